This design comes from an exercise in tuning for small area, a short achievable clock period and few clock cycles on the open sky130 flow, not from production work.
At most, simulation tests tie the RTL to the original design; equivalence was not proved.
Runs are listed by start time; runs that overlapped did not see each other's results, and the first one shown may already differ from the original design.
Not every run is shown, and edits may drop behaviour that the tests do not exercise.
The RTL of runs 1, 2, 5, 6 and 9 to 17 was laid out without a check of its function.

[design/flow/config.mk]
export PLATFORM = sky130hd
export DESIGN_NAME = uhre_fxu
export DESIGN_NICKNAME = uhre_fxu
export VERILOG_FILES = /design/flow/design.v
export SDC_FILE = /design/flow/constraint.sdc
export NUM_CORES = 8
export LEC_CHECK = 0
export CAP_MARGIN = 20
export CORE_MARGIN = 2
export CORE_UTILIZATION = 40
export SETUP_SLACK_MARGIN = 0.3
export SLEW_MARGIN = 20
[design/flow/constraint.sdc]
create_clock -name core_clock -period 14.0 [get_ports {clk}]
set_input_delay 2.8000 -clock core_clock [delete_from_list [all_inputs] [get_ports {clk}]]
set_output_delay 2.8000 -clock core_clock [all_outputs]
set_load 0.01 [all_outputs]
[design/flow/design.v]
module uhre_fxu (
    input  wire        clk,
    input  wire        rst,         
    input  wire        cmd_valid,
    input  wire [15:0] cmd_word,
    output wire        cmd_ready,
    output reg         done,
    input  wire        wr_en,
    input  wire [4:0]  wr_addr,
    input  wire [15:0] wr_data,
    input  wire [4:0]  rd_addr,
    output reg  [15:0] rd_data
);
    localparam [4:0] OP_NOP    = 5'd0,  OP_FADD  = 5'd1,  OP_FSUB  = 5'd2,
                     OP_FMUL   = 5'd3,  OP_FDIV  = 5'd4,  OP_AADD  = 5'd5,
                     OP_FSIN   = 5'd6,  OP_FCOS  = 5'd7,  OP_ITOF  = 5'd8,
                     OP_FTOI   = 5'd9,  OP_MID   = 5'd10, OP_MROT  = 5'd11,
                     OP_MTRANS = 5'd12, OP_MSCALE= 5'd13, OP_XFORM = 5'd14,
                     OP_PROJ   = 5'd15;
    localparam [2:0] CL_FMUL = 3'd0, CL_PROJ = 3'd1, CL_XFORM = 3'd2, CL_MSCALE = 3'd3,
                     CL_MROT = 3'd4, CL_MTRANS = 3'd5, CL_FDIV = 3'd6;
    function [8:0] quarter_lo(input [5:0] i);
        case (i)
            6'd0: quarter_lo = 9'd0;
            6'd1: quarter_lo = 9'd6;
            6'd2: quarter_lo = 9'd13;
            6'd3: quarter_lo = 9'd19;
            6'd4: quarter_lo = 9'd25;
            6'd5: quarter_lo = 9'd31;
            6'd6: quarter_lo = 9'd38;
            6'd7: quarter_lo = 9'd44;
            6'd8: quarter_lo = 9'd50;
            6'd9: quarter_lo = 9'd56;
            6'd10: quarter_lo = 9'd62;
            6'd11: quarter_lo = 9'd68;
            6'd12: quarter_lo = 9'd74;
            6'd13: quarter_lo = 9'd80;
            6'd14: quarter_lo = 9'd86;
            6'd15: quarter_lo = 9'd92;
            6'd16: quarter_lo = 9'd98;
            6'd17: quarter_lo = 9'd104;
            6'd18: quarter_lo = 9'd109;
            6'd19: quarter_lo = 9'd115;
            6'd20: quarter_lo = 9'd121;
            6'd21: quarter_lo = 9'd126;
            6'd22: quarter_lo = 9'd132;
            6'd23: quarter_lo = 9'd137;
            6'd24: quarter_lo = 9'd142;
            6'd25: quarter_lo = 9'd147;
            6'd26: quarter_lo = 9'd152;
            6'd27: quarter_lo = 9'd157;
            6'd28: quarter_lo = 9'd162;
            6'd29: quarter_lo = 9'd167;
            6'd30: quarter_lo = 9'd172;
            6'd31: quarter_lo = 9'd177;
            6'd32: quarter_lo = 9'd181;
            6'd33: quarter_lo = 9'd185;
            6'd34: quarter_lo = 9'd190;
            6'd35: quarter_lo = 9'd194;
            6'd36: quarter_lo = 9'd198;
            6'd37: quarter_lo = 9'd202;
            6'd38: quarter_lo = 9'd206;
            6'd39: quarter_lo = 9'd209;
            6'd40: quarter_lo = 9'd213;
            6'd41: quarter_lo = 9'd216;
            6'd42: quarter_lo = 9'd220;
            6'd43: quarter_lo = 9'd223;
            6'd44: quarter_lo = 9'd226;
            6'd45: quarter_lo = 9'd229;
            6'd46: quarter_lo = 9'd231;
            6'd47: quarter_lo = 9'd234;
            6'd48: quarter_lo = 9'd237;
            6'd49: quarter_lo = 9'd239;
            6'd50: quarter_lo = 9'd241;
            6'd51: quarter_lo = 9'd243;
            6'd52: quarter_lo = 9'd245;
            6'd53: quarter_lo = 9'd247;
            6'd54: quarter_lo = 9'd248;
            6'd55: quarter_lo = 9'd250;
            6'd56: quarter_lo = 9'd251;
            6'd57: quarter_lo = 9'd252;
            6'd58: quarter_lo = 9'd253;
            6'd59: quarter_lo = 9'd254;
            6'd60: quarter_lo = 9'd255;
            6'd61: quarter_lo = 9'd255;
            6'd62: quarter_lo = 9'd256;
            6'd63: quarter_lo = 9'd256;
            default: quarter_lo = 9'd0;
        endcase
    endfunction
    function [8:0] quarter_hi(input [5:0] i);
        case (i)
            6'd0: quarter_hi = 9'd256;
            6'd1: quarter_hi = 9'd256;
            6'd2: quarter_hi = 9'd256;
            6'd3: quarter_hi = 9'd255;
            6'd4: quarter_hi = 9'd255;
            6'd5: quarter_hi = 9'd254;
            6'd6: quarter_hi = 9'd253;
            6'd7: quarter_hi = 9'd252;
            6'd8: quarter_hi = 9'd251;
            6'd9: quarter_hi = 9'd250;
            6'd10: quarter_hi = 9'd248;
            6'd11: quarter_hi = 9'd247;
            6'd12: quarter_hi = 9'd245;
            6'd13: quarter_hi = 9'd243;
            6'd14: quarter_hi = 9'd241;
            6'd15: quarter_hi = 9'd239;
            6'd16: quarter_hi = 9'd237;
            6'd17: quarter_hi = 9'd234;
            6'd18: quarter_hi = 9'd231;
            6'd19: quarter_hi = 9'd229;
            6'd20: quarter_hi = 9'd226;
            6'd21: quarter_hi = 9'd223;
            6'd22: quarter_hi = 9'd220;
            6'd23: quarter_hi = 9'd216;
            6'd24: quarter_hi = 9'd213;
            6'd25: quarter_hi = 9'd209;
            6'd26: quarter_hi = 9'd206;
            6'd27: quarter_hi = 9'd202;
            6'd28: quarter_hi = 9'd198;
            6'd29: quarter_hi = 9'd194;
            6'd30: quarter_hi = 9'd190;
            6'd31: quarter_hi = 9'd185;
            6'd32: quarter_hi = 9'd181;
            6'd33: quarter_hi = 9'd177;
            6'd34: quarter_hi = 9'd172;
            6'd35: quarter_hi = 9'd167;
            6'd36: quarter_hi = 9'd162;
            6'd37: quarter_hi = 9'd157;
            6'd38: quarter_hi = 9'd152;
            6'd39: quarter_hi = 9'd147;
            6'd40: quarter_hi = 9'd142;
            6'd41: quarter_hi = 9'd137;
            6'd42: quarter_hi = 9'd132;
            6'd43: quarter_hi = 9'd126;
            6'd44: quarter_hi = 9'd121;
            6'd45: quarter_hi = 9'd115;
            6'd46: quarter_hi = 9'd109;
            6'd47: quarter_hi = 9'd104;
            6'd48: quarter_hi = 9'd98;
            6'd49: quarter_hi = 9'd92;
            6'd50: quarter_hi = 9'd86;
            6'd51: quarter_hi = 9'd80;
            6'd52: quarter_hi = 9'd74;
            6'd53: quarter_hi = 9'd68;
            6'd54: quarter_hi = 9'd62;
            6'd55: quarter_hi = 9'd56;
            6'd56: quarter_hi = 9'd50;
            6'd57: quarter_hi = 9'd44;
            6'd58: quarter_hi = 9'd38;
            6'd59: quarter_hi = 9'd31;
            6'd60: quarter_hi = 9'd25;
            6'd61: quarter_hi = 9'd19;
            6'd62: quarter_hi = 9'd13;
            6'd63: quarter_hi = 9'd6;
            default: quarter_hi = 9'd0;
        endcase
    endfunction
    function legal(input [15:0] w);
        begin
            case (w[15:11])
                OP_NOP, OP_MID:                      legal = (w[10:0] == 11'd0);
                OP_FADD, OP_FSUB, OP_FMUL, OP_FDIV,
                OP_AADD:                             legal = (w[1:0] == 2'd0);
                OP_FSIN, OP_FCOS, OP_ITOF, OP_FTOI,
                OP_XFORM, OP_PROJ:                   legal = (w[4:0] == 5'd0);
                OP_MROT:                             legal = (w[10:8] == 3'd0) && (w[4:2] == 3'd0)
                                                             && (w[1:0] != 2'd3);
                OP_MTRANS, OP_MSCALE:                legal = (w[10:8] == 3'd0) && (w[4:0] == 5'd0);
                default:                             legal = 1'b0;
            endcase
        end
    endfunction
    reg [127:0] rf;           
    reg [191:0] ee;           
    reg [15:0]  psx, psy, cx, cy;
    reg         flag_ov, flag_dz, flag_ill;
    reg        busy;
    reg [2:0]  cls;
    reg [3:0]  step;
    reg [2:0]  rd_q, rs1_q;
    reg [1:0]  fn_q;
    reg [15:0] xa, xb, y0, y1, y2;
    reg [33:0] acc_a, acc_b;
    reg [15:0] dv_d, dv_r;
    reg [24:0] dv_nq;
    reg        dv_neg;
    assign cmd_ready = ~busy;
    wire [4:0] w_op  = cmd_word[15:11];
    wire [2:0] w_rd  = cmd_word[10:8];
    wire [2:0] w_rs1 = cmd_word[7:5];
    wire [2:0] w_rs2 = cmd_word[4:2];
    wire [1:0] w_fn  = cmd_word[1:0];
    wire       w_legal = legal(cmd_word);
    wire       accept  = ~busy & cmd_valid;
    wire       acc_ok  = accept & w_legal;
    wire       hw      = ~busy & wr_en;           
    wire [2:0]  pa_off = (cls == CL_XFORM) ? 3'd2 : step[2:0];
    wire [2:0]  pa_idx = busy ? rs1_q + pa_off : w_rs1;
    wire [15:0] pa     = rf[16*pa_idx +: 16];
    wire [2:0]  pb_idx = (w_op == OP_PROJ || w_op == OP_XFORM) ? w_rs1 + 3'd1 : w_rs2;
    wire [15:0] pb     = rf[16*pb_idx +: 16];
    wire [8:0]  q_lo  = quarter_lo(pa[5:0]);
    wire [8:0]  q_hi  = quarter_hi(pa[5:0]);
    wire [8:0]  s_mag = pa[6] ? q_hi : q_lo;
    wire [8:0]  c_mag = pa[6] ? q_lo : q_hi;
    wire        s_neg = pa[7];
    wire        c_neg = pa[7] ^ pa[6];
    wire [15:0] sin_v = s_neg ? 16'd0 - {7'd0, s_mag} : {7'd0, s_mag};
    wire [15:0] cos_v = c_neg ? 16'd0 - {7'd0, c_mag} : {7'd0, c_mag};
    wire        sp_neg = s_neg ^ (w_fn == 2'd1);      
    wire [15:0] sp_v  = sp_neg ? 16'd0 - {7'd0, s_mag} : {7'd0, s_mag};
    wire [16:0] add_s  = {pa[15], pa} + {pb[15], pb};
    wire [16:0] sub_s  = {pa[15], pa} - {pb[15], pb};
    wire [7:0]  ang_s  = pa[7:0] + pb[7:0];
    wire [16:0] ftoi_s = {pa[15], pa} + 17'd127 + {16'd0, ~pa[15]};
    wire        itof_ov = !((pa[15:7] == 9'h000) || (pa[15:7] == 9'h1FF));
    reg [15:0] alu_v;
    reg        alu_ov;
    always @(*) begin
        alu_v  = 16'd0;
        alu_ov = 1'b0;
        case (w_op)
            OP_FADD: begin alu_v = add_s[15:0]; alu_ov = add_s[16] ^ add_s[15]; end
            OP_FSUB: begin alu_v = sub_s[15:0]; alu_ov = sub_s[16] ^ sub_s[15]; end
            OP_AADD: alu_v = {8'd0, ang_s};
            OP_FSIN: alu_v = sin_v;
            OP_FCOS: alu_v = cos_v;
            OP_ITOF: begin alu_v = {pa[7:0], 8'd0}; alu_ov = itof_ov; end
            OP_FTOI: alu_v = {{8{ftoi_s[16]}}, ftoi_s[15:8]};
            default: alu_v = pa[15] ? 16'h8000 : 16'h7FFF;    
        endcase
    end
    wire [15:0] mt_t = ~busy ? ee[16*9 +: 16] : (step[0] ? ee[16*10 +: 16] : ee[16*11 +: 16]);
    wire [16:0] mt_s = {mt_t[15], mt_t} + {pa[15], pa};
    wire        mt_ov = mt_s[16] ^ mt_s[15];
    wire is_xform = (cls == CL_XFORM);
    wire is_mrot  = (cls == CL_MROT);
    wire is_msc   = (cls == CL_MSCALE);
    wire is_proj  = (cls == CL_PROJ);
    wire is_fmul  = (cls == CL_FMUL);
    wire        joined = is_mrot | (is_xform & step[2]);
    wire        negb   = is_mrot & step[0];
    wire [15:0] yb     = (is_xform & ~step[2]) ? y0 : y1;
    wire [33:0] t0s = {{10{ee[16*9+15]}},  ee[16*9  +: 16], 8'd0};
    wire [33:0] t1s = {{10{ee[16*10+15]}}, ee[16*10 +: 16], 8'd0};
    wire [33:0] t2s = {{10{ee[16*11+15]}}, ee[16*11 +: 16], 8'd0};
    reg [33:0] za, zb;
    reg        rnd8a, rnd16a, rnd8b, rnd16b;
    always @(*) begin
        za = 34'd0; zb = 34'd0;
        rnd8a = 1'b0; rnd16a = 1'b0; rnd8b = 1'b0; rnd16b = 1'b0;
        if (is_xform) begin
            case (step)
                4'd1: begin za = t0s; zb = t1s; end
                4'd2: begin za = acc_a; zb = acc_b; end
                4'd3: begin za = acc_a; zb = acc_b; rnd8a = 1'b1; rnd8b = 1'b1; end
                4'd4: za = t2s;
                default: begin za = acc_a; rnd8a = 1'b1; end
            endcase
        end
        if (is_proj) begin
            za = {{2{cx[15]}}, cx, 16'd0};
            zb = {{2{cy[15]}}, cy, 16'd0};
            rnd16a = 1'b1; rnd16b = 1'b1;
        end
        if (is_fmul | is_mrot) rnd8a = 1'b1;
        if (is_msc) begin rnd8a = 1'b1; rnd8b = 1'b1; end
    end
    wire [33:0] b_s, b_c, sum_a, sum_b;
    fxu_lane_b u_lane_b (.x(xb), .y(yb), .z(zb), .k7(rnd8b | rnd16b), .k15(rnd16b), .negb(negb),
                         .s(b_s), .c(b_c), .sum(sum_b));
    fxu_lane_a u_lane_a (.x(xa), .y(y0), .z(za), .k7(rnd8a | rnd16a), .k15(rnd16a),
                         .ls(b_s & {34{joined}}), .lc(b_c & {34{joined}}),
                         .s(), .c(), .sum(sum_a));
    wire pnn_a = ~(xa[15] ^ y0[15]) | (xa == 16'd0) | (y0 == 16'd0);
    wire pnn_b = ~(xb[15] ^ yb[15]) | (xb == 16'd0) | (yb == 16'd0);
    wire [25:0] ha  = sum_a[33:8] + {25'd0, (sum_a[7:0] == 8'hFF) & ~sum_a[33]};
    wire [25:0] hb  = sum_b[33:8] + {25'd0, (sum_b[7:0] == 8'hFF) & ~sum_b[33]};
    wire        ova = !((ha[25:15] == 11'h000) || (ha[25:15] == 11'h7FF));
    wire        ovb = !((hb[25:15] == 11'h000) || (hb[25:15] == 11'h7FF));
    wire [17:0] ga  = sum_a[33:16] + {17'd0, (sum_a[15:0] == 16'hFFFF) & pnn_a};
    wire [17:0] gb  = sum_b[33:16] + {17'd0, (sum_b[15:0] == 16'hFFFF) & pnn_b};
    wire [15:0] cla = (ga[17:10] == 8'h00 || ga[17:10] == 8'hFF) ? ga[15:0] :
                      (ga[17] ? 16'hFC00 : 16'h03FF);
    wire [15:0] clb = (gb[17:10] == 8'h00 || gb[17:10] == 8'hFF) ? gb[15:0] :
                      (gb[17] ? 16'hFC00 : 16'h03FF);
    wire [15:0] ra  = is_proj ? cla : ha[15:0];
    wire [15:0] rb  = is_proj ? clb : hb[15:0];
    reg [15:0] dr_n;
    reg [24:0] dq_n;
    reg [16:0] dt;
    reg [17:0] dd;
    integer i;
    always @(*) begin
        dr_n = dv_r;
        dq_n = dv_nq;
        for (i = 0; i < 2; i = i + 1) begin
            dt   = {dr_n, dq_n[24]};
            dd   = {1'b0, dt} - {2'b0, dv_d};
            dr_n = dd[17] ? dt[15:0] : dd[15:0];
            dq_n = {dq_n[23:0], ~dd[17]};
        end
    end
    wire [24:0] dv_q   = dv_nq[24:1] + {23'd0, dv_nq[0]};    
    wire [25:0] dv_res = dv_neg ? 26'd0 - {1'b0, dv_q} : {1'b0, dv_q};
    wire        dv_ov  = !((dv_res[25:15] == 11'h000) || (dv_res[25:15] == 11'h7FF));
    wire [15:0] abs_pa = pa[15] ? 16'd0 - pa : pa;
    wire [15:0] abs_pb = pb[15] ? 16'd0 - pb : pb;
    reg [3:0] last_step;
    always @(*) begin
        case (cls)
            CL_FMUL, CL_PROJ: last_step = 4'd1;
            CL_XFORM:         last_step = 4'd5;
            CL_MSCALE:        last_step = 4'd6;
            CL_MROT:          last_step = 4'd8;
            CL_MTRANS:        last_step = 4'd2;
            default:          last_step = 4'd14;
        endcase
    end
    wire at_last = (step == last_step);
    reg       w_multi;
    reg [2:0] w_cls;
    always @(*) begin
        w_multi = 1'b0;
        w_cls   = CL_FMUL;
        if (w_legal) begin
            case (w_op)
                OP_FMUL:   begin w_multi = 1'b1; w_cls = CL_FMUL;   end
                OP_PROJ:   begin w_multi = 1'b1; w_cls = CL_PROJ;   end
                OP_XFORM:  begin w_multi = 1'b1; w_cls = CL_XFORM;  end
                OP_MSCALE: begin w_multi = 1'b1; w_cls = CL_MSCALE; end
                OP_MROT:   begin w_multi = 1'b1; w_cls = CL_MROT;   end
                OP_MTRANS: begin w_multi = 1'b1; w_cls = CL_MTRANS; end
                OP_FDIV:   begin w_multi = (pb != 16'd0); w_cls = CL_FDIV; end
                default: ;
            endcase
        end
    end
    wire [2:0] ld_cls  = busy ? cls : w_cls;
    wire [3:0] ld_step = busy ? step + 4'd1 : 4'd1;
    wire [1:0] ld_fn   = busy ? fn_q : w_fn;
    function [3:0] rot_idx(input [1:0] axis, input sel_q, input [1:0] col);
        reg [1:0] row;
        begin
            case (axis)
                2'd0:    row = sel_q ? 2'd2 : 2'd1;
                2'd1:    row = sel_q ? 2'd2 : 2'd0;
                default: row = sel_q ? 2'd1 : 2'd0;
            endcase
            rot_idx = (col == 2'd3) ? 4'd9 + {2'd0, row} : {row, 1'b0} + {2'd0, row} + {2'd0, col};
        end
    endfunction
    reg [3:0] ia, ib;
    always @(*) begin
        ia = 4'd0; ib = 4'd0;
        case (ld_cls)
            CL_MROT: begin
                ia = rot_idx(ld_fn, ~ld_step[0], ld_step[2:1] - {1'b0, ~ld_step[0]});
                ib = rot_idx(ld_fn,  ld_step[0], ld_step[2:1] - {1'b0, ~ld_step[0]});
            end
            CL_MSCALE: begin
                ia = {ld_step[2:0] - 3'd1, 1'b0};
                ib = {ld_step[2:0] - 3'd1, 1'b1};
            end
            default: begin   
                case (ld_step)
                    4'd1: begin ia = 4'd0; ib = 4'd3; end
                    4'd2: begin ia = 4'd1; ib = 4'd4; end
                    4'd3: begin ia = 4'd2; ib = 4'd5; end
                    4'd4: begin ia = 4'd6; ib = 4'd7; end
                    default: begin ia = 4'd0; ib = 4'd8; end
                endcase
            end
        endcase
    end
    wire [15:0] ea = ee[16*ia +: 16];
    wire [15:0] eb = ee[16*ib +: 16];
    reg        wp, ws;
    reg [2:0]  tp;
    reg [15:0] vp;
    reg        ov_set;
    reg        e_we_rot, e_we_msc, e_we_mt;
    reg [3:0]  e_idx;
    always @(*) begin
        wp = 1'b0; ws = 1'b0; tp = rd_q; vp = ra;
        ov_set = 1'b0;
        e_we_rot = 1'b0; e_we_msc = 1'b0; e_we_mt = 1'b0; e_idx = 4'd0;
        if (busy) begin
            case (cls)
                CL_FMUL:  begin wp = 1'b1; ov_set = ova; end
                CL_PROJ:  begin wp = 1'b1; ws = 1'b1; end
                CL_XFORM: begin
                    if (step == 4'd3) begin wp = 1'b1; ws = 1'b1; ov_set = ova | ovb; end
                    if (step == 4'd5) begin wp = 1'b1; tp = rd_q + 3'd2; ov_set = ova; end
                end
                CL_MSCALE: begin e_we_msc = 1'b1; ov_set = ova | ovb; end
                CL_MROT: begin
                    e_we_rot = 1'b1; ov_set = ova;
                    e_idx = rot_idx(fn_q, ~step[0], step[2:1] - {1'b0, ~step[0]});
                end
                CL_MTRANS: begin
                    e_we_mt = 1'b1; ov_set = mt_ov;
                    e_idx = step[0] ? 4'd10 : 4'd11;
                end
                default: begin   
                    if (at_last) begin wp = 1'b1; vp = dv_res[15:0]; ov_set = dv_ov; end
                end
            endcase
        end else if (acc_ok) begin
            tp = w_rd;
            vp = alu_v;
            case (w_op)
                OP_FADD, OP_FSUB, OP_AADD, OP_FSIN, OP_FCOS, OP_ITOF, OP_FTOI: begin
                    wp = 1'b1; ov_set = alu_ov;
                end
                OP_FDIV: wp = (pb == 16'd0);
                OP_MTRANS: begin e_we_mt = 1'b1; e_idx = 4'd9; ov_set = mt_ov; end
                default: ;
            endcase
        end
    end
    wire [2:0]  ts   = rd_q + 3'd1;
    wire [15:0] vs   = rb;
    wire [15:0] bus_re = hw ? wr_data : (tp[0] ? vs : vp);
    wire [15:0] bus_ro = hw ? wr_data : (tp[0] ? vp : vs);
    wire        mid  = acc_ok & (w_op == OP_MID);
    wire [15:0] bus_ee = hw ? wr_data : e_we_mt ? mt_s[15:0] : ra;
    wire [15:0] bus_eo = hw ? wr_data : e_we_mt ? mt_s[15:0] : e_we_msc ? rb : ra;
    genvar g;
    generate
        for (g = 0; g < 8; g = g + 1) begin : g_rf
            wire we = rst | (hw & (wr_addr == g)) | (wp & (tp == g)) | (ws & (ts == g));
            always @(posedge clk)
                if (we) rf[16*g +: 16] <= rst ? 16'd0 : ((g % 2) ? bus_ro : bus_re);
        end
        for (g = 0; g < 12; g = g + 1) begin : g_ee
            wire we = rst | mid | (hw & (wr_addr == g + 8)) |
                      ((e_we_rot | e_we_mt) & (e_idx == g)) |
                      (e_we_msc & ((g / 2) + 1 == step));
            wire [15:0] init = (g == 0 || g == 4 || g == 8) ? 16'h0100 : 16'h0000;
            always @(posedge clk)
                if (we) ee[16*g +: 16] <= (rst | mid) ? init : ((g % 2) ? bus_eo : bus_ee);
        end
    endgenerate
    always @(posedge clk) begin
        if (rst) begin
            psx <= 16'h0100; psy <= 16'h0100; cx <= 16'd0; cy <= 16'd0;
        end else if (hw) begin
            if (wr_addr == 5'd20) psx <= wr_data;
            if (wr_addr == 5'd21) psy <= wr_data;
            if (wr_addr == 5'd22) cx  <= wr_data;
            if (wr_addr == 5'd23) cy  <= wr_data;
        end
    end
    always @(posedge clk) begin
        if (rst) begin
            flag_ov <= 1'b0; flag_dz <= 1'b0; flag_ill <= 1'b0;
        end else if (hw && wr_addr == 5'd24) begin
            {flag_ill, flag_dz, flag_ov} <= wr_data[2:0];
        end else begin
            if (ov_set) flag_ov <= 1'b1;
            if (acc_ok && w_op == OP_FDIV && pb == 16'd0) flag_dz <= 1'b1;
            if (accept && !w_legal) flag_ill <= 1'b1;
        end
    end
    always @(posedge clk) begin
        if (rst) begin
            busy <= 1'b0;
            done <= 1'b0;
            step <= 4'd0;
            cls  <= CL_FMUL;
        end else if (busy) begin
            done <= at_last;
            busy <= ~at_last;
            step <= step + 4'd1;
        end else begin
            done <= accept & ~w_multi;
            busy <= accept & w_multi;
            step <= 4'd1;
            if (accept) cls <= w_cls;
        end
    end
    always @(posedge clk) begin
        if (accept) begin
            rd_q  <= w_rd;
            rs1_q <= w_rs1;
            fn_q  <= w_fn;
        end
    end
    always @(posedge clk) begin
        if (~busy) begin
            case (w_op)
                OP_FMUL:   begin xa <= pb; y0 <= pa; end
                OP_PROJ:   begin xa <= psx; xb <= psy; y0 <= pa; y1 <= pb; end
                OP_MSCALE: begin xa <= ea; xb <= eb; y0 <= pa; y1 <= pa; end
                OP_MROT:   begin xa <= ea; xb <= eb; y0 <= cos_v; y1 <= sp_v; end
                default:   begin xa <= ea; xb <= eb; y0 <= pa; y1 <= pb; end    
            endcase
        end else begin
            xa <= (ld_cls == CL_XFORM && ld_step == 4'd5) ? 16'd0 : ea;
            xb <= eb;
            if (is_xform) begin
                y0 <= y1;
                y1 <= (step == 4'd1) ? pa : y2;
                y2 <= y0;
            end
        end
    end
    always @(posedge clk) begin
        if (busy & is_xform) begin
            acc_a <= sum_a;
            acc_b <= sum_b;
        end
    end
    always @(posedge clk) begin
        if (~busy) begin
            dv_neg <= pa[15] ^ pb[15];
            dv_d   <= abs_pb;
            dv_r   <= 16'd0;
            dv_nq  <= {abs_pa, 9'd0};
        end else if (cls == CL_FDIV) begin
            dv_r  <= dr_n;
            dv_nq <= dq_n;
        end
    end
    always @(*) begin
        case (rd_addr)
            5'd0:  rd_data = rf[16*0 +: 16];
            5'd1:  rd_data = rf[16*1 +: 16];
            5'd2:  rd_data = rf[16*2 +: 16];
            5'd3:  rd_data = rf[16*3 +: 16];
            5'd4:  rd_data = rf[16*4 +: 16];
            5'd5:  rd_data = rf[16*5 +: 16];
            5'd6:  rd_data = rf[16*6 +: 16];
            5'd7:  rd_data = rf[16*7 +: 16];
            5'd8:  rd_data = ee[16*0 +: 16];
            5'd9:  rd_data = ee[16*1 +: 16];
            5'd10: rd_data = ee[16*2 +: 16];
            5'd11: rd_data = ee[16*3 +: 16];
            5'd12: rd_data = ee[16*4 +: 16];
            5'd13: rd_data = ee[16*5 +: 16];
            5'd14: rd_data = ee[16*6 +: 16];
            5'd15: rd_data = ee[16*7 +: 16];
            5'd16: rd_data = ee[16*8 +: 16];
            5'd17: rd_data = ee[16*9 +: 16];
            5'd18: rd_data = ee[16*10 +: 16];
            5'd19: rd_data = ee[16*11 +: 16];
            5'd20: rd_data = psx;
            5'd21: rd_data = psy;
            5'd22: rd_data = cx;
            5'd23: rd_data = cy;
            5'd24: rd_data = {13'd0, flag_ill, flag_dz, flag_ov};
            default: rd_data = 16'd0;
        endcase
    end
endmodule
module fxu_lane_b (input [15:0] x, input [15:0] y, input [33:0] z, input k7, input k15, input negb, output [33:0] s, output [33:0] c, output [33:0] sum);
    wire lb_one0 = y[0] ^ 1'b0;
    wire lb_two0 = (y[1] & ~y[0] & ~1'b0) | (~y[1] & y[0] & 1'b0);
    wire lb_neg0 = y[1] ^ negb;
    wire lb_pp0_0 = ((((lb_one0 & x[0]) | (lb_two0 & 1'b0)) ^ lb_neg0));
    wire lb_pp0_1 = ((((lb_one0 & x[1]) | (lb_two0 & x[0])) ^ lb_neg0));
    wire lb_pp0_2 = ((((lb_one0 & x[2]) | (lb_two0 & x[1])) ^ lb_neg0));
    wire lb_pp0_3 = ((((lb_one0 & x[3]) | (lb_two0 & x[2])) ^ lb_neg0));
    wire lb_pp0_4 = ((((lb_one0 & x[4]) | (lb_two0 & x[3])) ^ lb_neg0));
    wire lb_pp0_5 = ((((lb_one0 & x[5]) | (lb_two0 & x[4])) ^ lb_neg0));
    wire lb_pp0_6 = ((((lb_one0 & x[6]) | (lb_two0 & x[5])) ^ lb_neg0));
    wire lb_pp0_7 = ((((lb_one0 & x[7]) | (lb_two0 & x[6])) ^ lb_neg0));
    wire lb_pp0_8 = ((((lb_one0 & x[8]) | (lb_two0 & x[7])) ^ lb_neg0));
    wire lb_pp0_9 = ((((lb_one0 & x[9]) | (lb_two0 & x[8])) ^ lb_neg0));
    wire lb_pp0_10 = ((((lb_one0 & x[10]) | (lb_two0 & x[9])) ^ lb_neg0));
    wire lb_pp0_11 = ((((lb_one0 & x[11]) | (lb_two0 & x[10])) ^ lb_neg0));
    wire lb_pp0_12 = ((((lb_one0 & x[12]) | (lb_two0 & x[11])) ^ lb_neg0));
    wire lb_pp0_13 = ((((lb_one0 & x[13]) | (lb_two0 & x[12])) ^ lb_neg0));
    wire lb_pp0_14 = ((((lb_one0 & x[14]) | (lb_two0 & x[13])) ^ lb_neg0));
    wire lb_pp0_15 = ((((lb_one0 & x[15]) | (lb_two0 & x[14])) ^ lb_neg0));
    wire lb_pp0_16 = ~((((lb_one0 & x[15]) | (lb_two0 & x[15])) ^ lb_neg0));
    wire lb_one1 = y[2] ^ y[1];
    wire lb_two1 = (y[3] & ~y[2] & ~y[1]) | (~y[3] & y[2] & y[1]);
    wire lb_neg1 = y[3] ^ negb;
    wire lb_pp1_0 = ((((lb_one1 & x[0]) | (lb_two1 & 1'b0)) ^ lb_neg1));
    wire lb_pp1_1 = ((((lb_one1 & x[1]) | (lb_two1 & x[0])) ^ lb_neg1));
    wire lb_pp1_2 = ((((lb_one1 & x[2]) | (lb_two1 & x[1])) ^ lb_neg1));
    wire lb_pp1_3 = ((((lb_one1 & x[3]) | (lb_two1 & x[2])) ^ lb_neg1));
    wire lb_pp1_4 = ((((lb_one1 & x[4]) | (lb_two1 & x[3])) ^ lb_neg1));
    wire lb_pp1_5 = ((((lb_one1 & x[5]) | (lb_two1 & x[4])) ^ lb_neg1));
    wire lb_pp1_6 = ((((lb_one1 & x[6]) | (lb_two1 & x[5])) ^ lb_neg1));
    wire lb_pp1_7 = ((((lb_one1 & x[7]) | (lb_two1 & x[6])) ^ lb_neg1));
    wire lb_pp1_8 = ((((lb_one1 & x[8]) | (lb_two1 & x[7])) ^ lb_neg1));
    wire lb_pp1_9 = ((((lb_one1 & x[9]) | (lb_two1 & x[8])) ^ lb_neg1));
    wire lb_pp1_10 = ((((lb_one1 & x[10]) | (lb_two1 & x[9])) ^ lb_neg1));
    wire lb_pp1_11 = ((((lb_one1 & x[11]) | (lb_two1 & x[10])) ^ lb_neg1));
    wire lb_pp1_12 = ((((lb_one1 & x[12]) | (lb_two1 & x[11])) ^ lb_neg1));
    wire lb_pp1_13 = ((((lb_one1 & x[13]) | (lb_two1 & x[12])) ^ lb_neg1));
    wire lb_pp1_14 = ((((lb_one1 & x[14]) | (lb_two1 & x[13])) ^ lb_neg1));
    wire lb_pp1_15 = ((((lb_one1 & x[15]) | (lb_two1 & x[14])) ^ lb_neg1));
    wire lb_pp1_16 = ~((((lb_one1 & x[15]) | (lb_two1 & x[15])) ^ lb_neg1));
    wire lb_one2 = y[4] ^ y[3];
    wire lb_two2 = (y[5] & ~y[4] & ~y[3]) | (~y[5] & y[4] & y[3]);
    wire lb_neg2 = y[5] ^ negb;
    wire lb_pp2_0 = ((((lb_one2 & x[0]) | (lb_two2 & 1'b0)) ^ lb_neg2));
    wire lb_pp2_1 = ((((lb_one2 & x[1]) | (lb_two2 & x[0])) ^ lb_neg2));
    wire lb_pp2_2 = ((((lb_one2 & x[2]) | (lb_two2 & x[1])) ^ lb_neg2));
    wire lb_pp2_3 = ((((lb_one2 & x[3]) | (lb_two2 & x[2])) ^ lb_neg2));
    wire lb_pp2_4 = ((((lb_one2 & x[4]) | (lb_two2 & x[3])) ^ lb_neg2));
    wire lb_pp2_5 = ((((lb_one2 & x[5]) | (lb_two2 & x[4])) ^ lb_neg2));
    wire lb_pp2_6 = ((((lb_one2 & x[6]) | (lb_two2 & x[5])) ^ lb_neg2));
    wire lb_pp2_7 = ((((lb_one2 & x[7]) | (lb_two2 & x[6])) ^ lb_neg2));
    wire lb_pp2_8 = ((((lb_one2 & x[8]) | (lb_two2 & x[7])) ^ lb_neg2));
    wire lb_pp2_9 = ((((lb_one2 & x[9]) | (lb_two2 & x[8])) ^ lb_neg2));
    wire lb_pp2_10 = ((((lb_one2 & x[10]) | (lb_two2 & x[9])) ^ lb_neg2));
    wire lb_pp2_11 = ((((lb_one2 & x[11]) | (lb_two2 & x[10])) ^ lb_neg2));
    wire lb_pp2_12 = ((((lb_one2 & x[12]) | (lb_two2 & x[11])) ^ lb_neg2));
    wire lb_pp2_13 = ((((lb_one2 & x[13]) | (lb_two2 & x[12])) ^ lb_neg2));
    wire lb_pp2_14 = ((((lb_one2 & x[14]) | (lb_two2 & x[13])) ^ lb_neg2));
    wire lb_pp2_15 = ((((lb_one2 & x[15]) | (lb_two2 & x[14])) ^ lb_neg2));
    wire lb_pp2_16 = ~((((lb_one2 & x[15]) | (lb_two2 & x[15])) ^ lb_neg2));
    wire lb_one3 = y[6] ^ y[5];
    wire lb_two3 = (y[7] & ~y[6] & ~y[5]) | (~y[7] & y[6] & y[5]);
    wire lb_neg3 = y[7] ^ negb;
    wire lb_pp3_0 = ((((lb_one3 & x[0]) | (lb_two3 & 1'b0)) ^ lb_neg3));
    wire lb_pp3_1 = ((((lb_one3 & x[1]) | (lb_two3 & x[0])) ^ lb_neg3));
    wire lb_pp3_2 = ((((lb_one3 & x[2]) | (lb_two3 & x[1])) ^ lb_neg3));
    wire lb_pp3_3 = ((((lb_one3 & x[3]) | (lb_two3 & x[2])) ^ lb_neg3));
    wire lb_pp3_4 = ((((lb_one3 & x[4]) | (lb_two3 & x[3])) ^ lb_neg3));
    wire lb_pp3_5 = ((((lb_one3 & x[5]) | (lb_two3 & x[4])) ^ lb_neg3));
    wire lb_pp3_6 = ((((lb_one3 & x[6]) | (lb_two3 & x[5])) ^ lb_neg3));
    wire lb_pp3_7 = ((((lb_one3 & x[7]) | (lb_two3 & x[6])) ^ lb_neg3));
    wire lb_pp3_8 = ((((lb_one3 & x[8]) | (lb_two3 & x[7])) ^ lb_neg3));
    wire lb_pp3_9 = ((((lb_one3 & x[9]) | (lb_two3 & x[8])) ^ lb_neg3));
    wire lb_pp3_10 = ((((lb_one3 & x[10]) | (lb_two3 & x[9])) ^ lb_neg3));
    wire lb_pp3_11 = ((((lb_one3 & x[11]) | (lb_two3 & x[10])) ^ lb_neg3));
    wire lb_pp3_12 = ((((lb_one3 & x[12]) | (lb_two3 & x[11])) ^ lb_neg3));
    wire lb_pp3_13 = ((((lb_one3 & x[13]) | (lb_two3 & x[12])) ^ lb_neg3));
    wire lb_pp3_14 = ((((lb_one3 & x[14]) | (lb_two3 & x[13])) ^ lb_neg3));
    wire lb_pp3_15 = ((((lb_one3 & x[15]) | (lb_two3 & x[14])) ^ lb_neg3));
    wire lb_pp3_16 = ~((((lb_one3 & x[15]) | (lb_two3 & x[15])) ^ lb_neg3));
    wire lb_one4 = y[8] ^ y[7];
    wire lb_two4 = (y[9] & ~y[8] & ~y[7]) | (~y[9] & y[8] & y[7]);
    wire lb_neg4 = y[9] ^ negb;
    wire lb_pp4_0 = ((((lb_one4 & x[0]) | (lb_two4 & 1'b0)) ^ lb_neg4));
    wire lb_pp4_1 = ((((lb_one4 & x[1]) | (lb_two4 & x[0])) ^ lb_neg4));
    wire lb_pp4_2 = ((((lb_one4 & x[2]) | (lb_two4 & x[1])) ^ lb_neg4));
    wire lb_pp4_3 = ((((lb_one4 & x[3]) | (lb_two4 & x[2])) ^ lb_neg4));
    wire lb_pp4_4 = ((((lb_one4 & x[4]) | (lb_two4 & x[3])) ^ lb_neg4));
    wire lb_pp4_5 = ((((lb_one4 & x[5]) | (lb_two4 & x[4])) ^ lb_neg4));
    wire lb_pp4_6 = ((((lb_one4 & x[6]) | (lb_two4 & x[5])) ^ lb_neg4));
    wire lb_pp4_7 = ((((lb_one4 & x[7]) | (lb_two4 & x[6])) ^ lb_neg4));
    wire lb_pp4_8 = ((((lb_one4 & x[8]) | (lb_two4 & x[7])) ^ lb_neg4));
    wire lb_pp4_9 = ((((lb_one4 & x[9]) | (lb_two4 & x[8])) ^ lb_neg4));
    wire lb_pp4_10 = ((((lb_one4 & x[10]) | (lb_two4 & x[9])) ^ lb_neg4));
    wire lb_pp4_11 = ((((lb_one4 & x[11]) | (lb_two4 & x[10])) ^ lb_neg4));
    wire lb_pp4_12 = ((((lb_one4 & x[12]) | (lb_two4 & x[11])) ^ lb_neg4));
    wire lb_pp4_13 = ((((lb_one4 & x[13]) | (lb_two4 & x[12])) ^ lb_neg4));
    wire lb_pp4_14 = ((((lb_one4 & x[14]) | (lb_two4 & x[13])) ^ lb_neg4));
    wire lb_pp4_15 = ((((lb_one4 & x[15]) | (lb_two4 & x[14])) ^ lb_neg4));
    wire lb_pp4_16 = ~((((lb_one4 & x[15]) | (lb_two4 & x[15])) ^ lb_neg4));
    wire lb_one5 = y[10] ^ y[9];
    wire lb_two5 = (y[11] & ~y[10] & ~y[9]) | (~y[11] & y[10] & y[9]);
    wire lb_neg5 = y[11] ^ negb;
    wire lb_pp5_0 = ((((lb_one5 & x[0]) | (lb_two5 & 1'b0)) ^ lb_neg5));
    wire lb_pp5_1 = ((((lb_one5 & x[1]) | (lb_two5 & x[0])) ^ lb_neg5));
    wire lb_pp5_2 = ((((lb_one5 & x[2]) | (lb_two5 & x[1])) ^ lb_neg5));
    wire lb_pp5_3 = ((((lb_one5 & x[3]) | (lb_two5 & x[2])) ^ lb_neg5));
    wire lb_pp5_4 = ((((lb_one5 & x[4]) | (lb_two5 & x[3])) ^ lb_neg5));
    wire lb_pp5_5 = ((((lb_one5 & x[5]) | (lb_two5 & x[4])) ^ lb_neg5));
    wire lb_pp5_6 = ((((lb_one5 & x[6]) | (lb_two5 & x[5])) ^ lb_neg5));
    wire lb_pp5_7 = ((((lb_one5 & x[7]) | (lb_two5 & x[6])) ^ lb_neg5));
    wire lb_pp5_8 = ((((lb_one5 & x[8]) | (lb_two5 & x[7])) ^ lb_neg5));
    wire lb_pp5_9 = ((((lb_one5 & x[9]) | (lb_two5 & x[8])) ^ lb_neg5));
    wire lb_pp5_10 = ((((lb_one5 & x[10]) | (lb_two5 & x[9])) ^ lb_neg5));
    wire lb_pp5_11 = ((((lb_one5 & x[11]) | (lb_two5 & x[10])) ^ lb_neg5));
    wire lb_pp5_12 = ((((lb_one5 & x[12]) | (lb_two5 & x[11])) ^ lb_neg5));
    wire lb_pp5_13 = ((((lb_one5 & x[13]) | (lb_two5 & x[12])) ^ lb_neg5));
    wire lb_pp5_14 = ((((lb_one5 & x[14]) | (lb_two5 & x[13])) ^ lb_neg5));
    wire lb_pp5_15 = ((((lb_one5 & x[15]) | (lb_two5 & x[14])) ^ lb_neg5));
    wire lb_pp5_16 = ~((((lb_one5 & x[15]) | (lb_two5 & x[15])) ^ lb_neg5));
    wire lb_one6 = y[12] ^ y[11];
    wire lb_two6 = (y[13] & ~y[12] & ~y[11]) | (~y[13] & y[12] & y[11]);
    wire lb_neg6 = y[13] ^ negb;
    wire lb_pp6_0 = ((((lb_one6 & x[0]) | (lb_two6 & 1'b0)) ^ lb_neg6));
    wire lb_pp6_1 = ((((lb_one6 & x[1]) | (lb_two6 & x[0])) ^ lb_neg6));
    wire lb_pp6_2 = ((((lb_one6 & x[2]) | (lb_two6 & x[1])) ^ lb_neg6));
    wire lb_pp6_3 = ((((lb_one6 & x[3]) | (lb_two6 & x[2])) ^ lb_neg6));
    wire lb_pp6_4 = ((((lb_one6 & x[4]) | (lb_two6 & x[3])) ^ lb_neg6));
    wire lb_pp6_5 = ((((lb_one6 & x[5]) | (lb_two6 & x[4])) ^ lb_neg6));
    wire lb_pp6_6 = ((((lb_one6 & x[6]) | (lb_two6 & x[5])) ^ lb_neg6));
    wire lb_pp6_7 = ((((lb_one6 & x[7]) | (lb_two6 & x[6])) ^ lb_neg6));
    wire lb_pp6_8 = ((((lb_one6 & x[8]) | (lb_two6 & x[7])) ^ lb_neg6));
    wire lb_pp6_9 = ((((lb_one6 & x[9]) | (lb_two6 & x[8])) ^ lb_neg6));
    wire lb_pp6_10 = ((((lb_one6 & x[10]) | (lb_two6 & x[9])) ^ lb_neg6));
    wire lb_pp6_11 = ((((lb_one6 & x[11]) | (lb_two6 & x[10])) ^ lb_neg6));
    wire lb_pp6_12 = ((((lb_one6 & x[12]) | (lb_two6 & x[11])) ^ lb_neg6));
    wire lb_pp6_13 = ((((lb_one6 & x[13]) | (lb_two6 & x[12])) ^ lb_neg6));
    wire lb_pp6_14 = ((((lb_one6 & x[14]) | (lb_two6 & x[13])) ^ lb_neg6));
    wire lb_pp6_15 = ((((lb_one6 & x[15]) | (lb_two6 & x[14])) ^ lb_neg6));
    wire lb_pp6_16 = ~((((lb_one6 & x[15]) | (lb_two6 & x[15])) ^ lb_neg6));
    wire lb_one7 = y[14] ^ y[13];
    wire lb_two7 = (y[15] & ~y[14] & ~y[13]) | (~y[15] & y[14] & y[13]);
    wire lb_neg7 = y[15] ^ negb;
    wire lb_pp7_0 = ((((lb_one7 & x[0]) | (lb_two7 & 1'b0)) ^ lb_neg7));
    wire lb_pp7_1 = ((((lb_one7 & x[1]) | (lb_two7 & x[0])) ^ lb_neg7));
    wire lb_pp7_2 = ((((lb_one7 & x[2]) | (lb_two7 & x[1])) ^ lb_neg7));
    wire lb_pp7_3 = ((((lb_one7 & x[3]) | (lb_two7 & x[2])) ^ lb_neg7));
    wire lb_pp7_4 = ((((lb_one7 & x[4]) | (lb_two7 & x[3])) ^ lb_neg7));
    wire lb_pp7_5 = ((((lb_one7 & x[5]) | (lb_two7 & x[4])) ^ lb_neg7));
    wire lb_pp7_6 = ((((lb_one7 & x[6]) | (lb_two7 & x[5])) ^ lb_neg7));
    wire lb_pp7_7 = ((((lb_one7 & x[7]) | (lb_two7 & x[6])) ^ lb_neg7));
    wire lb_pp7_8 = ((((lb_one7 & x[8]) | (lb_two7 & x[7])) ^ lb_neg7));
    wire lb_pp7_9 = ((((lb_one7 & x[9]) | (lb_two7 & x[8])) ^ lb_neg7));
    wire lb_pp7_10 = ((((lb_one7 & x[10]) | (lb_two7 & x[9])) ^ lb_neg7));
    wire lb_pp7_11 = ((((lb_one7 & x[11]) | (lb_two7 & x[10])) ^ lb_neg7));
    wire lb_pp7_12 = ((((lb_one7 & x[12]) | (lb_two7 & x[11])) ^ lb_neg7));
    wire lb_pp7_13 = ((((lb_one7 & x[13]) | (lb_two7 & x[12])) ^ lb_neg7));
    wire lb_pp7_14 = ((((lb_one7 & x[14]) | (lb_two7 & x[13])) ^ lb_neg7));
    wire lb_pp7_15 = ((((lb_one7 & x[15]) | (lb_two7 & x[14])) ^ lb_neg7));
    wire lb_pp7_16 = ~((((lb_one7 & x[15]) | (lb_two7 & x[15])) ^ lb_neg7));
    wire lb_1 = k15 ^ z[12];
    wire lb_2 = k15 & z[12];
    wire lb_3 = k15 ^ z[13];
    wire lb_4 = k15 & z[13];
    wire lb_5 = k15 ^ z[14] ^ lb_neg7;
    wire lb_6 = (k15 & z[14]) | (k15 & lb_neg7) | (z[14] & lb_neg7);
    wire lb_7 = lb_pp0_14 ^ lb_pp1_12;
    wire lb_8 = lb_pp0_14 & lb_pp1_12;
    wire lb_9 = z[15] ^ lb_pp0_15 ^ lb_pp1_13;
    wire lb_10 = (z[15] & lb_pp0_15) | (z[15] & lb_pp1_13) | (lb_pp0_15 & lb_pp1_13);
    wire lb_11 = 1'b1 ^ z[16] ^ lb_pp0_16;
    wire lb_12 = (1'b1 & z[16]) | (1'b1 & lb_pp0_16) | (z[16] & lb_pp0_16);
    wire lb_13 = 1'b1 ^ z[17];
    wire lb_14 = 1'b1 & z[17];
    wire lb_15 = k7 ^ z[6];
    wire lb_16 = k7 & z[6];
    wire lb_17 = k15 ^ z[7];
    wire lb_18 = k15 & z[7];
    wire lb_19 = k15 ^ z[8] ^ lb_neg4;
    wire lb_20 = (k15 & z[8]) | (k15 & lb_neg4) | (z[8] & lb_neg4);
    wire lb_21 = lb_pp0_8 ^ lb_pp1_6;
    wire lb_22 = lb_pp0_8 & lb_pp1_6;
    wire lb_23 = k15 ^ z[9] ^ lb_pp0_9;
    wire lb_24 = (k15 & z[9]) | (k15 & lb_pp0_9) | (z[9] & lb_pp0_9);
    wire lb_25 = lb_pp1_7 ^ lb_pp2_5;
    wire lb_26 = lb_pp1_7 & lb_pp2_5;
    wire lb_27 = k15 ^ z[10] ^ lb_neg5;
    wire lb_28 = (k15 & z[10]) | (k15 & lb_neg5) | (z[10] & lb_neg5);
    wire lb_29 = lb_pp0_10 ^ lb_pp1_8 ^ lb_pp2_6;
    wire lb_30 = (lb_pp0_10 & lb_pp1_8) | (lb_pp0_10 & lb_pp2_6) | (lb_pp1_8 & lb_pp2_6);
    wire lb_31 = lb_pp3_4 ^ lb_pp4_2;
    wire lb_32 = lb_pp3_4 & lb_pp4_2;
    wire lb_33 = k15 ^ z[11] ^ lb_pp0_11;
    wire lb_34 = (k15 & z[11]) | (k15 & lb_pp0_11) | (z[11] & lb_pp0_11);
    wire lb_35 = lb_pp1_9 ^ lb_pp2_7 ^ lb_pp3_5;
    wire lb_36 = (lb_pp1_9 & lb_pp2_7) | (lb_pp1_9 & lb_pp3_5) | (lb_pp2_7 & lb_pp3_5);
    wire lb_37 = lb_pp4_3 ^ lb_pp5_1;
    wire lb_38 = lb_pp4_3 & lb_pp5_1;
    wire lb_39 = lb_1 ^ lb_neg6 ^ lb_pp0_12;
    wire lb_40 = (lb_1 & lb_neg6) | (lb_1 & lb_pp0_12) | (lb_neg6 & lb_pp0_12);
    wire lb_41 = lb_pp1_10 ^ lb_pp2_8 ^ lb_pp3_6;
    wire lb_42 = (lb_pp1_10 & lb_pp2_8) | (lb_pp1_10 & lb_pp3_6) | (lb_pp2_8 & lb_pp3_6);
    wire lb_43 = lb_pp4_4 ^ lb_pp5_2 ^ lb_pp6_0;
    wire lb_44 = (lb_pp4_4 & lb_pp5_2) | (lb_pp4_4 & lb_pp6_0) | (lb_pp5_2 & lb_pp6_0);
    wire lb_45 = lb_2 ^ lb_3 ^ lb_pp0_13;
    wire lb_46 = (lb_2 & lb_3) | (lb_2 & lb_pp0_13) | (lb_3 & lb_pp0_13);
    wire lb_47 = lb_pp1_11 ^ lb_pp2_9 ^ lb_pp3_7;
    wire lb_48 = (lb_pp1_11 & lb_pp2_9) | (lb_pp1_11 & lb_pp3_7) | (lb_pp2_9 & lb_pp3_7);
    wire lb_49 = lb_pp4_5 ^ lb_pp5_3 ^ lb_pp6_1;
    wire lb_50 = (lb_pp4_5 & lb_pp5_3) | (lb_pp4_5 & lb_pp6_1) | (lb_pp5_3 & lb_pp6_1);
    wire lb_51 = lb_4 ^ lb_pp2_10 ^ lb_pp3_8;
    wire lb_52 = (lb_4 & lb_pp2_10) | (lb_4 & lb_pp3_8) | (lb_pp2_10 & lb_pp3_8);
    wire lb_53 = lb_pp4_6 ^ lb_pp5_4 ^ lb_pp6_2;
    wire lb_54 = (lb_pp4_6 & lb_pp5_4) | (lb_pp4_6 & lb_pp6_2) | (lb_pp5_4 & lb_pp6_2);
    wire lb_55 = lb_pp7_0 ^ lb_7 ^ lb_5;
    wire lb_56 = (lb_pp7_0 & lb_7) | (lb_pp7_0 & lb_5) | (lb_7 & lb_5);
    wire lb_57 = lb_pp2_11 ^ lb_pp3_9 ^ lb_pp4_7;
    wire lb_58 = (lb_pp2_11 & lb_pp3_9) | (lb_pp2_11 & lb_pp4_7) | (lb_pp3_9 & lb_pp4_7);
    wire lb_59 = lb_pp5_5 ^ lb_pp6_3 ^ lb_pp7_1;
    wire lb_60 = (lb_pp5_5 & lb_pp6_3) | (lb_pp5_5 & lb_pp7_1) | (lb_pp6_3 & lb_pp7_1);
    wire lb_61 = lb_8 ^ lb_6 ^ lb_9;
    wire lb_62 = (lb_8 & lb_6) | (lb_8 & lb_9) | (lb_6 & lb_9);
    wire lb_63 = lb_pp1_14 ^ lb_pp2_12 ^ lb_pp3_10;
    wire lb_64 = (lb_pp1_14 & lb_pp2_12) | (lb_pp1_14 & lb_pp3_10) | (lb_pp2_12 & lb_pp3_10);
    wire lb_65 = lb_pp4_8 ^ lb_pp5_6 ^ lb_pp6_4;
    wire lb_66 = (lb_pp4_8 & lb_pp5_6) | (lb_pp4_8 & lb_pp6_4) | (lb_pp5_6 & lb_pp6_4);
    wire lb_67 = lb_pp7_2 ^ lb_10 ^ lb_11;
    wire lb_68 = (lb_pp7_2 & lb_10) | (lb_pp7_2 & lb_11) | (lb_10 & lb_11);
    wire lb_69 = lb_13 ^ lb_pp1_15 ^ lb_pp2_13;
    wire lb_70 = (lb_13 & lb_pp1_15) | (lb_13 & lb_pp2_13) | (lb_pp1_15 & lb_pp2_13);
    wire lb_71 = lb_pp3_11 ^ lb_pp4_9 ^ lb_pp5_7;
    wire lb_72 = (lb_pp3_11 & lb_pp4_9) | (lb_pp3_11 & lb_pp5_7) | (lb_pp4_9 & lb_pp5_7);
    wire lb_73 = lb_pp6_5 ^ lb_pp7_3 ^ lb_12;
    wire lb_74 = (lb_pp6_5 & lb_pp7_3) | (lb_pp6_5 & lb_12) | (lb_pp7_3 & lb_12);
    wire lb_75 = z[18] ^ lb_14 ^ lb_pp1_16;
    wire lb_76 = (z[18] & lb_14) | (z[18] & lb_pp1_16) | (lb_14 & lb_pp1_16);
    wire lb_77 = lb_pp2_14 ^ lb_pp3_12 ^ lb_pp4_10;
    wire lb_78 = (lb_pp2_14 & lb_pp3_12) | (lb_pp2_14 & lb_pp4_10) | (lb_pp3_12 & lb_pp4_10);
    wire lb_79 = lb_pp5_8 ^ lb_pp6_6 ^ lb_pp7_4;
    wire lb_80 = (lb_pp5_8 & lb_pp6_6) | (lb_pp5_8 & lb_pp7_4) | (lb_pp6_6 & lb_pp7_4);
    wire lb_81 = 1'b1 ^ z[19] ^ lb_pp2_15;
    wire lb_82 = (1'b1 & z[19]) | (1'b1 & lb_pp2_15) | (z[19] & lb_pp2_15);
    wire lb_83 = lb_pp3_13 ^ lb_pp4_11 ^ lb_pp5_9;
    wire lb_84 = (lb_pp3_13 & lb_pp4_11) | (lb_pp3_13 & lb_pp5_9) | (lb_pp4_11 & lb_pp5_9);
    wire lb_85 = lb_pp6_7 ^ lb_pp7_5;
    wire lb_86 = lb_pp6_7 & lb_pp7_5;
    wire lb_87 = z[20] ^ lb_pp2_16 ^ lb_pp3_14;
    wire lb_88 = (z[20] & lb_pp2_16) | (z[20] & lb_pp3_14) | (lb_pp2_16 & lb_pp3_14);
    wire lb_89 = lb_pp4_12 ^ lb_pp5_10 ^ lb_pp6_8;
    wire lb_90 = (lb_pp4_12 & lb_pp5_10) | (lb_pp4_12 & lb_pp6_8) | (lb_pp5_10 & lb_pp6_8);
    wire lb_91 = 1'b1 ^ z[21] ^ lb_pp3_15;
    wire lb_92 = (1'b1 & z[21]) | (1'b1 & lb_pp3_15) | (z[21] & lb_pp3_15);
    wire lb_93 = lb_pp4_13 ^ lb_pp5_11;
    wire lb_94 = lb_pp4_13 & lb_pp5_11;
    wire lb_95 = z[22] ^ lb_pp3_16 ^ lb_pp4_14;
    wire lb_96 = (z[22] & lb_pp3_16) | (z[22] & lb_pp4_14) | (lb_pp3_16 & lb_pp4_14);
    wire lb_97 = 1'b1 ^ z[23];
    wire lb_98 = 1'b1 & z[23];
    wire lb_99 = k7 ^ z[2];
    wire lb_100 = k7 & z[2];
    wire lb_101 = k7 ^ z[3];
    wire lb_102 = k7 & z[3];
    wire lb_103 = k7 ^ z[4] ^ lb_neg2;
    wire lb_104 = (k7 & z[4]) | (k7 & lb_neg2) | (z[4] & lb_neg2);
    wire lb_105 = lb_pp0_4 ^ lb_pp1_2;
    wire lb_106 = lb_pp0_4 & lb_pp1_2;
    wire lb_107 = k7 ^ z[5] ^ lb_pp0_5;
    wire lb_108 = (k7 & z[5]) | (k7 & lb_pp0_5) | (z[5] & lb_pp0_5);
    wire lb_109 = lb_pp1_3 ^ lb_pp2_1;
    wire lb_110 = lb_pp1_3 & lb_pp2_1;
    wire lb_111 = lb_15 ^ lb_neg3 ^ lb_pp0_6;
    wire lb_112 = (lb_15 & lb_neg3) | (lb_15 & lb_pp0_6) | (lb_neg3 & lb_pp0_6);
    wire lb_113 = lb_pp1_4 ^ lb_pp2_2 ^ lb_pp3_0;
    wire lb_114 = (lb_pp1_4 & lb_pp2_2) | (lb_pp1_4 & lb_pp3_0) | (lb_pp2_2 & lb_pp3_0);
    wire lb_115 = lb_16 ^ lb_17 ^ lb_pp0_7;
    wire lb_116 = (lb_16 & lb_17) | (lb_16 & lb_pp0_7) | (lb_17 & lb_pp0_7);
    wire lb_117 = lb_pp1_5 ^ lb_pp2_3 ^ lb_pp3_1;
    wire lb_118 = (lb_pp1_5 & lb_pp2_3) | (lb_pp1_5 & lb_pp3_1) | (lb_pp2_3 & lb_pp3_1);
    wire lb_119 = lb_18 ^ lb_pp2_4 ^ lb_pp3_2;
    wire lb_120 = (lb_18 & lb_pp2_4) | (lb_18 & lb_pp3_2) | (lb_pp2_4 & lb_pp3_2);
    wire lb_121 = lb_pp4_0 ^ lb_21 ^ lb_19;
    wire lb_122 = (lb_pp4_0 & lb_21) | (lb_pp4_0 & lb_19) | (lb_21 & lb_19);
    wire lb_123 = lb_pp3_3 ^ lb_pp4_1 ^ lb_22;
    wire lb_124 = (lb_pp3_3 & lb_pp4_1) | (lb_pp3_3 & lb_22) | (lb_pp4_1 & lb_22);
    wire lb_125 = lb_25 ^ lb_20 ^ lb_23;
    wire lb_126 = (lb_25 & lb_20) | (lb_25 & lb_23) | (lb_20 & lb_23);
    wire lb_127 = lb_pp5_0 ^ lb_26 ^ lb_31;
    wire lb_128 = (lb_pp5_0 & lb_26) | (lb_pp5_0 & lb_31) | (lb_26 & lb_31);
    wire lb_129 = lb_24 ^ lb_27 ^ lb_29;
    wire lb_130 = (lb_24 & lb_27) | (lb_24 & lb_29) | (lb_27 & lb_29);
    wire lb_131 = lb_32 ^ lb_37 ^ lb_28;
    wire lb_132 = (lb_32 & lb_37) | (lb_32 & lb_28) | (lb_37 & lb_28);
    wire lb_133 = lb_30 ^ lb_33 ^ lb_35;
    wire lb_134 = (lb_30 & lb_33) | (lb_30 & lb_35) | (lb_33 & lb_35);
    wire lb_135 = lb_38 ^ lb_34 ^ lb_36;
    wire lb_136 = (lb_38 & lb_34) | (lb_38 & lb_36) | (lb_34 & lb_36);
    wire lb_137 = lb_39 ^ lb_41 ^ lb_43;
    wire lb_138 = (lb_39 & lb_41) | (lb_39 & lb_43) | (lb_41 & lb_43);
    wire lb_139 = lb_40 ^ lb_42 ^ lb_44;
    wire lb_140 = (lb_40 & lb_42) | (lb_40 & lb_44) | (lb_42 & lb_44);
    wire lb_141 = lb_45 ^ lb_47 ^ lb_49;
    wire lb_142 = (lb_45 & lb_47) | (lb_45 & lb_49) | (lb_47 & lb_49);
    wire lb_143 = lb_46 ^ lb_48 ^ lb_50;
    wire lb_144 = (lb_46 & lb_48) | (lb_46 & lb_50) | (lb_48 & lb_50);
    wire lb_145 = lb_51 ^ lb_53 ^ lb_55;
    wire lb_146 = (lb_51 & lb_53) | (lb_51 & lb_55) | (lb_53 & lb_55);
    wire lb_147 = lb_52 ^ lb_54 ^ lb_57;
    wire lb_148 = (lb_52 & lb_54) | (lb_52 & lb_57) | (lb_54 & lb_57);
    wire lb_149 = lb_59 ^ lb_56 ^ lb_61;
    wire lb_150 = (lb_59 & lb_56) | (lb_59 & lb_61) | (lb_56 & lb_61);
    wire lb_151 = lb_58 ^ lb_60 ^ lb_63;
    wire lb_152 = (lb_58 & lb_60) | (lb_58 & lb_63) | (lb_60 & lb_63);
    wire lb_153 = lb_65 ^ lb_62 ^ lb_67;
    wire lb_154 = (lb_65 & lb_62) | (lb_65 & lb_67) | (lb_62 & lb_67);
    wire lb_155 = lb_64 ^ lb_66 ^ lb_69;
    wire lb_156 = (lb_64 & lb_66) | (lb_64 & lb_69) | (lb_66 & lb_69);
    wire lb_157 = lb_71 ^ lb_68 ^ lb_73;
    wire lb_158 = (lb_71 & lb_68) | (lb_71 & lb_73) | (lb_68 & lb_73);
    wire lb_159 = lb_70 ^ lb_72 ^ lb_75;
    wire lb_160 = (lb_70 & lb_72) | (lb_70 & lb_75) | (lb_72 & lb_75);
    wire lb_161 = lb_77 ^ lb_79 ^ lb_74;
    wire lb_162 = (lb_77 & lb_79) | (lb_77 & lb_74) | (lb_79 & lb_74);
    wire lb_163 = lb_85 ^ lb_76 ^ lb_78;
    wire lb_164 = (lb_85 & lb_76) | (lb_85 & lb_78) | (lb_76 & lb_78);
    wire lb_165 = lb_80 ^ lb_81 ^ lb_83;
    wire lb_166 = (lb_80 & lb_81) | (lb_80 & lb_83) | (lb_81 & lb_83);
    wire lb_167 = lb_pp7_6 ^ lb_86 ^ lb_82;
    wire lb_168 = (lb_pp7_6 & lb_86) | (lb_pp7_6 & lb_82) | (lb_86 & lb_82);
    wire lb_169 = lb_84 ^ lb_87 ^ lb_89;
    wire lb_170 = (lb_84 & lb_87) | (lb_84 & lb_89) | (lb_87 & lb_89);
    wire lb_171 = lb_pp6_9 ^ lb_pp7_7 ^ lb_93;
    wire lb_172 = (lb_pp6_9 & lb_pp7_7) | (lb_pp6_9 & lb_93) | (lb_pp7_7 & lb_93);
    wire lb_173 = lb_88 ^ lb_90 ^ lb_91;
    wire lb_174 = (lb_88 & lb_90) | (lb_88 & lb_91) | (lb_90 & lb_91);
    wire lb_175 = lb_pp5_12 ^ lb_pp6_10 ^ lb_pp7_8;
    wire lb_176 = (lb_pp5_12 & lb_pp6_10) | (lb_pp5_12 & lb_pp7_8) | (lb_pp6_10 & lb_pp7_8);
    wire lb_177 = lb_94 ^ lb_92 ^ lb_95;
    wire lb_178 = (lb_94 & lb_92) | (lb_94 & lb_95) | (lb_92 & lb_95);
    wire lb_179 = lb_97 ^ lb_pp4_15 ^ lb_pp5_13;
    wire lb_180 = (lb_97 & lb_pp4_15) | (lb_97 & lb_pp5_13) | (lb_pp4_15 & lb_pp5_13);
    wire lb_181 = lb_pp6_11 ^ lb_pp7_9 ^ lb_96;
    wire lb_182 = (lb_pp6_11 & lb_pp7_9) | (lb_pp6_11 & lb_96) | (lb_pp7_9 & lb_96);
    wire lb_183 = z[24] ^ lb_98 ^ lb_pp4_16;
    wire lb_184 = (z[24] & lb_98) | (z[24] & lb_pp4_16) | (lb_98 & lb_pp4_16);
    wire lb_185 = lb_pp5_14 ^ lb_pp6_12 ^ lb_pp7_10;
    wire lb_186 = (lb_pp5_14 & lb_pp6_12) | (lb_pp5_14 & lb_pp7_10) | (lb_pp6_12 & lb_pp7_10);
    wire lb_187 = 1'b1 ^ z[25] ^ lb_pp5_15;
    wire lb_188 = (1'b1 & z[25]) | (1'b1 & lb_pp5_15) | (z[25] & lb_pp5_15);
    wire lb_189 = lb_pp6_13 ^ lb_pp7_11;
    wire lb_190 = lb_pp6_13 & lb_pp7_11;
    wire lb_191 = z[26] ^ lb_pp5_16 ^ lb_pp6_14;
    wire lb_192 = (z[26] & lb_pp5_16) | (z[26] & lb_pp6_14) | (lb_pp5_16 & lb_pp6_14);
    wire lb_193 = 1'b1 ^ z[27];
    wire lb_194 = 1'b1 & z[27];
    wire lb_195 = k7 ^ z[0];
    wire lb_196 = k7 & z[0];
    wire lb_197 = k7 ^ z[1];
    wire lb_198 = k7 & z[1];
    wire lb_199 = lb_99 ^ lb_neg1 ^ lb_pp0_2;
    wire lb_200 = (lb_99 & lb_neg1) | (lb_99 & lb_pp0_2) | (lb_neg1 & lb_pp0_2);
    wire lb_201 = lb_100 ^ lb_101 ^ lb_pp0_3;
    wire lb_202 = (lb_100 & lb_101) | (lb_100 & lb_pp0_3) | (lb_101 & lb_pp0_3);
    wire lb_203 = lb_102 ^ lb_pp2_0 ^ lb_105;
    wire lb_204 = (lb_102 & lb_pp2_0) | (lb_102 & lb_105) | (lb_pp2_0 & lb_105);
    wire lb_205 = lb_106 ^ lb_109 ^ lb_104;
    wire lb_206 = (lb_106 & lb_109) | (lb_106 & lb_104) | (lb_109 & lb_104);
    wire lb_207 = lb_110 ^ lb_108 ^ lb_111;
    wire lb_208 = (lb_110 & lb_108) | (lb_110 & lb_111) | (lb_108 & lb_111);
    wire lb_209 = lb_112 ^ lb_114 ^ lb_115;
    wire lb_210 = (lb_112 & lb_114) | (lb_112 & lb_115) | (lb_114 & lb_115);
    wire lb_211 = lb_116 ^ lb_118 ^ lb_119;
    wire lb_212 = (lb_116 & lb_118) | (lb_116 & lb_119) | (lb_118 & lb_119);
    wire lb_213 = lb_120 ^ lb_123 ^ lb_122;
    wire lb_214 = (lb_120 & lb_123) | (lb_120 & lb_122) | (lb_123 & lb_122);
    wire lb_215 = lb_124 ^ lb_127 ^ lb_126;
    wire lb_216 = (lb_124 & lb_127) | (lb_124 & lb_126) | (lb_127 & lb_126);
    wire lb_217 = lb_128 ^ lb_130 ^ lb_131;
    wire lb_218 = (lb_128 & lb_130) | (lb_128 & lb_131) | (lb_130 & lb_131);
    wire lb_219 = lb_132 ^ lb_134 ^ lb_135;
    wire lb_220 = (lb_132 & lb_134) | (lb_132 & lb_135) | (lb_134 & lb_135);
    wire lb_221 = lb_136 ^ lb_138 ^ lb_139;
    wire lb_222 = (lb_136 & lb_138) | (lb_136 & lb_139) | (lb_138 & lb_139);
    wire lb_223 = lb_140 ^ lb_142 ^ lb_143;
    wire lb_224 = (lb_140 & lb_142) | (lb_140 & lb_143) | (lb_142 & lb_143);
    wire lb_225 = lb_144 ^ lb_147 ^ lb_146;
    wire lb_226 = (lb_144 & lb_147) | (lb_144 & lb_146) | (lb_147 & lb_146);
    wire lb_227 = lb_148 ^ lb_151 ^ lb_150;
    wire lb_228 = (lb_148 & lb_151) | (lb_148 & lb_150) | (lb_151 & lb_150);
    wire lb_229 = lb_152 ^ lb_155 ^ lb_154;
    wire lb_230 = (lb_152 & lb_155) | (lb_152 & lb_154) | (lb_155 & lb_154);
    wire lb_231 = lb_156 ^ lb_159 ^ lb_158;
    wire lb_232 = (lb_156 & lb_159) | (lb_156 & lb_158) | (lb_159 & lb_158);
    wire lb_233 = lb_160 ^ lb_163 ^ lb_165;
    wire lb_234 = (lb_160 & lb_163) | (lb_160 & lb_165) | (lb_163 & lb_165);
    wire lb_235 = lb_164 ^ lb_166 ^ lb_167;
    wire lb_236 = (lb_164 & lb_166) | (lb_164 & lb_167) | (lb_166 & lb_167);
    wire lb_237 = lb_171 ^ lb_168 ^ lb_170;
    wire lb_238 = (lb_171 & lb_168) | (lb_171 & lb_170) | (lb_168 & lb_170);
    wire lb_239 = lb_175 ^ lb_172 ^ lb_174;
    wire lb_240 = (lb_175 & lb_172) | (lb_175 & lb_174) | (lb_172 & lb_174);
    wire lb_241 = lb_176 ^ lb_179 ^ lb_178;
    wire lb_242 = (lb_176 & lb_179) | (lb_176 & lb_178) | (lb_179 & lb_178);
    wire lb_243 = lb_180 ^ lb_183 ^ lb_185;
    wire lb_244 = (lb_180 & lb_183) | (lb_180 & lb_185) | (lb_183 & lb_185);
    wire lb_245 = lb_189 ^ lb_184 ^ lb_186;
    wire lb_246 = (lb_189 & lb_184) | (lb_189 & lb_186) | (lb_184 & lb_186);
    wire lb_247 = lb_pp7_12 ^ lb_190 ^ lb_188;
    wire lb_248 = (lb_pp7_12 & lb_190) | (lb_pp7_12 & lb_188) | (lb_190 & lb_188);
    wire lb_249 = lb_193 ^ lb_pp6_15 ^ lb_pp7_13;
    wire lb_250 = (lb_193 & lb_pp6_15) | (lb_193 & lb_pp7_13) | (lb_pp6_15 & lb_pp7_13);
    wire lb_251 = z[28] ^ lb_194 ^ lb_pp6_16;
    wire lb_252 = (z[28] & lb_194) | (z[28] & lb_pp6_16) | (lb_194 & lb_pp6_16);
    wire lb_253 = 1'b1 ^ z[29];
    wire lb_254 = 1'b1 & z[29];
    wire lb_255 = lb_195 ^ lb_neg0;
    wire lb_256 = lb_195 & lb_neg0;
    wire lb_257 = lb_196 ^ lb_197 ^ lb_pp0_1;
    wire lb_258 = (lb_196 & lb_197) | (lb_196 & lb_pp0_1) | (lb_197 & lb_pp0_1);
    wire lb_259 = lb_198 ^ lb_pp1_0 ^ lb_199;
    wire lb_260 = (lb_198 & lb_pp1_0) | (lb_198 & lb_199) | (lb_pp1_0 & lb_199);
    wire lb_261 = lb_pp1_1 ^ lb_200 ^ lb_201;
    wire lb_262 = (lb_pp1_1 & lb_200) | (lb_pp1_1 & lb_201) | (lb_200 & lb_201);
    wire lb_263 = lb_103 ^ lb_202 ^ lb_203;
    wire lb_264 = (lb_103 & lb_202) | (lb_103 & lb_203) | (lb_202 & lb_203);
    wire lb_265 = lb_107 ^ lb_204 ^ lb_205;
    wire lb_266 = (lb_107 & lb_204) | (lb_107 & lb_205) | (lb_204 & lb_205);
    wire lb_267 = lb_113 ^ lb_206 ^ lb_207;
    wire lb_268 = (lb_113 & lb_206) | (lb_113 & lb_207) | (lb_206 & lb_207);
    wire lb_269 = lb_117 ^ lb_208 ^ lb_209;
    wire lb_270 = (lb_117 & lb_208) | (lb_117 & lb_209) | (lb_208 & lb_209);
    wire lb_271 = lb_121 ^ lb_210 ^ lb_211;
    wire lb_272 = (lb_121 & lb_210) | (lb_121 & lb_211) | (lb_210 & lb_211);
    wire lb_273 = lb_125 ^ lb_212 ^ lb_213;
    wire lb_274 = (lb_125 & lb_212) | (lb_125 & lb_213) | (lb_212 & lb_213);
    wire lb_275 = lb_129 ^ lb_214 ^ lb_215;
    wire lb_276 = (lb_129 & lb_214) | (lb_129 & lb_215) | (lb_214 & lb_215);
    wire lb_277 = lb_133 ^ lb_216 ^ lb_217;
    wire lb_278 = (lb_133 & lb_216) | (lb_133 & lb_217) | (lb_216 & lb_217);
    wire lb_279 = lb_137 ^ lb_218 ^ lb_219;
    wire lb_280 = (lb_137 & lb_218) | (lb_137 & lb_219) | (lb_218 & lb_219);
    wire lb_281 = lb_141 ^ lb_220 ^ lb_221;
    wire lb_282 = (lb_141 & lb_220) | (lb_141 & lb_221) | (lb_220 & lb_221);
    wire lb_283 = lb_145 ^ lb_222 ^ lb_223;
    wire lb_284 = (lb_145 & lb_222) | (lb_145 & lb_223) | (lb_222 & lb_223);
    wire lb_285 = lb_149 ^ lb_224 ^ lb_225;
    wire lb_286 = (lb_149 & lb_224) | (lb_149 & lb_225) | (lb_224 & lb_225);
    wire lb_287 = lb_153 ^ lb_226 ^ lb_227;
    wire lb_288 = (lb_153 & lb_226) | (lb_153 & lb_227) | (lb_226 & lb_227);
    wire lb_289 = lb_157 ^ lb_228 ^ lb_229;
    wire lb_290 = (lb_157 & lb_228) | (lb_157 & lb_229) | (lb_228 & lb_229);
    wire lb_291 = lb_161 ^ lb_230 ^ lb_231;
    wire lb_292 = (lb_161 & lb_230) | (lb_161 & lb_231) | (lb_230 & lb_231);
    wire lb_293 = lb_162 ^ lb_233 ^ lb_232;
    wire lb_294 = (lb_162 & lb_233) | (lb_162 & lb_232) | (lb_233 & lb_232);
    wire lb_295 = lb_169 ^ lb_234 ^ lb_235;
    wire lb_296 = (lb_169 & lb_234) | (lb_169 & lb_235) | (lb_234 & lb_235);
    wire lb_297 = lb_173 ^ lb_236 ^ lb_237;
    wire lb_298 = (lb_173 & lb_236) | (lb_173 & lb_237) | (lb_236 & lb_237);
    wire lb_299 = lb_177 ^ lb_238 ^ lb_239;
    wire lb_300 = (lb_177 & lb_238) | (lb_177 & lb_239) | (lb_238 & lb_239);
    wire lb_301 = lb_181 ^ lb_240 ^ lb_241;
    wire lb_302 = (lb_181 & lb_240) | (lb_181 & lb_241) | (lb_240 & lb_241);
    wire lb_303 = lb_182 ^ lb_243 ^ lb_242;
    wire lb_304 = (lb_182 & lb_243) | (lb_182 & lb_242) | (lb_243 & lb_242);
    wire lb_305 = lb_187 ^ lb_244 ^ lb_245;
    wire lb_306 = (lb_187 & lb_244) | (lb_187 & lb_245) | (lb_244 & lb_245);
    wire lb_307 = lb_191 ^ lb_246 ^ lb_247;
    wire lb_308 = (lb_191 & lb_246) | (lb_191 & lb_247) | (lb_246 & lb_247);
    wire lb_309 = lb_192 ^ lb_249 ^ lb_248;
    wire lb_310 = (lb_192 & lb_249) | (lb_192 & lb_248) | (lb_249 & lb_248);
    wire lb_311 = lb_pp7_14 ^ lb_250 ^ lb_251;
    wire lb_312 = (lb_pp7_14 & lb_250) | (lb_pp7_14 & lb_251) | (lb_250 & lb_251);
    wire lb_313 = lb_253 ^ lb_pp7_15 ^ lb_252;
    wire lb_314 = (lb_253 & lb_pp7_15) | (lb_253 & lb_252) | (lb_pp7_15 & lb_252);
    wire lb_315 = z[30] ^ lb_254 ^ lb_pp7_16;
    wire lb_316 = (z[30] & lb_254) | (z[30] & lb_pp7_16) | (lb_254 & lb_pp7_16);
    wire lb_317 = 1'b1 ^ z[31];
    wire lb_318 = 1'b1 & z[31];
    wire lb_319 = 1'b1 ^ z[32];
    wire lb_320 = 1'b1 & z[32];
    wire lb_321 = 1'b1 ^ z[33];
    wire lb_322 = 1'b1 & z[33];
    assign s = {lb_321, lb_319, lb_317, lb_315, lb_313, lb_311, lb_309, lb_307, lb_305, lb_303, lb_301, lb_299, lb_297, lb_295, lb_293, lb_291, lb_289, lb_287, lb_285, lb_283, lb_281, lb_279, lb_277, lb_275, lb_273, lb_271, lb_269, lb_267, lb_265, lb_263, lb_261, lb_259, lb_257, lb_255};
    assign c = {lb_320, lb_318, lb_316, lb_314, lb_312, lb_310, lb_308, lb_306, lb_304, lb_302, lb_300, lb_298, lb_296, lb_294, lb_292, lb_290, lb_288, lb_286, lb_284, lb_282, lb_280, lb_278, lb_276, lb_274, lb_272, lb_270, lb_268, lb_266, lb_264, lb_262, lb_260, lb_258, lb_256, lb_pp0_0};
    assign sum = s + c;
endmodule
module fxu_lane_a (input [15:0] x, input [15:0] y, input [33:0] z, input k7, input k15, input [33:0] ls, input [33:0] lc, output [33:0] s, output [33:0] c, output [33:0] sum);
    wire la_one0 = y[0] ^ 1'b0;
    wire la_two0 = (y[1] & ~y[0] & ~1'b0) | (~y[1] & y[0] & 1'b0);
    wire la_neg0 = y[1];
    wire la_pp0_0 = ((((la_one0 & x[0]) | (la_two0 & 1'b0)) ^ la_neg0));
    wire la_pp0_1 = ((((la_one0 & x[1]) | (la_two0 & x[0])) ^ la_neg0));
    wire la_pp0_2 = ((((la_one0 & x[2]) | (la_two0 & x[1])) ^ la_neg0));
    wire la_pp0_3 = ((((la_one0 & x[3]) | (la_two0 & x[2])) ^ la_neg0));
    wire la_pp0_4 = ((((la_one0 & x[4]) | (la_two0 & x[3])) ^ la_neg0));
    wire la_pp0_5 = ((((la_one0 & x[5]) | (la_two0 & x[4])) ^ la_neg0));
    wire la_pp0_6 = ((((la_one0 & x[6]) | (la_two0 & x[5])) ^ la_neg0));
    wire la_pp0_7 = ((((la_one0 & x[7]) | (la_two0 & x[6])) ^ la_neg0));
    wire la_pp0_8 = ((((la_one0 & x[8]) | (la_two0 & x[7])) ^ la_neg0));
    wire la_pp0_9 = ((((la_one0 & x[9]) | (la_two0 & x[8])) ^ la_neg0));
    wire la_pp0_10 = ((((la_one0 & x[10]) | (la_two0 & x[9])) ^ la_neg0));
    wire la_pp0_11 = ((((la_one0 & x[11]) | (la_two0 & x[10])) ^ la_neg0));
    wire la_pp0_12 = ((((la_one0 & x[12]) | (la_two0 & x[11])) ^ la_neg0));
    wire la_pp0_13 = ((((la_one0 & x[13]) | (la_two0 & x[12])) ^ la_neg0));
    wire la_pp0_14 = ((((la_one0 & x[14]) | (la_two0 & x[13])) ^ la_neg0));
    wire la_pp0_15 = ((((la_one0 & x[15]) | (la_two0 & x[14])) ^ la_neg0));
    wire la_pp0_16 = ~((((la_one0 & x[15]) | (la_two0 & x[15])) ^ la_neg0));
    wire la_one1 = y[2] ^ y[1];
    wire la_two1 = (y[3] & ~y[2] & ~y[1]) | (~y[3] & y[2] & y[1]);
    wire la_neg1 = y[3];
    wire la_pp1_0 = ((((la_one1 & x[0]) | (la_two1 & 1'b0)) ^ la_neg1));
    wire la_pp1_1 = ((((la_one1 & x[1]) | (la_two1 & x[0])) ^ la_neg1));
    wire la_pp1_2 = ((((la_one1 & x[2]) | (la_two1 & x[1])) ^ la_neg1));
    wire la_pp1_3 = ((((la_one1 & x[3]) | (la_two1 & x[2])) ^ la_neg1));
    wire la_pp1_4 = ((((la_one1 & x[4]) | (la_two1 & x[3])) ^ la_neg1));
    wire la_pp1_5 = ((((la_one1 & x[5]) | (la_two1 & x[4])) ^ la_neg1));
    wire la_pp1_6 = ((((la_one1 & x[6]) | (la_two1 & x[5])) ^ la_neg1));
    wire la_pp1_7 = ((((la_one1 & x[7]) | (la_two1 & x[6])) ^ la_neg1));
    wire la_pp1_8 = ((((la_one1 & x[8]) | (la_two1 & x[7])) ^ la_neg1));
    wire la_pp1_9 = ((((la_one1 & x[9]) | (la_two1 & x[8])) ^ la_neg1));
    wire la_pp1_10 = ((((la_one1 & x[10]) | (la_two1 & x[9])) ^ la_neg1));
    wire la_pp1_11 = ((((la_one1 & x[11]) | (la_two1 & x[10])) ^ la_neg1));
    wire la_pp1_12 = ((((la_one1 & x[12]) | (la_two1 & x[11])) ^ la_neg1));
    wire la_pp1_13 = ((((la_one1 & x[13]) | (la_two1 & x[12])) ^ la_neg1));
    wire la_pp1_14 = ((((la_one1 & x[14]) | (la_two1 & x[13])) ^ la_neg1));
    wire la_pp1_15 = ((((la_one1 & x[15]) | (la_two1 & x[14])) ^ la_neg1));
    wire la_pp1_16 = ~((((la_one1 & x[15]) | (la_two1 & x[15])) ^ la_neg1));
    wire la_one2 = y[4] ^ y[3];
    wire la_two2 = (y[5] & ~y[4] & ~y[3]) | (~y[5] & y[4] & y[3]);
    wire la_neg2 = y[5];
    wire la_pp2_0 = ((((la_one2 & x[0]) | (la_two2 & 1'b0)) ^ la_neg2));
    wire la_pp2_1 = ((((la_one2 & x[1]) | (la_two2 & x[0])) ^ la_neg2));
    wire la_pp2_2 = ((((la_one2 & x[2]) | (la_two2 & x[1])) ^ la_neg2));
    wire la_pp2_3 = ((((la_one2 & x[3]) | (la_two2 & x[2])) ^ la_neg2));
    wire la_pp2_4 = ((((la_one2 & x[4]) | (la_two2 & x[3])) ^ la_neg2));
    wire la_pp2_5 = ((((la_one2 & x[5]) | (la_two2 & x[4])) ^ la_neg2));
    wire la_pp2_6 = ((((la_one2 & x[6]) | (la_two2 & x[5])) ^ la_neg2));
    wire la_pp2_7 = ((((la_one2 & x[7]) | (la_two2 & x[6])) ^ la_neg2));
    wire la_pp2_8 = ((((la_one2 & x[8]) | (la_two2 & x[7])) ^ la_neg2));
    wire la_pp2_9 = ((((la_one2 & x[9]) | (la_two2 & x[8])) ^ la_neg2));
    wire la_pp2_10 = ((((la_one2 & x[10]) | (la_two2 & x[9])) ^ la_neg2));
    wire la_pp2_11 = ((((la_one2 & x[11]) | (la_two2 & x[10])) ^ la_neg2));
    wire la_pp2_12 = ((((la_one2 & x[12]) | (la_two2 & x[11])) ^ la_neg2));
    wire la_pp2_13 = ((((la_one2 & x[13]) | (la_two2 & x[12])) ^ la_neg2));
    wire la_pp2_14 = ((((la_one2 & x[14]) | (la_two2 & x[13])) ^ la_neg2));
    wire la_pp2_15 = ((((la_one2 & x[15]) | (la_two2 & x[14])) ^ la_neg2));
    wire la_pp2_16 = ~((((la_one2 & x[15]) | (la_two2 & x[15])) ^ la_neg2));
    wire la_one3 = y[6] ^ y[5];
    wire la_two3 = (y[7] & ~y[6] & ~y[5]) | (~y[7] & y[6] & y[5]);
    wire la_neg3 = y[7];
    wire la_pp3_0 = ((((la_one3 & x[0]) | (la_two3 & 1'b0)) ^ la_neg3));
    wire la_pp3_1 = ((((la_one3 & x[1]) | (la_two3 & x[0])) ^ la_neg3));
    wire la_pp3_2 = ((((la_one3 & x[2]) | (la_two3 & x[1])) ^ la_neg3));
    wire la_pp3_3 = ((((la_one3 & x[3]) | (la_two3 & x[2])) ^ la_neg3));
    wire la_pp3_4 = ((((la_one3 & x[4]) | (la_two3 & x[3])) ^ la_neg3));
    wire la_pp3_5 = ((((la_one3 & x[5]) | (la_two3 & x[4])) ^ la_neg3));
    wire la_pp3_6 = ((((la_one3 & x[6]) | (la_two3 & x[5])) ^ la_neg3));
    wire la_pp3_7 = ((((la_one3 & x[7]) | (la_two3 & x[6])) ^ la_neg3));
    wire la_pp3_8 = ((((la_one3 & x[8]) | (la_two3 & x[7])) ^ la_neg3));
    wire la_pp3_9 = ((((la_one3 & x[9]) | (la_two3 & x[8])) ^ la_neg3));
    wire la_pp3_10 = ((((la_one3 & x[10]) | (la_two3 & x[9])) ^ la_neg3));
    wire la_pp3_11 = ((((la_one3 & x[11]) | (la_two3 & x[10])) ^ la_neg3));
    wire la_pp3_12 = ((((la_one3 & x[12]) | (la_two3 & x[11])) ^ la_neg3));
    wire la_pp3_13 = ((((la_one3 & x[13]) | (la_two3 & x[12])) ^ la_neg3));
    wire la_pp3_14 = ((((la_one3 & x[14]) | (la_two3 & x[13])) ^ la_neg3));
    wire la_pp3_15 = ((((la_one3 & x[15]) | (la_two3 & x[14])) ^ la_neg3));
    wire la_pp3_16 = ~((((la_one3 & x[15]) | (la_two3 & x[15])) ^ la_neg3));
    wire la_one4 = y[8] ^ y[7];
    wire la_two4 = (y[9] & ~y[8] & ~y[7]) | (~y[9] & y[8] & y[7]);
    wire la_neg4 = y[9];
    wire la_pp4_0 = ((((la_one4 & x[0]) | (la_two4 & 1'b0)) ^ la_neg4));
    wire la_pp4_1 = ((((la_one4 & x[1]) | (la_two4 & x[0])) ^ la_neg4));
    wire la_pp4_2 = ((((la_one4 & x[2]) | (la_two4 & x[1])) ^ la_neg4));
    wire la_pp4_3 = ((((la_one4 & x[3]) | (la_two4 & x[2])) ^ la_neg4));
    wire la_pp4_4 = ((((la_one4 & x[4]) | (la_two4 & x[3])) ^ la_neg4));
    wire la_pp4_5 = ((((la_one4 & x[5]) | (la_two4 & x[4])) ^ la_neg4));
    wire la_pp4_6 = ((((la_one4 & x[6]) | (la_two4 & x[5])) ^ la_neg4));
    wire la_pp4_7 = ((((la_one4 & x[7]) | (la_two4 & x[6])) ^ la_neg4));
    wire la_pp4_8 = ((((la_one4 & x[8]) | (la_two4 & x[7])) ^ la_neg4));
    wire la_pp4_9 = ((((la_one4 & x[9]) | (la_two4 & x[8])) ^ la_neg4));
    wire la_pp4_10 = ((((la_one4 & x[10]) | (la_two4 & x[9])) ^ la_neg4));
    wire la_pp4_11 = ((((la_one4 & x[11]) | (la_two4 & x[10])) ^ la_neg4));
    wire la_pp4_12 = ((((la_one4 & x[12]) | (la_two4 & x[11])) ^ la_neg4));
    wire la_pp4_13 = ((((la_one4 & x[13]) | (la_two4 & x[12])) ^ la_neg4));
    wire la_pp4_14 = ((((la_one4 & x[14]) | (la_two4 & x[13])) ^ la_neg4));
    wire la_pp4_15 = ((((la_one4 & x[15]) | (la_two4 & x[14])) ^ la_neg4));
    wire la_pp4_16 = ~((((la_one4 & x[15]) | (la_two4 & x[15])) ^ la_neg4));
    wire la_one5 = y[10] ^ y[9];
    wire la_two5 = (y[11] & ~y[10] & ~y[9]) | (~y[11] & y[10] & y[9]);
    wire la_neg5 = y[11];
    wire la_pp5_0 = ((((la_one5 & x[0]) | (la_two5 & 1'b0)) ^ la_neg5));
    wire la_pp5_1 = ((((la_one5 & x[1]) | (la_two5 & x[0])) ^ la_neg5));
    wire la_pp5_2 = ((((la_one5 & x[2]) | (la_two5 & x[1])) ^ la_neg5));
    wire la_pp5_3 = ((((la_one5 & x[3]) | (la_two5 & x[2])) ^ la_neg5));
    wire la_pp5_4 = ((((la_one5 & x[4]) | (la_two5 & x[3])) ^ la_neg5));
    wire la_pp5_5 = ((((la_one5 & x[5]) | (la_two5 & x[4])) ^ la_neg5));
    wire la_pp5_6 = ((((la_one5 & x[6]) | (la_two5 & x[5])) ^ la_neg5));
    wire la_pp5_7 = ((((la_one5 & x[7]) | (la_two5 & x[6])) ^ la_neg5));
    wire la_pp5_8 = ((((la_one5 & x[8]) | (la_two5 & x[7])) ^ la_neg5));
    wire la_pp5_9 = ((((la_one5 & x[9]) | (la_two5 & x[8])) ^ la_neg5));
    wire la_pp5_10 = ((((la_one5 & x[10]) | (la_two5 & x[9])) ^ la_neg5));
    wire la_pp5_11 = ((((la_one5 & x[11]) | (la_two5 & x[10])) ^ la_neg5));
    wire la_pp5_12 = ((((la_one5 & x[12]) | (la_two5 & x[11])) ^ la_neg5));
    wire la_pp5_13 = ((((la_one5 & x[13]) | (la_two5 & x[12])) ^ la_neg5));
    wire la_pp5_14 = ((((la_one5 & x[14]) | (la_two5 & x[13])) ^ la_neg5));
    wire la_pp5_15 = ((((la_one5 & x[15]) | (la_two5 & x[14])) ^ la_neg5));
    wire la_pp5_16 = ~((((la_one5 & x[15]) | (la_two5 & x[15])) ^ la_neg5));
    wire la_one6 = y[12] ^ y[11];
    wire la_two6 = (y[13] & ~y[12] & ~y[11]) | (~y[13] & y[12] & y[11]);
    wire la_neg6 = y[13];
    wire la_pp6_0 = ((((la_one6 & x[0]) | (la_two6 & 1'b0)) ^ la_neg6));
    wire la_pp6_1 = ((((la_one6 & x[1]) | (la_two6 & x[0])) ^ la_neg6));
    wire la_pp6_2 = ((((la_one6 & x[2]) | (la_two6 & x[1])) ^ la_neg6));
    wire la_pp6_3 = ((((la_one6 & x[3]) | (la_two6 & x[2])) ^ la_neg6));
    wire la_pp6_4 = ((((la_one6 & x[4]) | (la_two6 & x[3])) ^ la_neg6));
    wire la_pp6_5 = ((((la_one6 & x[5]) | (la_two6 & x[4])) ^ la_neg6));
    wire la_pp6_6 = ((((la_one6 & x[6]) | (la_two6 & x[5])) ^ la_neg6));
    wire la_pp6_7 = ((((la_one6 & x[7]) | (la_two6 & x[6])) ^ la_neg6));
    wire la_pp6_8 = ((((la_one6 & x[8]) | (la_two6 & x[7])) ^ la_neg6));
    wire la_pp6_9 = ((((la_one6 & x[9]) | (la_two6 & x[8])) ^ la_neg6));
    wire la_pp6_10 = ((((la_one6 & x[10]) | (la_two6 & x[9])) ^ la_neg6));
    wire la_pp6_11 = ((((la_one6 & x[11]) | (la_two6 & x[10])) ^ la_neg6));
    wire la_pp6_12 = ((((la_one6 & x[12]) | (la_two6 & x[11])) ^ la_neg6));
    wire la_pp6_13 = ((((la_one6 & x[13]) | (la_two6 & x[12])) ^ la_neg6));
    wire la_pp6_14 = ((((la_one6 & x[14]) | (la_two6 & x[13])) ^ la_neg6));
    wire la_pp6_15 = ((((la_one6 & x[15]) | (la_two6 & x[14])) ^ la_neg6));
    wire la_pp6_16 = ~((((la_one6 & x[15]) | (la_two6 & x[15])) ^ la_neg6));
    wire la_one7 = y[14] ^ y[13];
    wire la_two7 = (y[15] & ~y[14] & ~y[13]) | (~y[15] & y[14] & y[13]);
    wire la_neg7 = y[15];
    wire la_pp7_0 = ((((la_one7 & x[0]) | (la_two7 & 1'b0)) ^ la_neg7));
    wire la_pp7_1 = ((((la_one7 & x[1]) | (la_two7 & x[0])) ^ la_neg7));
    wire la_pp7_2 = ((((la_one7 & x[2]) | (la_two7 & x[1])) ^ la_neg7));
    wire la_pp7_3 = ((((la_one7 & x[3]) | (la_two7 & x[2])) ^ la_neg7));
    wire la_pp7_4 = ((((la_one7 & x[4]) | (la_two7 & x[3])) ^ la_neg7));
    wire la_pp7_5 = ((((la_one7 & x[5]) | (la_two7 & x[4])) ^ la_neg7));
    wire la_pp7_6 = ((((la_one7 & x[6]) | (la_two7 & x[5])) ^ la_neg7));
    wire la_pp7_7 = ((((la_one7 & x[7]) | (la_two7 & x[6])) ^ la_neg7));
    wire la_pp7_8 = ((((la_one7 & x[8]) | (la_two7 & x[7])) ^ la_neg7));
    wire la_pp7_9 = ((((la_one7 & x[9]) | (la_two7 & x[8])) ^ la_neg7));
    wire la_pp7_10 = ((((la_one7 & x[10]) | (la_two7 & x[9])) ^ la_neg7));
    wire la_pp7_11 = ((((la_one7 & x[11]) | (la_two7 & x[10])) ^ la_neg7));
    wire la_pp7_12 = ((((la_one7 & x[12]) | (la_two7 & x[11])) ^ la_neg7));
    wire la_pp7_13 = ((((la_one7 & x[13]) | (la_two7 & x[12])) ^ la_neg7));
    wire la_pp7_14 = ((((la_one7 & x[14]) | (la_two7 & x[13])) ^ la_neg7));
    wire la_pp7_15 = ((((la_one7 & x[15]) | (la_two7 & x[14])) ^ la_neg7));
    wire la_pp7_16 = ~((((la_one7 & x[15]) | (la_two7 & x[15])) ^ la_neg7));
    wire la_1 = k15 ^ z[12];
    wire la_2 = k15 & z[12];
    wire la_3 = k15 ^ z[13];
    wire la_4 = k15 & z[13];
    wire la_5 = k15 ^ z[14] ^ la_neg7;
    wire la_6 = (k15 & z[14]) | (k15 & la_neg7) | (z[14] & la_neg7);
    wire la_7 = la_pp0_14 ^ la_pp1_12;
    wire la_8 = la_pp0_14 & la_pp1_12;
    wire la_9 = z[15] ^ la_pp0_15 ^ la_pp1_13;
    wire la_10 = (z[15] & la_pp0_15) | (z[15] & la_pp1_13) | (la_pp0_15 & la_pp1_13);
    wire la_11 = 1'b1 ^ z[16] ^ la_pp0_16;
    wire la_12 = (1'b1 & z[16]) | (1'b1 & la_pp0_16) | (z[16] & la_pp0_16);
    wire la_13 = 1'b1 ^ z[17];
    wire la_14 = 1'b1 & z[17];
    wire la_15 = k7 ^ z[6];
    wire la_16 = k7 & z[6];
    wire la_17 = k15 ^ z[7];
    wire la_18 = k15 & z[7];
    wire la_19 = k15 ^ z[8] ^ la_neg4;
    wire la_20 = (k15 & z[8]) | (k15 & la_neg4) | (z[8] & la_neg4);
    wire la_21 = la_pp0_8 ^ la_pp1_6;
    wire la_22 = la_pp0_8 & la_pp1_6;
    wire la_23 = k15 ^ z[9] ^ la_pp0_9;
    wire la_24 = (k15 & z[9]) | (k15 & la_pp0_9) | (z[9] & la_pp0_9);
    wire la_25 = la_pp1_7 ^ la_pp2_5;
    wire la_26 = la_pp1_7 & la_pp2_5;
    wire la_27 = k15 ^ z[10] ^ la_neg5;
    wire la_28 = (k15 & z[10]) | (k15 & la_neg5) | (z[10] & la_neg5);
    wire la_29 = la_pp0_10 ^ la_pp1_8 ^ la_pp2_6;
    wire la_30 = (la_pp0_10 & la_pp1_8) | (la_pp0_10 & la_pp2_6) | (la_pp1_8 & la_pp2_6);
    wire la_31 = la_pp3_4 ^ la_pp4_2;
    wire la_32 = la_pp3_4 & la_pp4_2;
    wire la_33 = k15 ^ z[11] ^ la_pp0_11;
    wire la_34 = (k15 & z[11]) | (k15 & la_pp0_11) | (z[11] & la_pp0_11);
    wire la_35 = la_pp1_9 ^ la_pp2_7 ^ la_pp3_5;
    wire la_36 = (la_pp1_9 & la_pp2_7) | (la_pp1_9 & la_pp3_5) | (la_pp2_7 & la_pp3_5);
    wire la_37 = la_pp4_3 ^ la_pp5_1;
    wire la_38 = la_pp4_3 & la_pp5_1;
    wire la_39 = la_1 ^ la_neg6 ^ la_pp0_12;
    wire la_40 = (la_1 & la_neg6) | (la_1 & la_pp0_12) | (la_neg6 & la_pp0_12);
    wire la_41 = la_pp1_10 ^ la_pp2_8 ^ la_pp3_6;
    wire la_42 = (la_pp1_10 & la_pp2_8) | (la_pp1_10 & la_pp3_6) | (la_pp2_8 & la_pp3_6);
    wire la_43 = la_pp4_4 ^ la_pp5_2 ^ la_pp6_0;
    wire la_44 = (la_pp4_4 & la_pp5_2) | (la_pp4_4 & la_pp6_0) | (la_pp5_2 & la_pp6_0);
    wire la_45 = la_2 ^ la_3 ^ la_pp0_13;
    wire la_46 = (la_2 & la_3) | (la_2 & la_pp0_13) | (la_3 & la_pp0_13);
    wire la_47 = la_pp1_11 ^ la_pp2_9 ^ la_pp3_7;
    wire la_48 = (la_pp1_11 & la_pp2_9) | (la_pp1_11 & la_pp3_7) | (la_pp2_9 & la_pp3_7);
    wire la_49 = la_pp4_5 ^ la_pp5_3 ^ la_pp6_1;
    wire la_50 = (la_pp4_5 & la_pp5_3) | (la_pp4_5 & la_pp6_1) | (la_pp5_3 & la_pp6_1);
    wire la_51 = la_4 ^ la_pp2_10 ^ la_pp3_8;
    wire la_52 = (la_4 & la_pp2_10) | (la_4 & la_pp3_8) | (la_pp2_10 & la_pp3_8);
    wire la_53 = la_pp4_6 ^ la_pp5_4 ^ la_pp6_2;
    wire la_54 = (la_pp4_6 & la_pp5_4) | (la_pp4_6 & la_pp6_2) | (la_pp5_4 & la_pp6_2);
    wire la_55 = la_pp7_0 ^ la_7 ^ la_5;
    wire la_56 = (la_pp7_0 & la_7) | (la_pp7_0 & la_5) | (la_7 & la_5);
    wire la_57 = la_pp2_11 ^ la_pp3_9 ^ la_pp4_7;
    wire la_58 = (la_pp2_11 & la_pp3_9) | (la_pp2_11 & la_pp4_7) | (la_pp3_9 & la_pp4_7);
    wire la_59 = la_pp5_5 ^ la_pp6_3 ^ la_pp7_1;
    wire la_60 = (la_pp5_5 & la_pp6_3) | (la_pp5_5 & la_pp7_1) | (la_pp6_3 & la_pp7_1);
    wire la_61 = la_8 ^ la_6 ^ la_9;
    wire la_62 = (la_8 & la_6) | (la_8 & la_9) | (la_6 & la_9);
    wire la_63 = la_pp1_14 ^ la_pp2_12 ^ la_pp3_10;
    wire la_64 = (la_pp1_14 & la_pp2_12) | (la_pp1_14 & la_pp3_10) | (la_pp2_12 & la_pp3_10);
    wire la_65 = la_pp4_8 ^ la_pp5_6 ^ la_pp6_4;
    wire la_66 = (la_pp4_8 & la_pp5_6) | (la_pp4_8 & la_pp6_4) | (la_pp5_6 & la_pp6_4);
    wire la_67 = la_pp7_2 ^ la_10 ^ la_11;
    wire la_68 = (la_pp7_2 & la_10) | (la_pp7_2 & la_11) | (la_10 & la_11);
    wire la_69 = la_13 ^ la_pp1_15 ^ la_pp2_13;
    wire la_70 = (la_13 & la_pp1_15) | (la_13 & la_pp2_13) | (la_pp1_15 & la_pp2_13);
    wire la_71 = la_pp3_11 ^ la_pp4_9 ^ la_pp5_7;
    wire la_72 = (la_pp3_11 & la_pp4_9) | (la_pp3_11 & la_pp5_7) | (la_pp4_9 & la_pp5_7);
    wire la_73 = la_pp6_5 ^ la_pp7_3 ^ la_12;
    wire la_74 = (la_pp6_5 & la_pp7_3) | (la_pp6_5 & la_12) | (la_pp7_3 & la_12);
    wire la_75 = z[18] ^ la_14 ^ la_pp1_16;
    wire la_76 = (z[18] & la_14) | (z[18] & la_pp1_16) | (la_14 & la_pp1_16);
    wire la_77 = la_pp2_14 ^ la_pp3_12 ^ la_pp4_10;
    wire la_78 = (la_pp2_14 & la_pp3_12) | (la_pp2_14 & la_pp4_10) | (la_pp3_12 & la_pp4_10);
    wire la_79 = la_pp5_8 ^ la_pp6_6 ^ la_pp7_4;
    wire la_80 = (la_pp5_8 & la_pp6_6) | (la_pp5_8 & la_pp7_4) | (la_pp6_6 & la_pp7_4);
    wire la_81 = 1'b1 ^ z[19] ^ la_pp2_15;
    wire la_82 = (1'b1 & z[19]) | (1'b1 & la_pp2_15) | (z[19] & la_pp2_15);
    wire la_83 = la_pp3_13 ^ la_pp4_11 ^ la_pp5_9;
    wire la_84 = (la_pp3_13 & la_pp4_11) | (la_pp3_13 & la_pp5_9) | (la_pp4_11 & la_pp5_9);
    wire la_85 = la_pp6_7 ^ la_pp7_5;
    wire la_86 = la_pp6_7 & la_pp7_5;
    wire la_87 = z[20] ^ la_pp2_16 ^ la_pp3_14;
    wire la_88 = (z[20] & la_pp2_16) | (z[20] & la_pp3_14) | (la_pp2_16 & la_pp3_14);
    wire la_89 = la_pp4_12 ^ la_pp5_10 ^ la_pp6_8;
    wire la_90 = (la_pp4_12 & la_pp5_10) | (la_pp4_12 & la_pp6_8) | (la_pp5_10 & la_pp6_8);
    wire la_91 = 1'b1 ^ z[21] ^ la_pp3_15;
    wire la_92 = (1'b1 & z[21]) | (1'b1 & la_pp3_15) | (z[21] & la_pp3_15);
    wire la_93 = la_pp4_13 ^ la_pp5_11;
    wire la_94 = la_pp4_13 & la_pp5_11;
    wire la_95 = z[22] ^ la_pp3_16 ^ la_pp4_14;
    wire la_96 = (z[22] & la_pp3_16) | (z[22] & la_pp4_14) | (la_pp3_16 & la_pp4_14);
    wire la_97 = 1'b1 ^ z[23];
    wire la_98 = 1'b1 & z[23];
    wire la_99 = k7 ^ z[2];
    wire la_100 = k7 & z[2];
    wire la_101 = k7 ^ z[3];
    wire la_102 = k7 & z[3];
    wire la_103 = k7 ^ z[4] ^ la_neg2;
    wire la_104 = (k7 & z[4]) | (k7 & la_neg2) | (z[4] & la_neg2);
    wire la_105 = la_pp0_4 ^ la_pp1_2;
    wire la_106 = la_pp0_4 & la_pp1_2;
    wire la_107 = k7 ^ z[5] ^ la_pp0_5;
    wire la_108 = (k7 & z[5]) | (k7 & la_pp0_5) | (z[5] & la_pp0_5);
    wire la_109 = la_pp1_3 ^ la_pp2_1;
    wire la_110 = la_pp1_3 & la_pp2_1;
    wire la_111 = la_15 ^ la_neg3 ^ la_pp0_6;
    wire la_112 = (la_15 & la_neg3) | (la_15 & la_pp0_6) | (la_neg3 & la_pp0_6);
    wire la_113 = la_pp1_4 ^ la_pp2_2 ^ la_pp3_0;
    wire la_114 = (la_pp1_4 & la_pp2_2) | (la_pp1_4 & la_pp3_0) | (la_pp2_2 & la_pp3_0);
    wire la_115 = la_16 ^ la_17 ^ la_pp0_7;
    wire la_116 = (la_16 & la_17) | (la_16 & la_pp0_7) | (la_17 & la_pp0_7);
    wire la_117 = la_pp1_5 ^ la_pp2_3 ^ la_pp3_1;
    wire la_118 = (la_pp1_5 & la_pp2_3) | (la_pp1_5 & la_pp3_1) | (la_pp2_3 & la_pp3_1);
    wire la_119 = la_18 ^ la_pp2_4 ^ la_pp3_2;
    wire la_120 = (la_18 & la_pp2_4) | (la_18 & la_pp3_2) | (la_pp2_4 & la_pp3_2);
    wire la_121 = la_pp4_0 ^ la_21 ^ la_19;
    wire la_122 = (la_pp4_0 & la_21) | (la_pp4_0 & la_19) | (la_21 & la_19);
    wire la_123 = la_pp3_3 ^ la_pp4_1 ^ la_22;
    wire la_124 = (la_pp3_3 & la_pp4_1) | (la_pp3_3 & la_22) | (la_pp4_1 & la_22);
    wire la_125 = la_25 ^ la_20 ^ la_23;
    wire la_126 = (la_25 & la_20) | (la_25 & la_23) | (la_20 & la_23);
    wire la_127 = la_pp5_0 ^ la_26 ^ la_31;
    wire la_128 = (la_pp5_0 & la_26) | (la_pp5_0 & la_31) | (la_26 & la_31);
    wire la_129 = la_24 ^ la_27 ^ la_29;
    wire la_130 = (la_24 & la_27) | (la_24 & la_29) | (la_27 & la_29);
    wire la_131 = la_32 ^ la_37 ^ la_28;
    wire la_132 = (la_32 & la_37) | (la_32 & la_28) | (la_37 & la_28);
    wire la_133 = la_30 ^ la_33 ^ la_35;
    wire la_134 = (la_30 & la_33) | (la_30 & la_35) | (la_33 & la_35);
    wire la_135 = la_38 ^ la_34 ^ la_36;
    wire la_136 = (la_38 & la_34) | (la_38 & la_36) | (la_34 & la_36);
    wire la_137 = la_39 ^ la_41 ^ la_43;
    wire la_138 = (la_39 & la_41) | (la_39 & la_43) | (la_41 & la_43);
    wire la_139 = la_40 ^ la_42 ^ la_44;
    wire la_140 = (la_40 & la_42) | (la_40 & la_44) | (la_42 & la_44);
    wire la_141 = la_45 ^ la_47 ^ la_49;
    wire la_142 = (la_45 & la_47) | (la_45 & la_49) | (la_47 & la_49);
    wire la_143 = la_46 ^ la_48 ^ la_50;
    wire la_144 = (la_46 & la_48) | (la_46 & la_50) | (la_48 & la_50);
    wire la_145 = la_51 ^ la_53 ^ la_55;
    wire la_146 = (la_51 & la_53) | (la_51 & la_55) | (la_53 & la_55);
    wire la_147 = la_52 ^ la_54 ^ la_57;
    wire la_148 = (la_52 & la_54) | (la_52 & la_57) | (la_54 & la_57);
    wire la_149 = la_59 ^ la_56 ^ la_61;
    wire la_150 = (la_59 & la_56) | (la_59 & la_61) | (la_56 & la_61);
    wire la_151 = la_58 ^ la_60 ^ la_63;
    wire la_152 = (la_58 & la_60) | (la_58 & la_63) | (la_60 & la_63);
    wire la_153 = la_65 ^ la_62 ^ la_67;
    wire la_154 = (la_65 & la_62) | (la_65 & la_67) | (la_62 & la_67);
    wire la_155 = la_64 ^ la_66 ^ la_69;
    wire la_156 = (la_64 & la_66) | (la_64 & la_69) | (la_66 & la_69);
    wire la_157 = la_71 ^ la_68 ^ la_73;
    wire la_158 = (la_71 & la_68) | (la_71 & la_73) | (la_68 & la_73);
    wire la_159 = la_70 ^ la_72 ^ la_75;
    wire la_160 = (la_70 & la_72) | (la_70 & la_75) | (la_72 & la_75);
    wire la_161 = la_77 ^ la_79 ^ la_74;
    wire la_162 = (la_77 & la_79) | (la_77 & la_74) | (la_79 & la_74);
    wire la_163 = la_85 ^ la_76 ^ la_78;
    wire la_164 = (la_85 & la_76) | (la_85 & la_78) | (la_76 & la_78);
    wire la_165 = la_80 ^ la_81 ^ la_83;
    wire la_166 = (la_80 & la_81) | (la_80 & la_83) | (la_81 & la_83);
    wire la_167 = la_pp7_6 ^ la_86 ^ la_82;
    wire la_168 = (la_pp7_6 & la_86) | (la_pp7_6 & la_82) | (la_86 & la_82);
    wire la_169 = la_84 ^ la_87 ^ la_89;
    wire la_170 = (la_84 & la_87) | (la_84 & la_89) | (la_87 & la_89);
    wire la_171 = la_pp6_9 ^ la_pp7_7 ^ la_93;
    wire la_172 = (la_pp6_9 & la_pp7_7) | (la_pp6_9 & la_93) | (la_pp7_7 & la_93);
    wire la_173 = la_88 ^ la_90 ^ la_91;
    wire la_174 = (la_88 & la_90) | (la_88 & la_91) | (la_90 & la_91);
    wire la_175 = la_pp5_12 ^ la_pp6_10 ^ la_pp7_8;
    wire la_176 = (la_pp5_12 & la_pp6_10) | (la_pp5_12 & la_pp7_8) | (la_pp6_10 & la_pp7_8);
    wire la_177 = la_94 ^ la_92 ^ la_95;
    wire la_178 = (la_94 & la_92) | (la_94 & la_95) | (la_92 & la_95);
    wire la_179 = la_97 ^ la_pp4_15 ^ la_pp5_13;
    wire la_180 = (la_97 & la_pp4_15) | (la_97 & la_pp5_13) | (la_pp4_15 & la_pp5_13);
    wire la_181 = la_pp6_11 ^ la_pp7_9 ^ la_96;
    wire la_182 = (la_pp6_11 & la_pp7_9) | (la_pp6_11 & la_96) | (la_pp7_9 & la_96);
    wire la_183 = z[24] ^ la_98 ^ la_pp4_16;
    wire la_184 = (z[24] & la_98) | (z[24] & la_pp4_16) | (la_98 & la_pp4_16);
    wire la_185 = la_pp5_14 ^ la_pp6_12 ^ la_pp7_10;
    wire la_186 = (la_pp5_14 & la_pp6_12) | (la_pp5_14 & la_pp7_10) | (la_pp6_12 & la_pp7_10);
    wire la_187 = 1'b1 ^ z[25] ^ la_pp5_15;
    wire la_188 = (1'b1 & z[25]) | (1'b1 & la_pp5_15) | (z[25] & la_pp5_15);
    wire la_189 = la_pp6_13 ^ la_pp7_11;
    wire la_190 = la_pp6_13 & la_pp7_11;
    wire la_191 = z[26] ^ la_pp5_16 ^ la_pp6_14;
    wire la_192 = (z[26] & la_pp5_16) | (z[26] & la_pp6_14) | (la_pp5_16 & la_pp6_14);
    wire la_193 = 1'b1 ^ z[27];
    wire la_194 = 1'b1 & z[27];
    wire la_195 = k7 ^ z[0];
    wire la_196 = k7 & z[0];
    wire la_197 = k7 ^ z[1];
    wire la_198 = k7 & z[1];
    wire la_199 = la_99 ^ la_neg1 ^ la_pp0_2;
    wire la_200 = (la_99 & la_neg1) | (la_99 & la_pp0_2) | (la_neg1 & la_pp0_2);
    wire la_201 = la_100 ^ la_101 ^ la_pp0_3;
    wire la_202 = (la_100 & la_101) | (la_100 & la_pp0_3) | (la_101 & la_pp0_3);
    wire la_203 = la_102 ^ la_pp2_0 ^ la_105;
    wire la_204 = (la_102 & la_pp2_0) | (la_102 & la_105) | (la_pp2_0 & la_105);
    wire la_205 = la_106 ^ la_109 ^ la_104;
    wire la_206 = (la_106 & la_109) | (la_106 & la_104) | (la_109 & la_104);
    wire la_207 = la_110 ^ la_108 ^ la_111;
    wire la_208 = (la_110 & la_108) | (la_110 & la_111) | (la_108 & la_111);
    wire la_209 = la_112 ^ la_114 ^ la_115;
    wire la_210 = (la_112 & la_114) | (la_112 & la_115) | (la_114 & la_115);
    wire la_211 = la_116 ^ la_118 ^ la_119;
    wire la_212 = (la_116 & la_118) | (la_116 & la_119) | (la_118 & la_119);
    wire la_213 = la_120 ^ la_123 ^ la_122;
    wire la_214 = (la_120 & la_123) | (la_120 & la_122) | (la_123 & la_122);
    wire la_215 = la_124 ^ la_127 ^ la_126;
    wire la_216 = (la_124 & la_127) | (la_124 & la_126) | (la_127 & la_126);
    wire la_217 = la_128 ^ la_130 ^ la_131;
    wire la_218 = (la_128 & la_130) | (la_128 & la_131) | (la_130 & la_131);
    wire la_219 = la_132 ^ la_134 ^ la_135;
    wire la_220 = (la_132 & la_134) | (la_132 & la_135) | (la_134 & la_135);
    wire la_221 = la_136 ^ la_138 ^ la_139;
    wire la_222 = (la_136 & la_138) | (la_136 & la_139) | (la_138 & la_139);
    wire la_223 = la_140 ^ la_142 ^ la_143;
    wire la_224 = (la_140 & la_142) | (la_140 & la_143) | (la_142 & la_143);
    wire la_225 = la_144 ^ la_147 ^ la_146;
    wire la_226 = (la_144 & la_147) | (la_144 & la_146) | (la_147 & la_146);
    wire la_227 = la_148 ^ la_151 ^ la_150;
    wire la_228 = (la_148 & la_151) | (la_148 & la_150) | (la_151 & la_150);
    wire la_229 = la_152 ^ la_155 ^ la_154;
    wire la_230 = (la_152 & la_155) | (la_152 & la_154) | (la_155 & la_154);
    wire la_231 = la_156 ^ la_159 ^ la_158;
    wire la_232 = (la_156 & la_159) | (la_156 & la_158) | (la_159 & la_158);
    wire la_233 = la_160 ^ la_163 ^ la_165;
    wire la_234 = (la_160 & la_163) | (la_160 & la_165) | (la_163 & la_165);
    wire la_235 = la_164 ^ la_166 ^ la_167;
    wire la_236 = (la_164 & la_166) | (la_164 & la_167) | (la_166 & la_167);
    wire la_237 = la_171 ^ la_168 ^ la_170;
    wire la_238 = (la_171 & la_168) | (la_171 & la_170) | (la_168 & la_170);
    wire la_239 = la_175 ^ la_172 ^ la_174;
    wire la_240 = (la_175 & la_172) | (la_175 & la_174) | (la_172 & la_174);
    wire la_241 = la_176 ^ la_179 ^ la_178;
    wire la_242 = (la_176 & la_179) | (la_176 & la_178) | (la_179 & la_178);
    wire la_243 = la_180 ^ la_183 ^ la_185;
    wire la_244 = (la_180 & la_183) | (la_180 & la_185) | (la_183 & la_185);
    wire la_245 = la_189 ^ la_184 ^ la_186;
    wire la_246 = (la_189 & la_184) | (la_189 & la_186) | (la_184 & la_186);
    wire la_247 = la_pp7_12 ^ la_190 ^ la_188;
    wire la_248 = (la_pp7_12 & la_190) | (la_pp7_12 & la_188) | (la_190 & la_188);
    wire la_249 = la_193 ^ la_pp6_15 ^ la_pp7_13;
    wire la_250 = (la_193 & la_pp6_15) | (la_193 & la_pp7_13) | (la_pp6_15 & la_pp7_13);
    wire la_251 = z[28] ^ la_194 ^ la_pp6_16;
    wire la_252 = (z[28] & la_194) | (z[28] & la_pp6_16) | (la_194 & la_pp6_16);
    wire la_253 = 1'b1 ^ z[29];
    wire la_254 = 1'b1 & z[29];
    wire la_255 = la_195 ^ la_neg0;
    wire la_256 = la_195 & la_neg0;
    wire la_257 = la_196 ^ la_197 ^ la_pp0_1;
    wire la_258 = (la_196 & la_197) | (la_196 & la_pp0_1) | (la_197 & la_pp0_1);
    wire la_259 = la_198 ^ la_pp1_0 ^ la_199;
    wire la_260 = (la_198 & la_pp1_0) | (la_198 & la_199) | (la_pp1_0 & la_199);
    wire la_261 = la_pp1_1 ^ la_200 ^ la_201;
    wire la_262 = (la_pp1_1 & la_200) | (la_pp1_1 & la_201) | (la_200 & la_201);
    wire la_263 = la_103 ^ la_202 ^ la_203;
    wire la_264 = (la_103 & la_202) | (la_103 & la_203) | (la_202 & la_203);
    wire la_265 = la_107 ^ la_204 ^ la_205;
    wire la_266 = (la_107 & la_204) | (la_107 & la_205) | (la_204 & la_205);
    wire la_267 = la_113 ^ la_206 ^ la_207;
    wire la_268 = (la_113 & la_206) | (la_113 & la_207) | (la_206 & la_207);
    wire la_269 = la_117 ^ la_208 ^ la_209;
    wire la_270 = (la_117 & la_208) | (la_117 & la_209) | (la_208 & la_209);
    wire la_271 = la_121 ^ la_210 ^ la_211;
    wire la_272 = (la_121 & la_210) | (la_121 & la_211) | (la_210 & la_211);
    wire la_273 = la_125 ^ la_212 ^ la_213;
    wire la_274 = (la_125 & la_212) | (la_125 & la_213) | (la_212 & la_213);
    wire la_275 = la_129 ^ la_214 ^ la_215;
    wire la_276 = (la_129 & la_214) | (la_129 & la_215) | (la_214 & la_215);
    wire la_277 = la_133 ^ la_216 ^ la_217;
    wire la_278 = (la_133 & la_216) | (la_133 & la_217) | (la_216 & la_217);
    wire la_279 = la_137 ^ la_218 ^ la_219;
    wire la_280 = (la_137 & la_218) | (la_137 & la_219) | (la_218 & la_219);
    wire la_281 = la_141 ^ la_220 ^ la_221;
    wire la_282 = (la_141 & la_220) | (la_141 & la_221) | (la_220 & la_221);
    wire la_283 = la_145 ^ la_222 ^ la_223;
    wire la_284 = (la_145 & la_222) | (la_145 & la_223) | (la_222 & la_223);
    wire la_285 = la_149 ^ la_224 ^ la_225;
    wire la_286 = (la_149 & la_224) | (la_149 & la_225) | (la_224 & la_225);
    wire la_287 = la_153 ^ la_226 ^ la_227;
    wire la_288 = (la_153 & la_226) | (la_153 & la_227) | (la_226 & la_227);
    wire la_289 = la_157 ^ la_228 ^ la_229;
    wire la_290 = (la_157 & la_228) | (la_157 & la_229) | (la_228 & la_229);
    wire la_291 = la_161 ^ la_230 ^ la_231;
    wire la_292 = (la_161 & la_230) | (la_161 & la_231) | (la_230 & la_231);
    wire la_293 = la_162 ^ la_233 ^ la_232;
    wire la_294 = (la_162 & la_233) | (la_162 & la_232) | (la_233 & la_232);
    wire la_295 = la_169 ^ la_234 ^ la_235;
    wire la_296 = (la_169 & la_234) | (la_169 & la_235) | (la_234 & la_235);
    wire la_297 = la_173 ^ la_236 ^ la_237;
    wire la_298 = (la_173 & la_236) | (la_173 & la_237) | (la_236 & la_237);
    wire la_299 = la_177 ^ la_238 ^ la_239;
    wire la_300 = (la_177 & la_238) | (la_177 & la_239) | (la_238 & la_239);
    wire la_301 = la_181 ^ la_240 ^ la_241;
    wire la_302 = (la_181 & la_240) | (la_181 & la_241) | (la_240 & la_241);
    wire la_303 = la_182 ^ la_243 ^ la_242;
    wire la_304 = (la_182 & la_243) | (la_182 & la_242) | (la_243 & la_242);
    wire la_305 = la_187 ^ la_244 ^ la_245;
    wire la_306 = (la_187 & la_244) | (la_187 & la_245) | (la_244 & la_245);
    wire la_307 = la_191 ^ la_246 ^ la_247;
    wire la_308 = (la_191 & la_246) | (la_191 & la_247) | (la_246 & la_247);
    wire la_309 = la_192 ^ la_249 ^ la_248;
    wire la_310 = (la_192 & la_249) | (la_192 & la_248) | (la_249 & la_248);
    wire la_311 = la_pp7_14 ^ la_250 ^ la_251;
    wire la_312 = (la_pp7_14 & la_250) | (la_pp7_14 & la_251) | (la_250 & la_251);
    wire la_313 = la_253 ^ la_pp7_15 ^ la_252;
    wire la_314 = (la_253 & la_pp7_15) | (la_253 & la_252) | (la_pp7_15 & la_252);
    wire la_315 = z[30] ^ la_254 ^ la_pp7_16;
    wire la_316 = (z[30] & la_254) | (z[30] & la_pp7_16) | (la_254 & la_pp7_16);
    wire la_317 = 1'b1 ^ z[31];
    wire la_318 = 1'b1 & z[31];
    wire la_319 = 1'b1 ^ z[32];
    wire la_320 = 1'b1 & z[32];
    wire la_321 = 1'b1 ^ z[33];
    wire la_322 = 1'b1 & z[33];
    wire la_323 = la_255 ^ la_pp0_0;
    wire la_324 = la_255 & la_pp0_0;
    wire la_325 = la_256 ^ la_257 ^ lc[1];
    wire la_326 = (la_256 & la_257) | (la_256 & lc[1]) | (la_257 & lc[1]);
    wire la_327 = la_258 ^ la_259 ^ lc[2];
    wire la_328 = (la_258 & la_259) | (la_258 & lc[2]) | (la_259 & lc[2]);
    wire la_329 = la_260 ^ la_261 ^ lc[3];
    wire la_330 = (la_260 & la_261) | (la_260 & lc[3]) | (la_261 & lc[3]);
    wire la_331 = la_262 ^ la_263 ^ lc[4];
    wire la_332 = (la_262 & la_263) | (la_262 & lc[4]) | (la_263 & lc[4]);
    wire la_333 = la_264 ^ la_265 ^ lc[5];
    wire la_334 = (la_264 & la_265) | (la_264 & lc[5]) | (la_265 & lc[5]);
    wire la_335 = la_266 ^ la_267 ^ lc[6];
    wire la_336 = (la_266 & la_267) | (la_266 & lc[6]) | (la_267 & lc[6]);
    wire la_337 = la_268 ^ la_269 ^ lc[7];
    wire la_338 = (la_268 & la_269) | (la_268 & lc[7]) | (la_269 & lc[7]);
    wire la_339 = la_270 ^ la_271 ^ lc[8];
    wire la_340 = (la_270 & la_271) | (la_270 & lc[8]) | (la_271 & lc[8]);
    wire la_341 = la_272 ^ la_273 ^ lc[9];
    wire la_342 = (la_272 & la_273) | (la_272 & lc[9]) | (la_273 & lc[9]);
    wire la_343 = la_274 ^ la_275 ^ lc[10];
    wire la_344 = (la_274 & la_275) | (la_274 & lc[10]) | (la_275 & lc[10]);
    wire la_345 = la_276 ^ la_277 ^ lc[11];
    wire la_346 = (la_276 & la_277) | (la_276 & lc[11]) | (la_277 & lc[11]);
    wire la_347 = la_278 ^ la_279 ^ lc[12];
    wire la_348 = (la_278 & la_279) | (la_278 & lc[12]) | (la_279 & lc[12]);
    wire la_349 = la_280 ^ la_281 ^ lc[13];
    wire la_350 = (la_280 & la_281) | (la_280 & lc[13]) | (la_281 & lc[13]);
    wire la_351 = la_282 ^ la_283 ^ lc[14];
    wire la_352 = (la_282 & la_283) | (la_282 & lc[14]) | (la_283 & lc[14]);
    wire la_353 = la_284 ^ la_285 ^ lc[15];
    wire la_354 = (la_284 & la_285) | (la_284 & lc[15]) | (la_285 & lc[15]);
    wire la_355 = la_286 ^ la_287 ^ lc[16];
    wire la_356 = (la_286 & la_287) | (la_286 & lc[16]) | (la_287 & lc[16]);
    wire la_357 = la_288 ^ la_289 ^ lc[17];
    wire la_358 = (la_288 & la_289) | (la_288 & lc[17]) | (la_289 & lc[17]);
    wire la_359 = la_290 ^ la_291 ^ lc[18];
    wire la_360 = (la_290 & la_291) | (la_290 & lc[18]) | (la_291 & lc[18]);
    wire la_361 = la_292 ^ la_293 ^ lc[19];
    wire la_362 = (la_292 & la_293) | (la_292 & lc[19]) | (la_293 & lc[19]);
    wire la_363 = la_294 ^ la_295 ^ lc[20];
    wire la_364 = (la_294 & la_295) | (la_294 & lc[20]) | (la_295 & lc[20]);
    wire la_365 = la_296 ^ la_297 ^ lc[21];
    wire la_366 = (la_296 & la_297) | (la_296 & lc[21]) | (la_297 & lc[21]);
    wire la_367 = la_298 ^ la_299 ^ lc[22];
    wire la_368 = (la_298 & la_299) | (la_298 & lc[22]) | (la_299 & lc[22]);
    wire la_369 = la_300 ^ la_301 ^ lc[23];
    wire la_370 = (la_300 & la_301) | (la_300 & lc[23]) | (la_301 & lc[23]);
    wire la_371 = la_302 ^ la_303 ^ lc[24];
    wire la_372 = (la_302 & la_303) | (la_302 & lc[24]) | (la_303 & lc[24]);
    wire la_373 = la_304 ^ la_305 ^ lc[25];
    wire la_374 = (la_304 & la_305) | (la_304 & lc[25]) | (la_305 & lc[25]);
    wire la_375 = la_306 ^ la_307 ^ lc[26];
    wire la_376 = (la_306 & la_307) | (la_306 & lc[26]) | (la_307 & lc[26]);
    wire la_377 = la_308 ^ la_309 ^ lc[27];
    wire la_378 = (la_308 & la_309) | (la_308 & lc[27]) | (la_309 & lc[27]);
    wire la_379 = la_310 ^ la_311 ^ lc[28];
    wire la_380 = (la_310 & la_311) | (la_310 & lc[28]) | (la_311 & lc[28]);
    wire la_381 = la_312 ^ la_313 ^ lc[29];
    wire la_382 = (la_312 & la_313) | (la_312 & lc[29]) | (la_313 & lc[29]);
    wire la_383 = la_314 ^ la_315 ^ lc[30];
    wire la_384 = (la_314 & la_315) | (la_314 & lc[30]) | (la_315 & lc[30]);
    wire la_385 = la_316 ^ la_317 ^ lc[31];
    wire la_386 = (la_316 & la_317) | (la_316 & lc[31]) | (la_317 & lc[31]);
    wire la_387 = la_318 ^ la_319 ^ lc[32];
    wire la_388 = (la_318 & la_319) | (la_318 & lc[32]) | (la_319 & lc[32]);
    wire la_389 = la_320 ^ la_321 ^ lc[33];
    wire la_390 = (la_320 & la_321) | (la_320 & lc[33]) | (la_321 & lc[33]);
    wire la_391 = lc[0] ^ ls[0];
    wire la_392 = lc[0] & ls[0];
    wire la_393 = ls[1] ^ la_324 ^ la_325;
    wire la_394 = (ls[1] & la_324) | (ls[1] & la_325) | (la_324 & la_325);
    wire la_395 = ls[2] ^ la_326 ^ la_327;
    wire la_396 = (ls[2] & la_326) | (ls[2] & la_327) | (la_326 & la_327);
    wire la_397 = ls[3] ^ la_328 ^ la_329;
    wire la_398 = (ls[3] & la_328) | (ls[3] & la_329) | (la_328 & la_329);
    wire la_399 = ls[4] ^ la_330 ^ la_331;
    wire la_400 = (ls[4] & la_330) | (ls[4] & la_331) | (la_330 & la_331);
    wire la_401 = ls[5] ^ la_332 ^ la_333;
    wire la_402 = (ls[5] & la_332) | (ls[5] & la_333) | (la_332 & la_333);
    wire la_403 = ls[6] ^ la_334 ^ la_335;
    wire la_404 = (ls[6] & la_334) | (ls[6] & la_335) | (la_334 & la_335);
    wire la_405 = ls[7] ^ la_336 ^ la_337;
    wire la_406 = (ls[7] & la_336) | (ls[7] & la_337) | (la_336 & la_337);
    wire la_407 = ls[8] ^ la_338 ^ la_339;
    wire la_408 = (ls[8] & la_338) | (ls[8] & la_339) | (la_338 & la_339);
    wire la_409 = ls[9] ^ la_340 ^ la_341;
    wire la_410 = (ls[9] & la_340) | (ls[9] & la_341) | (la_340 & la_341);
    wire la_411 = ls[10] ^ la_342 ^ la_343;
    wire la_412 = (ls[10] & la_342) | (ls[10] & la_343) | (la_342 & la_343);
    wire la_413 = ls[11] ^ la_344 ^ la_345;
    wire la_414 = (ls[11] & la_344) | (ls[11] & la_345) | (la_344 & la_345);
    wire la_415 = ls[12] ^ la_346 ^ la_347;
    wire la_416 = (ls[12] & la_346) | (ls[12] & la_347) | (la_346 & la_347);
    wire la_417 = ls[13] ^ la_348 ^ la_349;
    wire la_418 = (ls[13] & la_348) | (ls[13] & la_349) | (la_348 & la_349);
    wire la_419 = ls[14] ^ la_350 ^ la_351;
    wire la_420 = (ls[14] & la_350) | (ls[14] & la_351) | (la_350 & la_351);
    wire la_421 = ls[15] ^ la_352 ^ la_353;
    wire la_422 = (ls[15] & la_352) | (ls[15] & la_353) | (la_352 & la_353);
    wire la_423 = ls[16] ^ la_354 ^ la_355;
    wire la_424 = (ls[16] & la_354) | (ls[16] & la_355) | (la_354 & la_355);
    wire la_425 = ls[17] ^ la_356 ^ la_357;
    wire la_426 = (ls[17] & la_356) | (ls[17] & la_357) | (la_356 & la_357);
    wire la_427 = ls[18] ^ la_358 ^ la_359;
    wire la_428 = (ls[18] & la_358) | (ls[18] & la_359) | (la_358 & la_359);
    wire la_429 = ls[19] ^ la_360 ^ la_361;
    wire la_430 = (ls[19] & la_360) | (ls[19] & la_361) | (la_360 & la_361);
    wire la_431 = ls[20] ^ la_362 ^ la_363;
    wire la_432 = (ls[20] & la_362) | (ls[20] & la_363) | (la_362 & la_363);
    wire la_433 = ls[21] ^ la_364 ^ la_365;
    wire la_434 = (ls[21] & la_364) | (ls[21] & la_365) | (la_364 & la_365);
    wire la_435 = ls[22] ^ la_366 ^ la_367;
    wire la_436 = (ls[22] & la_366) | (ls[22] & la_367) | (la_366 & la_367);
    wire la_437 = ls[23] ^ la_368 ^ la_369;
    wire la_438 = (ls[23] & la_368) | (ls[23] & la_369) | (la_368 & la_369);
    wire la_439 = ls[24] ^ la_370 ^ la_371;
    wire la_440 = (ls[24] & la_370) | (ls[24] & la_371) | (la_370 & la_371);
    wire la_441 = ls[25] ^ la_372 ^ la_373;
    wire la_442 = (ls[25] & la_372) | (ls[25] & la_373) | (la_372 & la_373);
    wire la_443 = ls[26] ^ la_374 ^ la_375;
    wire la_444 = (ls[26] & la_374) | (ls[26] & la_375) | (la_374 & la_375);
    wire la_445 = ls[27] ^ la_376 ^ la_377;
    wire la_446 = (ls[27] & la_376) | (ls[27] & la_377) | (la_376 & la_377);
    wire la_447 = ls[28] ^ la_378 ^ la_379;
    wire la_448 = (ls[28] & la_378) | (ls[28] & la_379) | (la_378 & la_379);
    wire la_449 = ls[29] ^ la_380 ^ la_381;
    wire la_450 = (ls[29] & la_380) | (ls[29] & la_381) | (la_380 & la_381);
    wire la_451 = ls[30] ^ la_382 ^ la_383;
    wire la_452 = (ls[30] & la_382) | (ls[30] & la_383) | (la_382 & la_383);
    wire la_453 = ls[31] ^ la_384 ^ la_385;
    wire la_454 = (ls[31] & la_384) | (ls[31] & la_385) | (la_384 & la_385);
    wire la_455 = ls[32] ^ la_386 ^ la_387;
    wire la_456 = (ls[32] & la_386) | (ls[32] & la_387) | (la_386 & la_387);
    wire la_457 = ls[33] ^ la_388 ^ la_389;
    wire la_458 = (ls[33] & la_388) | (ls[33] & la_389) | (la_388 & la_389);
    assign s = {la_457, la_455, la_453, la_451, la_449, la_447, la_445, la_443, la_441, la_439, la_437, la_435, la_433, la_431, la_429, la_427, la_425, la_423, la_421, la_419, la_417, la_415, la_413, la_411, la_409, la_407, la_405, la_403, la_401, la_399, la_397, la_395, la_393, la_391};
    assign c = {la_456, la_454, la_452, la_450, la_448, la_446, la_444, la_442, la_440, la_438, la_436, la_434, la_432, la_430, la_428, la_426, la_424, la_422, la_420, la_418, la_416, la_414, la_412, la_410, la_408, la_406, la_404, la_402, la_400, la_398, la_396, la_394, la_392, la_323};
    assign sum = s + c;
endmodule
[design/flow/run.sh]
#!/bin/bash
# synth_recipe.tcl (not shown) runs the flow's synth.tcl, then flattens the netlist and writes it again
# the make line also repeats each setting of config.mk as NAME=value (left out here)
make -C /OpenROAD-flow-scripts/flow DESIGN_CONFIG=/design/flow/config.mk WORK_HOME=/design/flow/orfs CLKGATE_MAP_FILE= SYNTH_SCRIPT=/design/flow/synth_recipe.tcl finish
==> results.txt, run 1 <==
* Ports at 64
* Setup Skew at 0.103 ns
* Core area at 165000 um^2
* Max Cap Viol at 0
* Pre-antenna DRT Iters at 7
* Worst path required time at 14.60 ns
* Cell Area, Synth at 66500 um^2
* GRT Overall Usage at 42.5%
* Clk sink count at 610
* Clk slew on worst S/H paths at 0.06 ns
* Max incr delay on CP at 0.80 ns
* Setup crit start: cls[1]
* Full die area at 169000 um^2
* Initial antenna violation count at 37
* Vias per inst at 6.89
* Reg2Reg Setup Slack at 0.37 ns
* CTS tree: built
* Number of global-route vias before repair at 64.0k
* Post-synth EDFFs at 493
* Share of the synthesized area in the top cell type at 22.3%
* CTS buffer count at 79
* Hold path startpoint: dv_r[15]
* Clk root buf: clkbuf_16
* Max-slew violation count at 0
* Critical-path top delay cell: o41ai_1
* Status: timing/DRC/antenna clean
* Max clock buf depth at 3
* DRT antenna net count at 0
* Largest net degree at the start of global routing at 82
* Synth Flop Type: edfxtp_1
* Std cell rows at 149
* Unrepaired setup endpoints after global routing: yes
* Max H-tree Level at 3
* # DRC at 0
* Aggregate negative setup slack at 0 ns
* Min Tclk post-route at 13.63 ns
* FF-to-FF Start: cls[1]
* Routability congestion estimate at 1.15
* Detail-routed net length per standard cell at 37.0 um
* Buffers on Ports at 63
* Critical path's most frequent cell: fa_1
* Post-synthesis instance total at 7883
* Worst hold path class: register to register
* Number of distinct library cells after synthesis at 129
* Syn_area_per_cell at 8.43 um^2
* Crit-path leading delay family: compound AO/OA/AOI/OAI gates
* # nets final at 8333
* Commonest non-fill, non-tap cell in the layout: nand2_1
* Tcrit/Tclk final at 97.4%
* CP Class: register to register
* Commonest cells after routing, fill and taps aside: nand2_1 (950), nor2_1 (537), a21oi_1 (531)
* Yosys warns at 1
* Hold Vio Cnt, Final at 0
* DRT iter0 DRCs at 11.0k
* Critical Path End Type: register
* DIE WIDTH at 412 um
* Fillers at 16.3k
* Final setup viols at 0
* Via count at 68.9k
* Slew @ Worst Pin at 1.32 ns
* Share of cells above drive strength 1 at 9.43%
* Flop and latch count out of synthesis at 610
* CP startpoint kind: register
* First-pass GRT wire length at 507 mm
* HPWL after DPL at 279 mm
* Relative slew slack at 11.9%
* Postcts setup bufs at 0
* Chip Height at 412 um
* Sequential share of the synthesized area at 25.8%
* # hold bufs at CTS at 0
* Aggregate routed wire length at 370 mm
* Crit Path Max Fanout at 19
* PostCTS Resize Cnt at 0
* Largest area contributor in the netlist: edfxtp_1
* Worst-Skew Late Latency at 0.79 ns
* Initial core utilization at 40.3%
* Buf/Inv on CP at 3
* Worst EP arrival at 14.23 ns
* GRT overflow at 0
* F_max at 0.0734 GHz
* Area Growth Syn to Fin at 10.2%
* Ranking of synthesized cells by area: edfxtp_1 (22%), fa_1 (9.9%), nand2_1 (5.4%)
* Share of async-settable or async-resettable flops after synthesis at 0%
* Post-layout util at 44.4%
==> flip-flops by register name, summed over array words and instances, names as in the netlist, 2 cells and up <==
| name | count |
|---|---|
| ee | 192 |
| rf | 128 |
| acc_a | 34 |
| acc_b | 34 |
| dv_nq | 25 |
| cx | 16 |
| cy | 16 |
| dv_d | 16 |
| dv_r | 16 |
| psx | 16 |
| psy | 16 |
| xa | 16 |
| xb | 16 |
| y0 | 16 |
| y1 | 16 |
| y2 | 16 |
| step | 4 |
| cls | 3 |
| rd_q | 3 |
| rs1_q | 3 |
| fn_q | 2 |
==> stage by stage <==
stage	area, um^2	setup WS, ns	hold WS, ns	cells
after global placement	70300	0.955	0.458	9828
after detailed placement	70400	0.868	0.469	9832
after floorplan	66500	2.98	0.424	7886
final	73200	0.369	0.478	9999
after global routing	73200	0.305	0.501	9986
after CTS	73100	0.785	0.480	9980
==> metal layers <==
metal / GRT usage [%] / part of all wire (%) / up-vias
li1: - / - / 28569
met1: 50.9 / 36 / 33884
met2: 62.9 / 42 / 5058
met3: 14.6 / 13 / 1326
met4: 31.6 / 9.5 / 39
met5: 0.537 / 0.11 / -
==> worst paths after layout <==
check	to	depth (start not counted)
setup / recovery	rf[120]	34
hold reg to reg	dv_r[15]	2
setup reg to reg	rf[120]	34
hold / removal	dv_r[15]	2
==> synthesized netlist by cell type (117+ instances only) <==
cell      instances
nor2_1          554
xor2_1          159
nor3_1          134
a22oi_1         325
nand3_1         218
a21oi_1         535
inv_1           499
fa_1            328
mux2i_1         141
dfxtp_1         117
o21ai_0         442
edfxtp_1        493
xnor2_1         274
nand2_1         951
ha_1            231
clkbuf_1        463
and2_1          134
==> cell families (layout without fill, tap and decap cells) <==
logic type	after synthesis	in the layout	share of synthesized area, %
other	2	20	0.0113
buffers and inverters	1111	1020	6.43
and+or+nand+nor	2472	2472	17.3
DFF	610	610	25.8
muxes	265	265	5.63
xor gates and xnor gates	434	434	5.73
AOI/OAI and AO/OA	2390	2390	24.2
adders and majority gates	599	599	14.8
==> worst register-to-register path, delay by kind of cell, from the launching register on <==
kind,cells,cell delay [ns]
adders and majority gates,8,3.68
and+or+nand+nor,6,2.21
AOI/OAI and AO/OA,13,4.69
DFF,1,0.66
buffers and inverters,3,0.67
xor gates and xnor gates,3,0.92
muxes,1,0.60
==> final cells by class <==
cell class                      instances  area, um^2  area share [%]
Antenna cell                           15        37.5          0.0512
Timing Repair Buffer                  358        2940            4.01
Inverter                              514        1930            2.64
Clock buffer                          103        2140            2.92
Multi-Input combinational cell       6165       45800            62.5
Clock inverter                         45         553           0.755
Tap cell                             2189        2740            3.74
Sequential cell                       610       17200            23.4
Power of run 1 is not shown: default switching activity piles up to over one toggle a cycle in this logic, so the estimate is an artifact.
==> run 2: too many edits to list; what changed since run 1 <==
design/flow/design.v: 1668 -> 1784 lines; modules unchanged: 0
  uhre_fxu: edited, 558 -> 610 lines, not shown
  fxu_lane_b: edited, 487 -> 464 lines, not shown
  fxu_lane_a: edited, 623 -> 530 lines, shown in part
  fxu_fadd: new, 180 lines
==> module fxu_lane_a as of run 2, first 25 of 530 lines <==
module fxu_lane_a (input [15:0] x, input [7:0] one, input [7:0] two, input [7:0] neg, input [33:0] z, input [33:0] zx, input k7, input k15, input cin0, output [33:0] s, output [33:0] c);
    wire pp0_0 = (((one[0] & x[0]) | (two[0] & 1'b0)) ^ neg[0]);
    wire pp0_1 = (((one[0] & x[1]) | (two[0] & x[0])) ^ neg[0]);
    wire pp0_2 = (((one[0] & x[2]) | (two[0] & x[1])) ^ neg[0]);
    wire pp0_3 = (((one[0] & x[3]) | (two[0] & x[2])) ^ neg[0]);
    wire pp0_4 = (((one[0] & x[4]) | (two[0] & x[3])) ^ neg[0]);
    wire pp0_5 = (((one[0] & x[5]) | (two[0] & x[4])) ^ neg[0]);
    wire pp0_6 = (((one[0] & x[6]) | (two[0] & x[5])) ^ neg[0]);
    wire pp0_7 = (((one[0] & x[7]) | (two[0] & x[6])) ^ neg[0]);
    wire pp0_8 = (((one[0] & x[8]) | (two[0] & x[7])) ^ neg[0]);
    wire pp0_9 = (((one[0] & x[9]) | (two[0] & x[8])) ^ neg[0]);
    wire pp0_10 = (((one[0] & x[10]) | (two[0] & x[9])) ^ neg[0]);
    wire pp0_11 = (((one[0] & x[11]) | (two[0] & x[10])) ^ neg[0]);
    wire pp0_12 = (((one[0] & x[12]) | (two[0] & x[11])) ^ neg[0]);
    wire pp0_13 = (((one[0] & x[13]) | (two[0] & x[12])) ^ neg[0]);
    wire pp0_14 = (((one[0] & x[14]) | (two[0] & x[13])) ^ neg[0]);
    wire pp0_15 = (((one[0] & x[15]) | (two[0] & x[14])) ^ neg[0]);
    wire pp0_16 = ~(((one[0] & x[15]) | (two[0] & x[15])) ^ neg[0]);
    wire pp1_0 = (((one[1] & x[0]) | (two[1] & 1'b0)) ^ neg[1]);
    wire pp1_1 = (((one[1] & x[1]) | (two[1] & x[0])) ^ neg[1]);
    wire pp1_2 = (((one[1] & x[2]) | (two[1] & x[1])) ^ neg[1]);
    wire pp1_3 = (((one[1] & x[3]) | (two[1] & x[2])) ^ neg[1]);
    wire pp1_4 = (((one[1] & x[4]) | (two[1] & x[3])) ^ neg[1]);
    wire pp1_5 = (((one[1] & x[5]) | (two[1] & x[4])) ^ neg[1]);
    wire pp1_6 = (((one[1] & x[6]) | (two[1] & x[5])) ^ neg[1]);
==> module fxu_fadd as of run 2 <==
module fxu_fadd (input [33:0] s, input [33:0] c, input rnd8, output [33:0] sum);
    wire [33:0] g0 = s & c;
    wire [33:0] p0 = s ^ c;
    wire lg0_1 = g0[1] | (p0[1] & g0[0]);
    wire lp0_1 = p0[1] & p0[0];
    wire lg0_3 = g0[3] | (p0[3] & g0[2]);
    wire lp0_3 = p0[3] & p0[2];
    wire lg0_5 = g0[5] | (p0[5] & g0[4]);
    wire lp0_5 = p0[5] & p0[4];
    wire lg0_7 = g0[7] | (p0[7] & g0[6]);
    wire lp0_7 = p0[7] & p0[6];
    wire lg1_2 = g0[2] | (p0[2] & lg0_1);
    wire lp1_2 = p0[2] & lp0_1;
    wire lg1_3 = lg0_3 | (lp0_3 & lg0_1);
    wire lp1_3 = lp0_3 & lp0_1;
    wire lg1_6 = g0[6] | (p0[6] & lg0_5);
    wire lp1_6 = p0[6] & lp0_5;
    wire lg1_7 = lg0_7 | (lp0_7 & lg0_5);
    wire lp1_7 = lp0_7 & lp0_5;
    wire lg2_4 = g0[4] | (p0[4] & lg1_3);
    wire lp2_4 = p0[4] & lp1_3;
    wire lg2_5 = lg0_5 | (lp0_5 & lg1_3);
    wire lp2_5 = lp0_5 & lp1_3;
    wire lg2_6 = lg1_6 | (lp1_6 & lg1_3);
    wire lp2_6 = lp1_6 & lp1_3;
    wire lg2_7 = lg1_7 | (lp1_7 & lg1_3);
    wire lp2_7 = lp1_7 & lp1_3;
    wire hg0_9 = g0[9] | (p0[9] & g0[8]);
    wire hp0_9 = p0[9] & p0[8];
    wire hg0_11 = g0[11] | (p0[11] & g0[10]);
    wire hp0_11 = p0[11] & p0[10];
    wire hg0_13 = g0[13] | (p0[13] & g0[12]);
    wire hp0_13 = p0[13] & p0[12];
    wire hg0_15 = g0[15] | (p0[15] & g0[14]);
    wire hp0_15 = p0[15] & p0[14];
    wire hg0_17 = g0[17] | (p0[17] & g0[16]);
    wire hp0_17 = p0[17] & p0[16];
    wire hg0_19 = g0[19] | (p0[19] & g0[18]);
    wire hp0_19 = p0[19] & p0[18];
    wire hg0_21 = g0[21] | (p0[21] & g0[20]);
    wire hp0_21 = p0[21] & p0[20];
    wire hg0_23 = g0[23] | (p0[23] & g0[22]);
    wire hp0_23 = p0[23] & p0[22];
    wire hg0_25 = g0[25] | (p0[25] & g0[24]);
    wire hp0_25 = p0[25] & p0[24];
    wire hg0_27 = g0[27] | (p0[27] & g0[26]);
    wire hp0_27 = p0[27] & p0[26];
    wire hg0_29 = g0[29] | (p0[29] & g0[28]);
    wire hp0_29 = p0[29] & p0[28];
    wire hg0_31 = g0[31] | (p0[31] & g0[30]);
    wire hp0_31 = p0[31] & p0[30];
    wire hg0_33 = g0[33] | (p0[33] & g0[32]);
    wire hp0_33 = p0[33] & p0[32];
    wire hg1_10 = g0[10] | (p0[10] & hg0_9);
    wire hp1_10 = p0[10] & hp0_9;
    wire hg1_11 = hg0_11 | (hp0_11 & hg0_9);
    wire hp1_11 = hp0_11 & hp0_9;
    wire hg1_14 = g0[14] | (p0[14] & hg0_13);
    wire hp1_14 = p0[14] & hp0_13;
    wire hg1_15 = hg0_15 | (hp0_15 & hg0_13);
    wire hp1_15 = hp0_15 & hp0_13;
    wire hg1_18 = g0[18] | (p0[18] & hg0_17);
    wire hp1_18 = p0[18] & hp0_17;
    wire hg1_19 = hg0_19 | (hp0_19 & hg0_17);
    wire hp1_19 = hp0_19 & hp0_17;
    wire hg1_22 = g0[22] | (p0[22] & hg0_21);
    wire hp1_22 = p0[22] & hp0_21;
    wire hg1_23 = hg0_23 | (hp0_23 & hg0_21);
    wire hp1_23 = hp0_23 & hp0_21;
    wire hg1_26 = g0[26] | (p0[26] & hg0_25);
    wire hp1_26 = p0[26] & hp0_25;
    wire hg1_27 = hg0_27 | (hp0_27 & hg0_25);
    wire hp1_27 = hp0_27 & hp0_25;
    wire hg1_30 = g0[30] | (p0[30] & hg0_29);
    wire hp1_30 = p0[30] & hp0_29;
    wire hg1_31 = hg0_31 | (hp0_31 & hg0_29);
    wire hp1_31 = hp0_31 & hp0_29;
    wire hg2_12 = g0[12] | (p0[12] & hg1_11);
    wire hp2_12 = p0[12] & hp1_11;
    wire hg2_13 = hg0_13 | (hp0_13 & hg1_11);
    wire hp2_13 = hp0_13 & hp1_11;
    wire hg2_14 = hg1_14 | (hp1_14 & hg1_11);
    wire hp2_14 = hp1_14 & hp1_11;
    wire hg2_15 = hg1_15 | (hp1_15 & hg1_11);
    wire hp2_15 = hp1_15 & hp1_11;
    wire hg2_20 = g0[20] | (p0[20] & hg1_19);
    wire hp2_20 = p0[20] & hp1_19;
    wire hg2_21 = hg0_21 | (hp0_21 & hg1_19);
    wire hp2_21 = hp0_21 & hp1_19;
    wire hg2_22 = hg1_22 | (hp1_22 & hg1_19);
    wire hp2_22 = hp1_22 & hp1_19;
    wire hg2_23 = hg1_23 | (hp1_23 & hg1_19);
    wire hp2_23 = hp1_23 & hp1_19;
    wire hg2_28 = g0[28] | (p0[28] & hg1_27);
    wire hp2_28 = p0[28] & hp1_27;
    wire hg2_29 = hg0_29 | (hp0_29 & hg1_27);
    wire hp2_29 = hp0_29 & hp1_27;
    wire hg2_30 = hg1_30 | (hp1_30 & hg1_27);
    wire hp2_30 = hp1_30 & hp1_27;
    wire hg2_31 = hg1_31 | (hp1_31 & hg1_27);
    wire hp2_31 = hp1_31 & hp1_27;
    wire hg3_16 = g0[16] | (p0[16] & hg2_15);
    wire hp3_16 = p0[16] & hp2_15;
    wire hg3_17 = hg0_17 | (hp0_17 & hg2_15);
    wire hp3_17 = hp0_17 & hp2_15;
    wire hg3_18 = hg1_18 | (hp1_18 & hg2_15);
    wire hp3_18 = hp1_18 & hp2_15;
    wire hg3_19 = hg1_19 | (hp1_19 & hg2_15);
    wire hp3_19 = hp1_19 & hp2_15;
    wire hg3_20 = hg2_20 | (hp2_20 & hg2_15);
    wire hp3_20 = hp2_20 & hp2_15;
    wire hg3_21 = hg2_21 | (hp2_21 & hg2_15);
    wire hp3_21 = hp2_21 & hp2_15;
    wire hg3_22 = hg2_22 | (hp2_22 & hg2_15);
    wire hp3_22 = hp2_22 & hp2_15;
    wire hg3_23 = hg2_23 | (hp2_23 & hg2_15);
    wire hp3_23 = hp2_23 & hp2_15;
    wire hg3_32 = g0[32] | (p0[32] & hg2_31);
    wire hp3_32 = p0[32] & hp2_31;
    wire hg3_33 = hg0_33 | (hp0_33 & hg2_31);
    wire hp3_33 = hp0_33 & hp2_31;
    wire hg4_24 = g0[24] | (p0[24] & hg3_23);
    wire hp4_24 = p0[24] & hp3_23;
    wire hg4_25 = hg0_25 | (hp0_25 & hg3_23);
    wire hp4_25 = hp0_25 & hp3_23;
    wire hg4_26 = hg1_26 | (hp1_26 & hg3_23);
    wire hp4_26 = hp1_26 & hp3_23;
    wire hg4_27 = hg1_27 | (hp1_27 & hg3_23);
    wire hp4_27 = hp1_27 & hp3_23;
    wire hg4_28 = hg2_28 | (hp2_28 & hg3_23);
    wire hp4_28 = hp2_28 & hp3_23;
    wire hg4_29 = hg2_29 | (hp2_29 & hg3_23);
    wire hp4_29 = hp2_29 & hp3_23;
    wire hg4_30 = hg2_30 | (hp2_30 & hg3_23);
    wire hp4_30 = hp2_30 & hp3_23;
    wire hg4_31 = hg2_31 | (hp2_31 & hg3_23);
    wire hp4_31 = hp2_31 & hp3_23;
    wire hg4_32 = hg3_32 | (hp3_32 & hg3_23);
    wire hp4_32 = hp3_32 & hp3_23;
    wire hg4_33 = hg3_33 | (hp3_33 & hg3_23);
    wire hp4_33 = hp3_33 & hp3_23;
    wire cout7 = lg2_7;
    wire ff = &p0[7:0];
    wire msb0 = p0[33] ^ hg4_32;
    wire cin = (rnd8 & ff) ? ~msb0 : cout7;
    assign sum[0] = p0[0];
    assign sum[1] = p0[1] ^ g0[0];
    assign sum[2] = p0[2] ^ lg0_1;
    assign sum[3] = p0[3] ^ lg1_2;
    assign sum[4] = p0[4] ^ lg1_3;
    assign sum[5] = p0[5] ^ lg2_4;
    assign sum[6] = p0[6] ^ lg2_5;
    assign sum[7] = p0[7] ^ lg2_6;
    assign sum[8] = p0[8] ^ cin;
    assign sum[9] = p0[9] ^ (g0[8] | (p0[8] & cin));
    assign sum[10] = p0[10] ^ (hg0_9 | (hp0_9 & cin));
    assign sum[11] = p0[11] ^ (hg1_10 | (hp1_10 & cin));
    assign sum[12] = p0[12] ^ (hg1_11 | (hp1_11 & cin));
    assign sum[13] = p0[13] ^ (hg2_12 | (hp2_12 & cin));
    assign sum[14] = p0[14] ^ (hg2_13 | (hp2_13 & cin));
    assign sum[15] = p0[15] ^ (hg2_14 | (hp2_14 & cin));
    assign sum[16] = p0[16] ^ (hg2_15 | (hp2_15 & cin));
    assign sum[17] = p0[17] ^ (hg3_16 | (hp3_16 & cin));
    assign sum[18] = p0[18] ^ (hg3_17 | (hp3_17 & cin));
    assign sum[19] = p0[19] ^ (hg3_18 | (hp3_18 & cin));
    assign sum[20] = p0[20] ^ (hg3_19 | (hp3_19 & cin));
    assign sum[21] = p0[21] ^ (hg3_20 | (hp3_20 & cin));
    assign sum[22] = p0[22] ^ (hg3_21 | (hp3_21 & cin));
    assign sum[23] = p0[23] ^ (hg3_22 | (hp3_22 & cin));
    assign sum[24] = p0[24] ^ (hg3_23 | (hp3_23 & cin));
    assign sum[25] = p0[25] ^ (hg4_24 | (hp4_24 & cin));
    assign sum[26] = p0[26] ^ (hg4_25 | (hp4_25 & cin));
    assign sum[27] = p0[27] ^ (hg4_26 | (hp4_26 & cin));
    assign sum[28] = p0[28] ^ (hg4_27 | (hp4_27 & cin));
    assign sum[29] = p0[29] ^ (hg4_28 | (hp4_28 & cin));
    assign sum[30] = p0[30] ^ (hg4_29 | (hp4_29 & cin));
    assign sum[31] = p0[31] ^ (hg4_30 | (hp4_30 & cin));
    assign sum[32] = p0[32] ^ (hg4_31 | (hp4_31 & cin));
    assign sum[33] = p0[33] ^ (hg4_32 | (hp4_32 & cin));
endmodule
removed: design/flow/run.sh
==> design/flow/flow/run.sh (new file) <==
#!/bin/bash
set -euo pipefail
export SETUP_SLACK_MARGIN=7
bash standard.sh > make.log 2>&1
==> design/flow/standard.sh (new file) <==
#!/bin/bash
# synth_recipe.tcl (not shown) runs the flow's synth.tcl, then flattens the netlist and writes it again
# the make line also repeats each setting of config.mk as NAME=value (left out here)
make -C /OpenROAD-flow-scripts/flow DESIGN_CONFIG=/design/flow/config.mk WORK_HOME=/design/flow/orfs CLKGATE_MAP_FILE= SYNTH_SCRIPT=/design/flow/synth_recipe.tcl "${@:-finish}"
--- a/design/flow/config.mk
+++ b/design/flow/config.mk
@@ -7,6 +7,7 @@
 export LEC_CHECK = 0
+export ABC_AREA = 1
 export CAP_MARGIN = 20
 export CORE_MARGIN = 2
-export CORE_UTILIZATION = 40
-export SETUP_SLACK_MARGIN = 0.3
+export CORE_UTILIZATION = 45
+export PLACE_DENSITY = 0.62
 export SLEW_MARGIN = 20
==> run 2 against run 1 <==
Still clean on timing, DRC and antenna. Worst hold slack gained 0.015 ns. Non-clock buffer count grew 500. Flip-flop and latch count grew 22. Wire length grew 16%. Global-route usage grew 9.1 points. Fmax grew 76%. Count of clock-buffer cells in the layout shrank 10. Register-to-register slack gained 6.3 ns. Die area shrank 6.6%.
==> results.txt, run 2 <==
* Synth Flop Type: edfxtp_1 (unchanged)
* Area Growth Syn to Fin at 27.0% (was 10.2%)
* Ranking of synthesized cells by area: edfxtp_1 (19%), nand2_1 (12%), fa_1 (9.1%) (was edfxtp_1 (22%), fa_1 (9.9%), nand2_1 (5.4%))
* Critical Path End Type: output pin (was register)
* Share of cells above drive strength 1 at 20.9% (was 9.43%)
* Vias per inst at 6.57 (was 6.89)
* Worst EP arrival at 4.95 ns (was 14.23 ns)
* Largest register FFs at 192 (unchanged)
* Top cells by count, synth: nand2_1 (2191), inv_1 (1446), o21ai_0 (761), a21oi_1 (698), nor2_1 (649) (was nand2_1 (951), nor2_1 (554), a21oi_1 (535), inv_1 (499), edfxtp_1 (493))
* Worst path required time at 11.20 ns (was 14.60 ns)
* Top Registers: ee (192), rf (128) (unchanged)
* Reg2Reg Depth at 41 (was 34)
* Unrepaired setup endpoints after global routing: yes (unchanged)
* Max Cap Viol at 0 (unchanged)
* Clk root buf: clkbuf_16 (unchanged)
* Reg2Reg Capture Point: rf[35] (was rf[120])
* Critical-path top delay cell: nor4_4 (was o41ai_1)
* Relative slew slack at 5.32% (was 11.9%)
* CTS tree: built (unchanged)
* DIE WIDTH at 398 um (was 412 um)
* Buf/Inv on CP at 5 (was 3)
* Most common cell in the synthesized netlist: nand2_1 (unchanged)
* Seq. cell area at 17200 um^2 (about the same)
* Max H-tree Level at 3 (unchanged)
* # hold bufs at CTS at 0 (unchanged)
* HPWL after DPL at 314 mm (was 279 mm)
* Initial antenna violation count at 27 (was 37)
* Std cell rows at 144 (was 149)
* Hold path startpoint: fn_q[0] (was dv_r[15])
* # nets final at 11.1k (was 8333)
* Full die area at 158000 um^2 (was 169000 um^2)
* Setup crit start: rd_addr[0] (was cls[1])
* Via count at 82.3k (was 68.9k)
* Buffers on Ports at 63 (unchanged)
* CP Class: input pin to output pin (was register to register)
* GRT overflow at 0 (unchanged)
* Syn_area_per_cell at 7.06 um^2 (was 8.43 um^2)
* Crit-path leading delay family: simple AND/OR/NAND/NOR gates (was compound AO/OA/AOI/OAI gates)
* Commonest non-fill, non-tap cell in the layout: nand2_1 (unchanged)
* Setup Skew at 0.0676 ns (was 0.103 ns)
* Fillers at 14.3k (was 16.3k)
* Sequential share of the synthesized area at 24.6% (was 25.8%)
* Post-synthesis instance total at 9881 (was 7883)
* Core area at 154000 um^2 (was 165000 um^2)
* Aggregate negative setup slack at 0 ns (unchanged)
* Min Tclk post-route at 7.75 ns (was 13.63 ns)
* Max-slew violation count at 0 (unchanged)
* Worst hold path class: register to register (unchanged)
* Status: timing/DRC/antenna clean (unchanged)
* Worst-Skew Late Latency at 0.75 ns (was 0.79 ns)
* Largest Register: ee (unchanged)
* Pre-antenna DRT Iters at 10 (was 7)
* Largest area contributor in the netlist: edfxtp_1 (unchanged)
* Multi-input gate area at 51600 um^2 (was 45800 um^2)
* Hold WS at 0.493 ns (was 0.478 ns)
* Detail-routed net length per standard cell at 34.3 um (was 37.0 um)
* # DRC at 0 (unchanged)
* Aggregate routed wire length at 429 mm (was 370 mm)
* Yosys warns at 1 (unchanged)
* Crit path cell chain: buf_12, clkinv_8, nand3_1, nor2_2, buf_6, clkinvlp_4, o22ai_1, a21oi_1, nand2_2, nor4_4, o2111ai_2, buf_2
* Worst Setup EP: rd_data[11] (was rf[120])
* Crit Path Max Fanout at 9 (was 19)
* Max incr delay on CP at 0.42 ns (was 0.80 ns)
* Clk sink count at 632 (was 610)
* Routability congestion estimate at 1.11 (was 1.15)
* Commonest cells after routing, fill and taps aside: nand2_1 (1946), inv_1 (1297), o21ai_0 (656) (was nand2_1 (950), nor2_1 (537), a21oi_1 (531))
* Number of distinct library cells after synthesis at 74 (was 129)
* CP startpoint kind: input pin (was register)
* Hold Vio Cnt, Final at 0 (unchanged)
* Share of async-settable or async-resettable flops after synthesis at 0% (unchanged)
* Share of the synthesized area in the top cell type at 19.4% (was 22.3%)
* Clk slew on worst S/H paths at 0.06 ns (about the same)
* Initial core utilization at 45.3% (was 40.3%)
* CTS buffer count at 81 (was 79)
* Final setup viols at 0 (unchanged)
* Ports at 64 (unchanged)
* FF-to-FF Start: ya[8] (was cls[1])
* Cell Area, Synth at 69800 um^2 (was 66500 um^2)
* Crit. path cell count at 12 (was 34)
* DRT iter0 DRCs at 13.7k (was 11.0k)
* Number of global-route vias before repair at 74.2k (was 64.0k)
* Slew @ Worst Pin at 1.42 ns (was 1.32 ns)
* Tcrit/Tclk final at 55.4% (was 97.4%)
* F_max at 0.129 GHz (was 0.0734 GHz)
* GRT Overall Usage at 51.6% (was 42.5%)
* Chip Height at 398 um (was 412 um)
* Post-synth EDFFs at 451 (was 493)
* Max clock buf depth at 3 (unchanged)
* Largest net degree at the start of global routing at 167 (was 82)
* Reg2Reg Setup Slack at 6.70 ns (was 0.37 ns)
* First-pass GRT wire length at 575 mm (was 507 mm)
* Flop and latch count out of synthesis at 632 (was 610)
* DRT antenna net count at 0 (unchanged)
run 2: changes by cell type after synthesis, sizes merged, moves of 133 or more:
cell	previous run	this run
a22oi	327	46
a21oi	538	702
xnor2	274	79
o211ai	70	248
xor2	160	375
o21ai	476	824
nand3	220	481
inv	510	1485
nand2	956	2219
mux2i	143	4
clkbuf	463	286
o22ai	111	335
and2	136	3
run 2: cells by family after synthesis:
kind of cell | count (synthesis) | share of synthesized area (%)
adders and majority gates | 678 | 15.6
xor gates and xnor gates | 454 | 5.70
AOI/OAI and AO/OA | 2550 | 21.8
DFF | 632 | 24.6
and+or+nand+nor | 3597 | 21.3
muxes | 5 | 0.0735
buffers and inverters | 1965 | 11.0
run 2: worst register-to-register path: cells and delay by family (launching register included):
family / cells / cell delay, ns
adder cells (fa/ha/maj): 6 / 2.56
AND/OR/NAND/NOR: 22 / 2.06
buffers and inverters: 9 / 1.23
flip-flops: 1 / 0.49
AO/OA/AOI/OAI: 3 / 0.47
XOR/XNOR: 1 / 0.19
run 2: how the worst min path moves through the flow:
| stage | to | slack (ns) | cells after the start |
|---|---|---|---|
| floorplan | fn_q[0] | 0.43 | 2 |
| global placement | fn_q[0] | 0.46 | 2 |
| detailed placement | fn_q[0] | 0.47 | 2 |
| CTS | rs1_q[0] | 0.49 | 2 |
| global route | fn_q[0] | 0.52 | 2 |
| finish | fn_q[0] | 0.49 | 2 |
run 2: area by class of cell:
| cell class | instances | share of cell area (%) |
|---|---|---|
| multi-input cells | 7294 | 58.2 |
| clock buffers | 93 | 2.36 |
| inverters | 1519 | 6.93 |
| clock inverters | 57 | 0.769 |
| well taps | 2044 | 2.89 |
| repair inverters | 5 | 0.0325 |
| repair buffers | 858 | 9.43 |
| flip-flops and latches | 632 | 19.4 |
| diodes | 11 | 0.0311 |
run 2: stage by stage:
step                      util (%)  area, um^2  instances  setup WS, ns
after floorplan                  -       69800       9881          7.05
after global placement        47.3       72800      11739          4.60
after detailed placement      47.3       72900      11739          4.50
after CTS                     53.8       82900      12291          6.34
after global routing          57.5       88600      12504          6.28
final                         57.5       88600      12513          6.25
run 2: repair_timing:
| item | 4_1_cts | 5_1_grt |
|---|---|---|
| resized for setup | 1024 | 882 |
| gates cloned | 21 | 13 |
| setup endpoints to repair | 619 | 431 |
| setup buffers | 381 | 195 |
| pin swaps | 199 | 316 |
run 2: layer usage:
metal  wire length [um]  global-route usage [%]
met5                282                       0
met4              51600                    46.6
met3              59900                    17.0
met2             169000                    73.2
met1             148000                    61.9
Power of run 2 is left out for the same reason.
==> run 3: changes to the inputs <==
--- a/design/flow/design.v
+++ b/design/flow/design.v
@@ -259,5 +259,6 @@
     wire [15:0] pa     = rf[16*pa_idx +: 16];
-    wire [15:0] pb     = rf[16*w_rs2 +: 16];
-    wire [2:0]  pc_idx = w_rs1 + 3'd1;
-    wire [15:0] pc     = rf[16*pc_idx +: 16];         
+    wire        w_pc   = (w_op == OP_PROJ) || (w_op == OP_MTRANS);
+    wire [2:0]  pb_idx = w_pc ? w_rs1 + 3'd1 : w_rs2;
+    wire [15:0] pb     = rf[16*pb_idx +: 16];
+    wire [15:0] pc     = pb;
     wire [8:0]  q_lo  = quarter_lo(pa[5:0]);
@@ -579,30 +580,38 @@
         if (~busy) d_neg <= pa[15] ^ pb[15];
+    wire [15:0] rd_mux;
+    fxu_rdmux u_rdmux (.a(rd_addr), .rf(rf), .ee(ee), .psx(psx), .psy(psy), .cx(cx), .cy(cy),
+                       .st({flag_ill, flag_dz, flag_ov}), .d(rd_mux));
+    always @(*) rd_data = rd_mux;
+endmodule
+module fxu_rdmux (input [4:0] a, input [127:0] rf, input [191:0] ee, input [15:0] psx,
+                  input [15:0] psy, input [15:0] cx, input [15:0] cy, input [2:0] st,
+                  output reg [15:0] d);
     always @(*) begin
-        case (rd_addr)
-            5'd0:  rd_data = rf[16*0 +: 16];
-            5'd1:  rd_data = rf[16*1 +: 16];
-            5'd2:  rd_data = rf[16*2 +: 16];
-            5'd3:  rd_data = rf[16*3 +: 16];
-            5'd4:  rd_data = rf[16*4 +: 16];
-            5'd5:  rd_data = rf[16*5 +: 16];
-            5'd6:  rd_data = rf[16*6 +: 16];
-            5'd7:  rd_data = rf[16*7 +: 16];
-            5'd8:  rd_data = ee[16*0 +: 16];
-            5'd9:  rd_data = ee[16*1 +: 16];
-            5'd10: rd_data = ee[16*2 +: 16];
-            5'd11: rd_data = ee[16*3 +: 16];
-            5'd12: rd_data = ee[16*4 +: 16];
-            5'd13: rd_data = ee[16*5 +: 16];
-            5'd14: rd_data = ee[16*6 +: 16];
-            5'd15: rd_data = ee[16*7 +: 16];
-            5'd16: rd_data = ee[16*8 +: 16];
-            5'd17: rd_data = ee[16*9 +: 16];
-            5'd18: rd_data = ee[16*10 +: 16];
-            5'd19: rd_data = ee[16*11 +: 16];
-            5'd20: rd_data = psx;
-            5'd21: rd_data = psy;
-            5'd22: rd_data = cx;
-            5'd23: rd_data = cy;
-            5'd24: rd_data = {13'd0, flag_ill, flag_dz, flag_ov};
-            default: rd_data = 16'd0;
+        case (a)
+            5'd0:  d = rf[16*0 +: 16];
+            5'd1:  d = rf[16*1 +: 16];
+            5'd2:  d = rf[16*2 +: 16];
+            5'd3:  d = rf[16*3 +: 16];
+            5'd4:  d = rf[16*4 +: 16];
+            5'd5:  d = rf[16*5 +: 16];
+            5'd6:  d = rf[16*6 +: 16];
+            5'd7:  d = rf[16*7 +: 16];
+            5'd8:  d = ee[16*0 +: 16];
+            5'd9:  d = ee[16*1 +: 16];
+            5'd10: d = ee[16*2 +: 16];
+            5'd11: d = ee[16*3 +: 16];
+            5'd12: d = ee[16*4 +: 16];
+            5'd13: d = ee[16*5 +: 16];
+            5'd14: d = ee[16*6 +: 16];
+            5'd15: d = ee[16*7 +: 16];
+            5'd16: d = ee[16*8 +: 16];
+            5'd17: d = ee[16*9 +: 16];
+            5'd18: d = ee[16*10 +: 16];
+            5'd19: d = ee[16*11 +: 16];
+            5'd20: d = psx;
+            5'd21: d = psy;
+            5'd22: d = cx;
+            5'd23: d = cy;
+            5'd24: d = {13'd0, st};
+            default: d = 16'd0;
         endcase
==> design/flow/flow/run.sh (replaced) <==
#!/bin/bash
set -euo pipefail
export SETUP_SLACK_MARGIN=6.3
bash standard.sh > make.log 2>&1
--- a/design/flow/config.mk
+++ b/design/flow/config.mk
@@ -10,4 +10,4 @@
 export CORE_MARGIN = 2
-export CORE_UTILIZATION = 45
-export PLACE_DENSITY = 0.62
+export CORE_UTILIZATION = 42
+export PLACE_DENSITY = 0.6
 export SLEW_MARGIN = 20
==> run 3 against run 2 <==
Global-route usage decreased by 6.7 points. Clock skew increased by 0.026 ns. Synthesized cell count decreased by 3.4%. Wire length decreased by 8.9%. Still clean. Register-to-register slack got worse by 0.44 ns. Sequential share of layout area increased by 2.0 points.
==> results.txt, run 3 <==
* Status: timing/DRC/antenna clean (unchanged)
* Worst path required time at 11.20 ns (about the same)
* Worst hold path class: register to register (unchanged)
* Share of async-settable or async-resettable flops after synthesis at 0% (unchanged)
* # nets final at 10.5k (was 11.1k)
* Placed Instance Area at 71800 um^2 (was 72900 um^2)
* Fin area at 80200 um^2 (was 88600 um^2)
* Inst Count DP at 11.6k (was 11.7k)
* Via count at 77.1k (was 82.3k)
* Final setup viols at 0 (unchanged)
* Top Registers: ee (192), rf (128) (unchanged)
* Post-synth EDFFs at 451 (unchanged)
* Cell Area, Synth at 68400 um^2 (was 69800 um^2)
* Crit Path Max Fanout at 8 (was 9)
* Setup Skew at 0.0934 ns (was 0.0676 ns)
* Clk slew on worst S/H paths at 0.07 ns (was 0.06 ns)
* Area Growth Syn to Fin at 17.2% (was 27.0%)
* Chip Height at 408 um (was 398 um)
* Slew @ Worst Pin at 1.23 ns (was 1.42 ns)
* Ports at 64 (unchanged)
* DRT iter0 DRCs at 12.9k (was 13.7k)
* # hold bufs at CTS at 0 (unchanged)
* Min Tclk post-route at 7.99 ns (was 7.75 ns)
* Flop and latch count out of synthesis at 632 (unchanged)
* CP startpoint kind: input pin (unchanged)
* Initial core utilization at 42.2% (was 45.3%)
* Reg2Reg Capture Point: rf[34] (was rf[35])
* Crit path cell chain: buf_6, inv_4, nor2_4, buf_6, clkinvlp_4, buf_12, nor2_4, buf_8, a221oi_2, nand4_1, nor4_4, nand4_1, buf_2 (was buf_12, clkinv_8, nand3_1, nor2_2, buf_6, clkinvlp_4, o22ai_1, a21oi_1, nand2_2, nor4_4, o2111ai_2, buf_2)
* Number of global-route vias before repair at 69.9k (was 74.2k)
* Hold Vio Cnt, Final at 0 (unchanged)
* WHS Path Cells at 2 (unchanged)
* Buf/Inv on CP at 7 (was 5)
* Share of the synthesized area in the top cell type at 19.8% (was 19.4%)
* Aggregate routed wire length at 390 mm (was 429 mm)
* Routability congestion estimate at 1.17 (was 1.11)
* Sequential share of the synthesized area at 25.1% (was 24.6%)
* Critical Path End Type: output pin (unchanged)
* Post-layout util at 49.5% (was 57.5%)
* Aggregate negative setup slack at 0 ns (unchanged)
* Share of cells above drive strength 1 at 12.8% (was 20.9%)
* Initial antenna violation count at 24 (was 27)
* Vias per inst at 6.39 (was 6.57)
* Yosys warns at 2 (was 1)
* Reg2Reg Setup Slack at 6.26 ns (was 6.70 ns)
* Largest register FFs at 192 (unchanged)
* Buffers on Ports at 63 (unchanged)
* Unrepaired setup endpoints after global routing: yes (unchanged)
* Worst-Skew Late Latency at 0.75 ns (about the same)
* GRT Overall Usage at 44.9% (was 51.6%)
* F_max at 0.125 GHz (was 0.129 GHz)
* Tcrit/Tclk final at 57.0% (was 55.4%)
* Top cells by count, synth: nand2_1 (1999), inv_1 (1450), o21ai_0 (792), a21oi_1 (635), nor2_1 (614) (was nand2_1 (2191), inv_1 (1446), o21ai_0 (761), a21oi_1 (698), nor2_1 (649))
* Number of distinct library cells after synthesis at 77 (was 74)
* First-pass GRT wire length at 532 mm (was 575 mm)
* Largest net degree at the start of global routing at 102 (was 167)
* Post-Layout Cell Count at 12.1k (was 12.5k)
* Worst EP arrival at 5.19 ns (was 4.95 ns)
* Reg2Reg Depth at 37 (was 41)
* Post-synthesis instance total at 9543 (was 9881)
* Max Cap Viol at 0 (unchanged)
* # DRC at 0 (unchanged)
* DIE WIDTH at 408 um (was 398 um)
* Commonest cells after routing, fill and taps aside: nand2_1 (1918), inv_1 (1369), o21ai_0 (697) (was nand2_1 (1946), inv_1 (1297), o21ai_0 (656))
* Critical-path top delay cell: nor4_4 (unchanged)
* Crit. path cell count at 13 (was 12)
* Max clock buf depth at 3 (unchanged)
* Relative slew slack at 17.8% (was 5.32%)
* CP Class: input pin to output pin (unchanged)
* CTS buffer count at 79 (was 81)
* WHS Endpoint: fn_q[0] (unchanged)
* GRT overflow at 0 (unchanged)
* Synth Flop Type: edfxtp_1 (unchanged)
* HPWL after DPL at 292 mm (was 314 mm)
* Commonest non-fill, non-tap cell in the layout: nand2_1 (unchanged)
* CTS tree: built (unchanged)
* Max-slew violation count at 0 (unchanged)
* Clk sink count at 632 (unchanged)
* Max incr delay on CP at 0.47 ns (was 0.42 ns)
* Max H-tree Level at 3 (unchanged)
* Ranking of synthesized cells by area: edfxtp_1 (20%), nand2_1 (11%), fa_1 (9.3%) (was edfxtp_1 (19%), nand2_1 (12%), fa_1 (9.1%))
* Syn_area_per_cell at 7.17 um^2 (was 7.06 um^2)
* Largest Register: ee (unchanged)
* DRT antenna net count at 0 (unchanged)
* Crit-path leading delay family: simple AND/OR/NAND/NOR gates (unchanged)
* Detail-routed net length per standard cell at 32.4 um (was 34.3 um)
* Pre-antenna DRT Iters at 12 (was 10)
* FF-to-FF Start: xa[11] (was ya[8])
* Core area at 162000 um^2 (was 154000 um^2)
* Largest area contributor in the netlist: edfxtp_1 (unchanged)
* Full die area at 166000 um^2 (was 158000 um^2)
* Hold path startpoint: fn_q[0] (unchanged)
* Most common cell in the synthesized netlist: nand2_1 (unchanged)
* Clk root buf: clkbuf_16 (unchanged)
* Std cell rows at 148 (was 144)
-- run 3: how the worst max path moves through the flow --
stage / to / slack (ns) / startpoint
detailed placement: ee[60] / 4.02 / cmd_word[14]
global route: rd_data[11] / 6.11 / rd_addr[2]
floorplan: rf[111] / 6.39 / cmd_word[15]
finish: rd_data[11] / 6.01 / rd_addr[2]
CTS: rd_data[11] / 6.15 / rd_addr[2]
global placement: rf[108] / 4.10 / cmd_word[14]
-- run 3: kinds of logic after synthesis --
kind of cell / after synthesis / share of synthesized area (%)
AND/OR/NAND/NOR: 3340 / 20.3
AO/OA/AOI/OAI: 2495 / 21.8
buffers and inverters: 1940 / 11.0
adder cells (fa/ha/maj): 687 / 16.1
flip-flops: 632 / 25.1
XOR/XNOR: 446 / 5.72
multiplexers: 3 / 0.0457
-- run 3: final cells by class --
class,instances,area (um^2)
multi-input combinational,6984,46300
timing repair inverter,7,43.8
clock buffer,102,2190
sequential,632,17200
inverter,1525,6070
fill,16251,82000
tap,2175,2720
clock inverter,46,432
antenna,12,30.0
timing repair buffer,570,5230
-- run 3: metrics by stage --
stage	setup WS (ns)	hold slack, ns
2_1_floorplan	6.39	0.426
3_3_place_gp	4.10	0.442
3_5_place_dp	4.02	0.447
4_1_cts	6.15	0.464
5_1_grt	6.11	0.496
6_report	6.01	0.466
-- run 3: metal layers --
metal | GRT usage [%] | share of wire [%] | up-vias
met5 | 0 | 0.059 | -
met4 | 36.9 | 11 | 30
met3 | 14.5 | 14 | 1562
met2 | 63.2 | 39 | 6248
met1 | 55.8 | 36 | 36488
li1 | - | - | 32730
-- run 3: worst min-delay path: stages, from the launching register on --
cell	delay, ns
dfxtp_1	0.31
mux2i_1	0.06
inv_1	0.06
-- run 3: timing repair --
item	4_1_cts	5_1_grt
endpoints found under the setup margin	419	385
gates resized for setup	452	403
endpoints found under the hold margin	0	0
setup buffers	181	121
pin swaps	51	92
gates cloned	8	15
Testbench counts for the RTL of run 3, summed over its fixed seeds: cycles 11,086.
Power of run 3 is left out for the same reason.
==> run 4: changes to the inputs <==
==> design/flow/flow/run.sh (replaced) <==
#!/bin/bash
set -euo pipefail
export SETUP_SLACK_MARGIN=5.8
bash standard.sh > make.log 2>&1
--- a/design/flow/config.mk
+++ b/design/flow/config.mk
@@ -11,2 +11,3 @@
 export CORE_UTILIZATION = 42
+export CTS_BUF_LIST = sky130_fd_sc_hd__clkbuf_8 sky130_fd_sc_hd__clkbuf_4
 export PLACE_DENSITY = 0.6
==> run 4 against run 3 <==
Die area did not move. Synthesized area did not move. Synthesized cell count did not move. Critical endpoint is now rd_data[14]. Largest cell class unchanged. Highest routed layer unchanged.
==> results.txt, run 4 <==
* Status: timing/DRC/antenna clean (unchanged)
* Std cell rows at 148 (unchanged)
* # DRC at 0 (unchanged)
* Largest register FFs at 192 (unchanged)
* Yosys warns at 2 (unchanged)
* Unrepaired setup endpoints after global routing: yes (unchanged)
* Max clock buf depth at 3 (unchanged)
* Ports at 64 (unchanged)
* Max H-tree Level at 4 (was 3)
* Commonest non-fill, non-tap cell in the layout: nand2_1 (unchanged)
* Routability congestion estimate at 1.17 (unchanged)
* Full die area at 166000 um^2 (unchanged)
* Share of async-settable or async-resettable flops after synthesis at 0% (unchanged)
* Critical Path End Type: output pin (unchanged)
* GRT Overall Usage at 44.5% (was 44.9%)
* Worst hold path class: register to register (unchanged)
* Relative slew slack at 11.1% (was 17.8%)
* Setup Skew at 0.0595 ns (was 0.0934 ns)
* Pre-CTS setup slack at 4.02 ns (unchanged)
* Worst-Skew Late Latency at 0.93 ns (was 0.75 ns)
* DRT iter0 DRCs at 12.4k (was 12.9k)
* Crit Path Max Fanout at 13 (was 8)
* Vias per inst at 6.36 (was 6.39)
* Sequential share of the synthesized area at 25.1% (unchanged)
* First-pass GRT wire length at 528 mm (was 532 mm)
* # nets final at 10.5k (about the same)
* CP startpoint kind: input pin (unchanged)
* Worst path required time at 11.20 ns (about the same)
* Share of the synthesized area in the top cell type at 19.8% (unchanged)
* DIE WIDTH at 408 um (unchanged)
* Number of distinct library cells after synthesis at 77 (unchanged)
* Top cells by count, synth: nand2_1 (1999), inv_1 (1450), o21ai_0 (792), a21oi_1 (635), nor2_1 (614) (unchanged)
* Max-slew violation count at 0 (unchanged)
* HPWL after DPL at 292 mm (unchanged)
* Hold Vio Cnt, Final at 0 (unchanged)
* Buffers on Ports at 63 (unchanged)
* Post-synth EDFFs at 451 (unchanged)
* CTS buffer count at 130 (was 79)
* Area Growth Syn to Fin at 13.8% (was 17.2%)
* Largest net degree at the start of global routing at 102 (unchanged)
* Setup WS post-layout at 5.67 ns (was 6.01 ns)
* GRT overflow at 0 (unchanged)
* Max Cap Viol at 0 (unchanged)
* Ranking of synthesized cells by area: edfxtp_1 (20%), nand2_1 (11%), fa_1 (9.3%) (unchanged)
* Commonest cells after routing, fill and taps aside: nand2_1 (1959), inv_1 (1394), o21ai_0 (738) (was nand2_1 (1918), inv_1 (1369), o21ai_0 (697))
* Worst EP arrival at 5.53 ns (was 5.19 ns)
* Top Registers: ee (192), rf (128) (unchanged)
* Syn_area_per_cell at 7.17 um^2 (unchanged)
* Cell Area, Synth at 68400 um^2 (unchanged)
* Slew @ Worst Pin at 1.32 ns (was 1.23 ns)
* Clk sink count at 632 (unchanged)
* Initial antenna violation count at 25 (was 24)
* Clk slew on worst S/H paths at 0.06 ns (was 0.07 ns)
* Synth Flop Type: edfxtp_1 (unchanged)
* Aggregate routed wire length at 385 mm (was 390 mm)
* Number of global-route vias before repair at 69.7k (was 69.9k)
* Detail-routed net length per standard cell at 32.0 um (was 32.4 um)
* Final setup viols at 0 (unchanged)
* DRT antenna net count at 0 (unchanged)
* Chip Height at 408 um (unchanged)
* Largest area contributor in the netlist: edfxtp_1 (unchanged)
* F_max at 0.120 GHz (was 0.125 GHz)
* Clk root buf: clkbuf_8 (was clkbuf_16)
* Via count at 76.5k (was 77.1k)
* Pre-antenna DRT Iters at 9 (was 12)
* Largest Register: ee (unchanged)
* Aggregate negative setup slack at 0 ns (unchanged)
* CP Class: input pin to output pin (unchanged)
* CTS tree: built (unchanged)
* Initial core utilization at 42.2% (unchanged)
* Share of cells above drive strength 1 at 10.3% (was 12.8%)
* Post-synthesis instance total at 9543 (unchanged)
* Core area at 162000 um^2 (unchanged)
* Min Tclk post-route at 8.33 ns (was 7.99 ns)
* Flop and latch count out of synthesis at 632 (unchanged)
* Tcrit/Tclk final at 59.5% (was 57.0%)
* Most common cell in the synthesized netlist: nand2_1 (unchanged)
-- run 4: layout make-up --
| cell class | count | area, um^2 |
|---|---|---|
| Sequential cell | 632 | 17200 |
| Tap cell | 2175 | 2720 |
| Clock inverter | 49 | 622 |
| Fill cell | 16488 | 84300 |
| Inverter | 1525 | 5950 |
| Antenna cell | 21 | 52.6 |
| Clock buffer | 180 | 2230 |
| Multi-Input combinational cell | 6976 | 45000 |
| Timing Repair inverter | 2 | 12.5 |
| Timing Repair Buffer | 465 | 4110 |
-- run 4: cells by family after synthesis --
kind of cell | Yosys count | synth area share, %
compound gates | 2495 | 21.8
xor+xnor | 446 | 5.72
fa+ha+maj | 687 | 16.1
buf+inv | 1940 | 11.0
flops | 632 | 25.1
mux | 3 | 0.0457
simple gates | 3340 | 20.3
-- run 4: repair_timing --
action / in CTS / in global routing
pin swaps: 21 / 30
endpoints found under the setup margin: 354 / 364
setup buffers: 106 / 93
hold buffers: 0 / 0
gates cloned: 1 / 7
resized for setup: 213 / 169
-- run 4: final timing paths --
| path | cells past startpoint | slack (ns) | end | startpoint |
|---|---|---|---|---|
| worst max-delay path | 14 | 5.67 | rd_data[14] | rd_addr[2] |
| worst min-delay path | 2 | 0.46 | fn_q[0] | fn_q[0] |
| worst max register to register | 37 | 5.96 | flag_ov | xa[5] |
| worst min register to register | 2 | 0.46 | fn_q[0] | fn_q[0] |
-- run 4: worst max-delay path, cell delays in order --
cell           delay, ns
dlygate4sd2_1       0.27
inv_2               0.07
nor2_1              0.05
buf_6               0.13
clkinvlp_4          0.09
buf_12              0.11
nor2_2              0.05
buf_12              0.16
clkinvlp_4          0.09
buf_4               0.14
o21ai_2             0.08
a2111oi_4           0.82
nand4_1             0.37
buf_2               0.25
-- run 4: per-layer routing --
| metal | global-route usage [%] | up-vias | share of wire, % |
|---|---|---|---|
| met5 | 0.0287 | - | 0.013 |
| met4 | 35.4 | 8 | 10 |
| met3 | 14.0 | 1517 | 14 |
| met2 | 63.1 | 6194 | 40 |
| met1 | 55.5 | 36165 | 36 |
| li1 | - | 32606 | - |
-- run 4: stage by stage --
stage / std cells / instance area, um^2 / utilization, % / hold slack, ns
after detailed placement: 11563 / 71800 / 44.2 / 0.447
after CTS: 11899 / 76200 / 47.0 / 0.461
final: 12025 / 77900 / 48.0 / 0.464
after global routing: 12011 / 77900 / 48.0 / 0.493
after floorplan: 9543 / 68400 / - / 0.426
after global placement: 11561 / 71800 / 44.2 / 0.442
Power of run 4 is left out for the same reason.
==> run 5: changes to the inputs <==
--- a/design/flow/design.v
+++ b/design/flow/design.v
@@ -245,3 +245,3 @@
     wire [17:0] d_d3 = zb[33:16];
-    wire [29:0] d_nq = za[29:0];
+    wire [31:0] d_nq = za[31:0];
     wire [15:0] d_d  = xb;
@@ -331,8 +331,8 @@
     endfunction
-    wire [17:0] dst1 = r4step(d_r, d_nq[29:28], d_d, d_d3);
-    wire [15:0] d_r2  = div_first ? d_init[45:30] : dst1[15:0];
-    wire [1:0]  d_nb2 = div_first ? d_init[29:28] : d_nq[27:26];
+    wire [17:0] dst1 = r4step(d_r, d_nq[31:30], d_d, d_d3);
+    wire [15:0] d_r2  = div_first ? d_init[47:32] : dst1[15:0];
+    wire [1:0]  d_nb2 = div_first ? d_init[31:30] : d_nq[29:28];
     wire [17:0] d_d32 = div_first ? d_3d : d_d3;
     wire [17:0] dst2 = r4step(d_r2, d_nb2, d_d, d_d32);
-    wire [24:0] d_q    = d_nq[24:0];
+    wire [24:0] d_q    = {d_nq[22:0], dst1[17:16]};
     wire [25:0] d_res  = ({2'b0, d_q[24:1]} ^ {26{d_neg}}) + {25'd0, d_q[0] ^ d_neg};
@@ -343,5 +343,5 @@
     wire [4:0]  d_lb   = blen(xb);
-    wire [5:0]  d_gsum = {1'b0, d_lb} + 6'd20 - {1'b0, d_la};
+    wire [5:0]  d_gsum = {1'b0, d_lb} + 6'd22 - {1'b0, d_la};
     wire [2:0]  d_gh   = (d_gsum[5:2] > 4'd7) ? 3'd7 : d_gsum[4:2];      
-    wire [45:0] d_init = {16'd0, 5'd0, za[15:0], 9'd0} << {d_gh, 2'b00};
+    wire [47:0] d_init = {16'd0, 7'd0, za[15:0], 9'd0} << {d_gh, 2'b00};
     wire [17:0] d_3d   = {2'b0, xb} + {1'b0, xb, 1'b0};
@@ -536,4 +536,4 @@
               ({34{div_acc}}  & {18'd0, abs_pa}) |
-              ({34{div_first}} & {4'd0, d_init[27:0], dst2[17:16]}) |
-              ({34{div_iter}} & {4'd0, d_nq[25:0], dst1[17:16], dst2[17:16]});
+              ({34{div_first}} & {2'd0, d_init[29:0], dst2[17:16]}) |
+              ({34{div_iter}} & {2'd0, d_nq[27:0], dst1[17:16], dst2[17:16]});
         zb <= ({34{n_zb_t1}}  & {{10{ee[16*10+15]}}, ee[16*10 +: 16], 8'd0}) |
@@ -587,33 +587,18 @@
                   input [15:0] psy, input [15:0] cx, input [15:0] cy, input [2:0] st,
-                  output reg [15:0] d);
-    always @(*) begin
-        case (a)
-            5'd0:  d = rf[16*0 +: 16];
-            5'd1:  d = rf[16*1 +: 16];
-            5'd2:  d = rf[16*2 +: 16];
-            5'd3:  d = rf[16*3 +: 16];
-            5'd4:  d = rf[16*4 +: 16];
-            5'd5:  d = rf[16*5 +: 16];
-            5'd6:  d = rf[16*6 +: 16];
-            5'd7:  d = rf[16*7 +: 16];
-            5'd8:  d = ee[16*0 +: 16];
-            5'd9:  d = ee[16*1 +: 16];
-            5'd10: d = ee[16*2 +: 16];
-            5'd11: d = ee[16*3 +: 16];
-            5'd12: d = ee[16*4 +: 16];
-            5'd13: d = ee[16*5 +: 16];
-            5'd14: d = ee[16*6 +: 16];
-            5'd15: d = ee[16*7 +: 16];
-            5'd16: d = ee[16*8 +: 16];
-            5'd17: d = ee[16*9 +: 16];
-            5'd18: d = ee[16*10 +: 16];
-            5'd19: d = ee[16*11 +: 16];
-            5'd20: d = psx;
-            5'd21: d = psy;
-            5'd22: d = cx;
-            5'd23: d = cy;
-            5'd24: d = {13'd0, st};
-            default: d = 16'd0;
-        endcase
-    end
+                  output [15:0] d);
+    wire [511:0] regs = {112'd0, {13'd0, st}, cy, cx, psy, psx, ee, rf};    
+    wire [127:0] l1;     
+    wire [31:0]  l2;     
+    genvar g;
+    generate
+        for (g = 0; g < 8; g = g + 1) begin : g_l1
+            wire [63:0] q = regs[64*g +: 64];
+            assign l1[16*g +: 16] = a[1] ? (a[0] ? q[63:48] : q[47:32]) : (a[0] ? q[31:16] : q[15:0]);
+        end
+        for (g = 0; g < 2; g = g + 1) begin : g_l2
+            wire [63:0] q = l1[64*g +: 64];
+            assign l2[16*g +: 16] = a[3] ? (a[2] ? q[63:48] : q[47:32]) : (a[2] ? q[31:16] : q[15:0]);
+        end
+    endgenerate
+    assign d = a[4] ? l2[31:16] : l2[15:0];
 endmodule
==> design/flow/flow/run.sh (replaced) <==
#!/bin/bash
set -euo pipefail
export SETUP_SLACK_MARGIN=6.3
bash standard.sh > make.log 2>&1
--- a/design/flow/config.mk
+++ b/design/flow/config.mk
@@ -11,3 +11,2 @@
 export CORE_UTILIZATION = 42
-export CTS_BUF_LIST = sky130_fd_sc_hd__clkbuf_8 sky130_fd_sc_hd__clkbuf_4
 export PLACE_DENSITY = 0.6
==> run 5 against run 4 <==
Still clean. Non-clock buffer count rose by 75. Clock skew rose by 0.012 ns. Global-route usage fell by 0.62 points. Core utilization rose by 0.99 points.
==> results.txt, run 5 <==
* Status: timing/DRC/antenna clean (unchanged)
* CP startpoint kind: input pin (unchanged)
* Post-synth EDFFs at 451 (unchanged)
* Aggregate routed wire length at 384 mm (was 385 mm)
* Final setup viols at 0 (unchanged)
* Post-synthesis instance total at 9721 (was 9543)
* Buffers on Ports at 63 (unchanged)
* Largest area contributor in the netlist: edfxtp_1 (unchanged)
* Chip Height at 410 um (was 408 um)
* Max clock buf depth at 3 (unchanged)
* Share of the synthesized area in the top cell type at 19.5% (was 19.8%)
* Yosys warns at 1 (was 2)
* Setup Skew at 0.0710 ns (was 0.0595 ns)
* Max-slew violation count at 0 (unchanged)
* DRT antenna net count at 0 (unchanged)
* GRT overflow at 0 (unchanged)
* Worst hold path class: register to register (unchanged)
* Vias per inst at 6.34 (was 6.36)
* Tcrit/Tclk final at 56.8% (was 59.5%)
* DIE WIDTH at 410 um (was 408 um)
* F_max at 0.126 GHz (was 0.120 GHz)
* Pre-antenna DRT Iters at 9 (unchanged)
* Number of global-route vias before repair at 70.3k (was 69.7k)
* Clk sink count at 632 (unchanged)
* # DRC at 0 (unchanged)
* Min Tclk post-route at 7.96 ns (was 8.33 ns)
* Crit Path Max Fanout at 21 (was 13)
* Via count at 77.0k (was 76.5k)
* Number of distinct library cells after synthesis at 72 (was 77)
* Syn_area_per_cell at 7.13 um^2 (was 7.17 um^2)
* Commonest non-fill, non-tap cell in the layout: nand2_1 (unchanged)
* CTS buffer count at 82 (was 130)
* Share of cells above drive strength 1 at 11.3% (was 10.3%)
* Largest net degree at the start of global routing at 85 (was 102)
* Unrepaired setup endpoints after global routing: yes (unchanged)
* Relative slew slack at 16.5% (was 11.1%)
* Critical Path End Type: output pin (unchanged)
* Clk root buf: clkbuf_16 (was clkbuf_8)
* Max H-tree Level at 3 (was 4)
* Flop and latch count out of synthesis at 632 (unchanged)
* First-pass GRT wire length at 527 mm (was 528 mm)
* DRT iter0 DRCs at 12.1k (was 12.4k)
* CP Class: input pin to output pin (unchanged)
* HPWL after DPL at 285 mm (was 292 mm)
* Ports at 64 (unchanged)
* Top cells by count, synth: nand2_1 (2029), inv_1 (1343), o21ai_0 (803), a21oi_1 (695), nor2_1 (623) (was nand2_1 (1999), inv_1 (1450), o21ai_0 (792), a21oi_1 (635), nor2_1 (614))
* Sequential share of the synthesized area at 24.8% (was 25.1%)
* Core area at 164000 um^2 (was 162000 um^2)
* Worst EP arrival at 5.16 ns (was 5.53 ns)
* Clk slew on worst S/H paths at 0.06 ns (about the same)
* Max incr delay on CP at 0.58 ns (was 0.82 ns)
* Commonest cells after routing, fill and taps aside: nand2_1 (1964), inv_1 (1287), o21ai_0 (744) (was nand2_1 (1959), inv_1 (1394), o21ai_0 (738))
* Worst-Skew Late Latency at 0.75 ns (was 0.93 ns)
* # nets final at 10.6k (was 10.5k)
* Initial core utilization at 42.1% (was 42.2%)
* Max Cap Viol at 0 (unchanged)
* Share of async-settable or async-resettable flops after synthesis at 0% (unchanged)
* Most common cell in the synthesized netlist: nand2_1 (unchanged)
* Critical-path top delay cell: clkdlybuf4s50_1 (was a2111oi_4)
* Top Registers: ee (192), rf (128) (unchanged)
* Detail-routed net length per standard cell at 31.6 um (was 32.0 um)
* Ranking of synthesized cells by area: edfxtp_1 (20%), nand2_1 (11%), fa_1 (9.2%) (was edfxtp_1 (20%), nand2_1 (11%), fa_1 (9.3%))
* Largest register FFs at 192 (unchanged)
* Crit path cell chain: clkdlybuf4s50_1, buf_12, inv_1, buf_12, o211ai_1, o21ai_1, a32o_1, clkdlybuf4s50_1 (was dlygate4sd2_1, inv_2, nor2_1, buf_6, clkinvlp_4, buf_12, nor2_2, buf_12, clkinvlp_4, buf_4, o21ai_2, a2111oi_4, nand4_1, buf_2)
* Routability congestion estimate at 1.09 (was 1.17)
* Slew @ Worst Pin at 1.24 ns (was 1.32 ns)
* Std cell rows at 149 (was 148)
* Hold Vio Cnt, Final at 0 (unchanged)
* Full die area at 168000 um^2 (was 166000 um^2)
* Synth Flop Type: edfxtp_1 (unchanged)
* GRT Overall Usage at 43.8% (was 44.5%)
* Largest Register: ee (unchanged)
* Area Growth Syn to Fin at 16.3% (was 13.8%)
* CTS tree: built (unchanged)
* Aggregate negative setup slack at 0 ns (unchanged)
* Initial antenna violation count at 25 (unchanged)
* Cell Area, Synth at 69300 um^2 (was 68400 um^2)
* Worst path required time at 11.20 ns (about the same)
run 5: changes by cell type in the layout (fill, tap and decap cells not counted), sizes merged, moves of 61 or more:
cell and delta:
o211ai +140, inv -99, nand3 +98, clkbuf -76, buf +63, a21oi +61
o22ai -61
run 5: logic make-up after synthesis:
logic type	share of synthesized area, %
compound gates	22.3
flops	24.8
xor+xnor	5.80
simple gates	20.6
mux	0.0451
fa+ha+maj	15.7
buf+inv	10.7
run 5: layout make-up:
class                           count  area (um^2)
Multi-Input combinational cell   7185        46600
Inverter                         1428         5650
Clock buffer                       97         2190
Clock inverter                     56          609
Antenna cell                       17         42.5
Fill cell                       16480        83800
Sequential cell                   632        17200
Tap cell                         2189         2740
Timing Repair Buffer              540         5500
Timing Repair inverter              4         27.5
run 5: repair_timing:
| item | 4_1_cts | 5_1_grt |
|---|---|---|
| hold buffers | 0 | 0 |
| setup buffers | 187 | 96 |
| gates resized for setup | 336 | 316 |
| pin swaps | 33 | 69 |
| gates cloned | 17 | 10 |
| setup endpoints to repair | 413 | 377 |
run 5: per-layer routing:
metal	part of all wire (%)	global-route usage (%)	up-vias
met5	0.035	0	-
li1	-	-	33251
met2	41	62.8	5765
met1	37	56.1	36747
met3	13	12.2	1254
met4	8.9	32.4	20
run 5: path summary, 6_finish.rpt:
check / slack, ns / from / endpoint / depth (start not counted)
setup / recovery: 6.04 / rd_addr[3] / rd_data[14] / 8
hold / removal: 0.48 / fn_q[0] / fn_q[0] / 2
setup reg to reg: 6.40 / xa[13] / rf[97] / 34
hold reg to reg: 0.48 / fn_q[0] / fn_q[0] / 2
run 5: stage by stage:
stage	hold slack [ns]	worst slack (ns)	cell area (um^2)	cells	util, %
3_5_place_dp	0.463	3.95	72200	11664	43.9
5_1_grt	0.498	6.10	80500	12131	49.0
3_3_place_gp	0.456	4.04	72200	11663	43.9
4_1_cts	0.479	6.14	78300	12021	47.6
6_report	0.483	6.04	80600	12148	49.0
2_1_floorplan	0.426	6.83	69300	9721	-
run 5: worst max-delay path: cells and delay by family:
family,cells,cell delay (ns)
buffers and inverters,5,1.51
AOI/OAI and AO/OA,3,0.80
Power of run 5 is left out for the same reason.
==> run 6: changes to the inputs <==
--- a/design/flow/config.mk
+++ b/design/flow/config.mk
@@ -10,4 +10,4 @@
 export CORE_MARGIN = 2
-export CORE_UTILIZATION = 42
-export PLACE_DENSITY = 0.6
+export CORE_UTILIZATION = 50
+export PLACE_DENSITY = 0.66
 export SLEW_MARGIN = 20
==> run 6 against run 5 <==
Fmax up 1.9%. Flip-flop and latch count unchanged. Critical path depth up 13. Global-route usage up 5.7 points. Non-clock buffer count down 62. Worst hold slack worse by 0.015 ns. Count of clock-buffer cells in the layout up 3. Cell area down 2.3%. Synthesized cell count unchanged. Core utilization up 8.3 points. Setup slack better by 0.15 ns. Synthesized area unchanged. Still clean on timing, DRC and antenna.
==> results.txt, run 6 <==
* Clk slew on worst S/H paths at 0.06 ns (about the same)
* Clk sink count at 632 (unchanged)
* Flop and latch count out of synthesis at 632 (unchanged)
* Largest register FFs at 192 (unchanged)
* Initial antenna violation count at 16 (was 25)
* GRT Overall Usage at 49.6% (was 43.8%)
* Share of cells above drive strength 1 at 10.1% (was 11.3%)
* Core area at 137000 um^2 (was 164000 um^2)
* Synth Flop Type: edfxtp_1 (unchanged)
* Worst-Skew Late Latency at 0.74 ns (was 0.75 ns)
* Post-synthesis instance total at 9721 (unchanged)
* Crit Path Max Fanout at 34 (was 21)
* Max-slew violation count at 0 (unchanged)
* Clk root buf: clkbuf_16 (unchanged)
* First-pass GRT wire length at 504 mm (was 527 mm)
* Buffers on Ports at 63 (unchanged)
* Tcrit/Tclk final at 55.8% (was 56.8%)
* # hold bufs at CTS at 0 (unchanged)
* Status: timing/DRC/antenna clean (unchanged)
* Relative slew slack at 12.9% (was 16.5%)
* Post-Layout Cell Count at 11.7k (was 12.1k)
* Initial core utilization at 50.4% (was 42.1%)
* Commonest cells after routing, fill and taps aside: nand2_1 (1980), inv_1 (1284), o21ai_0 (727) (was nand2_1 (1964), inv_1 (1287), o21ai_0 (744))
* Ranking of synthesized cells by area: edfxtp_1 (20%), nand2_1 (11%), fa_1 (9.2%) (unchanged)
* Largest Register: ee (unchanged)
* Min Tclk post-route at 7.81 ns (was 7.96 ns)
* Slew @ Worst Pin at 1.30 ns (was 1.24 ns)
* Number of global-route vias before repair at 69.5k (was 70.3k)
* GRT overflow at 0 (unchanged)
* # nets final at 10.5k (was 10.6k)
* Pre-antenna DRT Iters at 8 (was 9)
* Aggregate negative setup slack at 0 ns (unchanged)
* DRT antenna net count at 0 (unchanged)
* Aggregate routed wire length at 365 mm (was 384 mm)
* HPWL after DPL at 271 mm (was 285 mm)
* Share of async-settable or async-resettable flops after synthesis at 0% (unchanged)
* Commonest non-fill, non-tap cell in the layout: nand2_1 (unchanged)
* CP Class: input pin to register (was input pin to output pin)
* Inst Count DP at 11.3k (was 11.7k)
* CP startpoint kind: input pin (unchanged)
* Unrepaired setup endpoints after global routing: yes (unchanged)
* Max clock buf depth at 3 (unchanged)
* Std cell rows at 136 (was 149)
* Share of the synthesized area in the top cell type at 19.5% (unchanged)
* Hold Vio Cnt, Final at 0 (unchanged)
* Via count at 76.9k (was 77.0k)
* Cell Area, Synth at 69300 um^2 (unchanged)
* Setup Skew at 0.0642 ns (was 0.0710 ns)
* CTS buffer count at 78 (was 82)
* Yosys warns at 1 (unchanged)
* Max H-tree Level at 3 (unchanged)
* # DRC at 0 (unchanged)
* Most common cell in the synthesized netlist: nand2_1 (unchanged)
* Chip Height at 376 um (was 410 um)
* Number of distinct library cells after synthesis at 72 (unchanged)
* DRT iter0 DRCs at 13.5k (was 12.1k)
* Critical Path End Type: register (was output pin)
* Routability congestion estimate at 1.12 (was 1.09)
* Area Growth Syn to Fin at 13.7% (was 16.3%)
* Final setup viols at 0 (unchanged)
* Full die area at 142000 um^2 (was 168000 um^2)
* Ports at 64 (unchanged)
* Max Cap Viol at 0 (unchanged)
* F_max at 0.128 GHz (was 0.126 GHz)
* Worst path required time at 14.37 ns (was 11.20 ns)
* Top Registers: ee (192), rf (128) (unchanged)
* Worst EP arrival at 8.18 ns (was 5.16 ns)
* Post-layout util at 57.3% (was 49.0%)
* Vias per inst at 6.59 (was 6.34)
* Largest net degree at the start of global routing at 92 (was 85)
* Sequential share of the synthesized area at 24.8% (unchanged)
* Largest area contributor in the netlist: edfxtp_1 (unchanged)
* Worst hold path class: register to register (unchanged)
* Syn_area_per_cell at 7.13 um^2 (unchanged)
* CTS tree: built (unchanged)
* Top cells by count, synth: nand2_1 (2029), inv_1 (1343), o21ai_0 (803), a21oi_1 (695), nor2_1 (623) (unchanged)
* Detail-routed net length per standard cell at 31.2 um (was 31.6 um)
* Post-synth EDFFs at 451 (unchanged)
* DIE WIDTH at 376 um (was 410 um)
==> run 6: cell counts after synthesis <==
No cell type changed its count.
==> run 6: repair_timing <==
action	4_1_cts	5_1_grt
endpoints found under the setup margin	414	375
pin swaps	23	37
gates resized for setup	301	260
gates cloned	11	10
setup buffers	139	103
==> run 6: area by class of cell <==
| type | instances | area [um^2] |
|---|---|---|
| fill | 13028 | 58700 |
| multi-input combinational | 7187 | 46300 |
| sequential | 632 | 17200 |
| inverter | 1428 | 5630 |
| timing repair buffer | 478 | 4580 |
| tap | 1794 | 2240 |
| clock buffer | 100 | 2120 |
| clock inverter | 46 | 626 |
| antenna | 10 | 25.0 |
| timing repair inverter | 3 | 22.5 |
==> run 6: logic make-up (layout without fill, tap and decap cells) <==
| kind of cell | Yosys count | count (layout) | synth area share (%) |
|---|---|---|---|
| flops | 632 | 632 | 24.8 |
| buf+inv | 1909 | 2055 | 10.7 |
| xor+xnor | 459 | 459 | 5.80 |
| fa+ha+maj | 681 | 681 | 15.7 |
| mux | 3 | 3 | 0.0451 |
| compound gates | 2595 | 2595 | 22.3 |
| other cells | 0 | 10 | 0 |
| simple gates | 3442 | 3449 | 20.6 |
==> run 6: stage by stage <==
stage | cell area [um^2] | hold WS (ns) | setup WS (ns)
2_1_floorplan | 69300 | 0.426 | 6.83
3_3_place_gp | 71600 | 0.453 | 3.93
3_5_place_dp | 71600 | 0.448 | 3.79
4_1_cts | 76800 | 0.463 | 6.20
5_1_grt | 78700 | 0.497 | 6.17
6_report | 78800 | 0.468 | 6.19
==> run 6: critical path: stages <==
cell           delay [ns]
dlygate4sd2_1        0.35
or2_1                0.31
nor2_2               0.13
nand2_1              0.23
nor2_2               0.14
buf_4                0.38
inv_4                0.31
nand2_1              0.13
a21boi_1             0.13
nor2_2               0.21
nand2_4              0.13
nor2_2               0.41
inv_2                0.28
nand4_4              0.16
buf_4                0.40
inv_1                0.29
buf_4                0.29
o211ai_1             0.12
a21oi_1              0.10
o21ai_1              0.52
nand2_1              0.27
==> run 6: final timing paths <==
check,from,to,slack (ns),cells after the start
max,cmd_word[14],xb[4],6.19,21
min,fn_q[0],fn_q[0],0.47,2
max reg2reg,xb[14],ee[36],6.32,29
min reg2reg,fn_q[0],fn_q[0],0.47,2
==> run 6: routing by layer <==
metal | routed length, um | track usage, % | share of wire [%] | vias up
met5 | 190 | 0.0686 | 0.052 | -
met4 | 36600 | 37.5 | 10 | 12
met3 | 54200 | 15.6 | 15 | 1460
met2 | 143000 | 69.6 | 39 | 6314
met1 | 130000 | 63.3 | 36 | 36044
li1 | - | - | - | 33109
Power of run 6 is left out for the same reason.
==> run 7: changes to the inputs <==
--- a/design/flow/design.v
+++ b/design/flow/design.v
@@ -234,3 +234,3 @@
     reg [23:0] ya, yb;            
-    reg [15:0] v0, v1, v2;        
+    reg [15:0] v0;                
     reg [33:0] za, zb;            
@@ -397,3 +397,3 @@
             CL_XFORM: begin
-                n_pidx = ld_rs1 + ld_step[2:0];
+                n_pidx = ld_rs1 + ((ld_step == 4'd3) ? 3'd1 : ld_step[2:0]);
                 case (ld_step)
@@ -404,3 +404,3 @@
                                 ia = 4'd2; ib = 4'd5; end
-                    4'd4: begin n_za_t2 = 1'b1; ia = 4'd6; ib = 4'd7; end
+                    4'd4: begin n_za_t2 = 1'b1; ia = 4'd8; ib = 4'd7; end
                     default: begin
@@ -408,3 +408,3 @@
                                 n_wp = 1'b1; n_tp = ld_rd + 3'd2; n_ova = 1'b1; n_last = 1'b1;
-                                ia = 4'd8; end
+                                ia = 4'd6; end
                 endcase
@@ -568,6 +568,5 @@
                     case (step)
-                        4'd1: begin ya <= benc(pa, 1'b0); yb <= benc(pa, 1'b0); v1 <= pa; end
-                        4'd2: begin ya <= benc(pa, 1'b0); yb <= benc(pa, 1'b0); v2 <= pa; end
-                        4'd3: begin ya <= benc(v0, 1'b0); yb <= benc(v1, 1'b0); end
-                        default: begin ya <= benc(v2, 1'b0); end
+                        4'd1, 4'd2: begin ya <= benc(pa, 1'b0); yb <= benc(pa, 1'b0); end
+                        4'd3: yb <= benc(pa, 1'b0);
+                        default: ya <= benc(v0, 1'b0);
                     endcase
--- a/design/flow/config.mk
+++ b/design/flow/config.mk
@@ -10,4 +10,4 @@
 export CORE_MARGIN = 2
-export CORE_UTILIZATION = 50
-export PLACE_DENSITY = 0.66
+export CORE_UTILIZATION = 42
+export PLACE_DENSITY = 0.6
 export SLEW_MARGIN = 20
==> run 7 against run 6 <==
Synthesized area is 1.6% lower. First-iteration DRC count fell by 17%. Non-clock buffer count rose by 57. Flip-flop and latch count fell by 32. Fmax fell by 2.2%. Die area up 17%. Sequential share of layout area shrank 1.4 points. Wire length grew 5.7%. Critical endpoint is now rd_data[3].
==> results.txt, run 7 <==
* Status: timing/DRC/antenna clean (unchanged)
* Placed Instance Area at 71000 um^2 (was 71600 um^2)
* Relative slew slack at 12.1% (was 12.9%)
* Pre-antenna DRT Iters at 7 (was 8)
* Initial antenna violation count at 29 (was 16)
* Top cells by count, synth: nand2_1 (2052), inv_1 (1320), o21ai_0 (766), a21oi_1 (666), nor2_1 (628) (was nand2_1 (2029), inv_1 (1343), o21ai_0 (803), a21oi_1 (695), nor2_1 (623))
* Post-synth EDFFs at 419 (was 451)
* Worst path required time at 11.20 ns (was 14.37 ns)
* Seq. cell area at 16200 um^2 (was 17200 um^2)
* Yosys warns at 1 (unchanged)
* Hold Vio Cnt, Final at 0 (unchanged)
* Ports at 64 (unchanged)
* GRT Overall Usage at 44.9% (was 49.6%)
* Share of the synthesized area in the top cell type at 18.4% (was 19.5%)
* Clk root buf: clkbuf_16 (unchanged)
* DRT antenna net count at 0 (unchanged)
* Critical Path End Type: output pin (was register)
* Reg2Reg Depth at 26 (was 29)
* Worst-Skew Late Latency at 0.73 ns (was 0.74 ns)
* Largest net degree at the start of global routing at 100 (was 92)
* # hold bufs at CTS at 0 (unchanged)
* CTS tree: built (unchanged)
* WHS Path Cells at 2 (unchanged)
* Crit Path Max Fanout at 8 (was 34)
* Worst EP arrival at 5.19 ns (was 8.18 ns)
* Final setup viols at 0 (unchanged)
* Aggregate negative setup slack at 0 ns (unchanged)
* Slew @ Worst Pin at 1.32 ns (was 1.30 ns)
* Clk sink count at 600 (was 632)
* Aggregate routed wire length at 386 mm (was 365 mm)
* Max Cap Viol at 0 (unchanged)
* Max H-tree Level at 3 (unchanged)
* Tcrit/Tclk final at 57.1% (was 55.8%)
* Share of async-settable or async-resettable flops after synthesis at 0% (unchanged)
* F_max at 0.125 GHz (was 0.128 GHz)
* Fin area at 79400 um^2 (was 78800 um^2)
* Commonest non-fill, non-tap cell in the layout: nand2_1 (unchanged)
* Flop and latch count out of synthesis at 600 (was 632)
* Detail-routed net length per standard cell at 32.0 um (was 31.2 um)
* Most common cell in the synthesized netlist: nand2_1 (unchanged)
* Largest register FFs at 192 (unchanged)
* Max clock buf depth at 3 (unchanged)
* Fillers at 16.2k (was 13.0k)
* Max-slew violation count at 0 (unchanged)
* Core area at 161000 um^2 (was 137000 um^2)
* Syn_area_per_cell at 7.08 um^2 (was 7.13 um^2)
* Number of distinct library cells after synthesis at 78 (was 72)
* CP Class: input pin to output pin (was input pin to register)
* Full die area at 166000 um^2 (was 142000 um^2)
* Top Registers: ee (192), rf (128) (unchanged)
* Clk slew on worst S/H paths at 0.06 ns (about the same)
* CTS buffer count at 77 (was 78)
* Area Growth Syn to Fin at 16.4% (was 13.7%)
* Post-synthesis instance total at 9639 (was 9721)
* DIE WIDTH at 407 um (was 376 um)
* CP startpoint kind: input pin (unchanged)
* Ranking of synthesized cells by area: edfxtp_1 (18%), nand2_1 (11%), fa_1 (9.3%) (was edfxtp_1 (20%), nand2_1 (11%), fa_1 (9.2%))
* Largest Register: ee (unchanged)
* Share of cells above drive strength 1 at 11.7% (was 10.1%)
* Multi-input gate area at 46800 um^2 (was 46300 um^2)
* Vias per inst at 6.34 (was 6.59)
* Setup WS post-layout at 6.01 ns (was 6.19 ns)
* Setup Skew at 0.0581 ns (was 0.0642 ns)
* Via count at 76.3k (was 76.9k)
* Buffers on Ports at 63 (unchanged)
* GRT overflow at 0 (unchanged)
* First-pass GRT wire length at 525 mm (was 504 mm)
* DRT iter0 DRCs at 11.3k (was 13.5k)
* Routability congestion estimate at 1.08 (was 1.12)
* HPWL after DPL at 286 mm (was 271 mm)
* Commonest cells after routing, fill and taps aside: nand2_1 (1986), inv_1 (1253), o21ai_0 (713) (was nand2_1 (1980), inv_1 (1284), o21ai_0 (727))
* # nets final at 10.5k (about the same)
* Min Tclk post-route at 7.99 ns (was 7.81 ns)
* Worst hold path class: register to register (unchanged)
* Std cell rows at 147 (was 136)
* Cell Area, Synth at 68200 um^2 (was 69300 um^2)
* Chip Height at 407 um (was 376 um)
* Sequential share of the synthesized area at 23.8% (was 24.8%)
* Unrepaired setup endpoints after global routing: yes (unchanged)
* Pre-CTS setup slack at 4.04 ns (was 3.79 ns)
* Largest area contributor in the netlist: edfxtp_1 (unchanged)
* Synth Flop Type: edfxtp_1 (unchanged)
* # DRC at 0 (unchanged)
* Number of global-route vias before repair at 69.5k (about the same)
* Initial core utilization at 42.4% (was 50.4%)
==> run 7: cell count changes in the layout (fill, tap and decap cells not counted), sizes merged, moves of 29 or more <==
| cell | previous run | this run |
|---|---|---|
| a21oi | 696 | 667 |
| buf | 407 | 461 |
| edfxtp | 451 | 419 |
| inv | 1348 | 1304 |
| nand2 | 2046 | 2092 |
| nand3 | 560 | 647 |
| o211ai | 349 | 286 |
| o21ai | 893 | 835 |
==> run 7: final cells by class <==
cell class	instances	share of cell area, %
multi-input combinational	7199	59.0
sequential	600	20.4
antenna	9	0.0284
clock inverter	42	0.772
timing repair inverter	6	0.0536
timing repair buffer	535	6.77
clock buffer	101	2.58
inverter	1382	6.99
tap	2160	3.40
==> run 7: critical path, stage by stage <==
cell,delay [ns]
buf_16,0.16
inv_16,0.08
buf_16,0.17
buf_12,0.15
o21ai_2,0.11
o22ai_1,0.11
o211ai_1,0.84
o21ai_1,0.17
a32o_2,0.38
buf_6,0.16
==> run 7: cell families (layout without fill, tap and decap cells) <==
logic type	Yosys count	after routing	synth area share [%]
adders and majority gates	689	689	16.1
and+or+nand+nor	3594	3604	22.1
other	0	9	0
muxes	3	3	0.0459
AOI/OAI and AO/OA	2434	2434	21.2
buffers and inverters	1850	2066	10.7
xor gates and xnor gates	469	469	6.03
DFF	600	600	23.8
==> run 7: per-layer routing <==
metal	track usage (%)	vias to the layer above	part of all wire [%]
met5	0	-	0.036
met3	10.6	1282	12
li1	-	32886	-
met1	57.8	36421	37
met4	34.3	20	9.5
met2	64.9	5662	41
==> run 7: what timing repair did <==
item                                    4_1_cts  5_1_grt
setup buffers                               180      113
gates resized for setup                     326      335
cloned                                       19       15
pin swaps                                    28       64
endpoints found under the setup margin      399      379
==> run 7: through the flow <==
step | cells | utilization (%) | hold WS, ns
after floorplan | 9639 | - | 0.435
after global placement | 11554 | 44.1 | 0.453
after detailed placement | 11554 | 44.1 | 0.473
after CTS | 11896 | 47.8 | 0.485
after global routing | 12025 | 49.3 | 0.505
final | 12034 | 49.3 | 0.485
==> run 7: worst paths after layout <==
check,from,to,slack [ns]
max,rd_addr[0],rd_data[3],6.01
min,rs1_q[0],rs1_q[0],0.48
max reg2reg,za[14],ee[50],6.39
min reg2reg,rs1_q[0],rs1_q[0],0.48
Testbench counts for the RTL of run 7, summed over its fixed seeds: cycles 10,997.
Power of run 7 is left out for the same reason.
==> run 8: changes to the inputs <==
==> design/flow/flow/run.sh (replaced) <==
#!/bin/bash
set -euo pipefail
export SETUP_SLACK_MARGIN=6.3
export BUFFER_PORTS_ARGS="-buffer_cell sky130_fd_sc_hd__buf_4"
bash standard.sh > make.log 2>&1
==> run 8 against run 7 <==
Synthesized cell count is the same. Worst hold slack gained 0.0018 ns. First-iteration DRC count fell by 2.2%. Core utilization down 1.4 points. Critical endpoint unchanged. Die area is the same. Cell area decreased by 2.7%. Still clean on timing, DRC and antenna.
==> results.txt, run 8 <==
* Status: timing/DRC/antenna clean (unchanged)
* Pre-antenna DRT Iters at 7 (unchanged)
* Number of global-route vias before repair at 68.7k (was 69.5k)
* Largest net degree at the start of global routing at 88 (was 100)
* Slew @ Worst Pin at 1.20 ns (was 1.32 ns)
* Max H-tree Level at 3 (unchanged)
* Number of distinct library cells after synthesis at 78 (unchanged)
* Share of async-settable or async-resettable flops after synthesis at 0% (unchanged)
* Via count at 75.4k (was 76.3k)
* CP Class: input pin to output pin (unchanged)
* # nets final at 10.4k (was 10.5k)
* Crit Path Max Fanout at 30 (was 8)
* Clk sink count at 600 (unchanged)
* Final setup viols at 0 (unchanged)
* Fillers at 16.4k (was 16.2k)
* Detail-routed net length per standard cell at 32.7 um (was 32.0 um)
* Sequential share of the synthesized area at 23.8% (unchanged)
* Area Growth Syn to Fin at 13.2% (was 16.4%)
* Syn_area_per_cell at 7.08 um^2 (unchanged)
* Clk root buf: clkbuf_16 (unchanged)
* Share of the synthesized area in the top cell type at 18.4% (unchanged)
* F_max at 0.127 GHz (was 0.125 GHz)
* Critical Path End Type: output pin (unchanged)
* Worst path required time at 11.20 ns (about the same)
* Core area at 161000 um^2 (unchanged)
* Largest register FFs at 192 (unchanged)
* Ranking of synthesized cells by area: edfxtp_1 (18%), nand2_1 (11%), fa_1 (9.3%) (unchanged)
* Worst-Skew Late Latency at 0.74 ns (was 0.73 ns)
* Crit-path leading delay family: compound AO/OA/AOI/OAI gates (unchanged)
* Chip Height at 407 um (unchanged)
* DRT iter0 DRCs at 11.0k (was 11.3k)
* Aggregate negative setup slack at 0 ns (unchanged)
* Routability congestion estimate at 1.09 (was 1.08)
* HPWL after DPL at 296 mm (was 286 mm)
* Yosys warns at 1 (unchanged)
* Worst hold path class: register to register (unchanged)
* # DRC at 0 (unchanged)
* Critical-path top delay cell: o211ai_1 (unchanged)
* Synth Flop Type: edfxtp_1 (unchanged)
* Largest area contributor in the netlist: edfxtp_1 (unchanged)
* Full die area at 166000 um^2 (unchanged)
* Flop and latch count out of synthesis at 600 (unchanged)
* Unrepaired setup endpoints after global routing: yes (unchanged)
* Most common cell in the synthesized netlist: nand2_1 (unchanged)
* Max clock buf depth at 3 (unchanged)
* GRT overflow at 0 (unchanged)
* Setup Skew at 0.0565 ns (was 0.0581 ns)
* First-pass GRT wire length at 529 mm (was 525 mm)
* Min Tclk post-route at 7.87 ns (was 7.99 ns)
* Post-synth EDFFs at 419 (unchanged)
* Initial core utilization at 42.4% (unchanged)
* Crit path cell chain: buf_16, inv_16, o21ai_1, o22ai_1, o211ai_1, o21ai_1, a32o_2, buf_4 (was buf_16, inv_16, buf_16, buf_12, o21ai_2, o22ai_1, o211ai_1, o21ai_1, a32o_2, buf_6)
* CP startpoint kind: input pin (unchanged)
* Top Registers: ee (192), rf (128) (unchanged)
* Clk slew on worst S/H paths at 0.06 ns (about the same)
* Buf/Inv on CP at 3 (was 5)
* Max Cap Viol at 0 (unchanged)
* Critical path's most frequent cell: o21ai_1 (was buf_16)
* Buffers on Ports at 63 (unchanged)
* Initial antenna violation count at 39 (was 29)
* Top cells by count, synth: nand2_1 (2052), inv_1 (1320), o21ai_0 (766), a21oi_1 (666), nor2_1 (628) (unchanged)
* DRT antenna net count at 0 (unchanged)
* DIE WIDTH at 407 um (unchanged)
* Cell Area, Synth at 68200 um^2 (unchanged)
* Ports at 64 (unchanged)
* Max-slew violation count at 0 (unchanged)
* Relative slew slack at 19.7% (was 12.1%)
* Tcrit/Tclk final at 56.2% (was 57.1%)
* Commonest cells after routing, fill and taps aside: nand2_1 (2013), inv_1 (1261), o21ai_0 (721) (was nand2_1 (1986), inv_1 (1253), o21ai_0 (713))
* # hold bufs at CTS at 0 (unchanged)
* Vias per inst at 6.33 (was 6.34)
* Commonest non-fill, non-tap cell in the layout: nand2_1 (unchanged)
* Post-synthesis instance total at 9639 (unchanged)
* Max incr delay on CP at 0.91 ns (was 0.84 ns)
* Share of cells above drive strength 1 at 10.2% (was 11.7%)
* CTS buffer count at 76 (was 77)
* Hold Vio Cnt, Final at 0 (unchanged)
* Std cell rows at 147 (unchanged)
* Worst EP arrival at 5.07 ns (was 5.19 ns)
* Largest Register: ee (unchanged)
* Aggregate routed wire length at 389 mm (was 386 mm)
* CTS tree: built (unchanged)
* GRT Overall Usage at 45.4% (was 44.9%)
run 8: cell type report:
cell class | instances | area (um^2) | area share [%]
clock buffers | 97 | 2060 | 2.67
diodes | 14 | 35.0 | 0.0454
clock inverters | 43 | 400 | 0.518
repair buffers | 430 | 4060 | 5.26
well taps | 2160 | 2700 | 3.50
inverters | 1382 | 5460 | 7.07
multi-input cells | 7190 | 46200 | 59.9
repair inverters | 5 | 53.8 | 0.0697
flip-flops and latches | 600 | 16200 | 21.0
run 8: final timing paths:
path	startpoint	to	slack, ns	cells after the start
setup / recovery	rd_addr[0]	rd_data[3]	6.13	8
hold / removal	cx[5]	cx[5]	0.49	2
setup reg to reg	zb[14]	rf[115]	6.48	26
hold reg to reg	cx[5]	cx[5]	0.49	2
run 8: cell families after synthesis:
group / count (synthesis) / share of synthesized area, %
compound gates: 2434 / 21.2
simple gates: 3594 / 22.1
flops: 600 / 23.8
mux: 3 / 0.0459
xor+xnor: 469 / 6.03
fa+ha+maj: 689 / 16.1
buf+inv: 1850 / 10.7
run 8: metal layers:
layer | routed length (um) | global-route usage (%) | up-vias
met2 | 159000 | 65.9 | 5324
met4 | 35300 | 33.4 | 30
met5 | 201 | 0 | -
li1 | - | - | 32631
met1 | 149000 | 58.3 | 36214
met3 | 45700 | 11.4 | 1203
run 8: per-stage QoR:
step	utilization, %	std cells	hold slack, ns	setup WS (ns)	instance area [um^2]
4_1_cts	47.0	11836	0.483	6.29	75600
6_report	48.0	11921	0.487	6.13	77200
5_1_grt	48.0	11907	0.508	6.21	77200
3_5_place_dp	44.1	11565	0.474	4.23	70900
3_3_place_gp	44.1	11565	0.468	4.32	70900
2_1_floorplan	-	9639	0.435	6.89	68200
run 8: repair_timing:
action | in CTS | in global routing
endpoints found under the setup margin | 385 | 351
pin swaps | 16 | 29
setup buffers | 119 | 63
cloned | 12 | 8
gates resized for setup | 240 | 216
run 8: worst reg2reg max path, cell delays in order, from the launching register on:
cell     delay, ns
dfxtp_1       0.74
nand2_1       0.18
fa_1          0.59
fa_1          0.50
fa_1          0.55
inv_1         0.06
fa_1          0.49
fa_1          0.54
ha_1          0.36
inv_1         0.14
nor3_2        0.44
nand3_2       0.31
nor3_1        0.23
nand3_1       0.15
nand2_1       0.16
nand2_1       0.08
nand2_2       0.20
nand2_1       0.09
nor2_1        0.14
nand2_2       0.15
buf_4         0.19
a21oi_1       0.27
o21ai_4       0.12
nand2_1       0.08
nand2_1       0.15
nor2_1        0.22
nor2_2        0.09
Power of run 8 is left out for the same reason.
==> run 9: changes to the inputs <==
--- a/design/flow/design.v
+++ b/design/flow/design.v
@@ -259,6 +259,5 @@
     wire [15:0] pa     = rf[16*pa_idx +: 16];
-    wire        w_pc   = (w_op == OP_PROJ) || (w_op == OP_MTRANS);
-    wire [2:0]  pb_idx = w_pc ? w_rs1 + 3'd1 : w_rs2;
-    wire [15:0] pb     = rf[16*pb_idx +: 16];
-    wire [15:0] pc     = pb;
+    wire [15:0] pb     = rf[16*w_rs2 +: 16];
+    wire [2:0]  pc_idx = w_rs1 + 3'd1;
+    wire [15:0] pc     = rf[16*pc_idx +: 16];         
     wire [8:0]  q_lo  = quarter_lo(pa[5:0]);
==> run 9 against run 8 <==
Still clean. Global-route usage shrank 0.17 points. Worst hold slack lost 0.0071 ns. Register-to-register slack got worse by 0.11 ns. Cell area rose by 2.3%. Via count up 4.1%. Wire length increased by 2.3%. Synthesized cell count grew 4.0%. Count of clock-buffer cells in the layout grew 1. Non-clock buffer count is 21 higher. Synthesized area is 2.1% higher. Flip-flop and latch count unchanged. First-iteration DRC count is 11% higher. Critical path type unchanged. Largest cell class unchanged.
==> results.txt, run 9 <==
* Sequential share of the synthesized area at 23.3% (was 23.8%)
* Largest net degree at the start of global routing at 102 (was 88)
* Syn_area_per_cell at 6.95 um^2 (was 7.08 um^2)
* Routability congestion estimate at 1.08 (was 1.09)
* Area Growth Syn to Fin at 13.4% (was 13.2%)
* Largest register FFs at 192 (unchanged)
* Aggregate negative setup slack at 0 ns (unchanged)
* DIE WIDTH at 411 um (was 407 um)
* Critical Path End Type: output pin (unchanged)
* Pre-antenna DRT Iters at 9 (was 7)
* Share of cells above drive strength 1 at 10.7% (was 10.2%)
* Worst hold path class: register to register (unchanged)
* Flop and latch count out of synthesis at 600 (unchanged)
* Yosys warns at 1 (unchanged)
* Clk root buf: clkbuf_16 (unchanged)
* Post-Layout Cell Count at 12.3k (was 11.9k)
* Placed Instance Area at 72300 um^2 (was 70900 um^2)
* Crit path cell chain: buf_4, inv_1, buf_4, nor2_2, buf_4, nand2_1, nand3_1, a32o_1, buf_4 (was buf_16, inv_16, o21ai_1, o22ai_1, o211ai_1, o21ai_1, a32o_2, buf_4)
* Cell Area, Synth at 69700 um^2 (was 68200 um^2)
* CP Class: input pin to output pin (unchanged)
* Number of distinct library cells after synthesis at 80 (was 78)
* Full die area at 169000 um^2 (was 166000 um^2)
* Number of global-route vias before repair at 71.9k (was 68.7k)
* Max incr delay on CP at 0.35 ns (was 0.91 ns)
* Final setup viols at 0 (unchanged)
* Max Cap Viol at 0 (unchanged)
* # nets final at 10.8k (was 10.4k)
* DRT iter0 DRCs at 12.2k (was 11.0k)
* Unrepaired setup endpoints after global routing: yes (unchanged)
* Worst path required time at 11.20 ns (about the same)
* Max H-tree Level at 3 (unchanged)
* Fin area at 79000 um^2 (was 77200 um^2)
* Post-layout util at 47.9% (was 48.0%)
* Setup Skew at 0.0446 ns (was 0.0565 ns)
* F_max at 0.127 GHz (about the same)
* Buffers on Ports at 63 (unchanged)
* Worst EP arrival at 5.05 ns (was 5.07 ns)
* CTS tree: built (unchanged)
* Hold Vio Cnt, Final at 0 (unchanged)
* Min Tclk post-route at 7.85 ns (was 7.87 ns)
* Initial antenna violation count at 25 (was 39)
* Max clock buf depth at 3 (unchanged)
* First-pass GRT wire length at 545 mm (was 529 mm)
* Ports at 64 (unchanged)
* Critical path's most frequent cell: buf_4 (was o21ai_1)
* Clk sink count at 600 (unchanged)
* GRT overflow at 0 (unchanged)
* DRT antenna net count at 0 (unchanged)
* Slew @ Worst Pin at 1.31 ns (was 1.20 ns)
* Largest Register: ee (unchanged)
* Detail-routed net length per standard cell at 32.3 um (was 32.7 um)
* CP startpoint kind: input pin (unchanged)
* Largest area contributor in the netlist: edfxtp_1 (unchanged)
* GRT Overall Usage at 45.3% (was 45.4%)
* Std cell rows at 149 (was 147)
* Ranking of synthesized cells by area: edfxtp_1 (18%), nand2_1 (11%), fa_1 (9.1%) (was edfxtp_1 (18%), nand2_1 (11%), fa_1 (9.3%))
* Inst Count DP at 11.9k (was 11.6k)
* Commonest non-fill, non-tap cell in the layout: nand2_1 (unchanged)
* # hold bufs at CTS at 0 (unchanged)
* Max-slew violation count at 0 (unchanged)
* # DRC at 0 (unchanged)
* CTS buffer count at 79 (was 76)
* Status: timing/DRC/antenna clean (unchanged)
* Top cells by count, synth: nand2_1 (2055), inv_1 (1423), o21ai_0 (877), a21oi_1 (831), nand3_1 (673) (was nand2_1 (2052), inv_1 (1320), o21ai_0 (766), a21oi_1 (666), nor2_1 (628))
* Relative slew slack at 12.4% (was 19.7%)
* Post-synthesis instance total at 10.0k (was 9639)
* Top Registers: ee (192), rf (128) (unchanged)
* Tcrit/Tclk final at 56.1% (was 56.2%)
* Worst-Skew Late Latency at 0.73 ns (was 0.74 ns)
* Commonest cells after routing, fill and taps aside: nand2_1 (1990), inv_1 (1358), o21ai_0 (827) (was nand2_1 (2013), inv_1 (1261), o21ai_0 (721))
* HPWL after DPL at 297 mm (was 296 mm)
* Share of async-settable or async-resettable flops after synthesis at 0% (unchanged)
* Vias per inst at 6.37 (was 6.33)
* Initial core utilization at 42.3% (was 42.4%)
* Crit Path Max Fanout at 18 (was 30)
* Core area at 165000 um^2 (was 161000 um^2)
* Aggregate routed wire length at 399 mm (was 389 mm)
* Share of the synthesized area in the top cell type at 18.1% (was 18.4%)
* Synth Flop Type: edfxtp_1 (unchanged)
* Critical-path top delay cell: buf_4 (was o211ai_1)
* Post-synth EDFFs at 419 (unchanged)
* Via count at 78.5k (was 75.4k)
* Clk slew on worst S/H paths at 0.06 ns (about the same)
* Most common cell in the synthesized netlist: nand2_1 (unchanged)
* Chip Height at 411 um (was 407 um)
-- run 9: cell families (layout without fill, tap and decap cells) --
logic type / Yosys count / in the layout / synth area share (%)
AOI/OAI and AO/OA: 2628 / 2629 / 21.8
xor gates and xnor gates: 447 / 447 / 5.65
adders and majority gates: 679 / 679 / 15.6
buffers and inverters: 2013 / 2108 / 11.3
DFF: 600 / 600 / 23.3
muxes: 3 / 3 / 0.0449
other: 0 / 16 / 0
and+or+nand+nor: 3654 / 3663 / 22.4
-- run 9: cell type report --
cell class	instances	area (um^2)
Antenna cell	16	40.0
Multi-Input combinational cell	7421	47200
Sequential cell	600	16200
Inverter	1509	5920
Clock buffer	98	2090
Fill cell	16699	85800
Timing Repair Buffer	451	4170
Clock inverter	47	582
Tap cell	2189	2740
Timing Repair inverter	3	23.8
-- run 9: repair_timing --
action,CTS,global route
gates resized for setup,237,256
pin swaps,12,38
endpoints found under the setup margin,417,382
setup buffers,112,94
cloned,5,14
-- run 9: per-layer routing --
metal	up-vias	part of all wire (%)	global-route usage [%]
li1	33866	-	-
met1	37217	37	58.0
met2	6000	41	65.5
met3	1412	13	11.9
met4	20	9.4	33.0
met5	-	0.029	0.0283
-- run 9: per-stage QoR --
step | hold WS [ns] | setup slack, ns
after floorplan | 0.426 | 6.88
after global placement | 0.460 | 4.50
after detailed placement | 0.469 | 4.54
after CTS | 0.479 | 6.20
after global routing | 0.500 | 6.21
final | 0.479 | 6.15
-- run 9: worst paths after layout --
| check | from | end | slack [ns] | cells past startpoint |
|---|---|---|---|---|
| max | rd_addr[3] | rd_data[10] | 6.15 | 9 |
| min | rs1_q[0] | rs1_q[0] | 0.48 | 2 |
| max reg2reg | step[0] | xa[7] | 6.37 | 23 |
| min reg2reg | rs1_q[0] | rs1_q[0] | 0.48 | 2 |
-- run 9: critical path, delay by kind of cell --
| family | cells | cell delay [ns] |
|---|---|---|
| AO/OA/AOI/OAI | 1 | 0.33 |
| buffers and inverters | 5 | 1.39 |
| AND/OR/NAND/NOR | 3 | 0.49 |
Power of run 9 is left out for the same reason.
==> run 10: changes to the inputs <==
==> design/flow/flow/run.sh (replaced) <==
#!/bin/bash
set -euo pipefail
export SETUP_SLACK_MARGIN=6.6
export BUFFER_PORTS_ARGS="-buffer_cell sky130_fd_sc_hd__buf_4"
bash standard.sh > make.log 2>&1
==> run 10 against run 9 <==
Global-route usage is 0.83 points higher. Synthesized area is the same. Sequential share of layout area down 0.59 points. Final cell count is 0.88% higher. Die area did not move. Clock skew up 0.0083 ns. Core utilization up 1.4 points. Non-clock buffer count increased by 105. Register-to-register slack better by 0.30 ns. First-iteration DRC count grew 0.95%. Wire length up 2.0%. Cell area grew 3.0%. Critical endpoint is now rd_data[0]. Highest routed layer unchanged.
==> results.txt, run 10 <==
* Status: timing/DRC/antenna clean (unchanged)
* Max H-tree Level at 3 (unchanged)
* Max-slew violation count at 0 (unchanged)
* DRT iter0 DRCs at 12.3k (was 12.2k)
* Chip Height at 411 um (unchanged)
* Aggregate negative setup slack at 0 ns (unchanged)
* FF-to-FF Start: xa[9] (was step[0])
* Share of async-settable or async-resettable flops after synthesis at 0% (unchanged)
* Largest area contributor in the netlist: edfxtp_1 (unchanged)
* Worst-Skew Late Latency at 0.73 ns (about the same)
* Vias per inst at 6.41 (was 6.37)
* Max Cap Viol at 0 (unchanged)
* Largest net degree at the start of global routing at 102 (unchanged)
* Full die area at 169000 um^2 (unchanged)
* Tcrit/Tclk final at 53.8% (was 56.1%)
* Largest Register: ee (unchanged)
* Synth Flop Type: edfxtp_1 (unchanged)
* Max clock buf depth at 3 (unchanged)
* Std cell rows at 149 (unchanged)
* Routability congestion estimate at 1.08 (unchanged)
* Post-synthesis instance total at 10.0k (unchanged)
* DRT antenna net count at 0 (unchanged)
* Worst EP arrival at 4.73 ns (was 5.05 ns)
* Critical Path End Type: output pin (unchanged)
* Commonest non-fill, non-tap cell in the layout: nand2_1 (unchanged)
* Clk sink count at 600 (unchanged)
* Ranking of synthesized cells by area: edfxtp_1 (18%), nand2_1 (11%), fa_1 (9.1%) (unchanged)
* # hold bufs at CTS at 0 (unchanged)
* Final setup viols at 0 (unchanged)
* GRT Overall Usage at 46.1% (was 45.3%)
* Reg2Reg Setup Slack at 6.67 ns (was 6.37 ns)
* Relative slew slack at 12.6% (was 12.4%)
* F_max at 0.133 GHz (was 0.127 GHz)
* CTS buffer count at 79 (unchanged)
* # nets final at 10.9k (was 10.8k)
* Largest register FFs at 192 (unchanged)
* Core area at 165000 um^2 (unchanged)
* Clk slew on worst S/H paths at 0.06 ns (about the same)
* Cell Area, Synth at 69700 um^2 (unchanged)
* Via count at 79.8k (was 78.5k)
* Pre-antenna DRT Iters at 8 (was 9)
* Worst hold path class: register to register (unchanged)
* Top Registers: ee (192), rf (128) (unchanged)
* Share of cells above drive strength 1 at 13.2% (was 10.7%)
* WHS Path Cells at 2 (unchanged)
* GRT overflow at 0 (unchanged)
* Syn_area_per_cell at 6.95 um^2 (unchanged)
* Buffers on Ports at 63 (unchanged)
* HPWL after DPL at 297 mm (unchanged)
* Worst Setup EP: rd_data[0] (was rd_data[10])
* Flop and latch count out of synthesis at 600 (unchanged)
* First-pass GRT wire length at 554 mm (was 545 mm)
* Unrepaired setup endpoints after global routing: yes (unchanged)
* Crit Path Max Fanout at 18 (unchanged)
* Setup Skew at 0.0529 ns (was 0.0446 ns)
* Min Tclk post-route at 7.53 ns (was 7.85 ns)
* Clk root buf: clkbuf_16 (unchanged)
* Top cells by count, synth: nand2_1 (2055), inv_1 (1423), o21ai_0 (877), a21oi_1 (831), nand3_1 (673) (unchanged)
* Post-synth EDFFs at 419 (unchanged)
* CTS tree: built (unchanged)
* Initial core utilization at 42.3% (unchanged)
* Sequential share of the synthesized area at 23.3% (unchanged)
* CP startpoint kind: input pin (unchanged)
* DIE WIDTH at 411 um (unchanged)
* Ports at 64 (unchanged)
* Initial antenna violation count at 30 (was 25)
* Yosys warns at 1 (unchanged)
* Hold path startpoint: cx[7] (was rs1_q[0])
* Slew @ Worst Pin at 1.31 ns (about the same)
* Number of global-route vias before repair at 72.7k (was 71.9k)
* Reg2Reg Capture Point: ee[59] (was xa[7])
* Hold Vio Cnt, Final at 0 (unchanged)
* Detail-routed net length per standard cell at 32.7 um (was 32.3 um)
* Most common cell in the synthesized netlist: nand2_1 (unchanged)
* Commonest cells after routing, fill and taps aside: nand2_1 (1962), inv_1 (1344), a21oi_1 (802) (was nand2_1 (1990), inv_1 (1358), o21ai_0 (827))
* Setup crit start: rd_addr[3] (unchanged)
* Worst path required time at 11.20 ns (about the same)
* Aggregate routed wire length at 407 mm (was 399 mm)
* Number of distinct library cells after synthesis at 80 (unchanged)
* Share of the synthesized area in the top cell type at 18.1% (unchanged)
* # DRC at 0 (unchanged)
* CP Class: input pin to output pin (unchanged)
* Reg2Reg Depth at 31 (was 23)
* Area Growth Syn to Fin at 16.8% (was 13.4%)
## run 10: kinds of logic (layout without fill, tap and decap cells)
| logic type | after synthesis | count (layout) | synth area share, % |
|---|---|---|---|
| compound gates | 2628 | 2629 | 21.8 |
| xor+xnor | 447 | 447 | 5.65 |
| fa+ha+maj | 679 | 679 | 15.6 |
| buf+inv | 2013 | 2215 | 11.3 |
| flops | 600 | 600 | 23.3 |
| mux | 3 | 3 | 0.0449 |
| other cells | 0 | 15 | 0 |
| simple gates | 3654 | 3665 | 22.4 |
## run 10: per-stage QoR
stage,instance area [um^2],util [%],setup slack (ns),hold slack [ns],std cells
after global routing,81300,49.3,6.50,0.522,12427
final,81400,49.4,6.47,0.481,12442
after detailed placement,72300,43.9,4.54,0.469,11947
after floorplan,69700,-,6.88,0.426,10024
after CTS,78400,47.5,6.51,0.479,12268
after global placement,72300,43.9,4.50,0.460,11945
## run 10: worst min path at each step
stage	slack [ns]	end
3_5_place_dp	0.47	rs1_q[0]
3_3_place_gp	0.46	rs1_q[0]
6_report	0.48	cx[7]
5_1_grt	0.52	flag_ill
4_1_cts	0.48	cx[7]
2_1_floorplan	0.43	fn_q[0]
## run 10: worst max-delay path: stages
cell and delay, ns:
buf_6 0.17, inv_1 0.19, buf_6 0.41, nor2_4 0.09, nand2_1 0.12, nor2_1 0.05
a311oi_1 0.55, a31oi_4 0.11, buf_4 0.19
## run 10: repair_timing
item / CTS / global route
endpoints found under the setup margin: 435 / 385
hold endpoints to repair: 0 / 0
pin swaps: 33 / 93
cloned: 19 / 15
resized for setup: 411 / 392
setup buffers: 157 / 144
## run 10: layer usage
| layer | GRT usage (%) | part of all wire, % |
|---|---|---|
| met2 | 66.1 | 40 |
| met1 | 58.5 | 37 |
| met3 | 13.0 | 13 |
| met5 | 0 | 0.049 |
| met4 | 35.0 | 9.8 |
## run 10: final cells by class
type | instances | area [um^2]
Antenna cell | 15 | 37.5
Multi-Input combinational cell | 7423 | 48200
Timing Repair Buffer | 556 | 5530
Clock buffer | 98 | 2090
Tap cell | 2189 | 2740
Fill cell | 16537 | 83400
Clock inverter | 47 | 582
Timing Repair inverter | 5 | 40.0
Sequential cell | 600 | 16200
Inverter | 1509 | 5970
Power of run 10 is left out for the same reason.
==> run 11: changes to the inputs <==
--- a/design/flow/design.v
+++ b/design/flow/design.v
@@ -259,5 +259,6 @@
     wire [15:0] pa     = rf[16*pa_idx +: 16];
-    wire [15:0] pb     = rf[16*w_rs2 +: 16];
-    wire [2:0]  pc_idx = w_rs1 + 3'd1;
-    wire [15:0] pc     = rf[16*pc_idx +: 16];         
+    wire        w_pc   = (w_op == OP_PROJ) || (w_op == OP_MTRANS);
+    wire [2:0]  pb_idx = w_pc ? w_rs1 + 3'd1 : w_rs2;
+    wire [15:0] pb     = rf[16*pb_idx +: 16];
+    wire [15:0] pc     = pb;
     wire [8:0]  q_lo  = quarter_lo(pa[5:0]);
@@ -544,2 +545,4 @@
     wire [15:0] eb = ee[16*ib +: 16];
+    wire [15:0] e0 = ee[16*0 +: 16];
+    wire [15:0] e3 = ee[16*3 +: 16];
     always @(posedge clk) begin
@@ -550,5 +553,6 @@
                 OP_PROJ:   begin xa <= psx; xb <= psy; ya <= benc(pa, 1'b0); yb <= benc(pc, 1'b0); end
-                OP_MROT:   begin xa <= ea;  xb <= eb;
+                OP_MROT:   begin xa <= (w_fn == 2'd0) ? e3 : e0;  xb <= (w_fn == 2'd0) ? e3 : e0;
                                  ya <= benc(cos_v, 1'b0); yb <= benc({7'd0, s_mag}, sp_neg); end
-                default:   begin xa <= ea;  xb <= eb;  ya <= benc(pa, 1'b0); yb <= benc(pa, 1'b0); end
+                default:   begin xa <= (w_op == OP_MSCALE) ? e3 : e0;  xb <= (w_op == OP_MSCALE) ? e0 : e3;
+                                 ya <= benc(pa, 1'b0); yb <= benc(pa, 1'b0); end
             endcase
==> run 11 against run 10 <==
Count of clock-buffer cells in the layout is 5 higher. Global-route usage is 1.4 points higher. Critical endpoint is now rd_data[5]. Setup slack worse by 0.19 ns. Synthesized cell count is 1.7% lower. Wire length is 2.7% higher. Worst hold slack hardly changed. First-iteration DRC count is 3.6% higher. Final cell count is 0.31% lower. Critical path type unchanged. Cell area is 1.8% higher.
==> results.txt, run 11 <==
* Core area at 163000 um^2 (was 165000 um^2)
* Most common cell in the synthesized netlist: nand2_1 (unchanged)
* CP Class: input pin to output pin (unchanged)
* Detail-routed net length per standard cell at 33.7 um (was 32.7 um)
* Slew @ Worst Pin at 1.17 ns (was 1.31 ns)
* Clk slew on worst S/H paths at 0.06 ns (about the same)
* F_max at 0.130 GHz (was 0.133 GHz)
* Aggregate routed wire length at 417 mm (was 407 mm)
* Cell Area, Synth at 69100 um^2 (was 69700 um^2)
* Via count at 80.0k (was 79.8k)
* Area Growth Syn to Fin at 19.8% (was 16.8%)
* Flop and latch count out of synthesis at 600 (unchanged)
* Hold Vio Cnt, Final at 0 (unchanged)
* GRT overflow at 0 (unchanged)
* Status: timing/DRC/antenna clean (unchanged)
* Post-layout util at 50.8% (was 49.4%)
* Clk sink count at 600 (unchanged)
* Tcrit/Tclk final at 55.1% (was 53.8%)
* Crit Path Max Fanout at 58 (was 18)
* Sequential share of the synthesized area at 23.4% (was 23.3%)
* Relative slew slack at 19.8% (was 12.6%)
* Number of global-route vias before repair at 72.8k (was 72.7k)
* Top cells by count, synth: nand2_1 (2085), inv_1 (1390), o21ai_0 (839), nand3_1 (678), a21oi_1 (668) (was nand2_1 (2055), inv_1 (1423), o21ai_0 (877), a21oi_1 (831), nand3_1 (673))
* CP startpoint kind: input pin (unchanged)
* # DRC at 0 (unchanged)
* Routability congestion estimate at 1.12 (was 1.08)
* Aggregate negative setup slack at 0 ns (unchanged)
* Syn_area_per_cell at 7.02 um^2 (was 6.95 um^2)
* Initial core utilization at 42.4% (was 42.3%)
* GRT Overall Usage at 47.5% (was 46.1%)
* Max-slew violation count at 0 (unchanged)
* Chip Height at 410 um (was 411 um)
* Max H-tree Level at 3 (unchanged)
* Share of the synthesized area in the top cell type at 18.2% (was 18.1%)
* Full die area at 168000 um^2 (was 169000 um^2)
* Final setup viols at 0 (unchanged)
* Unrepaired setup endpoints after global routing: yes (unchanged)
* CTS buffer count at 77 (was 79)
* Worst hold path class: register to register (unchanged)
* Yosys warns at 1 (unchanged)
* # nets final at 10.9k (about the same)
* Buffers on Ports at 63 (unchanged)
* Share of cells above drive strength 1 at 15.2% (was 13.2%)
* Critical Path End Type: output pin (unchanged)
* Post-synth EDFFs at 419 (unchanged)
* Share of async-settable or async-resettable flops after synthesis at 0% (unchanged)
* Max clock buf depth at 3 (unchanged)
* Initial antenna violation count at 31 (was 30)
* Number of distinct library cells after synthesis at 85 (was 80)
* Pre-antenna DRT Iters at 13 (was 8)
* Vias per inst at 6.45 (was 6.41)
* Worst-Skew Late Latency at 0.76 ns (was 0.73 ns)
* Largest Register: ee (unchanged)
* Setup Skew at 0.0886 ns (was 0.0529 ns)
* First-pass GRT wire length at 565 mm (was 554 mm)
* Std cell rows at 148 (was 149)
* Worst EP arrival at 4.91 ns (was 4.73 ns)
* Ports at 64 (unchanged)
* Top Registers: ee (192), rf (128) (unchanged)
* Synth Flop Type: edfxtp_1 (unchanged)
* Largest register FFs at 192 (unchanged)
* DRT antenna net count at 0 (unchanged)
* Max Cap Viol at 0 (unchanged)
* CTS tree: built (unchanged)
* HPWL after DPL at 307 mm (was 297 mm)
* Commonest cells after routing, fill and taps aside: nand2_1 (1975), inv_1 (1290), o21ai_0 (747) (was nand2_1 (1962), inv_1 (1344), a21oi_1 (802))
* Min Tclk post-route at 7.71 ns (was 7.53 ns)
* Clk root buf: clkbuf_16 (unchanged)
* Ranking of synthesized cells by area: edfxtp_1 (18%), nand2_1 (11%), fa_1 (9.2%) (was edfxtp_1 (18%), nand2_1 (11%), fa_1 (9.1%))
* Post-synthesis instance total at 9851 (was 10.0k)
* DIE WIDTH at 410 um (was 411 um)
* Worst path required time at 11.20 ns (about the same)
* Commonest non-fill, non-tap cell in the layout: nand2_1 (unchanged)
* Largest net degree at the start of global routing at 108 (was 102)
* Largest area contributor in the netlist: edfxtp_1 (unchanged)
* DRT iter0 DRCs at 12.8k (was 12.3k)
## run 11: cell types whose count changed in the layout (fill, tap and decap cells not counted), sizes merged, moves of 14 or more
cell | previous run | this run
a21oi | 832 | 670
buf | 541 | 684
o211ai | 189 | 311
nand4 | 131 | 64
o21ai | 965 | 901
inv | 1430 | 1367
nor2 | 595 | 616
a22oi | 58 | 38
a2111oi | 3 | 22
nand2 | 2094 | 2110
o2111ai | 29 | 43
## run 11: critical path: stages
cell and delay [ns]:
buf_16 0.14, inv_16 0.11, nor2_1 0.13, o21ai_1 0.09, o211ai_1 0.88, o21ai_2 0.22, a32o_2 0.35, buf_6 0.14
## run 11: worst paths after layout
check             slack [ns]    endpoint  cells after the start       start
setup / recovery        6.29  rd_data[5]                      8  rd_addr[0]
hold / removal          0.48    rs1_q[0]                      2    rs1_q[0]
setup reg to reg        6.56     ee[162]                     31       xa[6]
hold reg to reg         0.48    rs1_q[0]                      2    rs1_q[0]
## run 11: timing repair
item	4_1_cts	5_1_grt
gates cloned	13	11
hold buffers	0	0
setup buffers	262	160
resized for setup	522	451
pin swaps	52	129
setup endpoints to repair	426	385
## run 11: cell families after synthesis
logic type,count (synthesis),synth area share [%]
AOI/OAI and AO/OA,2533,21.8
xor gates and xnor gates,453,5.74
adders and majority gates,688,15.9
buffers and inverters,1952,11.0
DFF,600,23.4
muxes,1,0.0163
and+or+nand+nor,3624,22.0
## run 11: layout make-up
type | count | area (um^2)
tap | 2175 | 2720
antenna | 18 | 45.0
multi-input combinational | 7307 | 48400
inverter | 1463 | 5890
clock buffer | 103 | 2050
fill | 16072 | 80300
sequential | 600 | 16200
timing repair inverter | 2 | 12.5
clock inverter | 39 | 618
timing repair buffer | 696 | 6860
## run 11: metrics by stage
step / std cells / hold slack (ns) / area [um^2] / worst slack (ns)
6_report: 12403 / 0.481 / 82800 / 6.29
5_1_grt: 12387 / 0.513 / 82800 / 6.47
4_1_cts: 12211 / 0.483 / 79500 / 6.45
3_5_place_dp: 11794 / 0.458 / 72100 / 3.92
3_3_place_gp: 11794 / 0.455 / 72100 / 4.00
2_1_floorplan: 9851 / 0.435 / 69100 / 6.73
## run 11: per-layer routing
layer	wire (um)	track usage [%]	part of all wire, %
met1	144000	56.5	35
met2	167000	67.8	40
met3	58300	16.8	14
met4	47300	41.2	11
met5	216	0	0.052
Power of run 11 is left out for the same reason.
==> run 12: changes to the inputs <==
==> design/flow/flow/run.sh (replaced) <==
#!/bin/bash
set -euo pipefail
export SETUP_SLACK_MARGIN=6.6
export BUFFER_PORTS_ARGS="-buffer_cell sky130_fd_sc_hd__buf_4"
export CTS_ARGS="-sink_clustering_enable -repair_clock_nets -sink_clustering_size 30 -sink_clustering_max_diameter 80 -dont_use_dummy_load"
bash standard.sh > make.log 2>&1
==> run 12 against run 11 <==
Clock skew increased by 0.061 ns. Flip-flop and latch count unchanged. Wire length increased by 0.14%. Register-to-register slack improved by 0.03 ns. Critical path type unchanged.
==> results.txt, run 12 <==
* Status: timing/DRC/antenna clean (unchanged)
* First-pass GRT wire length at 564 mm (was 565 mm)
* # DRC at 0 (unchanged)
* Crit-path leading delay family: compound AO/OA/AOI/OAI gates (unchanged)
* Worst-Skew Late Latency at 0.76 ns (about the same)
* Hold Vio Cnt, Final at 0 (unchanged)
* Worst Setup EP: rd_data[5] (unchanged)
* Clk slew on worst S/H paths at 0.06 ns (about the same)
* Largest net degree at the start of global routing at 108 (unchanged)
* Share of the synthesized area in the top cell type at 18.2% (unchanged)
* Max H-tree Level at 2 (was 3)
* CP startpoint kind: input pin (unchanged)
* Top cells by count, synth: nand2_1 (2085), inv_1 (1390), o21ai_0 (839), nand3_1 (678), a21oi_1 (668) (unchanged)
* Core area at 163000 um^2 (unchanged)
* Synth Flop Type: edfxtp_1 (unchanged)
* Post-layout util at 50.3% (was 50.8%)
* Setup Skew at 0.149 ns (was 0.0886 ns)
* Crit Path Max Fanout at 6 (was 58)
* Syn_area_per_cell at 7.02 um^2 (unchanged)
* Max-slew violation count at 0 (unchanged)
* Fillers at 16.1k (about the same)
* Largest register FFs at 192 (unchanged)
* # nets final at 10.9k (about the same)
* Post-synth EDFFs at 419 (unchanged)
* Reg2Reg Setup Slack at 6.59 ns (was 6.56 ns)
* Worst hold path class: register to register (unchanged)
* Hold path startpoint: rs1_q[0] (unchanged)
* HPWL after DPL at 307 mm (unchanged)
* CTS buffer count at 53 (was 77)
* Crit. path cell count at 9 (was 8)
* Detail-routed net length per standard cell at 33.9 um (was 33.7 um)
* Share of async-settable or async-resettable flops after synthesis at 0% (unchanged)
* Area Growth Syn to Fin at 18.6% (was 19.8%)
* Number of global-route vias before repair at 72.3k (was 72.8k)
* Setup crit start: rd_addr[0] (unchanged)
* Most common cell in the synthesized netlist: nand2_1 (unchanged)
* Buffers on Ports at 63 (unchanged)
* Routability congestion estimate at 1.12 (unchanged)
* Tcrit/Tclk final at 55.7% (was 55.1%)
* Share of cells above drive strength 1 at 15.2% (about the same)
* Buf/Inv on CP at 4 (was 3)
* Critical-path top delay cell: o211ai_1 (unchanged)
* GRT overflow at 0 (unchanged)
* Full die area at 168000 um^2 (unchanged)
* Max clock buf depth at 3 (unchanged)
* Top Registers: ee (192), rf (128) (unchanged)
* Crit path cell chain: buf_16, buf_12, clkinv_16, nor2_4, o21ai_1, o211ai_1, o21ai_2, a32o_2, buf_6 (was buf_16, inv_16, nor2_1, o21ai_1, o211ai_1, o21ai_2, a32o_2, buf_6)
* Std cell rows at 148 (unchanged)
* Aggregate negative setup slack at 0 ns (unchanged)
* Vias per inst at 6.49 (was 6.45)
* Max incr delay on CP at 0.97 ns (was 0.88 ns)
* Yosys warns at 1 (unchanged)
* Ranking of synthesized cells by area: edfxtp_1 (18%), nand2_1 (11%), fa_1 (9.2%) (unchanged)
* Clk sink count at 600 (unchanged)
* Worst path required time at 11.20 ns (about the same)
* Commonest cells after routing, fill and taps aside: nand2_1 (1965), inv_1 (1286), o21ai_0 (738) (was nand2_1 (1975), inv_1 (1290), o21ai_0 (747))
* Sequential share of the synthesized area at 23.4% (unchanged)
* Initial antenna violation count at 31 (unchanged)
* Number of distinct library cells after synthesis at 85 (unchanged)
* F_max at 0.128 GHz (was 0.130 GHz)
* DIE WIDTH at 410 um (unchanged)
* Pre-antenna DRT Iters at 14 (was 13)
* Chip Height at 410 um (unchanged)
* Relative slew slack at 10.7% (was 19.8%)
* Flop and latch count out of synthesis at 600 (unchanged)
* Max Cap Viol at 0 (unchanged)
* Via count at 80.0k (about the same)
* DRT iter0 DRCs at 12.7k (was 12.8k)
* Largest Register: ee (unchanged)
* Multi-input gate area at 48700 um^2 (was 48400 um^2)
* Reg2Reg Capture Point: ee[48] (was ee[162])
* Aggregate routed wire length at 418 mm (was 417 mm)
* GRT Overall Usage at 47.5% (about the same)
* Ports at 64 (unchanged)
* Hold WS at 0.484 ns (was 0.481 ns)
* Slew @ Worst Pin at 1.34 ns (was 1.17 ns)
* CP Class: input pin to output pin (unchanged)
* Cell Area, Synth at 69100 um^2 (unchanged)
* Clk root buf: clkbuf_16 (unchanged)
* DRT antenna net count at 0 (unchanged)
* Critical Path End Type: output pin (unchanged)
* Reg2Reg Depth at 31 (unchanged)
* Final setup viols at 0 (unchanged)
* WHS Path Cells at 2 (unchanged)
* Unrepaired setup endpoints after global routing: yes (unchanged)
* Commonest non-fill, non-tap cell in the layout: nand2_1 (unchanged)
* Worst EP arrival at 5.00 ns (was 4.91 ns)
* Initial core utilization at 42.4% (unchanged)
* CTS tree: built (unchanged)
* Seq. cell area at 16200 um^2 (unchanged)
* FF-to-FF Start: xa[13] (was xa[6])
* Largest area contributor in the netlist: edfxtp_1 (unchanged)
* # hold bufs at CTS at 0 (unchanged)
* Min Tclk post-route at 7.80 ns (was 7.71 ns)
* Post-synthesis instance total at 9851 (unchanged)
## run 12: cell counts after synthesis
No cell type changed its count.
## run 12: worst min-delay path, cell delays in order (launching register included)
cell     delay (ns)
dfxtp_1        0.32
a21oi_1        0.07
inv_1          0.06
## run 12: final cells by class
class	instances	share of cell area [%]
diodes	24	0.0732
clock buffers	53	1.62
inverters	1463	7.21
multi-input cells	7308	59.4
flip-flops and latches	600	19.8
well taps	2175	3.32
repair buffers	700	8.55
repair inverters	4	0.0427
## run 12: cells by family (layout without fill, tap and decap cells)
| logic type | after synthesis | after routing | share of synthesized area, % |
|---|---|---|---|
| AOI/OAI and AO/OA | 2533 | 2534 | 21.8 |
| xor gates and xnor gates | 453 | 453 | 5.74 |
| adders and majority gates | 688 | 688 | 15.9 |
| buffers and inverters | 1952 | 2220 | 11.0 |
| DFF | 600 | 600 | 23.4 |
| muxes | 1 | 1 | 0.0163 |
| other | 0 | 24 | 0 |
| and+or+nand+nor | 3624 | 3632 | 22.0 |
## run 12: what timing repair did
action,CTS,global route
pin swaps,53,172
setup endpoints to repair,427,388
resized for setup,529,544
cloned,16,12
setup buffers,273,154
## run 12: worst min-delay path by stage
stage / endpoint / slack [ns]
5_1_grt: psx[2] / 0.51
3_5_place_dp: rs1_q[0] / 0.46
3_3_place_gp: rs1_q[0] / 0.45
4_1_cts: rs1_q[0] / 0.48
6_report: rs1_q[0] / 0.48
2_1_floorplan: rs1_q[0] / 0.43
## run 12: metrics by stage
stage | std cells | area [um^2] | setup slack, ns
6_report | 12327 | 82000 | 6.20
5_1_grt | 12306 | 82000 | 6.31
4_1_cts | 12136 | 78300 | 6.45
3_5_place_dp | 11794 | 72100 | 3.92
3_3_place_gp | 11794 | 72100 | 4.00
2_1_floorplan | 9851 | 69100 | 6.73
## run 12: layer usage
| layer | global-route usage, % | part of all wire, % |
|---|---|---|
| met1 | 56.4 | 35 |
| met2 | 68.0 | 40 |
| met3 | 16.7 | 14 |
| met4 | 40.8 | 11 |
| met5 | 0 | 0.11 |
Power of run 12 is left out for the same reason.
==> run 13: changes to the inputs <==
--- a/design/flow/flow/run.sh
+++ b/design/flow/flow/run.sh
@@ -2,3 +2,3 @@
 set -euo pipefail
-export SETUP_SLACK_MARGIN=6.6
+export SETUP_SLACK_MARGIN=6.3
 export BUFFER_PORTS_ARGS="-buffer_cell sky130_fd_sc_hd__buf_4"
==> run 13 against run 12 <==
Still clean. Non-clock buffer count decreased by 110. Synthesized cell count stayed put. Die area unchanged. Register-to-register slack lost 0.25 ns. Setup slack worse by 0.028 ns. Worst hold slack improved by 0.0084 ns. Final cell count fell by 0.93%.
==> results.txt, run 13 <==
* CP startpoint kind: input pin (unchanged)
* Worst hold path class: register to register (unchanged)
* Busiest grt layer: met2 (unchanged)
* Share of cells above drive strength 1 at 11.9% (was 15.2%)
* WHS Path Cells at 2 (unchanged)
* Reg2Reg Depth at 28 (was 31)
* Clk sink count at 600 (unchanged)
* Buffers on Ports at 63 (unchanged)
* Tcrit/Tclk final at 55.9% (was 55.7%)
* Post-synth EDFFs at 419 (unchanged)
* Most common cell in the synthesized netlist: nand2_1 (unchanged)
* GR Util met3 at 15.9% (was 16.7%)
* GR Layer Usage met2 at 66.8% (was 68.0%)
* Hold path startpoint: psx[2] (was rs1_q[0])
* Post-synthesis instance total at 9851 (unchanged)
* Max Cap Viol at 0 (unchanged)
* Worst EP arrival at 5.03 ns (was 5.00 ns)
* Cell Area, Synth at 69100 um^2 (unchanged)
* Synth Flop Type: edfxtp_1 (unchanged)
* Full die area at 168000 um^2 (unchanged)
* Clk slew on worst S/H paths at 0.06 ns (about the same)
* Std cell rows at 148 (unchanged)
* HPWL after DPL at 307 mm (unchanged)
* Aggregate routed wire length at 409 mm (was 418 mm)
* Met1 Usage GRT at 55.7% (was 56.4%)
* Vias per inst at 6.45 (was 6.49)
* Fin area at 79200 um^2 (was 82000 um^2)
* Via count at 78.7k (was 80.0k)
* CTS tree: built (unchanged)
* Area Growth Syn to Fin at 14.5% (was 18.6%)
* WHS Endpoint: psx[2] (was rs1_q[0])
* Critical Path End Type: output pin (unchanged)
* First-pass GRT wire length at 555 mm (was 564 mm)
* Post-Layout Cell Count at 12.2k (was 12.3k)
* Ranking of synthesized cells by area: edfxtp_1 (18%), nand2_1 (11%), fa_1 (9.2%) (unchanged)
* Detail-routed net length per standard cell at 33.5 um (was 33.9 um)
* Clk root buf: clkbuf_16 (unchanged)
* Number of global-route vias before repair at 71.4k (was 72.3k)
* Pre-antenna DRT Iters at 10 (was 14)
* DIE WIDTH at 410 um (unchanged)
* Largest net degree at the start of global routing at 108 (unchanged)
* Final setup viols at 0 (unchanged)
* Placed Instance Area at 72100 um^2 (unchanged)
* Yosys warns at 1 (unchanged)
* Status: timing/DRC/antenna clean (unchanged)
* Max-slew violation count at 0 (unchanged)
* Fillers at 16.4k (was 16.1k)
* CTS buffer count at 53 (unchanged)
* Worst-Skew Late Latency at 0.78 ns (was 0.76 ns)
* Number of distinct library cells after synthesis at 85 (unchanged)
* Commonest non-fill, non-tap cell in the layout: nand2_1 (unchanged)
* Largest Register: ee (unchanged)
* Crit Path Max Fanout at 6 (unchanged)
* Core area at 163000 um^2 (unchanged)
* Worst path required time at 11.20 ns (about the same)
* Sequential share of the synthesized area at 23.4% (unchanged)
* Hold Vio Cnt, Final at 0 (unchanged)
* F_max at 0.128 GHz (about the same)
* Routability congestion estimate at 1.12 (unchanged)
* Aggregate negative setup slack at 0 ns (unchanged)
* Initial core utilization at 42.4% (unchanged)
* DRT antenna net count at 0 (unchanged)
* Max clock buf depth at 3 (unchanged)
* DRT iter0 DRCs at 12.2k (was 12.7k)
* # DRC at 0 (unchanged)
* Slew @ Worst Pin at 1.30 ns (was 1.34 ns)
* Inst Count DP at 11.8k (unchanged)
* Relative slew slack at 13.1% (was 10.7%)
* Min Tclk post-route at 7.83 ns (was 7.80 ns)
* Commonest cells after routing, fill and taps aside: nand2_1 (2011), inv_1 (1312), o21ai_0 (775) (was nand2_1 (1965), inv_1 (1286), o21ai_0 (738))
* Largest register FFs at 192 (unchanged)
* Setup Skew at 0.144 ns (was 0.149 ns)
* Post-layout util at 48.5% (was 50.3%)
* Reg2Reg Capture Point: ee[48] (unchanged)
* Largest area contributor in the netlist: edfxtp_1 (unchanged)
* Top cells by count, synth: nand2_1 (2085), inv_1 (1390), o21ai_0 (839), nand3_1 (678), a21oi_1 (668) (unchanged)
* GRT Overall Usage at 46.7% (was 47.5%)
* Ports at 64 (unchanged)
* Share of the synthesized area in the top cell type at 18.2% (unchanged)
* CP Class: input pin to output pin (unchanged)
* Syn_area_per_cell at 7.02 um^2 (unchanged)
* Max H-tree Level at 2 (unchanged)
* Unrepaired setup endpoints after global routing: yes (unchanged)
* Reg2Reg Setup Slack at 6.34 ns (was 6.59 ns)
* Initial antenna violation count at 40 (was 31)
* FF-to-FF Start: ya[3] (was xa[13])
* # nets final at 10.7k (was 10.9k)
* Share of async-settable or async-resettable flops after synthesis at 0% (unchanged)
* Chip Height at 410 um (unchanged)
* Flop and latch count out of synthesis at 600 (unchanged)
* Top Registers: ee (192), rf (128) (unchanged)
* GRT overflow at 0 (unchanged)
## run 13: cell counts after synthesis
No cell type changed its count.
## run 13: cells by family (layout without fill, tap and decap cells)
group | after synthesis | count (layout) | synth area share (%)
multiplexers | 1 | 1 | 0.0163
other | 0 | 24 | 0
adder cells (fa/ha/maj) | 688 | 688 | 15.9
AO/OA/AOI/OAI | 2533 | 2533 | 21.8
XOR/XNOR | 453 | 453 | 5.74
flip-flops | 600 | 600 | 23.4
AND/OR/NAND/NOR | 3624 | 3627 | 22.0
buffers and inverters | 1952 | 2111 | 11.0
## run 13: repair_timing
| item | in CTS | in global routing |
|---|---|---|
| resized for setup | 302 | 342 |
| setup buffers | 168 | 153 |
| hold buffers | 0 | 0 |
| pin swaps | 24 | 62 |
| setup endpoints to repair | 386 | 365 |
| cloned | 8 | 10 |
| hold endpoints to repair | 0 | 0 |
## run 13: layout make-up
cell class | instances | area [um^2] | share of cell area [%]
multi-input combinational | 7302 | 47400 | 59.8
sequential | 600 | 16200 | 20.5
tap | 2175 | 2720 | 3.44
clock buffer | 53 | 1330 | 1.67
timing repair inverter | 5 | 32.5 | 0.0411
inverter | 1463 | 5830 | 7.36
timing repair buffer | 590 | 5640 | 7.13
antenna | 24 | 60.1 | 0.0758
## run 13: stage by stage
step           worst slack [ns]  hold WS (ns)
6_report                   6.17         0.492
3_5_place_dp               3.92         0.458
5_1_grt                    6.17         0.514
3_3_place_gp               4.00         0.455
4_1_cts                    6.17         0.486
2_1_floorplan              6.73         0.435
## run 13: how the worst max path moves through the flow
| stage | start | to | cells after the start |
|---|---|---|---|
| after floorplan | cmd_word[15] | rf[125] | 32 |
| after global placement | cmd_word[15] | rf[127] | 28 |
| after detailed placement | cmd_word[15] | rf[111] | 27 |
| after CTS | ya[9] | ee[186] | 36 |
| after global routing | cmd_word[6] | ee[46] | 29 |
| final | rd_addr[1] | rd_data[5] | 9 |
## run 13: worst max-delay path, stage by stage
cell and delay [ns]:
buf_16 0.15, buf_16 0.16, a21oi_2 0.04, o21ai_1 0.08, o21ai_1 0.08, o211ai_1 0.96
o21ai_2 0.23, a32o_2 0.36, buf_6 0.15
## run 13: metal layers
| metal | routed length (um) | part of all wire (%) | vias to the layer above |
|---|---|---|---|
| met3 | 54800 | 13 | 1597 |
| met1 | 144000 | 35 | 37367 |
| met5 | 180 | 0.044 | - |
| met2 | 165000 | 40 | 6223 |
| met4 | 44900 | 11 | 22 |
| li1 | - | - | 33521 |
Power of run 13 is left out for the same reason.
==> run 14: changes to the inputs <==
--- a/design/flow/flow/run.sh
+++ b/design/flow/flow/run.sh
@@ -2,3 +2,3 @@
 set -euo pipefail
-export SETUP_SLACK_MARGIN=6.3
+export SETUP_SLACK_MARGIN=6.0
 export BUFFER_PORTS_ARGS="-buffer_cell sky130_fd_sc_hd__buf_4"
==> run 14 against run 13 <==
Still clean on timing, DRC and antenna. Wire length fell by 1.6%. Final cell count fell by 0.90%. Core utilization down 1.2 points. Count of clock-buffer cells in the layout did not move. Setup slack worse by 0.38 ns. Non-clock buffer count decreased by 104. Sequential share of layout area is 0.52 points higher. Critical path type unchanged. Largest cell class unchanged.
==> results.txt, run 14 <==
* Share of the synthesized area in the top cell type at 18.2% (unchanged)
* Max-slew violation count at 0 (unchanged)
* HPWL after DPL at 307 mm (unchanged)
* Setup Skew at 0.146 ns (was 0.144 ns)
* GR Util met3 at 14.5% (was 15.9%)
* Share of async-settable or async-resettable flops after synthesis at 0% (unchanged)
* Initial antenna violation count at 32 (was 40)
* Syn_area_per_cell at 7.02 um^2 (unchanged)
* CTS tree: built (unchanged)
* Commonest cells after routing, fill and taps aside: nand2_1 (2036), inv_1 (1327), o21ai_0 (795) (was nand2_1 (2011), inv_1 (1312), o21ai_0 (775))
* Max H-tree Level at 2 (unchanged)
* Slew @ Worst Pin at 1.28 ns (was 1.30 ns)
* Sequential share of the synthesized area at 23.4% (unchanged)
* Worst-Skew Late Latency at 0.75 ns (was 0.78 ns)
* GRT overflow at 0 (unchanged)
* GR Layer Usage met2 at 66.6% (was 66.8%)
* Relative slew slack at 13.5% (was 13.1%)
* Clk slew on worst S/H paths at 0.06 ns (about the same)
* Aggregate negative setup slack at 0 ns (unchanged)
* Max incr delay on CP at 0.92 ns (was 0.96 ns)
* # DRC at 0 (unchanged)
* CP startpoint kind: input pin (unchanged)
* Share of cells above drive strength 1 at 9.77% (was 11.9%)
* Clk root buf: clkbuf_16 (unchanged)
* Tcrit/Tclk final at 58.7% (was 55.9%)
* Worst hold path class: register to register (unchanged)
* Initial core utilization at 42.4% (unchanged)
* Number of distinct library cells after synthesis at 85 (unchanged)
* Top cells by count, synth: nand2_1 (2085), inv_1 (1390), o21ai_0 (839), nand3_1 (678), a21oi_1 (668) (unchanged)
* Buffers on Ports at 63 (unchanged)
* Critical-path top delay cell: o211ai_1 (unchanged)
* Largest area contributor in the netlist: edfxtp_1 (unchanged)
* Busiest grt layer: met2 (unchanged)
* Unrepaired setup endpoints after global routing: yes (unchanged)
* Worst EP arrival at 5.41 ns (was 5.03 ns)
* Vias per inst at 6.42 (was 6.45)
* Number of global-route vias before repair at 70.7k (was 71.4k)
* Worst path required time at 11.20 ns (about the same)
* Met1 Usage GRT at 55.9% (was 55.7%)
* Pre-antenna DRT Iters at 9 (was 10)
* Crit Path Max Fanout at 37 (was 6)
* Yosys warns at 1 (unchanged)
* First-pass GRT wire length at 550 mm (was 555 mm)
* DRT iter0 DRCs at 12.5k (was 12.2k)
* Final setup viols at 0 (unchanged)
* Ranking of synthesized cells by area: edfxtp_1 (18%), nand2_1 (11%), fa_1 (9.2%) (unchanged)
* Via count at 77.6k (was 78.7k)
* Std cell rows at 148 (unchanged)
* Post-synth EDFFs at 419 (unchanged)
* Aggregate routed wire length at 402 mm (was 409 mm)
* Area Growth Syn to Fin at 11.7% (was 14.5%)
* Synth Flop Type: edfxtp_1 (unchanged)
* Flop and latch count out of synthesis at 600 (unchanged)
* Commonest non-fill, non-tap cell in the layout: nand2_1 (unchanged)
* Full die area at 168000 um^2 (unchanged)
* Routability congestion estimate at 1.12 (unchanged)
* CTS buffer count at 53 (unchanged)
* Largest Register: ee (unchanged)
* Min Tclk post-route at 8.21 ns (was 7.83 ns)
* Detail-routed net length per standard cell at 33.2 um (was 33.5 um)
* Max clock buf depth at 3 (unchanged)
* Post-synthesis instance total at 9851 (unchanged)
* # nets final at 10.6k (was 10.7k)
* Max Cap Viol at 0 (unchanged)
* GRT Overall Usage at 46.2% (was 46.7%)
* Largest register FFs at 192 (unchanged)
* Largest net degree at the start of global routing at 113 (was 108)
* Top Registers: ee (192), rf (128) (unchanged)
* Ports at 64 (unchanged)
* F_max at 0.122 GHz (was 0.128 GHz)
* Critical path's most frequent cell: o21ai_0
* Critical Path End Type: output pin (unchanged)
* Status: timing/DRC/antenna clean (unchanged)
* Cell Area, Synth at 69100 um^2 (unchanged)
* DIE WIDTH at 410 um (unchanged)
* Hold Vio Cnt, Final at 0 (unchanged)
* Chip Height at 410 um (unchanged)
* Crit path cell chain: buf_12, inv_12, buf_6, o21ai_0, o22ai_1, o211ai_1, o21ai_0, a32o_1, buf_4 (was buf_16, buf_16, a21oi_2, o21ai_1, o21ai_1, o211ai_1, o21ai_2, a32o_2, buf_6)
* CP Class: input pin to output pin (unchanged)
* # hold bufs at CTS at 0 (unchanged)
* Core area at 163000 um^2 (unchanged)
* DRT antenna net count at 0 (unchanged)
* Most common cell in the synthesized netlist: nand2_1 (unchanged)
* Clk sink count at 600 (unchanged)
-- run 14: cell counts after synthesis --
Identical to the previous run, type by type.
-- run 14: cell type report --
cell class | count | area (um^2)
inverter | 1463 | 5760
antenna | 22 | 55.1
sequential | 600 | 16200
multi-input combinational | 7301 | 46700
timing repair inverter | 2 | 10.0
timing repair buffer | 486 | 4390
clock buffer | 53 | 1330
fill | 16645 | 85900
tap | 2175 | 2720
-- run 14: worst max-delay path: cells and delay by family --
kind	cells	cell delay (ns)
buffers and inverters	4	0.82
AOI/OAI and AO/OA	5	1.75
-- run 14: routing by layer --
metal / share of wire [%] / up-vias
li1: - / 33305
met2: 40 / 6055
met3: 13 / 1542
met1: 35 / 36731
met4: 11 / 14
met5: 0.029 / -
-- run 14: cell families after synthesis --
family                     share of synthesized area, %
and+or+nand+nor                                    22.0
AOI/OAI and AO/OA                                  21.8
buffers and inverters                              11.0
adders and majority gates                          15.9
DFF                                                23.4
xor gates and xnor gates                           5.74
muxes                                            0.0163
-- run 14: timing repair --
item / CTS / global route
gates cloned: 3 / 3
pin swaps: 11 / 28
endpoints found under the setup margin: 356 / 359
setup buffers: 93 / 131
resized for setup: 194 / 225
-- run 14: worst paths after layout --
path / slack (ns) / from / cells after the start / to
max: 5.79 / rd_addr[1] / 9 / rd_data[3]
min: 0.49 / rs1_q[0] / 2 / rs1_q[0]
min reg2reg: 0.49 / rs1_q[0] / 2 / rs1_q[0]
max reg2reg: 6.02 / ya[3] / 30 / ee[181]
-- run 14: through the flow --
stage	area [um^2]	hold slack, ns	utilization [%]	instances	setup slack, ns
floorplan	69100	0.435	-	9851	6.73
global placement	72100	0.455	44.2	11794	4.00
detailed placement	72100	0.458	44.2	11794	3.92
CTS	75100	0.486	46.0	11943	6.00
global route	77200	0.511	47.3	12083	5.91
finish	77200	0.486	47.3	12102	5.79
Power of run 14 is left out for the same reason.
==> run 15: changes to the inputs <==
--- a/design/flow/flow/run.sh
+++ b/design/flow/flow/run.sh
@@ -2,3 +2,3 @@
 set -euo pipefail
-export SETUP_SLACK_MARGIN=6.0
+export SETUP_SLACK_MARGIN=6.3
 export BUFFER_PORTS_ARGS="-buffer_cell sky130_fd_sc_hd__buf_4"
--- a/design/flow/config.mk
+++ b/design/flow/config.mk
@@ -12,2 +12,2 @@
 export PLACE_DENSITY = 0.6
-export SLEW_MARGIN = 20
+export SLEW_MARGIN = 60
==> run 15 against run 14 <==
Via count up 0.66%. First-iteration DRC count down 3.7%. Sequential share of layout area down 0.28 points. Clock skew up 0.016 ns. Cell area up 1.5%. Die area unchanged. Largest cell class unchanged.
==> results.txt, run 15 <==
* Vias per inst at 6.45 (was 6.42)
* Clk root buf: clkbuf_16 (unchanged)
* Hold Vio Cnt, Final at 0 (unchanged)
* Ports at 64 (unchanged)
* Inst Count DP at 11.8k (about the same)
* Via count at 78.2k (was 77.6k)
* GR Util met3 at 15.2% (was 14.5%)
* Chip Height at 410 um (unchanged)
* Share of async-settable or async-resettable flops after synthesis at 0% (unchanged)
* Largest area contributor in the netlist: edfxtp_1 (unchanged)
* Crit-path leading delay family: buffers and inverters (was compound AO/OA/AOI/OAI gates)
* GRT Overall Usage at 46.3% (was 46.2%)
* Post-synthesis instance total at 9851 (unchanged)
* Aggregate routed wire length at 405 mm (was 402 mm)
* Crit path cell chain: buf_6, clkinv_4, buf_4, nand3_1, a311oi_1, a31oi_2, buf_4 (was buf_12, inv_12, buf_6, o21ai_0, o22ai_1, o211ai_1, o21ai_0, a32o_1, buf_4)
* Yosys warns at 1 (unchanged)
* Clk sink count at 600 (unchanged)
* Pre-antenna DRT Iters at 9 (unchanged)
* Critical Path End Type: output pin (unchanged)
* DRT iter0 DRCs at 12.0k (was 12.5k)
* Critical-path top delay cell: a311oi_1 (was o211ai_1)
* Aggregate negative setup slack at 0 ns (unchanged)
* Unrepaired setup endpoints after global routing: no (was yes)
* F_max at 0.128 GHz (was 0.122 GHz)
* Core area at 163000 um^2 (unchanged)
* Crit Path Max Fanout at 29 (was 37)
* CTS tree: built (unchanged)
* Number of global-route vias before repair at 71.5k (was 70.7k)
* Largest Register: ee (unchanged)
* First-pass GRT wire length at 552 mm (was 550 mm)
* Buf/Inv on CP at 4 (unchanged)
* Busiest grt layer: met2 (unchanged)
* Tcrit/Tclk final at 55.9% (was 58.7%)
* Cell Area, Synth at 69100 um^2 (unchanged)
* DRT antenna net count at 0 (unchanged)
* # hold bufs at CTS at 0 (unchanged)
* Largest register FFs at 192 (unchanged)
* Buffers on Ports at 63 (unchanged)
* Post-layout util at 48.0% (was 47.3%)
* Post-Layout Cell Count at 12.1k (about the same)
* Std cell rows at 148 (unchanged)
* Worst path required time at 11.20 ns (about the same)
* Max incr delay on CP at 0.68 ns (was 0.92 ns)
* # DRC at 0 (unchanged)
* Post-synth EDFFs at 419 (unchanged)
* # nets final at 10.6k (about the same)
* Share of the synthesized area in the top cell type at 18.2% (unchanged)
* Relative slew slack at 46.5% (was 13.5%)
* Worst hold path class: register to register (unchanged)
* Slew @ Worst Pin at 0.794 ns (was 1.28 ns)
* Max Cap Viol at 0 (unchanged)
* Max-slew violation count at 0 (unchanged)
* Worst-Skew Late Latency at 0.77 ns (was 0.75 ns)
* Status: timing/DRC/antenna clean (unchanged)
* Detail-routed net length per standard cell at 33.4 um (was 33.2 um)
* Initial core utilization at 42.4% (unchanged)
* Setup Skew at 0.162 ns (was 0.146 ns)
* Max clock buf depth at 3 (unchanged)
* Critical path's most frequent cell: buf_4 (was o21ai_0)
* Max H-tree Level at 2 (unchanged)
* Setup WS post-layout at 6.17 ns (was 5.79 ns)
* Synth Flop Type: edfxtp_1 (unchanged)
* Initial antenna violation count at 32 (unchanged)
* Flop and latch count out of synthesis at 600 (unchanged)
* GR Layer Usage met2 at 66.4% (was 66.6%)
* Most common cell in the synthesized netlist: nand2_1 (unchanged)
* Syn_area_per_cell at 7.02 um^2 (unchanged)
* Routability congestion estimate at 1.12 (unchanged)
* Top Registers: ee (192), rf (128) (unchanged)
* Full die area at 168000 um^2 (unchanged)
* Share of cells above drive strength 1 at 11.8% (was 9.77%)
* CP Class: input pin to output pin (unchanged)
* Area Growth Syn to Fin at 13.3% (was 11.7%)
* Number of distinct library cells after synthesis at 85 (unchanged)
* Worst EP arrival at 5.03 ns (was 5.41 ns)
* DIE WIDTH at 410 um (unchanged)
* Commonest non-fill, non-tap cell in the layout: nand2_1 (unchanged)
* Largest net degree at the start of global routing at 108 (was 113)
* CP startpoint kind: input pin (unchanged)
* CTS buffer count at 52 (was 53)
* Pre-CTS setup slack at 4.64 ns (was 3.92 ns)
* Min Tclk post-route at 7.83 ns (was 8.21 ns)
* Ranking of synthesized cells by area: edfxtp_1 (18%), nand2_1 (11%), fa_1 (9.2%) (unchanged)
* Top cells by count, synth: nand2_1 (2085), inv_1 (1390), o21ai_0 (839), nand3_1 (678), a21oi_1 (668) (unchanged)
* HPWL after DPL at 309 mm (was 307 mm)
* Clk slew on worst S/H paths at 0.08 ns (was 0.06 ns)
* Met1 Usage GRT at 55.7% (was 55.9%)
* Commonest cells after routing, fill and taps aside: nand2_1 (2003), inv_1 (1299), o21ai_0 (749) (was nand2_1 (2036), inv_1 (1327), o21ai_0 (795))
* Final setup viols at 0 (unchanged)
* GRT overflow at 0 (unchanged)
* Sequential share of the synthesized area at 23.4% (unchanged)
==> run 15: cell counts after synthesis <==
Identical to the previous run, type by type.
==> run 15: worst paths after layout <==
| kind | startpoint | end | depth (start not counted) | slack, ns |
|---|---|---|---|---|
| hold / removal | rs1_q[0] | rs1_q[0] | 2 | 0.48 |
| hold reg to reg | rs1_q[0] | rs1_q[0] | 2 | 0.48 |
| setup reg to reg | yb[8] | ee[59] | 27 | 6.36 |
| setup / recovery | rd_addr[2] | rd_data[0] | 7 | 6.17 |
==> run 15: final cells by class <==
cell class	instances	area (um^2)
antenna	24	60.1
clock buffer	52	1300
fill	16490	84800
inverter	1463	5750
multi-input combinational	7301	47600
sequential	600	16200
tap	2175	2720
timing repair buffer	497	4730
==> run 15: stage by stage <==
step / cell area, um^2 / hold WS (ns)
floorplan: 69100 / 0.435
global placement: 72100 / 0.455
detailed placement: 73400 / 0.463
CTS: 76100 / 0.484
global route: 78300 / 0.500
finish: 78400 / 0.484
==> run 15: cells by family (layout without fill, tap and decap cells) <==
kind of cell / after synthesis / after routing / synth area share [%]
buf+inv: 1952 / 2012 / 11.0
flops: 600 / 600 / 23.4
mux: 1 / 1 / 0.0163
other cells: 0 / 24 / 0
simple gates: 3624 / 3626 / 22.0
fa+ha+maj: 688 / 688 / 15.9
compound gates: 2533 / 2533 / 21.8
xor+xnor: 453 / 453 / 5.74
==> run 15: worst reg2reg max path: stages (launching register included) <==
cell and delay (ns):
edfxtp_1 0.51, clkinvlp_4 0.21, o22ai_1 0.21, xor2_1 0.26
fa_1 0.48, fa_1 0.52, fa_1 0.44, fa_1 0.47
fa_1 0.53, ha_4 0.32, nand2_2 0.09, nor2_4 0.16
nand2_1 0.10, nor2_1 0.14, nand2_2 0.09, nand2_4 0.14
nand2_1 0.09, nand2_1 0.09, nand2_1 0.09, nand3_4 0.11
nand2_1 0.08, buf_6 0.17, o21ai_0 0.42, xor2_4 0.55
nor2_1 0.08, o21ai_0 0.47, nand2_1 0.33, a21oi_1 0.35
==> run 15: what timing repair did <==
item                                    4_1_cts  5_1_grt
pin swaps                                    14       55
gates cloned                                  4        8
setup buffers                                66      100
resized for setup                           178      284
hold endpoints to repair                      0        0
endpoints found under the setup margin      368      351
==> run 15: metal layers <==
metal  vias up  share of wire [%]
li1      33349                  -
met1     37070                 36
met2      6149                 40
met3      1575                 13
met4        16                 11
met5         -              0.030
Power of run 15 is left out for the same reason.
==> run 16: changes to the inputs <==
--- a/design/flow/design.v
+++ b/design/flow/design.v
@@ -465,2 +465,7 @@
     wire [15:0] bus_e2  = hw ? wr_data : mt_we ? mt_s[15:0] : (c_rowa == 2'd2) ? h_a[15:0] : h_b[15:0];
+    wire [15:0] bus_reg = bus_re & {16{~rst}};
+    wire [15:0] bus_rog = bus_ro & {16{~rst}};
+    wire [15:0] bus_e0g = bus_e0 & {16{~(rst | mid)}};
+    wire [15:0] bus_e1g = bus_e1 & {16{~(rst | mid)}};
+    wire [15:0] bus_e2g = bus_e2 & {16{~(rst | mid)}};
     wire        ov_set  = busy ? ((c_ova & (c_wdiv ? d_ov : ova)) | (c_ovb & ovb) | (c_mt & mt_ov))
@@ -472,3 +477,3 @@
             always @(posedge clk)
-                if (we) rf[16*gi +: 16] <= rst ? 16'd0 : ((gi % 2) ? bus_ro : bus_re);
+                if (we) rf[16*gi +: 16] <= (gi % 2) ? bus_rog : bus_reg;
         end
@@ -481,4 +486,4 @@
             always @(posedge clk)
-                if (we) ee[16*gi +: 16] <= (rst | mid) ? init :
-                                           (ROW == 0) ? bus_e0 : (ROW == 1) ? bus_e1 : bus_e2;
+                if (we) ee[16*gi +: 16] <= init & {16{rst | mid}} |
+                                           ((ROW == 0) ? bus_e0g : (ROW == 1) ? bus_e1g : bus_e2g);
         end
==> design/flow/flow/run.sh (replaced) <==
#!/bin/bash
set -euo pipefail
export SETUP_SLACK_MARGIN=6.3
export BUFFER_PORTS_ARGS="-buffer_cell sky130_fd_sc_hd__buf_4"
bash standard.sh > make.log 2>&1
--- a/design/flow/config.mk
+++ b/design/flow/config.mk
@@ -12,2 +12,2 @@
 export PLACE_DENSITY = 0.6
-export SLEW_MARGIN = 60
+export SLEW_MARGIN = 20
==> run 16 against run 15 <==
Still clean on timing, DRC and antenna. Synthesized area is 0.24% lower. Synthesized cell count stayed put. Fmax is 0.39% higher. Critical path depth stayed put. Flip-flop and latch count stayed put. Cell area is 0.76% higher. Worst hold slack better by 0.012 ns. Setup slack better by 0.030 ns. Core utilization is 0.42 points higher. Die area is 0.24% lower. Register-to-register slack worse by 0.07 ns. Wire length is 2.4% higher. Highest routed layer unchanged.
==> results.txt, run 16 <==
* Status: timing/DRC/antenna clean (unchanged)
* Via count at 78.4k (was 78.2k)
* Commonest cells after routing, fill and taps aside: nand2_1 (2099), inv_1 (1307), o21ai_0 (742) (was nand2_1 (2003), inv_1 (1299), o21ai_0 (749))
* Max clock buf depth at 3 (unchanged)
* Tcrit/Tclk final at 55.7% (was 55.9%)
* DRT iter0 DRCs at 12.2k (was 12.0k)
* Largest Register: ee (unchanged)
* Worst-Skew Late Latency at 0.73 ns (was 0.77 ns)
* Max H-tree Level at 3 (was 2)
* Critical Path End Type: output pin (unchanged)
* Critical-path top delay cell: buf_6 (was a311oi_1)
* GRT overflow at 0 (unchanged)
* Share of async-settable or async-resettable flops after synthesis at 0% (unchanged)
* Routability congestion estimate at 1.11 (was 1.12)
* Worst path required time at 11.20 ns (about the same)
* Seq. cell area at 16200 um^2 (about the same)
* Ranking of synthesized cells by area: edfxtp_1 (18%), nand2_1 (12%), fa_1 (9.2%) (was edfxtp_1 (18%), nand2_1 (11%), fa_1 (9.2%))
* Hold Vio Cnt, Final at 0 (unchanged)
* Critical path's most frequent cell: buf_6 (was buf_4)
* Number of global-route vias before repair at 71.2k (was 71.5k)
* Crit Path Max Fanout at 34 (was 29)
* F_max at 0.128 GHz (about the same)
* Chip Height at 409 um (was 410 um)
* Number of distinct library cells after synthesis at 78 (was 85)
* Clk sink count at 600 (unchanged)
* Multi-input gate area at 47000 um^2 (was 47600 um^2)
* Pre-CTS setup slack at 4.38 ns (was 4.64 ns)
* Initial core utilization at 42.3% (was 42.4%)
* Aggregate routed wire length at 415 mm (was 405 mm)
* Max Cap Viol at 0 (unchanged)
* Final setup viols at 0 (unchanged)
* DIE WIDTH at 409 um (was 410 um)
* Synth Flop Type: edfxtp_1 (unchanged)
* Crit path cell chain: buf_6, clkinv_4, buf_6, o211ai_1, clkbuf_4, a32o_1, buf_4 (was buf_6, clkinv_4, buf_4, nand3_1, a311oi_1, a31oi_2, buf_4)
* Initial antenna violation count at 43 (was 32)
* Cell Area, Synth at 69000 um^2 (was 69100 um^2)
* Top Registers: ee (192), rf (128) (unchanged)
* Post-synthesis instance total at 9851 (unchanged)
* Setup Skew at 0.0440 ns (was 0.162 ns)
* Flop and latch count out of synthesis at 600 (unchanged)
* Fillers at 16.5k (about the same)
* Most common cell in the synthesized netlist: nand2_1 (unchanged)
* Buffers on Ports at 63 (unchanged)
* Commonest non-fill, non-tap cell in the layout: nand2_1 (unchanged)
* GRT Overall Usage at 47.8% (was 46.3%)
* Min Tclk post-route at 7.80 ns (was 7.83 ns)
* CTS buffer count at 77 (was 52)
* HPWL after DPL at 308 mm (was 309 mm)
* First-pass GRT wire length at 564 mm (was 552 mm)
* Slew @ Worst Pin at 1.16 ns (was 0.794 ns)
* Yosys warns at 1 (unchanged)
* Detail-routed net length per standard cell at 33.9 um (was 33.4 um)
* Worst EP arrival at 5.00 ns (was 5.03 ns)
* Vias per inst at 6.41 (was 6.45)
* Unrepaired setup endpoints after global routing: yes (was no)
* Relative slew slack at 22.5% (was 46.5%)
* Area Growth Syn to Fin at 14.5% (was 13.3%)
* Post-synth EDFFs at 419 (unchanged)
* # hold bufs at CTS at 0 (unchanged)
* Full die area at 167000 um^2 (was 168000 um^2)
* # DRC at 0 (unchanged)
* Largest net degree at the start of global routing at 94 (was 108)
* CP startpoint kind: input pin (unchanged)
* # nets final at 10.7k (was 10.6k)
* Share of the synthesized area in the top cell type at 18.2% (about the same)
* Max-slew violation count at 0 (unchanged)
* Max incr delay on CP at 0.44 ns (was 0.68 ns)
* DRT antenna net count at 0 (unchanged)
* CTS tree: built (unchanged)
* Std cell rows at 148 (unchanged)
* Setup WS post-layout at 6.20 ns (was 6.17 ns)
* Largest area contributor in the netlist: edfxtp_1 (unchanged)
* Aggregate negative setup slack at 0 ns (unchanged)
* Core area at 163000 um^2 (about the same)
* Ports at 64 (unchanged)
* Clk root buf: clkbuf_16 (unchanged)
* Worst hold path class: register to register (unchanged)
* Post-layout util at 48.5% (was 48.0%)
* CP Class: input pin to output pin (unchanged)
* Largest register FFs at 192 (unchanged)
* Top cells by count, synth: nand2_1 (2159), inv_1 (1370), o21ai_0 (776), a21oi_1 (711), nand3_1 (709) (was nand2_1 (2085), inv_1 (1390), o21ai_0 (839), nand3_1 (678), a21oi_1 (668))
* Clk slew on worst S/H paths at 0.07 ns (was 0.08 ns)
* Share of cells above drive strength 1 at 11.6% (was 11.8%)
* Syn_area_per_cell at 7.00 um^2 (was 7.02 um^2)
* Pre-antenna DRT Iters at 8 (was 9)
* Sequential share of the synthesized area at 23.5% (was 23.4%)
==> run 16: cell types whose count changed in the layout (fill, tap and decap cells not counted), moves of 35 or more <==
| cell | change |
|---|---|
| nand2_1 | +96 |
| a21oi_1 | +49 |
| buf_4 | +50 |
| nor2_1 | -84 |
| nand4_1 | +35 |
| o211ai_1 | -77 |
==> run 16: worst max-delay path: cells and delay by family <==
family | cells | cell delay (ns)
AOI/OAI and AO/OA | 2 | 0.74
buffers and inverters | 5 | 1.32
==> run 16: worst paths after layout <==
path         startpoint           to  slack (ns)  depth (start not counted)
max          rd_addr[2]  rd_data[15]        6.20                          7
min            rs1_q[0]     rs1_q[0]        0.50                          2
max reg2reg      xa[12]       ee[51]        6.29                         33
min reg2reg    rs1_q[0]     rs1_q[0]        0.50                          2
==> run 16: final cells by class <==
cell class                      instances  share of cell area [%]
Multi-Input combinational cell       7314                    59.5
Sequential cell                       600                    20.5
Inverter                             1466                    7.30
Timing Repair Buffer                  488                    5.79
Tap cell                             2175                    3.45
Clock buffer                          111                    2.70
Clock inverter                         32                   0.534
Antenna cell                           38                   0.120
Timing Repair inverter                  4                  0.0380
==> run 16: cells by family after synthesis <==
kind of cell / Yosys count / share of synthesized area [%]
compound gates: 2462 / 21.1
buf+inv: 1942 / 11.0
simple gates: 3711 / 22.8
flops: 600 / 23.5
fa+ha+maj: 687 / 15.9
mux: 4 / 0.0599
xor+xnor: 445 / 5.65
==> run 16: stage by stage <==
stage	std cells	area, um^2	hold WS [ns]
3_5_place_dp	11802	71700	0.479
6_report	12228	79000	0.497
4_1_cts	12109	77100	0.495
5_1_grt	12190	78900	0.520
2_1_floorplan	9851	69000	0.435
3_3_place_gp	11801	71700	0.466
==> run 16: timing repair <==
action / 4_1_cts / 5_1_grt
setup buffers: 150 / 74
gates resized for setup: 307 / 254
cloned: 14 / 5
pin swaps: 31 / 45
hold endpoints to repair: 0 / 0
setup endpoints to repair: 387 / 379
==> run 16: routing by layer <==
metal	GRT usage [%]	part of all wire (%)	vias up
li1	-	-	33457
met1	57.8	36	37278
met2	69.7	41	6082
met3	14.3	12	1552
met4	40.0	10	30
met5	0.0575	0.048	-
Power of run 16 is left out for the same reason.
==> run 17: changes to the inputs <==
--- a/design/flow/config.mk
+++ b/design/flow/config.mk
@@ -12,2 +12,2 @@
 export PLACE_DENSITY = 0.6
-export SLEW_MARGIN = 20
+export SLEW_MARGIN = 60
==> run 17 against run 16 <==
Still clean. Register-to-register slack better by 0.08 ns. Flip-flop and latch count unchanged. Final cell count down 0.93%. Critical endpoint is now rd_data[14].
==> results.txt, run 17 <==
* Status: timing/DRC/antenna clean (unchanged)
* Post-synth EDFFs at 419 (unchanged)
* Buffers on Ports at 63 (unchanged)
* # nets final at 10.6k (was 10.7k)
* Max-slew violation count at 0 (unchanged)
* Relative slew slack at 53.2% (was 22.5%)
* Aggregate routed wire length at 407 mm (was 415 mm)
* Synth Flop Type: edfxtp_1 (unchanged)
* Detail-routed net length per standard cell at 33.6 um (was 33.9 um)
* Number of distinct library cells after synthesis at 78 (unchanged)
* CP Class: input pin to output pin (unchanged)
* Largest Register: ee (unchanged)
* Syn_area_per_cell at 7.00 um^2 (unchanged)
* Crit Path Max Fanout at 45 (was 34)
* Ranking of synthesized cells by area: edfxtp_1 (18%), nand2_1 (12%), fa_1 (9.2%) (unchanged)
* Top cells by count, synth: nand2_1 (2159), inv_1 (1370), o21ai_0 (776), a21oi_1 (711), nand3_1 (709) (unchanged)
* Largest net degree at the start of global routing at 94 (unchanged)
* Sequential share of the synthesized area at 23.5% (unchanged)
* Post-Route M1 WL at 148 mm (about the same)
* Reg2Reg Setup Slack at 6.37 ns (was 6.29 ns)
* HPWL after DPL at 309 mm (was 308 mm)
* DRT iter0 DRCs at 11.7k (was 12.2k)
* Routability congestion estimate at 1.11 (unchanged)
* Std cell rows at 148 (unchanged)
* Core area at 163000 um^2 (unchanged)
* Setup Skew at 0.0413 ns (was 0.0440 ns)
* Largest register FFs at 192 (unchanged)
* Wire length on met3 at 48.5 mm (was 51.1 mm)
* Yosys warns at 1 (unchanged)
* Met2 Routed Length at 169 mm (was 172 mm)
* Area Growth Syn to Fin at 13.5% (was 14.5%)
* Worst hold path class: register to register (unchanged)
* Most common cell in the synthesized netlist: nand2_1 (unchanged)
* GRT Overall Usage at 47.0% (was 47.8%)
* Clk root buf: clkbuf_16 (unchanged)
* F_max at 0.128 GHz (about the same)
* Worst EP arrival at 5.00 ns (about the same)
* Max clock buf depth at 3 (unchanged)
* CTS buffer count at 78 (was 77)
* Clk sink count at 600 (unchanged)
* Post-synthesis instance total at 9851 (unchanged)
* Initial core utilization at 42.3% (unchanged)
* Commonest non-fill, non-tap cell in the layout: nand2_1 (unchanged)
* Max H-tree Level at 3 (unchanged)
* Hold Vio Cnt, Final at 0 (unchanged)
* Slew @ Worst Pin at 0.695 ns (was 1.16 ns)
* Flop and latch count out of synthesis at 600 (unchanged)
* Unrepaired setup endpoints after global routing: yes (unchanged)
* # hold bufs at CTS at 0 (unchanged)
* Number of global-route vias before repair at 70.6k (was 71.2k)
* DRT antenna net count at 0 (unchanged)
* Final setup viols at 0 (unchanged)
* Via count at 77.2k (was 78.4k)
* # DRC at 0 (unchanged)
* Tcrit/Tclk final at 55.7% (about the same)
* Full die area at 167000 um^2 (unchanged)
* Largest area contributor in the netlist: edfxtp_1 (unchanged)
* Pre-antenna DRT Iters at 7 (was 8)
* Share of async-settable or async-resettable flops after synthesis at 0% (unchanged)
* Worst path required time at 11.20 ns (about the same)
* GRT overflow at 0 (unchanged)
* Commonest cells after routing, fill and taps aside: nand2_1 (2099), inv_1 (1281), o21ai_0 (697) (was nand2_1 (2099), inv_1 (1307), o21ai_0 (742))
* Max Cap Viol at 0 (unchanged)
* First-pass GRT wire length at 555 mm (was 564 mm)
* Aggregate negative setup slack at 0 ns (unchanged)
* Critical Path End Type: output pin (unchanged)
* CP startpoint kind: input pin (unchanged)
* Initial antenna violation count at 38 (was 43)
* Min Tclk post-route at 7.80 ns (about the same)
* Top Registers: ee (192), rf (128) (unchanged)
* Fillers at 16.5k (about the same)
* Cell Area, Synth at 69000 um^2 (unchanged)
* Ports at 64 (unchanged)
* Clk slew on worst S/H paths at 0.06 ns (was 0.07 ns)
* Worst-Skew Late Latency at 0.75 ns (was 0.73 ns)
* Uppermost layer routed: met5 (unchanged)
* Share of the synthesized area in the top cell type at 18.2% (unchanged)
* CTS tree: built (unchanged)
* Share of cells above drive strength 1 at 11.7% (was 11.6%)
* DIE WIDTH at 409 um (unchanged)
* Vias per inst at 6.37 (was 6.41)
* Chip Height at 409 um (unchanged)
run 17: logic make-up after synthesis:
logic type,after synthesis,share of synthesized area [%]
flip-flops,600,23.5
AO/OA/AOI/OAI,2462,21.1
multiplexers,4,0.0599
adder cells (fa/ha/maj),687,15.9
buffers and inverters,1942,11.0
XOR/XNOR,445,5.65
AND/OR/NAND/NOR,3711,22.8
run 17: layer usage:
| metal | vias to the layer above | track usage (%) |
|---|---|---|
| li1 | 33245 | - |
| met1 | 36770 | 57.8 |
| met4 | 24 | 37.7 |
| met2 | 5678 | 68.8 |
| met3 | 1448 | 13.1 |
| met5 | - | 0 |
run 17: worst paths after layout:
| check | startpoint | to | cells after the start |
|---|---|---|---|
| setup / recovery | rd_addr[0] | rd_data[14] | 8 |
| hold / removal | fn_q[1] | fn_q[1] | 2 |
| setup reg to reg | yb[9] | ee[167] | 39 |
| hold reg to reg | fn_q[1] | fn_q[1] | 2 |
run 17: final cells by class:
cell class,instances,area [um^2],area share [%]
Antenna cell,21,52.6,0.0671
Clock buffer,97,2090,2.67
Clock inverter,43,547,0.699
Inverter,1466,5690,7.27
Multi-Input combinational cell,7314,47300,60.5
Sequential cell,600,16200,20.7
Tap cell,2175,2720,3.48
Timing Repair Buffer,396,3610,4.61
Timing Repair inverter,2,13.8,0.0176
run 17: per-stage QoR:
stage          instances  util, %  area (um^2)  setup slack (ns)  hold slack, ns
4_1_cts            12022     47.0        76500              6.30           0.490
2_1_floorplan       9851        -        69000              6.70           0.435
5_1_grt            12096     48.0        78200              6.27           0.503
3_3_place_gp       11801     44.0        71700              4.39           0.466
3_5_place_dp       11842     44.7        72800              4.81           0.473
6_report           12114     48.0        78300              6.20           0.489
run 17: timing repair:
| action | in CTS | in global routing |
|---|---|---|
| setup buffers | 35 | 48 |
| pin swaps | 25 | 40 |
| gates resized for setup | 184 | 232 |
| gates cloned | 5 | 7 |
| setup endpoints to repair | 368 | 354 |
| hold endpoints to repair | 0 | 0 |
run 17: critical path, stage by stage:
cell and delay, ns:
buf_16 0.17, inv_16 0.18, clkbuf_8 0.42, a21oi_1 0.13, a221oi_1 0.58, o21ai_0 0.18
a32o_1 0.31, buf_4 0.17
Power of run 17 is left out for the same reason.
==> run 18: changes to the inputs <==
--- a/design/flow/design.v
+++ b/design/flow/design.v
@@ -465,7 +465,2 @@
     wire [15:0] bus_e2  = hw ? wr_data : mt_we ? mt_s[15:0] : (c_rowa == 2'd2) ? h_a[15:0] : h_b[15:0];
-    wire [15:0] bus_reg = bus_re & {16{~rst}};
-    wire [15:0] bus_rog = bus_ro & {16{~rst}};
-    wire [15:0] bus_e0g = bus_e0 & {16{~(rst | mid)}};
-    wire [15:0] bus_e1g = bus_e1 & {16{~(rst | mid)}};
-    wire [15:0] bus_e2g = bus_e2 & {16{~(rst | mid)}};
     wire        ov_set  = busy ? ((c_ova & (c_wdiv ? d_ov : ova)) | (c_ovb & ovb) | (c_mt & mt_ov))
@@ -477,3 +472,3 @@
             always @(posedge clk)
-                if (we) rf[16*gi +: 16] <= (gi % 2) ? bus_rog : bus_reg;
+                if (we) rf[16*gi +: 16] <= rst ? 16'd0 : ((gi % 2) ? bus_ro : bus_re);
         end
@@ -486,4 +481,4 @@
             always @(posedge clk)
-                if (we) ee[16*gi +: 16] <= init & {16{rst | mid}} |
-                                           ((ROW == 0) ? bus_e0g : (ROW == 1) ? bus_e1g : bus_e2g);
+                if (we) ee[16*gi +: 16] <= (rst | mid) ? init :
+                                           (ROW == 0) ? bus_e0 : (ROW == 1) ? bus_e1 : bus_e2;
         end
@@ -550,4 +545,2 @@
     wire [15:0] eb = ee[16*ib +: 16];
-    wire [15:0] e0 = ee[16*0 +: 16];
-    wire [15:0] e3 = ee[16*3 +: 16];
     always @(posedge clk) begin
@@ -558,6 +551,5 @@
                 OP_PROJ:   begin xa <= psx; xb <= psy; ya <= benc(pa, 1'b0); yb <= benc(pc, 1'b0); end
-                OP_MROT:   begin xa <= (w_fn == 2'd0) ? e3 : e0;  xb <= (w_fn == 2'd0) ? e3 : e0;
+                OP_MROT:   begin xa <= ea;  xb <= eb;
                                  ya <= benc(cos_v, 1'b0); yb <= benc({7'd0, s_mag}, sp_neg); end
-                default:   begin xa <= (w_op == OP_MSCALE) ? e3 : e0;  xb <= (w_op == OP_MSCALE) ? e0 : e3;
-                                 ya <= benc(pa, 1'b0); yb <= benc(pa, 1'b0); end
+                default:   begin xa <= ea;  xb <= eb;  ya <= benc(pa, 1'b0); yb <= benc(pa, 1'b0); end
             endcase
--- a/design/flow/config.mk
+++ b/design/flow/config.mk
@@ -10,4 +10,4 @@
 export CORE_MARGIN = 2
-export CORE_UTILIZATION = 42
-export PLACE_DENSITY = 0.6
+export CORE_UTILIZATION = 50
+export PLACE_DENSITY = 0.66
 export SLEW_MARGIN = 60
==> run 18 against run 17 <==
Still clean on timing, DRC and antenna. Final cell count fell by 4.6%. Fmax is 0.15% higher. Setup slack gained 0.011 ns. Global-route usage rose by 5.9 points. Non-clock buffer count is 30 higher. Clock skew is 0.040 ns higher. Flip-flop and latch count unchanged. Largest cell class unchanged. Critical path depth is 15 higher. Core utilization rose by 8.8 points. Register-to-register slack worse by 0.15 ns.
==> results.txt, run 18 <==
* Unrepaired setup endpoints after global routing: yes (unchanged)
* # DRC at 0 (unchanged)
* Largest register FFs at 192 (unchanged)
* Uppermost layer routed: met5 (unchanged)
* Top cells by count, synth: nand2_1 (2052), inv_1 (1320), o21ai_0 (766), a21oi_1 (666), nor2_1 (628) (was nand2_1 (2159), inv_1 (1370), o21ai_0 (776), a21oi_1 (711), nand3_1 (709))
* Number of distinct library cells after synthesis at 78 (unchanged)
* Fillers at 12.5k (was 16.5k)
* Met2 Routed Length at 151 mm (was 169 mm)
* Top Registers: ee (192), rf (128) (unchanged)
* Hold path startpoint: flag_dz (was fn_q[1])
* Largest Register: ee (unchanged)
* Routability congestion estimate at 1.14 (was 1.11)
* Clk root buf: clkbuf_16 (unchanged)
* First-pass GRT wire length at 526 mm (was 555 mm)
* Final setup viols at 0 (unchanged)
* Syn_area_per_cell at 7.08 um^2 (was 7.00 um^2)
* F_max at 0.128 GHz (about the same)
* Detail-routed net length per standard cell at 33.4 um (was 33.6 um)
* Setup Skew at 0.0810 ns (was 0.0413 ns)
* Flop and latch count out of synthesis at 600 (unchanged)
* Initial antenna violation count at 41 (was 38)
* Relative slew slack at 50.9% (was 53.2%)
* Post-Route M1 WL at 128 mm (was 148 mm)
* Commonest cells after routing, fill and taps aside: nand2_1 (1989), inv_1 (1236), o21ai_0 (695) (was nand2_1 (2099), inv_1 (1281), o21ai_0 (697))
* DRT antenna net count at 0 (unchanged)
* Post-synthesis instance total at 9639 (was 9851)
* CTS buffer count at 74 (was 78)
* Share of cells above drive strength 1 at 11.3% (was 11.7%)
* Post-synth EDFFs at 419 (unchanged)
* Reg2Reg Capture Point: ee[113] (was ee[167])
* Yosys warns at 1 (unchanged)
* Vias per inst at 6.81 (was 6.37)
* Area Growth Syn to Fin at 12.9% (was 13.5%)
* Aggregate negative setup slack at 0 ns (unchanged)
* Ports at 64 (unchanged)
* Full die area at 139000 um^2 (was 167000 um^2)
* Chip Height at 373 um (was 409 um)
* Share of the synthesized area in the top cell type at 18.4% (was 18.2%)
* DRT iter0 DRCs at 14.4k (was 11.7k)
* Wire length on met3 at 60.1 mm (was 48.5 mm)
* Worst-Skew Late Latency at 0.76 ns (was 0.75 ns)
* Ranking of synthesized cells by area: edfxtp_1 (18%), nand2_1 (11%), fa_1 (9.3%) (was edfxtp_1 (18%), nand2_1 (12%), fa_1 (9.2%))
* Clk slew on worst S/H paths at 0.06 ns (about the same)
* Reg2Reg Depth at 25 (was 39)
* Synth Flop Type: edfxtp_1 (unchanged)
* Max Cap Viol at 0 (unchanged)
* Min Tclk post-route at 7.79 ns (was 7.80 ns)
* CTS tree: built (unchanged)
* # hold bufs at CTS at 0 (unchanged)
* Via count at 78.7k (was 77.2k)
* WHS Path Cells at 2 (unchanged)
* Most common cell in the synthesized netlist: nand2_1 (unchanged)
* Largest net degree at the start of global routing at 108 (was 94)
* Pre-CTS setup slack at 4.81 ns (about the same)
* Share of async-settable or async-resettable flops after synthesis at 0% (unchanged)
* Std cell rows at 135 (was 148)
* CP Class: input pin to register (was input pin to output pin)
* Reg2Reg Setup Slack at 6.22 ns (was 6.37 ns)
* Worst hold path class: register to register (unchanged)
* Setup WS post-layout at 6.21 ns (was 6.20 ns)
* Number of global-route vias before repair at 70.6k (about the same)
* Slew @ Worst Pin at 0.737 ns (was 0.695 ns)
* CP startpoint kind: input pin (unchanged)
* Max clock buf depth at 3 (unchanged)
* Hold Vio Cnt, Final at 0 (unchanged)
* Max H-tree Level at 3 (unchanged)
* Critical Path End Type: register (was output pin)
* DIE WIDTH at 373 um (was 409 um)
* Buffers on Ports at 63 (unchanged)
* FF-to-FF Start: xa[0] (was yb[9])
* Worst path required time at 14.33 ns (was 11.20 ns)
* HPWL after DPL at 291 mm (was 309 mm)
* Sequential share of the synthesized area at 23.8% (was 23.5%)
* Largest area contributor in the netlist: edfxtp_1 (unchanged)
* Initial core utilization at 50.3% (was 42.3%)
* WHS Endpoint: flag_dz (was fn_q[1])
* Commonest non-fill, non-tap cell in the layout: nand2_1 (unchanged)
* Status: timing/DRC/antenna clean (unchanged)
* Inst Count DP at 11.2k (was 11.8k)
* Worst EP arrival at 8.12 ns (was 5.00 ns)
* Pre-antenna DRT Iters at 11 (was 7)
* GRT overflow at 0 (unchanged)
* GRT Overall Usage at 52.9% (was 47.0%)
* Crit Path Max Fanout at 18 (was 45)
* Clk sink count at 600 (unchanged)
* Max-slew violation count at 0 (unchanged)
* Aggregate routed wire length at 385 mm (was 407 mm)
* Post-Layout Cell Count at 11.6k (was 12.1k)
* Core area at 135000 um^2 (was 163000 um^2)
* Cell Area, Synth at 68200 um^2 (was 69000 um^2)
* # nets final at 10.4k (was 10.6k)
* Tcrit/Tclk final at 55.6% (was 55.7%)
## run 18: final cells by class
type	instances	area (um^2)	share of cell area, %
Tap cell	1781	2230	2.89
Sequential cell	600	16200	21.1
Inverter	1382	5410	7.03
Multi-Input combinational cell	7195	46600	60.5
Clock inverter	41	543	0.705
Antenna cell	31	77.6	0.101
Clock buffer	95	1980	2.57
Timing Repair Buffer	426	3920	5.10
Timing Repair inverter	1	5.00	0.00650
## run 18: stage by stage
stage | area (um^2) | hold WS (ns) | utilization [%]
finish | 77000 | 0.499 | 56.8
detailed placement | 71500 | 0.482 | 52.8
CTS | 74900 | 0.494 | 55.3
global route | 76900 | 0.509 | 56.8
floorplan | 68200 | 0.435 | -
global placement | 70500 | 0.456 | 52.0
## run 18: metal layers
metal  up-vias  GRT usage [%]
met1     36511           62.2
met5         -              0
met2      7419           73.6
li1      32659              -
met3      2058           21.2
met4        26           47.9
## run 18: cells by family after synthesis
logic type / count (synthesis) / share of synthesized area [%]
and+or+nand+nor: 3594 / 22.1
muxes: 3 / 0.0459
buffers and inverters: 1850 / 10.7
adders and majority gates: 689 / 16.1
DFF: 600 / 23.8
xor gates and xnor gates: 469 / 6.03
AOI/OAI and AO/OA: 2434 / 21.2
## run 18: what timing repair did
| action | in CTS | in global routing |
|---|---|---|
| hold endpoints to repair | 0 | 0 |
| endpoints found under the setup margin | 361 | 358 |
| pin swaps | 8 | 30 |
| setup buffers | 36 | 71 |
| gates resized for setup | 146 | 240 |
| cloned | 0 | 15 |
## run 18: worst max-delay path by stage
stage | from | to | depth (start not counted)
2_1_floorplan | cmd_word[15] | rf[123] | 36
3_3_place_gp | cmd_word[5] | rf[121] | 29
3_5_place_dp | cmd_word[5] | rf[73] | 33
4_1_cts | ya[0] | rf[66] | 38
5_1_grt | yb[5] | rf[118] | 38
6_report | cmd_word[0] | xa[9] | 23
## run 18: critical path, cell delays in order
cell and delay (ns):
buf_4 0.12, inv_1 0.19, nand2_1 0.26, o21ai_0 0.16, inv_1 0.12, nor2_1 0.23
inv_1 0.10, a21oi_1 0.30, inv_1 0.11, fa_1 0.52, inv_1 0.05, ha_1 0.19
fa_1 0.47, or2_0 0.25, o211ai_1 0.21, nand3_2 0.11, buf_4 0.31, inv_2 0.55
nand3_1 0.19, nand3_1 0.15, nand2_1 0.17, nand2_1 0.13, nand2_1 0.38
Testbench counts for the RTL of run 18, summed over its fixed seeds: cycles 10,997.
Power of run 18 is left out for the same reason.
==> run 19: changes to the inputs <==
--- a/design/flow/config.mk
+++ b/design/flow/config.mk
@@ -10,4 +10,4 @@
 export CORE_MARGIN = 2
-export CORE_UTILIZATION = 50
-export PLACE_DENSITY = 0.66
+export CORE_UTILIZATION = 36
+export PLACE_DENSITY = 0.58
 export SLEW_MARGIN = 60
==> run 19 against run 18 <==
Global-route usage decreased by 15 points. Core utilization decreased by 16 points. Sequential share of layout area decreased by 0.12 points. Synthesized area unchanged. Final cell count increased by 5.6%. Register-to-register slack improved by 0.29 ns. Cell area increased by 0.56%. Non-clock buffer count decreased by 58. Synthesized cell count unchanged. Critical path depth decreased by 15. Die area increased by 38%. Critical path type is now input pin to output pin.
==> results.txt, run 19 <==
* Status: timing/DRC/antenna clean (unchanged)
* Fillers at 19.5k (was 12.5k)
* Worst hold path class: register to register (unchanged)
* CP startpoint kind: input pin (unchanged)
* Final setup viols at 0 (unchanged)
* Max Cap Viol at 0 (unchanged)
* Post-synth EDFFs at 419 (unchanged)
* Reg2Reg Setup Slack at 6.51 ns (was 6.22 ns)
* Seq. cell area at 16200 um^2 (unchanged)
* Hold path startpoint: rs1_q[0] (was flag_dz)
* Number of distinct library cells after synthesis at 78 (unchanged)
* Aggregate negative setup slack at 0 ns (unchanged)
* DRT iter0 DRCs at 11.5k (was 14.4k)
* Routability congestion estimate at 1.08 (was 1.14)
* Initial core utilization at 36.3% (was 50.3%)
* Commonest cells after routing, fill and taps aside: nand2_1 (2006), inv_1 (1240), o21ai_0 (688) (was nand2_1 (1989), inv_1 (1236), o21ai_0 (695))
* Detail-routed net length per standard cell at 30.8 um (was 33.4 um)
* Tcrit/Tclk final at 55.6% (about the same)
* Via count at 74.7k (was 78.7k)
* WHS Path Cells at 2 (unchanged)
* HPWL after DPL at 287 mm (was 291 mm)
* Buffers on Ports at 63 (unchanged)
* Share of async-settable or async-resettable flops after synthesis at 0% (unchanged)
* Core area at 188000 um^2 (was 135000 um^2)
* Worst-Skew Late Latency at 0.75 ns (was 0.76 ns)
* Share of cells above drive strength 1 at 10.7% (was 11.3%)
* XOR/XNOR Fraction of Synth Area at 6.03% (unchanged)
* Clk sink count at 600 (unchanged)
* Multi-input gate area at 46500 um^2 (was 46600 um^2)
* Compound-Gate Fraction of Synth Area at 21.2% (unchanged)
* Number of global-route vias before repair at 68.3k (was 70.6k)
* Area Growth Syn to Fin at 13.5% (was 12.9%)
* Yosys warns at 1 (unchanged)
* Commonest non-fill, non-tap cell in the layout: nand2_1 (unchanged)
* Pre-antenna DRT Iters at 7 (was 11)
* Vias per inst at 6.12 (was 6.81)
* Worst EP arrival at 4.98 ns (was 8.12 ns)
* Simple-gate area share of the yosys netlist at 22.1% (unchanged)
* Initial antenna violation count at 22 (was 41)
* Relative slew slack at 53.0% (was 50.9%)
* Largest Register: ee (unchanged)
* F_max at 0.128 GHz (about the same)
* Clk slew on worst S/H paths at 0.05 ns (was 0.06 ns)
* GRT Overall Usage at 37.5% (was 52.9%)
* Ports at 64 (unchanged)
* Setup Skew at 0.0644 ns (was 0.0810 ns)
* Reg2Reg Capture Point: ee[166] (was ee[113])
* Aggregate routed wire length at 375 mm (was 385 mm)
* Max clock buf depth at 3 (unchanged)
* DIE WIDTH at 439 um (was 373 um)
* Busiest grt layer: met2 (unchanged)
* Chip Height at 439 um (was 373 um)
* CTS buffer count at 79 (was 74)
* Unrepaired setup endpoints after global routing: yes (unchanged)
* # hold bufs at CTS at 0 (unchanged)
* # DRC at 0 (unchanged)
* GR Util met3 at 8.72% (was 21.2%)
* Adder-Cell Fraction of Synth Area at 16.1% (unchanged)
* CP Class: input pin to output pin (was input pin to register)
* Hold Vio Cnt, Final at 0 (unchanged)
* Syn_area_per_cell at 7.08 um^2 (unchanged)
* Synth Flop Type: edfxtp_1 (unchanged)
* Max H-tree Level at 3 (unchanged)
* Slew @ Worst Pin at 0.704 ns (was 0.737 ns)
* WHS Endpoint: rs1_q[0] (was flag_dz)
* Min Tclk post-route at 7.78 ns (was 7.79 ns)
* GRT overflow at 0 (unchanged)
* Flop and latch count out of synthesis at 600 (unchanged)
* Ranking of synthesized cells by area: edfxtp_1 (18%), nand2_1 (11%), fa_1 (9.3%) (unchanged)
* Cell Area, Synth at 68200 um^2 (unchanged)
* Critical Path End Type: output pin (was register)
* Reg2Reg Depth at 37 (was 25)
* Largest area contributor in the netlist: edfxtp_1 (unchanged)
* # nets final at 10.4k (about the same)
* GR Layer Usage met2 at 54.9% (was 73.6%)
* Max-slew violation count at 0 (unchanged)
* Std cell rows at 159 (was 135)
* Post-synthesis mux area share at 0.0459% (unchanged)
* Main combinational cell family by area after synthesis: simple AND/OR/NAND/NOR gates (unchanged)
* DRT antenna net count at 0 (unchanged)
* Crit Path Max Fanout at 36 (was 18)
* Most common cell in the synthesized netlist: nand2_1 (unchanged)
* CTS tree: built (unchanged)
* Top Registers: ee (192), rf (128) (unchanged)
* Sequential share of the synthesized area at 23.8% (unchanged)
* Top cells by count, synth: nand2_1 (2052), inv_1 (1320), o21ai_0 (766), a21oi_1 (666), nor2_1 (628) (unchanged)
* Largest register FFs at 192 (unchanged)
* Full die area at 193000 um^2 (was 139000 um^2)
* Share of the synthesized area in the top cell type at 18.4% (unchanged)
* Post-synthesis instance total at 9639 (unchanged)
* Clk root buf: clkbuf_16 (unchanged)
* Met1 Usage GRT at 49.8% (was 62.2%)
* FF-to-FF Start: yb[1] (was xa[0])
* Worst path required time at 11.20 ns (was 14.33 ns)
* First-pass GRT wire length at 518 mm (was 526 mm)
* Largest net degree at the start of global routing at 94 (was 108)
## run 19: cell counts after synthesis
Identical to the previous run, type by type.
## run 19: what timing repair did
| action | in CTS | in global routing |
|---|---|---|
| resized for setup | 140 | 220 |
| cloned | 9 | 4 |
| pin swaps | 7 | 26 |
| endpoints found under the setup margin | 351 | 349 |
| endpoints found under the hold margin | 0 | 0 |
| setup buffers | 32 | 55 |
## run 19: critical path, cell delays in order
cell and delay (ns):
buf_4 0.38, buf_8 0.42, o21ai_0 0.21, o221ai_2 0.46, nand2_1 0.12, a32oi_2 0.22
o31ai_4 0.16, buf_4 0.17
## run 19: through the flow
| step | util [%] | cells | instance area, um^2 | hold slack (ns) | setup slack [ns] |
|---|---|---|---|---|---|
| finish | 41.2 | 12197 | 77400 | 0.482 | 6.22 |
| global route | 41.2 | 12188 | 77400 | 0.522 | 6.22 |
| CTS | 40.4 | 12123 | 75900 | 0.478 | 6.27 |
| detailed placement | 38.4 | 11934 | 72300 | 0.466 | 4.89 |
| global placement | 37.9 | 11888 | 71200 | 0.461 | 4.45 |
| floorplan | - | 9639 | 68200 | 0.435 | 6.89 |
## run 19: worst max-delay path by stage
stage	start	endpoint	slack, ns	cells after the start
floorplan	cmd_word[15]	rf[123]	6.89	36
global placement	xb[2]	za[1]	4.45	39
CTS	rd_addr[0]	rd_data[0]	6.27	10
global route	ya[9]	rf[56]	6.22	40
detailed placement	cmd_word[15]	rf[103]	4.89	32
finish	rd_addr[2]	rd_data[1]	6.22	8
## run 19: kinds of logic after synthesis
family / after synthesis
muxes: 3
adders and majority gates: 689
xor gates and xnor gates: 469
buffers and inverters: 1850
DFF: 600
and+or+nand+nor: 3594
AOI/OAI and AO/OA: 2434
## run 19: final cells by class
cell class                      instances  share of cell area [%]
Clock inverter                         39                   0.607
Clock buffer                          109                    2.85
Timing Repair Buffer                  368                    4.42
Inverter                             1382                    6.96
Tap cell                             2495                    4.03
Multi-Input combinational cell       7191                    60.1
Timing Repair inverter                  4                  0.0388
Antenna cell                            9                  0.0291
Sequential cell                       600                    21.0
## run 19: routing by layer
| layer | share of wire, % | vias up |
|---|---|---|
| li1 | - | 32501 |
| met1 | 39 | 36046 |
| met2 | 41 | 5142 |
| met3 | 12 | 1004 |
| met4 | 7.5 | 12 |
| met5 | 0.022 | - |
Power of run 19 is left out for the same reason.
==> run 20: changes to the inputs <==
--- a/design/flow/config.mk
+++ b/design/flow/config.mk
@@ -10,3 +10,3 @@
 export CORE_MARGIN = 2
-export CORE_UTILIZATION = 36
+export CORE_UTILIZATION = 32
 export PLACE_DENSITY = 0.58
==> run 20 against run 19 <==
Still clean on timing, DRC and antenna. Global-route usage is 5.1 points lower. Critical path depth stayed put. Via count is 0.15% lower. Worst hold slack better by 0.014 ns. Critical path type unchanged.
==> results.txt, run 20 <==
* Status: timing/DRC/antenna clean (unchanged)
* DIE WIDTH at 466 um (was 439 um)
* Pre-antenna DRT Iters at 8 (was 7)
* Worst EP arrival at 4.92 ns (was 4.98 ns)
* Detail-routed net length per standard cell at 29.3 um (was 30.8 um)
* Flop and latch count out of synthesis at 600 (unchanged)
* Full die area at 217000 um^2 (was 193000 um^2)
* Critical path's most frequent cell: buf_4 (unchanged)
* CP startpoint kind: input pin (unchanged)
* Worst hold path class: register to register (unchanged)
* Crit path cell chain: buf_4, buf_6, o21ai_0, o221ai_2, nand2_1, a32oi_2, o31ai_2, buf_4 (was buf_4, buf_8, o21ai_0, o221ai_2, nand2_1, a32oi_2, o31ai_4, buf_4)
* Fin area at 77400 um^2 (about the same)
* Placed Instance Area at 72500 um^2 (was 72300 um^2)
* Final setup viols at 0 (unchanged)
* Share of the synthesized area in the top cell type at 18.4% (unchanged)
* Post-layout util at 36.5% (was 41.2%)
* Max Cap Viol at 0 (unchanged)
* Initial antenna violation count at 18 (was 22)
* Top Registers: ee (192), rf (128) (unchanged)
* Core area at 212000 um^2 (was 188000 um^2)
* Min Tclk post-route at 7.72 ns (was 7.78 ns)
* Max incr delay on CP at 0.44 ns (was 0.46 ns)
* Yosys warns at 1 (unchanged)
* Buffers on Ports at 63 (unchanged)
* Uppermost layer routed: met5 (unchanged)
* Chip Height at 466 um (was 439 um)
* Aggregate negative setup slack at 0 ns (unchanged)
* Sequential share of the synthesized area at 23.8% (unchanged)
* Setup Skew at 0.0686 ns (was 0.0644 ns)
* HPWL after DPL at 282 mm (was 287 mm)
* Via count at 74.6k (was 74.7k)
* Number of global-route vias before repair at 67.2k (was 68.3k)
* Std cell rows at 169 (was 159)
* Share of async-settable or async-resettable flops after synthesis at 0% (unchanged)
* Ranking of synthesized cells by area: edfxtp_1 (18%), nand2_1 (11%), fa_1 (9.3%) (unchanged)
* Max-slew violation count at 0 (unchanged)
* Slew @ Worst Pin at 0.682 ns (was 0.704 ns)
* Relative slew slack at 54.4% (was 53.0%)
* Clk slew on worst S/H paths at 0.06 ns (was 0.05 ns)
* Number of distinct library cells after synthesis at 78 (unchanged)
* Crit Path Max Fanout at 31 (was 36)
* DRT iter0 DRCs at 11.6k (was 11.5k)
* Clk sink count at 600 (unchanged)
* Largest net degree at the start of global routing at 91 (was 94)
* Max clock buf depth at 3 (unchanged)
* Fillers at 22.4k (was 19.5k)
* Hold Vio Cnt, Final at 0 (unchanged)
* Largest area contributor in the netlist: edfxtp_1 (unchanged)
* Initial core utilization at 32.2% (was 36.3%)
* Worst-Skew Late Latency at 0.74 ns (was 0.75 ns)
* Largest register FFs at 192 (unchanged)
* Syn_area_per_cell at 7.08 um^2 (unchanged)
* Vias per inst at 5.96 (was 6.12)
* Tcrit/Tclk final at 55.1% (was 55.6%)
* Unrepaired setup endpoints after global routing: yes (unchanged)
* GRT Overall Usage at 32.4% (was 37.5%)
* F_max at 0.130 GHz (was 0.128 GHz)
* Post-synth EDFFs at 419 (unchanged)
* Post-Layout Cell Count at 12.5k (was 12.2k)
* Area Growth Syn to Fin at 13.5% (about the same)
* Inst Count DP at 12.3k (was 11.9k)
* Ports at 64 (unchanged)
* Largest Register: ee (unchanged)
* Aggregate routed wire length at 367 mm (was 375 mm)
* Wire length on met3 at 47.7 mm (was 44.0 mm)
* DRT antenna net count at 0 (unchanged)
* Synth Flop Type: edfxtp_1 (unchanged)
* Commonest non-fill, non-tap cell in the layout: nand2_1 (unchanged)
* Clk root buf: clkbuf_16 (unchanged)
* Cell Area, Synth at 68200 um^2 (unchanged)
* First-pass GRT wire length at 506 mm (was 518 mm)
* CTS tree: built (unchanged)
* Critical-path top delay cell: buf_6 (was o221ai_2)
* CP Class: input pin to output pin (unchanged)
* Worst path required time at 11.20 ns (about the same)
* Most common cell in the synthesized netlist: nand2_1 (unchanged)
* Max H-tree Level at 3 (unchanged)
* Critical Path End Type: output pin (unchanged)
* Share of cells above drive strength 1 at 10.5% (was 10.7%)
* Routability congestion estimate at 1.11 (was 1.08)
* Commonest cells after routing, fill and taps aside: nand2_1 (2009), inv_1 (1240), o21ai_0 (705) (was nand2_1 (2006), inv_1 (1240), o21ai_0 (688))
* Post-Route M1 WL at 145 mm (was 147 mm)
* Post-synthesis instance total at 9639 (unchanged)
* CTS buffer count at 76 (was 79)
* # nets final at 10.4k (about the same)
* GRT overflow at 0 (unchanged)
* # DRC at 0 (unchanged)
* Top cells by count, synth: nand2_1 (2052), inv_1 (1320), o21ai_0 (766), a21oi_1 (666), nor2_1 (628) (unchanged)
* Met2 Routed Length at 149 mm (was 156 mm)
## run 20: cell counts after synthesis
No cell type changed its count.
## run 20: critical path: cells and delay by family
family                 cells  cell delay [ns]
AO/OA/AOI/OAI              4             0.93
AND/OR/NAND/NOR            1             0.11
buffers and inverters      3             1.04
## run 20: cells by family (layout without fill, tap and decap cells)
group | count (synthesis) | count (layout) | share of synthesized area, %
adders and majority gates | 689 | 689 | 16.1
and+or+nand+nor | 3594 | 3598 | 22.1
xor gates and xnor gates | 469 | 469 | 6.03
DFF | 600 | 600 | 23.8
other | 0 | 7 | 0
muxes | 3 | 3 | 0.0459
AOI/OAI and AO/OA | 2434 | 2434 | 21.2
buffers and inverters | 1850 | 1903 | 10.7
## run 20: final cells by class
type	count	area [um^2]	share of cell area, %
clock buffer	98	2080	2.69
antenna	7	17.5	0.0226
inverter	1382	5420	7.00
timing repair inverter	5	35.0	0.0453
timing repair buffer	378	3380	4.37
sequential	600	16200	21.0
clock inverter	40	424	0.548
multi-input combinational	7193	46300	59.8
tap	2821	3530	4.56
## run 20: routing by layer
| layer | up-vias | GRT usage, % |
|---|---|---|
| li1 | 32508 | - |
| met1 | 35814 | 43.5 |
| met3 | 940 | 8.62 |
| met5 | - | 0 |
| met4 | 16 | 18.9 |
| met2 | 5318 | 46.4 |
## run 20: final timing paths
check	endpoint	cells after the start	startpoint	slack, ns
max	rd_data[1]	8	rd_addr[2]	6.28
min	rs1_q[0]	2	rs1_q[0]	0.50
max reg2reg	ee[112]	29	yb[13]	6.51
min reg2reg	rs1_q[0]	2	rs1_q[0]	0.50
## run 20: through the flow
stage,worst slack (ns),hold WS [ns]
2_1_floorplan,6.89,0.435
3_3_place_gp,4.21,0.462
3_5_place_dp,4.94,0.478
4_1_cts,6.28,0.492
5_1_grt,6.25,0.520
6_report,6.28,0.496
## run 20: what timing repair did
| item | 4_1_cts | 5_1_grt |
|---|---|---|
| setup buffers | 16 | 73 |
| pin swaps | 8 | 30 |
| gates cloned | 4 | 10 |
| resized for setup | 149 | 218 |
| hold buffers | 0 | 0 |
| setup endpoints to repair | 360 | 352 |
Power of run 20 is left out for the same reason.
==> run 21: changes to the inputs <==
--- a/design/flow/config.mk
+++ b/design/flow/config.mk
@@ -10,4 +10,4 @@
 export CORE_MARGIN = 2
-export CORE_UTILIZATION = 32
-export PLACE_DENSITY = 0.58
+export CORE_UTILIZATION = 28
+export PLACE_DENSITY = 0.56
 export SLEW_MARGIN = 60
==> run 21 against run 20 <==
Wire length is 2.3% lower. Worst hold slack better by 0.00077 ns. Synthesized area stayed put. Critical path depth is 2 higher. Register-to-register slack worse by 0.12 ns. First-iteration DRC count is 2.2% lower. Clock skew is 0.016 ns lower. Global-route usage is 4.8 points lower. Non-clock buffer count is 11 higher. Synthesized cell count stayed put. Final cell count is 3.2% higher.
==> results.txt, run 21 <==
* Status: timing/DRC/antenna clean (unchanged)
* Initial antenna violation count at 29 (was 18)
* Syn_area_per_cell at 7.08 um^2 (unchanged)
* Post-synthesis instance total at 9639 (unchanged)
* Area Growth Syn to Fin at 14.8% (was 13.5%)
* Number of global-route vias before repair at 66.3k (was 67.2k)
* Commonest non-fill, non-tap cell in the layout: nand2_1 (unchanged)
* # nets final at 10.4k (about the same)
* Std cell rows at 181 (was 169)
* Max Cap Viol at 0 (unchanged)
* Top Registers: ee (192), rf (128) (unchanged)
* Setup Skew at 0.0531 ns (was 0.0686 ns)
* Final setup viols at 0 (unchanged)
* Crit Path Max Fanout at 41 (was 31)
* Most common cell in the synthesized netlist: nand2_1 (unchanged)
* Share of async-settable or async-resettable flops after synthesis at 0% (unchanged)
* GRT overflow at 0 (unchanged)
* Largest register FFs at 192 (unchanged)
* FF-to-FF Start: za[14] (was yb[13])
* Post-synth EDFFs at 419 (unchanged)
* Setup crit start: rd_addr[1] (was rd_addr[2])
* Yosys warns at 1 (unchanged)
* Worst hold path class: register to register (unchanged)
* Number of distinct library cells after synthesis at 78 (unchanged)
* Buffers on Ports at 63 (unchanged)
* Largest net degree at the start of global routing at 82 (was 91)
* Full die area at 248000 um^2 (was 217000 um^2)
* Reg2Reg Capture Point: rf[115] (was ee[112])
* Share of cells above drive strength 1 at 10.3% (was 10.5%)
* Aggregate routed wire length at 359 mm (was 367 mm)
* DRT antenna net count at 0 (unchanged)
* Via count at 73.9k (was 74.6k)
* CP Class: input pin to output pin (unchanged)
* # DRC at 0 (unchanged)
* Max-slew violation count at 0 (unchanged)
* Relative slew slack at 49.4% (was 54.4%)
* Critical Path End Type: output pin (unchanged)
* WHS Path Cells at 2 (unchanged)
* Core area at 243000 um^2 (was 212000 um^2)
* Largest Register: ee (unchanged)
* Pre-antenna DRT Iters at 9 (was 8)
* Share of the synthesized area in the top cell type at 18.4% (unchanged)
* Unrepaired setup endpoints after global routing: yes (unchanged)
* DRT iter0 DRCs at 11.3k (was 11.6k)
* Reg2Reg Depth at 30 (was 29)
* Reg2Reg Setup Slack at 6.39 ns (was 6.51 ns)
* # hold bufs at CTS at 0 (unchanged)
* Hold Vio Cnt, Final at 0 (unchanged)
* Ports at 64 (unchanged)
* Top cells by count, synth: nand2_1 (2052), inv_1 (1320), o21ai_0 (766), a21oi_1 (666), nor2_1 (628) (unchanged)
* Chip Height at 498 um (was 466 um)
* Flop and latch count out of synthesis at 600 (unchanged)
* CTS buffer count at 77 (was 76)
* CP startpoint kind: input pin (unchanged)
* CTS tree: built (unchanged)
* Max H-tree Level at 3 (unchanged)
* F_max at 0.128 GHz (was 0.130 GHz)
* Cell Area, Synth at 68200 um^2 (unchanged)
* Worst EP arrival at 4.99 ns (was 4.92 ns)
* GRT Overall Usage at 27.6% (was 32.4%)
* Worst Setup EP: rd_data[0] (was rd_data[1])
* Ranking of synthesized cells by area: edfxtp_1 (18%), nand2_1 (11%), fa_1 (9.3%) (unchanged)
* Clk root buf: clkbuf_16 (unchanged)
* Detail-routed net length per standard cell at 27.8 um (was 29.3 um)
* Vias per inst at 5.72 (was 5.96)
* Tcrit/Tclk final at 55.7% (was 55.1%)
* Min Tclk post-route at 7.79 ns (was 7.72 ns)
* Aggregate negative setup slack at 0 ns (unchanged)
* Synth Flop Type: edfxtp_1 (unchanged)
* Worst path required time at 11.20 ns (about the same)
* Sequential share of the synthesized area at 23.8% (unchanged)
* First-pass GRT wire length at 496 mm (was 506 mm)
* Largest area contributor in the netlist: edfxtp_1 (unchanged)
* Max clock buf depth at 3 (unchanged)
* Clk slew on worst S/H paths at 0.06 ns (about the same)
* Routability congestion estimate at 1.09 (was 1.11)
* Initial core utilization at 28.1% (was 32.2%)
* Slew @ Worst Pin at 0.754 ns (was 0.682 ns)
* Clk sink count at 600 (unchanged)
* DIE WIDTH at 498 um (was 466 um)
* Commonest cells after routing, fill and taps aside: nand2_1 (2006), inv_1 (1244), o21ai_0 (705) (was nand2_1 (2009), inv_1 (1240), o21ai_0 (705))
* Fillers at 26.3k (was 22.4k)
* HPWL after DPL at 273 mm (was 282 mm)
* Worst-Skew Late Latency at 0.74 ns (about the same)
run 21: cell counts after synthesis:
Identical to the previous run, type by type.
run 21: area by class of cell:
class | instances | area [um^2] | area share, %
multi-input cells | 7194 | 46300 | 59.1
clock buffers | 105 | 2110 | 2.70
diodes | 13 | 32.5 | 0.0415
well taps | 3202 | 4010 | 5.12
inverters | 1382 | 5400 | 6.89
repair inverters | 3 | 22.5 | 0.0288
flip-flops and latches | 600 | 16200 | 20.7
clock inverters | 37 | 492 | 0.628
repair buffers | 389 | 3750 | 4.79
run 21: critical path: stages:
cell      delay (ns)
buf_6           0.24
buf_16          0.22
buf_12          0.26
a21oi_1         0.07
o21ai_0         0.21
o211ai_1        0.25
buf_2           0.24
a311oi_1        0.29
a31oi_2         0.13
buf_4           0.20
run 21: what timing repair did:
action,CTS,global route
setup buffers,20,66
resized for setup,120,197
endpoints found under the setup margin,352,326
cloned,12,8
pin swaps,12,25
run 21: routing by layer:
metal  vias up  track usage, %  part of all wire, %  routed length, um
li1      32596               -                    -                  -
met1     35111            36.9                   39             141000
met2      5161            39.6                   40             145000
met3       998            7.40                   13              46500
met4        22            16.2                  7.3              26100
met5         -               0                0.059                211
run 21: cell families (layout without fill, tap and decap cells):
| logic type | Yosys count | count (layout) | synth area share, % |
|---|---|---|---|
| mux | 3 | 3 | 0.0459 |
| other cells | 0 | 13 | 0 |
| compound gates | 2434 | 2434 | 21.2 |
| buf+inv | 1850 | 1916 | 10.7 |
| flops | 600 | 600 | 23.8 |
| simple gates | 3594 | 3599 | 22.1 |
| fa+ha+maj | 689 | 689 | 16.1 |
| xor+xnor | 469 | 469 | 6.03 |
run 21: metrics by stage:
step / setup WS [ns] / cells / hold slack [ns] / area, um^2 / util (%)
finish: 6.21 / 12925 / 0.496 / 78300 / 32.3
global route: 6.25 / 12913 / 0.514 / 78300 / 32.2
CTS: 6.23 / 12829 / 0.486 / 76800 / 31.6
detailed placement: 4.63 / 12655 / 0.469 / 73200 / 30.2
global placement: 4.73 / 12605 / 0.463 / 72200 / 29.7
floorplan: 6.89 / 9639 / 0.435 / 68200 / -
run 21: how the worst min path moves through the flow:
stage,start,end
2_1_floorplan,rs1_q[0],rs1_q[0]
3_3_place_gp,rs1_q[0],rs1_q[0]
3_5_place_dp,rs1_q[0],rs1_q[0]
4_1_cts,rs1_q[0],rs1_q[0]
5_1_grt,cx[5],cx[5]
6_report,cx[5],cx[5]
Power of run 21 is left out for the same reason.
==> run 22: changes to the inputs <==
==> design/flow/flow/run.sh (replaced) <==
#!/bin/bash
set -euo pipefail
export SETUP_SLACK_MARGIN=6.45
export BUFFER_PORTS_ARGS="-buffer_cell sky130_fd_sc_hd__buf_4"
bash standard.sh > make.log 2>&1
--- a/design/flow/config.mk
+++ b/design/flow/config.mk
@@ -10,4 +10,4 @@
 export CORE_MARGIN = 2
-export CORE_UTILIZATION = 28
-export PLACE_DENSITY = 0.56
+export CORE_UTILIZATION = 32
+export PLACE_DENSITY = 0.58
 export SLEW_MARGIN = 60
==> run 22 against run 21 <==
Setup slack gained 0.13 ns. Global-route usage grew 5.0 points. Count of clock-buffer cells in the layout is 7 lower. Sequential share of layout area increased by 0.063 points. Non-clock buffer count up 24. Synthesized cell count unchanged. Worst hold slack better by 0.0026 ns. Critical endpoint is now rd_data[15]. Highest routed layer unchanged.
==> results.txt, run 22 <==
* Status: timing/DRC/antenna clean (unchanged)
* Fillers at 22.4k (was 26.3k)
* Max Cap Viol at 0 (unchanged)
* Yosys warns at 1 (unchanged)
* Worst hold path class: register to register (unchanged)
* Detail-routed net length per standard cell at 29.4 um (was 27.8 um)
* Most common cell in the synthesized netlist: nand2_1 (unchanged)
* Clk root buf: clkbuf_16 (unchanged)
* Post-synthesis instance total at 9639 (unchanged)
* GRT overflow at 0 (unchanged)
* Min Tclk post-route at 7.67 ns (was 7.79 ns)
* First-pass GRT wire length at 509 mm (was 496 mm)
* Std cell rows at 169 (was 181)
* F_max at 0.130 GHz (was 0.128 GHz)
* Vias per inst at 5.97 (was 5.72)
* Worst-Skew Late Latency at 0.74 ns (about the same)
* FF-to-FF Start: xa[12] (was za[14])
* Number of distinct library cells after synthesis at 78 (unchanged)
* Setup crit start: rd_addr[0] (was rd_addr[1])
* Via count at 74.9k (was 73.9k)
* Max clock buf depth at 3 (unchanged)
* Crit Path Max Fanout at 26 (was 41)
* # DRC at 0 (unchanged)
* DRT antenna net count at 0 (unchanged)
* Aggregate negative setup slack at 0 ns (unchanged)
* Hold path startpoint: rs1_q[0] (was cx[5])
* Chip Height at 466 um (was 498 um)
* Sequential share of the synthesized area at 23.8% (unchanged)
* Buffers on Ports at 63 (unchanged)
* Commonest non-fill, non-tap cell in the layout: nand2_1 (unchanged)
* Ports at 64 (unchanged)
* Core area at 212000 um^2 (was 243000 um^2)
* CTS buffer count at 76 (was 77)
* Aggregate routed wire length at 369 mm (was 359 mm)
* Initial antenna violation count at 20 (was 29)
* Largest net degree at the start of global routing at 91 (was 82)
* Largest area contributor in the netlist: edfxtp_1 (unchanged)
* CP Class: input pin to output pin (unchanged)
* Final setup viols at 0 (unchanged)
* DIE WIDTH at 466 um (was 498 um)
* Share of the synthesized area in the top cell type at 18.4% (unchanged)
* Critical Path End Type: output pin (unchanged)
* Max H-tree Level at 3 (unchanged)
* Worst path required time at 11.20 ns (about the same)
* # nets final at 10.4k (about the same)
* Relative slew slack at 54.6% (was 49.4%)
* Number of global-route vias before repair at 67.6k (was 66.3k)
* DRT iter0 DRCs at 11.7k (was 11.3k)
* GRT Overall Usage at 32.6% (was 27.6%)
* Top Registers: ee (192), rf (128) (unchanged)
* Largest register FFs at 192 (unchanged)
* Slew @ Worst Pin at 0.678 ns (was 0.754 ns)
* Flop and latch count out of synthesis at 600 (unchanged)
* Full die area at 217000 um^2 (was 248000 um^2)
* Hold Vio Cnt, Final at 0 (unchanged)
* Cell Area, Synth at 68200 um^2 (unchanged)
* Post-synth EDFFs at 419 (unchanged)
* Syn_area_per_cell at 7.08 um^2 (unchanged)
* Top cells by count, synth: nand2_1 (2052), inv_1 (1320), o21ai_0 (766), a21oi_1 (666), nor2_1 (628) (unchanged)
* Initial core utilization at 32.2% (was 28.1%)
* CP startpoint kind: input pin (unchanged)
* Routability congestion estimate at 1.11 (was 1.09)
* Commonest cells after routing, fill and taps aside: nand2_1 (1995), inv_1 (1242), o21ai_0 (702) (was nand2_1 (2006), inv_1 (1244), o21ai_0 (705))
* Share of cells above drive strength 1 at 11.1% (was 10.3%)
* Unrepaired setup endpoints after global routing: no (was yes)
* Clk sink count at 600 (unchanged)
* Share of async-settable or async-resettable flops after synthesis at 0% (unchanged)
* Area Growth Syn to Fin at 14.6% (was 14.8%)
* CTS tree: built (unchanged)
* Tcrit/Tclk final at 54.8% (was 55.7%)
* Synth Flop Type: edfxtp_1 (unchanged)
* Ranking of synthesized cells by area: edfxtp_1 (18%), nand2_1 (11%), fa_1 (9.3%) (unchanged)
* Setup Skew at 0.0686 ns (was 0.0531 ns)
* HPWL after DPL at 282 mm (was 273 mm)
* Worst EP arrival at 4.87 ns (was 4.99 ns)
* Max-slew violation count at 0 (unchanged)
* Largest Register: ee (unchanged)
* Pre-antenna DRT Iters at 8 (was 9)
* Clk slew on worst S/H paths at 0.06 ns (about the same)
## run 22: cell type report
class | count | area, um^2 | area share (%)
Multi-Input combinational cell | 7193 | 46500 | 59.5
Sequential cell | 600 | 16200 | 20.8
Inverter | 1382 | 5430 | 6.94
Timing Repair Buffer | 413 | 3910 | 5.01
Tap cell | 2821 | 3530 | 4.52
Clock buffer | 98 | 2080 | 2.66
Clock inverter | 40 | 424 | 0.543
Timing Repair inverter | 3 | 22.5 | 0.0288
Antenna cell | 6 | 15.0 | 0.0192
## run 22: final timing paths
kind	to	slack [ns]	cells after the start
worst max-delay path	rd_data[15]	6.33	9
worst min-delay path	rs1_q[0]	0.50	2
worst max register to register	rf[51]	6.63	33
worst min register to register	rs1_q[0]	0.50	2
## run 22: per-stage QoR
| step | util [%] | instances | area, um^2 | hold slack, ns | setup slack [ns] |
|---|---|---|---|---|---|
| finish | 36.9 | 12556 | 78100 | 0.499 | 6.33 |
| floorplan | - | 9639 | 68200 | 0.435 | 6.89 |
| CTS | 36.0 | 12460 | 76300 | 0.492 | 6.43 |
| global route | 36.9 | 12550 | 78100 | 0.519 | 6.41 |
| global placement | 33.8 | 12218 | 71600 | 0.462 | 4.21 |
| detailed placement | 34.2 | 12264 | 72500 | 0.478 | 4.94 |
## run 22: what timing repair did
action | in CTS | in global routing
pin swaps | 10 | 56
setup endpoints to repair | 362 | 356
gates cloned | 10 | 7
gates resized for setup | 208 | 235
setup buffers | 48 | 72
hold buffers | 0 | 0
## run 22: cells by family (layout without fill, tap and decap cells)
logic type | Yosys count | in the layout | share of synthesized area [%]
AO/OA/AOI/OAI | 2434 | 2434 | 21.2
XOR/XNOR | 469 | 469 | 6.03
adder cells (fa/ha/maj) | 689 | 689 | 16.1
buffers and inverters | 1850 | 1936 | 10.7
flip-flops | 600 | 600 | 23.8
multiplexers | 3 | 3 | 0.0459
other | 0 | 6 | 0
AND/OR/NAND/NOR | 3594 | 3598 | 22.1
## run 22: critical path: stages
cell	delay (ns)
buf_16	0.16
buf_16	0.19
buf_12	0.14
buf_16	0.17
o21ai_0	0.42
o211ai_1	0.19
buf_2	0.21
a32o_1	0.35
buf_4	0.18
## run 22: routing by layer
layer / vias up / global-route usage [%] / share of wire (%)
li1: 32592 / - / -
met1: 35781 / 43.8 / 39
met2: 5475 / 46.4 / 40
met3: 1069 / 8.74 / 13
met4: 18 / 19.8 / 7.8
met5: - / 0 / 0.032
Power of run 22 is left out for the same reason.
==> run 23: changes to the inputs <==
==> design/flow/flow/run.sh (replaced) <==
#!/bin/bash
set -euo pipefail
export SETUP_SLACK_MARGIN=6.3
export BUFFER_PORTS_ARGS="-buffer_cell sky130_fd_sc_hd__buf_4"
bash standard.sh > make.log 2>&1
--- a/design/flow/config.mk
+++ b/design/flow/config.mk
@@ -11,3 +11,3 @@
 export CORE_UTILIZATION = 32
-export PLACE_DENSITY = 0.58
+export PLACE_DENSITY = 0.65
 export SLEW_MARGIN = 60
==> run 23 against run 22 <==
Largest cell class unchanged. Critical path depth fell by 1. Final cell count fell by 0.29%. Via count fell by 1.6%. Global-route usage fell by 1.9 points. Worst hold slack improved by 0.0063 ns. Setup slack got worse by 0.19 ns.
==> results.txt, run 23 <==
* Status: timing/DRC/antenna clean (unchanged)
* Cell Area, Synth at 68200 um^2 (unchanged)
* Initial core utilization at 32.2% (unchanged)
* Initial antenna violation count at 27 (was 20)
* CP Class: input pin to output pin (unchanged)
* Synth Flop Type: edfxtp_1 (unchanged)
* F_max at 0.127 GHz (was 0.130 GHz)
* Aggregate negative setup slack at 0 ns (unchanged)
* Max H-tree Level at 3 (unchanged)
* Largest net degree at the start of global routing at 88 (was 91)
* CP startpoint kind: input pin (unchanged)
* Number of distinct library cells after synthesis at 78 (unchanged)
* Hold Vio Cnt, Final at 0 (unchanged)
* DRT antenna net count at 0 (unchanged)
* Unrepaired setup endpoints after global routing: yes (was no)
* Via count at 73.7k (was 74.9k)
* DIE WIDTH at 466 um (unchanged)
* DRT iter0 DRCs at 11.7k (about the same)
* Area Growth Syn to Fin at 13.3% (was 14.6%)
* Min Tclk post-route at 7.86 ns (was 7.67 ns)
* GRT Overall Usage at 30.8% (was 32.6%)
* Max-slew violation count at 0 (unchanged)
* Slew @ Worst Pin at 0.713 ns (was 0.678 ns)
* Share of the synthesized area in the top cell type at 18.4% (unchanged)
* Tcrit/Tclk final at 56.1% (was 54.8%)
* Vias per inst at 5.89 (was 5.97)
* Worst path required time at 11.20 ns (about the same)
* Top cells by count, synth: nand2_1 (2052), inv_1 (1320), o21ai_0 (766), a21oi_1 (666), nor2_1 (628) (unchanged)
* Clk slew on worst S/H paths at 0.06 ns (about the same)
* Flop and latch count out of synthesis at 600 (unchanged)
* Critical-path top delay cell: o211ai_1 (was o21ai_0)
* Worst-Skew Late Latency at 0.72 ns (was 0.74 ns)
* Std cell rows at 169 (unchanged)
* CTS tree: built (unchanged)
* Worst EP arrival at 5.06 ns (was 4.87 ns)
* # DRC at 0 (unchanged)
* Largest area contributor in the netlist: edfxtp_1 (unchanged)
* Share of async-settable or async-resettable flops after synthesis at 0% (unchanged)
* # hold bufs at CTS at 0 (unchanged)
* CTS buffer count at 75 (was 76)
* Relative slew slack at 52.3% (was 54.6%)
* Core area at 212000 um^2 (unchanged)
* HPWL after DPL at 267 mm (was 282 mm)
* Worst hold path class: register to register (unchanged)
* Max incr delay on CP at 0.61 ns (was 0.42 ns)
* Syn_area_per_cell at 7.08 um^2 (unchanged)
* Detail-routed net length per standard cell at 27.9 um (was 29.4 um)
* Full die area at 217000 um^2 (unchanged)
* Yosys warns at 1 (unchanged)
* Aggregate routed wire length at 349 mm (was 369 mm)
* Chip Height at 466 um (unchanged)
* Clk root buf: clkbuf_16 (unchanged)
* Fillers at 22.4k (about the same)
* Sequential share of the synthesized area at 23.8% (unchanged)
* Commonest non-fill, non-tap cell in the layout: nand2_1 (unchanged)
* Hold WS at 0.505 ns (was 0.499 ns)
* First-pass GRT wire length at 486 mm (was 509 mm)
* Number of global-route vias before repair at 66.6k (was 67.6k)
* Max clock buf depth at 3 (unchanged)
* Commonest cells after routing, fill and taps aside: nand2_1 (2009), inv_1 (1250), o21ai_0 (721) (was nand2_1 (1995), inv_1 (1242), o21ai_0 (702))
* Setup Skew at 0.0398 ns (was 0.0686 ns)
* Top Registers: ee (192), rf (128) (unchanged)
* Post-layout util at 36.5% (was 36.9%)
* Crit path cell chain: buf_4, buf_16, buf_16, o21ai_0, o211ai_1, o211ai_1, a31oi_2, buf_4 (was buf_16, buf_16, buf_12, buf_16, o21ai_0, o211ai_1, buf_2, a32o_1, buf_4)
* GRT overflow at 0 (unchanged)
* # nets final at 10.4k (about the same)
* Ranking of synthesized cells by area: edfxtp_1 (18%), nand2_1 (11%), fa_1 (9.3%) (unchanged)
* Post-synthesis instance total at 9639 (unchanged)
* Share of cells above drive strength 1 at 9.98% (was 11.1%)
* Largest Register: ee (unchanged)
* Routability congestion estimate at 1.11 (about the same)
* Ports at 64 (unchanged)
* Largest register FFs at 192 (unchanged)
* Most common cell in the synthesized netlist: nand2_1 (unchanged)
* Setup WS post-layout at 6.14 ns (was 6.33 ns)
* Crit Path Max Fanout at 49 (was 26)
* Final setup viols at 0 (unchanged)
* Critical Path End Type: output pin (unchanged)
* Buffers on Ports at 63 (unchanged)
* Pre-CTS setup slack at 5.09 ns (was 4.94 ns)
* Pre-antenna DRT Iters at 7 (was 8)
* Max Cap Viol at 0 (unchanged)
* Post-synth EDFFs at 419 (unchanged)
* Clk sink count at 600 (unchanged)
-- run 23: cell counts after synthesis --
Identical to the previous run, type by type.
-- run 23: worst paths after layout --
kind / depth (start not counted) / end / start / slack, ns
setup / recovery: 8 / rd_data[2] / rd_addr[1] / 6.14
hold / removal: 2 / cx[5] / cx[5] / 0.51
hold reg to reg: 2 / cx[5] / cx[5] / 0.51
setup reg to reg: 25 / ee[32] / za[14] / 6.34
-- run 23: critical path, delay by kind of cell --
kind	cells	cell delay, ns
compound gates	4	1.30
buf+inv	4	0.91
-- run 23: kinds of logic after synthesis --
logic type,after synthesis,share of synthesized area [%]
adders and majority gates,689,16.1
xor gates and xnor gates,469,6.03
buffers and inverters,1850,10.7
DFF,600,23.8
AOI/OAI and AO/OA,2434,21.2
muxes,3,0.0459
and+or+nand+nor,3594,22.1
-- run 23: area by class of cell --
type                       instances  area [um^2]  share of cell area, %
timing repair inverter             2         17.5                 0.0227
clock buffer                      86         1960                   2.53
multi-input combinational       7194        46200                   59.8
tap                             2821         3530                   4.57
clock inverter                    51          542                  0.701
sequential                       600        16200                   21.0
inverter                        1382         5370                   6.94
timing repair buffer             367         3380                   4.37
antenna                           17         42.5                 0.0550
-- run 23: timing repair --
item                       in CTS  in global routing
setup buffers                  14                 57
setup endpoints to repair     345                342
pin swaps                       7                 24
resized for setup              95                190
gates cloned                    5                  9
-- run 23: per-stage QoR --
step | std cells | instance area [um^2]
after floorplan | 9639 | 68200
after global placement | 12217 | 71600
after detailed placement | 12270 | 72600
after CTS | 12426 | 75700
after global routing | 12507 | 77300
final | 12520 | 77300
-- run 23: layer usage --
| layer | wire [um] | vias to the layer above | GRT usage (%) |
|---|---|---|---|
| met1 | 133000 | 34537 | 40.5 |
| met4 | 27100 | 16 | 19.6 |
| li1 | - | 32495 | - |
| met5 | 133 | - | 0 |
| met2 | 140000 | 5529 | 43.6 |
| met3 | 49000 | 1127 | 9.19 |
Power of run 23 is left out for the same reason.

==> afterwards: timing with drivers on the ports <==
Ports are ideal in the flow. The routed layouts listed here were re-timed in OpenROAD.
Step 1, drivers: a clkbuf_16 drives clk and a buf_2 each remaining input, both assumed.
Step 2 adds t to the input delays and takes it off the output delays; t is the mean of the earliest and latest rising clock arrival at the registers after step 1. Input paths then give back, and output paths get back, about the clock's delay inside the block.
Slacks: no drivers / after step 1 / after step 2; pairs: no drivers / after step 1.
| run | t (ns) | setup WS [ns] | worst slew at a driven data input, ns | pins driven straight from the clock port |
|---|---|---|---|---|
| run 1 | 0.832 | 0.369 / 0.369 / 0.369 | 0.06 | 1 |
| run 2 | 0.807 | 6.247 / 6.186 / 6.181 | 0.07 | 1 |
| run 3 | 0.795 | 6.015 / 5.971 / 5.534 | 0.06 | 1 |
| run 4 | 0.989 | 5.672 / 5.641 / 4.884 | 0.05 | 1 |
| run 5 | 0.812 | 6.042 / 6.013 / 5.610 | 0.17 | 1 |
| run 6 | 0.801 | 6.188 / 6.033 / 5.462 | 0.22 | 1 |
| run 7 | 0.792 | 6.010 / 5.789 / 5.593 | 0.23 | 1 |
| run 8 | 0.790 | 6.134 / 5.912 / 5.591 | 0.23 | 1 |
| run 9 | 0.796 | 6.146 / 6.120 / 5.623 | 0.23 | 1 |
| run 10 | 0.801 | 6.475 / 6.272 / 5.923 | 0.27 | 1 |
| run 11 | 0.814 | 6.288 / 5.931 / 5.776 | 0.40 | 1 |
| run 12 | 0.776 | 6.197 / 5.891 / 5.829 | 0.34 | 1 |
| run 13 | 0.801 | 6.169 / 5.806 / 5.498 | 0.45 | 1 |
| run 14 | 0.769 | 5.787 / 5.714 / 5.265 | 0.12 | 1 |
| run 15 | 0.781 | 6.169 / 6.137 / 5.570 | 0.19 | 1 |
| run 16 | 0.798 | 6.199 / 5.966 / 5.499 | 0.29 | 1 |
| run 17 | 0.815 | 6.202 / 6.074 / 5.612 | 0.20 | 1 |
| run 18 | 0.803 | 6.213 / 6.183 / 5.468 | 0.10 | 1 |
| run 19 | 0.794 | 6.218 / 6.043 / 5.726 | 0.22 | 1 |
| run 20 | 0.787 | 6.280 / 6.077 / 5.691 | 0.23 | 1 |
| run 21 | 0.789 | 6.209 / 6.105 / 5.821 | 0.18 | 1 |
| run 22 | 0.794 | 6.335 / 6.020 / 5.806 | 0.36 | 1 |
| run 23 | 0.774 | 6.144 / 5.975 / 5.790 | 0.33 | 1 |
After both steps every run listed still meets setup and hold. The setup slack of run 4, which loses most, moves by -0.031 ns with the drivers and by -0.788 ns with both steps.
